What follows belongs to an exercise in optimizing a design on an open flow for small area, a short achievable clock period and few clock cycles per item; a production flow would make more cautious choices.
Where RTL was checked, it was by simulation tests only, not by an equivalence proof against the original.
Order is by start time. A run may have started before the one above it ended, and the first run may already hold edits.
Not every run is shown, and edits may drop behaviour that the tests do not exercise.
The RTL of runs 3, 5 to 11, 19, 22, 25 and 30 was laid out without a check of its function.
Power figures rest on the tool's default switching activity, not on a simulated workload.

===== flow/config.mk =====
export PLATFORM = sky130hd
export DESIGN_NAME = pfde_seq
export DESIGN_NICKNAME = pfde_seq
export VERILOG_FILES = /design/flow/design.v
export SDC_FILE = /design/flow/constraint.sdc
export NUM_CORES = 4
export LEC_CHECK = 0
export CAP_MARGIN = 20
export CORE_MARGIN = 2
export CORE_UTILIZATION = 40
export SLEW_MARGIN = 20

===== flow/constraint.sdc =====
create_clock -name core_clock -period 5.5 [get_ports {clk}]
set_input_delay 1.1000 -clock core_clock [delete_from_list [all_inputs] [get_ports {clk}]]
set_output_delay 1.1000 -clock core_clock [all_outputs]
set_load 0.01 [all_outputs]

===== flow/design.v =====
module pfde_seq (
    input  wire        clk,
    input  wire        rst,           
    input  wire        cmd_valid,
    output wire        cmd_ready,
    input  wire [15:0] cmd_count,     
    input  wire        in_valid,
    output wire        in_ready,
    input  wire [7:0]  in_data,
    output reg         out_valid,
    input  wire        out_ready,
    output reg  [31:0] out_id,
    output reg         done,          
    output reg         err,
    output reg  [3:0]  err_code,
    output reg  [19:0] consumed
);
    localparam BS = 128;
    localparam [3:0] E_NONE        = 4'd0,
                     E_BASEVAL_RSV = 4'd2,
                     E_BAD_WIDTH   = 4'd6,
                     E_UNSUPPORTED = 4'd11;
    localparam [2:0] S_IDLE  = 3'd0,
                     S_BASE  = 3'd1,    
                     S_HDR   = 3'd2,    
                     S_CVAL  = 3'd3,    
                     S_CRUN  = 3'd4,    
                     S_FOR   = 3'd5,    
                     S_FIN   = 3'd6,    
                     S_BEMIT = 3'd7;    
    reg [2:0]  state;
    reg [15:0] rem;           
    reg [7:0]  blk_left;      
    reg [9:0]  bytes_left;    
    reg [5:0]  bw;            
    reg [31:0] prev;          
    reg [31:0] cval;          
    reg [1:0]  bv_idx;        
    reg [1:0]  bv_len;        
    reg [15:0] bv_acc;        
    reg [39:0] bbuf;          
    reg [5:0]  bcnt;          
    wire out_free = !out_valid || out_ready;
    wire [7:0]  hdr_nb   = (rem > BS) ? BS[7:0] : rem[7:0];
    wire [5:0]  hdr_b    = in_data[5:0];
    wire [1:0]  hdr_type = in_data[7:6];
    wire [13:0] for_bits  = hdr_nb * hdr_b;
    wire [13:0] for_bsum  = for_bits + 14'd7;
    wire [9:0]  for_bytes = for_bsum[12:3];
    wire [31:0] bmask = (bw >= 6'd32) ? 32'hFFFF_FFFF : ((32'd1 << bw) - 32'd1);
    wire        for_take  = (state == S_FOR) && (blk_left != 8'd0) &&
                            (bcnt >= bw) && out_free;
    wire [31:0] field     = bbuf[31:0] & bmask;
    wire [39:0] bbuf_sh   = for_take ? (bbuf >> bw) : bbuf;
    wire [5:0]  bcnt_sh   = for_take ? (bcnt - bw) : bcnt;
    wire        for_fill  = (state == S_FOR) && (bytes_left != 10'd0) &&
                            (bcnt_sh <= 6'd32);
    assign in_ready  = (state == S_BASE) || (state == S_HDR) ||
                       (state == S_CVAL) || for_fill;
    assign cmd_ready = (state == S_IDLE);
    wire byte_in = in_valid && in_ready;
    always @(posedge clk) begin
        if (rst) begin
            state      <= S_IDLE;
            out_valid  <= 1'b0;
            out_id     <= 32'd0;
            done       <= 1'b0;
            err        <= 1'b0;
            err_code   <= E_NONE;
            consumed   <= 20'd0;
            rem        <= 16'd0;
            blk_left   <= 8'd0;
            bytes_left <= 10'd0;
            bw         <= 6'd0;
            prev       <= 32'd0;
            cval       <= 32'd0;
            bv_idx     <= 2'd0;
            bv_len     <= 2'd0;
            bv_acc     <= 16'd0;
            bbuf       <= 40'd0;
            bcnt       <= 6'd0;
        end else begin
            done <= 1'b0;
            if (out_valid && out_ready)
                out_valid <= 1'b0;
            if (byte_in)
                consumed <= consumed + 20'd1;
            case (state)
            S_IDLE: begin
                if (cmd_valid) begin
                    consumed <= 20'd0;
                    err      <= 1'b0;
                    err_code <= E_NONE;
                    rem      <= cmd_count;
                    bv_idx   <= 2'd0;
                    if (cmd_count == 16'd0)
                        state <= S_FIN;
                    else
                        state <= S_BASE;
                end
            end
            S_BASE: begin
                if (byte_in) begin
                    case (bv_idx)
                    2'd0: begin
                        bv_acc <= {8'd0, in_data};
                        if (in_data >= 8'hE0) begin
                            err      <= 1'b1;
                            err_code <= E_BASEVAL_RSV;
                            state    <= S_FIN;
                        end else if (in_data < 8'h80) begin
                            prev  <= {24'd0, in_data};
                            state <= S_BEMIT;
                        end else begin
                            bv_idx <= 2'd1;
                            bv_len <= (in_data < 8'hC0) ? 2'd2 : 2'd3;
                        end
                    end
                    2'd1: begin
                        if (bv_len == 2'd2) begin
                            prev  <= {18'd0, bv_acc[5:0], in_data};
                            state <= S_BEMIT;
                        end else begin
                            bv_acc <= {bv_acc[7:0], in_data};
                            bv_idx <= 2'd2;
                        end
                    end
                    default: begin
                        prev  <= {11'd0, bv_acc[12:8], in_data, bv_acc[7:0]};
                        state <= S_BEMIT;
                    end
                    endcase
                end
            end
            S_BEMIT: begin
                if (out_free) begin
                    out_valid <= 1'b1;
                    out_id    <= prev;
                    rem       <= rem - 16'd1;
                    state     <= (rem == 16'd1) ? S_FIN : S_HDR;
                end
            end
            S_HDR: begin
                if (byte_in) begin
                    blk_left <= hdr_nb;
                    bw       <= hdr_b;
                    if (hdr_b > 6'd32) begin
                        err      <= 1'b1;
                        err_code <= E_BAD_WIDTH;
                        state    <= S_FIN;
                    end else if (hdr_type == 2'd3) begin
                        cval       <= 32'd0;
                        bytes_left <= {7'd0, hdr_b[5:3]} + {9'd0, |hdr_b[2:0]};
                        bv_idx     <= 2'd0;
                        if (hdr_b == 6'd0)
                            state <= S_CRUN;
                        else
                            state <= S_CVAL;
                    end else if (hdr_type == 2'd0) begin
                        if (hdr_b == 6'd0) begin
                            cval  <= 32'd0;
                            state <= S_CRUN;
                        end else begin
                            bytes_left <= for_bytes;
                            bbuf       <= 40'd0;
                            bcnt       <= 6'd0;
                            state      <= S_FOR;
                        end
                    end else begin
                        err      <= 1'b1;
                        err_code <= E_UNSUPPORTED;
                        state    <= S_FIN;
                    end
                end
            end
            S_CVAL: begin
                if (byte_in) begin
                    case (bv_idx)
                    2'd0: cval[7:0]   <= in_data;
                    2'd1: cval[15:8]  <= in_data;
                    2'd2: cval[23:16] <= in_data;
                    default: cval[31:24] <= in_data;
                    endcase
                    bv_idx     <= bv_idx + 2'd1;
                    bytes_left <= bytes_left - 10'd1;
                    if (bytes_left == 10'd1)
                        state <= S_CRUN;
                end
            end
            S_CRUN: begin
                if (out_free) begin
                    out_valid <= 1'b1;
                    out_id    <= prev + (cval & bmask) + 32'd1;
                    prev      <= prev + (cval & bmask) + 32'd1;
                    blk_left  <= blk_left - 8'd1;
                    rem       <= rem - 16'd1;
                    if (blk_left == 8'd1)
                        state <= (rem == 16'd1) ? S_FIN : S_HDR;
                end
            end
            S_FOR: begin
                if (for_take) begin
                    out_valid <= 1'b1;
                    out_id    <= prev + field + 32'd1;
                    prev      <= prev + field + 32'd1;
                    blk_left  <= blk_left - 8'd1;
                    rem       <= rem - 16'd1;
                end
                if (byte_in) begin
                    bbuf       <= bbuf_sh | ({32'd0, in_data} << bcnt_sh);
                    bcnt       <= bcnt_sh + 6'd8;
                    bytes_left <= bytes_left - 10'd1;
                end else begin
                    bbuf <= bbuf_sh;
                    bcnt <= bcnt_sh;
                end
                if (for_take && blk_left == 8'd1)
                    state <= (rem == 16'd1) ? S_FIN : S_HDR;
            end
            S_FIN: begin
                if (!out_valid) begin
                    done  <= 1'b1;
                    state <= S_IDLE;
                end
            end
            default: state <= S_IDLE;
            endcase
        end
    end
endmodule

===== flow/run.sh =====
#!/bin/bash
# synth_recipe.tcl (not shown) runs the flow's synth.tcl, then flattens the netlist and writes it again
# the make line also repeats each setting of config.mk as NAME=value (left out here)
make -C /OpenROAD-flow-scripts/flow DESIGN_CONFIG=/design/flow/config.mk WORK_HOME=/design/flow/orfs CLKGATE_MAP_FILE= SYNTH_SCRIPT=/design/flow/synth_recipe.tcl finish

==> results.txt, run 1 <==
# TYPE chip_impl_metric gauge
chip_impl_metric{name="clock-skew-final",unit="ns"} 0.0166
chip_impl_metric{name="routed-via-count",unit=""} 20300
chip_impl_metric{name="dieWidth",unit="um"} 224
chip_impl_metric{name="drt-wirelength-per-cell",unit="um"} 22.0
chip_impl_metric{name="proportion_of_synthesized_chip_area_in_sequential_cells",unit=""} 0.236
chip_impl_metric{name="tritoncts_num_sinks",unit=""} 227
chip_impl_metric{name="antenna_cells_inserted",unit=""} 0
chip_impl_metric{name="syn2layout_area_growth",unit="%"} 15.9
chip_impl_metric{name="number_of_buffers_added_by_the_clock_tree_synthesis_step",unit=""} 29
chip_impl_metric{name="holdPathStages",unit=""} 2
chip_impl_metric{name="maxSlewViolCount",unit=""} 0
chip_impl_metric{name="fmax",unit="MHz"} 191
chip_impl_metric{name="die-height",unit="um"} 224
chip_impl_metric{name="synth_enable_flop_cells",unit=""} 0
chip_impl_metric{name="cts.htree.levels",unit=""} 1
chip_impl_metric{name="drtPass1Iterations",unit=""} 7
chip_impl_metric{name="cap_violations",unit=""} 0
chip_impl_metric{name="crit_fanout",unit=""} 15
chip_impl_metric{name="grt_antenna_before_repair",unit=""} 1
chip_impl_metric{name="critical_path_required",unit="ns"} 6.02
chip_impl_metric{name="vias_per_cell",unit=""} 6.18
chip_impl_info{name="clockRootBuffer",value="clkbuf_16"} 1
chip_impl_metric{name="switchingPower",unit="W"} 0.00351
chip_impl_metric{name="power_density",unit="nW/um^2"} 362
chip_impl_metric{name="power.share.sequential",unit=""} 0.255
chip_impl_info{name="worstReg2RegStart",value="rem[2]"} 1
chip_impl_metric{name="dp.cells",unit=""} 3221
chip_impl_metric{name="dieArea",unit="um^2"} 50000
chip_impl_info{name="cts_tree",value="built"} 1
chip_impl_info{name="reg2reg_to",value="bytes_left[9]"} 1
chip_impl_metric{name="std_cell_rows",unit=""} 80
chip_impl_info{name="netlist_top_cells_area",value="dfxtp_1 (24%), ha_1 (7.7%), a21oi_1 (6.2%), nand2_1 (5.6%), nor2_1 (5.1%)"} 1
chip_impl_metric{name="first_global_vias",unit=""} 19300
chip_impl_metric{name="synth_seq_cells",unit=""} 227
chip_impl_metric{name="fillCellCount",unit=""} 4834
chip_impl_metric{name="netlist-cell-type-count",unit=""} 94
chip_impl_info{name="cp-end-kind",value="register"} 1
chip_impl_info{name="criticalPathCategory",value="register to register"} 1
chip_impl_metric{name="place_congestion",unit=""} 0.977
chip_impl_metric{name="initialDrtViolationCount",unit=""} 1893
chip_impl_metric{name="largest_net_degree_at_the_start_of_global_routing",unit=""} 64
chip_impl_metric{name="yosys_warnings",unit=""} 1
chip_impl_metric{name="timing.reg2reg.worst_path_depth",unit=""} 20
chip_impl_metric{name="yosys.area.top_type_share",unit=""} 0.236
chip_impl_metric{name="effective_utilization_at_floorplan",unit=""} 0.405
chip_impl_metric{name="final_antenna_net_count",unit=""} 0
chip_impl_metric{name="core-area",unit="um^2"} 47600
chip_impl_metric{name="timing.final.hold_violations",unit=""} 0
chip_impl_metric{name="finish.cell_count_without_fillers",unit=""} 3280
chip_impl_metric{name="clkLatencyLatePin",unit="ns"} 0.60
chip_impl_metric{name="grt_first_pass_wirelength",unit="um"} 111000
chip_impl_info{name="largest_area_contributor_in_the_synthesized_netlist",value="dfxtp_1"} 1
chip_impl_metric{name="io-pin-count",unit=""} 90
chip_impl_metric{name="fin_setup_tns",unit="ns"} 0
chip_impl_info{name="min_from",value="bv_acc[7]"} 1
chip_impl_metric{name="place_area",unit="um^2"} 21100
chip_impl_metric{name="half_perimeter_wire_length_of_the_detailed_placement_result",unit="um"} 54500
chip_impl_metric{name="final_standard_cell_utilization_of_the_core",unit=""} 0.469
chip_impl_metric{name="final_area",unit="um^2"} 22300
chip_impl_metric{name="clock_share_of_power",unit=""} 0.258
chip_impl_metric{name="fin_nets",unit=""} 2816
chip_impl_metric{name="power.share.switching",unit=""} 0.434
chip_impl_metric{name="post-route-period-util",unit=""} 0.954
chip_impl_metric{name="worst_ir_drop_vdd",unit="mV"} 0.389
chip_impl_info{name="min_path_type",value="register to register"} 1
chip_impl_metric{name="p_int",unit="W"} 0.00458
chip_impl_metric{name="count_of_port_buffers_added_during_placement",unit=""} 89
chip_impl_metric{name="power_leakage",unit="nW"} 9.25
chip_impl_metric{name="syn-instance-count",unit=""} 2578
chip_impl_info{name="status",value="finished clean"} 1
chip_impl_metric{name="worst_ep_arrival_time",unit="ns"} 5.77
chip_impl_metric{name="rrSetupSlack",unit="ns"} 0.25
chip_impl_metric{name="drcViolationCount",unit=""} 0
chip_impl_metric{name="post_route_cells_drive_above_1_share",unit=""} 0.0923
chip_impl_metric{name="clock_transition_at_the_registers_of_the_reported_paths",unit="ns"} 0.06
chip_impl_metric{name="max_slew_margin",unit=""} 0.283
chip_impl_metric{name="setup-violations-final",unit=""} 0
chip_impl_info{name="whs_endpoint",value="bv_acc[7]"} 1
chip_impl_metric{name="wirelength",unit="um"} 72300
chip_impl_info{name="ys_dominant_reg_cell",value="dfxtp_1"} 1
chip_impl_metric{name="gate_power_share",unit=""} 0.487
chip_impl_metric{name="gr-usage-all-layers",unit=""} 0.281
chip_impl_metric{name="syn_nets",unit=""} 2751
chip_impl_metric{name="worst-slew-pin-transition",unit="ns"} 1.07
chip_impl_metric{name="synthesized_area_per_cell",unit="um^2"} 7.48
chip_impl_info{name="timing.critical_path.from_type",value="register"} 1
chip_impl_metric{name="grt_overflow",unit=""} 0
chip_impl_metric{name="post_synthesis_instance_area",unit="um^2"} 19300
chip_impl_metric{name="cts-root-to-sink-buffers",unit=""} 3
chip_impl_metric{name="layout_min_cycle_time",unit="ns"} 5.25
chip_impl_metric{name="synthArstFlopShare",unit=""} 0
-- worst max path at each step --
stage	slack, ns	start	depth (start not counted)	end
floorplan	0.005	rem[5]	21	bytes_left[9]
global placement	-0.16	in_data[0]	19	bytes_left[7]
detailed placement	-0.20	in_data[0]	18	bytes_left[9]
CTS	0.001	rem[2]	20	bytes_left[9]
global route	-0.03	rem[2]	21	bytes_left[7]
finish	0.25	rem[2]	20	bytes_left[9]
-- layout by cell type (no fill, tap or decap), types with 39 or more instances in the layout --
master	netlist	layout
ha_1	118	115
xnor2_1	48	48
a31oi_1	39	39
a21oi_1	240	238
inv_1	64	64
mux2i_1	94	94
nor2_1	260	258
clkdlybuf4s50_1	0	88
a211oi_1	48	48
buf_4	4	110
o21ai_0	189	188
nand3_1	88	87
and3_1	59	59
dfxtp_1	227	223
nor2b_1	61	60
nor3_1	64	64
a22oi_1	41	41
nand2_1	286	286
-- state kept, by name (all words and copies together) (netlist names), 3 cells and up --
| register | cells |
|---|---|
| cval | 32 |
| bytes_left | 10 |
| out_id | 32 |
| prev | 32 |
| bcnt | 6 |
| err_code | 3 |
| consumed | 20 |
| blk_left | 8 |
| state | 3 |
| rem | 16 |
| bv_acc | 13 |
| bbuf | 40 |
| bw | 6 |
-- logic make-up (layout without fill, tap and decap cells) --
family | count (synthesis) | in the layout | share of synthesized area
DFF | 227 | 227 | 0.236
AOI/OAI and AO/OA | 809 | 809 | 0.266
muxes | 121 | 121 | 0.0738
adders and majority gates | 144 | 144 | 0.104
buffers and inverters | 238 | 325 | 0.0488
xor gates and xnor gates | 85 | 85 | 0.0386
and+or+nand+nor | 954 | 954 | 0.234
-- critical path, stage by stage (launching register included) --
cell	delay, ns
dfxtp_1	0.31
or4_4	0.56
o31ai_4	0.24
and2_4	0.18
buf_8	0.14
buf_8	0.12
and3_1	0.18
fa_1	0.44
fa_1	0.52
fa_1	0.61
ha_4	0.23
ha_4	0.26
buf_4	0.10
nand3_1	0.09
o21ai_2	0.19
a21oi_2	0.08
o21bai_2	0.14
a21o_1	0.16
a21oi_1	0.08
or4_1	0.47
o211ai_1	0.10
-- power groups by stage --
stage               Clock, W  Sequential, W  Combinational [W]
floorplan                  0        0.00203            0.00247
detailed placement         0        0.00209            0.00371
CTS                  0.00211        0.00206            0.00374
global route         0.00219        0.00209            0.00432
finish               0.00209        0.00207            0.00394
global placement           0        0.00208            0.00368
-- synthesized netlist by cell type, types with 18 or more instances --
cell	instances
and3_1	59
nor4_1	18
nand3_1	88
nor2b_1	61
o21a_1	21
xnor2_1	48
a211oi_1	48
a22oi_1	41
mux2i_1	94
dfxtp_1	227
nor2_1	260
ha_1	118
nand2_1	286
fa_1	26
o21ai_0	189
a31oi_1	39
and2_1	30
clkbuf_1	127
a21oi_1	240
o22ai_1	19
nor3_1	64
o211ai_1	24
xor2_1	37
inv_1	64
or3_1	25
a21o_1	34
buf_1	23
-- stage by stage --
stage / power, W / hold WS (ns) / worst slack (ns)
after floorplan: 0.00450 / 0.436 / 0.00516
after global placement: 0.00576 / 0.440 / -0.164
after CTS: 0.00790 / 0.456 / 0.00135
after global routing: 0.00859 / 0.465 / -0.0255
after detailed placement: 0.00580 / 0.448 / -0.202
final: 0.00810 / 0.455 / 0.255
-- layout make-up --
class	instances	area [um^2]	share of cell area
Multi-Input combinational cell	2113	14000	0.625
Timing Repair Buffer	204	1800	0.0804
Clock buffer	40	837	0.0375
Tap cell	615	769	0.0344
Inverter	68	255	0.0114
Clock inverter	13	181	0.00812
Sequential cell	227	4550	0.204
-- routing by layer --
metal / track usage / share of wire / up-vias
met3: 0.0352 / 0.061 / 174
li1: - / - / 9541
met4: 0.121 / 0.046 / 0
met5: 0 / 0 / -
met1: 0.358 / 0.42 / 9759
met2: 0.479 / 0.47 / 780
-- repair_timing --
item,CTS,global route
setup buffers,0,5
resized for setup,0,26
hold buffers,0,0
endpoints found under the setup margin,0,8
Testbench counts, summed over its fixed seeds: cycles 120,340, items 81,405.
==> inputs of run 2 (changes only) <==
==> flow/design.v (replaced) <==
module pfde_seq (
    input  wire        clk,
    input  wire        rst,           
    input  wire        cmd_valid,
    output wire        cmd_ready,
    input  wire [15:0] cmd_count,     
    input  wire        in_valid,
    output wire        in_ready,
    input  wire [7:0]  in_data,
    output reg         out_valid,
    input  wire        out_ready,
    output reg  [31:0] out_id,
    output reg         done,          
    output wire        err,
    output wire [3:0]  err_code,
    output reg  [19:0] consumed
);
    localparam [2:0] S_IDLE = 3'd0,
                     S_BV0  = 3'd1,    
                     S_BV1  = 3'd2,    
                     S_BV2  = 3'd3,    
                     S_HDR  = 3'd4,    
                     S_FOR  = 3'd5,    
                     S_CON  = 3'd6,    
                     S_FIN  = 3'd7;    
    reg  [2:0]  state;
    reg  [15:0] rem;        
    reg  [6:0]  blkc;       
    reg  [5:0]  bw;         
    reg  [47:0] q;          
    reg  [5:0]  p;          
    reg         bv3;        
    reg         ec3, ec2, ec1;    
    assign err_code = {ec3, ec2, ec1, ec3};
    assign err      = ec1;
    wire out_free = !out_valid || out_ready;
    wire [6:0] p_b   = {1'b0, p} + {1'b0, bw};            
    wire [7:0] p_2b  = {2'b0, p} + {1'b0, bw, 1'b0};
    wire       have  = (p_b <= 7'd48);                     
    wire       have2 = (p_2b <= 8'd48);                    
    wire       last_seq = (rem == 16'd1);
    wire       last_blk = (blkc == 7'd0) || last_seq;
    wire is_for = (state == S_FOR);
    wire is_con = (state == S_CON);
    wire take   = (is_for || is_con) && have && out_free;
    wire want_for = !have || (!last_blk && !have2 && (p >= 6'd8));
    assign in_ready = (state == S_BV0) || (state == S_BV1) || (state == S_BV2) ||
                      (state == S_HDR) || (is_for && want_for) || (is_con && !have);
    assign cmd_ready = (state == S_IDLE);
    wire byte_in = in_valid && in_ready;
    wire [31:0] bmask = (bw[5]) ? 32'hFFFF_FFFF : ((32'd1 << bw[4:0]) - 32'd1);
    wire [31:0] field = (q >> p) & bmask;
    wire [31:0] next_id = out_id + field + 32'd1;
    wire [5:0] hdr_b    = in_data[5:0];
    wire [1:0] hdr_type = in_data[7:6];
    always @(posedge clk) begin
        if (rst) begin
            state     <= S_IDLE;
            out_valid <= 1'b0;
            done      <= 1'b0;
        end else begin
            done <= 1'b0;
            if (out_valid && out_ready)
                out_valid <= 1'b0;
            if (byte_in)
                consumed <= consumed + 20'd1;
            case (state)
            S_IDLE: begin
                if (cmd_valid) begin
                    consumed <= 20'd0;
                    ec3 <= 1'b0;
                    ec2 <= 1'b0;
                    ec1 <= 1'b0;
                    rem <= cmd_count;
                    state <= (cmd_count == 16'd0) ? S_FIN : S_BV0;
                end
            end
            S_BV0: begin
                if (byte_in) begin
                    bv3 <= in_data[6];
                    if (in_data[7:5] == 3'b111) begin
                        ec1 <= 1'b1;     
                        state <= S_FIN;
                    end else if (!in_data[7]) begin
                        out_id    <= {25'd0, in_data[6:0]};
                        out_valid <= 1'b1;
                        rem       <= rem - 16'd1;
                        state     <= last_seq ? S_FIN : S_HDR;
                    end else if (!in_data[6]) begin
                        out_id <= {18'd0, in_data[5:0], 8'd0};
                        state  <= S_BV1;
                    end else begin
                        out_id <= {11'd0, in_data[4:0], 16'd0};
                        state  <= S_BV1;
                    end
                end
            end
            S_BV1: begin
                if (byte_in) begin
                    out_id[7:0] <= in_data;
                    if (!bv3) begin
                        out_valid <= 1'b1;
                        rem       <= rem - 16'd1;
                        state     <= last_seq ? S_FIN : S_HDR;
                    end else
                        state <= S_BV2;
                end
            end
            S_BV2: begin
                if (byte_in) begin
                    out_id[15:8] <= in_data;
                    out_valid    <= 1'b1;
                    rem          <= rem - 16'd1;
                    state        <= last_seq ? S_FIN : S_HDR;
                end
            end
            S_HDR: begin
                if (byte_in) begin
                    bw   <= hdr_b;
                    p    <= 6'd48;
                    blkc <= 7'd127;
                    if (hdr_b > 6'd32) begin
                        ec2 <= 1'b1;     
                        ec1 <= 1'b1;
                        state <= S_FIN;
                    end else if (hdr_type == 2'd3)
                        state <= S_CON;
                    else if (hdr_type == 2'd0)
                        state <= S_FOR;
                    else begin
                        ec3 <= 1'b1;     
                        ec1 <= 1'b1;
                        state <= S_FIN;
                    end
                end
            end
            S_FOR, S_CON: begin
                if (byte_in)
                    q <= {in_data, q[47:8]};
                p <= p + ((take && is_for) ? bw : 6'd0) - (byte_in ? 6'd8 : 6'd0);
                if (take) begin
                    out_valid <= 1'b1;
                    out_id    <= next_id;
                    rem       <= rem - 16'd1;
                    blkc      <= blkc - 7'd1;
                    if (last_blk)
                        state <= last_seq ? S_FIN : S_HDR;
                end
            end
            default: begin  
                if (out_free) begin
                    done  <= 1'b1;
                    state <= S_IDLE;
                end
            end
            endcase
        end
    end
endmodule
==> run 2 against run 1 <==
Effect of this change:
- via count fell by 46%
- clock skew rose by 0.0013 ns
- non-clock buffer count fell by 74
- critical endpoint is now out_id[31]
- global-route usage fell by 4.5 points
- still clean on timing, DRC and antenna
==> results.txt, run 2 <==
# TYPE chip_impl_metric gauge
chip_impl_metric{name="post_route_cells_drive_above_1_share",unit=""} 0.106
chip_impl_metric{name="syn-instance-count",unit=""} 1360
chip_impl_metric{name="synth_enable_flop_cells",unit=""} 139
chip_impl_info{name="mostFrequentLayoutCell",value="nand2_1"} 1
chip_impl_info{name="criticalPathCategory",value="register to register"} 1
chip_impl_metric{name="worst_ep_arrival_time",unit="ns"} 5.39
chip_impl_metric{name="clock-skew-final",unit="ns"} 0.0179
chip_impl_metric{name="post_synthesis_instance_area",unit="um^2"} 12200
chip_impl_metric{name="clkLatencyLatePin",unit="ns"} 0.44
chip_impl_metric{name="yosys_warnings",unit=""} 1
chip_impl_metric{name="synthArstFlopShare",unit=""} 0
chip_impl_metric{name="fmax",unit="MHz"} 192
chip_impl_metric{name="fillCellCount",unit=""} 2862
chip_impl_metric{name="drt-wirelength-per-cell",unit="um"} 20.1
chip_impl_metric{name="std_cell_rows",unit=""} 63
chip_impl_info{name="top_regs",value="q x48, out_id x32, consumed x20"} 1
chip_impl_metric{name="initialDrtViolationCount",unit=""} 1113
chip_impl_metric{name="critical_path_required",unit="ns"} 5.69
chip_impl_metric{name="max_slew_margin",unit=""} 0.421
chip_impl_metric{name="fin_hold_ws",unit="ns"} 0.493
chip_impl_metric{name="fin_nets",unit=""} 1517
chip_impl_metric{name="worst_ir_drop_vdd",unit="mV"} 0.224
chip_impl_metric{name="timing.final.hold_violations",unit=""} 0
chip_impl_metric{name="dieWidth",unit="um"} 178
chip_impl_metric{name="wirelength",unit="um"} 36800
chip_impl_metric{name="cap_violations",unit=""} 0
chip_impl_metric{name="maxSlewViolCount",unit=""} 0
chip_impl_info{name="synth_common_cells",value="nand2_1 (193), edfxtp_1 (139), nor2_1 (112)"} 1
chip_impl_metric{name="final_area",unit="um^2"} 14100
chip_impl_metric{name="final_antenna_net_count",unit=""} 0
chip_impl_metric{name="cts.htree.levels",unit=""} 4
chip_impl_info{name="final_cell_mix",value="nand2_1 (193), edfxtp_1 (139), nor2_1 (111), a21oi_1 (105), o21ai_0 (94)"} 1
chip_impl_metric{name="cts-root-to-sink-buffers",unit=""} 2
chip_impl_metric{name="register_area",unit="um^2"} 4270
chip_impl_metric{name="syn2layout_area_growth",unit="%"} 16.1
chip_impl_metric{name="drcViolationCount",unit=""} 0
chip_impl_info{name="min_path_type",value="register to register"} 1
chip_impl_metric{name="worst-slew-pin-transition",unit="ns"} 0.859
chip_impl_metric{name="total_power",unit="W"} 0.00454
chip_impl_metric{name="layout_min_cycle_time",unit="ns"} 5.20
chip_impl_metric{name="post-route-period-util",unit=""} 0.945
chip_impl_metric{name="multi_input_comb_area",unit="um^2"} 7370
chip_impl_metric{name="number_of_buffers_added_by_the_clock_tree_synthesis_step",unit=""} 17
chip_impl_metric{name="power_density",unit="nW/um^2"} 321
chip_impl_metric{name="first_global_vias",unit=""} 10500
chip_impl_metric{name="proportion_of_synthesized_chip_area_in_sequential_cells",unit=""} 0.351
chip_impl_info{name="cp-end-kind",value="register"} 1
chip_impl_info{name="largest_area_contributor_in_the_synthesized_netlist",value="edfxtp_1"} 1
chip_impl_metric{name="setup-violations-final",unit=""} 0
chip_impl_metric{name="gr-usage-all-layers",unit=""} 0.236
chip_impl_metric{name="grt_antenna_before_repair",unit=""} 0
chip_impl_metric{name="synthesized_area_per_cell",unit="um^2"} 8.95
chip_impl_metric{name="core-area",unit="um^2"} 29800
chip_impl_info{name="grt_setup_unrepaired",value="false"} 1
chip_impl_metric{name="routed-via-count",unit=""} 10900
chip_impl_metric{name="drtPass1Iterations",unit=""} 6
chip_impl_metric{name="largest_register_ffs",unit=""} 48
chip_impl_metric{name="grt_first_pass_wirelength",unit="um"} 58500
chip_impl_metric{name="clock_transition_at_the_registers_of_the_reported_paths",unit="ns"} 0.07
chip_impl_metric{name="netlist-cell-type-count",unit=""} 81
chip_impl_info{name="status",value="finished clean"} 1
chip_impl_metric{name="effective_utilization_at_floorplan",unit=""} 0.409
chip_impl_metric{name="die-height",unit="um"} 178
chip_impl_info{name="cts_tree",value="built"} 1
chip_impl_metric{name="tritoncts_num_sinks",unit=""} 144
chip_impl_info{name="clockRootBuffer",value="clkbuf_16"} 1
chip_impl_info{name="timing.critical_path.from_type",value="register"} 1
chip_impl_metric{name="antenna_cells_inserted",unit=""} 0
chip_impl_metric{name="syn_nets",unit=""} 1449
chip_impl_info{name="netlist_top_cells_area",value="edfxtp_1 (34%), nand2_1 (6.0%), ha_1 (5.8%), mux4_2 (5.2%), mux2i_1 (4.9%)"} 1
chip_impl_info{name="regMostFlops",value="q"} 1
chip_impl_metric{name="vias_per_cell",unit=""} 5.93
chip_impl_metric{name="fin_setup_tns",unit="ns"} 0
chip_impl_metric{name="power_leakage",unit="nW"} 5.31
chip_impl_metric{name="place_congestion",unit=""} 0.969
chip_impl_metric{name="grt_overflow",unit=""} 0
chip_impl_metric{name="synth_seq_cells",unit=""} 144
chip_impl_metric{name="io-pin-count",unit=""} 90
chip_impl_metric{name="yosys.area.top_type_share",unit=""} 0.343
chip_impl_info{name="yosys.cell_count.top_type",value="nand2_1"} 1
chip_impl_metric{name="place_area",unit="um^2"} 13500
chip_impl_info{name="ys_dominant_reg_cell",value="edfxtp_1"} 1
chip_impl_metric{name="count_of_port_buffers_added_during_placement",unit=""} 89
chip_impl_metric{name="largest_net_degree_at_the_start_of_global_routing",unit=""} 59
chip_impl_metric{name="dieArea",unit="um^2"} 31800
chip_impl_metric{name="final_standard_cell_utilization_of_the_core",unit=""} 0.475
chip_impl_metric{name="crit_fanout",unit=""} 16
chip_impl_metric{name="half_perimeter_wire_length_of_the_detailed_placement_result",unit="um"} 27100
chip_impl_metric{name="number_of_buffers_added_for_setup_after_cts",unit=""} 0
==> run 2: cell types whose count changed after synthesis, sizes merged, moves of 45 or more <==
cell,before,now
nand3,88,36
nor2b,61,16
nor2,260,112
dfxtp,227,5
a21oi,242,108
o21ai,196,95
ha,118,56
clkbuf,127,56
edfxtp,0,139
nand2,288,193
==> run 2: final timing paths <==
check	start	to	slack, ns	depth (start not counted)
worst max register to register	p[1]	out_id[31]	0.30	16
worst min-delay path	q[37]	q[29]	0.49	0
worst max-delay path	p[1]	out_id[31]	0.30	16
worst min register to register	q[37]	q[29]	0.49	0
==> run 2: cell families after synthesis <==
logic type | count (synthesis) | share of synthesized area
adders and majority gates | 60 | 0.0641
buffers and inverters | 133 | 0.0466
DFF | 144 | 0.351
xor gates and xnor gates | 47 | 0.0338
AOI/OAI and AO/OA | 372 | 0.196
and+or+nand+nor | 501 | 0.193
muxes | 103 | 0.115
==> run 2: per-layer routing <==
metal  vias to the layer above  routed length [um]  global-route usage
li1                       5216                   -                   -
met1                      5184               16400               0.331
met2                       413               17000               0.376
met3                        49                2700              0.0409
met4                         0                 722              0.0606
met5                         -                   0                   0
==> run 2: critical path, cell delays in order (launching register included) <==
cell and delay [ns]:
edfxtp_1 0.80, buf_4 0.28, mux2i_1 0.12, mux4_2 0.53, nand2_1 0.09, o21ai_0 0.13
a2111oi_0 0.75, buf_4 0.22, ha_1 0.27, and3_1 0.20, a2111oi_1 0.44, nor2_1 0.12
o31ai_1 0.34, o311a_1 0.26, or2_2 0.13, a2111oi_0 0.07, o21bai_1 0.19
==> run 2: layout make-up <==
cell class	count	area share
Multi-Input combinational cell	1083	0.521
Clock buffer	18	0.0311
Tap cell	390	0.0345
Clock inverter	14	0.0104
Sequential cell	144	0.302
Timing Repair Buffer	130	0.0865
Inverter	52	0.0140
==> run 2: where the power goes <==
part / leakage (nW) / switching, W / internal [W]
Combinational: 3.71 / 0.00104 / 0.000703
Sequential: 1.31 / 0.000154 / 0.00143
Clock: 0.285 / 0.000559 / 0.000654
==> run 2: metrics by stage <==
step	cells	setup WS, ns
global placement	1799	0.238
floorplan	1360	0.166
CTS	1831	0.195
detailed placement	1799	0.252
finish	1831	0.300
global route	1831	0.0251
==> run 2: repair_timing <==
item,CTS,global route
hold buffers,0,0
resized for setup,0,4
endpoints found under the hold margin,0,0
setup endpoints to repair,0,11
Testbench counts for the RTL of run 2, summed over its fixed seeds: cycles 119,980, items 81,405.
==> inputs of run 3 (changes only) <==
--- a/flow/design.v
+++ b/flow/design.v
@@ -27,41 +27,49 @@
     reg  [15:0] rem;        
     reg  [6:0]  blkc;       
     reg  [5:0]  bw;         
-    reg  [47:0] q;          
-    reg  [5:0]  p;          
+    reg  [46:0] q;          
+    reg  [5:0]  bcnt;       
+    reg  [31:0] gap;        
+    reg         gv;         
     reg         bv3;        
     reg         ec3, ec2, ec1;    
     assign err_code = {ec3, ec2, ec1, ec3};
     assign err      = ec1;
     wire out_free = !out_valid || out_ready;
-    wire [6:0] p_b   = {1'b0, p} + {1'b0, bw};            
-    wire [7:0] p_2b  = {2'b0, p} + {1'b0, bw, 1'b0};
-    wire       have  = (p_b <= 7'd48);                     
-    wire       have2 = (p_2b <= 8'd48);                    
+    wire add      = gv && out_free;               
+    wire gap_free = !gv || out_free;
+    wire       have  = (bcnt >= bw);                      
+    wire       have2 = ({1'b0, bcnt} >= {bw, 1'b0});      
     wire       last_seq = (rem == 16'd1);
     wire       last_blk = (blkc == 7'd0) || last_seq;
     wire is_for = (state == S_FOR);
     wire is_con = (state == S_CON);
-    wire take   = (is_for || is_con) && have && out_free;
-    wire want_for = !have || (!last_blk && !have2 && (p >= 6'd8));
+    wire take   = (is_for || is_con) && have && gap_free;
+    wire want_for = !have || (!last_blk && !have2 && (bcnt <= 6'd39));
     assign in_ready = (state == S_BV0) || (state == S_BV1) || (state == S_BV2) ||
                       (state == S_HDR) || (is_for && want_for) || (is_con && !have);
     assign cmd_ready = (state == S_IDLE);
     wire byte_in = in_valid && in_ready;
     wire [31:0] bmask = (bw[5]) ? 32'hFFFF_FFFF : ((32'd1 << bw[4:0]) - 32'd1);
-    wire [31:0] field = (q >> p) & bmask;
-    wire [31:0] next_id = out_id + field + 32'd1;
+    wire [63:0] qv    = {1'b0, q, 16'd0};
+    wire [31:0] field = (qv >> (~bcnt)) & bmask;
     wire [5:0] hdr_b    = in_data[5:0];
     wire [1:0] hdr_type = in_data[7:6];
     always @(posedge clk) begin
         if (rst) begin
             state     <= S_IDLE;
             out_valid <= 1'b0;
+            gv        <= 1'b0;
             done      <= 1'b0;
         end else begin
             done <= 1'b0;
             if (out_valid && out_ready)
                 out_valid <= 1'b0;
+            if (add) begin
+                out_valid <= 1'b1;
+                out_id    <= out_id + gap + 32'd1;
+                gv        <= 1'b0;
+            end
             if (byte_in)
                 consumed <= consumed + 20'd1;
             case (state)
@@ -79,7 +87,7 @@
                 if (byte_in) begin
                     bv3 <= in_data[6];
                     if (in_data[7:5] == 3'b111) begin
-                        ec1 <= 1'b1;     
+                        ec1   <= 1'b1;     
                         state <= S_FIN;
                     end else if (!in_data[7]) begin
                         out_id    <= {25'd0, in_data[6:0]};
@@ -117,38 +125,38 @@
             S_HDR: begin
                 if (byte_in) begin
                     bw   <= hdr_b;
-                    p    <= 6'd48;
+                    bcnt <= 6'd0;
                     blkc <= 7'd127;
                     if (hdr_b > 6'd32) begin
-                        ec2 <= 1'b1;     
-                        ec1 <= 1'b1;
+                        ec2   <= 1'b1;     
+                        ec1   <= 1'b1;
                         state <= S_FIN;
                     end else if (hdr_type == 2'd3)
                         state <= S_CON;
                     else if (hdr_type == 2'd0)
                         state <= S_FOR;
                     else begin
-                        ec3 <= 1'b1;     
-                        ec1 <= 1'b1;
+                        ec3   <= 1'b1;     
+                        ec1   <= 1'b1;
                         state <= S_FIN;
                     end
                 end
             end
             S_FOR, S_CON: begin
                 if (byte_in)
-                    q <= {in_data, q[47:8]};
-                p <= p + ((take && is_for) ? bw : 6'd0) - (byte_in ? 6'd8 : 6'd0);
+                    q <= {in_data, q[46:8]};
+                bcnt <= bcnt - ((take && is_for) ? bw : 6'd0) + (byte_in ? 6'd8 : 6'd0);
                 if (take) begin
-                    out_valid <= 1'b1;
-                    out_id    <= next_id;
-                    rem       <= rem - 16'd1;
-                    blkc      <= blkc - 7'd1;
+                    gap  <= field;
+                    gv   <= 1'b1;
+                    rem  <= rem - 16'd1;
+                    blkc <= blkc - 7'd1;
                     if (last_blk)
                         state <= last_seq ? S_FIN : S_HDR;
                 end
             end
             default: begin  
-                if (out_free) begin
+                if (!gv && out_free) begin
                     done  <= 1'b1;
                     state <= S_IDLE;
                 end
--- a/flow/config.mk
+++ b/flow/config.mk
@@ -5,7 +5,9 @@
 export SDC_FILE = /design/flow/constraint.sdc
 export NUM_CORES = 4
 export LEC_CHECK = 0
+export ABC_CLOCK_PERIOD_IN_PS = 3000
 export CAP_MARGIN = 20
 export CORE_MARGIN = 2
 export CORE_UTILIZATION = 40
+export SETUP_SLACK_MARGIN = 2.5
 export SLEW_MARGIN = 20
==> run 3 against run 2 <==
Effect of this change:
- largest cell class unchanged
- clock power about the same
- hold slack better by 0.039 ns
- sequential power increased by 18%
- critical path type unchanged
- non-clock buffer count increased by 80
- clock-buffer cell count unchanged
- core utilization up 5.1 points
==> results.txt, run 3 <==
# TYPE chip_impl_metric gauge
chip_impl_metric{name="final_antenna_net_count",unit=""} 0
chip_impl_metric{name="netlist-cell-type-count",unit=""} 82
chip_impl_info{name="timing.critical_path.from_type",value="register"} 1
chip_impl_metric{name="power_density",unit="nW/um^2"} 295
chip_impl_metric{name="setup-violations-final",unit=""} 0
chip_impl_metric{name="cts-root-to-sink-buffers",unit=""} 2
chip_impl_metric{name="syn-instance-count",unit=""} 1432
chip_impl_metric{name="power_leakage",unit="nW"} 6.20
chip_impl_info{name="ys_dominant_reg_cell",value="edfxtp_1"} 1
chip_impl_metric{name="synth_seq_cells",unit=""} 176
chip_impl_metric{name="place_area",unit="um^2"} 14600
chip_impl_metric{name="largest_net_degree_at_the_start_of_global_routing",unit=""} 66
chip_impl_info{name="critical_path.cell_chain",value="buf_12 -> clkinvlp_4 -> ha_4 -> o21a_1 -> o211ai_1 -> o21ai_4 -> buf_6 -> nor2b_4 -> o31ai_4 -> nand2_8 -> clkinv_8 -> fa_2 -> ha_4 -> a21o_1 -> a21oi_2 -> xnor2_1 -> xnor2_1 -> nor2_1"} 1
chip_impl_metric{name="grt_first_pass_wirelength",unit="um"} 61900
chip_impl_metric{name="worstSetupPathDepth",unit=""} 18
chip_impl_metric{name="initialDrtViolationCount",unit=""} 1181
chip_impl_metric{name="std_cell_rows",unit=""} 66
chip_impl_metric{name="critical_path_required",unit="ns"} 5.67
chip_impl_info{name="critPathSlowestCell",value="fa_2"} 1
chip_impl_metric{name="gr-usage-all-layers",unit=""} 0.232
chip_impl_info{name="cts_tree",value="built"} 1
chip_impl_metric{name="fillCellCount",unit=""} 2851
chip_impl_info{name="criticalPathCategory",value="register to register"} 1
chip_impl_metric{name="half_perimeter_wire_length_of_the_detailed_placement_result",unit="um"} 27400
chip_impl_metric{name="timing.reg2reg.worst_path_depth",unit=""} 18
chip_impl_info{name="worstSetupEndpoint",value="bcnt[5]"} 1
chip_impl_metric{name="clkLatencyLatePin",unit="ns"} 0.45
chip_impl_info{name="status",value="finished clean"} 1
chip_impl_metric{name="synthArstFlopShare",unit=""} 0
chip_impl_metric{name="fmax",unit="MHz"} 267
chip_impl_info{name="critPathTopFamily",value="adder cells"} 1
chip_impl_metric{name="wirelength",unit="um"} 41200
chip_impl_metric{name="fin_setup_tns",unit="ns"} 0
chip_impl_metric{name="antenna_cells_inserted",unit=""} 0
chip_impl_info{name="largest_area_contributor_in_the_synthesized_netlist",value="edfxtp_1"} 1
chip_impl_metric{name="worst-slew-pin-transition",unit="ns"} 1.08
chip_impl_metric{name="first_global_vias",unit=""} 10900
chip_impl_metric{name="largest_register_ffs",unit=""} 47
chip_impl_metric{name="core-area",unit="um^2"} 32600
chip_impl_metric{name="fin_nets",unit=""} 1653
chip_impl_info{name="startpoint",value="bw[3]"} 1
chip_impl_info{name="grt_setup_unrepaired",value="true"} 1
chip_impl_metric{name="synthesized_area_per_cell",unit="um^2"} 9.26
chip_impl_metric{name="yosys.area.top_type_share",unit=""} 0.385
chip_impl_metric{name="timing.critical_path.slowest_cell_delay",unit="ns"} 0.55
chip_impl_metric{name="detailedPlace.worstSlack",unit="ns"} 1.23
chip_impl_info{name="min_path_type",value="register to register"} 1
chip_impl_metric{name="fin_hold_ws",unit="ns"} 0.532
chip_impl_metric{name="timing.final.hold_violations",unit=""} 0
chip_impl_metric{name="vias_per_cell",unit=""} 5.91
chip_impl_metric{name="effective_utilization_at_floorplan",unit=""} 0.406
chip_impl_metric{name="final_critical_path_setup_slack",unit="ns"} 1.76
chip_impl_metric{name="clock_transition_at_the_registers_of_the_reported_paths",unit="ns"} 0.07
chip_impl_metric{name="final_standard_cell_utilization_of_the_core",unit=""} 0.525
chip_impl_info{name="worstReg2RegStart",value="bw[3]"} 1
chip_impl_info{name="synth_common_cells",value="nand2_1 (229), edfxtp_1 (170), nor2_1 (115)"} 1
chip_impl_metric{name="grt_overflow",unit=""} 0
chip_impl_metric{name="ctsHoldBuffers",unit=""} 0
chip_impl_metric{name="die-height",unit="um"} 186
chip_impl_metric{name="post-route-period-util",unit=""} 0.681
chip_impl_metric{name="proportion_of_synthesized_chip_area_in_sequential_cells",unit=""} 0.394
chip_impl_metric{name="rrSetupSlack",unit="ns"} 1.76
chip_impl_metric{name="io-pin-count",unit=""} 90
chip_impl_metric{name="place_congestion",unit=""} 0.905
chip_impl_metric{name="layout_min_cycle_time",unit="ns"} 3.74
chip_impl_metric{name="worst_ir_drop_vdd",unit="mV"} 0.224
chip_impl_info{name="final_cell_mix",value="nand2_1 (226), edfxtp_1 (170), nor2_1 (110), a21oi_1 (99), o21ai_0 (92)"} 1
chip_impl_info{name="regMostFlops",value="q"} 1
chip_impl_metric{name="post_route_cells_drive_above_1_share",unit=""} 0.214
chip_impl_info{name="netlist_top_cells_area",value="edfxtp_1 (39%), nand2_1 (6.5%), mux4_2 (5.4%), ha_1 (5.3%), o21ai_0 (4.2%)"} 1
chip_impl_metric{name="post_synthesis_instance_area",unit="um^2"} 13300
chip_impl_info{name="cp-end-kind",value="register"} 1
chip_impl_metric{name="synth_enable_flop_cells",unit=""} 170
chip_impl_metric{name="worst_ep_arrival_time",unit="ns"} 3.91
chip_impl_metric{name="routed-via-count",unit=""} 11900
chip_impl_metric{name="max_slew_margin",unit=""} 0.277
chip_impl_metric{name="number_of_buffers_added_by_the_clock_tree_synthesis_step",unit=""} 17
chip_impl_metric{name="drcViolationCount",unit=""} 0
chip_impl_metric{name="syn_nets",unit=""} 1520
chip_impl_metric{name="critPathBufInv",unit=""} 4
chip_impl_metric{name="crit_fanout",unit=""} 6
chip_impl_info{name="yosys.cell_count.top_type",value="nand2_1"} 1
chip_impl_metric{name="dieWidth",unit="um"} 186
chip_impl_metric{name="count_of_port_buffers_added_during_placement",unit=""} 89
chip_impl_metric{name="tritoncts_num_sinks",unit=""} 176
chip_impl_metric{name="syn2layout_area_growth",unit="%"} 29.3
chip_impl_metric{name="cap_violations",unit=""} 0
chip_impl_metric{name="grt_antenna_before_repair",unit=""} 4
chip_impl_info{name="reg2reg_to",value="bcnt[5]"} 1
chip_impl_info{name="top_regs",value="q x47, gap x32, out_id x32"} 1
chip_impl_metric{name="clock-skew-final",unit="ns"} 0.0131
chip_impl_metric{name="drtPass1Iterations",unit=""} 6
chip_impl_metric{name="yosys_warnings",unit=""} 1
chip_impl_metric{name="cts.htree.levels",unit=""} 4
chip_impl_metric{name="final_area",unit="um^2"} 17100
chip_impl_metric{name="dieArea",unit="um^2"} 34600
chip_impl_metric{name="drt-wirelength-per-cell",unit="um"} 20.4
chip_impl_info{name="mostFrequentLayoutCell",value="nand2_1"} 1
chip_impl_info{name="clockRootBuffer",value="clkbuf_16"} 1
chip_impl_metric{name="maxSlewViolCount",unit=""} 0
==> run 3: stage by stage <==
step           total power (W)  std cells
6_report               0.00505       2020
5_1_grt                0.00532       2020
4_1_cts                0.00481       1981
3_5_place_dp           0.00345       1891
3_3_place_gp           0.00343       1891
2_1_floorplan          0.00293       1432
==> run 3: cell families (layout without fill, tap and decap cells) <==
family / Yosys count / after routing / share of synthesized area
AO/OA/AOI/OAI: 384 / 384 / 0.185
XOR/XNOR: 57 / 57 / 0.0377
adder cells (fa/ha/maj): 59 / 59 / 0.0574
buffers and inverters: 134 / 280 / 0.0412
flip-flops: 176 / 176 / 0.394
multiplexers: 90 / 90 / 0.0990
AND/OR/NAND/NOR: 532 / 532 / 0.185
==> run 3: repair_timing <==
| action | in CTS | in global routing |
|---|---|---|
| pin swaps | 33 | 64 |
| gates cloned | 7 | 7 |
| gates resized for setup | 108 | 110 |
| setup buffers | 51 | 31 |
| endpoints found under the setup margin | 138 | 129 |
==> run 3: worst min-delay path by stage <==
| stage | depth (start not counted) | startpoint | to | slack [ns] |
|---|---|---|---|---|
| 3_3_place_gp | 0 | q[42] | q[34] | 0.50 |
| 6_report | 0 | q[44] | q[36] | 0.53 |
| 5_1_grt | 0 | q[44] | q[36] | 0.54 |
| 3_5_place_dp | 0 | q[43] | q[35] | 0.48 |
| 4_1_cts | 0 | q[43] | q[35] | 0.53 |
| 2_1_floorplan | 0 | q[44] | q[36] | 0.44 |
==> run 3: per-layer routing <==
layer  wire length (um)  track usage  share of wire
met1              18300        0.323           0.44
met2              19700        0.374           0.48
met3               2170       0.0248          0.053
met4               1030       0.0825          0.025
met5                  0            0              0
==> run 3: power by group <==
part	switching, W	internal (W)	total [W]	leakage, nW
Sequential	0.000177	0.00169	0.00187	1.63
Clock	0.000569	0.000631	0.00120	0.269
Combinational	0.00107	0.000911	0.00198	4.29
==> run 3: cell type report <==
type / instances / area, um^2 / share of cell area
inverters: 37 / 176 / 0.0103
repair buffers: 210 / 2340 / 0.136
clock inverters: 14 / 131 / 0.00767
repair inverters: 1 / 5.00 / 0.000292
well taps: 442 / 553 / 0.0323
flip-flops and latches: 176 / 5230 / 0.305
multi-input cells: 1122 / 8270 / 0.483
clock buffers: 18 / 429 / 0.0250
==> inputs of run 4 (changes only) <==
==> flow/design.v: back to that of run 2 <==
==> run 4 against run 3 <==
Effect of this change:
- largest power group unchanged
- critical path depth up 2
- sequential share of layout area down 4.5 points
- via count down 1.7%
- flip-flop and latch count down 32
- largest cell class unchanged
- fmax down 16%
- synthesized cell count down 5.0%
- critical endpoint is now out_id[30]
- clock power up 5%
==> results.txt, run 4 <==
# TYPE chip_impl_metric gauge
chip_impl_metric{name="antenna_cells_inserted",unit=""} 0
chip_impl_metric{name="final_antenna_net_count",unit=""} 0
chip_impl_info{name="clockRootBuffer",value="clkbuf_16"} 1
chip_impl_metric{name="max_slew_margin",unit=""} 0.418
chip_impl_metric{name="worst_ep_arrival_time",unit="ns"} 4.64
chip_impl_metric{name="cts.htree.levels",unit=""} 4
chip_impl_metric{name="io-pin-count",unit=""} 90
chip_impl_metric{name="syn_nets",unit=""} 1449
chip_impl_metric{name="drt-wirelength-per-cell",unit="um"} 22.1
chip_impl_info{name="grt_setup_unrepaired",value="true"} 1
chip_impl_metric{name="effective_utilization_at_floorplan",unit=""} 0.409
chip_impl_metric{name="tritoncts_num_sinks",unit=""} 144
chip_impl_info{name="regMostFlops",value="q"} 1
chip_impl_metric{name="fin_nets",unit=""} 1596
chip_impl_info{name="netlist_top_cells_area",value="edfxtp_1 (34%), nand2_1 (6.0%), ha_1 (5.8%), mux4_2 (5.2%), mux2i_1 (4.9%)"} 1
chip_impl_metric{name="dieArea",unit="um^2"} 31800
chip_impl_info{name="synth_common_cells",value="nand2_1 (193), edfxtp_1 (139), nor2_1 (112)"} 1
chip_impl_info{name="top_regs",value="q x48, out_id x32, consumed x20"} 1
chip_impl_metric{name="post-route-period-util",unit=""} 0.808
chip_impl_metric{name="wirelength",unit="um"} 42100
chip_impl_metric{name="clkLatencyLatePin",unit="ns"} 0.45
chip_impl_metric{name="initialDrtViolationCount",unit=""} 1139
chip_impl_metric{name="crit_fanout",unit=""} 11
chip_impl_metric{name="power_density",unit="nW/um^2"} 313
chip_impl_metric{name="yosys.area.top_type_share",unit=""} 0.343
chip_impl_info{name="status",value="finished clean"} 1
chip_impl_metric{name="syn-instance-count",unit=""} 1360
chip_impl_metric{name="clock-skew-final",unit="ns"} 0.0216
chip_impl_metric{name="fillCellCount",unit=""} 2626
chip_impl_metric{name="synth_seq_cells",unit=""} 144
chip_impl_metric{name="die-height",unit="um"} 178
chip_impl_metric{name="yosys_warnings",unit=""} 1
chip_impl_metric{name="worst-slew-pin-transition",unit="ns"} 0.864
chip_impl_metric{name="routed-via-count",unit=""} 11700
chip_impl_info{name="criticalPathCategory",value="register to register"} 1
chip_impl_metric{name="critical_path_required",unit="ns"} 5.70
chip_impl_metric{name="total_power",unit="W"} 0.00515
chip_impl_metric{name="largest_net_degree_at_the_start_of_global_routing",unit=""} 47
chip_impl_metric{name="layout_min_cycle_time",unit="ns"} 4.44
chip_impl_metric{name="cts-root-to-sink-buffers",unit=""} 2
chip_impl_info{name="mostFrequentLayoutCell",value="nand2_1"} 1
chip_impl_metric{name="vias_per_cell",unit=""} 6.15
chip_impl_metric{name="std_cell_rows",unit=""} 63
chip_impl_metric{name="drtPass1Iterations",unit=""} 6
chip_impl_metric{name="maxSlewViolCount",unit=""} 0
chip_impl_metric{name="fin_setup_tns",unit="ns"} 0
chip_impl_info{name="yosys.cell_count.top_type",value="nand2_1"} 1
chip_impl_metric{name="synth_enable_flop_cells",unit=""} 139
chip_impl_metric{name="drcViolationCount",unit=""} 0
chip_impl_metric{name="gr-usage-all-layers",unit=""} 0.263
chip_impl_metric{name="first_global_vias",unit=""} 11400
chip_impl_info{name="ys_dominant_reg_cell",value="edfxtp_1"} 1
chip_impl_metric{name="syn2layout_area_growth",unit="%"} 34.9
chip_impl_info{name="largest_area_contributor_in_the_synthesized_netlist",value="edfxtp_1"} 1
chip_impl_metric{name="clock_transition_at_the_registers_of_the_reported_paths",unit="ns"} 0.07
chip_impl_metric{name="count_of_port_buffers_added_during_placement",unit=""} 89
chip_impl_metric{name="post_synthesis_instance_area",unit="um^2"} 12200
chip_impl_metric{name="synthesized_area_per_cell",unit="um^2"} 8.95
chip_impl_metric{name="place_congestion",unit=""} 1.01
chip_impl_metric{name="netlist-cell-type-count",unit=""} 81
chip_impl_metric{name="fmax",unit="MHz"} 225
chip_impl_metric{name="worst_ir_drop_vdd",unit="mV"} 0.253
chip_impl_metric{name="proportion_of_synthesized_chip_area_in_sequential_cells",unit=""} 0.351
chip_impl_metric{name="grt_overflow",unit=""} 0
chip_impl_info{name="cp-end-kind",value="register"} 1
chip_impl_metric{name="largest_register_ffs",unit=""} 48
chip_impl_metric{name="setup-violations-final",unit=""} 0
chip_impl_info{name="min_path_type",value="register to register"} 1
chip_impl_metric{name="timing.final.hold_violations",unit=""} 0
chip_impl_metric{name="grt_antenna_before_repair",unit=""} 0
chip_impl_metric{name="core-area",unit="um^2"} 29800
chip_impl_metric{name="number_of_buffers_added_by_the_clock_tree_synthesis_step",unit=""} 17
chip_impl_metric{name="dieWidth",unit="um"} 178
chip_impl_info{name="final_cell_mix",value="nand2_1 (183), edfxtp_1 (139), nor2_1 (99), clkdlybuf4s50_1 (87), buf_4 (74)"} 1
chip_impl_metric{name="power_leakage",unit="nW"} 5.99
chip_impl_info{name="cts_tree",value="built"} 1
chip_impl_metric{name="post_route_cells_drive_above_1_share",unit=""} 0.271
chip_impl_metric{name="synthArstFlopShare",unit=""} 0
chip_impl_metric{name="grt_first_pass_wirelength",unit="um"} 64900
chip_impl_metric{name="cap_violations",unit=""} 0
chip_impl_info{name="timing.critical_path.from_type",value="register"} 1
chip_impl_metric{name="half_perimeter_wire_length_of_the_detailed_placement_result",unit="um"} 27800
==> run 4: cell count changes after synthesis, moves of 11 or more <==
cell,previous run,this run
nand2_1,229,193
edfxtp_1,170,139
nor4_1,27,9
o211ai_1,21,6
o21ai_0,110,95
xnor2_1,39,25
clkbuf_1,66,53
inv_1,34,47
mux2i_1,49,60
==> run 4: critical path, cell delays in order, from the launching register on <==
cell and delay [ns]:
edfxtp_1 0.42, buf_8 0.18, buf_16 0.16, mux2i_4 0.20, mux2i_2 0.25, mux2i_1 0.18
nand2_1 0.13, nand2_1 0.08, o22a_1 0.19, nor2_2 0.17, o32ai_4 0.12, ha_2 0.24
fa_2 0.42, nor2b_4 0.16, o31ai_4 0.09, a211oi_4 0.28, o21ai_2 0.14, a31oi_4 0.28
o211ai_1 0.20, a22oi_1 0.21, mux2i_1 0.10
==> run 4: cell families (layout without fill, tap and decap cells) <==
group	Yosys count	after routing	share of synthesized area
simple gates	501	501	0.193
compound gates	372	372	0.196
flops	144	144	0.351
buf+inv	133	293	0.0466
mux	103	103	0.115
fa+ha+maj	60	60	0.0641
xor+xnor	47	47	0.0338
==> run 4: path summary, 6_finish.rpt <==
path                             from          to  slack, ns  cells after the start
worst min register to register  q[45]       q[37]       0.51                      0
worst min-delay path            q[45]       q[37]       0.51                      0
worst max-delay path             p[1]  out_id[30]       1.06                     20
worst max register to register   p[1]  out_id[30]       1.06                     20
==> run 4: layout make-up <==
class,count,area [um^2],area share
Timing Repair Buffer,208,2260,0.138
Tap cell,390,488,0.0297
Sequential cell,144,4280,0.260
Clock inverter,12,148,0.00899
Clock buffer,20,457,0.0278
Inverter,52,228,0.0139
Timing Repair inverter,1,8.76,0.000533
Multi-Input combinational cell,1083,8560,0.521
==> run 4: per-layer routing <==
layer	GRT usage	routed length [um]	up-vias
met1	0.353	17800	5705
met3	0.0356	2880	104
met2	0.432	19900	548
met5	0	0	-
met4	0.0955	1540	0
li1	-	-	5388
==> run 4: what timing repair did <==
item / 4_1_cts / 5_1_grt
setup buffers: 65 / 18
cloned: 9 / 5
hold buffers: 0 / 0
endpoints found under the setup margin: 175 / 172
gates resized for setup: 143 / 92
pin swaps: 87 / 40
==> run 4: per-stage QoR <==
stage	hold slack (ns)	util	instance area, um^2	std cells	worst slack, ns
CTS	0.509	0.528	15700	1887	1.23
detailed placement	0.491	0.463	13800	1781	0.407
global route	0.525	0.551	16400	1910	0.912
global placement	0.487	0.463	13800	1781	0.252
finish	0.511	0.551	16400	1910	1.06
floorplan	0.449	-	12700	1360	1.26
==> run 4: power breakdown <==
part,internal (W),switching (W)
Clock,0.000706,0.000557
Combinational,0.00102,0.00128
Sequential,0.00143,0.000160
Total,0.00315,0.00200
Testbench counts for the RTL of run 4, summed over its fixed seeds: cycles 119,980, items 81,405.
==> inputs of run 5 (changes only) <==
--- a/flow/design.v
+++ b/flow/design.v
@@ -27,30 +27,65 @@
     reg  [15:0] rem;        
     reg  [6:0]  blkc;       
     reg  [5:0]  bw;         
-    reg  [47:0] q;          
-    reg  [5:0]  p;          
+    reg         wide;       
+    reg         st2;        
+    reg  [31:0] q;          
+    reg  [5:0]  bcnt;       
     reg         bv3;        
     reg         ec3, ec2, ec1;    
     assign err_code = {ec3, ec2, ec1, ec3};
     assign err      = ec1;
+    function [15:0] rev16(input [15:0] x);
+        integer i;
+        for (i = 0; i < 16; i = i + 1) rev16[i] = x[15 - i];
+    endfunction
+    function [7:0] rev8(input [7:0] x);
+        integer i;
+        for (i = 0; i < 8; i = i + 1) rev8[i] = x[7 - i];
+    endfunction
+    function [15:0] tmask(input [4:0] k);
+        integer i;
+        for (i = 0; i < 16; i = i + 1) tmask[i] = (k > i);
+    endfunction
     wire out_free = !out_valid || out_ready;
-    wire [6:0] p_b   = {1'b0, p} + {1'b0, bw};            
-    wire [7:0] p_2b  = {2'b0, p} + {1'b0, bw, 1'b0};
-    wire       have  = (p_b <= 7'd48);                     
-    wire       have2 = (p_2b <= 8'd48);                    
-    wire       last_seq = (rem == 16'd1);
-    wire       last_blk = (blkc == 7'd0) || last_seq;
+    wire [4:0] klo  = wide ? 5'd16 : bw[4:0];             
+    wire [4:0] khi  = bw[5] ? 5'd16 : {1'b0, bw[3:0]};    
+    wire [4:0] kcur = st2 ? khi : klo;
+    wire [5:0] rgap = st2 ? {1'b0, khi} : bw;             
+    wire last_seq = (rem == 16'd1);
+    wire rem_ge3  = (rem[15:2] != 14'd0) || (rem[1] && rem[0]);
+    wire more1    = (blkc != 7'd0) && !last_seq;          
+    wire more2    = (blkc[6:1] != 6'd0) && rem_ge3;       
+    wire last_blk = !more1;
     wire is_for = (state == S_FOR);
     wire is_con = (state == S_CON);
-    wire take   = (is_for || is_con) && have && out_free;
-    wire want_for = !have || (!last_blk && !have2 && (p >= 6'd8));
+    wire have  = (bcnt >= {1'b0, kcur});
+    wire room  = (bcnt <= 6'd24);
+    wire [6:0] need = {1'b0, rgap} + (more1 ? {1'b0, bw} : 7'd0);
+    wire want_for = room && (({1'b0, bcnt} < need) || (wide && more2));
+    wire con_full = (bcnt >= bw);
+    wire con_run  = con_full && (!wide || bcnt[5]);
+    wire con_pad  = is_con && con_full && wide && !bcnt[5];
+    wire step   = is_for && have && (st2 || out_free);
+    wire cemit  = is_con && con_run && out_free;
+    wire fin_id = (step && !(wide && !st2)) || cemit;     
     assign in_ready = (state == S_BV0) || (state == S_BV1) || (state == S_BV2) ||
-                      (state == S_HDR) || (is_for && want_for) || (is_con && !have);
+                      (state == S_HDR) || (is_for && want_for) || (is_con && !con_full);
     assign cmd_ready = (state == S_IDLE);
     wire byte_in = in_valid && in_ready;
-    wire [31:0] bmask = (bw[5]) ? 32'hFFFF_FFFF : ((32'd1 << bw[4:0]) - 32'd1);
-    wire [31:0] field = (q >> p) & bmask;
-    wire [31:0] next_id = out_id + field + 32'd1;
+    wire [47:0] qx  = {q, 16'd0};
+    wire [46:0] sh5 = bcnt[5] ? {31'd0, qx[47:32]} : qx[46:0];
+    wire [30:0] sh4 = bcnt[4] ? sh5[46:16] : sh5[30:0];
+    wire [22:0] sh3 = bcnt[3] ? sh4[30:8]  : sh4[22:0];
+    wire [18:0] sh2 = bcnt[2] ? sh3[22:4]  : sh3[18:0];
+    wire [16:0] sh1 = bcnt[1] ? sh2[18:2]  : sh2[16:0];
+    wire [15:0] qsh = bcnt[0] ? sh1[16:1]  : sh1[15:0];
+    wire [15:0] ext = rev16(qsh[15:0]);                   
+    wire [15:0] mlo = tmask(klo);
+    wire [15:0] mhi = wide ? tmask(khi) : 16'd0;
+    wire [15:0] b_lo = st2 ? 16'd0 : (ext & mlo);
+    wire [15:0] b_hi = st2 ? (ext & mhi) : (is_con ? (rev16(q[15:0]) & mhi) : 16'd0);
+    wire [31:0] sum  = out_id + {b_hi, b_lo} + {31'd0, !st2};
     wire [5:0] hdr_b    = in_data[5:0];
     wire [1:0] hdr_type = in_data[7:6];
     always @(posedge clk) begin
@@ -79,7 +114,7 @@
                 if (byte_in) begin
                     bv3 <= in_data[6];
                     if (in_data[7:5] == 3'b111) begin
-                        ec1 <= 1'b1;     
+                        ec1   <= 1'b1;     
                         state <= S_FIN;
                     end else if (!in_data[7]) begin
                         out_id    <= {25'd0, in_data[6:0]};
@@ -117,32 +152,39 @@
             S_HDR: begin
                 if (byte_in) begin
                     bw   <= hdr_b;
-                    p    <= 6'd48;
+                    wide <= (hdr_b > 6'd16);
+                    st2  <= 1'b0;
+                    bcnt <= 6'd0;
                     blkc <= 7'd127;
                     if (hdr_b > 6'd32) begin
-                        ec2 <= 1'b1;     
-                        ec1 <= 1'b1;
+                        ec2   <= 1'b1;     
+                        ec1   <= 1'b1;
                         state <= S_FIN;
                     end else if (hdr_type == 2'd3)
                         state <= S_CON;
                     else if (hdr_type == 2'd0)
                         state <= S_FOR;
                     else begin
-                        ec3 <= 1'b1;     
-                        ec1 <= 1'b1;
+                        ec3   <= 1'b1;     
+                        ec1   <= 1'b1;
                         state <= S_FIN;
                     end
                 end
             end
             S_FOR, S_CON: begin
-                if (byte_in)
-                    q <= {in_data, q[47:8]};
-                p <= p + ((take && is_for) ? bw : 6'd0) - (byte_in ? 6'd8 : 6'd0);
-                if (take) begin
-                    out_valid <= 1'b1;
-                    out_id    <= next_id;
-                    rem       <= rem - 16'd1;
-                    blkc      <= blkc - 7'd1;
+                if (byte_in || con_pad)
+                    q <= {q[23:0], byte_in ? rev8(in_data) : 8'd0};
+                bcnt <= bcnt - (step ? {1'b0, kcur} : 6'd0) +
+                        ((byte_in || con_pad) ? 6'd8 : 6'd0);
+                if (step || cemit) begin
+                    out_id    <= sum;
+                    out_valid <= fin_id;
+                end
+                if (step && wide)
+                    st2 <= !st2;
+                if (fin_id) begin
+                    rem  <= rem - 16'd1;
+                    blkc <= blkc - 7'd1;
                     if (last_blk)
                         state <= last_seq ? S_FIN : S_HDR;
                 end
--- a/flow/config.mk
+++ b/flow/config.mk
@@ -5,7 +5,6 @@
 export SDC_FILE = /design/flow/constraint.sdc
 export NUM_CORES = 4
 export LEC_CHECK = 0
-export ABC_CLOCK_PERIOD_IN_PS = 3000
 export CAP_MARGIN = 20
 export CORE_MARGIN = 2
 export CORE_UTILIZATION = 40
==> run 5 against run 4 <==
Effect of this change:
- via count down 11%
- core utilization increased by 4.7 points
- critical endpoint is now bcnt[5]
- clock-buffer cell count is 3 lower
- still clean
- combinational power increased by 31%
- critical path depth up 2
- clock power is 4% lower
==> results.txt, run 5 <==
# TYPE chip_impl_metric gauge
chip_impl_info{name="status",value="finished clean"} 1
chip_impl_metric{name="std_cell_rows",unit=""} 59
chip_impl_info{name="netlist_top_cells_area",value="edfxtp_1 (36%), ha_1 (7.7%), a21oi_1 (4.8%), nand2_1 (4.7%), mux2i_1 (4.3%)"} 1
chip_impl_info{name="ys_dominant_reg_cell",value="edfxtp_1"} 1
chip_impl_metric{name="grt_antenna_before_repair",unit=""} 0
chip_impl_metric{name="grt_overflow",unit=""} 0
chip_impl_info{name="cts_tree",value="built"} 1
chip_impl_metric{name="power.share.sequential",unit=""} 0.262
chip_impl_info{name="clockRootBuffer",value="clkbuf_16"} 1
chip_impl_metric{name="crit_fanout",unit=""} 3
chip_impl_metric{name="place_congestion",unit=""} 0.912
chip_impl_metric{name="wirelength",unit="um"} 36900
chip_impl_metric{name="proportion_of_synthesized_chip_area_in_sequential_cells",unit=""} 0.365
chip_impl_metric{name="fin_nets",unit=""} 1472
chip_impl_info{name="timing.critical_path.from_type",value="register"} 1
chip_impl_metric{name="syn2layout_area_growth",unit="%"} 47.4
chip_impl_metric{name="synthArstFlopShare",unit=""} 0
chip_impl_metric{name="fin_setup_tns",unit="ns"} 0
chip_impl_metric{name="grt_first_pass_wirelength",unit="um"} 56400
chip_impl_metric{name="core-area",unit="um^2"} 26000
chip_impl_metric{name="largest_net_degree_at_the_start_of_global_routing",unit=""} 40
chip_impl_metric{name="cap_violations",unit=""} 0
chip_impl_info{name="largest_area_contributor_in_the_synthesized_netlist",value="edfxtp_1"} 1
chip_impl_metric{name="count_of_port_buffers_added_during_placement",unit=""} 89
chip_impl_info{name="final_cell_mix",value="edfxtp_1 (125), nand2_1 (119), buf_4 (99), clkdlybuf4s50_1 (87), a21oi_1 (63)"} 1
chip_impl_metric{name="rrSetupSlack",unit="ns"} 0.63
chip_impl_metric{name="final_antenna_net_count",unit=""} 0
chip_impl_metric{name="die-height",unit="um"} 166
chip_impl_metric{name="worstSetupPathDepth",unit=""} 22
chip_impl_metric{name="final_critical_path_setup_slack",unit="ns"} 0.634
chip_impl_metric{name="detailedPlace.worstSlack",unit="ns"} 0.389
chip_impl_metric{name="timing.critical_path.slowest_cell_delay",unit="ns"} 0.53
chip_impl_metric{name="setup-violations-final",unit=""} 0
chip_impl_metric{name="yosys_warnings",unit=""} 1
chip_impl_metric{name="worst-slew-pin-transition",unit="ns"} 1.07
chip_impl_metric{name="p_int",unit="W"} 0.00341
chip_impl_metric{name="io-pin-count",unit=""} 90
chip_impl_metric{name="dieWidth",unit="um"} 166
chip_impl_metric{name="gr-usage-all-layers",unit=""} 0.255
chip_impl_info{name="min_path_type",value="register to register"} 1
chip_impl_metric{name="clock-skew-final",unit="ns"} 0.0148
chip_impl_metric{name="gate_power_share",unit=""} 0.526
chip_impl_info{name="grt_setup_unrepaired",value="true"} 1
chip_impl_metric{name="timing.reg2reg.worst_path_depth",unit=""} 22
chip_impl_metric{name="critPathBufInv",unit=""} 1
chip_impl_metric{name="worst_ep_arrival_time",unit="ns"} 5.03
chip_impl_metric{name="dieArea",unit="um^2"} 27700
chip_impl_info{name="critPathTopFamily",value="adder cells"} 1
chip_impl_info{name="worstReg2RegStart",value="rem[4]"} 1
chip_impl_metric{name="drtPass1Iterations",unit=""} 7
chip_impl_metric{name="synthesized_area_per_cell",unit="um^2"} 9.02
chip_impl_metric{name="switchingPower",unit="W"} 0.00231
chip_impl_info{name="critPathSlowestCell",value="fa_2"} 1
chip_impl_metric{name="half_perimeter_wire_length_of_the_detailed_placement_result",unit="um"} 23300
chip_impl_metric{name="worst_ir_drop_vdd",unit="mV"} 0.224
chip_impl_metric{name="vias_per_cell",unit=""} 6.06
chip_impl_info{name="cp-end-kind",value="register"} 1
chip_impl_info{name="critical_path.cell_chain",value="or3_4 -> nor4_4 -> and4_4 -> nor2_1 -> and2_1 -> ha_2 -> fa_2 -> inv_2 -> ha_4 -> a21o_1 -> a21o_1 -> a21oi_2 -> o21ai_2 -> a41oi_2 -> nor2_2 -> o21ai_2 -> fa_1 -> ha_4 -> a21o_1 -> a21oi_2 -> xnor2_1 -> nor2_1"} 1
chip_impl_metric{name="routed-via-count",unit=""} 10400
chip_impl_info{name="cpMostUsedCell",value="a21o_1"} 1
chip_impl_metric{name="yosys.area.top_type_share",unit=""} 0.356
chip_impl_metric{name="post-route-period-util",unit=""} 0.885
chip_impl_metric{name="clock_share_of_power",unit=""} 0.212
chip_impl_info{name="startpoint",value="rem[4]"} 1
chip_impl_metric{name="tritoncts_num_sinks",unit=""} 130
chip_impl_metric{name="fmax",unit="MHz"} 205
chip_impl_metric{name="cts.htree.levels",unit=""} 4
chip_impl_info{name="worstSetupEndpoint",value="bcnt[5]"} 1
chip_impl_info{name="top_regs",value="out_id x32, q x32, consumed x20"} 1
chip_impl_metric{name="power_density",unit="nW/um^2"} 368
chip_impl_metric{name="syn-instance-count",unit=""} 1170
chip_impl_metric{name="netlist-cell-type-count",unit=""} 80
chip_impl_info{name="mostFrequentLayoutCell",value="edfxtp_1"} 1
chip_impl_metric{name="synth_seq_cells",unit=""} 130
chip_impl_metric{name="power_leakage",unit="nW"} 6.02
chip_impl_metric{name="critical_path_required",unit="ns"} 5.67
chip_impl_metric{name="layout_min_cycle_time",unit="ns"} 4.87
chip_impl_metric{name="number_of_buffers_added_by_the_clock_tree_synthesis_step",unit=""} 17
chip_impl_metric{name="clock_transition_at_the_registers_of_the_reported_paths",unit="ns"} 0.08
chip_impl_info{name="criticalPathCategory",value="register to register"} 1
chip_impl_metric{name="maxSlewViolCount",unit=""} 0
chip_impl_info{name="synth_common_cells",value="nand2_1 (132), edfxtp_1 (125), a21oi_1 (102)"} 1
chip_impl_info{name="yosys.cell_count.top_type",value="nand2_1"} 1
chip_impl_metric{name="synth_enable_flop_cells",unit=""} 125
chip_impl_info{name="reg2reg_to",value="bcnt[5]"} 1
chip_impl_metric{name="post_synthesis_instance_area",unit="um^2"} 10500
chip_impl_metric{name="timing.final.hold_violations",unit=""} 0
chip_impl_metric{name="ctsHoldBuffers",unit=""} 0
chip_impl_metric{name="effective_utilization_at_floorplan",unit=""} 0.406
chip_impl_metric{name="cts-root-to-sink-buffers",unit=""} 2
chip_impl_metric{name="drt-wirelength-per-cell",unit="um"} 21.4
chip_impl_metric{name="power.share.switching",unit=""} 0.404
chip_impl_metric{name="clkLatencyLatePin",unit="ns"} 0.44
chip_impl_metric{name="drcViolationCount",unit=""} 0
chip_impl_metric{name="first_global_vias",unit=""} 10100
chip_impl_metric{name="syn_nets",unit=""} 1269
chip_impl_metric{name="antenna_cells_inserted",unit=""} 0
chip_impl_metric{name="post_route_cells_drive_above_1_share",unit=""} 0.330
chip_impl_metric{name="initialDrtViolationCount",unit=""} 1197
chip_impl_metric{name="max_slew_margin",unit=""} 0.281
run 5: cell count changes after synthesis, sizes merged, moves of 12 or more:
| cell | change |
|---|---|
| edfxtp | -14 |
| a21o | +17 |
| mux2i | -15 |
| nor2 | -37 |
| inv | -20 |
| mux4 | -26 |
| nand3 | -16 |
| a31oi | -12 |
| nand2 | -61 |
run 5: cells by family (layout without fill, tap and decap cells):
logic type,after synthesis,in the layout,synth area share
simple gates,401,403,0.186
flops,130,130,0.365
mux,59,59,0.0598
compound gates,349,349,0.213
xor+xnor,56,56,0.0465
fa+ha+maj,70,70,0.0866
buf+inv,105,319,0.0426
run 5: metrics by stage:
step | hold WS (ns) | util | instances | cell area (um^2) | power [W]
detailed placement | 0.474 | 0.462 | 1547 | 12000 | 0.00352
floorplan | 0.442 | - | 1170 | 10900 | 0.00294
CTS | 0.488 | 0.571 | 1694 | 14800 | 0.00544
global route | 0.505 | 0.598 | 1721 | 15500 | 0.00600
finish | 0.494 | 0.598 | 1721 | 15500 | 0.00572
global placement | 0.471 | 0.462 | 1547 | 12000 | 0.00351
run 5: timing repair:
| action | 4_1_cts | 5_1_grt |
|---|---|---|
| gates resized for setup | 236 | 95 |
| setup buffers | 106 | 27 |
| cloned | 9 | 0 |
| setup endpoints to repair | 161 | 160 |
| pin swaps | 106 | 74 |
run 5: final cells by class:
cell class / count / area, um^2
clock inverters: 15 / 181
multi-input cells: 937 / 7930
inverters: 31 / 128
clock buffers: 17 / 425
fillers: 2169 / 10400
repair buffers: 256 / 2620
flip-flops and latches: 130 / 3850
well taps: 335 / 419
run 5: how the worst min path moves through the flow:
stage          depth (start not counted)  startpoint    end  slack (ns)
6_report                               0       q[22]  q[30]        0.49
5_1_grt                                0       q[20]  q[28]        0.50
4_1_cts                                0       q[22]  q[30]        0.49
3_5_place_dp                           0       q[23]  q[31]        0.47
3_3_place_gp                           0       q[16]  q[24]        0.47
2_1_floorplan                          0       q[15]  q[23]        0.44
run 5: routing by layer:
layer	share of wire	GRT usage	up-vias
met4	0.027	0.0678	0
met5	0	0	-
met1	0.43	0.350	5097
met3	0.069	0.0431	93
met2	0.47	0.417	447
li1	-	-	4787
run 5: power by group through the flow:
stage	clock [W]	combinational [W]	sequential (W)
2_1_floorplan	0	0.00146	0.00148
3_3_place_gp	0	0.00200	0.00151
3_5_place_dp	0	0.00202	0.00151
4_1_cts	0.00122	0.00273	0.00149
5_1_grt	0.00126	0.00323	0.00151
6_report	0.00121	0.00301	0.00150
==> inputs of run 6 (changes only) <==
==> flow/design.v (replaced) <==
module pfde_seq (
    input  wire        clk,
    input  wire        rst,           
    input  wire        cmd_valid,
    output wire        cmd_ready,
    input  wire [15:0] cmd_count,     
    input  wire        in_valid,
    output wire        in_ready,
    input  wire [7:0]  in_data,
    output reg         out_valid,
    input  wire        out_ready,
    output reg  [31:0] out_id,
    output reg         done,          
    output wire        err,
    output wire [3:0]  err_code,
    output reg  [19:0] consumed
);
    localparam [2:0] S_IDLE = 3'd0,
                     S_BV0  = 3'd1,    
                     S_BV1  = 3'd2,    
                     S_BV2  = 3'd3,    
                     S_HDR  = 3'd4,    
                     S_FOR  = 3'd5,    
                     S_CON  = 3'd6,    
                     S_FIN  = 3'd7;    
    reg  [2:0]  state;
    reg  [15:0] rem;        
    reg  [7:0]  bl;         
    reg         lastblk;    
    reg  [5:0]  bw;         
    reg         wide;       
    reg         st2;        
    reg  [31:0] q;          
    reg  [5:0]  bcnt;       
    reg         pv;         
    reg  [15:0] pe;         
    reg         phi;        
    reg         pfin;       
    reg         bv3;        
    reg         ec3, ec2, ec1;    
    assign err_code = {ec3, ec2, ec1, ec3};
    assign err      = ec1;
    function [15:0] rev16(input [15:0] x);
        integer i;
        for (i = 0; i < 16; i = i + 1) rev16[i] = x[15 - i];
    endfunction
    function [7:0] rev8(input [7:0] x);
        integer i;
        for (i = 0; i < 8; i = i + 1) rev8[i] = x[7 - i];
    endfunction
    function [15:0] tmask(input [4:0] k);
        integer i;
        for (i = 0; i < 16; i = i + 1) tmask[i] = (k > i);
    endfunction
    wire out_free = !out_valid || out_ready;
    wire s2_go  = pv && (phi || out_free);
    wire p_free = !pv || s2_go;
    wire [4:0] klo  = wide ? 5'd16 : bw[4:0];             
    wire [4:0] khi  = bw[5] ? 5'd16 : {1'b0, bw[3:0]};    
    wire [4:0] kcur = st2 ? khi : klo;
    wire [15:0] mlo = tmask(klo);
    wire [15:0] mhi = wide ? tmask(khi) : 16'd0;
    wire more1 = (bl[7:1] != 7'd0);                       
    wire more2 = (bl[7:2] != 6'd0) || (bl[1] && bl[0]);   
    wire rem_big = (rem[15:8] != 8'd0) || (rem[7] && (rem[6:0] != 7'd0));
    wire is_for = (state == S_FOR);
    wire is_con = (state == S_CON);
    wire have_lo = (bcnt >= {1'b0, klo});
    wire have_hi = (bcnt >= {1'b0, khi});
    wire have    = st2 ? have_hi : have_lo;
    wire room    = (bcnt <= 6'd23);
    wire [6:0] need = (more1 ? {bw, 1'b0} : {1'b0, bw}) - (st2 ? 7'd16 : 7'd0);
    wire want_for = room && (({1'b0, bcnt} < need) || (wide && more2));
    wire con_full = (bcnt >= bw);
    wire con_run  = bcnt[5] || (bw == 6'd0);
    wire con_pad  = is_con && con_full && !con_run;
    wire step   = is_for && have && p_free;
    wire fin    = !wide || st2;                           
    wire cemit  = is_con && con_run && !pv && out_free;
    wire id_end = (step && fin) || cemit;
    assign in_ready = (state == S_BV0) || (state == S_BV1) || (state == S_BV2) ||
                      (state == S_HDR) || (is_for && want_for) || (is_con && !con_full);
    assign cmd_ready = (state == S_IDLE);
    wire byte_in = in_valid && in_ready;
    wire [46:0] qx  = {q[30:0], 16'd0};
    wire [30:0] sh4 = bcnt[4] ? qx[46:16] : qx[30:0];
    wire [22:0] sh3 = bcnt[3] ? sh4[30:8] : sh4[22:0];
    wire [18:0] sh2 = bcnt[2] ? sh3[22:4] : sh3[18:0];
    wire [16:0] sh1 = bcnt[1] ? sh2[18:2] : sh2[16:0];
    wire [15:0] sh0 = bcnt[0] ? sh1[16:1] : sh1[15:0];
    wire [15:0] ext = rev16(sh0) & (st2 ? mhi : mlo);
    wire [31:0] addend = cemit ? ({rev16(q[15:0]), rev16(q[31:16])} & {mhi, mlo}) :
                         phi   ? {pe, 16'd0} : {16'd0, pe};
    wire [31:0] sum    = out_id + addend + {31'd0, cemit || !phi};
    wire [5:0] bc_in   = bcnt + ((byte_in || con_pad) ? 6'd8 : 6'd0);
    wire [5:0] bc_take = bc_in - {1'b0, kcur};
    wire [5:0] hdr_b    = in_data[5:0];
    wire [1:0] hdr_type = in_data[7:6];
    always @(posedge clk) begin
        if (rst) begin
            state     <= S_IDLE;
            out_valid <= 1'b0;
            pv        <= 1'b0;
            done      <= 1'b0;
        end else begin
            done <= 1'b0;
            if (out_valid && out_ready)
                out_valid <= 1'b0;
            if (byte_in)
                consumed <= consumed + 20'd1;
            if (s2_go || cemit) begin
                out_id <= sum;
                if (s2_go ? pfin : 1'b1)
                    out_valid <= 1'b1;
            end
            if (step) begin
                pv   <= 1'b1;
                pe   <= ext;
                phi  <= st2;
                pfin <= fin;
            end else if (s2_go)
                pv <= 1'b0;
            case (state)
            S_IDLE: begin
                if (cmd_valid) begin
                    consumed <= 20'd0;
                    ec3 <= 1'b0;
                    ec2 <= 1'b0;
                    ec1 <= 1'b0;
                    rem <= cmd_count - 16'd1;
                    state <= (cmd_count == 16'd0) ? S_FIN : S_BV0;
                end
            end
            S_BV0: begin
                if (byte_in) begin
                    bv3 <= in_data[6];
                    if (in_data[7:5] == 3'b111) begin
                        ec1   <= 1'b1;     
                        state <= S_FIN;
                    end else if (!in_data[7]) begin
                        out_id    <= {25'd0, in_data[6:0]};
                        out_valid <= 1'b1;
                        state     <= (rem == 16'd0) ? S_FIN : S_HDR;
                    end else if (!in_data[6]) begin
                        out_id <= {18'd0, in_data[5:0], 8'd0};
                        state  <= S_BV1;
                    end else begin
                        out_id <= {11'd0, in_data[4:0], 16'd0};
                        state  <= S_BV1;
                    end
                end
            end
            S_BV1: begin
                if (byte_in) begin
                    out_id[7:0] <= in_data;
                    if (!bv3) begin
                        out_valid <= 1'b1;
                        state     <= (rem == 16'd0) ? S_FIN : S_HDR;
                    end else
                        state <= S_BV2;
                end
            end
            S_BV2: begin
                if (byte_in) begin
                    out_id[15:8] <= in_data;
                    out_valid    <= 1'b1;
                    state        <= (rem == 16'd0) ? S_FIN : S_HDR;
                end
            end
            S_HDR: begin
                if (byte_in) begin
                    bw   <= hdr_b;
                    wide <= (hdr_b > 6'd16);
                    st2  <= 1'b0;
                    bcnt <= 6'd0;
                    lastblk <= !rem_big;
                    if (rem_big) begin
                        bl  <= 8'd128;
                        rem <= {rem[15:7] - 9'd1, rem[6:0]};
                    end else
                        bl  <= rem[7:0];
                    if (hdr_b > 6'd32) begin
                        ec2   <= 1'b1;     
                        ec1   <= 1'b1;
                        state <= S_FIN;
                    end else if (hdr_type == 2'd3)
                        state <= S_CON;
                    else if (hdr_type == 2'd0)
                        state <= S_FOR;
                    else begin
                        ec3   <= 1'b1;     
                        ec1   <= 1'b1;
                        state <= S_FIN;
                    end
                end
            end
            S_FOR, S_CON: begin
                if (byte_in || con_pad)
                    q <= {q[23:0], byte_in ? rev8(in_data) : 8'd0};
                bcnt <= step ? bc_take : bc_in;
                if (step && wide)
                    st2 <= !st2;
                if (id_end) begin
                    bl <= bl - 8'd1;
                    if (!more1)
                        state <= lastblk ? S_FIN : S_HDR;
                end
            end
            default: begin  
                if (!pv && out_free) begin
                    done  <= 1'b1;
                    state <= S_IDLE;
                end
            end
            endcase
        end
    end
endmodule
==> run 6 against run 5 <==
Effect of this change:
- fmax grew 3.3%
- routed wire length shrank 0.67%
- die area grew 9.8%
- sequential power grew 6%
- global-route usage shrank 1.8 points
- core utilization shrank 7.4 points
==> results.txt, run 6 <==
# TYPE chip_impl_metric gauge
chip_impl_info{name="status",value="finished clean"} 1
chip_impl_metric{name="worst_ep_arrival_time",unit="ns"} 3.61
chip_impl_metric{name="dieWidth",unit="um"} 174
chip_impl_metric{name="finish.cell_count_without_fillers",unit=""} 1833
chip_impl_metric{name="io-pin-count",unit=""} 90
chip_impl_metric{name="holdPathStages",unit=""} 0
chip_impl_metric{name="std_cell_rows",unit=""} 62
chip_impl_metric{name="wirelength",unit="um"} 36600
chip_impl_info{name="synth_common_cells",value="edfxtp_1 (145), nand2_1 (144), o21ai_0 (122)"} 1
chip_impl_metric{name="ctsHoldBuffers",unit=""} 0
chip_impl_metric{name="power_leakage",unit="nW"} 5.66
chip_impl_metric{name="gr-usage-all-layers",unit=""} 0.237
chip_impl_metric{name="proportion_of_synthesized_chip_area_in_sequential_cells",unit=""} 0.386
chip_impl_metric{name="yosys.area.top_type_share",unit=""} 0.375
chip_impl_metric{name="total_power",unit="W"} 0.00473
chip_impl_metric{name="fin_nets",unit=""} 1533
chip_impl_info{name="mostFrequentLayoutCell",value="edfxtp_1"} 1
chip_impl_metric{name="drcViolationCount",unit=""} 0
chip_impl_metric{name="yosys_warnings",unit=""} 1
chip_impl_metric{name="drtPass1Iterations",unit=""} 8
chip_impl_metric{name="cts.htree.levels",unit=""} 4
chip_impl_metric{name="synth_seq_cells",unit=""} 151
chip_impl_metric{name="worst_ir_drop_vdd",unit="mV"} 0.206
chip_impl_metric{name="core-area",unit="um^2"} 28600
chip_impl_metric{name="largest_net_degree_at_the_start_of_global_routing",unit=""} 56
chip_impl_metric{name="count_of_port_buffers_added_during_placement",unit=""} 89
chip_impl_info{name="min_path_type",value="register to register"} 1
chip_impl_info{name="cp-end-kind",value="output pin"} 1
chip_impl_info{name="largest_area_contributor_in_the_synthesized_netlist",value="edfxtp_1"} 1
chip_impl_metric{name="dp.cells",unit=""} 1739
chip_impl_info{name="netlist_top_cells_area",value="edfxtp_1 (38%), ha_1 (7.0%), o21ai_0 (5.3%), nand2_1 (4.7%), a21oi_1 (4.4%)"} 1
chip_impl_metric{name="clock_transition_at_the_registers_of_the_reported_paths",unit="ns"} 0.07
chip_impl_metric{name="post-route-period-util",unit=""} 0.857
chip_impl_metric{name="setup-violations-final",unit=""} 0
chip_impl_metric{name="fin_setup_tns",unit="ns"} 0
chip_impl_metric{name="crit_fanout",unit=""} 2
chip_impl_info{name="timing.critical_path.from_type",value="register"} 1
chip_impl_metric{name="synth_enable_flop_cells",unit=""} 145
chip_impl_metric{name="post_route_cells_drive_above_1_share",unit=""} 0.202
chip_impl_info{name="criticalPathCategory",value="register to output pin"} 1
chip_impl_metric{name="clkLatencyLatePin",unit="ns"} 0.45
chip_impl_metric{name="antenna_cells_inserted",unit=""} 0
chip_impl_metric{name="tritoncts_num_sinks",unit=""} 151
chip_impl_metric{name="timing.reg2reg.worst_path_depth",unit=""} 19
chip_impl_metric{name="max_slew_margin",unit=""} 0.413
chip_impl_metric{name="grt_overflow",unit=""} 0
chip_impl_info{name="grt_setup_unrepaired",value="true"} 1
chip_impl_metric{name="clock-skew-final",unit="ns"} 0.0184
chip_impl_info{name="worstReg2RegStart",value="bl[5]"} 1
chip_impl_info{name="min_from",value="q[22]"} 1
chip_impl_metric{name="layout_min_cycle_time",unit="ns"} 4.71
chip_impl_metric{name="cap_violations",unit=""} 0
chip_impl_metric{name="final_critical_path_setup_slack",unit="ns"} 0.788
chip_impl_info{name="yosys.cell_count.top_type",value="edfxtp_1"} 1
chip_impl_metric{name="first_global_vias",unit=""} 9940
chip_impl_metric{name="maxSlewViolCount",unit=""} 0
chip_impl_metric{name="post_synthesis_instance_area",unit="um^2"} 11600
chip_impl_metric{name="number_of_buffers_added_by_the_clock_tree_synthesis_step",unit=""} 17
chip_impl_metric{name="syn_nets",unit=""} 1404
chip_impl_metric{name="cts-root-to-sink-buffers",unit=""} 2
chip_impl_info{name="top_regs",value="out_id x32, q x32, consumed x20"} 1
chip_impl_metric{name="timing.final.hold_violations",unit=""} 0
chip_impl_metric{name="dieArea",unit="um^2"} 30400
chip_impl_metric{name="critical_path_required",unit="ns"} 4.40
chip_impl_metric{name="effective_utilization_at_floorplan",unit=""} 0.405
chip_impl_metric{name="synthArstFlopShare",unit=""} 0
chip_impl_metric{name="netlist-cell-type-count",unit=""} 75
chip_impl_metric{name="rrSetupSlack",unit="ns"} 0.84
chip_impl_metric{name="worst-slew-pin-transition",unit="ns"} 0.877
chip_impl_metric{name="grt_antenna_before_repair",unit=""} 0
chip_impl_metric{name="detailedPlace.worstSlack",unit="ns"} 0.126
chip_impl_metric{name="grt_first_pass_wirelength",unit="um"} 56300
chip_impl_metric{name="initialDrtViolationCount",unit=""} 1023
chip_impl_metric{name="vias_per_cell",unit=""} 5.81
chip_impl_metric{name="synthesized_area_per_cell",unit="um^2"} 8.88
chip_impl_metric{name="syn2layout_area_growth",unit="%"} 29.3
chip_impl_metric{name="power_density",unit="nW/um^2"} 315
chip_impl_metric{name="fmax",unit="MHz"} 212
chip_impl_info{name="reg2reg_to",value="bcnt[5]"} 1
chip_impl_metric{name="half_perimeter_wire_length_of_the_detailed_placement_result",unit="um"} 25900
chip_impl_metric{name="place_congestion",unit=""} 0.947
chip_impl_metric{name="routed-via-count",unit=""} 10700
chip_impl_info{name="final_cell_mix",value="edfxtp_1 (145), nand2_1 (137), nor2_1 (100), o21ai_0 (91), a21oi_1 (86)"} 1
chip_impl_metric{name="die-height",unit="um"} 174
chip_impl_info{name="whs_endpoint",value="q[30]"} 1
chip_impl_info{name="clockRootBuffer",value="clkbuf_16"} 1
chip_impl_metric{name="drt-wirelength-per-cell",unit="um"} 20.0
chip_impl_metric{name="final_antenna_net_count",unit=""} 0
chip_impl_info{name="ys_dominant_reg_cell",value="edfxtp_1"} 1
chip_impl_info{name="cts_tree",value="built"} 1
chip_impl_metric{name="fin_hold_ws",unit="ns"} 0.516
chip_impl_metric{name="syn-instance-count",unit=""} 1307
==> run 6: timing repair <==
| action | 4_1_cts | 5_1_grt |
|---|---|---|
| hold endpoints to repair | 0 | 0 |
| endpoints found under the setup margin | 152 | 147 |
| pin swaps | 65 | 46 |
| setup buffers | 41 | 16 |
| resized for setup | 104 | 81 |
| cloned | 3 | 2 |
==> run 6: kinds of logic after synthesis <==
| group | Yosys count | synth area share |
|---|---|---|
| simple gates | 466 | 0.194 |
| compound gates | 384 | 0.207 |
| flops | 151 | 0.386 |
| buf+inv | 126 | 0.0431 |
| fa+ha+maj | 68 | 0.0753 |
| xor+xnor | 60 | 0.0453 |
| mux | 52 | 0.0502 |
==> run 6: layout make-up <==
type	instances	area, um^2
clock buffers	17	425
clock inverters	15	175
well taps	384	480
repair buffers	189	1770
fillers	2590	13600
inverters	45	179
multi-input cells	1032	7500
flip-flops and latches	151	4470
==> run 6: worst max-delay path, cell delays in order, from the launching register on <==
cell       delay, ns
edfxtp_1        0.40
or4_4           0.57
nor4_4          0.27
buf_4           0.17
mux2i_2         0.26
ha_4            0.24
ha_4            0.27
o2111ai_4       0.09
a21oi_2         0.12
a211o_1         0.15
a31oi_4         0.12
or3_4           0.38
buf_6           0.13
==> run 6: how the worst max path moves through the flow <==
stage,startpoint,endpoint,cells after the start
detailed placement,out_ready,out_id[30],17
global route,bl[5],bcnt[5],19
global placement,out_ready,out_id[28],17
finish,bl[5],in_ready,12
floorplan,out_ready,out_id[30],18
CTS,bl[3],in_ready,12
==> run 6: report_power, final <==
| part | total [W] | internal, W | switching [W] |
|---|---|---|---|
| Clock | 0.00124 | 0.000654 | 0.000584 |
| Sequential | 0.00159 | 0.00145 | 0.000138 |
| Combinational | 0.00190 | 0.000873 | 0.00102 |
==> run 6: routing by layer <==
| layer | up-vias | global-route usage | routed length [um] |
|---|---|---|---|
| li1 | 5094 | - | - |
| met1 | 5084 | 0.317 | 15700 |
| met2 | 391 | 0.384 | 17400 |
| met3 | 84 | 0.0389 | 2300 |
| met4 | 0 | 0.0928 | 1310 |
| met5 | - | 0 | 0 |
==> run 6: stage by stage <==
step / utilization / area [um^2]
2_1_floorplan: - / 12000
3_5_place_dp: 0.464 / 13300
6_report: 0.524 / 15000
3_3_place_gp: 0.464 / 13300
4_1_cts: 0.509 / 14600
5_1_grt: 0.524 / 15000
==> inputs of run 7 (changes only) <==
--- a/flow/design.v
+++ b/flow/design.v
@@ -5,7 +5,7 @@
     output wire        cmd_ready,
     input  wire [15:0] cmd_count,     
     input  wire        in_valid,
-    output wire        in_ready,
+    output reg         in_ready,
     input  wire [7:0]  in_data,
     output reg         out_valid,
     input  wire        out_ready,
@@ -62,24 +62,28 @@
     wire [15:0] mhi = wide ? tmask(khi) : 16'd0;
     wire more1 = (bl[7:1] != 7'd0);                       
     wire more2 = (bl[7:2] != 6'd0) || (bl[1] && bl[0]);   
+    wire more3 = (bl[7:2] > 6'd1);                        
     wire rem_big = (rem[15:8] != 8'd0) || (rem[7] && (rem[6:0] != 7'd0));
     wire is_for = (state == S_FOR);
     wire is_con = (state == S_CON);
     wire have_lo = (bcnt >= {1'b0, klo});
     wire have_hi = (bcnt >= {1'b0, khi});
     wire have    = st2 ? have_hi : have_lo;
-    wire room    = (bcnt <= 6'd23);
-    wire [6:0] need = (more1 ? {bw, 1'b0} : {1'b0, bw}) - (st2 ? 7'd16 : 7'd0);
-    wire want_for = room && (({1'b0, bcnt} < need) || (wide && more2));
+    wire [6:0] b1 = {1'b0, bw};
+    wire [6:0] b2 = {bw, 1'b0};
+    wire [6:0] thr   = (wide && more2) ? 7'd127 :
+                       ((more1 ? b2 : b1) - (st2 ? 7'd16 : 7'd0));
+    wire [6:0] thr_s = (!wide)        ? (more2 ? b2 : b1) :
+                       (!st2)         ? (more2 ? 7'd127 : ((more1 ? b2 : b1) - 7'd16)) :
+                                        (more3 ? 7'd127 : (more2 ? b2 : b1));
     wire con_full = (bcnt >= bw);
-    wire con_run  = bcnt[5] || (bw == 6'd0);
+    wire con_full8 = ({1'b0, bcnt} + 7'd8 >= b1);
+    wire con_run  = bcnt[5];
     wire con_pad  = is_con && con_full && !con_run;
     wire step   = is_for && have && p_free;
     wire fin    = !wide || st2;                           
     wire cemit  = is_con && con_run && !pv && out_free;
     wire id_end = (step && fin) || cemit;
-    assign in_ready = (state == S_BV0) || (state == S_BV1) || (state == S_BV2) ||
-                      (state == S_HDR) || (is_for && want_for) || (is_con && !con_full);
     assign cmd_ready = (state == S_IDLE);
     wire byte_in = in_valid && in_ready;
     wire [46:0] qx  = {q[30:0], 16'd0};
@@ -89,16 +93,25 @@
     wire [16:0] sh1 = bcnt[1] ? sh2[18:2] : sh2[16:0];
     wire [15:0] sh0 = bcnt[0] ? sh1[16:1] : sh1[15:0];
     wire [15:0] ext = rev16(sh0) & (st2 ? mhi : mlo);
-    wire [31:0] addend = cemit ? ({rev16(q[15:0]), rev16(q[31:16])} & {mhi, mlo}) :
+    wire [31:0] addend = cemit ? {rev16(q[15:0]), rev16(q[31:16])} :
                          phi   ? {pe, 16'd0} : {16'd0, pe};
     wire [31:0] sum    = out_id + addend + {31'd0, cemit || !phi};
-    wire [5:0] bc_in   = bcnt + ((byte_in || con_pad) ? 6'd8 : 6'd0);
-    wire [5:0] bc_take = bc_in - {1'b0, kcur};
+    wire [5:0] bc_8   = bcnt + 6'd8;
+    wire [5:0] bc_k   = bcnt - {1'b0, kcur};
+    wire [5:0] bc_8k  = bc_8 - {1'b0, kcur};
+    wire c00 = (bcnt  <= 6'd23) && ({1'b0, bcnt}  < thr);
+    wire c10 = (bc_8  <= 6'd23) && ({1'b0, bc_8}  < thr);
+    wire c01 = (bc_k  <= 6'd23) && ({1'b0, bc_k}  < thr_s);
+    wire c11 = (bc_8k <= 6'd23) && ({1'b0, bc_8k} < thr_s);
+    wire ir_for = step ? (byte_in ? c11 : c01) : (byte_in ? c10 : c00);
+    wire [7:0] cmask = (con_full8 && (bw[2:0] != 3'd0)) ? ~(8'hFF << bw[2:0]) : 8'hFF;
+    wire [7:0] qin   = is_con ? (in_data & cmask) : in_data;
     wire [5:0] hdr_b    = in_data[5:0];
     wire [1:0] hdr_type = in_data[7:6];
     always @(posedge clk) begin
         if (rst) begin
             state     <= S_IDLE;
+            in_ready  <= 1'b0;
             out_valid <= 1'b0;
             pv        <= 1'b0;
             done      <= 1'b0;
@@ -122,6 +135,7 @@
                 pv <= 1'b0;
             case (state)
             S_IDLE: begin
+                in_ready <= cmd_valid && (cmd_count != 16'd0);
                 if (cmd_valid) begin
                     consumed <= 20'd0;
                     ec3 <= 1'b0;
@@ -135,11 +149,13 @@
                 if (byte_in) begin
                     bv3 <= in_data[6];
                     if (in_data[7:5] == 3'b111) begin
-                        ec1   <= 1'b1;     
-                        state <= S_FIN;
+                        ec1      <= 1'b1;     
+                        in_ready <= 1'b0;
+                        state    <= S_FIN;
                     end else if (!in_data[7]) begin
                         out_id    <= {25'd0, in_data[6:0]};
                         out_valid <= 1'b1;
+                        in_ready  <= (rem != 16'd0);
                         state     <= (rem == 16'd0) ? S_FIN : S_HDR;
                     end else if (!in_data[6]) begin
                         out_id <= {18'd0, in_data[5:0], 8'd0};
@@ -155,6 +171,7 @@
                     out_id[7:0] <= in_data;
                     if (!bv3) begin
                         out_valid <= 1'b1;
+                        in_ready  <= (rem != 16'd0);
                         state     <= (rem == 16'd0) ? S_FIN : S_HDR;
                     end else
                         state <= S_BV2;
@@ -164,6 +181,7 @@
                 if (byte_in) begin
                     out_id[15:8] <= in_data;
                     out_valid    <= 1'b1;
+                    in_ready     <= (rem != 16'd0);
                     state        <= (rem == 16'd0) ? S_FIN : S_HDR;
                 end
             end
@@ -179,14 +197,16 @@
                         rem <= {rem[15:7] - 9'd1, rem[6:0]};
                     end else
                         bl  <= rem[7:0];
+                    in_ready <= (hdr_type == 2'd0 || hdr_type == 2'd3) &&
+                                (hdr_b <= 6'd32) && (hdr_b != 6'd0);
                     if (hdr_b > 6'd32) begin
                         ec2   <= 1'b1;     
                         ec1   <= 1'b1;
                         state <= S_FIN;
-                    end else if (hdr_type == 2'd3)
+                    end else if (hdr_type == 2'd3 && hdr_b != 6'd0)
                         state <= S_CON;
-                    else if (hdr_type == 2'd0)
-                        state <= S_FOR;
+                    else if (hdr_type == 2'd0 || hdr_type == 2'd3)
+                        state <= S_FOR;      
                     else begin
                         ec3   <= 1'b1;     
                         ec1   <= 1'b1;
@@ -196,17 +216,22 @@
             end
             S_FOR, S_CON: begin
                 if (byte_in || con_pad)
-                    q <= {q[23:0], byte_in ? rev8(in_data) : 8'd0};
-                bcnt <= step ? bc_take : bc_in;
+                    q <= {q[23:0], byte_in ? rev8(qin) : 8'd0};
+                bcnt <= step ? (byte_in ? bc_8k : bc_k) :
+                        ((byte_in || con_pad) ? bc_8 : bcnt);
                 if (step && wide)
                     st2 <= !st2;
+                in_ready <= is_for ? ir_for : (byte_in ? !con_full8 : !con_full);
                 if (id_end) begin
                     bl <= bl - 8'd1;
-                    if (!more1)
-                        state <= lastblk ? S_FIN : S_HDR;
+                    if (!more1) begin
+                        in_ready <= !lastblk;
+                        state    <= lastblk ? S_FIN : S_HDR;
+                    end
                 end
             end
             default: begin  
+                in_ready <= 1'b0;
                 if (!pv && out_free) begin
                     done  <= 1'b1;
                     state <= S_IDLE;
==> run 7 against run 6 <==
Effect of this change:
- cell area increased by 3.0%
- global-route usage is 0.18 points lower
- core utilization down 1.7 points
- register-to-register slack improved by 0.81 ns
- non-clock buffer count rose by 4
- routed wire length is 7.2% higher
- clock power shrank 4%
- clock-buffer cell count is 1 higher
- area after synthesis is 6.3% higher
==> results.txt, run 7 <==
# TYPE chip_impl_metric gauge
chip_impl_info{name="status",value="finished clean"} 1
chip_impl_metric{name="synth.area.mux_share",unit=""} 0.0409
chip_impl_metric{name="post_synthesis_instance_area",unit="um^2"} 12300
chip_impl_info{name="final_cell_mix",value="nand2_1 (182), edfxtp_1 (145), nor2_1 (116), a21oi_1 (97), buf_4 (95)"} 1
chip_impl_metric{name="clock-skew-final",unit="ns"} 0.00932
chip_impl_metric{name="worstSetupPathDepth",unit=""} 17
chip_impl_metric{name="fin_nets",unit=""} 1663
chip_impl_info{name="cp-end-kind",value="register"} 1
chip_impl_metric{name="worst-slew-pin-transition",unit="ns"} 0.779
chip_impl_metric{name="critical_path_required",unit="ns"} 5.68
chip_impl_metric{name="register_area",unit="um^2"} 4500
chip_impl_metric{name="layout_min_cycle_time",unit="ns"} 4.01
chip_impl_metric{name="synth_seq_cells",unit=""} 152
chip_impl_metric{name="post_route_cells_drive_above_1_share",unit=""} 0.178
chip_impl_metric{name="routed-via-count",unit=""} 11700
chip_impl_metric{name="cts.htree.levels",unit=""} 4
chip_impl_metric{name="syn_nets",unit=""} 1543
chip_impl_info{name="criticalPathCategory",value="input port to register"} 1
chip_impl_info{name="critPathSlowestCell",value="fa_2"} 1
chip_impl_metric{name="worst_ep_arrival_time",unit="ns"} 4.20
chip_impl_metric{name="half_perimeter_wire_length_of_the_detailed_placement_result",unit="um"} 27500
chip_impl_metric{name="timing.final.hold_violations",unit=""} 0
chip_impl_info{name="timing.critical_path.from_type",value="input port"} 1
chip_impl_info{name="cts_tree",value="built"} 1
chip_impl_metric{name="cap_violations",unit=""} 0
chip_impl_metric{name="grt_overflow",unit=""} 0
chip_impl_metric{name="fin_setup_tns",unit="ns"} 0
chip_impl_info{name="clockRootBuffer",value="clkbuf_16"} 1
chip_impl_metric{name="ctsHoldBuffers",unit=""} 0
chip_impl_info{name="mostFrequentLayoutCell",value="nand2_1"} 1
chip_impl_metric{name="power_density",unit="nW/um^2"} 277
chip_impl_info{name="top_regs",value="out_id x32, q x32, consumed x20"} 1
chip_impl_info{name="min_path_type",value="register to register"} 1
chip_impl_metric{name="grt_first_pass_wirelength",unit="um"} 60600
chip_impl_metric{name="vias_per_cell",unit=""} 5.96
chip_impl_metric{name="timing.reg2reg.worst_path_depth",unit=""} 15
chip_impl_metric{name="largest_net_degree_at_the_start_of_global_routing",unit=""} 54
chip_impl_info{name="critical_path.cell_chain",value="buf_6 -> nand2b_4 -> nor2b_4 -> and3_4 -> o21ai_2 -> fa_2 -> fa_2 -> a211oi_4 -> o21ai_2 -> buf_4 -> nand3_2 -> o211ai_1 -> a21boi_2 -> o21bai_1 -> a21oi_1 -> mux2i_1 -> nand3_1"} 1
chip_impl_metric{name="die-height",unit="um"} 180
chip_impl_metric{name="multi_input_comb_area",unit="um^2"} 8000
chip_impl_info{name="critPathTopFamily",value="compound AO/OA/AOI/OAI gates"} 1
chip_impl_metric{name="core-area",unit="um^2"} 30500
chip_impl_metric{name="place_congestion",unit=""} 0.930
chip_impl_metric{name="synthesized_area_per_cell",unit="um^2"} 8.62
chip_impl_metric{name="critPathBufInv",unit=""} 2
chip_impl_metric{name="syn2layout_area_growth",unit="%"} 25.4
chip_impl_metric{name="max_slew_margin",unit=""} 0.481
chip_impl_metric{name="drt-wirelength-per-cell",unit="um"} 20.0
chip_impl_info{name="synth_common_cells",value="nand2_1 (190), edfxtp_1 (145), a21oi_1 (123)"} 1
chip_impl_metric{name="number_of_buffers_added_by_the_clock_tree_synthesis_step",unit=""} 17
chip_impl_metric{name="worst_ir_drop_vdd",unit="mV"} 0.230
chip_impl_metric{name="yosys.area.top_type_share",unit=""} 0.353
chip_impl_metric{name="timing.critical_path.slowest_cell_delay",unit="ns"} 0.40
chip_impl_info{name="netlist_top_cells_area",value="edfxtp_1 (35%), ha_1 (8.1%), nand2_1 (5.8%), a21oi_1 (5.0%), o21ai_0 (4.3%)"} 1
chip_impl_metric{name="synth_enable_flop_cells",unit=""} 145
chip_impl_metric{name="drcViolationCount",unit=""} 0
chip_impl_metric{name="grt_antenna_before_repair",unit=""} 0
chip_impl_metric{name="cts-root-to-sink-buffers",unit=""} 2
chip_impl_info{name="largest_area_contributor_in_the_synthesized_netlist",value="edfxtp_1"} 1
chip_impl_metric{name="proportion_of_synthesized_chip_area_in_sequential_cells",unit=""} 0.364
chip_impl_metric{name="netlist-cell-type-count",unit=""} 80
chip_impl_info{name="ys_dominant_reg_cell",value="edfxtp_1"} 1
chip_impl_metric{name="syn-instance-count",unit=""} 1431
chip_impl_metric{name="antenna_cells_inserted",unit=""} 0
chip_impl_metric{name="holdPathStages",unit=""} 0
chip_impl_metric{name="wirelength",unit="um"} 39300
chip_impl_metric{name="io-pin-count",unit=""} 90
chip_impl_metric{name="tritoncts_num_sinks",unit=""} 152
chip_impl_metric{name="dieWidth",unit="um"} 180
chip_impl_metric{name="power_leakage",unit="nW"} 5.84
chip_impl_metric{name="setup-violations-final",unit=""} 0
chip_impl_metric{name="initialDrtViolationCount",unit=""} 1006
chip_impl_metric{name="compound_gate_portion_of_the_synthesized_area",unit=""} 0.199
chip_impl_metric{name="post-route-period-util",unit=""} 0.730
chip_impl_metric{name="dieArea",unit="um^2"} 32300
chip_impl_info{name="yosys.cell_count.top_type",value="nand2_1"} 1
chip_impl_metric{name="first_global_vias",unit=""} 10800
chip_impl_info{name="grt_setup_unrepaired",value="true"} 1
chip_impl_metric{name="crit_fanout",unit=""} 7
chip_impl_metric{name="count_of_port_buffers_added_during_placement",unit=""} 89
chip_impl_metric{name="gr-usage-all-layers",unit=""} 0.235
chip_impl_metric{name="final_antenna_net_count",unit=""} 0
chip_impl_info{name="dominant_combinational_cell_family_by_area_after_synthesis",value="simple AND/OR/NAND/NOR gates"} 1
chip_impl_metric{name="clkLatencyLatePin",unit="ns"} 0.43
chip_impl_metric{name="synth_simple_gate_area_frac",unit=""} 0.212
chip_impl_metric{name="effective_utilization_at_floorplan",unit=""} 0.404
chip_impl_metric{name="clock_transition_at_the_registers_of_the_reported_paths",unit="ns"} 0.07
chip_impl_metric{name="synthArstFlopShare",unit=""} 0
chip_impl_metric{name="yosys_warnings",unit=""} 1
chip_impl_metric{name="fillCellCount",unit=""} 2808
chip_impl_metric{name="drtPass1Iterations",unit=""} 6
chip_impl_metric{name="maxSlewViolCount",unit=""} 0
chip_impl_metric{name="fmax",unit="MHz"} 249
chip_impl_metric{name="final_standard_cell_utilization_of_the_core",unit=""} 0.507
chip_impl_metric{name="std_cell_rows",unit=""} 64
chip_impl_metric{name="synth_xor_area_frac",unit=""} 0.0532
chip_impl_metric{name="synth-adder-area-share",unit=""} 0.0902
[run 7: cell types whose count changed after synthesis, sizes merged, moves of 11 or more]
cell / previous run / this run
a21oi: 103 / 125
a31oi: 9 / 26
ha: 65 / 80
inv: 41 / 30
nand2: 144 / 191
nand2b: 20 / 33
nand3: 48 / 61
nand3b: 19 / 2
nor3: 22 / 38
o21ai: 125 / 112
[run 7: kinds of logic (layout without fill, tap and decap cells)]
family | Yosys count | count (layout)
AO/OA/AOI/OAI | 399 | 399
adder cells (fa/ha/maj) | 88 | 88
XOR/XNOR | 75 | 75
AND/OR/NAND/NOR | 549 | 549
flip-flops | 152 | 152
multiplexers | 44 | 44
buffers and inverters | 124 | 257
[run 7: final timing paths]
check	endpoint	startpoint	slack, ns
max	out_id[24]	out_ready	1.49
min	q[29]	q[21]	0.54
max reg2reg	out_id[24]	state[0]	1.65
min reg2reg	q[29]	q[21]	0.54
[run 7: layer usage]
metal  vias up  wire length (um)  part of all wire  global-route usage
met3        85              2780             0.071              0.0379
met2       472             18600              0.47               0.390
li1       5519                 -                 -                   -
met1      5602             16700              0.43               0.315
met5         -                 0                 0                   0
met4         0              1210             0.031              0.0751
[run 7: metrics by stage]
stage	instance area (um^2)	cells	power [W]	setup WS (ns)	hold slack, ns
detailed placement	13700	1849	0.00287	0.415	0.531
finish	15500	1960	0.00428	1.49	0.543
global placement	13700	1849	0.00286	0.462	0.528
CTS	15000	1935	0.00417	1.49	0.545
global route	15500	1960	0.00449	1.29	0.561
floorplan	12500	1431	0.00243	0.984	0.444
[run 7: final cells by class]
| class | instances | share of cell area |
|---|---|---|
| repair buffers | 193 | 0.114 |
| clock inverters | 14 | 0.00971 |
| inverters | 32 | 0.00850 |
| clock buffers | 18 | 0.0278 |
| multi-input cells | 1155 | 0.517 |
| flip-flops and latches | 152 | 0.291 |
| well taps | 396 | 0.0320 |
[run 7: power by group]
| group | switching, W | leakage [nW] | internal [W] |
|---|---|---|---|
| Combinational | 0.000839 | 4.15 | 0.000679 |
| Clock | 0.000520 | 0.272 | 0.000671 |
| Sequential | 0.000135 | 1.42 | 0.00143 |
[run 7: what timing repair did]
item                                    CTS  global route
setup buffers                            52            25
resized for setup                        93            77
pin swaps                                52            58
endpoints found under the setup margin  108           113
gates cloned                              2             0
==> inputs of run 8 (changes only) <==
--- a/flow/design.v
+++ b/flow/design.v
@@ -93,9 +93,32 @@
     wire [16:0] sh1 = bcnt[1] ? sh2[18:2] : sh2[16:0];
     wire [15:0] sh0 = bcnt[0] ? sh1[16:1] : sh1[15:0];
     wire [15:0] ext = rev16(sh0) & (st2 ? mhi : mlo);
-    wire [31:0] addend = cemit ? {rev16(q[15:0]), rev16(q[31:16])} :
-                         phi   ? {pe, 16'd0} : {16'd0, pe};
-    wire [31:0] sum    = out_id + addend + {31'd0, cemit || !phi};
+    wire        sel_con = is_con && !pv;
+    wire [31:0] addend  = sel_con ? {rev16(q[15:0]), rev16(q[31:16])} :
+                          phi     ? {pe, 16'd0} : {16'd0, pe};
+    wire        add_ci  = sel_con || !phi;
+    wire [31:0] ag0 = out_id & addend;
+    wire [31:0] ap0 = out_id ^ addend;
+    wire [31:0] ag [0:5];
+    wire [31:0] ap [0:5];
+    assign ag[0] = {ag0[31:1], ag0[0] | (ap0[0] & add_ci)};
+    assign ap[0] = ap0;
+    genvar lv, bt;
+    generate
+        for (lv = 0; lv < 5; lv = lv + 1) begin : g_lv
+            for (bt = 0; bt < 32; bt = bt + 1) begin : g_bt
+                if (((bt >> lv) & 1) == 1) begin : g_op
+                    localparam integer J = ((bt >> lv) << lv) - 1;
+                    assign ag[lv+1][bt] = ag[lv][bt] | (ap[lv][bt] & ag[lv][J]);
+                    assign ap[lv+1][bt] = ap[lv][bt] & ap[lv][J];
+                end else begin : g_pass
+                    assign ag[lv+1][bt] = ag[lv][bt];
+                    assign ap[lv+1][bt] = ap[lv][bt];
+                end
+            end
+        end
+    endgenerate
+    wire [31:0] sum = ap0 ^ {ag[5][30:0], add_ci};
     wire [5:0] bc_8   = bcnt + 6'd8;
     wire [5:0] bc_k   = bcnt - {1'b0, kcur};
     wire [5:0] bc_8k  = bc_8 - {1'b0, kcur};
==> run 8 against run 7 <==
Effect of this change:
- sequential power rose by 3%
- register-to-register slack better by 0.29 ns
- global-route usage rose by 0.85 points
- cell count decreased by 3.6%
- die area decreased by 4.1%
- clock power is essentially flat
- fmax increased by 13%
- highest routed layer unchanged
==> results.txt, run 8 <==
# TYPE chip_impl_metric gauge
chip_impl_info{name="status",value="finished clean"} 1
chip_impl_info{name="min_path_type",value="register to register"} 1
chip_impl_info{name="min_from",value="q[21]"} 1
chip_impl_metric{name="max_slew_margin",unit=""} 0.395
chip_impl_metric{name="half_perimeter_wire_length_of_the_detailed_placement_result",unit="um"} 26800
chip_impl_metric{name="final_antenna_net_count",unit=""} 0
chip_impl_metric{name="power_density",unit="nW/um^2"} 302
chip_impl_metric{name="drtPass1Iterations",unit=""} 8
chip_impl_metric{name="layout_min_cycle_time",unit="ns"} 3.56
chip_impl_info{name="whs_endpoint",value="q[29]"} 1
chip_impl_metric{name="holdPathStages",unit=""} 0
chip_impl_metric{name="effective_utilization_at_floorplan",unit=""} 0.409
chip_impl_metric{name="proportion_of_synthesized_chip_area_in_sequential_cells",unit=""} 0.380
chip_impl_info{name="critPathSlowestCell",value="fa_2"} 1
chip_impl_metric{name="fin_nets",unit=""} 1607
chip_impl_metric{name="post_synthesis_instance_area",unit="um^2"} 11800
chip_impl_metric{name="cts-root-to-sink-buffers",unit=""} 2
chip_impl_info{name="cp-end-kind",value="register"} 1
chip_impl_metric{name="place_congestion",unit=""} 0.884
chip_impl_info{name="cts_tree",value="built"} 1
chip_impl_metric{name="number_of_buffers_added_by_the_clock_tree_synthesis_step",unit=""} 17
chip_impl_metric{name="synthArstFlopShare",unit=""} 0
chip_impl_metric{name="fillCellCount",unit=""} 2624
chip_impl_metric{name="grt_first_pass_wirelength",unit="um"} 58400
chip_impl_metric{name="use_met2",unit=""} 0.413
chip_impl_metric{name="gr-usage-all-layers",unit=""} 0.244
chip_impl_metric{name="yosys.area.top_type_share",unit=""} 0.368
chip_impl_metric{name="core-area",unit="um^2"} 28900
chip_impl_metric{name="dieArea",unit="um^2"} 31000
chip_impl_info{name="clockRootBuffer",value="clkbuf_16"} 1
chip_impl_metric{name="critical_path_required",unit="ns"} 5.67
chip_impl_metric{name="worst-slew-pin-transition",unit="ns"} 0.900
chip_impl_metric{name="setup-violations-final",unit=""} 0
chip_impl_metric{name="tritoncts_num_sinks",unit=""} 152
chip_impl_metric{name="fmax",unit="MHz"} 281
chip_impl_metric{name="count_of_port_buffers_added_during_placement",unit=""} 89
chip_impl_metric{name="globalRouteMet1Util",unit=""} 0.314
chip_impl_metric{name="initialDrtViolationCount",unit=""} 1057
chip_impl_info{name="ys_dominant_reg_cell",value="edfxtp_1"} 1
chip_impl_metric{name="power_leakage",unit="nW"} 5.86
chip_impl_metric{name="grt_util_met3",unit=""} 0.0347
chip_impl_metric{name="io-pin-count",unit=""} 90
chip_impl_metric{name="worst_ir_drop_vdd",unit="mV"} 0.292
chip_impl_metric{name="netlist-cell-type-count",unit=""} 76
chip_impl_metric{name="worst_ep_arrival_time",unit="ns"} 3.73
chip_impl_metric{name="drcViolationCount",unit=""} 0
chip_impl_info{name="synth_common_cells",value="nand2_1 (172), edfxtp_1 (145), nor2_1 (130)"} 1
chip_impl_metric{name="syn-instance-count",unit=""} 1345
chip_impl_metric{name="timing.critical_path.slowest_cell_delay",unit="ns"} 0.38
chip_impl_info{name="critical_path.cell_chain",value="nor2b_4 -> nand2_4 -> nor2_4 -> buf_12 -> nand2_4 -> o21ai_2 -> fa_2 -> fa_2 -> a21oi_2 -> buf_4 -> o21ai_2 -> a21oi_2 -> buf_4 -> o21ba_4 -> o211ai_1 -> a31oi_1 -> xor2_1 -> or3_1 -> o221ai_2"} 1
chip_impl_metric{name="die-height",unit="um"} 176
chip_impl_metric{name="critPathBufInv",unit=""} 3
chip_impl_info{name="critPathTopFamily",value="compound AO/OA/AOI/OAI gates"} 1
chip_impl_metric{name="cts.htree.levels",unit=""} 4
chip_impl_metric{name="fin_hold_ws",unit="ns"} 0.488
chip_impl_metric{name="total_power",unit="W"} 0.00465
chip_impl_metric{name="rrSetupSlack",unit="ns"} 1.94
chip_impl_metric{name="synth_enable_flop_cells",unit=""} 145
chip_impl_metric{name="routed-via-count",unit=""} 11100
chip_impl_metric{name="dieWidth",unit="um"} 176
chip_impl_metric{name="crit_fanout",unit=""} 8
chip_impl_metric{name="yosys_warnings",unit=""} 1
chip_impl_info{name="grt_setup_unrepaired",value="true"} 1
chip_impl_info{name="yosys.cell_count.top_type",value="nand2_1"} 1
chip_impl_info{name="largest_area_contributor_in_the_synthesized_netlist",value="edfxtp_1"} 1
chip_impl_metric{name="grt_antenna_before_repair",unit=""} 0
chip_impl_info{name="mostFrequentLayoutCell",value="nand2_1"} 1
chip_impl_metric{name="vias_per_cell",unit=""} 5.86
chip_impl_info{name="criticalPathCategory",value="register to register"} 1
chip_impl_metric{name="syn_nets",unit=""} 1459
chip_impl_metric{name="antenna_cells_inserted",unit=""} 0
chip_impl_metric{name="fin_setup_tns",unit="ns"} 0
chip_impl_metric{name="post-route-period-util",unit=""} 0.647
chip_impl_metric{name="maxSlewViolCount",unit=""} 0
chip_impl_info{name="netlist_top_cells_area",value="edfxtp_1 (37%), ha_1 (8.3%), nand2_1 (5.5%), a21oi_1 (4.5%), nor2_1 (4.1%)"} 1
chip_impl_metric{name="synthesized_area_per_cell",unit="um^2"} 8.79
chip_impl_metric{name="cap_violations",unit=""} 0
chip_impl_metric{name="first_global_vias",unit=""} 10500
chip_impl_metric{name="synth_seq_cells",unit=""} 152
chip_impl_metric{name="clock-skew-final",unit="ns"} 0.0140
chip_impl_metric{name="drt-wirelength-per-cell",unit="um"} 20.4
chip_impl_info{name="reg2reg_to",value="out_id[15]"} 1
chip_impl_metric{name="wirelength",unit="um"} 38600
chip_impl_metric{name="std_cell_rows",unit=""} 62
chip_impl_metric{name="post_route_cells_drive_above_1_share",unit=""} 0.213
chip_impl_info{name="worstReg2RegStart",value="state[1]"} 1
chip_impl_info{name="grt_busiest_layer",value="met2"} 1
chip_impl_metric{name="dp.cells",unit=""} 1758
chip_impl_info{name="timing.critical_path.from_type",value="register"} 1
chip_impl_info{name="final_cell_mix",value="nand2_1 (162), edfxtp_1 (145), nor2_1 (123), buf_4 (94), a21oi_1 (83)"} 1
chip_impl_metric{name="finish.cell_count_without_fillers",unit=""} 1889
chip_impl_metric{name="clkLatencyLatePin",unit="ns"} 0.45
chip_impl_metric{name="timing.reg2reg.worst_path_depth",unit=""} 19
chip_impl_metric{name="timing.final.hold_violations",unit=""} 0
chip_impl_metric{name="syn2layout_area_growth",unit="%"} 30.0
chip_impl_metric{name="ctsHoldBuffers",unit=""} 0
chip_impl_info{name="top_regs",value="out_id x32, q x32, consumed x20"} 1
chip_impl_metric{name="clock_transition_at_the_registers_of_the_reported_paths",unit="ns"} 0.08
chip_impl_metric{name="largest_net_degree_at_the_start_of_global_routing",unit=""} 55
chip_impl_metric{name="grt_overflow",unit=""} 0
-- run 8: cell count changes in the layout (fill, tap and decap cells not counted), moves of 11 or more --
cell | before | now
nand3_1 | 60 | 34
nand2_1 | 182 | 162
a21oi_1 | 97 | 83
buf_6 | 5 | 19
inv_1 | 25 | 39
o21ai_1 | 32 | 45
a31oi_1 | 24 | 12
nor3_1 | 32 | 20
clkdlybuf4s50_1 | 84 | 73
-- run 8: how the worst max path moves through the flow --
stage              start  slack [ns]  depth (start not counted)    endpoint
6_report        state[1]        1.94                         19  out_id[15]
5_1_grt         state[1]        1.76                         20  out_id[21]
4_1_cts         state[1]        1.93                         17  out_id[31]
3_5_place_dp   out_ready        1.25                          9       bl[1]
3_3_place_gp    state[1]        1.41                         15  out_id[31]
2_1_floorplan   state[0]        1.92                         18   out_id[8]
-- run 8: cells by family after synthesis --
| family | after synthesis | share of synthesized area |
|---|---|---|
| XOR/XNOR | 72 | 0.0533 |
| flip-flops | 152 | 0.380 |
| adder cells (fa/ha/maj) | 89 | 0.0978 |
| multiplexers | 44 | 0.0383 |
| AND/OR/NAND/NOR | 490 | 0.192 |
| AO/OA/AOI/OAI | 376 | 0.198 |
| buffers and inverters | 122 | 0.0404 |
-- run 8: power breakdown --
part	internal, W	switching (W)	total (W)
clock	0.000633	0.000554	0.00119
sequential	0.00146	0.000144	0.00161
combinational	0.000830	0.00103	0.00186
total	0.00292	0.00172	0.00465
-- run 8: what timing repair did --
action                     in CTS  in global routing
resized for setup             118                 96
pin swaps                      79                 74
cloned                          1                  0
setup endpoints to repair     121                109
setup buffers                  62                 37
-- run 8: routing by layer --
| layer | wire [um] | vias to the layer above | part of all wire |
|---|---|---|---|
| li1 | - | 5236 | - |
| met1 | 16400 | 5350 | 0.42 |
| met2 | 18700 | 403 | 0.49 |
| met3 | 2180 | 89 | 0.056 |
| met4 | 1310 | 0 | 0.034 |
| met5 | 0 | - | 0 |
-- run 8: metrics by stage --
step                      worst slack (ns)  area (um^2)  utilization
after global placement                1.41        13200        0.456
final                                 1.94        15400        0.531
after detailed placement              1.25        13200        0.456
after floorplan                       1.92        12000            -
after CTS                             1.93        14800        0.510
after global routing                  1.76        15400        0.531
-- run 8: area by class of cell --
type | count | area (um^2) | area share
multi-input cells | 1072 | 7770 | 0.505
clock buffers | 17 | 425 | 0.0277
inverters | 46 | 198 | 0.0129
repair buffers | 204 | 1860 | 0.121
clock inverters | 14 | 140 | 0.00912
well taps | 384 | 480 | 0.0313
flip-flops and latches | 152 | 4500 | 0.293
==> inputs of run 9 (changes only) <==
--- a/flow/config.mk
+++ b/flow/config.mk
@@ -7,6 +7,6 @@
 export LEC_CHECK = 0
 export CAP_MARGIN = 20
 export CORE_MARGIN = 2
-export CORE_UTILIZATION = 40
+export CORE_UTILIZATION = 60
 export SETUP_SLACK_MARGIN = 2.5
 export SLEW_MARGIN = 20
==> run 9 against run 8 <==
Effect of this change:
- critical path type unchanged
- first-iteration DRC count grew 12%
- global-route usage grew 11 points
- routed wire length shrank 2.6%
- clock-buffer cell count grew 1
- largest power group unchanged
- flip-flop and latch count is the same
- critical path depth shrank 4
- fmax shrank 2.9%
- sequential power is essentially flat
- power shrank 1.3%
- cell area shrank 1.7%
- register-to-register slack lost 0.11 ns
- area after synthesis is the same
==> results.txt, run 9 <==
# TYPE chip_impl_metric gauge
chip_impl_metric{name="critical_path_required",unit="ns"} 5.79
chip_impl_metric{name="post_route_cells_drive_above_1_share",unit=""} 0.201
chip_impl_info{name="min_path_type",value="register to register"} 1
chip_impl_metric{name="power_leakage",unit="nW"} 5.83
chip_impl_metric{name="gr-usage-all-layers",unit=""} 0.353
chip_impl_info{name="netlist_top_cells_area",value="edfxtp_1 (37%), ha_1 (8.3%), nand2_1 (5.5%), a21oi_1 (4.5%), nor2_1 (4.1%)"} 1
chip_impl_metric{name="crit_fanout",unit=""} 5
chip_impl_info{name="mostFrequentLayoutCell",value="nand2_1"} 1
chip_impl_metric{name="initialDrtViolationCount",unit=""} 1185
chip_impl_metric{name="ctsHoldBuffers",unit=""} 0
chip_impl_metric{name="core-area",unit="um^2"} 19400
chip_impl_metric{name="largest_net_degree_at_the_start_of_global_routing",unit=""} 56
chip_impl_metric{name="grt_antenna_before_repair",unit=""} 0
chip_impl_metric{name="worst_ir_drop_vdd",unit="mV"} 0.248
chip_impl_info{name="timing.critical_path.from_type",value="register"} 1
chip_impl_metric{name="worst_ep_arrival_time",unit="ns"} 3.95
chip_impl_metric{name="place_congestion",unit=""} 1.01
chip_impl_metric{name="dieArea",unit="um^2"} 20800
chip_impl_info{name="largest_area_contributor_in_the_synthesized_netlist",value="edfxtp_1"} 1
chip_impl_metric{name="finish.cell_count_without_fillers",unit=""} 1768
chip_impl_metric{name="syn-instance-count",unit=""} 1345
chip_impl_metric{name="power_density",unit="nW/um^2"} 304
chip_impl_metric{name="effective_utilization_at_floorplan",unit=""} 0.610
chip_impl_metric{name="std_cell_rows",unit=""} 51
chip_impl_metric{name="io-pin-count",unit=""} 90
chip_impl_metric{name="cts.htree.levels",unit=""} 4
chip_impl_metric{name="post_synthesis_instance_area",unit="um^2"} 11800
chip_impl_info{name="synth_common_cells",value="nand2_1 (172), edfxtp_1 (145), nor2_1 (130)"} 1
chip_impl_metric{name="synth_seq_cells",unit=""} 152
chip_impl_metric{name="synthesized_area_per_cell",unit="um^2"} 8.79
chip_impl_metric{name="timing.final.hold_violations",unit=""} 0
chip_impl_metric{name="layout_min_cycle_time",unit="ns"} 3.66
chip_impl_metric{name="count_of_port_buffers_added_during_placement",unit=""} 89
chip_impl_info{name="final_cell_mix",value="nand2_1 (164), edfxtp_1 (145), nor2_1 (119), buf_4 (92), a21oi_1 (87)"} 1
chip_impl_metric{name="clkLatencyLatePin",unit="ns"} 0.44
chip_impl_metric{name="number_of_buffers_added_by_the_clock_tree_synthesis_step",unit=""} 17
chip_impl_metric{name="tritoncts_num_sinks",unit=""} 152
chip_impl_info{name="cp-end-kind",value="register"} 1
chip_impl_metric{name="syn2layout_area_growth",unit="%"} 27.8
chip_impl_metric{name="max_slew_margin",unit=""} 0.389
chip_impl_metric{name="routed-via-count",unit=""} 11300
chip_impl_metric{name="yosys.area.top_type_share",unit=""} 0.368
chip_impl_metric{name="half_perimeter_wire_length_of_the_detailed_placement_result",unit="um"} 25000
chip_impl_metric{name="drtPass1Iterations",unit=""} 5
chip_impl_metric{name="fin_nets",unit=""} 1605
chip_impl_metric{name="clock-skew-final",unit="ns"} 0.0123
chip_impl_metric{name="setup-violations-final",unit=""} 0
chip_impl_metric{name="grt_first_pass_wirelength",unit="um"} 56000
chip_impl_info{name="yosys.cell_count.top_type",value="nand2_1"} 1
chip_impl_metric{name="die-height",unit="um"} 144
chip_impl_metric{name="worst-slew-pin-transition",unit="ns"} 0.915
chip_impl_info{name="status",value="finished clean"} 1
chip_impl_metric{name="post-route-period-util",unit=""} 0.666
chip_impl_info{name="top_regs",value="out_id x32, q x32, consumed x20"} 1
chip_impl_info{name="criticalPathCategory",value="register to register"} 1
chip_impl_metric{name="yosys_warnings",unit=""} 1
chip_impl_metric{name="fmax",unit="MHz"} 273
chip_impl_metric{name="syn_nets",unit=""} 1459
chip_impl_metric{name="cts-root-to-sink-buffers",unit=""} 2
chip_impl_metric{name="synth_enable_flop_cells",unit=""} 145
chip_impl_metric{name="fin_hold_ws",unit="ns"} 0.514
chip_impl_info{name="grt_setup_unrepaired",value="true"} 1
chip_impl_metric{name="maxSlewViolCount",unit=""} 0
chip_impl_metric{name="netlist-cell-type-count",unit=""} 76
chip_impl_metric{name="vias_per_cell",unit=""} 6.41
chip_impl_metric{name="grt_overflow",unit=""} 0
chip_impl_metric{name="clock_transition_at_the_registers_of_the_reported_paths",unit="ns"} 0.07
chip_impl_metric{name="fillCellCount",unit=""} 1365
chip_impl_metric{name="wirelength",unit="um"} 37600
chip_impl_metric{name="drcViolationCount",unit=""} 0
chip_impl_metric{name="synthArstFlopShare",unit=""} 0
chip_impl_metric{name="antenna_cells_inserted",unit=""} 0
chip_impl_info{name="ys_dominant_reg_cell",value="edfxtp_1"} 1
chip_impl_metric{name="register_area",unit="um^2"} 4500
chip_impl_metric{name="drt-wirelength-per-cell",unit="um"} 21.3
chip_impl_metric{name="first_global_vias",unit=""} 10300
chip_impl_metric{name="cap_violations",unit=""} 0
chip_impl_info{name="cts_tree",value="built"} 1
chip_impl_metric{name="dp.cells",unit=""} 1637
chip_impl_metric{name="fin_setup_tns",unit="ns"} 0
chip_impl_metric{name="final_antenna_net_count",unit=""} 0
chip_impl_metric{name="proportion_of_synthesized_chip_area_in_sequential_cells",unit=""} 0.380
chip_impl_info{name="clockRootBuffer",value="clkbuf_16"} 1
chip_impl_metric{name="dieWidth",unit="um"} 144
chip_impl_metric{name="multi_input_comb_area",unit="um^2"} 7700
## run 9: timing repair
item                       in CTS  in global routing
hold endpoints to repair        0                  0
pin swaps                      80                 66
setup endpoints to repair     128                118
gates cloned                    2                  1
setup buffers                  58                 39
resized for setup             104                 83
## run 9: cell type report
| class | instances | area share |
|---|---|---|
| repair buffers | 200 | 0.120 |
| multi-input cells | 1074 | 0.510 |
| clock inverters | 13 | 0.00886 |
| flip-flops and latches | 152 | 0.298 |
| inverters | 46 | 0.0128 |
| clock buffers | 18 | 0.0284 |
| well taps | 265 | 0.0219 |
## run 9: through the flow
step	utilization	instance area (um^2)	power (W)	setup WS, ns
floorplan	-	12000	0.00261	1.92
global placement	0.672	13000	0.00308	1.30
detailed placement	0.672	13000	0.00310	1.16
CTS	0.746	14500	0.00442	1.93
global route	0.779	15100	0.00479	1.70
finish	0.779	15100	0.00459	1.84
## run 9: critical path: stages, from the launching register on
cell      delay, ns
dfxtp_4        0.35
nor2b_4        0.18
nand2_4        0.11
nor2_4         0.25
o21ai_4        0.08
fa_2           0.40
fa_2           0.39
a21oi_4        0.19
o211ai_1       0.11
nand4b_1       0.20
a31oi_4        0.14
a211oi_4       0.29
o41ai_4        0.11
a31oi_1        0.22
mux2i_1        0.28
mux2i_1        0.22
## run 9: worst paths after layout
kind / to / from / depth (start not counted) / slack [ns]
worst max-delay path: out_id[31] / state[1] / 15 / 1.84
worst min-delay path: q[25] / q[17] / 0 / 0.51
worst max register to register: out_id[31] / state[1] / 15 / 1.84
worst min register to register: q[25] / q[17] / 0 / 0.51
## run 9: kinds of logic (layout without fill, tap and decap cells)
group	after synthesis	count (layout)	synth area share
AO/OA/AOI/OAI	376	376	0.198
XOR/XNOR	72	72	0.0533
adder cells (fa/ha/maj)	89	89	0.0978
buffers and inverters	122	277	0.0404
flip-flops	152	152	0.380
multiplexers	44	44	0.0383
AND/OR/NAND/NOR	490	493	0.192
## run 9: where the power goes
group / leakage, nW / switching [W] / total (W) / internal (W)
logic: 4.14 / 0.00102 / 0.00182 / 0.000798
clock network: 0.267 / 0.000529 / 0.00116 / 0.000633
registers: 1.42 / 0.000148 / 0.00161 / 0.00146
## run 9: per-layer routing
metal,wire length (um),track usage,vias to the layer above
met1,14300,0.442,5363
met4,2020,0.193,0
met5,0,0,-
li1,-,-,5212
met2,18400,0.584,612
met3,2840,0.0606,138
==> inputs of run 10 (changes only) <==
--- a/flow/design.v
+++ b/flow/design.v
@@ -79,7 +79,7 @@
     wire con_full = (bcnt >= bw);
     wire con_full8 = ({1'b0, bcnt} + 7'd8 >= b1);
     wire con_run  = bcnt[5];
-    wire con_pad  = is_con && con_full && !con_run;
+    wire con_pad  = is_con && !in_ready && !con_run;   
     wire step   = is_for && have && p_free;
     wire fin    = !wide || st2;                           
     wire cemit  = is_con && con_run && !pv && out_free;
@@ -93,7 +93,7 @@
     wire [16:0] sh1 = bcnt[1] ? sh2[18:2] : sh2[16:0];
     wire [15:0] sh0 = bcnt[0] ? sh1[16:1] : sh1[15:0];
     wire [15:0] ext = rev16(sh0) & (st2 ? mhi : mlo);
-    wire        sel_con = is_con && !pv;
+    wire        sel_con = !pv;
     wire [31:0] addend  = sel_con ? {rev16(q[15:0]), rev16(q[31:16])} :
                           phi     ? {pe, 16'd0} : {16'd0, pe};
     wire        add_ci  = sel_con || !phi;
@@ -122,11 +122,10 @@
     wire [5:0] bc_8   = bcnt + 6'd8;
     wire [5:0] bc_k   = bcnt - {1'b0, kcur};
     wire [5:0] bc_8k  = bc_8 - {1'b0, kcur};
-    wire c00 = (bcnt  <= 6'd23) && ({1'b0, bcnt}  < thr);
-    wire c10 = (bc_8  <= 6'd23) && ({1'b0, bc_8}  < thr);
-    wire c01 = (bc_k  <= 6'd23) && ({1'b0, bc_k}  < thr_s);
-    wire c11 = (bc_8k <= 6'd23) && ({1'b0, bc_8k} < thr_s);
-    wire ir_for = step ? (byte_in ? c11 : c01) : (byte_in ? c10 : c00);
+    wire [5:0] bcnt_n = step ? (byte_in ? bc_8k : bc_k) :
+                        ((byte_in || con_pad) ? bc_8 : bcnt);
+    wire [6:0] thr_n  = step ? thr_s : thr;
+    wire ir_for = (bcnt_n <= 6'd23) && ({1'b0, bcnt_n} < thr_n);
     wire [7:0] cmask = (con_full8 && (bw[2:0] != 3'd0)) ? ~(8'hFF << bw[2:0]) : 8'hFF;
     wire [7:0] qin   = is_con ? (in_data & cmask) : in_data;
     wire [5:0] hdr_b    = in_data[5:0];
@@ -240,8 +239,7 @@
             S_FOR, S_CON: begin
                 if (byte_in || con_pad)
                     q <= {q[23:0], byte_in ? rev8(qin) : 8'd0};
-                bcnt <= step ? (byte_in ? bc_8k : bc_k) :
-                        ((byte_in || con_pad) ? bc_8 : bcnt);
+                bcnt <= bcnt_n;
                 if (step && wide)
                     st2 <= !st2;
                 in_ready <= is_for ? ir_for : (byte_in ? !con_full8 : !con_full);
--- a/flow/config.mk
+++ b/flow/config.mk
@@ -7,6 +7,6 @@
 export LEC_CHECK = 0
 export CAP_MARGIN = 20
 export CORE_MARGIN = 2
-export CORE_UTILIZATION = 60
+export CORE_UTILIZATION = 40
 export SETUP_SLACK_MARGIN = 2.5
 export SLEW_MARGIN = 20
==> run 10 against run 9 <==
Effect of this change:
- hold slack got worse by 0.020 ns
- clock power about the same
- sequential power is essentially flat
- routed wire length is 2.3% higher
- area after synthesis is 0.88% lower
- cell area up 0.41%
- setup slack better by 0.20 ns
- combinational power fell by 11%
- synthesized cell count down 0.59%
- highest routed layer unchanged
==> results.txt, run 10 <==
# TYPE chip_impl_metric gauge
chip_impl_metric{name="grt_first_pass_wirelength",unit="um"} 58300
chip_impl_metric{name="clock_transition_at_the_registers_of_the_reported_paths",unit="ns"} 0.07
chip_impl_metric{name="globalRouteMet1Util",unit=""} 0.313
chip_impl_metric{name="largest_net_degree_at_the_start_of_global_routing",unit=""} 34
chip_impl_metric{name="crit_fanout",unit=""} 8
chip_impl_metric{name="core-area",unit="um^2"} 28800
chip_impl_info{name="largest_area_contributor_in_the_synthesized_netlist",value="edfxtp_1"} 1
chip_impl_metric{name="rrSetupSlack",unit="ns"} 2.04
chip_impl_metric{name="synthesized_area_per_cell",unit="um^2"} 8.77
chip_impl_metric{name="clock-skew-final",unit="ns"} 0.0131
chip_impl_metric{name="dieWidth",unit="um"} 175
chip_impl_info{name="startpoint",value="wide"} 1
chip_impl_metric{name="grt_overflow",unit=""} 0
chip_impl_metric{name="syn2layout_area_growth",unit="%"} 29.4
chip_impl_metric{name="yosys.area.top_type_share",unit=""} 0.371
chip_impl_info{name="criticalPathCategory",value="register to register"} 1
chip_impl_metric{name="post-route-period-util",unit=""} 0.629
chip_impl_metric{name="layout_min_cycle_time",unit="ns"} 3.46
chip_impl_metric{name="power_density",unit="nW/um^2"} 289
chip_impl_metric{name="std_cell_rows",unit=""} 62
chip_impl_metric{name="syn-instance-count",unit=""} 1337
chip_impl_info{name="min_from",value="q[16]"} 1
chip_impl_metric{name="synth_seq_cells",unit=""} 152
chip_impl_metric{name="power_leakage",unit="nW"} 5.74
chip_impl_info{name="yosys.cell_count.top_type",value="nand2_1"} 1
chip_impl_metric{name="initialDrtViolationCount",unit=""} 835
chip_impl_info{name="cts_tree",value="built"} 1
chip_impl_info{name="synth_common_cells",value="nand2_1 (170), edfxtp_1 (145), nor2_1 (128)"} 1
chip_impl_info{name="ys_dominant_reg_cell",value="edfxtp_1"} 1
chip_impl_info{name="netlist_top_cells_area",value="edfxtp_1 (37%), ha_1 (7.2%), nand2_1 (5.4%), o21ai_0 (4.8%), nor2_1 (4.1%)"} 1
chip_impl_metric{name="switchingPower",unit="W"} 0.00157
chip_impl_metric{name="fillCellCount",unit=""} 2586
chip_impl_info{name="mostFrequentLayoutCell",value="nand2_1"} 1
chip_impl_metric{name="drt-wirelength-per-cell",unit="um"} 20.5
chip_impl_metric{name="setup-violations-final",unit=""} 0
chip_impl_metric{name="worst_ep_arrival_time",unit="ns"} 3.81
chip_impl_info{name="grt_busiest_layer",value="met2"} 1
chip_impl_metric{name="timing.critical_path.slowest_cell_delay",unit="ns"} 0.52
chip_impl_metric{name="worst-slew-pin-transition",unit="ns"} 0.813
chip_impl_metric{name="antenna_cells_inserted",unit=""} 0
chip_impl_info{name="clockRootBuffer",value="clkbuf_16"} 1
chip_impl_info{name="whs_endpoint",value="q[24]"} 1
chip_impl_info{name="critPathTopFamily",value="compound AO/OA/AOI/OAI gates"} 1
chip_impl_metric{name="io-pin-count",unit=""} 90
chip_impl_metric{name="total_power",unit="W"} 0.00438
chip_impl_metric{name="cts.htree.levels",unit=""} 4
chip_impl_metric{name="count_of_port_buffers_added_during_placement",unit=""} 89
chip_impl_metric{name="gate_power_share",unit=""} 0.370
chip_impl_metric{name="grt_antenna_before_repair",unit=""} 0
chip_impl_info{name="worstReg2RegStart",value="wide"} 1
chip_impl_metric{name="drcViolationCount",unit=""} 0
chip_impl_metric{name="cap_violations",unit=""} 0
chip_impl_metric{name="maxSlewViolCount",unit=""} 0
chip_impl_metric{name="wirelength",unit="um"} 38500
chip_impl_metric{name="proportion_of_synthesized_chip_area_in_sequential_cells",unit=""} 0.383
chip_impl_metric{name="timing.final.hold_violations",unit=""} 0
chip_impl_info{name="timing.critical_path.from_type",value="register"} 1
chip_impl_metric{name="finish.cell_count_without_fillers",unit=""} 1880
chip_impl_metric{name="die-height",unit="um"} 175
chip_impl_metric{name="gr-usage-all-layers",unit=""} 0.244
chip_impl_metric{name="syn_nets",unit=""} 1440
chip_impl_metric{name="fin_setup_tns",unit="ns"} 0
chip_impl_metric{name="post_synthesis_instance_area",unit="um^2"} 11700
chip_impl_metric{name="first_global_vias",unit=""} 10400
chip_impl_metric{name="clock_share_of_power",unit=""} 0.263
chip_impl_info{name="reg2reg_to",value="in_ready"} 1
chip_impl_metric{name="grt_util_met3",unit=""} 0.0359
chip_impl_metric{name="power.share.sequential",unit=""} 0.367
chip_impl_info{name="final_cell_mix",value="nand2_1 (163), edfxtp_1 (145), nor2_1 (124), buf_4 (87), clkdlybuf4s50_1 (77)"} 1
chip_impl_metric{name="yosys_warnings",unit=""} 1
chip_impl_metric{name="vias_per_cell",unit=""} 5.85
chip_impl_metric{name="half_perimeter_wire_length_of_the_detailed_placement_result",unit="um"} 25700
chip_impl_metric{name="post_route_cells_drive_above_1_share",unit=""} 0.215
chip_impl_info{name="cp-end-kind",value="register"} 1
chip_impl_info{name="min_path_type",value="register to register"} 1
chip_impl_metric{name="final_antenna_net_count",unit=""} 0
chip_impl_metric{name="netlist-cell-type-count",unit=""} 76
chip_impl_metric{name="tritoncts_num_sinks",unit=""} 152
chip_impl_info{name="critPathSlowestCell",value="edfxtp_1"} 1
chip_impl_metric{name="use_met2",unit=""} 0.411
chip_impl_metric{name="number_of_buffers_added_by_the_clock_tree_synthesis_step",unit=""} 17
chip_impl_metric{name="holdPathStages",unit=""} 0
chip_impl_metric{name="cts-root-to-sink-buffers",unit=""} 2
chip_impl_metric{name="worst_ir_drop_vdd",unit="mV"} 0.152
chip_impl_metric{name="synthArstFlopShare",unit=""} 0
chip_impl_info{name="status",value="finished clean"} 1
chip_impl_metric{name="power.share.switching",unit=""} 0.359
chip_impl_info{name="critical_path.cell_chain",value="nand2b_1 -> ha_1 -> a2111oi_4 -> o21ai_4 -> buf_4 -> and3_1 -> o21ai_0 -> ha_1 -> a21o_1 -> a221oi_2 -> a31oi_1 -> o31ai_1"} 1
chip_impl_info{name="grt_setup_unrepaired",value="true"} 1
chip_impl_metric{name="fmax",unit="MHz"} 289
chip_impl_metric{name="place_congestion",unit=""} 0.925
chip_impl_metric{name="dieArea",unit="um^2"} 30700
chip_impl_metric{name="effective_utilization_at_floorplan",unit=""} 0.407
chip_impl_metric{name="drtPass1Iterations",unit=""} 8
chip_impl_metric{name="routed-via-count",unit=""} 11000
chip_impl_info{name="top_regs",value="out_id x32, q x32, consumed x20"} 1
chip_impl_metric{name="dp.cells",unit=""} 1751
chip_impl_metric{name="critical_path_required",unit="ns"} 5.85
chip_impl_metric{name="critPathBufInv",unit=""} 1
chip_impl_metric{name="ctsHoldBuffers",unit=""} 0
chip_impl_metric{name="clkLatencyLatePin",unit="ns"} 0.44
chip_impl_metric{name="fin_nets",unit=""} 1586
chip_impl_metric{name="max_slew_margin",unit=""} 0.457
chip_impl_info{name="cpMostUsedCell",value="ha_1"} 1
chip_impl_metric{name="fin_hold_ws",unit="ns"} 0.493
chip_impl_metric{name="p_int",unit="W"} 0.00281
chip_impl_metric{name="synth_enable_flop_cells",unit=""} 145
chip_impl_metric{name="timing.reg2reg.worst_path_depth",unit=""} 12
-- run 10: changes by cell type in the layout (fill, tap and decap cells not counted), sizes merged, moves of 8 or more --
| cell | previous run | this run |
|---|---|---|
| nand2b | 40 | 17 |
| inv | 51 | 70 |
| a21oi | 106 | 95 |
| ha | 78 | 67 |
| and2 | 8 | 18 |
| mux2i | 34 | 44 |
| a31oi | 15 | 23 |
| clkinv | 3 | 11 |
| nor4 | 9 | 17 |
| o21ai | 121 | 113 |
-- run 10: routing by layer --
layer	up-vias	routed length, um
li1	5192	-
met5	-	0
met3	89	2060
met4	0	1570
met1	5283	16000
met2	437	18800
-- run 10: cell families after synthesis --
| logic type | Yosys count | share of synthesized area |
|---|---|---|
| XOR/XNOR | 64 | 0.0478 |
| buffers and inverters | 145 | 0.0488 |
| multiplexers | 53 | 0.0501 |
| AND/OR/NAND/NOR | 494 | 0.200 |
| flip-flops | 152 | 0.383 |
| AO/OA/AOI/OAI | 355 | 0.187 |
| adder cells (fa/ha/maj) | 74 | 0.0835 |
-- run 10: how the worst max path moves through the flow --
stage                     cells past startpoint  slack [ns]    endpoint
after floorplan                              17        2.10  out_id[17]
after global placement                       15        1.13    in_ready
after detailed placement                     15        0.89    in_ready
after CTS                                    15        2.09    in_ready
after global routing                         15        1.86    in_ready
final                                        12        2.04    in_ready
-- run 10: power groups by stage --
stage	clock network, W	logic, W	registers [W]
2_1_floorplan	0	0.000883	0.00160
3_5_place_dp	0	0.00131	0.00163
6_report	0.00115	0.00162	0.00161
5_1_grt	0.00121	0.00176	0.00162
3_3_place_gp	0	0.00130	0.00163
4_1_cts	0.00116	0.00147	0.00160
-- run 10: layout make-up --
type	count	area, um^2	area share
Timing Repair Buffer	196	1760	0.116
Tap cell	384	480	0.0317
Sequential cell	152	4500	0.297
Clock inverter	14	126	0.00833
Timing Repair inverter	1	5.00	0.000330
Inverter	71	284	0.0187
Multi-Input combinational cell	1044	7590	0.500
Clock buffer	18	429	0.0283
-- run 10: stage by stage --
stage	utilization	worst slack, ns	instance area, um^2
floorplan	-	2.10	11900
global placement	0.454	1.13	13100
detailed placement	0.454	0.888	13100
CTS	0.503	2.09	14500
global route	0.527	1.86	15200
finish	0.527	2.04	15200
-- run 10: what timing repair did --
item                       CTS  global route
setup endpoints to repair  133            77
pin swaps                   53            61
cloned                       3             2
resized for setup          130           101
setup buffers               64            28
==> inputs of run 11 (changes only) <==
--- a/flow/config.mk
+++ b/flow/config.mk
@@ -8,5 +8,5 @@
 export CAP_MARGIN = 20
 export CORE_MARGIN = 2
 export CORE_UTILIZATION = 40
-export SETUP_SLACK_MARGIN = 2.5
+export SETUP_SLACK_MARGIN = 3.0
 export SLEW_MARGIN = 20
==> run 11 against run 10 <==
Effect of this change:
- power increased by 6.3%
- non-clock buffer count increased by 85
- clock skew increased by 0.0098 ns
- via count increased by 5.3%
- sequential power about the same
- critical path depth increased by 1
- largest power group unchanged
- first-iteration DRC count increased by 23%
- fmax decreased by 1.6%
- flip-flop and latch count unchanged
- still clean on timing, DRC and antenna
==> results.txt, run 11 <==
# TYPE chip_impl_metric gauge
chip_impl_info{name="status",value="finished clean"} 1
chip_impl_metric{name="first_global_vias",unit=""} 10900
chip_impl_metric{name="worst_ep_arrival_time",unit="ns"} 3.72
chip_impl_metric{name="tritoncts_num_sinks",unit=""} 152
chip_impl_metric{name="synth_seq_cells",unit=""} 152
chip_impl_metric{name="largest_net_degree_at_the_start_of_global_routing",unit=""} 34
chip_impl_metric{name="layout_min_cycle_time",unit="ns"} 3.52
chip_impl_metric{name="antenna_cells_inserted",unit=""} 0
chip_impl_metric{name="dieArea",unit="um^2"} 30700
chip_impl_info{name="mostFrequentLayoutCell",value="nand2_1"} 1
chip_impl_metric{name="cap_violations",unit=""} 0
chip_impl_metric{name="post_synthesis_instance_area",unit="um^2"} 11700
chip_impl_info{name="criticalPathCategory",value="register to register"} 1
chip_impl_info{name="grt_setup_unrepaired",value="true"} 1
chip_impl_info{name="largest_area_contributor_in_the_synthesized_netlist",value="edfxtp_1"} 1
chip_impl_metric{name="clock_transition_at_the_registers_of_the_reported_paths",unit="ns"} 0.08
chip_impl_metric{name="drt-wirelength-per-cell",unit="um"} 20.7
chip_impl_metric{name="fin_setup_tns",unit="ns"} 0
chip_impl_metric{name="cts.htree.levels",unit=""} 4
chip_impl_metric{name="gr-usage-all-layers",unit=""} 0.254
chip_impl_metric{name="power.share.sequential",unit=""} 0.342
chip_impl_metric{name="proportion_of_synthesized_chip_area_in_sequential_cells",unit=""} 0.383
chip_impl_info{name="min_from",value="q[18]"} 1
chip_impl_metric{name="power.share.switching",unit=""} 0.367
chip_impl_metric{name="vias_per_cell",unit=""} 5.90
chip_impl_metric{name="worst-slew-pin-transition",unit="ns"} 0.716
chip_impl_metric{name="half_perimeter_wire_length_of_the_detailed_placement_result",unit="um"} 26100
chip_impl_metric{name="post_route_cells_drive_above_1_share",unit=""} 0.310
chip_impl_metric{name="die-height",unit="um"} 175
chip_impl_info{name="grt_busiest_layer",value="met2"} 1
chip_impl_info{name="netlist_top_cells_area",value="edfxtp_1 (37%), ha_1 (7.2%), nand2_1 (5.4%), o21ai_0 (4.8%), nor2_1 (4.1%)"} 1
chip_impl_metric{name="dieWidth",unit="um"} 175
chip_impl_metric{name="yosys.area.top_type_share",unit=""} 0.371
chip_impl_metric{name="count_of_port_buffers_added_during_placement",unit=""} 89
chip_impl_metric{name="critical_path_required",unit="ns"} 5.70
chip_impl_metric{name="grt_first_pass_wirelength",unit="um"} 60900
chip_impl_metric{name="crit_fanout",unit=""} 4
chip_impl_metric{name="p_int",unit="W"} 0.00294
chip_impl_metric{name="yosys_warnings",unit=""} 1
chip_impl_info{name="min_path_type",value="register to register"} 1
chip_impl_metric{name="initialDrtViolationCount",unit=""} 1023
chip_impl_metric{name="cts-root-to-sink-buffers",unit=""} 2
chip_impl_metric{name="use_met2",unit=""} 0.425
chip_impl_metric{name="holdPathStages",unit=""} 0
chip_impl_info{name="clockRootBuffer",value="clkbuf_16"} 1
chip_impl_metric{name="register_area",unit="um^2"} 4500
chip_impl_metric{name="place_area",unit="um^2"} 13200
chip_impl_metric{name="fmax",unit="MHz"} 284
chip_impl_metric{name="drcViolationCount",unit=""} 0
chip_impl_metric{name="final_area",unit="um^2"} 16600
chip_impl_metric{name="synthArstFlopShare",unit=""} 0
chip_impl_metric{name="timing.reg2reg.worst_path_depth",unit=""} 13
chip_impl_info{name="ys_dominant_reg_cell",value="edfxtp_1"} 1
chip_impl_metric{name="syn2layout_area_growth",unit="%"} 41.7
chip_impl_metric{name="power_leakage",unit="nW"} 6.54
chip_impl_metric{name="grt_util_met3",unit=""} 0.0326
chip_impl_metric{name="detailedPlace.worstSlack",unit="ns"} 1.07
chip_impl_metric{name="synthesized_area_per_cell",unit="um^2"} 8.77
chip_impl_metric{name="globalRouteMet1Util",unit=""} 0.332
chip_impl_metric{name="synth_enable_flop_cells",unit=""} 145
chip_impl_metric{name="setup-violations-final",unit=""} 0
chip_impl_metric{name="routed-via-count",unit=""} 11600
chip_impl_info{name="reg2reg_to",value="out_id[11]"} 1
chip_impl_metric{name="drtPass1Iterations",unit=""} 6
chip_impl_metric{name="core-area",unit="um^2"} 28800
chip_impl_metric{name="std_cell_rows",unit=""} 62
chip_impl_metric{name="final_critical_path_setup_slack",unit="ns"} 1.98
chip_impl_metric{name="post-route-period-util",unit=""} 0.639
chip_impl_metric{name="netlist-cell-type-count",unit=""} 76
chip_impl_metric{name="switchingPower",unit="W"} 0.00171
chip_impl_info{name="timing.critical_path.from_type",value="register"} 1
chip_impl_metric{name="grt_antenna_before_repair",unit=""} 0
chip_impl_metric{name="grt_overflow",unit=""} 0
chip_impl_metric{name="max_slew_margin",unit=""} 0.523
chip_impl_metric{name="dp.cells",unit=""} 1751
chip_impl_metric{name="syn-instance-count",unit=""} 1337
chip_impl_metric{name="timing.final.hold_violations",unit=""} 0
chip_impl_metric{name="syn_nets",unit=""} 1440
chip_impl_info{name="whs_endpoint",value="q[26]"} 1
chip_impl_metric{name="wirelength",unit="um"} 40700
chip_impl_metric{name="clock-skew-final",unit="ns"} 0.0228
chip_impl_info{name="cts_tree",value="built"} 1
chip_impl_metric{name="rrSetupSlack",unit="ns"} 1.98
chip_impl_metric{name="io-pin-count",unit=""} 90
chip_impl_metric{name="total_power",unit="W"} 0.00465
chip_impl_metric{name="final_antenna_net_count",unit=""} 0
chip_impl_metric{name="multi_input_comb_area",unit="um^2"} 8040
chip_impl_info{name="yosys.cell_count.top_type",value="nand2_1"} 1
chip_impl_metric{name="number_of_buffers_added_by_the_clock_tree_synthesis_step",unit=""} 17
chip_impl_info{name="synth_common_cells",value="nand2_1 (170), edfxtp_1 (145), nor2_1 (128)"} 1
chip_impl_metric{name="effective_utilization_at_floorplan",unit=""} 0.407
chip_impl_metric{name="power_density",unit="nW/um^2"} 280
chip_impl_metric{name="clock_share_of_power",unit=""} 0.268
chip_impl_metric{name="gate_power_share",unit=""} 0.390
chip_impl_metric{name="finish.cell_count_without_fillers",unit=""} 1963
chip_impl_metric{name="maxSlewViolCount",unit=""} 0
chip_impl_metric{name="fillCellCount",unit=""} 2424
chip_impl_info{name="top_regs",value="out_id x32, q x32, consumed x20"} 1
chip_impl_info{name="final_cell_mix",value="nand2_1 (157), edfxtp_1 (145), buf_4 (144), nor2_1 (111), inv_1 (60)"} 1
chip_impl_info{name="worstReg2RegStart",value="phi"} 1
chip_impl_metric{name="place_congestion",unit=""} 0.918
chip_impl_metric{name="fin_nets",unit=""} 1669
chip_impl_metric{name="worst_ir_drop_vdd",unit="mV"} 0.204
chip_impl_info{name="cp-end-kind",value="register"} 1
chip_impl_metric{name="clkLatencyLatePin",unit="ns"} 0.45
-- run 11: power groups by stage --
stage          sequential (W)  clock (W)  combinational [W]
2_1_floorplan         0.00160          0           0.000908
3_3_place_gp          0.00162          0            0.00132
3_5_place_dp          0.00163          0            0.00133
4_1_cts               0.00158    0.00125            0.00158
5_1_grt               0.00161    0.00130            0.00196
6_report              0.00159    0.00125            0.00181
-- run 11: metrics by stage --
| step | utilization | hold WS (ns) |
|---|---|---|
| 6_report | 0.577 | 0.485 |
| 5_1_grt | 0.577 | 0.512 |
| 4_1_cts | 0.537 | 0.492 |
| 3_5_place_dp | 0.459 | 0.470 |
| 3_3_place_gp | 0.459 | 0.462 |
| 2_1_floorplan | - | 0.444 |
-- run 11: cell type report --
type / count / area share
Multi-Input combinational cell: 1043 / 0.484
Sequential cell: 152 / 0.271
Timing Repair Buffer: 281 / 0.160
Tap cell: 384 / 0.0289
Clock buffer: 17 / 0.0256
Inverter: 71 / 0.0183
Clock inverter: 15 / 0.0122
-- run 11: kinds of logic (layout without fill, tap and decap cells) --
kind of cell,Yosys count,count (layout),share of synthesized area
xor gates and xnor gates,64,64,0.0478
adders and majority gates,74,74,0.0835
buffers and inverters,145,384,0.0488
AOI/OAI and AO/OA,355,357,0.187
muxes,53,53,0.0501
and+or+nand+nor,494,495,0.200
DFF,152,152,0.383
-- run 11: repair_timing --
action / in CTS / in global routing
gates resized for setup: 254 / 188
endpoints found under the setup margin: 225 / 127
pin swaps: 75 / 99
hold buffers: 0 / 0
setup buffers: 135 / 39
gates cloned: 3 / 3
-- run 11: worst max path at each step --
stage	startpoint	to	slack, ns	depth (start not counted)
floorplan	pv	out_id[17]	2.10	17
global placement	out_ready	in_ready	1.17	14
detailed placement	bcnt[0]	in_ready	1.07	15
CTS	wide	in_ready	2.15	16
global route	bw[5]	in_ready	1.82	17
finish	phi	out_id[11]	1.98	13
-- run 11: routing by layer --
| metal | share of wire | wire (um) |
|---|---|---|
| met5 | 0 | 0 |
| met3 | 0.067 | 2710 |
| met4 | 0.038 | 1550 |
| met1 | 0.41 | 16700 |
| met2 | 0.48 | 19700 |
-- run 11: worst max-delay path: stages, from the launching register on --
cell and delay (ns):
edfxtp_1 0.54, and2_4 0.25, inv_2 0.04, fa_2 0.35, fa_2 0.38, a211oi_4 0.30
o21ai_2 0.11, buf_4 0.15, and2_4 0.14, o41a_1 0.35, a21oi_2 0.15, xor2_1 0.17
nor3_1 0.07, a221o_1 0.28
==> inputs of run 12 (changes only) <==
--- a/flow/design.v
+++ b/flow/design.v
@@ -33,7 +33,8 @@
     reg  [31:0] q;          
     reg  [5:0]  bcnt;       
     reg         pv;         
-    reg  [15:0] pe;         
+    reg  [31:0] pe;         
+    reg         have;       
     reg         phi;        
     reg         pfin;       
     reg         bv3;        
@@ -66,9 +67,6 @@
     wire rem_big = (rem[15:8] != 8'd0) || (rem[7] && (rem[6:0] != 7'd0));
     wire is_for = (state == S_FOR);
     wire is_con = (state == S_CON);
-    wire have_lo = (bcnt >= {1'b0, klo});
-    wire have_hi = (bcnt >= {1'b0, khi});
-    wire have    = st2 ? have_hi : have_lo;
     wire [6:0] b1 = {1'b0, bw};
     wire [6:0] b2 = {bw, 1'b0};
     wire [6:0] thr   = (wide && more2) ? 7'd127 :
@@ -82,7 +80,7 @@
     wire con_pad  = is_con && !in_ready && !con_run;   
     wire step   = is_for && have && p_free;
     wire fin    = !wide || st2;                           
-    wire cemit  = is_con && con_run && !pv && out_free;
+    wire cemit  = is_con && con_run && p_free;
     wire id_end = (step && fin) || cemit;
     assign cmd_ready = (state == S_IDLE);
     wire byte_in = in_valid && in_ready;
@@ -93,10 +91,8 @@
     wire [16:0] sh1 = bcnt[1] ? sh2[18:2] : sh2[16:0];
     wire [15:0] sh0 = bcnt[0] ? sh1[16:1] : sh1[15:0];
     wire [15:0] ext = rev16(sh0) & (st2 ? mhi : mlo);
-    wire        sel_con = !pv;
-    wire [31:0] addend  = sel_con ? {rev16(q[15:0]), rev16(q[31:16])} :
-                          phi     ? {pe, 16'd0} : {16'd0, pe};
-    wire        add_ci  = sel_con || !phi;
+    wire [31:0] addend  = pe;
+    wire        add_ci  = !phi;
     wire [31:0] ag0 = out_id & addend;
     wire [31:0] ap0 = out_id ^ addend;
     wire [31:0] ag [0:5];
@@ -126,6 +122,9 @@
                         ((byte_in || con_pad) ? bc_8 : bcnt);
     wire [6:0] thr_n  = step ? thr_s : thr;
     wire ir_for = (bcnt_n <= 6'd23) && ({1'b0, bcnt_n} < thr_n);
+    wire st2_n  = (step && wide) ? !st2 : st2;
+    wire [4:0] kcur_n = st2_n ? khi : klo;
+    wire have_n = (bcnt_n >= {1'b0, kcur_n});
     wire [7:0] cmask = (con_full8 && (bw[2:0] != 3'd0)) ? ~(8'hFF << bw[2:0]) : 8'hFF;
     wire [7:0] qin   = is_con ? (in_data & cmask) : in_data;
     wire [5:0] hdr_b    = in_data[5:0];
@@ -143,16 +142,17 @@
                 out_valid <= 1'b0;
             if (byte_in)
                 consumed <= consumed + 20'd1;
-            if (s2_go || cemit) begin
+            if (s2_go) begin
                 out_id <= sum;
-                if (s2_go ? pfin : 1'b1)
+                if (pfin)
                     out_valid <= 1'b1;
             end
-            if (step) begin
+            if (step || cemit) begin
                 pv   <= 1'b1;
-                pe   <= ext;
-                phi  <= st2;
-                pfin <= fin;
+                pe   <= is_con ? {rev16(q[15:0]), rev16(q[31:16])} :
+                        st2    ? {ext, 16'd0} : {16'd0, ext};
+                phi  <= is_for && st2;
+                pfin <= is_con || fin;
             end else if (s2_go)
                 pv <= 1'b0;
             case (state)
@@ -210,6 +210,7 @@
             S_HDR: begin
                 if (byte_in) begin
                     bw   <= hdr_b;
+                    have <= (hdr_b == 6'd0);
                     wide <= (hdr_b > 6'd16);
                     st2  <= 1'b0;
                     bcnt <= 6'd0;
@@ -240,8 +241,8 @@
                 if (byte_in || con_pad)
                     q <= {q[23:0], byte_in ? rev8(qin) : 8'd0};
                 bcnt <= bcnt_n;
-                if (step && wide)
-                    st2 <= !st2;
+                st2  <= st2_n;
+                have <= have_n;
                 in_ready <= is_for ? ir_for : (byte_in ? !con_full8 : !con_full);
                 if (id_end) begin
                     bl <= bl - 8'd1;
--- a/flow/config.mk
+++ b/flow/config.mk
@@ -8,5 +8,5 @@
 export CAP_MARGIN = 20
 export CORE_MARGIN = 2
 export CORE_UTILIZATION = 40
-export SETUP_SLACK_MARGIN = 3.0
+export SETUP_SLACK_MARGIN = 2.5
 export SLEW_MARGIN = 20
==> run 12 against run 11 <==
Effect of this change:
- first-iteration DRC count fell by 2.9%
- cell count fell by 9.0%
- clock skew fell by 0.011 ns
- hold slack improved by 0.00061 ns
- still clean on timing, DRC and antenna
==> results.txt, run 12 <==
# TYPE chip_impl_metric gauge
chip_impl_info{name="status",value="finished clean"} 1
chip_impl_metric{name="number_of_buffers_added_by_the_clock_tree_synthesis_step",unit=""} 17
chip_impl_metric{name="layout_min_cycle_time",unit="ns"} 3.38
chip_impl_metric{name="drcViolationCount",unit=""} 0
chip_impl_metric{name="finish.cell_count_without_fillers",unit=""} 1786
chip_impl_info{name="min_path_type",value="register to register"} 1
chip_impl_metric{name="rrSetupSlack",unit="ns"} 2.12
chip_impl_metric{name="initialDrtViolationCount",unit=""} 993
chip_impl_info{name="worstReg2RegStart",value="phi"} 1
chip_impl_metric{name="core-area",unit="um^2"} 29500
chip_impl_metric{name="dieArea",unit="um^2"} 31100
chip_impl_metric{name="clkLatencyLatePin",unit="ns"} 0.43
chip_impl_info{name="cp-end-kind",value="register"} 1
chip_impl_metric{name="post-route-period-util",unit=""} 0.614
chip_impl_metric{name="clock_transition_at_the_registers_of_the_reported_paths",unit="ns"} 0.07
chip_impl_metric{name="synthesized_area_per_cell",unit="um^2"} 9.40
chip_impl_metric{name="final_area",unit="um^2"} 14700
chip_impl_metric{name="wirelength",unit="um"} 35300
chip_impl_metric{name="fin_setup_tns",unit="ns"} 0
chip_impl_info{name="mostFrequentLayoutCell",value="edfxtp_1"} 1
chip_impl_metric{name="maxSlewViolCount",unit=""} 0
chip_impl_metric{name="first_global_vias",unit=""} 9948
chip_impl_metric{name="dp.cells",unit=""} 1696
chip_impl_info{name="cts_tree",value="built"} 1
chip_impl_metric{name="route.met3.wl",unit="um"} 2470
chip_impl_metric{name="half_perimeter_wire_length_of_the_detailed_placement_result",unit="um"} 24900
chip_impl_metric{name="dieWidth",unit="um"} 176
chip_impl_info{name="timing.critical_path.from_type",value="register"} 1
chip_impl_metric{name="vias_per_cell",unit=""} 5.82
chip_impl_info{name="criticalPathCategory",value="register to register"} 1
chip_impl_metric{name="timing.critical_path.slowest_cell_delay",unit="ns"} 0.47
chip_impl_info{name="largest_area_contributor_in_the_synthesized_netlist",value="edfxtp_1"} 1
chip_impl_info{name="critPathTopFamily",value="compound AO/OA/AOI/OAI gates"} 1
chip_impl_metric{name="tritoncts_num_sinks",unit=""} 169
chip_impl_metric{name="syn-instance-count",unit=""} 1266
chip_impl_metric{name="max_slew_margin",unit=""} 0.317
chip_impl_metric{name="netlist-cell-type-count",unit=""} 85
chip_impl_metric{name="gr-usage-all-layers",unit=""} 0.227
chip_impl_metric{name="proportion_of_synthesized_chip_area_in_sequential_cells",unit=""} 0.421
chip_impl_metric{name="worst_ir_drop_vdd",unit="mV"} 0.215
chip_impl_metric{name="post_synthesis_instance_area",unit="um^2"} 11900
chip_impl_metric{name="place_congestion",unit=""} 0.912
chip_impl_metric{name="drtPass1Iterations",unit=""} 7
chip_impl_info{name="synth_common_cells",value="edfxtp_1 (162), nand2_1 (142), nor2_1 (130)"} 1
chip_impl_info{name="grt_setup_unrepaired",value="true"} 1
chip_impl_metric{name="grt_overflow",unit=""} 0
chip_impl_metric{name="timing.reg2reg.worst_path_depth",unit=""} 15
chip_impl_info{name="critPathSlowestCell",value="fa_2"} 1
chip_impl_info{name="netlist_top_cells_area",value="edfxtp_1 (41%), ha_1 (6.6%), nand2_1 (4.5%), a21oi_1 (4.3%), o21ai_0 (4.2%)"} 1
chip_impl_info{name="highest_layer",value="met4"} 1
chip_impl_metric{name="syn2layout_area_growth",unit="%"} 23.4
chip_impl_metric{name="synth_seq_cells",unit=""} 169
chip_impl_metric{name="fmax",unit="MHz"} 296
chip_impl_metric{name="holdPathStages",unit=""} 0
chip_impl_metric{name="largest_net_degree_at_the_start_of_global_routing",unit=""} 54
chip_impl_metric{name="post_route_cells_drive_above_1_share",unit=""} 0.173
chip_impl_metric{name="syn_nets",unit=""} 1365
chip_impl_metric{name="power_density",unit="nW/um^2"} 300
chip_impl_metric{name="critPathBufInv",unit=""} 4
chip_impl_metric{name="routedLengthMet1",unit="um"} 15300
chip_impl_info{name="min_from",value="q[19]"} 1
chip_impl_metric{name="yosys_warnings",unit=""} 1
chip_impl_info{name="top_regs",value="out_id x32, pe x32, q x32"} 1
chip_impl_metric{name="routed-via-count",unit=""} 10400
chip_impl_metric{name="detailedPlace.worstSlack",unit="ns"} 1.06
chip_impl_info{name="critical_path.cell_chain",value="inv_2 -> fa_2 -> inv_2 -> fa_2 -> nor2b_4 -> o31a_1 -> o41ai_4 -> buf_4 -> o21ai_4 -> buf_4 -> a31oi_4 -> fa_2 -> o21ai_2 -> a21oi_1 -> o21ai_1"} 1
chip_impl_metric{name="setup-violations-final",unit=""} 0
chip_impl_metric{name="clock-skew-final",unit="ns"} 0.0117
chip_impl_metric{name="grt_antenna_before_repair",unit=""} 0
chip_impl_metric{name="count_of_port_buffers_added_during_placement",unit=""} 89
chip_impl_metric{name="yosys.area.top_type_share",unit=""} 0.409
chip_impl_info{name="clockRootBuffer",value="clkbuf_16"} 1
chip_impl_metric{name="timing.final.hold_violations",unit=""} 0
chip_impl_metric{name="fin_hold_ws",unit="ns"} 0.486
chip_impl_metric{name="critical_path_required",unit="ns"} 5.77
chip_impl_info{name="yosys.cell_count.top_type",value="edfxtp_1"} 1
chip_impl_metric{name="cap_violations",unit=""} 0
chip_impl_metric{name="synthArstFlopShare",unit=""} 0
chip_impl_metric{name="final_critical_path_setup_slack",unit="ns"} 2.12
chip_impl_info{name="ys_dominant_reg_cell",value="edfxtp_1"} 1
chip_impl_metric{name="place_area",unit="um^2"} 13300
chip_impl_metric{name="routed-wl-met2",unit="um"} 16500
chip_impl_metric{name="final_antenna_net_count",unit=""} 0
chip_impl_metric{name="antenna_cells_inserted",unit=""} 0
chip_impl_metric{name="cts.htree.levels",unit=""} 4
chip_impl_metric{name="effective_utilization_at_floorplan",unit=""} 0.404
chip_impl_metric{name="die-height",unit="um"} 176
chip_impl_metric{name="worst-slew-pin-transition",unit="ns"} 1.02
chip_impl_info{name="cpMostUsedCell",value="fa_2"} 1
chip_impl_metric{name="crit_fanout",unit=""} 3
chip_impl_metric{name="std_cell_rows",unit=""} 63
chip_impl_metric{name="grt_first_pass_wirelength",unit="um"} 55000
chip_impl_metric{name="fin_nets",unit=""} 1483
chip_impl_metric{name="synth_enable_flop_cells",unit=""} 162
chip_impl_info{name="reg2reg_to",value="out_id[16]"} 1
chip_impl_info{name="final_cell_mix",value="edfxtp_1 (162), nand2_1 (138), nor2_1 (124), a21oi_1 (88), clkdlybuf4s50_1 (75)"} 1
chip_impl_info{name="whs_endpoint",value="q[27]"} 1
chip_impl_metric{name="io-pin-count",unit=""} 90
chip_impl_metric{name="cts-root-to-sink-buffers",unit=""} 2
chip_impl_metric{name="power_leakage",unit="nW"} 5.44
chip_impl_metric{name="drt-wirelength-per-cell",unit="um"} 19.7
chip_impl_metric{name="ctsHoldBuffers",unit=""} 0
chip_impl_metric{name="worst_ep_arrival_time",unit="ns"} 3.65
==> run 12: layout make-up <==
class | count | area (um^2)
timing repair buffer | 166 | 1460
clock buffer | 19 | 433
sequential | 169 | 5010
fill | 2763 | 14800
tap | 390 | 488
clock inverter | 12 | 151
multi-input combinational | 986 | 6970
inverter | 44 | 173
==> run 12: logic make-up after synthesis <==
logic type | after synthesis | synth area share
xor+xnor | 66 | 0.0486
simple gates | 451 | 0.182
fa+ha+maj | 71 | 0.0788
mux | 37 | 0.0362
flops | 169 | 0.421
compound gates | 360 | 0.196
buf+inv | 112 | 0.0378
==> run 12: worst max path at each step <==
stage	startpoint	to	slack, ns	cells after the start
5_1_grt	bl[3]	in_ready	1.96	15
2_1_floorplan	in_valid	have	2.02	14
6_report	phi	out_id[16]	2.12	15
3_5_place_dp	out_ready	in_ready	1.06	17
3_3_place_gp	out_ready	in_ready	1.24	17
4_1_cts	out_id[0]	out_id[31]	2.08	14
==> run 12: power by group <==
part           internal (W)  switching, W  leakage (nW)
logic              0.000644      0.000774          3.59
clock network      0.000711      0.000521         0.273
registers           0.00160      0.000164          1.58
==> run 12: worst register-to-register path, cell delays in order (launching register included) <==
cell	delay, ns
edfxtp_1	0.38
inv_2	0.06
fa_2	0.39
inv_2	0.07
fa_2	0.23
nor2b_4	0.04
o31a_1	0.34
o41ai_4	0.20
buf_4	0.18
o21ai_4	0.07
buf_4	0.17
a31oi_4	0.18
fa_2	0.47
o21ai_2	0.18
a21oi_1	0.09
o21ai_1	0.18
==> run 12: stage by stage <==
step	total power (W)	utilization
after floorplan	0.00261	-
after global placement	0.00303	0.450
after detailed placement	0.00305	0.450
after CTS	0.00435	0.488
after global routing	0.00463	0.498
final	0.00441	0.498
==> run 12: per-layer routing <==
metal,vias up,GRT usage
li1,4910,-
met1,5006,0.308
met2,412,0.356
met3,63,0.0441
met4,0,0.0888
met5,-,0
==> run 12: timing repair <==
action	in CTS	in global routing
cloned	1	0
setup endpoints to repair	72	58
setup buffers	37	21
resized for setup	84	53
pin swaps	46	40
Testbench counts for the RTL of run 12, summed over its fixed seeds: cycles 120,400, items 81,405.
==> inputs of run 13 (changes only) <==
--- a/flow/config.mk
+++ b/flow/config.mk
@@ -8,5 +8,5 @@
 export CAP_MARGIN = 20
 export CORE_MARGIN = 2
 export CORE_UTILIZATION = 40
-export SETUP_SLACK_MARGIN = 2.5
+export SETUP_SLACK_MARGIN = 2.0
 export SLEW_MARGIN = 20
==> run 13 against run 12 <==
Effect of this change:
- largest cell class unchanged
- global-route usage down 0.55 points
- routed wire length down 2.8%
- synthesized cell count unchanged
- hold slack better by 0.0025 ns
- largest power group unchanged
- area after synthesis unchanged
- clock power about the same
- clock skew about the same
- critical endpoint is now in_ready
- critical path type is now input port to register
- die area unchanged
- cell count down 1.6%
- combinational power down 5%
==> results.txt, run 13 <==
# TYPE chip_impl_metric gauge
chip_impl_metric{name="setup-violations-final",unit=""} 0
chip_impl_info{name="min_path_type",value="register to register"} 1
chip_impl_metric{name="routed-via-count",unit=""} 10100
chip_impl_metric{name="fin_nets",unit=""} 1453
chip_impl_info{name="synth_common_cells",value="edfxtp_1 (162), nand2_1 (142), nor2_1 (130)"} 1
chip_impl_metric{name="clock_transition_at_the_registers_of_the_reported_paths",unit="ns"} 0.07
chip_impl_metric{name="core-area",unit="um^2"} 29500
chip_impl_metric{name="critical_path_required",unit="ns"} 5.79
chip_impl_metric{name="worst_ir_drop_vdd",unit="mV"} 0.228
chip_impl_metric{name="power_density",unit="nW/um^2"} 303
chip_impl_metric{name="fin_setup_tns",unit="ns"} 0
chip_impl_metric{name="half_perimeter_wire_length_of_the_detailed_placement_result",unit="um"} 24700
chip_impl_metric{name="layout_min_cycle_time",unit="ns"} 3.45
chip_impl_metric{name="effective_utilization_at_floorplan",unit=""} 0.404
chip_impl_metric{name="ctsHoldBuffers",unit=""} 0
chip_impl_metric{name="power_leakage",unit="nW"} 5.23
chip_impl_metric{name="worst-slew-pin-transition",unit="ns"} 0.994
chip_impl_metric{name="netlist-cell-type-count",unit=""} 85
chip_impl_metric{name="wirelength",unit="um"} 34300
chip_impl_info{name="whs_endpoint",value="q[26]"} 1
chip_impl_metric{name="vias_per_cell",unit=""} 5.76
chip_impl_metric{name="first_global_vias",unit=""} 9678
chip_impl_metric{name="drt-wirelength-per-cell",unit="um"} 19.5
chip_impl_metric{name="grt_antenna_before_repair",unit=""} 0
chip_impl_metric{name="io-pin-count",unit=""} 90
chip_impl_metric{name="post_synthesis_instance_area",unit="um^2"} 11900
chip_impl_metric{name="fmax",unit="MHz"} 290
chip_impl_metric{name="yosys_warnings",unit=""} 1
chip_impl_metric{name="synthesized_area_per_cell",unit="um^2"} 9.40
chip_impl_info{name="status",value="finished clean"} 1
chip_impl_metric{name="antenna_cells_inserted",unit=""} 0
chip_impl_metric{name="gr-usage-all-layers",unit=""} 0.221
chip_impl_info{name="final_cell_mix",value="edfxtp_1 (162), nand2_1 (139), nor2_1 (127), a21oi_1 (98), clkdlybuf4s50_1 (86)"} 1
chip_impl_info{name="criticalPathCategory",value="input port to register"} 1
chip_impl_metric{name="tritoncts_num_sinks",unit=""} 169
chip_impl_metric{name="clkLatencyLatePin",unit="ns"} 0.45
chip_impl_metric{name="timing.reg2reg.worst_path_depth",unit=""} 15
chip_impl_info{name="cp-end-kind",value="register"} 1
chip_impl_metric{name="cts-root-to-sink-buffers",unit=""} 2
chip_impl_metric{name="place_congestion",unit=""} 0.918
chip_impl_metric{name="cts.htree.levels",unit=""} 4
chip_impl_metric{name="critPathBufInv",unit=""} 2
chip_impl_metric{name="syn-instance-count",unit=""} 1266
chip_impl_metric{name="synth_seq_cells",unit=""} 169
chip_impl_metric{name="drcViolationCount",unit=""} 0
chip_impl_info{name="critical_path.cell_chain",value="dlygate4sd2_1 -> nand2b_4 -> nor2_4 -> and2_4 -> nor2_4 -> buf_6 -> o21ai_2 -> nor2_1 -> a311oi_2 -> o22ai_1 -> ha_1 -> o21a_1 -> o21ai_1 -> a31oi_1 -> o21ai_1 -> a221oi_2 -> o32ai_1"} 1
chip_impl_metric{name="dieWidth",unit="um"} 176
chip_impl_metric{name="cap_violations",unit=""} 0
chip_impl_metric{name="timing.critical_path.slowest_cell_delay",unit="ns"} 0.32
chip_impl_metric{name="dieArea",unit="um^2"} 31100
chip_impl_metric{name="detailedPlace.worstSlack",unit="ns"} 0.913
chip_impl_metric{name="post-route-period-util",unit=""} 0.628
chip_impl_info{name="startpoint",value="out_ready"} 1
chip_impl_info{name="cts_tree",value="built"} 1
chip_impl_info{name="mostFrequentLayoutCell",value="edfxtp_1"} 1
chip_impl_info{name="largest_area_contributor_in_the_synthesized_netlist",value="edfxtp_1"} 1
chip_impl_metric{name="timing.final.hold_violations",unit=""} 0
chip_impl_metric{name="synth_enable_flop_cells",unit=""} 162
chip_impl_info{name="yosys.cell_count.top_type",value="edfxtp_1"} 1
chip_impl_metric{name="clock-skew-final",unit="ns"} 0.0116
chip_impl_metric{name="std_cell_rows",unit=""} 63
chip_impl_info{name="worstReg2RegStart",value="bl[3]"} 1
chip_impl_info{name="ys_dominant_reg_cell",value="edfxtp_1"} 1
chip_impl_metric{name="max_slew_margin",unit=""} 0.335
chip_impl_metric{name="yosys.area.top_type_share",unit=""} 0.409
chip_impl_metric{name="largest_net_degree_at_the_start_of_global_routing",unit=""} 54
chip_impl_info{name="reg2reg_to",value="in_ready"} 1
chip_impl_metric{name="grt_first_pass_wirelength",unit="um"} 54000
chip_impl_metric{name="drtPass1Iterations",unit=""} 5
chip_impl_metric{name="rrSetupSlack",unit="ns"} 2.10
chip_impl_metric{name="holdPathStages",unit=""} 0
chip_impl_metric{name="count_of_port_buffers_added_during_placement",unit=""} 89
chip_impl_metric{name="crit_fanout",unit=""} 10
chip_impl_metric{name="worst_ep_arrival_time",unit="ns"} 3.74
chip_impl_metric{name="post_route_cells_drive_above_1_share",unit=""} 0.110
chip_impl_metric{name="die-height",unit="um"} 176
chip_impl_info{name="critPathSlowestCell",value="ha_1"} 1
chip_impl_metric{name="grt_overflow",unit=""} 0
chip_impl_info{name="critPathTopFamily",value="compound AO/OA/AOI/OAI gates"} 1
chip_impl_metric{name="proportion_of_synthesized_chip_area_in_sequential_cells",unit=""} 0.421
chip_impl_metric{name="initialDrtViolationCount",unit=""} 907
chip_impl_metric{name="maxSlewViolCount",unit=""} 0
chip_impl_metric{name="syn2layout_area_growth",unit="%"} 19.0
chip_impl_info{name="clockRootBuffer",value="clkbuf_16"} 1
chip_impl_metric{name="fillCellCount",unit=""} 2780
chip_impl_info{name="min_from",value="q[18]"} 1
chip_impl_metric{name="final_critical_path_setup_slack",unit="ns"} 2.05
chip_impl_info{name="netlist_top_cells_area",value="edfxtp_1 (41%), ha_1 (6.6%), nand2_1 (4.5%), a21oi_1 (4.3%), o21ai_0 (4.2%)"} 1
chip_impl_metric{name="syn_nets",unit=""} 1365
chip_impl_metric{name="final_antenna_net_count",unit=""} 0
chip_impl_info{name="top_regs",value="out_id x32, pe x32, q x32"} 1
chip_impl_metric{name="number_of_buffers_added_by_the_clock_tree_synthesis_step",unit=""} 17
chip_impl_info{name="timing.critical_path.from_type",value="input port"} 1
chip_impl_info{name="grt_setup_unrepaired",value="true"} 1
chip_impl_metric{name="synthArstFlopShare",unit=""} 0
run 13: through the flow:
stage / std cells / cell area (um^2) / hold WS, ns / util / total power, W
after CTS: 1747 / 14000 / 0.485 / 0.474 / 0.00427
after global placement: 1698 / 13200 / 0.462 / 0.448 / 0.00302
after global routing: 1757 / 14200 / 0.493 / 0.480 / 0.00451
after detailed placement: 1698 / 13200 / 0.464 / 0.448 / 0.00304
final: 1757 / 14200 / 0.489 / 0.480 / 0.00429
after floorplan: 1266 / 11900 / 0.444 / - / 0.00258
run 13: repair_timing:
action                     4_1_cts  5_1_grt
gates resized for setup         27       26
pin swaps                       17       14
setup buffers                   17       10
setup endpoints to repair       10       35
run 13: final cells by class:
type | instances | area, um^2 | share of cell area
multi-input cells | 985 | 6640 | 0.469
flip-flops and latches | 169 | 5010 | 0.354
repair buffers | 137 | 1270 | 0.0897
well taps | 390 | 488 | 0.0345
clock buffers | 17 | 425 | 0.0300
inverters | 44 | 170 | 0.0120
clock inverters | 15 | 158 | 0.0111
run 13: worst max path at each step:
stage / to / cells after the start / slack, ns
after floorplan: have / 16 / 1.86
after global placement: have / 16 / 0.96
after detailed placement: have / 16 / 0.91
after CTS: have / 12 / 1.97
after global routing: in_ready / 17 / 1.91
final: in_ready / 17 / 2.05
run 13: logic make-up after synthesis:
group,Yosys count,synth area share
flops,169,0.421
mux,37,0.0362
fa+ha+maj,71,0.0788
simple gates,451,0.182
buf+inv,112,0.0378
xor+xnor,66,0.0486
compound gates,360,0.196
run 13: metal layers:
layer	vias to the layer above	track usage	wire [um]
met5	-	0	0
met4	0	0.0699	682
met3	43	0.0282	1870
met2	306	0.357	16100
met1	4926	0.309	15700
li1	4853	-	-
run 13: worst reg2reg max path, stage by stage (launching register included):
cell	delay [ns]
edfxtp_1	0.45
nor4_1	0.42
nor2b_4	0.30
and2_1	0.32
nand2_4	0.08
o21ai_2	0.07
nor2_1	0.07
a311oi_2	0.28
o22ai_1	0.13
ha_1	0.32
o21a_1	0.12
o21ai_1	0.06
a31oi_1	0.15
o21ai_1	0.10
a221oi_2	0.24
o32ai_1	0.11
run 13: where the power goes:
part	internal, W	switching, W
Combinational	0.000597	0.000754
Clock	0.000640	0.000574
Sequential	0.00159	0.000132
==> inputs of run 14 (changes only) <==
--- a/flow/config.mk
+++ b/flow/config.mk
@@ -8,5 +8,6 @@
 export CAP_MARGIN = 20
 export CORE_MARGIN = 2
 export CORE_UTILIZATION = 40
+export CTS_BUF_LIST = sky130_fd_sc_hd__clkbuf_8
 export SETUP_SLACK_MARGIN = 2.0
 export SLEW_MARGIN = 20
==> run 14 against run 13 <==
Effect of this change:
- clock power down 25%
- non-clock buffer count up 2
- core utilization down 0.59 points
- clock-buffer cell count unchanged
- cell area down 1.2%
- first-iteration DRC count down 6.1%
- die area unchanged
==> results.txt, run 14 <==
# TYPE chip_impl_metric gauge
chip_impl_metric{name="ctsHoldBuffers",unit=""} 0
chip_impl_info{name="yosys.cell_count.top_type",value="edfxtp_1"} 1
chip_impl_metric{name="timing.final.hold_violations",unit=""} 0
chip_impl_metric{name="drcViolationCount",unit=""} 0
chip_impl_metric{name="clock-skew-final",unit="ns"} 0.0216
chip_impl_metric{name="cap_violations",unit=""} 0
chip_impl_metric{name="gr-usage-all-layers",unit=""} 0.221
chip_impl_metric{name="io-pin-count",unit=""} 90
chip_impl_metric{name="fillCellCount",unit=""} 2803
chip_impl_metric{name="clkLatencyLatePin",unit="ns"} 0.49
chip_impl_metric{name="drtPass1Iterations",unit=""} 5
chip_impl_info{name="final_cell_mix",value="edfxtp_1 (162), nand2_1 (139), nor2_1 (127), a21oi_1 (100), o21ai_0 (88)"} 1
chip_impl_info{name="top_regs",value="out_id x32, pe x32, q x32"} 1
chip_impl_metric{name="post_synthesis_instance_area",unit="um^2"} 11900
chip_impl_metric{name="switchingPower",unit="W"} 0.00142
chip_impl_info{name="grt_setup_unrepaired",value="true"} 1
chip_impl_metric{name="setup-violations-final",unit=""} 0
chip_impl_metric{name="detailedPlace.worstSlack",unit="ns"} 0.913
chip_impl_metric{name="proportion_of_synthesized_chip_area_in_sequential_cells",unit=""} 0.421
chip_impl_info{name="criticalPathCategory",value="input port to register"} 1
chip_impl_metric{name="vias_per_cell",unit=""} 5.77
chip_impl_metric{name="power.share.switching",unit=""} 0.357
chip_impl_info{name="clockRootBuffer",value="clkbuf_8"} 1
chip_impl_metric{name="dieArea",unit="um^2"} 31100
chip_impl_metric{name="multi_input_comb_area",unit="um^2"} 6640
chip_impl_metric{name="drt-wirelength-per-cell",unit="um"} 19.4
chip_impl_metric{name="syn-instance-count",unit=""} 1266
chip_impl_info{name="largest_area_contributor_in_the_synthesized_netlist",value="edfxtp_1"} 1
chip_impl_metric{name="final_antenna_net_count",unit=""} 0
chip_impl_info{name="synth_common_cells",value="edfxtp_1 (162), nand2_1 (142), nor2_1 (130)"} 1
chip_impl_metric{name="synthArstFlopShare",unit=""} 0
chip_impl_metric{name="fmax",unit="MHz"} 289
chip_impl_metric{name="initialDrtViolationCount",unit=""} 852
chip_impl_metric{name="worst_ir_drop_vdd",unit="mV"} 0.138
chip_impl_metric{name="critical_path_required",unit="ns"} 5.88
chip_impl_metric{name="syn2layout_area_growth",unit="%"} 17.5
chip_impl_metric{name="synth_enable_flop_cells",unit=""} 162
chip_impl_metric{name="synth_seq_cells",unit=""} 169
chip_impl_metric{name="dieWidth",unit="um"} 176
chip_impl_info{name="cpMostUsedCell",value="nor2_4"} 1
chip_impl_metric{name="timing.critical_path.slowest_cell_delay",unit="ns"} 0.33
chip_impl_metric{name="total_power",unit="W"} 0.00398
chip_impl_metric{name="syn_nets",unit=""} 1365
chip_impl_metric{name="crit_fanout",unit=""} 10
chip_impl_info{name="critPathSlowestCell",value="ha_1"} 1
chip_impl_metric{name="post-route-period-util",unit=""} 0.628
chip_impl_info{name="mostFrequentLayoutCell",value="edfxtp_1"} 1
chip_impl_metric{name="critPathBufInv",unit=""} 2
chip_impl_metric{name="effective_utilization_at_floorplan",unit=""} 0.404
chip_impl_metric{name="synthesized_area_per_cell",unit="um^2"} 9.40
chip_impl_metric{name="final_critical_path_setup_slack",unit="ns"} 2.05
chip_impl_metric{name="post_route_cells_drive_above_1_share",unit=""} 0.111
chip_impl_metric{name="maxSlewViolCount",unit=""} 0
chip_impl_metric{name="power_leakage",unit="nW"} 5.17
chip_impl_metric{name="grt_antenna_before_repair",unit=""} 0
chip_impl_metric{name="clock_transition_at_the_registers_of_the_reported_paths",unit="ns"} 0.10
chip_impl_metric{name="cts.htree.levels",unit=""} 4
chip_impl_metric{name="worst_ep_arrival_time",unit="ns"} 3.84
chip_impl_metric{name="power.share.sequential",unit=""} 0.433
chip_impl_info{name="cts_tree",value="built"} 1
chip_impl_metric{name="gate_power_share",unit=""} 0.338
chip_impl_metric{name="grt_first_pass_wirelength",unit="um"} 53600
chip_impl_metric{name="wirelength",unit="um"} 34200
chip_impl_metric{name="p_int",unit="W"} 0.00256
chip_impl_metric{name="fin_nets",unit=""} 1455
chip_impl_metric{name="half_perimeter_wire_length_of_the_detailed_placement_result",unit="um"} 24700
chip_impl_metric{name="die-height",unit="um"} 176
chip_impl_metric{name="first_global_vias",unit=""} 9693
chip_impl_metric{name="clock_share_of_power",unit=""} 0.229
chip_impl_metric{name="place_congestion",unit=""} 0.918
chip_impl_metric{name="tritoncts_num_sinks",unit=""} 169
chip_impl_metric{name="yosys.area.top_type_share",unit=""} 0.409
chip_impl_info{name="critical_path.cell_chain",value="dlygate4sd2_1 -> nand2b_4 -> nor2_4 -> and2_4 -> nor2_4 -> buf_6 -> o21ai_2 -> nor2_1 -> a311oi_2 -> o22ai_1 -> ha_1 -> a211oi_1 -> a31oi_1 -> o21ai_1 -> a221oi_2 -> o32ai_1"} 1
chip_impl_info{name="timing.critical_path.from_type",value="input port"} 1
chip_impl_info{name="min_path_type",value="register to register"} 1
chip_impl_info{name="critPathTopFamily",value="compound AO/OA/AOI/OAI gates"} 1
chip_impl_metric{name="yosys_warnings",unit=""} 1
chip_impl_metric{name="grt_overflow",unit=""} 0
chip_impl_metric{name="routed-via-count",unit=""} 10200
chip_impl_metric{name="max_slew_margin",unit=""} 0.317
chip_impl_metric{name="worst-slew-pin-transition",unit="ns"} 1.02
chip_impl_metric{name="register_area",unit="um^2"} 5010
chip_impl_info{name="ys_dominant_reg_cell",value="edfxtp_1"} 1
chip_impl_metric{name="number_of_buffers_added_by_the_clock_tree_synthesis_step",unit=""} 17
chip_impl_metric{name="count_of_port_buffers_added_during_placement",unit=""} 89
chip_impl_metric{name="layout_min_cycle_time",unit="ns"} 3.45
chip_impl_metric{name="netlist-cell-type-count",unit=""} 85
chip_impl_metric{name="largest_net_degree_at_the_start_of_global_routing",unit=""} 54
chip_impl_metric{name="fin_setup_tns",unit="ns"} 0
chip_impl_metric{name="core-area",unit="um^2"} 29500
chip_impl_metric{name="std_cell_rows",unit=""} 63
chip_impl_info{name="cp-end-kind",value="register"} 1
chip_impl_metric{name="power_density",unit="nW/um^2"} 284
chip_impl_info{name="status",value="finished clean"} 1
chip_impl_info{name="netlist_top_cells_area",value="edfxtp_1 (41%), ha_1 (6.6%), nand2_1 (4.5%), a21oi_1 (4.3%), o21ai_0 (4.2%)"} 1
chip_impl_metric{name="cts-root-to-sink-buffers",unit=""} 2
## run 14: cell counts after synthesis
No cell type changed its count.
## run 14: what timing repair did
action	CTS	global route
setup buffers	15	14
endpoints found under the setup margin	9	16
pin swaps	14	9
gates resized for setup	25	26
## run 14: logic make-up after synthesis
group	after synthesis	synth area share
AO/OA/AOI/OAI	360	0.196
XOR/XNOR	66	0.0486
adder cells (fa/ha/maj)	71	0.0788
buffers and inverters	112	0.0378
flip-flops	169	0.421
multiplexers	37	0.0362
AND/OR/NAND/NOR	451	0.182
## run 14: layout make-up
class                   count  share of cell area
well taps                 390              0.0349
inverters                  44              0.0122
repair buffers            139              0.0924
clock inverters            15              0.0113
clock buffers              17              0.0167
multi-input cells         985               0.474
flip-flops and latches    169               0.358
diodes                      1            0.000179
## run 14: worst register-to-register path, delay by kind of cell (launching register included)
kind	cells	cell delay (ns)
compound gates	6	1.20
mux	1	0.24
simple gates	3	0.33
buf+inv	2	0.27
flops	1	0.44
fa+ha+maj	2	0.64
## run 14: power groups by stage
stage	combinational, W	sequential [W]	clock, W
6_report	0.00134	0.00172	0.000910
5_1_grt	0.00149	0.00174	0.000967
4_1_cts	0.00132	0.00172	0.000925
3_5_place_dp	0.00129	0.00175	0
3_3_place_gp	0.00128	0.00175	0
2_1_floorplan	0.000841	0.00174	0
## run 14: per-stage QoR
step / cell area (um^2) / hold slack [ns] / instances / util
2_1_floorplan: 11900 / 0.444 / 1266 / -
3_3_place_gp: 13200 / 0.462 / 1698 / 0.448
3_5_place_dp: 13200 / 0.464 / 1698 / 0.448
4_1_cts: 13800 / 0.494 / 1745 / 0.468
5_1_grt: 14000 / 0.500 / 1759 / 0.474
6_report: 14000 / 0.491 / 1760 / 0.474
## run 14: routing by layer
layer,part of all wire,global-route usage,vias up
li1,-,-,4838
met1,0.45,0.305,4933
met2,0.46,0.351,335
met3,0.057,0.0353,53
met4,0.029,0.0771,0
met5,0,0,-
## run 14: final timing paths
kind / cells past startpoint / start / end / slack [ns]
max: 16 / out_ready / in_ready / 2.05
min: 0 / q[18] / q[26] / 0.49
max reg2reg: 14 / out_id[0] / out_id[31] / 2.13
min reg2reg: 0 / q[18] / q[26] / 0.49
==> inputs of run 15 (changes only) <==
--- a/flow/design.v
+++ b/flow/design.v
@@ -36,6 +36,8 @@
     reg  [31:0] pe;         
     reg         have;       
     reg         phi;        
+    reg         pz;         
+    reg         pcin;       
     reg         pfin;       
     reg         bv3;        
     reg         ec3, ec2, ec1;    
@@ -92,9 +94,10 @@
     wire [15:0] sh0 = bcnt[0] ? sh1[16:1] : sh1[15:0];
     wire [15:0] ext = rev16(sh0) & (st2 ? mhi : mlo);
     wire [31:0] addend  = pe;
-    wire        add_ci  = !phi;
-    wire [31:0] ag0 = out_id & addend;
-    wire [31:0] ap0 = out_id ^ addend;
+    wire        add_ci  = pcin;
+    wire [31:0] acc     = pz ? 32'd0 : out_id;
+    wire [31:0] ag0 = acc & addend;
+    wire [31:0] ap0 = acc ^ addend;
     wire [31:0] ag [0:5];
     wire [31:0] ap [0:5];
     assign ag[0] = {ag0[31:1], ag0[0] | (ap0[0] & add_ci)};
@@ -118,13 +121,17 @@
     wire [5:0] bc_8   = bcnt + 6'd8;
     wire [5:0] bc_k   = bcnt - {1'b0, kcur};
     wire [5:0] bc_8k  = bc_8 - {1'b0, kcur};
-    wire [5:0] bcnt_n = step ? (byte_in ? bc_8k : bc_k) :
-                        ((byte_in || con_pad) ? bc_8 : bcnt);
-    wire [6:0] thr_n  = step ? thr_s : thr;
-    wire ir_for = (bcnt_n <= 6'd23) && ({1'b0, bcnt_n} < thr_n);
+    wire [5:0] bcnt_ns = (byte_in || con_pad) ? bc_8 : bcnt;
+    wire [5:0] bcnt_s  = byte_in ? bc_8k : bc_k;
+    wire [5:0] bcnt_n  = step ? bcnt_s : bcnt_ns;
+    wire ir_ns = (bcnt_ns <= 6'd23) && ({1'b0, bcnt_ns} < thr);
+    wire ir_s  = (bcnt_s  <= 6'd23) && ({1'b0, bcnt_s}  < thr_s);
+    wire ir_for = step ? ir_s : ir_ns;
     wire st2_n  = (step && wide) ? !st2 : st2;
-    wire [4:0] kcur_n = st2_n ? khi : klo;
-    wire have_n = (bcnt_n >= {1'b0, kcur_n});
+    wire [4:0] kcur_s = (wide && !st2) ? khi : klo;
+    wire have_ns = (bcnt_ns >= {1'b0, kcur});
+    wire have_s  = (bcnt_s  >= {1'b0, kcur_s});
+    wire have_n  = step ? have_s : have_ns;
     wire [7:0] cmask = (con_full8 && (bw[2:0] != 3'd0)) ? ~(8'hFF << bw[2:0]) : 8'hFF;
     wire [7:0] qin   = is_con ? (in_data & cmask) : in_data;
     wire [5:0] hdr_b    = in_data[5:0];
@@ -152,6 +159,8 @@
                 pe   <= is_con ? {rev16(q[15:0]), rev16(q[31:16])} :
                         st2    ? {ext, 16'd0} : {16'd0, ext};
                 phi  <= is_for && st2;
+                pz   <= 1'b0;
+                pcin <= !(is_for && st2);
                 pfin <= is_con || fin;
             end else if (s2_go)
                 pv <= 1'b0;
@@ -175,24 +184,28 @@
                         in_ready <= 1'b0;
                         state    <= S_FIN;
                     end else if (!in_data[7]) begin
-                        out_id    <= {25'd0, in_data[6:0]};
-                        out_valid <= 1'b1;
-                        in_ready  <= (rem != 16'd0);
-                        state     <= (rem == 16'd0) ? S_FIN : S_HDR;
+                        pe       <= {25'd0, in_data[6:0]};
+                        pv       <= 1'b1;
+                        in_ready <= (rem != 16'd0);
+                        state    <= (rem == 16'd0) ? S_FIN : S_HDR;
                     end else if (!in_data[6]) begin
-                        out_id <= {18'd0, in_data[5:0], 8'd0};
+                        pe     <= {18'd0, in_data[5:0], 8'd0};
                         state  <= S_BV1;
                     end else begin
-                        out_id <= {11'd0, in_data[4:0], 16'd0};
+                        pe     <= {11'd0, in_data[4:0], 16'd0};
                         state  <= S_BV1;
                     end
+                    phi  <= 1'b0;
+                    pz   <= 1'b1;
+                    pcin <= 1'b0;
+                    pfin <= 1'b1;
                 end
             end
             S_BV1: begin
                 if (byte_in) begin
-                    out_id[7:0] <= in_data;
+                    pe[7:0] <= in_data;
                     if (!bv3) begin
-                        out_valid <= 1'b1;
+                        pv        <= 1'b1;
                         in_ready  <= (rem != 16'd0);
                         state     <= (rem == 16'd0) ? S_FIN : S_HDR;
                     end else
@@ -201,8 +214,8 @@
             end
             S_BV2: begin
                 if (byte_in) begin
-                    out_id[15:8] <= in_data;
-                    out_valid    <= 1'b1;
+                    pe[15:8]     <= in_data;
+                    pv           <= 1'b1;
                     in_ready     <= (rem != 16'd0);
                     state        <= (rem == 16'd0) ? S_FIN : S_HDR;
                 end
==> run 15 against run 14 <==
Effect of this change:
- sequential share of layout area is 0.47 points higher
- clock power is 5.8% higher
- die area is 2.7% higher
- combinational power is 4% lower
- setup slack worse by 0.028 ns
- clock skew is 0.0018 ns lower
- cell area is 0.14% lower
- first-iteration DRC count is 38% higher
- largest cell class unchanged
- cell count is 2.3% lower
- sequential power is 4% higher
==> results.txt, run 15 <==
# TYPE chip_impl_metric gauge
chip_impl_info{name="status",value="finished clean"} 1
chip_impl_metric{name="place_area",unit="um^2"} 13400
chip_impl_metric{name="grt_first_pass_wirelength",unit="um"} 54400
chip_impl_metric{name="grt_antenna_before_repair",unit=""} 0
chip_impl_metric{name="largest_net_degree_at_the_start_of_global_routing",unit=""} 58
chip_impl_metric{name="worst_ir_drop_vdd",unit="mV"} 0.162
chip_impl_metric{name="clock-skew-final",unit="ns"} 0.0198
chip_impl_info{name="top_regs",value="out_id x32, pe x32, q x32"} 1
chip_impl_metric{name="netlist-cell-type-count",unit=""} 75
chip_impl_metric{name="synth_enable_flop_cells",unit=""} 164
chip_impl_metric{name="yosys_warnings",unit=""} 1
chip_impl_info{name="netlist_top_cells_area",value="edfxtp_1 (40%), ha_1 (6.9%), o21ai_0 (3.8%), nand2_1 (3.5%), nor2_1 (3.4%)"} 1
chip_impl_metric{name="proportion_of_synthesized_chip_area_in_sequential_cells",unit=""} 0.414
chip_impl_metric{name="number_of_buffers_added_by_the_clock_tree_synthesis_step",unit=""} 17
chip_impl_info{name="timing.critical_path.from_type",value="input port"} 1
chip_impl_metric{name="final_antenna_net_count",unit=""} 0
chip_impl_metric{name="synthArstFlopShare",unit=""} 0
chip_impl_metric{name="antenna_cells_inserted",unit=""} 0
chip_impl_info{name="largest_area_contributor_in_the_synthesized_netlist",value="edfxtp_1"} 1
chip_impl_metric{name="die-height",unit="um"} 179
chip_impl_info{name="mostFrequentLayoutCell",value="edfxtp_1"} 1
chip_impl_info{name="ys_dominant_reg_cell",value="edfxtp_1"} 1
chip_impl_info{name="criticalPathCategory",value="input port to register"} 1
chip_impl_metric{name="first_global_vias",unit=""} 9726
chip_impl_info{name="cp-end-kind",value="register"} 1
chip_impl_metric{name="fillCellCount",unit=""} 2867
chip_impl_metric{name="power_density",unit="nW/um^2"} 289
chip_impl_metric{name="syn_nets",unit=""} 1362
chip_impl_metric{name="std_cell_rows",unit=""} 64
chip_impl_metric{name="wirelength",unit="um"} 34700
chip_impl_metric{name="io-pin-count",unit=""} 90
chip_impl_metric{name="ctsHoldBuffers",unit=""} 0
chip_impl_info{name="synth_common_cells",value="edfxtp_1 (164), nand2_1 (113), nor2_1 (110)"} 1
chip_impl_metric{name="dieArea",unit="um^2"} 32000
chip_impl_metric{name="drcViolationCount",unit=""} 0
chip_impl_metric{name="worst_ep_arrival_time",unit="ns"} 3.87
chip_impl_metric{name="dieWidth",unit="um"} 179
chip_impl_metric{name="post_synthesis_instance_area",unit="um^2"} 12200
chip_impl_info{name="final_cell_mix",value="edfxtp_1 (164), nand2_1 (112), nor2_1 (110), o21ai_0 (92), clkdlybuf4s50_1 (89)"} 1
chip_impl_metric{name="effective_utilization_at_floorplan",unit=""} 0.403
chip_impl_metric{name="max_slew_margin",unit=""} 0.298
chip_impl_metric{name="drt-wirelength-per-cell",unit="um"} 20.2
chip_impl_metric{name="place_congestion",unit=""} 0.924
chip_impl_metric{name="fin_setup_tns",unit="ns"} 0
chip_impl_metric{name="cts.htree.levels",unit=""} 4
chip_impl_metric{name="tritoncts_num_sinks",unit=""} 171
chip_impl_metric{name="count_of_port_buffers_added_during_placement",unit=""} 89
chip_impl_metric{name="yosys.area.top_type_share",unit=""} 0.403
chip_impl_metric{name="cts-root-to-sink-buffers",unit=""} 2
chip_impl_metric{name="timing.final.hold_violations",unit=""} 0
chip_impl_metric{name="vias_per_cell",unit=""} 5.96
chip_impl_metric{name="maxSlewViolCount",unit=""} 0
chip_impl_metric{name="fin_nets",unit=""} 1414
chip_impl_metric{name="core-area",unit="um^2"} 30300
chip_impl_metric{name="synth_seq_cells",unit=""} 171
chip_impl_metric{name="routed-via-count",unit=""} 10300
chip_impl_info{name="min_path_type",value="register to register"} 1
chip_impl_metric{name="cap_violations",unit=""} 0
chip_impl_info{name="grt_setup_unrepaired",value="true"} 1
chip_impl_metric{name="layout_min_cycle_time",unit="ns"} 3.48
chip_impl_metric{name="clock_transition_at_the_registers_of_the_reported_paths",unit="ns"} 0.11
chip_impl_metric{name="clkLatencyLatePin",unit="ns"} 0.48
chip_impl_metric{name="drtPass1Iterations",unit=""} 6
chip_impl_info{name="yosys.cell_count.top_type",value="edfxtp_1"} 1
chip_impl_info{name="cts_tree",value="built"} 1
chip_impl_metric{name="worst-slew-pin-transition",unit="ns"} 1.05
chip_impl_metric{name="syn-instance-count",unit=""} 1259
chip_impl_metric{name="post-route-period-util",unit=""} 0.633
chip_impl_metric{name="half_perimeter_wire_length_of_the_detailed_placement_result",unit="um"} 25400
chip_impl_metric{name="initialDrtViolationCount",unit=""} 1180
chip_impl_metric{name="synthesized_area_per_cell",unit="um^2"} 9.71
chip_impl_metric{name="setup-violations-final",unit=""} 0
chip_impl_info{name="clockRootBuffer",value="clkbuf_8"} 1
chip_impl_metric{name="gr-usage-all-layers",unit=""} 0.218
chip_impl_metric{name="post_route_cells_drive_above_1_share",unit=""} 0.0785
chip_impl_metric{name="crit_fanout",unit=""} 23
chip_impl_metric{name="critical_path_required",unit="ns"} 5.89
chip_impl_metric{name="power_leakage",unit="nW"} 5.09
chip_impl_metric{name="grt_overflow",unit=""} 0
chip_impl_metric{name="fmax",unit="MHz"} 287
chip_impl_metric{name="syn2layout_area_growth",unit="%"} 14.2
chip_impl_metric{name="final_area",unit="um^2"} 14000
[run 15: path summary, 6_finish.rpt]
kind,from,to,slack [ns],cells after the start
setup / recovery,in_valid,in_ready,2.02,14
setup reg to reg,state[1],in_ready,2.12,13
hold reg to reg,pv,done,0.54,1
hold / removal,pv,done,0.54,1
[run 15: area by class of cell]
class	instances	area, um^2	area share
Clock buffer	17	234	0.0168
Inverter	43	161	0.0116
Sequential cell	171	5060	0.363
Clock inverter	15	186	0.0133
Multi-Input combinational cell	970	6780	0.486
Tap cell	396	495	0.0355
Timing Repair Buffer	108	1040	0.0745
[run 15: cells by family (layout without fill, tap and decap cells)]
kind of cell,count (synthesis),after routing,synth area share
AO/OA/AOI/OAI,340,340,0.181
buffers and inverters,118,183,0.0402
adder cells (fa/ha/maj),77,77,0.0825
multiplexers,49,49,0.0555
AND/OR/NAND/NOR,426,426,0.171
XOR/XNOR,78,78,0.0559
flip-flops,171,171,0.414
[run 15: report_power, final]
group | total, W | switching (W) | internal (W)
clock network | 0.000963 | 0.000540 | 0.000423
logic | 0.00129 | 0.000755 | 0.000534
registers | 0.00179 | 0.000146 | 0.00164
total | 0.00404 | 0.00144 | 0.00260
[run 15: critical path: stages]
cell and delay, ns:
clkdlybuf4s50_1 0.46, and2_1 0.19, buf_6 0.18, xnor2_1 0.32, xnor2_1 0.22, xnor2_1 0.18, inv_1 0.11, ha_1 0.33
nand3_1 0.09, a31oi_1 0.04, a221o_1 0.30, nand3_1 0.09, nand4b_1 0.14, o211ai_1 0.13
[run 15: per-stage QoR]
stage / std cells / util / power [W] / hold WS (ns) / worst slack (ns)
CTS: 1720 / 0.458 / 0.00404 / 0.534 / 2.03
floorplan: 1259 / - / 0.00268 / 0.450 / 2.01
detailed placement: 1687 / 0.443 / 0.00308 / 0.519 / 1.46
global route: 1720 / 0.460 / 0.00428 / 0.551 / 1.85
global placement: 1687 / 0.443 / 0.00306 / 0.514 / 1.47
finish: 1720 / 0.460 / 0.00404 / 0.540 / 2.02
[run 15: timing repair]
| action | 4_1_cts | 5_1_grt |
|---|---|---|
| gates resized for setup | 6 | 12 |
| setup buffers | 1 | 0 |
| pin swaps | 0 | 1 |
| hold endpoints to repair | 0 | 0 |
| endpoints found under the setup margin | 5 | 18 |
[run 15: metal layers]
layer / wire [um] / up-vias / global-route usage
met1: 14800 / 4913 / 0.293
met4: 909 / 0 / 0.0678
li1: - / 4829 / -
met2: 16500 / 441 / 0.359
met5: 0 / - / 0
met3: 2510 / 71 / 0.0352
Testbench counts for the RTL of run 15, summed over its fixed seeds: cycles 120,404, items 81,405.
==> inputs of run 16 (changes only) <==
==> flow/flow/run.sh (new file) <==
#!/bin/bash
# The standard layout (standard.sh, standard synthesis included), with
# the port buffers that global placement inserts made of the smallest buffer
# cell instead of the default clkdlybuf4s50_1. Every port still gets its own
# buffer; nothing else changes. ORFS's step logs stay under orfs/logs/.
set -euo pipefail
export BUFFER_PORTS_ARGS="-buffer_cell sky130_fd_sc_hd__buf_1"
bash standard.sh > standard.log 2>&1
==> flow/standard.sh (new file) <==
#!/bin/bash
# synth_recipe.tcl (not shown) runs the flow's synth.tcl, then flattens the netlist and writes it again
# the make line also repeats each setting of config.mk as NAME=value (left out here)
make -C /OpenROAD-flow-scripts/flow DESIGN_CONFIG=/design/flow/config.mk WORK_HOME=/design/flow/orfs CLKGATE_MAP_FILE= SYNTH_SCRIPT=/design/flow/synth_recipe.tcl "${@:-finish}"
removed: flow/run.sh
==> run 16 against run 15 <==
Effect of this change:
- still clean on timing, DRC and antenna
- power shrank 3.7%
- die area stayed put
- setup slack better by 0.15 ns
- non-clock buffer count is the same
- sequential share of layout area rose by 1.7 points
- largest power group unchanged
==> results.txt, run 16 <==
# TYPE chip_impl_metric gauge
chip_impl_metric{name="clock_transition_at_the_registers_of_the_reported_paths",unit="ns"} 0.11
chip_impl_metric{name="grt_antenna_before_repair",unit=""} 0
chip_impl_metric{name="detailedPlace.worstSlack",unit="ns"} 1.43
chip_impl_metric{name="antenna_cells_inserted",unit=""} 0
chip_impl_metric{name="dieArea",unit="um^2"} 32000
chip_impl_info{name="criticalPathCategory",value="register to register"} 1
chip_impl_metric{name="post_route_cells_drive_above_1_share",unit=""} 0.0770
chip_impl_info{name="netlist_top_cells_area",value="edfxtp_1 (40%), ha_1 (6.9%), o21ai_0 (3.8%), nand2_1 (3.5%), nor2_1 (3.4%)"} 1
chip_impl_info{name="top_regs",value="out_id x32, pe x32, q x32"} 1
chip_impl_metric{name="syn-instance-count",unit=""} 1259
chip_impl_metric{name="netlist-cell-type-count",unit=""} 75
chip_impl_metric{name="maxSlewViolCount",unit=""} 0
chip_impl_metric{name="vias_per_cell",unit=""} 5.98
chip_impl_metric{name="critical_path_required",unit="ns"} 5.91
chip_impl_metric{name="synthArstFlopShare",unit=""} 0
chip_impl_info{name="synth_common_cells",value="edfxtp_1 (164), nand2_1 (113), nor2_1 (110)"} 1
chip_impl_metric{name="synthesized_area_per_cell",unit="um^2"} 9.71
chip_impl_info{name="timing.critical_path.from_type",value="register"} 1
chip_impl_metric{name="die-height",unit="um"} 179
chip_impl_metric{name="std_cell_rows",unit=""} 64
chip_impl_metric{name="crit_fanout",unit=""} 9
chip_impl_metric{name="ctsHoldBuffers",unit=""} 0
chip_impl_metric{name="synth.area.mux_share",unit=""} 0.0555
chip_impl_metric{name="grt_overflow",unit=""} 0
chip_impl_info{name="dominant_combinational_cell_family_by_area_after_synthesis",value="compound AO/OA/AOI/OAI gates"} 1
chip_impl_metric{name="fmax",unit="MHz"} 300
chip_impl_metric{name="max_slew_margin",unit=""} 0.258
chip_impl_metric{name="first_global_vias",unit=""} 9745
chip_impl_metric{name="place_congestion",unit=""} 0.943
chip_impl_metric{name="final_critical_path_setup_slack",unit="ns"} 2.16
chip_impl_metric{name="drtPass1Iterations",unit=""} 7
chip_impl_info{name="critical_path.cell_chain",value="nor4_4 -> nand3_4 -> mux2i_2 -> ha_1 -> ha_1 -> and2_1 -> ha_1 -> and4_1 -> o21ai_0 -> o21ai_0 -> and3_1 -> o41ai_1 -> nand2_1 -> o211ai_1"} 1
chip_impl_metric{name="synth_seq_cells",unit=""} 171
chip_impl_metric{name="worst-slew-pin-transition",unit="ns"} 1.11
chip_impl_metric{name="worst_ep_arrival_time",unit="ns"} 3.74
chip_impl_metric{name="grt_first_pass_wirelength",unit="um"} 53800
chip_impl_metric{name="clock-skew-final",unit="ns"} 0.0160
chip_impl_metric{name="core-area",unit="um^2"} 30300
chip_impl_metric{name="drt-wirelength-per-cell",unit="um"} 20.0
chip_impl_metric{name="synth_xor_area_frac",unit=""} 0.0559
chip_impl_info{name="min_path_type",value="register to register"} 1
chip_impl_metric{name="dieWidth",unit="um"} 179
chip_impl_metric{name="synth_simple_gate_area_frac",unit=""} 0.171
chip_impl_metric{name="timing.final.hold_violations",unit=""} 0
chip_impl_info{name="largest_area_contributor_in_the_synthesized_netlist",value="edfxtp_1"} 1
chip_impl_metric{name="setup-violations-final",unit=""} 0
chip_impl_metric{name="power_density",unit="nW/um^2"} 292
chip_impl_metric{name="dp.cells",unit=""} 1687
chip_impl_metric{name="final_antenna_net_count",unit=""} 0
chip_impl_metric{name="proportion_of_synthesized_chip_area_in_sequential_cells",unit=""} 0.414
chip_impl_info{name="status",value="finished clean"} 1
chip_impl_info{name="critPathSlowestCell",value="edfxtp_1"} 1
chip_impl_info{name="ys_dominant_reg_cell",value="edfxtp_1"} 1
chip_impl_metric{name="finish.cell_count_without_fillers",unit=""} 1720
chip_impl_metric{name="synth_enable_flop_cells",unit=""} 164
chip_impl_metric{name="post-route-period-util",unit=""} 0.607
chip_impl_metric{name="drcViolationCount",unit=""} 0
chip_impl_metric{name="clkLatencyLatePin",unit="ns"} 0.48
chip_impl_metric{name="worst_ir_drop_vdd",unit="mV"} 0.147
chip_impl_metric{name="timing.critical_path.slowest_cell_delay",unit="ns"} 0.51
chip_impl_metric{name="yosys_warnings",unit=""} 1
chip_impl_metric{name="routed-via-count",unit=""} 10300
chip_impl_metric{name="power_leakage",unit="nW"} 4.79
chip_impl_metric{name="effective_utilization_at_floorplan",unit=""} 0.403
chip_impl_metric{name="io-pin-count",unit=""} 90
chip_impl_metric{name="compound_gate_portion_of_the_synthesized_area",unit=""} 0.181
chip_impl_metric{name="cts-root-to-sink-buffers",unit=""} 2
chip_impl_metric{name="count_of_port_buffers_added_during_placement",unit=""} 89
chip_impl_metric{name="initialDrtViolationCount",unit=""} 1273
chip_impl_metric{name="syn_nets",unit=""} 1362
chip_impl_metric{name="fin_hold_ws",unit="ns"} 0.522
chip_impl_metric{name="gr-usage-all-layers",unit=""} 0.218
chip_impl_info{name="cpMostUsedCell",value="ha_1"} 1
chip_impl_metric{name="wirelength",unit="um"} 34400
chip_impl_info{name="clockRootBuffer",value="clkbuf_8"} 1
chip_impl_metric{name="cap_violations",unit=""} 0
chip_impl_metric{name="layout_min_cycle_time",unit="ns"} 3.34
chip_impl_metric{name="total_power",unit="W"} 0.00389
chip_impl_metric{name="number_of_buffers_added_by_the_clock_tree_synthesis_step",unit=""} 17
chip_impl_metric{name="tritoncts_num_sinks",unit=""} 171
chip_impl_metric{name="largest_net_degree_at_the_start_of_global_routing",unit=""} 60
chip_impl_info{name="mostFrequentLayoutCell",value="edfxtp_1"} 1
chip_impl_metric{name="synth-adder-area-share",unit=""} 0.0825
chip_impl_info{name="cts_tree",value="built"} 1
chip_impl_metric{name="half_perimeter_wire_length_of_the_detailed_placement_result",unit="um"} 25200
chip_impl_info{name="yosys.cell_count.top_type",value="edfxtp_1"} 1
chip_impl_metric{name="fin_setup_tns",unit="ns"} 0
chip_impl_metric{name="syn2layout_area_growth",unit="%"} 9.08
chip_impl_info{name="cp-end-kind",value="register"} 1
chip_impl_metric{name="yosys.area.top_type_share",unit=""} 0.403
chip_impl_metric{name="cts.htree.levels",unit=""} 4
chip_impl_metric{name="post_synthesis_instance_area",unit="um^2"} 12200
chip_impl_metric{name="fillCellCount",unit=""} 2953
chip_impl_info{name="grt_setup_unrepaired",value="true"} 1
chip_impl_metric{name="fin_nets",unit=""} 1414
chip_impl_info{name="final_cell_mix",value="edfxtp_1 (164), nand2_1 (113), nor2_1 (110), o21ai_0 (92), buf_1 (90)"} 1
[run 16: cell counts after synthesis]
No cell type changed its count.
[run 16: critical path, delay by kind of cell (launching register included)]
family                   cells  cell delay [ns]
multiplexers                 1             0.23
adder cells (fa/ha/maj)      3             0.79
AO/OA/AOI/OAI                4             0.47
AND/OR/NAND/NOR              6             1.25
flip-flops                   1             0.51
[run 16: kinds of logic (layout without fill, tap and decap cells)]
logic type                 count (synthesis)  in the layout
and+or+nand+nor                          426            426
AOI/OAI and AO/OA                        340            340
DFF                                      171            171
buffers and inverters                    118            183
xor gates and xnor gates                  78             78
adders and majority gates                 77             77
muxes                                     49             49
[run 16: what timing repair did]
action | in CTS | in global routing
setup buffers | 1 | 0
resized for setup | 2 | 11
setup endpoints to repair | 3 | 16
[run 16: power breakdown]
| group | internal [W] | switching [W] |
|---|---|---|
| Clock | 0.000340 | 0.000567 |
| Combinational | 0.000453 | 0.000745 |
| Sequential | 0.00165 | 0.000145 |
| Total | 0.00244 | 0.00146 |
[run 16: through the flow]
step,instance area [um^2],util
floorplan,12200,-
global placement,12900,0.424
detailed placement,12900,0.425
CTS,13300,0.438
global route,13300,0.439
finish,13300,0.439
[run 16: path summary, 6_finish.rpt]
check              from        to  slack (ns)  cells past startpoint
setup / recovery  bl[3]  in_ready        2.16                     14
hold / removal       pv      done        0.52                      1
setup reg to reg  bl[3]  in_ready        2.16                     14
hold reg to reg      pv      done        0.52                      1
[run 16: final cells by class]
class,instances,area [um^2],area share
Clock buffer,17,234,0.0175
Timing Repair Buffer,108,477,0.0357
Sequential cell,171,5070,0.380
Multi-Input combinational cell,970,6740,0.506
Inverter,43,161,0.0121
Tap cell,396,495,0.0372
Clock inverter,15,158,0.0118
[run 16: layer usage]
layer  vias up  part of all wire  track usage  routed length [um]
met4         0             0.039       0.0962                1330
met1      4927              0.43        0.289               14800
met3        79             0.071       0.0452                2460
met5         -                 0            0                   0
met2       459              0.46        0.342               15800
li1       4829                 -            -                   -
==> inputs of run 17 (changes only) <==
--- a/flow/config.mk
+++ b/flow/config.mk
@@ -9,5 +9,5 @@
 export CORE_MARGIN = 2
 export CORE_UTILIZATION = 40
 export CTS_BUF_LIST = sky130_fd_sc_hd__clkbuf_8
-export SETUP_SLACK_MARGIN = 2.0
+export SETUP_SLACK_MARGIN = 2.7
 export SLEW_MARGIN = 20
==> run 17 against run 16 <==
Effect of this change:
- power increased by 4.4%
- flip-flop and latch count unchanged
- die area unchanged
- clock skew about the same
- first-iteration DRC count decreased by 17%
- still clean on timing, DRC and antenna
- routed wire length increased by 5.5%
- non-clock buffer count increased by 46
- global-route usage increased by 0.59 points
- critical path depth decreased by 1
==> results.txt, run 17 <==
# TYPE chip_impl_metric gauge
chip_impl_metric{name="grt_antenna_before_repair",unit=""} 0
chip_impl_info{name="yosys.cell_count.top_type",value="edfxtp_1"} 1
chip_impl_metric{name="die-height",unit="um"} 179
chip_impl_metric{name="final_critical_path_setup_slack",unit="ns"} 2.51
chip_impl_metric{name="synth-adder-area-share",unit=""} 0.0825
chip_impl_metric{name="clock-skew-final",unit="ns"} 0.0160
chip_impl_info{name="synth_common_cells",value="edfxtp_1 (164), nand2_1 (113), nor2_1 (110)"} 1
chip_impl_info{name="dominant_combinational_cell_family_by_area_after_synthesis",value="compound AO/OA/AOI/OAI gates"} 1
chip_impl_metric{name="drt-wirelength-per-cell",unit="um"} 20.6
chip_impl_metric{name="synth_simple_gate_area_frac",unit=""} 0.171
chip_impl_info{name="ys_dominant_reg_cell",value="edfxtp_1"} 1
chip_impl_metric{name="half_perimeter_wire_length_of_the_detailed_placement_result",unit="um"} 25100
chip_impl_metric{name="final_antenna_net_count",unit=""} 0
chip_impl_metric{name="timing.critical_path.slowest_cell_delay",unit="ns"} 0.35
chip_impl_info{name="cts_tree",value="built"} 1
chip_impl_metric{name="io-pin-count",unit=""} 90
chip_impl_info{name="top_regs",value="out_id x32, pe x32, q x32"} 1
chip_impl_metric{name="core-area",unit="um^2"} 30300
chip_impl_metric{name="register_area",unit="um^2"} 5070
chip_impl_metric{name="fin_nets",unit=""} 1461
chip_impl_info{name="critPathSlowestCell",value="xnor2_1"} 1
chip_impl_metric{name="detailedPlace.worstSlack",unit="ns"} 1.85
chip_impl_metric{name="grt_first_pass_wirelength",unit="um"} 55000
chip_impl_metric{name="post-route-period-util",unit=""} 0.544
chip_impl_metric{name="fmax",unit="MHz"} 334
chip_impl_info{name="final_cell_mix",value="edfxtp_1 (164), nand2_1 (106), nor2_1 (104), buf_1 (85), o21ai_0 (81)"} 1
chip_impl_metric{name="gr-usage-all-layers",unit=""} 0.223
chip_impl_metric{name="post_synthesis_instance_area",unit="um^2"} 12200
chip_impl_metric{name="post_route_cells_drive_above_1_share",unit=""} 0.191
chip_impl_metric{name="synth_seq_cells",unit=""} 171
chip_impl_metric{name="fillCellCount",unit=""} 2766
chip_impl_metric{name="synth_enable_flop_cells",unit=""} 164
chip_impl_metric{name="worst_ep_arrival_time",unit="ns"} 3.40
chip_impl_metric{name="max_slew_margin",unit=""} 0.382
chip_impl_metric{name="std_cell_rows",unit=""} 64
chip_impl_metric{name="setup-violations-final",unit=""} 0
chip_impl_metric{name="synthesized_area_per_cell",unit="um^2"} 9.71
chip_impl_info{name="cp-end-kind",value="register"} 1
chip_impl_info{name="grt_setup_unrepaired",value="true"} 1
chip_impl_info{name="min_path_type",value="register to register"} 1
chip_impl_metric{name="cts.htree.levels",unit=""} 4
chip_impl_metric{name="dp.cells",unit=""} 1684
chip_impl_metric{name="place_congestion",unit=""} 0.941
chip_impl_metric{name="synth_xor_area_frac",unit=""} 0.0559
chip_impl_metric{name="dieArea",unit="um^2"} 32000
chip_impl_metric{name="synthArstFlopShare",unit=""} 0
chip_impl_metric{name="dieWidth",unit="um"} 179
chip_impl_metric{name="fin_setup_tns",unit="ns"} 0
chip_impl_metric{name="initialDrtViolationCount",unit=""} 1052
chip_impl_metric{name="wirelength",unit="um"} 36300
chip_impl_info{name="mostFrequentLayoutCell",value="edfxtp_1"} 1
chip_impl_metric{name="power_density",unit="nW/um^2"} 279
chip_impl_metric{name="first_global_vias",unit=""} 9685
chip_impl_info{name="clockRootBuffer",value="clkbuf_8"} 1
chip_impl_metric{name="netlist-cell-type-count",unit=""} 75
chip_impl_metric{name="layout_min_cycle_time",unit="ns"} 2.99
chip_impl_metric{name="syn-instance-count",unit=""} 1259
chip_impl_metric{name="clock_transition_at_the_registers_of_the_reported_paths",unit="ns"} 0.10
chip_impl_info{name="status",value="finished clean"} 1
chip_impl_metric{name="critical_path_required",unit="ns"} 5.91
chip_impl_metric{name="grt_overflow",unit=""} 0
chip_impl_metric{name="final_area",unit="um^2"} 14600
chip_impl_metric{name="cap_violations",unit=""} 0
chip_impl_metric{name="cts-root-to-sink-buffers",unit=""} 2
chip_impl_metric{name="proportion_of_synthesized_chip_area_in_sequential_cells",unit=""} 0.414
chip_impl_metric{name="timing.final.hold_violations",unit=""} 0
chip_impl_metric{name="tritoncts_num_sinks",unit=""} 171
chip_impl_info{name="largest_area_contributor_in_the_synthesized_netlist",value="edfxtp_1"} 1
chip_impl_metric{name="clkLatencyLatePin",unit="ns"} 0.48
chip_impl_metric{name="largest_net_degree_at_the_start_of_global_routing",unit=""} 48
chip_impl_metric{name="fin_hold_ws",unit="ns"} 0.548
chip_impl_metric{name="maxSlewViolCount",unit=""} 0
chip_impl_metric{name="antenna_cells_inserted",unit=""} 0
chip_impl_metric{name="yosys_warnings",unit=""} 1
chip_impl_metric{name="synth.area.mux_share",unit=""} 0.0555
chip_impl_metric{name="syn_nets",unit=""} 1362
chip_impl_metric{name="count_of_port_buffers_added_during_placement",unit=""} 89
chip_impl_info{name="critical_path.cell_chain",value="buf_2 -> and2_4 -> xnor2_1 -> xnor2_1 -> xnor2_2 -> inv_2 -> ha_1 -> nand3_2 -> a31oi_1 -> a221o_1 -> nand3_2 -> nand4b_1 -> o211ai_1"} 1
chip_impl_info{name="netlist_top_cells_area",value="edfxtp_1 (40%), ha_1 (6.9%), o21ai_0 (3.8%), nand2_1 (3.5%), nor2_1 (3.4%)"} 1
chip_impl_metric{name="worst_ir_drop_vdd",unit="mV"} 0.264
chip_impl_metric{name="multi_input_comb_area",unit="um^2"} 7540
chip_impl_metric{name="place_area",unit="um^2"} 13000
chip_impl_metric{name="worst-slew-pin-transition",unit="ns"} 0.918
chip_impl_metric{name="syn2layout_area_growth",unit="%"} 19.3
chip_impl_info{name="timing.critical_path.from_type",value="input port"} 1
chip_impl_metric{name="compound_gate_portion_of_the_synthesized_area",unit=""} 0.181
chip_impl_metric{name="routed-via-count",unit=""} 10600
chip_impl_metric{name="number_of_buffers_added_by_the_clock_tree_synthesis_step",unit=""} 17
chip_impl_metric{name="drtPass1Iterations",unit=""} 5
chip_impl_metric{name="drcViolationCount",unit=""} 0
chip_impl_metric{name="power_leakage",unit="nW"} 5.26
chip_impl_metric{name="vias_per_cell",unit=""} 5.98
chip_impl_metric{name="effective_utilization_at_floorplan",unit=""} 0.403
chip_impl_info{name="criticalPathCategory",value="input port to register"} 1
chip_impl_metric{name="yosys.area.top_type_share",unit=""} 0.403
chip_impl_metric{name="crit_fanout",unit=""} 5
chip_impl_metric{name="finish.cell_count_without_fillers",unit=""} 1766
==> run 17: cell counts after synthesis <==
Identical to the previous run, type by type.
==> run 17: timing repair <==
item | in CTS | in global routing
cloned | 2 | 2
hold buffers | 0 | 0
pin swaps | 23 | 38
endpoints found under the setup margin | 54 | 122
resized for setup | 66 | 95
setup buffers | 30 | 17
==> run 17: power by group <==
group	internal, W	switching, W
Combinational	0.000564	0.000830
Clock	0.000359	0.000517
Sequential	0.00165	0.000150
Total	0.00257	0.00150
==> run 17: kinds of logic after synthesis <==
group | after synthesis
and+or+nand+nor | 426
DFF | 171
AOI/OAI and AO/OA | 340
buffers and inverters | 118
xor gates and xnor gates | 78
muxes | 49
adders and majority gates | 77
==> run 17: worst paths after layout <==
path	start	end	slack [ns]	depth (start not counted)
setup / recovery	in_valid	in_ready	2.51	13
hold / removal	pv	out_valid	0.55	2
setup reg to reg	pz	out_id[16]	2.51	11
hold reg to reg	pv	out_valid	0.55	2
==> run 17: stage by stage <==
stage / util / power [W]
floorplan: - / 0.00271
global placement: 0.429 / 0.00301
detailed placement: 0.429 / 0.00302
CTS: 0.459 / 0.00395
global route: 0.481 / 0.00429
finish: 0.481 / 0.00407
==> run 17: final cells by class <==
type                       count  share of cell area
multi-input combinational    971               0.517
sequential                   171               0.347
timing repair buffer         154              0.0651
tap                          396              0.0340
clock buffer                  17              0.0160
inverter                      43              0.0116
clock inverter                14             0.00849
==> run 17: metal layers <==
metal,global-route usage,up-vias,routed length [um]
li1,-,4930,-
met1,0.310,5128,15900
met2,0.349,433,16700
met3,0.0352,72,2360
met4,0.0888,0,1330
met5,0,-,0
==> run 17: worst max-delay path: cells and delay by family <==
family / cells / cell delay (ns)
xor+xnor: 3 / 0.77
simple gates: 4 / 0.50
compound gates: 3 / 0.49
fa+ha+maj: 1 / 0.30
buf+inv: 2 / 0.23
==> inputs of run 18 (changes only) <==
--- a/flow/config.mk
+++ b/flow/config.mk
@@ -9,5 +9,5 @@
 export CORE_MARGIN = 2
 export CORE_UTILIZATION = 40
 export CTS_BUF_LIST = sky130_fd_sc_hd__clkbuf_8
-export SETUP_SLACK_MARGIN = 2.7
+export SETUP_SLACK_MARGIN = 2.4
 export SLEW_MARGIN = 20
==> run 18 against run 17 <==
Effect of this change:
- still clean
- non-clock buffer count decreased by 17
- sequential power about the same
- core utilization decreased by 2.4 points
- synthesized cell count unchanged
- sequential share of layout area increased by 1.8 points
- register-to-register slack got worse by 0.10 ns
- die area unchanged
- cell area decreased by 5.0%
- combinational power decreased by 9%
- fmax decreased by 3.3%
- global-route usage decreased by 0.20 points
- via count decreased by 1.9%
- critical path type is now register to register
==> results.txt, run 18 <==
# TYPE chip_impl_metric gauge
chip_impl_info{name="status",value="finished clean"} 1
chip_impl_metric{name="power_density",unit="nW/um^2"} 286
chip_impl_info{name="yosys.cell_count.top_type",value="edfxtp_1"} 1
chip_impl_metric{name="fin_nets",unit=""} 1443
chip_impl_metric{name="routed-via-count",unit=""} 10400
chip_impl_metric{name="tritoncts_num_sinks",unit=""} 171
chip_impl_metric{name="syn2layout_area_growth",unit="%"} 13.3
chip_impl_info{name="netlist_top_cells_area",value="edfxtp_1 (40%), ha_1 (6.9%), o21ai_0 (3.8%), nand2_1 (3.5%), nor2_1 (3.4%)"} 1
chip_impl_metric{name="fin_hold_ws",unit="ns"} 0.538
chip_impl_metric{name="half_perimeter_wire_length_of_the_detailed_placement_result",unit="um"} 25200
chip_impl_info{name="timing.critical_path.from_type",value="register"} 1
chip_impl_metric{name="post-route-period-util",unit=""} 0.563
chip_impl_info{name="largest_area_contributor_in_the_synthesized_netlist",value="edfxtp_1"} 1
chip_impl_metric{name="total_power",unit="W"} 0.00396
chip_impl_metric{name="critical_path_required",unit="ns"} 5.70
chip_impl_metric{name="proportion_of_synthesized_chip_area_in_sequential_cells",unit=""} 0.414
chip_impl_metric{name="drt-wirelength-per-cell",unit="um"} 20.3
chip_impl_metric{name="io-pin-count",unit=""} 90
chip_impl_metric{name="first_global_vias",unit=""} 9683
chip_impl_metric{name="place_congestion",unit=""} 0.913
chip_impl_metric{name="initialDrtViolationCount",unit=""} 1085
chip_impl_metric{name="place_area",unit="um^2"} 12900
chip_impl_metric{name="synth_seq_cells",unit=""} 171
chip_impl_metric{name="post_route_cells_drive_above_1_share",unit=""} 0.126
chip_impl_metric{name="core-area",unit="um^2"} 30300
chip_impl_metric{name="antenna_cells_inserted",unit=""} 0
chip_impl_metric{name="max_slew_margin",unit=""} 0.395
chip_impl_metric{name="std_cell_rows",unit=""} 64
chip_impl_metric{name="syn_nets",unit=""} 1362
chip_impl_metric{name="fmax",unit="MHz"} 323
chip_impl_metric{name="cts.htree.levels",unit=""} 4
chip_impl_metric{name="worst_ep_arrival_time",unit="ns"} 3.29
chip_impl_metric{name="post_synthesis_instance_area",unit="um^2"} 12200
chip_impl_metric{name="timing.final.hold_violations",unit=""} 0
chip_impl_info{name="min_path_type",value="register to register"} 1
chip_impl_info{name="cts_tree",value="built"} 1
chip_impl_metric{name="grt_overflow",unit=""} 0
chip_impl_metric{name="effective_utilization_at_floorplan",unit=""} 0.403
chip_impl_info{name="cp-end-kind",value="register"} 1
chip_impl_metric{name="clkLatencyLatePin",unit="ns"} 0.48
chip_impl_metric{name="synth_enable_flop_cells",unit=""} 164
chip_impl_info{name="synth_common_cells",value="edfxtp_1 (164), nand2_1 (113), nor2_1 (110)"} 1
chip_impl_metric{name="grt_first_pass_wirelength",unit="um"} 54600
chip_impl_metric{name="clock_transition_at_the_registers_of_the_reported_paths",unit="ns"} 0.10
chip_impl_metric{name="number_of_buffers_added_by_the_clock_tree_synthesis_step",unit=""} 17
chip_impl_metric{name="worst_ir_drop_vdd",unit="mV"} 0.215
chip_impl_metric{name="yosys.area.top_type_share",unit=""} 0.403
chip_impl_metric{name="grt_antenna_before_repair",unit=""} 0
chip_impl_info{name="grt_setup_unrepaired",value="true"} 1
chip_impl_metric{name="gr-usage-all-layers",unit=""} 0.221
chip_impl_metric{name="largest_net_degree_at_the_start_of_global_routing",unit=""} 38
chip_impl_info{name="criticalPathCategory",value="register to register"} 1
chip_impl_metric{name="maxSlewViolCount",unit=""} 0
chip_impl_metric{name="layout_min_cycle_time",unit="ns"} 3.10
chip_impl_metric{name="final_standard_cell_utilization_of_the_core",unit=""} 0.457
chip_impl_metric{name="die-height",unit="um"} 179
chip_impl_info{name="ys_dominant_reg_cell",value="edfxtp_1"} 1
chip_impl_metric{name="setup-violations-final",unit=""} 0
chip_impl_metric{name="drcViolationCount",unit=""} 0
chip_impl_metric{name="holdPathStages",unit=""} 0
chip_impl_metric{name="count_of_port_buffers_added_during_placement",unit=""} 89
chip_impl_metric{name="vias_per_cell",unit=""} 5.92
chip_impl_metric{name="netlist-cell-type-count",unit=""} 75
chip_impl_metric{name="final_area",unit="um^2"} 13900
chip_impl_metric{name="cts-root-to-sink-buffers",unit=""} 2
chip_impl_metric{name="worst-slew-pin-transition",unit="ns"} 0.898
chip_impl_metric{name="final_antenna_net_count",unit=""} 0
chip_impl_info{name="final_cell_mix",value="edfxtp_1 (164), nand2_1 (111), nor2_1 (108), buf_1 (89), o21ai_0 (88)"} 1
chip_impl_metric{name="clock-skew-final",unit="ns"} 0.0243
chip_impl_metric{name="power_leakage",unit="nW"} 5.00
chip_impl_info{name="top_regs",value="out_id x32, pe x32, q x32"} 1
chip_impl_metric{name="wirelength",unit="um"} 35400
chip_impl_metric{name="syn-instance-count",unit=""} 1259
chip_impl_metric{name="timing.reg2reg.worst_path_depth",unit=""} 11
chip_impl_metric{name="synthArstFlopShare",unit=""} 0
chip_impl_metric{name="ctsHoldBuffers",unit=""} 0
chip_impl_info{name="clockRootBuffer",value="clkbuf_8"} 1
chip_impl_metric{name="fin_setup_tns",unit="ns"} 0
chip_impl_metric{name="dieWidth",unit="um"} 179
chip_impl_metric{name="crit_fanout",unit=""} 4
chip_impl_metric{name="yosys_warnings",unit=""} 1
chip_impl_metric{name="dieArea",unit="um^2"} 32000
chip_impl_metric{name="cap_violations",unit=""} 0
chip_impl_metric{name="synthesized_area_per_cell",unit="um^2"} 9.71
chip_impl_info{name="mostFrequentLayoutCell",value="edfxtp_1"} 1
chip_impl_metric{name="drtPass1Iterations",unit=""} 6
## run 18: cell counts after synthesis
Identical to the previous run, type by type.
## run 18: layout make-up
| type | instances | area [um^2] |
|---|---|---|
| Multi-Input combinational cell | 970 | 7010 |
| Timing Repair Buffer | 137 | 723 |
| Fill cell | 2919 | 16500 |
| Clock buffer | 17 | 234 |
| Tap cell | 396 | 495 |
| Sequential cell | 171 | 5070 |
| Clock inverter | 15 | 154 |
| Inverter | 43 | 169 |
## run 18: timing repair
action	CTS	global route
hold endpoints to repair	0	0
endpoints found under the setup margin	27	15
pin swaps	6	16
setup buffers	10	22
resized for setup	31	34
## run 18: cell families after synthesis
family / share of synthesized area
adders and majority gates: 0.0825
muxes: 0.0555
buffers and inverters: 0.0402
and+or+nand+nor: 0.171
xor gates and xnor gates: 0.0559
AOI/OAI and AO/OA: 0.181
DFF: 0.414
## run 18: per-stage QoR
step           instances  setup WS (ns)
2_1_floorplan       1259           2.40
3_3_place_gp        1685           1.84
3_5_place_dp        1685           1.82
4_1_cts             1727           2.34
5_1_grt             1749           2.24
6_report            1749           2.40
## run 18: path summary, 6_finish.rpt
kind,from,end,slack [ns]
hold reg to reg,q[21],q[29],0.54
hold / removal,q[21],q[29],0.54
setup reg to reg,st2,have,2.40
setup / recovery,st2,have,2.40
## run 18: power by group
group	internal (W)	switching, W	leakage, nW
clock	0.000338	0.000567	0.188
sequential	0.00165	0.000144	1.60
combinational	0.000490	0.000779	3.22
total	0.00247	0.00149	5.00
## run 18: per-layer routing
| layer | up-vias | track usage | wire [um] |
|---|---|---|---|
| met5 | - | 0 | 0 |
| met4 | 0 | 0.0860 | 1010 |
| met3 | 61 | 0.0377 | 2200 |
| met2 | 403 | 0.347 | 16400 |
| met1 | 4999 | 0.305 | 15900 |
| li1 | 4897 | - | - |
## run 18: worst max-delay path: stages, from the launching register on
cell and delay (ns):
edfxtp_1 0.48, mux2i_4 0.24, and2_1 0.17, ha_1 0.17
inv_1 0.09, fa_1 0.26, a21oi_1 0.10, maj3_1 0.40
xnor2_1 0.31, ha_1 0.30, a211oi_1 0.20, o31ai_1 0.10
==> inputs of run 19 (changes only) <==
--- a/flow/design.v
+++ b/flow/design.v
@@ -63,9 +63,9 @@
     wire [4:0] kcur = st2 ? khi : klo;
     wire [15:0] mlo = tmask(klo);
     wire [15:0] mhi = wide ? tmask(khi) : 16'd0;
-    wire more1 = (bl[7:1] != 7'd0);                       
-    wire more2 = (bl[7:2] != 6'd0) || (bl[1] && bl[0]);   
-    wire more3 = (bl[7:2] > 6'd1);                        
+    reg  more1, more2, more3;
+    wire bl_ge5 = (bl[7:3] != 5'd0) || (bl[2] && (bl[1] || bl[0]));
+    wire [7:0] rem8 = rem[7:0];
     wire rem_big = (rem[15:8] != 8'd0) || (rem[7] && (rem[6:0] != 7'd0));
     wire is_for = (state == S_FOR);
     wire is_con = (state == S_CON);
@@ -231,8 +231,15 @@
                     if (rem_big) begin
                         bl  <= 8'd128;
                         rem <= {rem[15:7] - 9'd1, rem[6:0]};
-                    end else
-                        bl  <= rem[7:0];
+                        more1 <= 1'b1;
+                        more2 <= 1'b1;
+                        more3 <= 1'b1;
+                    end else begin
+                        bl  <= rem8;
+                        more1 <= (rem8[7:1] != 7'd0);
+                        more2 <= (rem8[7:2] != 6'd0) || (rem8[1] && rem8[0]);
+                        more3 <= (rem8[7:2] != 6'd0);
+                    end
                     in_ready <= (hdr_type == 2'd0 || hdr_type == 2'd3) &&
                                 (hdr_b <= 6'd32) && (hdr_b != 6'd0);
                     if (hdr_b > 6'd32) begin
@@ -259,6 +266,9 @@
                 in_ready <= is_for ? ir_for : (byte_in ? !con_full8 : !con_full);
                 if (id_end) begin
                     bl <= bl - 8'd1;
+                    more1 <= more2;
+                    more2 <= more3;
+                    more3 <= bl_ge5;
                     if (!more1) begin
                         in_ready <= !lastblk;
                         state    <= lastblk ? S_FIN : S_HDR;
==> run 19 against run 18 <==
Effect of this change:
- critical path depth up 5
- first-iteration DRC count down 5.5%
- clock skew down 0.0016 ns
- combinational power up 17%
- via count up 5.2%
- die area up 3.5%
- non-clock buffer count unchanged
- sequential share of layout area down 0.54 points
- fmax down 6.8%
- clock power down 5.5%
- clock-buffer cell count unchanged
- routed wire length up 5.1%
- critical endpoint is now in_ready
- highest routed layer unchanged
==> results.txt, run 19 <==
# TYPE chip_impl_metric gauge
chip_impl_metric{name="largest_net_degree_at_the_start_of_global_routing",unit=""} 60
chip_impl_metric{name="drt-wirelength-per-cell",unit="um"} 20.7
chip_impl_info{name="largest_area_contributor_in_the_synthesized_netlist",value="edfxtp_1"} 1
chip_impl_metric{name="place_congestion",unit=""} 0.926
chip_impl_metric{name="vias_per_cell",unit=""} 6.05
chip_impl_metric{name="cts-root-to-sink-buffers",unit=""} 2
chip_impl_metric{name="yosys_warnings",unit=""} 1
chip_impl_metric{name="post-route-period-util",unit=""} 0.604
chip_impl_metric{name="fin_setup_tns",unit="ns"} 0
chip_impl_metric{name="syn-instance-count",unit=""} 1315
chip_impl_metric{name="finish.cell_count_without_fillers",unit=""} 1802
chip_impl_info{name="min_from",value="q[19]"} 1
chip_impl_metric{name="std_cell_rows",unit=""} 65
chip_impl_metric{name="dp.cells",unit=""} 1737
chip_impl_metric{name="final_antenna_net_count",unit=""} 0
chip_impl_metric{name="critical_path_required",unit="ns"} 5.90
chip_impl_info{name="cts_tree",value="built"} 1
chip_impl_metric{name="detailedPlace.worstSlack",unit="ns"} 1.51
chip_impl_metric{name="clock-skew-final",unit="ns"} 0.0227
chip_impl_metric{name="layout_min_cycle_time",unit="ns"} 3.32
chip_impl_metric{name="route.met3.wl",unit="um"} 2170
chip_impl_info{name="criticalPathCategory",value="register to register"} 1
chip_impl_info{name="grt_setup_unrepaired",value="true"} 1
chip_impl_info{name="yosys.cell_count.top_type",value="edfxtp_1"} 1
chip_impl_metric{name="synth_enable_flop_cells",unit=""} 167
chip_impl_info{name="mostFrequentLayoutCell",value="edfxtp_1"} 1
chip_impl_metric{name="drcViolationCount",unit=""} 0
chip_impl_metric{name="final_area",unit="um^2"} 14300
chip_impl_info{name="worstReg2RegStart",value="st2"} 1
chip_impl_info{name="ys_dominant_reg_cell",value="edfxtp_1"} 1
chip_impl_metric{name="io-pin-count",unit=""} 90
chip_impl_metric{name="dieArea",unit="um^2"} 33100
chip_impl_metric{name="synthArstFlopShare",unit=""} 0
chip_impl_metric{name="wirelength",unit="um"} 37200
chip_impl_metric{name="fin_nets",unit=""} 1489
chip_impl_metric{name="post_synthesis_instance_area",unit="um^2"} 12700
chip_impl_metric{name="effective_utilization_at_floorplan",unit=""} 0.403
chip_impl_metric{name="power_leakage",unit="nW"} 5.21
chip_impl_metric{name="gr-usage-all-layers",unit=""} 0.224
chip_impl_metric{name="register_area",unit="um^2"} 5160
chip_impl_metric{name="cap_violations",unit=""} 0
chip_impl_info{name="highest_layer",value="met4"} 1
chip_impl_metric{name="syn2layout_area_growth",unit="%"} 13.0
chip_impl_metric{name="clkLatencyLatePin",unit="ns"} 0.48
chip_impl_metric{name="grt_first_pass_wirelength",unit="um"} 58400
chip_impl_info{name="min_path_type",value="register to register"} 1
chip_impl_metric{name="grt_overflow",unit=""} 0
chip_impl_metric{name="max_slew_margin",unit=""} 0.372
chip_impl_metric{name="grt_antenna_before_repair",unit=""} 1
chip_impl_metric{name="routedLengthMet1",unit="um"} 16100
chip_impl_metric{name="proportion_of_synthesized_chip_area_in_sequential_cells",unit=""} 0.407
chip_impl_metric{name="number_of_buffers_added_by_the_clock_tree_synthesis_step",unit=""} 17
chip_impl_info{name="startpoint",value="st2"} 1
chip_impl_metric{name="worst_ir_drop_vdd",unit="mV"} 0.147
chip_impl_metric{name="clock_transition_at_the_registers_of_the_reported_paths",unit="ns"} 0.09
chip_impl_metric{name="synth_seq_cells",unit=""} 174
chip_impl_metric{name="fmax",unit="MHz"} 301
chip_impl_metric{name="tritoncts_num_sinks",unit=""} 174
chip_impl_info{name="top_regs",value="out_id x32, pe x32, q x32"} 1
chip_impl_metric{name="initialDrtViolationCount",unit=""} 1025
chip_impl_info{name="status",value="finished clean"} 1
chip_impl_metric{name="maxSlewViolCount",unit=""} 0
chip_impl_info{name="clockRootBuffer",value="clkbuf_8"} 1
chip_impl_metric{name="count_of_port_buffers_added_during_placement",unit=""} 89
chip_impl_metric{name="timing.final.hold_violations",unit=""} 0
chip_impl_metric{name="core-area",unit="um^2"} 31400
chip_impl_metric{name="die-height",unit="um"} 182
chip_impl_info{name="synth_common_cells",value="edfxtp_1 (167), nor2_1 (119), nand2_1 (108)"} 1
chip_impl_metric{name="drtPass1Iterations",unit=""} 6
chip_impl_metric{name="yosys.area.top_type_share",unit=""} 0.396
chip_impl_metric{name="dieWidth",unit="um"} 182
chip_impl_metric{name="routed-via-count",unit=""} 10900
chip_impl_metric{name="routed-wl-met2",unit="um"} 17600
chip_impl_info{name="final_cell_mix",value="edfxtp_1 (167), nor2_1 (119), nand2_1 (105), buf_1 (88), o21ai_0 (84)"} 1
chip_impl_metric{name="setup-violations-final",unit=""} 0
chip_impl_metric{name="multi_input_comb_area",unit="um^2"} 7330
chip_impl_info{name="timing.critical_path.from_type",value="register"} 1
chip_impl_metric{name="netlist-cell-type-count",unit=""} 83
chip_impl_metric{name="worst_ep_arrival_time",unit="ns"} 3.72
chip_impl_metric{name="synthesized_area_per_cell",unit="um^2"} 9.63
chip_impl_metric{name="fin_hold_ws",unit="ns"} 0.545
chip_impl_metric{name="place_area",unit="um^2"} 13300
chip_impl_info{name="cp-end-kind",value="register"} 1
chip_impl_metric{name="power_density",unit="nW/um^2"} 294
chip_impl_metric{name="first_global_vias",unit=""} 10400
chip_impl_metric{name="fillCellCount",unit=""} 3049
chip_impl_metric{name="post_route_cells_drive_above_1_share",unit=""} 0.129
chip_impl_metric{name="final_critical_path_setup_slack",unit="ns"} 2.18
chip_impl_metric{name="worst-slew-pin-transition",unit="ns"} 0.938
chip_impl_info{name="netlist_top_cells_area",value="edfxtp_1 (40%), ha_1 (6.6%), nor2_1 (3.5%), o21ai_0 (3.4%), nand2_1 (3.2%)"} 1
chip_impl_metric{name="ctsHoldBuffers",unit=""} 0
chip_impl_metric{name="cts.htree.levels",unit=""} 4
chip_impl_metric{name="crit_fanout",unit=""} 4
chip_impl_metric{name="half_perimeter_wire_length_of_the_detailed_placement_result",unit="um"} 26100
chip_impl_metric{name="syn_nets",unit=""} 1418
[run 19: cell types whose count changed after synthesis, sizes merged, moves of 7 or more]
cell	change
a211o	+7
clkbuf	+10
nand3	+13
nor2	+9
nor3	+14
o22ai	-10
xnor2	-8
[run 19: cells by family after synthesis]
logic type      Yosys count  share of synthesized area
compound gates          348                      0.181
xor+xnor                 72                     0.0498
fa+ha+maj                77                     0.0796
buf+inv                 130                     0.0428
flops                   174                      0.407
mux                      55                     0.0624
simple gates            459                      0.177
[run 19: final timing paths]
| path | to | slack (ns) | cells past startpoint |
|---|---|---|---|
| max | in_ready | 2.18 | 16 |
| min | q[27] | 0.55 | 0 |
| max reg2reg | in_ready | 2.18 | 16 |
| min reg2reg | q[27] | 0.55 | 0 |
[run 19: power breakdown]
group,internal (W),switching (W),total (W)
clock network,0.000318,0.000537,0.000855
logic,0.000604,0.000877,0.00148
registers,0.00170,0.000170,0.00187
total,0.00262,0.00158,0.00420
[run 19: repair_timing]
| action | CTS | global route |
|---|---|---|
| pin swaps | 20 | 19 |
| cloned | 1 | 1 |
| gates resized for setup | 46 | 31 |
| endpoints found under the setup margin | 73 | 40 |
| endpoints found under the hold margin | 0 | 0 |
| setup buffers | 24 | 6 |
[run 19: through the flow]
step | util | total power (W)
after floorplan | - | 0.00287
after global placement | 0.424 | 0.00321
after detailed placement | 0.424 | 0.00323
after CTS | 0.448 | 0.00414
after global routing | 0.456 | 0.00444
final | 0.456 | 0.00420
[run 19: cell type report]
class / count / area share
timing repair buffer: 137 / 0.0550
tap: 402 / 0.0352
multi-input combinational: 1011 / 0.512
inverter: 45 / 0.0126
clock inverter: 15 / 0.00796
antenna: 1 / 0.000175
sequential: 174 / 0.361
clock buffer: 17 / 0.0164
[run 19: critical path, stage by stage, from the launching register on]
cell,delay (ns)
edfxtp_1,0.49
clkinv_4,0.12
nand2_4,0.07
a21boi_4,0.21
and2_4,0.16
ha_2,0.17
inv_1,0.05
fa_2,0.36
xor2_2,0.17
ha_2,0.19
or3_1,0.30
a31oi_1,0.16
a211o_1,0.17
o21bai_1,0.08
a211oi_2,0.31
o211ai_1,0.12
a31oi_1,0.13
[run 19: per-layer routing]
metal,track usage,vias up
met5,0,-
met4,0.0923,0
met3,0.0335,70
met2,0.364,431
met1,0.301,5303
li1,-,5092
==> inputs of run 20 (changes only) <==
==> flow/design.v: back to that of run 12 <==
==> run 20 against run 19 <==
Effect of this change:
- still clean
- sequential power shrank 6%
- global-route usage down 0.43 points
- core utilization up 0.80 points
- first-iteration DRC count down 17%
- cell area fell by 4.5%
- largest cell class unchanged
==> results.txt, run 20 <==
# TYPE chip_impl_metric gauge
chip_impl_info{name="status",value="finished clean"} 1
chip_impl_metric{name="half_perimeter_wire_length_of_the_detailed_placement_result",unit="um"} 24100
chip_impl_info{name="worstReg2RegStart",value="out_id[0]"} 1
chip_impl_metric{name="cap_violations",unit=""} 0
chip_impl_metric{name="clkLatencyLatePin",unit="ns"} 0.48
chip_impl_metric{name="tritoncts_num_sinks",unit=""} 169
chip_impl_info{name="largest_area_contributor_in_the_synthesized_netlist",value="edfxtp_1"} 1
chip_impl_metric{name="io-pin-count",unit=""} 90
chip_impl_metric{name="switchingPower",unit="W"} 0.00145
chip_impl_metric{name="synthArstFlopShare",unit=""} 0
chip_impl_metric{name="antenna_cells_inserted",unit=""} 0
chip_impl_metric{name="timing.critical_path.slowest_cell_delay",unit="ns"} 0.44
chip_impl_info{name="min_from",value="q[20]"} 1
chip_impl_metric{name="dieWidth",unit="um"} 176
chip_impl_metric{name="gate_power_share",unit=""} 0.323
chip_impl_metric{name="multi_input_comb_area",unit="um^2"} 6800
chip_impl_metric{name="worst-slew-pin-transition",unit="ns"} 1.05
chip_impl_metric{name="largest_net_degree_at_the_start_of_global_routing",unit=""} 54
chip_impl_metric{name="routed-via-count",unit=""} 10200
chip_impl_metric{name="post_synthesis_instance_area",unit="um^2"} 11900
chip_impl_metric{name="critical_path_required",unit="ns"} 5.73
chip_impl_info{name="whs_endpoint",value="q[28]"} 1
chip_impl_info{name="top_regs",value="out_id x32, pe x32, q x32"} 1
chip_impl_metric{name="yosys_warnings",unit=""} 1
chip_impl_metric{name="syn2layout_area_growth",unit="%"} 14.9
chip_impl_metric{name="grt_first_pass_wirelength",unit="um"} 53500
chip_impl_info{name="cts_tree",value="built"} 1
chip_impl_metric{name="place_area",unit="um^2"} 12700
chip_impl_metric{name="wirelength",unit="um"} 34200
chip_impl_metric{name="holdPathStages",unit=""} 0
chip_impl_metric{name="fillCellCount",unit=""} 2832
chip_impl_metric{name="std_cell_rows",unit=""} 63
chip_impl_metric{name="drt-wirelength-per-cell",unit="um"} 19.4
chip_impl_metric{name="proportion_of_synthesized_chip_area_in_sequential_cells",unit=""} 0.421
chip_impl_metric{name="drtPass1Iterations",unit=""} 6
chip_impl_metric{name="number_of_buffers_added_by_the_clock_tree_synthesis_step",unit=""} 17
chip_impl_metric{name="max_slew_margin",unit=""} 0.297
chip_impl_metric{name="synthesized_area_per_cell",unit="um^2"} 9.40
chip_impl_info{name="cp-end-kind",value="register"} 1
chip_impl_metric{name="post-route-period-util",unit=""} 0.607
chip_impl_metric{name="worst_ir_drop_vdd",unit="mV"} 0.127
chip_impl_metric{name="yosys.area.top_type_share",unit=""} 0.409
chip_impl_metric{name="syn_nets",unit=""} 1365
chip_impl_info{name="clockRootBuffer",value="clkbuf_8"} 1
chip_impl_metric{name="fin_nets",unit=""} 1461
chip_impl_metric{name="effective_utilization_at_floorplan",unit=""} 0.404
chip_impl_metric{name="fmax",unit="MHz"} 300
chip_impl_metric{name="vias_per_cell",unit=""} 5.79
chip_impl_metric{name="syn-instance-count",unit=""} 1266
chip_impl_metric{name="netlist-cell-type-count",unit=""} 85
chip_impl_metric{name="power.share.sequential",unit=""} 0.440
chip_impl_metric{name="count_of_port_buffers_added_during_placement",unit=""} 89
chip_impl_metric{name="maxSlewViolCount",unit=""} 0
chip_impl_info{name="final_cell_mix",value="edfxtp_1 (162), nand2_1 (141), nor2_1 (127), a21oi_1 (90), buf_1 (89)"} 1
chip_impl_info{name="netlist_top_cells_area",value="edfxtp_1 (41%), ha_1 (6.6%), nand2_1 (4.5%), a21oi_1 (4.3%), o21ai_0 (4.2%)"} 1
chip_impl_metric{name="power_density",unit="nW/um^2"} 290
chip_impl_metric{name="synth_enable_flop_cells",unit=""} 162
chip_impl_metric{name="first_global_vias",unit=""} 9526
chip_impl_metric{name="worst_ep_arrival_time",unit="ns"} 3.57
chip_impl_info{name="grt_setup_unrepaired",value="true"} 1
chip_impl_metric{name="grt_overflow",unit=""} 0
chip_impl_metric{name="grt_antenna_before_repair",unit=""} 0
chip_impl_metric{name="clock_transition_at_the_registers_of_the_reported_paths",unit="ns"} 0.10
chip_impl_metric{name="clock-skew-final",unit="ns"} 0.0212
chip_impl_metric{name="synth_seq_cells",unit=""} 169
chip_impl_metric{name="gr-usage-all-layers",unit=""} 0.220
chip_impl_metric{name="cts.htree.levels",unit=""} 4
chip_impl_metric{name="register_area",unit="um^2"} 5010
chip_impl_metric{name="final_antenna_net_count",unit=""} 0
chip_impl_metric{name="fin_setup_tns",unit="ns"} 0
chip_impl_info{name="critPathSlowestCell",value="edfxtp_1"} 1
chip_impl_metric{name="power.share.switching",unit=""} 0.364
chip_impl_info{name="critPathTopFamily",value="compound AO/OA/AOI/OAI gates"} 1
chip_impl_metric{name="critPathBufInv",unit=""} 3
chip_impl_info{name="timing.critical_path.from_type",value="register"} 1
chip_impl_metric{name="crit_fanout",unit=""} 4
chip_impl_info{name="min_path_type",value="register to register"} 1
chip_impl_info{name="mostFrequentLayoutCell",value="edfxtp_1"} 1
chip_impl_info{name="ys_dominant_reg_cell",value="edfxtp_1"} 1
chip_impl_metric{name="dieArea",unit="um^2"} 31100
chip_impl_metric{name="total_power",unit="W"} 0.00397
chip_impl_info{name="synth_common_cells",value="edfxtp_1 (162), nand2_1 (142), nor2_1 (130)"} 1
chip_impl_metric{name="post_route_cells_drive_above_1_share",unit=""} 0.137
chip_impl_metric{name="initialDrtViolationCount",unit=""} 854
chip_impl_metric{name="die-height",unit="um"} 176
chip_impl_metric{name="drcViolationCount",unit=""} 0
chip_impl_info{name="criticalPathCategory",value="register to register"} 1
chip_impl_metric{name="ctsHoldBuffers",unit=""} 0
chip_impl_info{name="reg2reg_to",value="out_id[20]"} 1
chip_impl_metric{name="place_congestion",unit=""} 0.858
chip_impl_metric{name="final_area",unit="um^2"} 13700
chip_impl_metric{name="timing.reg2reg.worst_path_depth",unit=""} 15
chip_impl_info{name="yosys.cell_count.top_type",value="edfxtp_1"} 1
chip_impl_metric{name="core-area",unit="um^2"} 29500
chip_impl_metric{name="power_leakage",unit="nW"} 4.98
chip_impl_metric{name="clock_share_of_power",unit=""} 0.237
chip_impl_metric{name="rrSetupSlack",unit="ns"} 2.16
chip_impl_metric{name="layout_min_cycle_time",unit="ns"} 3.34
chip_impl_metric{name="p_int",unit="W"} 0.00252
chip_impl_metric{name="cts-root-to-sink-buffers",unit=""} 2
chip_impl_metric{name="setup-violations-final",unit=""} 0
chip_impl_info{name="critical_path.cell_chain",value="fa_2 -> inv_2 -> fa_2 -> nor2b_4 -> o31a_1 -> o41ai_4 -> buf_4 -> buf_4 -> o21a_1 -> o21ai_2 -> xnor2_1 -> nor2_1 -> a21oi_2 -> mux2_4 -> o22ai_1"} 1
chip_impl_metric{name="timing.final.hold_violations",unit=""} 0
run 20: layout make-up:
cell class | instances | share of cell area
flip-flops and latches | 169 | 0.367
clock inverters | 15 | 0.0119
clock buffers | 17 | 0.0171
well taps | 390 | 0.0357
multi-input cells | 985 | 0.497
inverters | 44 | 0.0127
repair buffers | 145 | 0.0584
run 20: per-stage QoR:
stage	setup WS, ns	hold WS (ns)	util	instances
4_1_cts	2.11	0.490	0.457	1755
5_1_grt	2.01	0.500	0.464	1765
6_report	2.16	0.490	0.464	1765
3_5_place_dp	1.50	0.473	0.429	1691
3_3_place_gp	1.63	0.466	0.429	1691
2_1_floorplan	2.02	0.444	-	1266
run 20: how the worst max path moves through the flow:
stage	from	endpoint	slack, ns	depth (start not counted)
2_1_floorplan	in_valid	have	2.02	14
3_3_place_gp	out_ready	in_ready	1.63	17
4_1_cts	out_id[0]	out_id[31]	2.11	13
3_5_place_dp	out_ready	in_ready	1.50	17
6_report	out_id[0]	out_id[20]	2.16	15
5_1_grt	out_id[0]	out_id[10]	2.01	14
run 20: power groups by stage:
stage	combinational (W)	clock [W]	sequential (W)
2_1_floorplan	0.000862	0	0.00174
3_3_place_gp	0.00113	0	0.00178
3_5_place_dp	0.00114	0	0.00178
4_1_cts	0.00124	0.000955	0.00175
5_1_grt	0.00142	0.000992	0.00177
6_report	0.00128	0.000939	0.00175
run 20: worst reg2reg max path: stages (launching register included):
cell	delay [ns]
edfxtp_1	0.44
fa_2	0.41
inv_2	0.07
fa_2	0.22
nor2b_4	0.04
o31a_1	0.28
o41ai_4	0.35
buf_4	0.20
buf_4	0.11
o21a_1	0.16
o21ai_2	0.09
xnor2_1	0.17
nor2_1	0.07
a21oi_2	0.22
mux2_4	0.19
o22ai_1	0.08
run 20: metal layers:
metal | wire length [um] | track usage | up-vias
li1 | - | - | 4859
met1 | 15300 | 0.307 | 4948
met2 | 15700 | 0.348 | 348
met3 | 2120 | 0.0347 | 58
met4 | 994 | 0.0758 | 0
met5 | 0 | 0 | -
run 20: cells by family (layout without fill, tap and decap cells):
group,Yosys count,in the layout,share of synthesized area
compound gates,360,360,0.196
simple gates,451,451,0.182
xor+xnor,66,66,0.0486
buf+inv,112,221,0.0378
fa+ha+maj,71,71,0.0788
mux,37,37,0.0362
flops,169,169,0.421
run 20: repair_timing:
action / in CTS / in global routing
setup endpoints to repair: 34 / 57
setup buffers: 32 / 10
resized for setup: 53 / 31
pin swaps: 30 / 22
cloned: 0 / 0
Testbench counts for the RTL of run 20, summed over its fixed seeds: cycles 120,400, items 81,405.
==> inputs of run 21 (changes only) <==
==> flow/design.v: back to that of run 15 <==
--- a/flow/config.mk
+++ b/flow/config.mk
@@ -11,3 +11,4 @@
 export CTS_BUF_LIST = sky130_fd_sc_hd__clkbuf_8
 export SETUP_SLACK_MARGIN = 2.4
 export SLEW_MARGIN = 20
+export TNS_END_PERCENT = 10
==> run 21 against run 20 <==
Effect of this change:
- still clean on timing, DRC and antenna
- critical path depth stayed put
- flip-flop and latch count is 2 higher
- clock skew is 0.0047 ns lower
- combinational power hardly changed
- cell count is 1.4% lower
- synthesized cell count is 0.55% lower
- power is 0.94% higher
- core utilization is 1.1 points lower
- cell area is 0.55% higher
- critical path type unchanged
- critical endpoint is now in_ready
- largest cell class unchanged
==> results.txt, run 21 <==
# TYPE chip_impl_metric gauge
chip_impl_metric{name="effective_utilization_at_floorplan",unit=""} 0.403
chip_impl_metric{name="post-route-period-util",unit=""} 0.573
chip_impl_info{name="min_path_type",value="register to register"} 1
chip_impl_info{name="grt_setup_unrepaired",value="true"} 1
chip_impl_info{name="clockRootBuffer",value="clkbuf_8"} 1
chip_impl_metric{name="core-area",unit="um^2"} 30300
chip_impl_metric{name="syn_nets",unit=""} 1362
chip_impl_info{name="largest_area_contributor_in_the_synthesized_netlist",value="edfxtp_1"} 1
chip_impl_metric{name="fin_setup_tns",unit="ns"} 0
chip_impl_metric{name="clkLatencyLatePin",unit="ns"} 0.48
chip_impl_metric{name="critical_path_required",unit="ns"} 5.91
chip_impl_info{name="cts_tree",value="built"} 1
chip_impl_metric{name="synth_enable_flop_cells",unit=""} 164
chip_impl_metric{name="grt_antenna_before_repair",unit=""} 0
chip_impl_metric{name="synthesized_area_per_cell",unit="um^2"} 9.71
chip_impl_metric{name="worst-slew-pin-transition",unit="ns"} 0.949
chip_impl_metric{name="final_standard_cell_utilization_of_the_core",unit=""} 0.453
chip_impl_info{name="status",value="finished clean"} 1
chip_impl_metric{name="proportion_of_synthesized_chip_area_in_sequential_cells",unit=""} 0.414
chip_impl_info{name="synth_common_cells",value="edfxtp_1 (164), nand2_1 (113), nor2_1 (110)"} 1
chip_impl_metric{name="syn-instance-count",unit=""} 1259
chip_impl_metric{name="fin_nets",unit=""} 1434
chip_impl_info{name="criticalPathCategory",value="register to register"} 1
chip_impl_metric{name="number_of_buffers_added_by_the_clock_tree_synthesis_step",unit=""} 17
chip_impl_metric{name="clock_transition_at_the_registers_of_the_reported_paths",unit="ns"} 0.10
chip_impl_metric{name="power_leakage",unit="nW"} 4.96
chip_impl_metric{name="antenna_cells_inserted",unit=""} 0
chip_impl_metric{name="initialDrtViolationCount",unit=""} 1161
chip_impl_metric{name="yosys_warnings",unit=""} 1
chip_impl_metric{name="post_route_cells_drive_above_1_share",unit=""} 0.115
chip_impl_metric{name="cts-root-to-sink-buffers",unit=""} 2
chip_impl_metric{name="drtPass1Iterations",unit=""} 7
chip_impl_metric{name="worst_ep_arrival_time",unit="ns"} 3.56
chip_impl_metric{name="cts.htree.levels",unit=""} 4
chip_impl_metric{name="power_density",unit="nW/um^2"} 292
chip_impl_metric{name="wirelength",unit="um"} 35400
chip_impl_metric{name="final_area",unit="um^2"} 13700
chip_impl_metric{name="netlist-cell-type-count",unit=""} 75
chip_impl_metric{name="half_perimeter_wire_length_of_the_detailed_placement_result",unit="um"} 25300
chip_impl_metric{name="final_antenna_net_count",unit=""} 0
chip_impl_metric{name="io-pin-count",unit=""} 90
chip_impl_metric{name="setup-violations-final",unit=""} 0
chip_impl_metric{name="yosys.area.top_type_share",unit=""} 0.403
chip_impl_metric{name="syn2layout_area_growth",unit="%"} 12.4
chip_impl_metric{name="dieWidth",unit="um"} 179
chip_impl_metric{name="fmax",unit="MHz"} 317
chip_impl_metric{name="cap_violations",unit=""} 0
chip_impl_metric{name="place_area",unit="um^2"} 12900
chip_impl_metric{name="synth_seq_cells",unit=""} 171
chip_impl_metric{name="grt_first_pass_wirelength",unit="um"} 54100
chip_impl_metric{name="layout_min_cycle_time",unit="ns"} 3.15
chip_impl_info{name="ys_dominant_reg_cell",value="edfxtp_1"} 1
chip_impl_metric{name="count_of_port_buffers_added_during_placement",unit=""} 89
chip_impl_metric{name="vias_per_cell",unit=""} 5.96
chip_impl_metric{name="maxSlewViolCount",unit=""} 0
chip_impl_info{name="netlist_top_cells_area",value="edfxtp_1 (40%), ha_1 (6.9%), o21ai_0 (3.8%), nand2_1 (3.5%), nor2_1 (3.4%)"} 1
chip_impl_info{name="final_cell_mix",value="edfxtp_1 (164), nand2_1 (111), nor2_1 (108), o21ai_0 (89), buf_1 (89)"} 1
chip_impl_metric{name="dieArea",unit="um^2"} 32000
chip_impl_metric{name="synthArstFlopShare",unit=""} 0
chip_impl_metric{name="max_slew_margin",unit=""} 0.367
chip_impl_info{name="top_regs",value="out_id x32, pe x32, q x32"} 1
chip_impl_metric{name="post_synthesis_instance_area",unit="um^2"} 12200
chip_impl_info{name="mostFrequentLayoutCell",value="edfxtp_1"} 1
chip_impl_metric{name="timing.final.hold_violations",unit=""} 0
chip_impl_metric{name="std_cell_rows",unit=""} 64
chip_impl_metric{name="place_congestion",unit=""} 0.918
chip_impl_metric{name="die-height",unit="um"} 179
chip_impl_metric{name="worst_ir_drop_vdd",unit="mV"} 0.174
chip_impl_info{name="cp-end-kind",value="register"} 1
chip_impl_metric{name="clock-skew-final",unit="ns"} 0.0165
chip_impl_metric{name="largest_net_degree_at_the_start_of_global_routing",unit=""} 37
chip_impl_metric{name="drcViolationCount",unit=""} 0
chip_impl_metric{name="first_global_vias",unit=""} 9761
chip_impl_info{name="yosys.cell_count.top_type",value="edfxtp_1"} 1
chip_impl_metric{name="tritoncts_num_sinks",unit=""} 171
chip_impl_info{name="timing.critical_path.from_type",value="register"} 1
chip_impl_metric{name="grt_overflow",unit=""} 0
chip_impl_metric{name="crit_fanout",unit=""} 4
chip_impl_metric{name="fillCellCount",unit=""} 2903
chip_impl_metric{name="gr-usage-all-layers",unit=""} 0.219
chip_impl_metric{name="routed-via-count",unit=""} 10400
chip_impl_metric{name="drt-wirelength-per-cell",unit="um"} 20.3
==> run 21: path summary, 6_finish.rpt <==
kind / depth (start not counted) / endpoint / slack (ns) / start
max reg2reg: 15 / in_ready / 2.35 / bl[3]
max: 15 / in_ready / 2.35 / bl[3]
min: 0 / q[24] / 0.54 / q[16]
min reg2reg: 0 / q[24] / 0.54 / q[16]
==> run 21: cells by family after synthesis <==
group,count (synthesis),share of synthesized area
adders and majority gates,77,0.0825
muxes,49,0.0555
and+or+nand+nor,426,0.171
AOI/OAI and AO/OA,340,0.181
xor gates and xnor gates,78,0.0559
DFF,171,0.414
buffers and inverters,118,0.0402
==> run 21: critical path: stages, from the launching register on <==
cell,delay [ns]
edfxtp_1,0.46
buf_6,0.15
nor4_4,0.38
nand3_4,0.17
mux2i_4,0.24
ha_4,0.21
ha_4,0.25
and2_4,0.15
ha_4,0.20
and4_1,0.14
o21ai_1,0.07
o21ai_1,0.06
and3_1,0.17
o41ai_2,0.27
nand2_1,0.08
o211ai_1,0.09
==> run 21: what timing repair did <==
item                                    4_1_cts  5_1_grt
hold buffers                                  0        0
resized for setup                            21       40
pin swaps                                     3       10
endpoints found under the setup margin       29       45
setup buffers                                 9       12
==> run 21: power breakdown <==
| group | internal [W] | switching (W) |
|---|---|---|
| combinational | 0.000476 | 0.000771 |
| sequential | 0.00165 | 0.000145 |
| clock | 0.000422 | 0.000547 |
| total | 0.00254 | 0.00146 |
==> run 21: stage by stage <==
stage	total power [W]	hold WS, ns	instances	setup WS, ns
after floorplan	0.00268	0.450	1259	1.37
after global placement	0.00298	0.509	1687	1.72
after detailed placement	0.00300	0.507	1687	1.65
after CTS	0.00399	0.530	1728	2.30
after global routing	0.00424	0.556	1740	2.24
final	0.00401	0.540	1740	2.35
==> run 21: area by class of cell <==
cell class                      instances  area (um^2)  area share
Clock buffer                           17          234      0.0170
Clock inverter                         15          181      0.0132
Inverter                               43          161      0.0117
Multi-Input combinational cell        970         6960       0.506
Sequential cell                       171         5070       0.369
Tap cell                              396          495      0.0360
Timing Repair Buffer                  128          649      0.0472
==> run 21: per-layer routing <==
metal	track usage	up-vias	wire length (um)
met5	0	-	0
met4	0.0684	0	865
met3	0.0399	57	2370
met2	0.362	445	17000
met1	0.291	5003	15200
li1	-	4868	-
Testbench counts for the RTL of run 21, summed over its fixed seeds: cycles 120,404, items 81,405.
==> inputs of run 22 (changes only) <==
--- a/flow/design.v
+++ b/flow/design.v
@@ -60,7 +60,7 @@
     wire p_free = !pv || s2_go;
     wire [4:0] klo  = wide ? 5'd16 : bw[4:0];             
     wire [4:0] khi  = bw[5] ? 5'd16 : {1'b0, bw[3:0]};    
-    wire [4:0] kcur = st2 ? khi : klo;
+    reg  [4:0] kcur, kcur_s;
     wire [15:0] mlo = tmask(klo);
     wire [15:0] mhi = wide ? tmask(khi) : 16'd0;
     wire more1 = (bl[7:1] != 7'd0);                       
@@ -128,7 +128,6 @@
     wire ir_s  = (bcnt_s  <= 6'd23) && ({1'b0, bcnt_s}  < thr_s);
     wire ir_for = step ? ir_s : ir_ns;
     wire st2_n  = (step && wide) ? !st2 : st2;
-    wire [4:0] kcur_s = (wide && !st2) ? khi : klo;
     wire have_ns = (bcnt_ns >= {1'b0, kcur});
     wire have_s  = (bcnt_s  >= {1'b0, kcur_s});
     wire have_n  = step ? have_s : have_ns;
@@ -225,6 +224,9 @@
                     bw   <= hdr_b;
                     have <= (hdr_b == 6'd0);
                     wide <= (hdr_b > 6'd16);
+                    kcur <= (hdr_b > 6'd16) ? 5'd16 : hdr_b[4:0];
+                    kcur_s <= (hdr_b > 6'd16) ? (hdr_b[5] ? 5'd16 : {1'b0, hdr_b[3:0]}) :
+                                                hdr_b[4:0];
                     st2  <= 1'b0;
                     bcnt <= 6'd0;
                     lastblk <= !rem_big;
@@ -255,6 +257,10 @@
                     q <= {q[23:0], byte_in ? rev8(qin) : 8'd0};
                 bcnt <= bcnt_n;
                 st2  <= st2_n;
+                if (step && wide) begin
+                    kcur   <= kcur_s;
+                    kcur_s <= kcur;
+                end
                 have <= have_n;
                 in_ready <= is_for ? ir_for : (byte_in ? !con_full8 : !con_full);
                 if (id_end) begin
--- a/flow/config.mk
+++ b/flow/config.mk
@@ -11,4 +11,3 @@
 export CTS_BUF_LIST = sky130_fd_sc_hd__clkbuf_8
 export SETUP_SLACK_MARGIN = 2.4
 export SLEW_MARGIN = 20
-export TNS_END_PERCENT = 10
==> run 22 against run 21 <==
Effect of this change:
- still clean on timing, DRC and antenna
- clock skew about the same
- area after synthesis increased by 5.6%
- synthesized cell count increased by 5.8%
- non-clock buffer count increased by 8
- critical endpoint unchanged
- largest cell class unchanged
==> results.txt, run 22 <==
# TYPE chip_impl_metric gauge
chip_impl_info{name="status",value="finished clean"} 1
chip_impl_metric{name="finish.cell_count_without_fillers",unit=""} 1826
chip_impl_metric{name="timing.final.hold_violations",unit=""} 0
chip_impl_metric{name="syn_nets",unit=""} 1438
chip_impl_metric{name="critical_path_required",unit="ns"} 5.91
chip_impl_metric{name="clock_share_of_power",unit=""} 0.222
chip_impl_metric{name="worst-slew-pin-transition",unit="ns"} 0.932
chip_impl_info{name="ys_dominant_reg_cell",value="edfxtp_1"} 1
chip_impl_info{name="netlist_top_cells_area",value="edfxtp_1 (40%), ha_1 (6.8%), mux4_2 (4.2%), o21ai_0 (4.1%), nand2_1 (3.8%)"} 1
chip_impl_metric{name="cap_violations",unit=""} 0
chip_impl_metric{name="initialDrtViolationCount",unit=""} 1116
chip_impl_metric{name="detailedPlace.worstSlack",unit="ns"} 1.52
chip_impl_metric{name="power_leakage",unit="nW"} 5.28
chip_impl_metric{name="synth_seq_cells",unit=""} 181
chip_impl_metric{name="dieWidth",unit="um"} 184
chip_impl_metric{name="die-height",unit="um"} 184
chip_impl_metric{name="fin_setup_tns",unit="ns"} 0
chip_impl_metric{name="drt-wirelength-per-cell",unit="um"} 20.5
chip_impl_metric{name="synth_enable_flop_cells",unit=""} 174
chip_impl_metric{name="worst_ep_arrival_time",unit="ns"} 3.85
chip_impl_metric{name="antenna_cells_inserted",unit=""} 0
chip_impl_metric{name="grt_overflow",unit=""} 0
chip_impl_metric{name="timing.reg2reg.worst_path_depth",unit=""} 11
chip_impl_info{name="min_path_type",value="register to register"} 1
chip_impl_metric{name="power.share.switching",unit=""} 0.377
chip_impl_metric{name="cts.htree.levels",unit=""} 4
chip_impl_metric{name="total_power",unit="W"} 0.00423
chip_impl_metric{name="largest_net_degree_at_the_start_of_global_routing",unit=""} 42
chip_impl_metric{name="register_area",unit="um^2"} 5370
chip_impl_metric{name="half_perimeter_wire_length_of_the_detailed_placement_result",unit="um"} 26800
chip_impl_metric{name="grt_antenna_before_repair",unit=""} 0
chip_impl_metric{name="drcViolationCount",unit=""} 0
chip_impl_info{name="min_from",value="pv"} 1
chip_impl_info{name="synth_common_cells",value="edfxtp_1 (174), nand2_1 (130), o21ai_0 (106)"} 1
chip_impl_metric{name="number_of_buffers_added_by_the_clock_tree_synthesis_step",unit=""} 17
chip_impl_info{name="cts_tree",value="built"} 1
chip_impl_info{name="clockRootBuffer",value="clkbuf_8"} 1
chip_impl_metric{name="fin_nets",unit=""} 1517
chip_impl_metric{name="final_antenna_net_count",unit=""} 0
chip_impl_metric{name="yosys.area.top_type_share",unit=""} 0.405
chip_impl_info{name="mostFrequentLayoutCell",value="edfxtp_1"} 1
chip_impl_metric{name="multi_input_comb_area",unit="um^2"} 7270
chip_impl_metric{name="netlist-cell-type-count",unit=""} 78
chip_impl_info{name="worstReg2RegStart",value="bl[3]"} 1
chip_impl_metric{name="syn-instance-count",unit=""} 1332
chip_impl_metric{name="syn2layout_area_growth",unit="%"} 12.2
chip_impl_metric{name="core-area",unit="um^2"} 31600
chip_impl_metric{name="std_cell_rows",unit=""} 65
chip_impl_metric{name="worst_ir_drop_vdd",unit="mV"} 0.208
chip_impl_metric{name="setup-violations-final",unit=""} 0
chip_impl_metric{name="clock_transition_at_the_registers_of_the_reported_paths",unit="ns"} 0.11
chip_impl_info{name="reg2reg_to",value="in_ready"} 1
chip_impl_metric{name="holdPathStages",unit=""} 2
chip_impl_info{name="timing.critical_path.from_type",value="register"} 1
chip_impl_metric{name="cts-root-to-sink-buffers",unit=""} 2
chip_impl_info{name="critPathSlowestCell",value="or4_4"} 1
chip_impl_metric{name="post_synthesis_instance_area",unit="um^2"} 12900
chip_impl_metric{name="layout_min_cycle_time",unit="ns"} 3.44
chip_impl_metric{name="yosys_warnings",unit=""} 1
chip_impl_metric{name="clkLatencyLatePin",unit="ns"} 0.49
chip_impl_metric{name="final_critical_path_setup_slack",unit="ns"} 2.06
chip_impl_metric{name="dp.cells",unit=""} 1763
chip_impl_metric{name="post_route_cells_drive_above_1_share",unit=""} 0.120
chip_impl_info{name="cp-end-kind",value="register"} 1
chip_impl_metric{name="critPathBufInv",unit=""} 0
chip_impl_metric{name="first_global_vias",unit=""} 10300
chip_impl_metric{name="tritoncts_num_sinks",unit=""} 181
chip_impl_info{name="grt_setup_unrepaired",value="true"} 1
chip_impl_info{name="final_cell_mix",value="edfxtp_1 (174), nand2_1 (129), o21ai_0 (97), nor2_1 (97)"} 1
chip_impl_metric{name="power_density",unit="nW/um^2"} 292
chip_impl_info{name="top_regs",value="out_id x32, pe x32, q x32"} 1
chip_impl_metric{name="synthArstFlopShare",unit=""} 0
chip_impl_info{name="largest_area_contributor_in_the_synthesized_netlist",value="edfxtp_1"} 1
chip_impl_info{name="whs_endpoint",value="out_valid"} 1
chip_impl_metric{name="switchingPower",unit="W"} 0.00159
chip_impl_metric{name="wirelength",unit="um"} 37400
chip_impl_metric{name="fmax",unit="MHz"} 291
chip_impl_metric{name="crit_fanout",unit=""} 2
chip_impl_metric{name="fillCellCount",unit=""} 3034
chip_impl_metric{name="gr-usage-all-layers",unit=""} 0.219
chip_impl_metric{name="worstSetupPathDepth",unit=""} 11
chip_impl_metric{name="gate_power_share",unit=""} 0.334
chip_impl_metric{name="effective_utilization_at_floorplan",unit=""} 0.408
chip_impl_metric{name="p_int",unit="W"} 0.00263
chip_impl_metric{name="routed-via-count",unit=""} 10900
chip_impl_metric{name="clock-skew-final",unit="ns"} 0.0169
chip_impl_metric{name="post-route-period-util",unit=""} 0.626
chip_impl_metric{name="dieArea",unit="um^2"} 33700
chip_impl_metric{name="maxSlewViolCount",unit=""} 0
chip_impl_metric{name="power.share.sequential",unit=""} 0.444
chip_impl_info{name="critPathTopFamily",value="simple AND/OR/NAND/NOR gates"} 1
chip_impl_info{name="critical_path.cell_chain",value="or4_4 -> or4_4 -> mux2i_4 -> ha_4 -> and2_4 -> ha_4 -> a2111oi_4 -> o21ai_1 -> a311oi_1 -> a311oi_1 -> o32ai_1"} 1
chip_impl_info{name="yosys.cell_count.top_type",value="edfxtp_1"} 1
chip_impl_metric{name="proportion_of_synthesized_chip_area_in_sequential_cells",unit=""} 0.416
chip_impl_metric{name="max_slew_margin",unit=""} 0.379
chip_impl_metric{name="count_of_port_buffers_added_during_placement",unit=""} 89
chip_impl_metric{name="timing.critical_path.slowest_cell_delay",unit="ns"} 0.55
chip_impl_metric{name="place_congestion",unit=""} 0.922
chip_impl_metric{name="io-pin-count",unit=""} 90
chip_impl_metric{name="rrSetupSlack",unit="ns"} 2.06
chip_impl_metric{name="grt_first_pass_wirelength",unit="um"} 57700
chip_impl_metric{name="drtPass1Iterations",unit=""} 6
chip_impl_info{name="criticalPathCategory",value="register to register"} 1
chip_impl_metric{name="vias_per_cell",unit=""} 5.99
chip_impl_metric{name="synthesized_area_per_cell",unit="um^2"} 9.69
[run 22: changes by cell type after synthesis, moves of 11 or more]
cell      previous run  this run
nand2_1            113       130
clkbuf_1            49        62
nand3_1             35        46
o22ai_1             19         7
nor2_1             110        99
xnor2_1             41        27
o21ai_0             93       106
a21oi_1             74        94
inv_1               42        58
[run 22: how the worst max path moves through the flow]
| stage | from | to | slack (ns) |
|---|---|---|---|
| 4_1_cts | bl[4] | in_ready | 2.05 |
| 3_5_place_dp | in_valid | in_ready | 1.52 |
| 3_3_place_gp | in_valid | in_ready | 1.69 |
| 6_report | bl[3] | in_ready | 2.06 |
| 5_1_grt | bl[3] | in_ready | 2.01 |
| 2_1_floorplan | bl[3] | in_ready | 2.05 |
[run 22: what timing repair did]
item | in CTS | in global routing
endpoints found under the hold margin | 0 | 0
pin swaps | 9 | 13
gates resized for setup | 33 | 29
hold buffers | 0 | 0
setup buffers | 16 | 14
cloned | 0 | 1
setup endpoints to repair | 74 | 31
[run 22: cell type report]
| class | count | area share |
|---|---|---|
| multi-input cells | 1014 | 0.502 |
| repair buffers | 136 | 0.0483 |
| flip-flops and latches | 181 | 0.371 |
| clock inverters | 15 | 0.0115 |
| inverters | 61 | 0.0168 |
| well taps | 402 | 0.0347 |
| clock buffers | 17 | 0.0162 |
[run 22: power groups by stage]
stage	logic [W]	clock network [W]	registers [W]
floorplan	0.000999	0	0.00187
global placement	0.00129	0	0.00191
detailed placement	0.00131	0	0.00191
CTS	0.00135	0.000958	0.00188
global route	0.00158	0.00100	0.00190
finish	0.00141	0.000937	0.00188
[run 22: per-stage QoR]
step	util	instance area (um^2)	hold slack (ns)
global route	0.458	14500	0.520
finish	0.458	14500	0.501
global placement	0.430	13600	0.479
CTS	0.451	14300	0.498
detailed placement	0.430	13600	0.483
floorplan	-	13000	0.450
[run 22: per-layer routing]
metal  share of wire  GRT usage  wire [um]
met2            0.46      0.351      17200
met4           0.025     0.0714        947
met5               0          0          0
met1            0.45      0.307      16700
met3           0.066     0.0311       2460
[run 22: kinds of logic after synthesis]
| logic type | count (synthesis) | synth area share |
|---|---|---|
| simple gates | 447 | 0.170 |
| compound gates | 372 | 0.185 |
| flops | 181 | 0.416 |
| buf+inv | 138 | 0.0429 |
| fa+ha+maj | 77 | 0.0787 |
| xor+xnor | 69 | 0.0468 |
| mux | 48 | 0.0611 |
[run 22: worst register-to-register path: stages (launching register included)]
cell,delay [ns]
edfxtp_1,0.40
or4_4,0.55
or4_4,0.47
mux2i_4,0.22
ha_4,0.31
and2_4,0.14
ha_4,0.20
a2111oi_4,0.29
o21ai_1,0.13
a311oi_1,0.29
a311oi_1,0.10
o32ai_1,0.26
==> inputs of run 23 (changes only) <==
--- a/flow/design.v
+++ b/flow/design.v
@@ -60,7 +60,7 @@
     wire p_free = !pv || s2_go;
     wire [4:0] klo  = wide ? 5'd16 : bw[4:0];             
     wire [4:0] khi  = bw[5] ? 5'd16 : {1'b0, bw[3:0]};    
-    reg  [4:0] kcur, kcur_s;
+    wire [4:0] kcur = st2 ? khi : klo;
     wire [15:0] mlo = tmask(klo);
     wire [15:0] mhi = wide ? tmask(khi) : 16'd0;
     wire more1 = (bl[7:1] != 7'd0);                       
@@ -128,6 +128,7 @@
     wire ir_s  = (bcnt_s  <= 6'd23) && ({1'b0, bcnt_s}  < thr_s);
     wire ir_for = step ? ir_s : ir_ns;
     wire st2_n  = (step && wide) ? !st2 : st2;
+    wire [4:0] kcur_s = (wide && !st2) ? khi : klo;
     wire have_ns = (bcnt_ns >= {1'b0, kcur});
     wire have_s  = (bcnt_s  >= {1'b0, kcur_s});
     wire have_n  = step ? have_s : have_ns;
@@ -224,9 +225,6 @@
                     bw   <= hdr_b;
                     have <= (hdr_b == 6'd0);
                     wide <= (hdr_b > 6'd16);
-                    kcur <= (hdr_b > 6'd16) ? 5'd16 : hdr_b[4:0];
-                    kcur_s <= (hdr_b > 6'd16) ? (hdr_b[5] ? 5'd16 : {1'b0, hdr_b[3:0]}) :
-                                                hdr_b[4:0];
                     st2  <= 1'b0;
                     bcnt <= 6'd0;
                     lastblk <= !rem_big;
@@ -257,10 +255,6 @@
                     q <= {q[23:0], byte_in ? rev8(qin) : 8'd0};
                 bcnt <= bcnt_n;
                 st2  <= st2_n;
-                if (step && wide) begin
-                    kcur   <= kcur_s;
-                    kcur_s <= kcur;
-                end
                 have <= have_n;
                 in_ready <= is_for ? ir_for : (byte_in ? !con_full8 : !con_full);
                 if (id_end) begin
==> flow/config.mk (replaced) <==
export PLATFORM = sky130hd
export DESIGN_NAME = pfde_seq
export DESIGN_NICKNAME = pfde_seq
export VERILOG_FILES = /design/flow/design.v
export SDC_FILE = /design/flow/constraint.sdc
export NUM_CORES = 4
export LEC_CHECK = 0
export CAP_MARGIN = 10
export CORE_MARGIN = 2
export CORE_UTILIZATION = 40
export CTS_BUF_LIST = sky130_fd_sc_hd__clkbuf_8
export SETUP_SLACK_MARGIN = 2.55
export SLEW_MARGIN = 10
export TNS_END_PERCENT = 10
==> run 23 against run 22 <==
Effect of this change:
- non-clock buffer count up 13
- hold slack better by 0.052 ns
- setup slack better by 0.31 ns
- clock power up 9.9%
- cell area down 2.3%
- critical path type unchanged
- largest cell class unchanged
- largest power group unchanged
- highest routed layer unchanged
==> results.txt, run 23 <==
# TYPE chip_impl_metric gauge
chip_impl_metric{name="initialDrtViolationCount",unit=""} 1262
chip_impl_metric{name="worst-slew-pin-transition",unit="ns"} 1.04
chip_impl_metric{name="critical_path_required",unit="ns"} 5.69
chip_impl_metric{name="timing.reg2reg.worst_path_depth",unit=""} 13
chip_impl_info{name="worstReg2RegStart",value="wide"} 1
chip_impl_metric{name="clock-skew-final",unit="ns"} 0.0163
chip_impl_metric{name="count_of_port_buffers_added_during_placement",unit=""} 89
chip_impl_metric{name="drt-wirelength-per-cell",unit="um"} 20.1
chip_impl_info{name="min_path_type",value="register to register"} 1
chip_impl_metric{name="yosys.area.top_type_share",unit=""} 0.403
chip_impl_metric{name="io-pin-count",unit=""} 90
chip_impl_info{name="yosys.cell_count.top_type",value="edfxtp_1"} 1
chip_impl_info{name="synth_common_cells",value="edfxtp_1 (164), nand2_1 (113), nor2_1 (110)"} 1
chip_impl_metric{name="detailedPlace.worstSlack",unit="ns"} 1.65
chip_impl_metric{name="antenna_cells_inserted",unit=""} 0
chip_impl_metric{name="syn-instance-count",unit=""} 1259
chip_impl_metric{name="ctsHoldBuffers",unit=""} 0
chip_impl_info{name="top_regs",value="out_id x32, pe x32, q x32"} 1
chip_impl_metric{name="fin_nets",unit=""} 1455
chip_impl_metric{name="grt_antenna_before_repair",unit=""} 0
chip_impl_metric{name="holdPathStages",unit=""} 2
chip_impl_metric{name="final_area",unit="um^2"} 14100
chip_impl_metric{name="half_perimeter_wire_length_of_the_detailed_placement_result",unit="um"} 25300
chip_impl_metric{name="cts.htree.levels",unit=""} 4
chip_impl_metric{name="fillCellCount",unit=""} 2847
chip_impl_metric{name="drtPass1Iterations",unit=""} 6
chip_impl_metric{name="post_route_cells_drive_above_1_share",unit=""} 0.147
chip_impl_metric{name="crit_fanout",unit=""} 5
chip_impl_metric{name="final_standard_cell_utilization_of_the_core",unit=""} 0.466
chip_impl_metric{name="max_slew_margin",unit=""} 0.307
chip_impl_metric{name="proportion_of_synthesized_chip_area_in_sequential_cells",unit=""} 0.414
chip_impl_metric{name="post_synthesis_instance_area",unit="um^2"} 12200
chip_impl_metric{name="syn2layout_area_growth",unit="%"} 15.7
chip_impl_metric{name="effective_utilization_at_floorplan",unit=""} 0.403
chip_impl_metric{name="gr-usage-all-layers",unit=""} 0.222
chip_impl_metric{name="routed-via-count",unit=""} 10500
chip_impl_metric{name="final_critical_path_setup_slack",unit="ns"} 2.37
chip_impl_metric{name="fmax",unit="MHz"} 320
chip_impl_metric{name="netlist-cell-type-count",unit=""} 75
chip_impl_metric{name="rrSetupSlack",unit="ns"} 2.37
chip_impl_metric{name="wirelength",unit="um"} 35500
chip_impl_metric{name="synth_seq_cells",unit=""} 171
chip_impl_metric{name="grt_overflow",unit=""} 0
chip_impl_metric{name="synth_enable_flop_cells",unit=""} 164
chip_impl_metric{name="syn_nets",unit=""} 1362
chip_impl_metric{name="clkLatencyLatePin",unit="ns"} 0.48
chip_impl_metric{name="dieWidth",unit="um"} 179
chip_impl_info{name="reg2reg_to",value="have"} 1
chip_impl_metric{name="dieArea",unit="um^2"} 32000
chip_impl_metric{name="power_density",unit="nW/um^2"} 292
chip_impl_metric{name="final_antenna_net_count",unit=""} 0
chip_impl_info{name="mostFrequentLayoutCell",value="edfxtp_1"} 1
chip_impl_metric{name="worst_ir_drop_vdd",unit="mV"} 0.173
chip_impl_metric{name="place_area",unit="um^2"} 12900
chip_impl_metric{name="grt_first_pass_wirelength",unit="um"} 55000
chip_impl_metric{name="largest_net_degree_at_the_start_of_global_routing",unit=""} 38
chip_impl_info{name="timing.critical_path.from_type",value="register"} 1
chip_impl_metric{name="setup-violations-final",unit=""} 0
chip_impl_metric{name="cts-root-to-sink-buffers",unit=""} 2
chip_impl_metric{name="synthesized_area_per_cell",unit="um^2"} 9.71
chip_impl_metric{name="std_cell_rows",unit=""} 64
chip_impl_info{name="criticalPathCategory",value="register to register"} 1
chip_impl_metric{name="maxSlewViolCount",unit=""} 0
chip_impl_metric{name="cap_violations",unit=""} 0
chip_impl_metric{name="drcViolationCount",unit=""} 0
chip_impl_metric{name="timing.final.hold_violations",unit=""} 0
chip_impl_info{name="cts_tree",value="built"} 1
chip_impl_metric{name="number_of_buffers_added_by_the_clock_tree_synthesis_step",unit=""} 17
chip_impl_info{name="final_cell_mix",value="edfxtp_1 (164), nand2_1 (110), nor2_1 (107), buf_1 (89), o21ai_0 (86)"} 1
chip_impl_metric{name="worst_ep_arrival_time",unit="ns"} 3.32
chip_impl_info{name="largest_area_contributor_in_the_synthesized_netlist",value="edfxtp_1"} 1
chip_impl_metric{name="core-area",unit="um^2"} 30300
chip_impl_info{name="min_from",value="pv"} 1
chip_impl_info{name="clockRootBuffer",value="clkbuf_8"} 1
chip_impl_metric{name="fin_setup_tns",unit="ns"} 0
chip_impl_info{name="netlist_top_cells_area",value="edfxtp_1 (40%), ha_1 (6.9%), o21ai_0 (3.8%), nand2_1 (3.5%), nor2_1 (3.4%)"} 1
chip_impl_metric{name="vias_per_cell",unit=""} 5.96
chip_impl_metric{name="first_global_vias",unit=""} 9869
chip_impl_info{name="ys_dominant_reg_cell",value="edfxtp_1"} 1
chip_impl_info{name="whs_endpoint",value="out_valid"} 1
chip_impl_metric{name="tritoncts_num_sinks",unit=""} 171
chip_impl_metric{name="power_leakage",unit="nW"} 5.15
chip_impl_info{name="grt_setup_unrepaired",value="true"} 1
chip_impl_metric{name="layout_min_cycle_time",unit="ns"} 3.13
chip_impl_info{name="status",value="finished clean"} 1
chip_impl_info{name="cp-end-kind",value="register"} 1
chip_impl_metric{name="yosys_warnings",unit=""} 1
chip_impl_metric{name="post-route-period-util",unit=""} 0.569
chip_impl_metric{name="die-height",unit="um"} 179
chip_impl_metric{name="place_congestion",unit=""} 0.929
chip_impl_metric{name="synthArstFlopShare",unit=""} 0
chip_impl_metric{name="clock_transition_at_the_registers_of_the_reported_paths",unit="ns"} 0.10
-- run 23: cell types whose count changed in the layout (fill, tap and decap cells not counted), moves of 11 or more --
cell and delta:
o21ai_0 -11, nand2_1 -19, o22ai_1 +12, a21oi_1 -21, xnor2_1 +14, nand3_1 -15, inv_1 -19
-- run 23: area by class of cell --
class,count,area (um^2),area share
well taps,396,495,0.0350
flip-flops and latches,171,5070,0.359
clock inverters,15,210,0.0149
repair buffers,149,845,0.0597
inverters,43,169,0.0119
multi-input cells,970,7120,0.503
clock buffers,17,234,0.0165
-- run 23: power by group --
| part | internal [W] | switching (W) |
|---|---|---|
| Combinational | 0.000513 | 0.000793 |
| Sequential | 0.00165 | 0.000148 |
| Clock | 0.000506 | 0.000525 |
| Total | 0.00267 | 0.00147 |
-- run 23: metal layers --
metal,part of all wire,vias up,track usage
met4,0.035,0,0.0854
li1,-,4912,-
met2,0.46,459,0.353
met1,0.43,5043,0.301
met3,0.068,78,0.0382
met5,0,-,0
-- run 23: logic make-up (layout without fill, tap and decap cells) --
kind of cell	after synthesis	after routing	share of synthesized area
buf+inv	118	224	0.0402
fa+ha+maj	77	77	0.0825
compound gates	340	340	0.181
xor+xnor	78	78	0.0559
mux	49	49	0.0555
simple gates	426	426	0.171
flops	171	171	0.414
-- run 23: worst max-delay path: stages, from the launching register on --
cell and delay (ns):
edfxtp_1 0.44, buf_12 0.16, mux2i_4 0.23, and2_1 0.17
ha_2 0.17, inv_2 0.04, fa_2 0.36, buf_4 0.16
a21oi_4 0.14, maj3_2 0.25, xnor2_2 0.13, ha_1 0.26
a211oi_2 0.22, o31ai_1 0.10
-- run 23: what timing repair did --
item                       in CTS  in global routing
setup endpoints to repair      74                 51
pin swaps                      24                 26
cloned                          1                  0
resized for setup              65                 40
setup buffers                  26                 16
-- run 23: worst max-delay path by stage --
stage | cells past startpoint | slack [ns] | from | to
floorplan | 13 | 2.22 | pz | out_id[22]
detailed placement | 13 | 1.65 | in_valid | in_ready
global route | 12 | 2.25 | wide | have
CTS | 14 | 2.44 | wide | in_ready
finish | 13 | 2.37 | wide | have
global placement | 13 | 1.77 | in_valid | in_ready
-- run 23: per-stage QoR --
step / hold WS (ns) / total power, W / instances
floorplan: 0.450 / 0.00268 / 1259
CTS: 0.545 / 0.00408 / 1745
finish: 0.553 / 0.00413 / 1761
global placement: 0.524 / 0.00298 / 1686
global route: 0.572 / 0.00437 / 1761
detailed placement: 0.525 / 0.00300 / 1686
Testbench counts for the RTL of run 23, summed over its fixed seeds: cycles 120,404, items 81,405.
==> inputs of run 24 (changes only) <==
==> flow/config.mk (replaced) <==
export PLATFORM = sky130hd
export DESIGN_NAME = pfde_seq
export DESIGN_NICKNAME = pfde_seq
export VERILOG_FILES = /design/flow/design.v
export SDC_FILE = /design/flow/constraint.sdc
export NUM_CORES = 4
export LEC_CHECK = 0
export CAP_MARGIN = 20
export CORE_MARGIN = 2
export CORE_UTILIZATION = 55
export CTS_BUF_LIST = sky130_fd_sc_hd__clkbuf_8
export SETUP_SLACK_MARGIN = 2.45
export SLEW_MARGIN = 20
export TNS_END_PERCENT = 10
==> run 24 against run 23 <==
Effect of this change:
- die area shrank 27%
- clock power shrank 5%
- critical path type unchanged
- clock-buffer cell count is 2 higher
- still clean on timing, DRC and antenna
- critical endpoint is now out_id[31]
==> results.txt, run 24 <==
# TYPE chip_impl_metric gauge
chip_impl_info{name="status",value="finished clean"} 1
chip_impl_info{name="worstSetupEndpoint",value="out_id[31]"} 1
chip_impl_metric{name="post_route_cells_drive_above_1_share",unit=""} 0.112
chip_impl_metric{name="io-pin-count",unit=""} 90
chip_impl_metric{name="initialDrtViolationCount",unit=""} 1054
chip_impl_metric{name="cts-root-to-sink-buffers",unit=""} 2
chip_impl_metric{name="antenna_cells_inserted",unit=""} 0
chip_impl_metric{name="syn-instance-count",unit=""} 1259
chip_impl_metric{name="worst-slew-pin-transition",unit="ns"} 1.03
chip_impl_metric{name="gr-usage-all-layers",unit=""} 0.294
chip_impl_metric{name="fin_nets",unit=""} 1433
chip_impl_metric{name="power_density",unit="nW/um^2"} 296
chip_impl_info{name="critPathSlowestCell",value="o21ai_0"} 1
chip_impl_metric{name="post-route-period-util",unit=""} 0.587
chip_impl_info{name="yosys.cell_count.top_type",value="edfxtp_1"} 1
chip_impl_metric{name="clock-skew-final",unit="ns"} 0.0222
chip_impl_info{name="mostFrequentLayoutCell",value="edfxtp_1"} 1
chip_impl_info{name="ys_dominant_reg_cell",value="edfxtp_1"} 1
chip_impl_metric{name="rrSetupSlack",unit="ns"} 2.27
chip_impl_info{name="min_path_type",value="register to register"} 1
chip_impl_metric{name="maxSlewViolCount",unit=""} 0
chip_impl_metric{name="synth_seq_cells",unit=""} 171
chip_impl_metric{name="grt_antenna_before_repair",unit=""} 1
chip_impl_metric{name="proportion_of_synthesized_chip_area_in_sequential_cells",unit=""} 0.414
chip_impl_metric{name="setup-violations-final",unit=""} 0
chip_impl_info{name="startpoint",value="pz"} 1
chip_impl_metric{name="synth_enable_flop_cells",unit=""} 164
chip_impl_metric{name="yosys.area.top_type_share",unit=""} 0.403
chip_impl_metric{name="timing.critical_path.slowest_cell_delay",unit="ns"} 0.48
chip_impl_metric{name="timing.final.hold_violations",unit=""} 0
chip_impl_metric{name="layout_min_cycle_time",unit="ns"} 3.23
chip_impl_metric{name="max_slew_margin",unit=""} 0.310
chip_impl_metric{name="cts.htree.levels",unit=""} 4
chip_impl_info{name="cp-end-kind",value="register"} 1
chip_impl_metric{name="drtPass1Iterations",unit=""} 5
chip_impl_info{name="reg2reg_to",value="out_id[31]"} 1
chip_impl_info{name="netlist_top_cells_area",value="edfxtp_1 (40%), ha_1 (6.9%), o21ai_0 (3.8%), nand2_1 (3.5%), nor2_1 (3.4%)"} 1
chip_impl_metric{name="syn_nets",unit=""} 1362
chip_impl_metric{name="drcViolationCount",unit=""} 0
chip_impl_metric{name="cap_violations",unit=""} 0
chip_impl_metric{name="final_antenna_net_count",unit=""} 0
chip_impl_info{name="largest_area_contributor_in_the_synthesized_netlist",value="edfxtp_1"} 1
chip_impl_metric{name="tritoncts_num_sinks",unit=""} 171
chip_impl_metric{name="syn2layout_area_growth",unit="%"} 11.2
chip_impl_metric{name="timing.reg2reg.worst_path_depth",unit=""} 12
chip_impl_metric{name="effective_utilization_at_floorplan",unit=""} 0.560
chip_impl_metric{name="largest_net_degree_at_the_start_of_global_routing",unit=""} 60
chip_impl_metric{name="final_critical_path_setup_slack",unit="ns"} 2.27
chip_impl_metric{name="finish.cell_count_without_fillers",unit=""} 1623
chip_impl_metric{name="critical_path_required",unit="ns"} 5.73
chip_impl_metric{name="synthesized_area_per_cell",unit="um^2"} 9.71
chip_impl_info{name="clockRootBuffer",value="clkbuf_8"} 1
chip_impl_metric{name="grt_overflow",unit=""} 0
chip_impl_info{name="critPathTopFamily",value="compound AO/OA/AOI/OAI gates"} 1
chip_impl_metric{name="place_congestion",unit=""} 0.937
chip_impl_metric{name="dieWidth",unit="um"} 153
chip_impl_metric{name="vias_per_cell",unit=""} 6.37
chip_impl_metric{name="fmax",unit="MHz"} 310
chip_impl_metric{name="drt-wirelength-per-cell",unit="um"} 21.3
chip_impl_metric{name="fin_setup_tns",unit="ns"} 0
chip_impl_metric{name="clkLatencyLatePin",unit="ns"} 0.48
chip_impl_metric{name="dp.cells",unit=""} 1569
chip_impl_metric{name="netlist-cell-type-count",unit=""} 75
chip_impl_metric{name="half_perimeter_wire_length_of_the_detailed_placement_result",unit="um"} 24700
chip_impl_metric{name="yosys_warnings",unit=""} 1
chip_impl_info{name="final_cell_mix",value="edfxtp_1 (164), nand2_1 (112), nor2_1 (108), o21ai_0 (89), buf_1 (89)"} 1
chip_impl_metric{name="ctsHoldBuffers",unit=""} 0
chip_impl_metric{name="grt_first_pass_wirelength",unit="um"} 54500
chip_impl_metric{name="dieArea",unit="um^2"} 23400
chip_impl_metric{name="crit_fanout",unit=""} 16
chip_impl_metric{name="worst_ep_arrival_time",unit="ns"} 3.45
chip_impl_metric{name="holdPathStages",unit=""} 0
chip_impl_metric{name="detailedPlace.worstSlack",unit="ns"} 1.71
chip_impl_metric{name="core-area",unit="um^2"} 21800
chip_impl_info{name="cts_tree",value="built"} 1
chip_impl_metric{name="wirelength",unit="um"} 34600
chip_impl_metric{name="count_of_port_buffers_added_during_placement",unit=""} 89
chip_impl_info{name="worstReg2RegStart",value="pz"} 1
chip_impl_info{name="timing.critical_path.from_type",value="register"} 1
chip_impl_metric{name="std_cell_rows",unit=""} 54
chip_impl_metric{name="power_leakage",unit="nW"} 4.97
chip_impl_metric{name="worstSetupPathDepth",unit=""} 12
chip_impl_info{name="top_regs",value="out_id x32, pe x32, q x32"} 1
chip_impl_metric{name="die-height",unit="um"} 153
chip_impl_metric{name="synthArstFlopShare",unit=""} 0
chip_impl_metric{name="worst_ir_drop_vdd",unit="mV"} 0.186
chip_impl_info{name="synth_common_cells",value="edfxtp_1 (164), nand2_1 (113), nor2_1 (110)"} 1
chip_impl_info{name="criticalPathCategory",value="register to register"} 1
chip_impl_info{name="critical_path.cell_chain",value="buf_4 -> buf_12 -> nor2b_1 -> ha_1 -> nand2_1 -> o21ai_0 -> a211oi_1 -> o21ba_2 -> a31o_2 -> a31oi_1 -> a21oi_1 -> xnor2_1"} 1
chip_impl_metric{name="first_global_vias",unit=""} 9578
chip_impl_metric{name="routed-via-count",unit=""} 10300
chip_impl_metric{name="number_of_buffers_added_by_the_clock_tree_synthesis_step",unit=""} 17
chip_impl_metric{name="clock_transition_at_the_registers_of_the_reported_paths",unit="ns"} 0.10
chip_impl_metric{name="critPathBufInv",unit=""} 2
chip_impl_metric{name="post_synthesis_instance_area",unit="um^2"} 12200
chip_impl_info{name="grt_setup_unrepaired",value="true"} 1
## run 24: cell types whose count changed in the layout (fill, tap and decap cells not counted), sizes merged
cell      change
clkinv        +1
bufbuf        -1
inv           +2
clkbuf        +3
buf          -22
bufinv        -2
clkinvlp      -3
## run 24: repair_timing
action,4_1_cts,5_1_grt
pin swaps,4,11
resized for setup,32,27
endpoints found under the setup margin,61,39
setup buffers,17,4
cloned,0,1
## run 24: logic make-up after synthesis
group,share of synthesized area
xor+xnor,0.0559
buf+inv,0.0402
mux,0.0555
compound gates,0.181
simple gates,0.171
flops,0.414
fa+ha+maj,0.0825
## run 24: final cells by class
cell class	count	area, um^2
Clock buffer	19	262
Clock inverter	13	155
Fill cell	1908	8230
Inverter	43	161
Multi-Input combinational cell	970	6940
Sequential cell	171	5070
Tap cell	280	350
Timing Repair Buffer	127	657
## run 24: worst min-delay path by stage
stage                     start     to  slack, ns
after floorplan           q[23]  q[31]       0.45
after global placement    q[23]  q[31]       0.51
after detailed placement  q[23]  q[31]       0.52
after CTS                    pv   done       0.53
after global routing      q[23]  q[31]       0.55
final                     q[23]  q[31]       0.52
## run 24: per-stage QoR
step	instance area (um^2)	total power, W	util	hold slack, ns
3_5_place_dp	12700	0.00298	0.583	0.516
3_3_place_gp	12700	0.00297	0.583	0.515
2_1_floorplan	12200	0.00268	-	0.450
5_1_grt	13600	0.00424	0.623	0.554
6_report	13600	0.00402	0.623	0.524
4_1_cts	13400	0.00399	0.614	0.530
## run 24: routing by layer
| layer | global-route usage | routed length (um) | up-vias |
|---|---|---|---|
| li1 | - | - | 4854 |
| met1 | 0.413 | 14900 | 5015 |
| met2 | 0.483 | 16600 | 420 |
| met3 | 0.0422 | 2340 | 57 |
| met4 | 0.0736 | 692 | 0 |
| met5 | 0 | 0 | - |
## run 24: worst register-to-register path, cell delays in order, from the launching register on
cell,delay [ns]
edfxtp_1,0.42
buf_4,0.15
buf_12,0.15
nor2b_1,0.08
ha_1,0.41
nand2_1,0.09
o21ai_0,0.48
a211oi_1,0.17
o21ba_2,0.28
a31o_2,0.24
a31oi_1,0.25
a21oi_1,0.12
xnor2_1,0.14
## run 24: report_power, final
group | internal [W] | leakage [nW] | switching (W)
combinational | 0.000483 | 3.16 | 0.000745
sequential | 0.00165 | 1.60 | 0.000165
clock | 0.000442 | 0.213 | 0.000535
==> inputs of run 25 (changes only) <==
--- a/flow/design.v
+++ b/flow/design.v
@@ -71,10 +71,12 @@
     wire is_con = (state == S_CON);
     wire [6:0] b1 = {1'b0, bw};
     wire [6:0] b2 = {bw, 1'b0};
+    wire [6:0] b1m = b1 - 7'd16;
+    wire [6:0] b2m = b2 - 7'd16;
     wire [6:0] thr   = (wide && more2) ? 7'd127 :
-                       ((more1 ? b2 : b1) - (st2 ? 7'd16 : 7'd0));
+                       more1 ? (st2 ? b2m : b2) : (st2 ? b1m : b1);
     wire [6:0] thr_s = (!wide)        ? (more2 ? b2 : b1) :
-                       (!st2)         ? (more2 ? 7'd127 : ((more1 ? b2 : b1) - 7'd16)) :
+                       (!st2)         ? (more2 ? 7'd127 : (more1 ? b2m : b1m)) :
                                         (more3 ? 7'd127 : (more2 ? b2 : b1));
     wire con_full = (bcnt >= bw);
     wire con_full8 = ({1'b0, bcnt} + 7'd8 >= b1);
--- a/flow/config.mk
+++ b/flow/config.mk
@@ -7,8 +7,7 @@
 export LEC_CHECK = 0
 export CAP_MARGIN = 20
 export CORE_MARGIN = 2
-export CORE_UTILIZATION = 55
+export CORE_UTILIZATION = 40
 export CTS_BUF_LIST = sky130_fd_sc_hd__clkbuf_8
-export SETUP_SLACK_MARGIN = 2.45
+export SETUP_SLACK_MARGIN = 2.4
 export SLEW_MARGIN = 20
-export TNS_END_PERCENT = 10
==> run 25 against run 24 <==
Effect of this change:
- still clean on timing, DRC and antenna
- routed wire length rose by 6.3%
- hold slack got worse by 0.0082 ns
- first-iteration DRC count decreased by 5.6%
- area after synthesis up 1.1%
- flip-flop and latch count is the same
- critical path type is now input port to register
==> results.txt, run 25 <==
# TYPE chip_impl_metric gauge
chip_impl_info{name="synth_common_cells",value="edfxtp_1 (164), nor2_1 (141), nand2_1 (103)"} 1
chip_impl_metric{name="grt_first_pass_wirelength",unit="um"} 57600
chip_impl_metric{name="maxSlewViolCount",unit=""} 0
chip_impl_info{name="critPathSlowestCell",value="and2_1"} 1
chip_impl_metric{name="cap_violations",unit=""} 0
chip_impl_metric{name="routed-via-count",unit=""} 10800
chip_impl_metric{name="critPathBufInv",unit=""} 1
chip_impl_metric{name="drt-wirelength-per-cell",unit="um"} 20.3
chip_impl_info{name="mostFrequentLayoutCell",value="edfxtp_1"} 1
chip_impl_metric{name="timing.critical_path.slowest_cell_delay",unit="ns"} 0.41
chip_impl_info{name="min_path_type",value="register to register"} 1
chip_impl_metric{name="first_global_vias",unit=""} 10400
chip_impl_metric{name="dieArea",unit="um^2"} 32300
chip_impl_metric{name="finish.cell_count_without_fillers",unit=""} 1811
chip_impl_metric{name="vias_per_cell",unit=""} 5.97
chip_impl_metric{name="tritoncts_num_sinks",unit=""} 171
chip_impl_metric{name="half_perimeter_wire_length_of_the_detailed_placement_result",unit="um"} 25900
chip_impl_metric{name="yosys.area.top_type_share",unit=""} 0.398
chip_impl_metric{name="drcViolationCount",unit=""} 0
chip_impl_info{name="final_cell_mix",value="edfxtp_1 (164), nor2_1 (139), nand2_1 (100), buf_1 (89), o21ai_0 (70)"} 1
chip_impl_metric{name="clkLatencyLatePin",unit="ns"} 0.48
chip_impl_metric{name="power.share.switching",unit=""} 0.375
chip_impl_metric{name="clock-skew-final",unit="ns"} 0.0178
chip_impl_metric{name="post-route-period-util",unit=""} 0.586
chip_impl_info{name="cp-end-kind",value="register"} 1
chip_impl_metric{name="core-area",unit="um^2"} 30500
chip_impl_metric{name="fin_nets",unit=""} 1504
chip_impl_metric{name="post_route_cells_drive_above_1_share",unit=""} 0.156
chip_impl_metric{name="power.share.sequential",unit=""} 0.431
chip_impl_metric{name="effective_utilization_at_floorplan",unit=""} 0.405
chip_impl_info{name="top_regs",value="out_id x32, pe x32, q x32"} 1
chip_impl_metric{name="wirelength",unit="um"} 36800
chip_impl_info{name="cts_tree",value="built"} 1
chip_impl_metric{name="p_int",unit="W"} 0.00261
chip_impl_info{name="yosys.cell_count.top_type",value="edfxtp_1"} 1
chip_impl_metric{name="syn_nets",unit=""} 1401
chip_impl_metric{name="io-pin-count",unit=""} 90
chip_impl_metric{name="syn-instance-count",unit=""} 1299
chip_impl_metric{name="die-height",unit="um"} 180
chip_impl_metric{name="fmax",unit="MHz"} 310
chip_impl_metric{name="critical_path_required",unit="ns"} 5.88
chip_impl_metric{name="max_slew_margin",unit=""} 0.407
chip_impl_metric{name="total_power",unit="W"} 0.00418
chip_impl_metric{name="power_leakage",unit="nW"} 5.20
chip_impl_metric{name="gr-usage-all-layers",unit=""} 0.222
chip_impl_metric{name="timing.final.hold_violations",unit=""} 0
chip_impl_metric{name="drtPass1Iterations",unit=""} 5
chip_impl_info{name="grt_setup_unrepaired",value="true"} 1
chip_impl_metric{name="final_area",unit="um^2"} 14400
chip_impl_info{name="largest_area_contributor_in_the_synthesized_netlist",value="edfxtp_1"} 1
chip_impl_info{name="timing.critical_path.from_type",value="input port"} 1
chip_impl_metric{name="synth_enable_flop_cells",unit=""} 164
chip_impl_info{name="critical_path.cell_chain",value="buf_1 -> and2_1 -> xnor2_4 -> xnor2_2 -> xor2_2 -> ha_1 -> o21a_1 -> o21ai_1 -> a41oi_2 -> a221oi_2 -> or3_1 -> a311oi_2 -> o21ai_1"} 1
chip_impl_info{name="netlist_top_cells_area",value="edfxtp_1 (40%), ha_1 (6.7%), nor2_1 (4.3%), a21oi_1 (3.4%), o21ai_0 (3.4%)"} 1
chip_impl_metric{name="crit_fanout",unit=""} 5
chip_impl_metric{name="worst_ir_drop_vdd",unit="mV"} 0.152
chip_impl_info{name="status",value="finished clean"} 1
chip_impl_metric{name="gate_power_share",unit=""} 0.354
chip_impl_info{name="critPathTopFamily",value="simple AND/OR/NAND/NOR gates"} 1
chip_impl_info{name="cpMostUsedCell",value="o21ai_1"} 1
chip_impl_metric{name="post_synthesis_instance_area",unit="um^2"} 12400
chip_impl_metric{name="clock_transition_at_the_registers_of_the_reported_paths",unit="ns"} 0.11
chip_impl_metric{name="dieWidth",unit="um"} 180
chip_impl_info{name="clockRootBuffer",value="clkbuf_8"} 1
chip_impl_metric{name="proportion_of_synthesized_chip_area_in_sequential_cells",unit=""} 0.410
chip_impl_metric{name="place_congestion",unit=""} 0.909
chip_impl_info{name="ys_dominant_reg_cell",value="edfxtp_1"} 1
chip_impl_metric{name="syn2layout_area_growth",unit="%"} 16.5
chip_impl_metric{name="synthArstFlopShare",unit=""} 0
chip_impl_metric{name="fin_setup_tns",unit="ns"} 0
chip_impl_metric{name="switchingPower",unit="W"} 0.00157
chip_impl_metric{name="setup-violations-final",unit=""} 0
chip_impl_metric{name="place_area",unit="um^2"} 13100
chip_impl_metric{name="yosys_warnings",unit=""} 1
chip_impl_metric{name="dp.cells",unit=""} 1729
chip_impl_metric{name="count_of_port_buffers_added_during_placement",unit=""} 89
chip_impl_metric{name="clock_share_of_power",unit=""} 0.216
chip_impl_metric{name="synth_seq_cells",unit=""} 171
chip_impl_metric{name="worst_ep_arrival_time",unit="ns"} 3.60
chip_impl_metric{name="final_antenna_net_count",unit=""} 0
chip_impl_metric{name="initialDrtViolationCount",unit=""} 995
chip_impl_metric{name="fin_hold_ws",unit="ns"} 0.516
chip_impl_metric{name="number_of_buffers_added_by_the_clock_tree_synthesis_step",unit=""} 17
chip_impl_metric{name="power_density",unit="nW/um^2"} 290
chip_impl_metric{name="largest_net_degree_at_the_start_of_global_routing",unit=""} 63
chip_impl_metric{name="grt_antenna_before_repair",unit=""} 4
chip_impl_info{name="criticalPathCategory",value="input port to register"} 1
chip_impl_metric{name="cts-root-to-sink-buffers",unit=""} 2
chip_impl_metric{name="std_cell_rows",unit=""} 64
chip_impl_metric{name="layout_min_cycle_time",unit="ns"} 3.22
chip_impl_metric{name="cts.htree.levels",unit=""} 4
chip_impl_metric{name="grt_overflow",unit=""} 0
chip_impl_metric{name="synthesized_area_per_cell",unit="um^2"} 9.52
chip_impl_metric{name="netlist-cell-type-count",unit=""} 72
chip_impl_metric{name="worst-slew-pin-transition",unit="ns"} 0.890
[run 25: metal layers]
layer  track usage  share of wire  wire (um)
met1         0.298           0.43      15800
met2         0.360           0.46      17100
met3        0.0365          0.068       2490
met4        0.0898          0.036       1340
met5             0        0.00065         24
[run 25: area by class of cell]
type                    instances  area (um^2)
multi-input cells            1005         7310
clock inverters                14          141
flip-flops and latches        171         5070
repair buffers                163          976
fillers                      2888        16100
well taps                     396          495
diodes                          1         2.50
clock buffers                  17          234
inverters                      44          174
[run 25: through the flow]
stage	worst slack, ns	utilization
2_1_floorplan	2.12	-
3_3_place_gp	1.65	0.430
3_5_place_dp	1.55	0.430
4_1_cts	2.21	0.455
5_1_grt	2.10	0.472
6_report	2.28	0.472
[run 25: power groups by stage]
stage	sequential, W	combinational (W)	clock [W]
finish	0.00180	0.00148	0.000900
global route	0.00182	0.00164	0.000960
floorplan	0.00178	0.000995	0
detailed placement	0.00183	0.00131	0
global placement	0.00183	0.00129	0
CTS	0.00180	0.00137	0.000918
[run 25: repair_timing]
item,in CTS,in global routing
cloned,0,2
setup buffers,30,18
resized for setup,44,69
endpoints found under the hold margin,0,0
hold buffers,0,0
endpoints found under the setup margin,44,35
pin swaps,21,28
[run 25: tightest hold or removal path: stages, from the launching register on]
cell	delay [ns]
dfxtp_1	0.35
nand2_1	0.07
a21oi_1	0.06
[run 25: kinds of logic (layout without fill, tap and decap cells)]
group | Yosys count | after routing | share of synthesized area
AO/OA/AOI/OAI | 344 | 344 | 0.180
XOR/XNOR | 76 | 76 | 0.0538
adder cells (fa/ha/maj) | 75 | 75 | 0.0798
buffers and inverters | 123 | 238 | 0.0390
flip-flops | 171 | 171 | 0.410
multiplexers | 56 | 56 | 0.0590
other | 0 | 1 | 0
AND/OR/NAND/NOR | 454 | 454 | 0.178
[run 25: path summary, 6_finish.rpt]
kind	from	to	slack, ns	cells after the start
worst max-delay path	in_valid	in_ready	2.28	13
worst min-delay path	pv	out_valid	0.52	2
worst max register to register	wide	in_ready	2.28	15
worst min register to register	pv	out_valid	0.52	2
==> inputs of run 26 (changes only) <==
--- a/flow/design.v
+++ b/flow/design.v
@@ -71,12 +71,10 @@
     wire is_con = (state == S_CON);
     wire [6:0] b1 = {1'b0, bw};
     wire [6:0] b2 = {bw, 1'b0};
-    wire [6:0] b1m = b1 - 7'd16;
-    wire [6:0] b2m = b2 - 7'd16;
     wire [6:0] thr   = (wide && more2) ? 7'd127 :
-                       more1 ? (st2 ? b2m : b2) : (st2 ? b1m : b1);
+                       ((more1 ? b2 : b1) - (st2 ? 7'd16 : 7'd0));
     wire [6:0] thr_s = (!wide)        ? (more2 ? b2 : b1) :
-                       (!st2)         ? (more2 ? 7'd127 : (more1 ? b2m : b1m)) :
+                       (!st2)         ? (more2 ? 7'd127 : ((more1 ? b2 : b1) - 7'd16)) :
                                         (more3 ? 7'd127 : (more2 ? b2 : b1));
     wire con_full = (bcnt >= bw);
     wire con_full8 = ({1'b0, bcnt} + 7'd8 >= b1);
--- a/flow/config.mk
+++ b/flow/config.mk
@@ -9,5 +9,7 @@
 export CORE_MARGIN = 2
 export CORE_UTILIZATION = 40
 export CTS_BUF_LIST = sky130_fd_sc_hd__clkbuf_8
+export CTS_CLUSTER_DIAMETER = 100
+export CTS_CLUSTER_SIZE = 30
 export SETUP_SLACK_MARGIN = 2.4
 export SLEW_MARGIN = 20
==> run 26 against run 25 <==
Effect of this change:
- critical path depth decreased by 2
- area after synthesis decreased by 1.1%
- hold slack improved by 0.023 ns
- first-iteration DRC count increased by 9.0%
- core utilization decreased by 1.6 points
- setup slack improved by 0.13 ns
- critical path type is now register to register
- largest cell class unchanged
- largest power group unchanged
==> results.txt, run 26 <==
# TYPE chip_impl_metric gauge
chip_impl_info{name="status",value="finished clean"} 1
chip_impl_metric{name="fillCellCount",unit=""} 2919
chip_impl_metric{name="netlist-cell-type-count",unit=""} 75
chip_impl_metric{name="grt_overflow",unit=""} 0
chip_impl_metric{name="proportion_of_synthesized_chip_area_in_sequential_cells",unit=""} 0.414
chip_impl_metric{name="maxSlewViolCount",unit=""} 0
chip_impl_metric{name="grt_first_pass_wirelength",unit="um"} 54600
chip_impl_metric{name="final_area",unit="um^2"} 13900
chip_impl_metric{name="timing.final.hold_violations",unit=""} 0
chip_impl_metric{name="tritoncts_num_sinks",unit=""} 171
chip_impl_metric{name="setup-violations-final",unit=""} 0
chip_impl_metric{name="antenna_cells_inserted",unit=""} 0
chip_impl_info{name="synth_common_cells",value="edfxtp_1 (164), nand2_1 (113), nor2_1 (110)"} 1
chip_impl_metric{name="core-area",unit="um^2"} 30300
chip_impl_metric{name="vias_per_cell",unit=""} 5.92
chip_impl_info{name="ys_dominant_reg_cell",value="edfxtp_1"} 1
chip_impl_info{name="critical_path.cell_chain",value="mux2i_4 -> and2_1 -> ha_1 -> inv_1 -> fa_1 -> a21oi_1 -> maj3_1 -> xnor2_1 -> ha_1 -> a211oi_1 -> o31ai_1"} 1
chip_impl_metric{name="gr-usage-all-layers",unit=""} 0.221
chip_impl_info{name="timing.critical_path.from_type",value="register"} 1
chip_impl_metric{name="synth_enable_flop_cells",unit=""} 164
chip_impl_metric{name="max_slew_margin",unit=""} 0.395
chip_impl_metric{name="yosys.area.top_type_share",unit=""} 0.403
chip_impl_info{name="critPathTopFamily",value="adder cells"} 1
chip_impl_info{name="cts_tree",value="built"} 1
chip_impl_metric{name="critPathBufInv",unit=""} 1
chip_impl_info{name="cp-end-kind",value="register"} 1
chip_impl_metric{name="synthesized_area_per_cell",unit="um^2"} 9.71
chip_impl_info{name="criticalPathCategory",value="register to register"} 1
chip_impl_metric{name="syn_nets",unit=""} 1362
chip_impl_info{name="grt_setup_unrepaired",value="true"} 1
chip_impl_metric{name="syn-instance-count",unit=""} 1259
chip_impl_metric{name="final_critical_path_setup_slack",unit="ns"} 2.40
chip_impl_metric{name="final_antenna_net_count",unit=""} 0
chip_impl_metric{name="half_perimeter_wire_length_of_the_detailed_placement_result",unit="um"} 25200
chip_impl_info{name="critPathSlowestCell",value="edfxtp_1"} 1
chip_impl_metric{name="layout_min_cycle_time",unit="ns"} 3.10
chip_impl_metric{name="synth_seq_cells",unit=""} 171
chip_impl_metric{name="largest_net_degree_at_the_start_of_global_routing",unit=""} 38
chip_impl_metric{name="power_density",unit="nW/um^2"} 286
chip_impl_info{name="top_regs",value="out_id x32, pe x32, q x32"} 1
chip_impl_metric{name="drtPass1Iterations",unit=""} 6
chip_impl_metric{name="worst_ep_arrival_time",unit="ns"} 3.29
chip_impl_metric{name="fmax",unit="MHz"} 323
chip_impl_info{name="netlist_top_cells_area",value="edfxtp_1 (40%), ha_1 (6.9%), o21ai_0 (3.8%), nand2_1 (3.5%), nor2_1 (3.4%)"} 1
chip_impl_metric{name="power_leakage",unit="nW"} 5.00
chip_impl_metric{name="timing.critical_path.slowest_cell_delay",unit="ns"} 0.48
chip_impl_metric{name="place_congestion",unit=""} 0.913
chip_impl_metric{name="std_cell_rows",unit=""} 64
chip_impl_metric{name="effective_utilization_at_floorplan",unit=""} 0.403
chip_impl_metric{name="wirelength",unit="um"} 35400
chip_impl_metric{name="cap_violations",unit=""} 0
chip_impl_metric{name="detailedPlace.worstSlack",unit="ns"} 1.82
chip_impl_metric{name="critical_path_required",unit="ns"} 5.70
chip_impl_metric{name="count_of_port_buffers_added_during_placement",unit=""} 89
chip_impl_metric{name="dieWidth",unit="um"} 179
chip_impl_info{name="yosys.cell_count.top_type",value="edfxtp_1"} 1
chip_impl_metric{name="finish.cell_count_without_fillers",unit=""} 1749
chip_impl_metric{name="crit_fanout",unit=""} 4
chip_impl_metric{name="cts.htree.levels",unit=""} 4
chip_impl_metric{name="dp.cells",unit=""} 1685
chip_impl_metric{name="die-height",unit="um"} 179
chip_impl_info{name="min_path_type",value="register to register"} 1
chip_impl_metric{name="post_synthesis_instance_area",unit="um^2"} 12200
chip_impl_metric{name="number_of_buffers_added_by_the_clock_tree_synthesis_step",unit=""} 17
chip_impl_metric{name="fin_nets",unit=""} 1443
chip_impl_info{name="final_cell_mix",value="edfxtp_1 (164), nand2_1 (111), nor2_1 (108), buf_1 (89), o21ai_0 (88)"} 1
chip_impl_metric{name="worst-slew-pin-transition",unit="ns"} 0.898
chip_impl_metric{name="dieArea",unit="um^2"} 32000
chip_impl_metric{name="worst_ir_drop_vdd",unit="mV"} 0.215
chip_impl_info{name="clockRootBuffer",value="clkbuf_8"} 1
chip_impl_metric{name="place_area",unit="um^2"} 12900
chip_impl_metric{name="clkLatencyLatePin",unit="ns"} 0.48
chip_impl_metric{name="yosys_warnings",unit=""} 1
chip_impl_metric{name="drt-wirelength-per-cell",unit="um"} 20.3
chip_impl_metric{name="post-route-period-util",unit=""} 0.563
chip_impl_metric{name="synthArstFlopShare",unit=""} 0
chip_impl_metric{name="clock_transition_at_the_registers_of_the_reported_paths",unit="ns"} 0.10
chip_impl_info{name="mostFrequentLayoutCell",value="edfxtp_1"} 1
chip_impl_metric{name="first_global_vias",unit=""} 9683
chip_impl_info{name="largest_area_contributor_in_the_synthesized_netlist",value="edfxtp_1"} 1
chip_impl_metric{name="fin_setup_tns",unit="ns"} 0
chip_impl_metric{name="total_power",unit="W"} 0.00396
chip_impl_info{name="cpMostUsedCell",value="ha_1"} 1
chip_impl_metric{name="post_route_cells_drive_above_1_share",unit=""} 0.126
chip_impl_metric{name="io-pin-count",unit=""} 90
chip_impl_metric{name="drcViolationCount",unit=""} 0
chip_impl_metric{name="syn2layout_area_growth",unit="%"} 13.3
chip_impl_metric{name="clock-skew-final",unit="ns"} 0.0243
chip_impl_metric{name="initialDrtViolationCount",unit=""} 1085
chip_impl_metric{name="routed-via-count",unit=""} 10400
chip_impl_metric{name="cts-root-to-sink-buffers",unit=""} 2
chip_impl_metric{name="grt_antenna_before_repair",unit=""} 0
run 26: cell types whose count changed in the layout (fill, tap and decap cells not counted), sizes merged, moves of 8 or more:
cell	before	now
nand2	103	113
and3	10	19
a21o	12	21
o21ai	85	93
nor2	141	110
a21oi	83	75
nor3	43	27
a221oi	37	28
buf	161	136
run 26: cells by family after synthesis:
| kind of cell | after synthesis | synth area share |
|---|---|---|
| multiplexers | 49 | 0.0555 |
| XOR/XNOR | 78 | 0.0559 |
| adder cells (fa/ha/maj) | 77 | 0.0825 |
| flip-flops | 171 | 0.414 |
| AO/OA/AOI/OAI | 340 | 0.181 |
| AND/OR/NAND/NOR | 426 | 0.171 |
| buffers and inverters | 118 | 0.0402 |
run 26: metal layers:
metal / vias to the layer above / share of wire / track usage
li1: 4897 / - / -
met1: 4999 / 0.45 / 0.305
met2: 403 / 0.46 / 0.347
met3: 61 / 0.062 / 0.0377
met4: 0 / 0.028 / 0.0860
met5: - / 0 / 0
run 26: cell type report:
class                      count  area [um^2]  share of cell area
clock inverter                15          154              0.0111
timing repair buffer         137          723              0.0522
sequential                   171         5070               0.366
clock buffer                  17          234              0.0169
multi-input combinational    970         7010               0.506
inverter                      43          169              0.0122
tap                          396          495              0.0358
run 26: final timing paths:
check,slack [ns],from,cells after the start,end
max,2.40,st2,11,have
min,0.54,q[21],0,q[29]
max reg2reg,2.40,st2,11,have
min reg2reg,0.54,q[21],0,q[29]
run 26: metrics by stage:
stage | hold WS [ns] | util
after floorplan | 0.450 | -
after global placement | 0.510 | 0.426
after detailed placement | 0.517 | 0.426
after CTS | 0.536 | 0.446
after global routing | 0.551 | 0.457
final | 0.538 | 0.457
run 26: power by group:
group	total, W	leakage [nW]	switching, W	internal, W
sequential	0.00179	1.60	0.000144	0.00165
combinational	0.00127	3.22	0.000779	0.000490
clock	0.000905	0.188	0.000567	0.000338
total	0.00396	5.00	0.00149	0.00247
run 26: what timing repair did:
item	CTS	global route
resized for setup	31	34
setup buffers	10	22
hold buffers	0	0
pin swaps	6	16
gates cloned	0	0
setup endpoints to repair	27	15
Testbench counts for the RTL of run 26, summed over its fixed seeds: cycles 120,404, items 81,405.
==> inputs of run 27 (changes only) <==
--- a/flow/config.mk
+++ b/flow/config.mk
@@ -9,7 +9,7 @@
 export CORE_MARGIN = 2
 export CORE_UTILIZATION = 40
 export CTS_BUF_LIST = sky130_fd_sc_hd__clkbuf_8
-export CTS_CLUSTER_DIAMETER = 100
-export CTS_CLUSTER_SIZE = 30
-export SETUP_SLACK_MARGIN = 2.4
+export GPL_ROUTABILITY_DRIVEN = 0
+export SETUP_SLACK_MARGIN = 2.3
 export SLEW_MARGIN = 20
+export TNS_END_PERCENT = 10
==> run 27 against run 26 <==
Effect of this change:
- clock skew shrank 0.0080 ns
- still clean
- largest cell class unchanged
- sequential share of layout area up 0.32 points
- clock-buffer cell count is the same
- highest routed layer unchanged
- first-iteration DRC count fell by 15%
- area after synthesis did not move
- setup slack worse by 0.14 ns
- synthesized cell count did not move
- die area unchanged
- via count down 0.74%
==> results.txt, run 27 <==
# TYPE chip_impl_metric gauge
chip_impl_info{name="status",value="finished clean"} 1
chip_impl_metric{name="power.share.switching",unit=""} 0.359
chip_impl_metric{name="count_of_port_buffers_added_during_placement",unit=""} 89
chip_impl_info{name="grt_setup_unrepaired",value="true"} 1
chip_impl_metric{name="worst_ir_drop_vdd",unit="mV"} 0.171
chip_impl_metric{name="core-area",unit="um^2"} 30300
chip_impl_metric{name="post_route_cells_drive_above_1_share",unit=""} 0.112
chip_impl_info{name="yosys.cell_count.top_type",value="edfxtp_1"} 1
chip_impl_metric{name="dp.cells",unit=""} 1687
chip_impl_metric{name="timing.critical_path.slowest_cell_delay",unit="ns"} 0.61
chip_impl_metric{name="syn2layout_area_growth",unit="%"} 12.3
chip_impl_metric{name="setup-violations-final",unit=""} 0
chip_impl_metric{name="clock-skew-final",unit="ns"} 0.0162
chip_impl_metric{name="final_antenna_net_count",unit=""} 0
chip_impl_metric{name="syn_nets",unit=""} 1362
chip_impl_info{name="largest_area_contributor_in_the_synthesized_netlist",value="edfxtp_1"} 1
chip_impl_metric{name="die-height",unit="um"} 179
chip_impl_info{name="ys_dominant_reg_cell",value="edfxtp_1"} 1
chip_impl_metric{name="cts-root-to-sink-buffers",unit=""} 2
chip_impl_metric{name="synth-adder-area-share",unit=""} 0.0825
chip_impl_metric{name="synth_seq_cells",unit=""} 171
chip_impl_metric{name="drcViolationCount",unit=""} 0
chip_impl_metric{name="tritoncts_num_sinks",unit=""} 171
chip_impl_metric{name="first_global_vias",unit=""} 9717
chip_impl_metric{name="final_standard_cell_utilization_of_the_core",unit=""} 0.452
chip_impl_metric{name="drtPass1Iterations",unit=""} 5
chip_impl_metric{name="grt_antenna_before_repair",unit=""} 0
chip_impl_metric{name="worst_ep_arrival_time",unit="ns"} 3.45
chip_impl_metric{name="grt_overflow",unit=""} 0
chip_impl_info{name="min_path_type",value="register to register"} 1
chip_impl_metric{name="crit_fanout",unit=""} 32
chip_impl_metric{name="maxSlewViolCount",unit=""} 0
chip_impl_metric{name="proportion_of_synthesized_chip_area_in_sequential_cells",unit=""} 0.414
chip_impl_metric{name="max_slew_margin",unit=""} 0.383
chip_impl_metric{name="synthArstFlopShare",unit=""} 0
chip_impl_metric{name="p_int",unit="W"} 0.00254
chip_impl_info{name="min_from",value="q[17]"} 1
chip_impl_metric{name="post_synthesis_instance_area",unit="um^2"} 12200
chip_impl_metric{name="synth_simple_gate_area_frac",unit=""} 0.171
chip_impl_metric{name="yosys_warnings",unit=""} 1
chip_impl_info{name="cpMostUsedCell",value="mux4_2"} 1
chip_impl_info{name="final_cell_mix",value="edfxtp_1 (164), nand2_1 (110), nor2_1 (109), o21ai_0 (89), buf_1 (89)"} 1
chip_impl_metric{name="antenna_cells_inserted",unit=""} 0
chip_impl_metric{name="fin_nets",unit=""} 1438
chip_impl_metric{name="gr-usage-all-layers",unit=""} 0.216
chip_impl_metric{name="synth_xor_area_frac",unit=""} 0.0559
chip_impl_metric{name="number_of_buffers_added_by_the_clock_tree_synthesis_step",unit=""} 17
chip_impl_metric{name="drt-wirelength-per-cell",unit="um"} 20.0
chip_impl_metric{name="cap_violations",unit=""} 0
chip_impl_metric{name="layout_min_cycle_time",unit="ns"} 3.24
chip_impl_metric{name="gate_power_share",unit=""} 0.313
chip_impl_metric{name="switchingPower",unit="W"} 0.00142
chip_impl_metric{name="worst-slew-pin-transition",unit="ns"} 0.926
chip_impl_info{name="cp-end-kind",value="register"} 1
chip_impl_metric{name="wirelength",unit="um"} 34900
chip_impl_metric{name="fin_setup_tns",unit="ns"} 0
chip_impl_metric{name="half_perimeter_wire_length_of_the_detailed_placement_result",unit="um"} 25200
chip_impl_metric{name="timing.reg2reg.worst_path_depth",unit=""} 7
chip_impl_info{name="criticalPathCategory",value="register to register"} 1
chip_impl_metric{name="timing.final.hold_violations",unit=""} 0
chip_impl_metric{name="std_cell_rows",unit=""} 64
chip_impl_metric{name="netlist-cell-type-count",unit=""} 75
chip_impl_metric{name="io-pin-count",unit=""} 90
chip_impl_metric{name="rrSetupSlack",unit="ns"} 2.26
chip_impl_info{name="mostFrequentLayoutCell",value="edfxtp_1"} 1
chip_impl_metric{name="clkLatencyLatePin",unit="ns"} 0.48
chip_impl_metric{name="finish.cell_count_without_fillers",unit=""} 1744
chip_impl_metric{name="effective_utilization_at_floorplan",unit=""} 0.403
chip_impl_info{name="critPathTopFamily",value="multiplexers"} 1
chip_impl_metric{name="clock_transition_at_the_registers_of_the_reported_paths",unit="ns"} 0.10
chip_impl_metric{name="power_density",unit="nW/um^2"} 288
chip_impl_metric{name="dieArea",unit="um^2"} 32000
chip_impl_info{name="reg2reg_to",value="pe[16]"} 1
chip_impl_metric{name="routed-via-count",unit=""} 10300
chip_impl_metric{name="dieWidth",unit="um"} 179
chip_impl_metric{name="largest_net_degree_at_the_start_of_global_routing",unit=""} 37
chip_impl_metric{name="power_leakage",unit="nW"} 4.99
chip_impl_metric{name="holdPathStages",unit=""} 0
chip_impl_info{name="cts_tree",value="built"} 1
chip_impl_metric{name="vias_per_cell",unit=""} 5.90
chip_impl_metric{name="synthesized_area_per_cell",unit="um^2"} 9.71
chip_impl_metric{name="synth_enable_flop_cells",unit=""} 164
chip_impl_info{name="critPathSlowestCell",value="mux4_2"} 1
chip_impl_info{name="timing.critical_path.from_type",value="register"} 1
chip_impl_metric{name="initialDrtViolationCount",unit=""} 923
chip_impl_metric{name="synth.area.mux_share",unit=""} 0.0555
chip_impl_metric{name="critPathBufInv",unit=""} 1
chip_impl_metric{name="cts.htree.levels",unit=""} 4
chip_impl_metric{name="grt_first_pass_wirelength",unit="um"} 53700
chip_impl_info{name="top_regs",value="out_id x32, pe x32, q x32"} 1
chip_impl_info{name="whs_endpoint",value="q[25]"} 1
chip_impl_info{name="critical_path.cell_chain",value="buf_6 -> mux4_2 -> mux4_2 -> mux2i_1 -> a211oi_1 -> a221oi_1 -> o21ai_0"} 1
chip_impl_metric{name="syn-instance-count",unit=""} 1259
chip_impl_info{name="clockRootBuffer",value="clkbuf_8"} 1
chip_impl_info{name="dominant_combinational_cell_family_by_area_after_synthesis",value="compound AO/OA/AOI/OAI gates"} 1
chip_impl_metric{name="power.share.sequential",unit=""} 0.453
chip_impl_metric{name="post-route-period-util",unit=""} 0.589
chip_impl_metric{name="yosys.area.top_type_share",unit=""} 0.403
chip_impl_metric{name="fmax",unit="MHz"} 309
chip_impl_metric{name="clock_share_of_power",unit=""} 0.234
chip_impl_info{name="synth_common_cells",value="edfxtp_1 (164), nand2_1 (113), nor2_1 (110)"} 1
chip_impl_metric{name="compound_gate_portion_of_the_synthesized_area",unit=""} 0.181
chip_impl_info{name="worstReg2RegStart",value="bcnt[3]"} 1
chip_impl_metric{name="critical_path_required",unit="ns"} 5.71
chip_impl_info{name="netlist_top_cells_area",value="edfxtp_1 (40%), ha_1 (6.9%), o21ai_0 (3.8%), nand2_1 (3.5%), nor2_1 (3.4%)"} 1
## run 27: changes by cell type in the layout (fill, tap and decap cells not counted), sizes merged
cell      before  now
buf          136  132
bufinv         0    2
clkbuf        18   17
clkinv         6    5
clkinvlp       5    0
inv           47   51
## run 27: cell type report
| type | instances | area, um^2 |
|---|---|---|
| Timing Repair Buffer | 132 | 676 |
| Fill cell | 2929 | 16600 |
| Inverter | 43 | 161 |
| Tap cell | 396 | 495 |
| Clock inverter | 15 | 160 |
| Sequential cell | 171 | 5070 |
| Clock buffer | 17 | 234 |
| Multi-Input combinational cell | 970 | 6940 |
## run 27: stage by stage
stage / power (W) / setup WS, ns / instance area (um^2) / hold slack, ns
floorplan: 0.00268 / 1.37 / 12200 / 0.450
global placement: 0.00298 / 1.85 / 12900 / 0.516
detailed placement: 0.00299 / 1.81 / 12900 / 0.511
CTS: 0.00392 / 2.14 / 13300 / 0.530
global route: 0.00419 / 2.16 / 13700 / 0.548
finish: 0.00395 / 2.26 / 13700 / 0.527
## run 27: power by group through the flow
stage / clock, W / combinational, W / sequential (W)
floorplan: 0 / 0.000910 / 0.00177
global placement: 0 / 0.00116 / 0.00182
detailed placement: 0 / 0.00118 / 0.00182
CTS: 0.000941 / 0.00119 / 0.00179
global route: 0.000992 / 0.00139 / 0.00181
finish: 0.000924 / 0.00124 / 0.00179
## run 27: cells by family after synthesis
family                   after synthesis
multiplexers                          49
flip-flops                           171
AO/OA/AOI/OAI                        340
adder cells (fa/ha/maj)               77
XOR/XNOR                              78
AND/OR/NAND/NOR                      426
buffers and inverters                118
## run 27: how the worst max path moves through the flow
stage | from | end | depth (start not counted)
2_1_floorplan | in_valid | q[0] | 4
3_3_place_gp | in_valid | have | 11
3_5_place_dp | in_valid | have | 11
4_1_cts | wide | have | 13
5_1_grt | bcnt[3] | pe[16] | 7
6_report | bcnt[3] | pe[16] | 7
## run 27: layer usage
metal | wire length [um] | track usage | part of all wire
met5 | 0 | 0 | 0
met4 | 1050 | 0.0793 | 0.030
met2 | 16300 | 0.345 | 0.47
met1 | 14900 | 0.285 | 0.43
met3 | 2590 | 0.0520 | 0.074
## run 27: what timing repair did
item                       CTS  global route
gates resized for setup      6            49
setup endpoints to repair   14            31
hold buffers                 0             0
gates cloned                 0             0
setup buffers                1            23
pin swaps                    0             8
==> inputs of run 28 (changes only) <==
--- a/flow/config.mk
+++ b/flow/config.mk
@@ -9,7 +9,5 @@
 export CORE_MARGIN = 2
 export CORE_UTILIZATION = 40
 export CTS_BUF_LIST = sky130_fd_sc_hd__clkbuf_8
-export GPL_ROUTABILITY_DRIVEN = 0
-export SETUP_SLACK_MARGIN = 2.3
+export SETUP_SLACK_MARGIN = 2.5
 export SLEW_MARGIN = 20
-export TNS_END_PERCENT = 10
==> run 28 against run 27 <==
Effect of this change:
- first-iteration DRC count rose by 22%
- fmax up 5.3%
- die area is the same
- non-clock buffer count increased by 10
- sequential power hardly changed
- global-route usage is 0.53 points higher
- setup slack improved by 0.16 ns
- power up 2.0%
- flip-flop and latch count did not move
- hold slack got worse by 0.0024 ns
- critical endpoint is now in_ready
==> results.txt, run 28 <==
# TYPE chip_impl_metric gauge
chip_impl_metric{name="ctsHoldBuffers",unit=""} 0
chip_impl_metric{name="power.share.sequential",unit=""} 0.446
chip_impl_metric{name="maxSlewViolCount",unit=""} 0
chip_impl_metric{name="half_perimeter_wire_length_of_the_detailed_placement_result",unit="um"} 25500
chip_impl_metric{name="post_synthesis_instance_area",unit="um^2"} 12200
chip_impl_metric{name="clock_transition_at_the_registers_of_the_reported_paths",unit="ns"} 0.11
chip_impl_metric{name="syn2layout_area_growth",unit="%"} 15.0
chip_impl_info{name="final_cell_mix",value="edfxtp_1 (164), nand2_1 (109), nor2_1 (106), buf_1 (87), o21ai_0 (85)"} 1
chip_impl_metric{name="total_power",unit="W"} 0.00403
chip_impl_metric{name="cts-root-to-sink-buffers",unit=""} 2
chip_impl_metric{name="rrSetupSlack",unit="ns"} 2.43
chip_impl_metric{name="tritoncts_num_sinks",unit=""} 171
chip_impl_metric{name="worstSetupPathDepth",unit=""} 14
chip_impl_metric{name="critical_path_required",unit="ns"} 5.91
chip_impl_metric{name="yosys_warnings",unit=""} 1
chip_impl_info{name="critical_path.cell_chain",value="nor4_4 -> buf_4 -> nand3_4 -> mux2i_4 -> ha_2 -> and2_1 -> ha_4 -> a21o_1 -> a21oi_1 -> o21ai_1 -> and3_1 -> o41ai_2 -> nand2_1 -> o211ai_1"} 1
chip_impl_info{name="netlist_top_cells_area",value="edfxtp_1 (40%), ha_1 (6.9%), o21ai_0 (3.8%), nand2_1 (3.5%), nor2_1 (3.4%)"} 1
chip_impl_metric{name="grt_first_pass_wirelength",unit="um"} 55200
chip_impl_metric{name="clkLatencyLatePin",unit="ns"} 0.49
chip_impl_metric{name="timing.reg2reg.worst_path_depth",unit=""} 14
chip_impl_info{name="largest_area_contributor_in_the_synthesized_netlist",value="edfxtp_1"} 1
chip_impl_metric{name="power_leakage",unit="nW"} 5.09
chip_impl_info{name="cp-end-kind",value="register"} 1
chip_impl_metric{name="synth_seq_cells",unit=""} 171
chip_impl_info{name="worstSetupEndpoint",value="in_ready"} 1
chip_impl_metric{name="drtPass1Iterations",unit=""} 7
chip_impl_metric{name="antenna_cells_inserted",unit=""} 0
chip_impl_info{name="grt_setup_unrepaired",value="true"} 1
chip_impl_metric{name="crit_fanout",unit=""} 6
chip_impl_metric{name="multi_input_comb_area",unit="um^2"} 7150
chip_impl_metric{name="p_int",unit="W"} 0.00251
chip_impl_info{name="timing.critical_path.from_type",value="register"} 1
chip_impl_metric{name="synthArstFlopShare",unit=""} 0
chip_impl_metric{name="power.share.switching",unit=""} 0.379
chip_impl_metric{name="netlist-cell-type-count",unit=""} 75
chip_impl_info{name="min_path_type",value="register to register"} 1
chip_impl_metric{name="syn_nets",unit=""} 1362
chip_impl_metric{name="core-area",unit="um^2"} 30300
chip_impl_metric{name="drcViolationCount",unit=""} 0
chip_impl_metric{name="cap_violations",unit=""} 0
chip_impl_metric{name="synth_xor_area_frac",unit=""} 0.0559
chip_impl_metric{name="clock-skew-final",unit="ns"} 0.0216
chip_impl_metric{name="fillCellCount",unit=""} 2861
chip_impl_metric{name="max_slew_margin",unit=""} 0.411
chip_impl_metric{name="compound_gate_portion_of_the_synthesized_area",unit=""} 0.181
chip_impl_metric{name="setup-violations-final",unit=""} 0
chip_impl_metric{name="clock_share_of_power",unit=""} 0.226
chip_impl_metric{name="timing.critical_path.slowest_cell_delay",unit="ns"} 0.48
chip_impl_metric{name="yosys.area.top_type_share",unit=""} 0.403
chip_impl_metric{name="io-pin-count",unit=""} 90
chip_impl_info{name="dominant_combinational_cell_family_by_area_after_synthesis",value="compound AO/OA/AOI/OAI gates"} 1
chip_impl_metric{name="fmax",unit="MHz"} 325
chip_impl_metric{name="std_cell_rows",unit=""} 64
chip_impl_metric{name="drt-wirelength-per-cell",unit="um"} 20.5
chip_impl_metric{name="post-route-period-util",unit=""} 0.559
chip_impl_metric{name="gr-usage-all-layers",unit=""} 0.222
chip_impl_metric{name="wirelength",unit="um"} 36000
chip_impl_metric{name="timing.final.hold_violations",unit=""} 0
chip_impl_metric{name="gate_power_share",unit=""} 0.328
chip_impl_info{name="synth_common_cells",value="edfxtp_1 (164), nand2_1 (113), nor2_1 (110)"} 1
chip_impl_metric{name="grt_antenna_before_repair",unit=""} 0
chip_impl_metric{name="worst_ep_arrival_time",unit="ns"} 3.48
chip_impl_metric{name="final_area",unit="um^2"} 14100
chip_impl_metric{name="routed-via-count",unit=""} 10600
chip_impl_info{name="status",value="finished clean"} 1
chip_impl_metric{name="proportion_of_synthesized_chip_area_in_sequential_cells",unit=""} 0.414
chip_impl_metric{name="critPathBufInv",unit=""} 1
chip_impl_info{name="critPathSlowestCell",value="edfxtp_1"} 1
chip_impl_metric{name="worst_ir_drop_vdd",unit="mV"} 0.202
chip_impl_info{name="clockRootBuffer",value="clkbuf_8"} 1
chip_impl_metric{name="synth_simple_gate_area_frac",unit=""} 0.171
chip_impl_info{name="criticalPathCategory",value="register to register"} 1
chip_impl_info{name="ys_dominant_reg_cell",value="edfxtp_1"} 1
chip_impl_metric{name="synthesized_area_per_cell",unit="um^2"} 9.71
chip_impl_metric{name="place_congestion",unit=""} 0.946
chip_impl_metric{name="register_area",unit="um^2"} 5070
chip_impl_metric{name="layout_min_cycle_time",unit="ns"} 3.07
chip_impl_info{name="critPathTopFamily",value="simple AND/OR/NAND/NOR gates"} 1
chip_impl_metric{name="fin_nets",unit=""} 1449
chip_impl_info{name="cts_tree",value="built"} 1
chip_impl_metric{name="worst-slew-pin-transition",unit="ns"} 0.883
chip_impl_metric{name="initialDrtViolationCount",unit=""} 1128
chip_impl_info{name="startpoint",value="bl[6]"} 1
chip_impl_metric{name="synth.area.mux_share",unit=""} 0.0555
chip_impl_metric{name="largest_net_degree_at_the_start_of_global_routing",unit=""} 60
chip_impl_metric{name="dieArea",unit="um^2"} 32000
chip_impl_metric{name="first_global_vias",unit=""} 9929
chip_impl_metric{name="finish.cell_count_without_fillers",unit=""} 1755
chip_impl_info{name="top_regs",value="out_id x32, pe x32, q x32"} 1
chip_impl_metric{name="synth_enable_flop_cells",unit=""} 164
chip_impl_info{name="mostFrequentLayoutCell",value="edfxtp_1"} 1
chip_impl_metric{name="power_density",unit="nW/um^2"} 287
chip_impl_metric{name="place_area",unit="um^2"} 12900
chip_impl_metric{name="dp.cells",unit=""} 1685
chip_impl_metric{name="final_standard_cell_utilization_of_the_core",unit=""} 0.463
chip_impl_metric{name="vias_per_cell",unit=""} 6.03
chip_impl_metric{name="post_route_cells_drive_above_1_share",unit=""} 0.148
chip_impl_metric{name="dieWidth",unit="um"} 179
chip_impl_info{name="yosys.cell_count.top_type",value="edfxtp_1"} 1
chip_impl_metric{name="switchingPower",unit="W"} 0.00153
chip_impl_info{name="worstReg2RegStart",value="bl[6]"} 1
chip_impl_metric{name="grt_overflow",unit=""} 0
chip_impl_metric{name="die-height",unit="um"} 179
chip_impl_info{name="reg2reg_to",value="in_ready"} 1
chip_impl_metric{name="count_of_port_buffers_added_during_placement",unit=""} 89
chip_impl_metric{name="fin_setup_tns",unit="ns"} 0
chip_impl_metric{name="final_antenna_net_count",unit=""} 0
chip_impl_metric{name="syn-instance-count",unit=""} 1259
chip_impl_metric{name="synth-adder-area-share",unit=""} 0.0825
chip_impl_metric{name="cts.htree.levels",unit=""} 4
chip_impl_metric{name="number_of_buffers_added_by_the_clock_tree_synthesis_step",unit=""} 17
chip_impl_metric{name="effective_utilization_at_floorplan",unit=""} 0.403
-- run 28: cell counts after synthesis --
Identical to the previous run, type by type.
-- run 28: per-layer routing --
layer / global-route usage / vias to the layer above / part of all wire
li1: - / 4907 / -
met3: 0.0348 / 67 / 0.072
met5: 0 / - / 0
met4: 0.0722 / 0 / 0.030
met2: 0.359 / 465 / 0.47
met1: 0.303 / 5152 / 0.43
-- run 28: per-stage QoR --
| step | setup slack, ns | hold slack [ns] |
|---|---|---|
| final | 2.43 | 0.525 |
| after global routing | 2.29 | 0.566 |
| after floorplan | 2.40 | 0.450 |
| after CTS | 2.15 | 0.531 |
| after detailed placement | 1.84 | 0.514 |
| after global placement | 1.80 | 0.505 |
-- run 28: cell type report --
type,count,area share
Timing Repair Buffer,142,0.0566
Tap cell,396,0.0352
Multi-Input combinational cell,971,0.508
Inverter,43,0.0117
Sequential cell,171,0.360
Clock buffer,17,0.0166
Clock inverter,15,0.0111
-- run 28: worst min-delay path by stage --
stage	from	to	slack (ns)	cells past startpoint
6_report	pv	out_valid	0.53	2
5_1_grt	pv	out_valid	0.57	2
4_1_cts	pv	out_valid	0.53	2
3_5_place_dp	q[23]	q[31]	0.51	0
3_3_place_gp	q[23]	q[31]	0.50	0
2_1_floorplan	q[23]	q[31]	0.45	0
-- run 28: power groups by stage --
stage          sequential (W)  clock (W)  combinational, W
2_1_floorplan         0.00177          0          0.000931
3_3_place_gp          0.00182          0           0.00117
5_1_grt               0.00182   0.000968           0.00147
4_1_cts               0.00179   0.000927           0.00124
3_5_place_dp          0.00182          0           0.00119
6_report              0.00180   0.000912           0.00132
-- run 28: worst reg2reg max path: stages (launching register included) --
cell and delay, ns:
edfxtp_1 0.48, nor4_4 0.30, buf_4 0.19, nand3_4 0.11, mux2i_4 0.22, ha_2 0.35, and2_1 0.19, ha_4 0.23
a21o_1 0.18, a21oi_1 0.13, o21ai_1 0.08, and3_1 0.17, o41ai_2 0.21, nand2_1 0.08, o211ai_1 0.09
-- run 28: timing repair --
item	CTS	global route
endpoints found under the setup margin	60	44
pin swaps	6	14
setup buffers	16	20
gates cloned	0	2
gates resized for setup	33	68
-- run 28: cell families after synthesis --
| logic type | count (synthesis) |
|---|---|
| multiplexers | 49 |
| XOR/XNOR | 78 |
| flip-flops | 171 |
| AO/OA/AOI/OAI | 340 |
| AND/OR/NAND/NOR | 426 |
| buffers and inverters | 118 |
| adder cells (fa/ha/maj) | 77 |
==> inputs of run 29 (changes only) <==
--- a/flow/config.mk
+++ b/flow/config.mk
@@ -9,5 +9,5 @@
 export CORE_MARGIN = 2
 export CORE_UTILIZATION = 40
 export CTS_BUF_LIST = sky130_fd_sc_hd__clkbuf_8
-export SETUP_SLACK_MARGIN = 2.5
+export SETUP_SLACK_MARGIN = 2.3
 export SLEW_MARGIN = 20
==> run 29 against run 28 <==
Effect of this change:
- cell count fell by 1.1%
- combinational power fell by 6%
- power fell by 1.0%
- still clean on timing, DRC and antenna
- die area stayed put
- largest power group unchanged
- setup slack lost 0.088 ns
- sequential power about the same
- synthesized cell count unchanged
- largest cell class unchanged
- critical path type unchanged
==> results.txt, run 29 <==
# TYPE chip_impl_metric gauge
chip_impl_info{name="status",value="finished clean"} 1
chip_impl_metric{name="final_antenna_net_count",unit=""} 0
chip_impl_metric{name="switchingPower",unit="W"} 0.00149
chip_impl_metric{name="post_route_cells_drive_above_1_share",unit=""} 0.105
chip_impl_metric{name="fin_nets",unit=""} 1429
chip_impl_info{name="reg2reg_to",value="in_ready"} 1
chip_impl_metric{name="proportion_of_synthesized_chip_area_in_sequential_cells",unit=""} 0.414
chip_impl_metric{name="first_global_vias",unit=""} 9495
chip_impl_metric{name="antenna_cells_inserted",unit=""} 0
chip_impl_metric{name="tritoncts_num_sinks",unit=""} 171
chip_impl_metric{name="worstSetupPathDepth",unit=""} 15
chip_impl_metric{name="timing.critical_path.slowest_cell_delay",unit="ns"} 0.41
chip_impl_info{name="cp-end-kind",value="register"} 1
chip_impl_metric{name="std_cell_rows",unit=""} 64
chip_impl_metric{name="ctsHoldBuffers",unit=""} 0
chip_impl_metric{name="wirelength",unit="um"} 35100
chip_impl_info{name="cts_tree",value="built"} 1
chip_impl_metric{name="fmax",unit="MHz"} 316
chip_impl_metric{name="power.share.switching",unit=""} 0.372
chip_impl_info{name="final_cell_mix",value="edfxtp_1 (164), nand2_1 (112), nor2_1 (109), buf_1 (89), o21ai_0 (88)"} 1
chip_impl_metric{name="syn2layout_area_growth",unit="%"} 11.4
chip_impl_metric{name="yosys.area.top_type_share",unit=""} 0.403
chip_impl_metric{name="worst_ep_arrival_time",unit="ns"} 3.58
chip_impl_metric{name="cts-root-to-sink-buffers",unit=""} 2
chip_impl_metric{name="grt_overflow",unit=""} 0
chip_impl_metric{name="timing.final.hold_violations",unit=""} 0
chip_impl_metric{name="syn-instance-count",unit=""} 1259
chip_impl_metric{name="worst_ir_drop_vdd",unit="mV"} 0.166
chip_impl_metric{name="post-route-period-util",unit=""} 0.575
chip_impl_metric{name="final_area",unit="um^2"} 13600
chip_impl_info{name="clockRootBuffer",value="clkbuf_8"} 1
chip_impl_metric{name="number_of_buffers_added_by_the_clock_tree_synthesis_step",unit=""} 17
chip_impl_metric{name="drtPass1Iterations",unit=""} 6
chip_impl_info{name="worstReg2RegStart",value="bl[3]"} 1
chip_impl_metric{name="synth_seq_cells",unit=""} 171
chip_impl_metric{name="crit_fanout",unit=""} 4
chip_impl_metric{name="layout_min_cycle_time",unit="ns"} 3.16
chip_impl_info{name="mostFrequentLayoutCell",value="edfxtp_1"} 1
chip_impl_metric{name="cts.htree.levels",unit=""} 4
chip_impl_metric{name="die-height",unit="um"} 179
chip_impl_metric{name="critPathBufInv",unit=""} 1
chip_impl_metric{name="critical_path_required",unit="ns"} 5.91
chip_impl_metric{name="gr-usage-all-layers",unit=""} 0.217
chip_impl_info{name="largest_area_contributor_in_the_synthesized_netlist",value="edfxtp_1"} 1
chip_impl_metric{name="effective_utilization_at_floorplan",unit=""} 0.403
chip_impl_metric{name="grt_first_pass_wirelength",unit="um"} 53400
chip_impl_metric{name="routed-via-count",unit=""} 10300
chip_impl_info{name="whs_endpoint",value="done"} 1
chip_impl_metric{name="clkLatencyLatePin",unit="ns"} 0.48
chip_impl_info{name="yosys.cell_count.top_type",value="edfxtp_1"} 1
chip_impl_info{name="netlist_top_cells_area",value="edfxtp_1 (40%), ha_1 (6.9%), o21ai_0 (3.8%), nand2_1 (3.5%), nor2_1 (3.4%)"} 1
chip_impl_metric{name="count_of_port_buffers_added_during_placement",unit=""} 89
chip_impl_info{name="criticalPathCategory",value="register to register"} 1
chip_impl_metric{name="power_density",unit="nW/um^2"} 293
chip_impl_info{name="critPathTopFamily",value="simple AND/OR/NAND/NOR gates"} 1
chip_impl_info{name="top_regs",value="out_id x32, pe x32, q x32"} 1
chip_impl_metric{name="clock_share_of_power",unit=""} 0.240
chip_impl_info{name="timing.critical_path.from_type",value="register"} 1
chip_impl_metric{name="yosys_warnings",unit=""} 1
chip_impl_metric{name="io-pin-count",unit=""} 90
chip_impl_info{name="min_from",value="pv"} 1
chip_impl_metric{name="rrSetupSlack",unit="ns"} 2.34
chip_impl_metric{name="place_congestion",unit=""} 0.922
chip_impl_metric{name="dieArea",unit="um^2"} 32000
chip_impl_metric{name="grt_util_met3",unit=""} 0.0397
chip_impl_metric{name="holdPathStages",unit=""} 1
chip_impl_metric{name="dieWidth",unit="um"} 179
chip_impl_metric{name="synth_enable_flop_cells",unit=""} 164
chip_impl_metric{name="drt-wirelength-per-cell",unit="um"} 20.2
chip_impl_info{name="grt_setup_unrepaired",value="true"} 1
chip_impl_metric{name="maxSlewViolCount",unit=""} 0
chip_impl_metric{name="netlist-cell-type-count",unit=""} 75
chip_impl_metric{name="drcViolationCount",unit=""} 0
chip_impl_metric{name="setup-violations-final",unit=""} 0
chip_impl_metric{name="largest_net_degree_at_the_start_of_global_routing",unit=""} 37
chip_impl_info{name="ys_dominant_reg_cell",value="edfxtp_1"} 1
chip_impl_metric{name="power_leakage",unit="nW"} 4.93
chip_impl_info{name="cpMostUsedCell",value="ha_1"} 1
chip_impl_metric{name="grt_antenna_before_repair",unit=""} 0
chip_impl_metric{name="synthesized_area_per_cell",unit="um^2"} 9.71
chip_impl_metric{name="synthArstFlopShare",unit=""} 0
chip_impl_info{name="critPathSlowestCell",value="edfxtp_1"} 1
chip_impl_metric{name="max_slew_margin",unit=""} 0.268
chip_impl_metric{name="half_perimeter_wire_length_of_the_detailed_placement_result",unit="um"} 25500
chip_impl_info{name="grt_busiest_layer",value="met2"} 1
chip_impl_metric{name="clock-skew-final",unit="ns"} 0.0157
chip_impl_metric{name="use_met2",unit=""} 0.358
chip_impl_metric{name="gate_power_share",unit=""} 0.311
chip_impl_metric{name="globalRouteMet1Util",unit=""} 0.289
chip_impl_metric{name="initialDrtViolationCount",unit=""} 1198
chip_impl_metric{name="place_area",unit="um^2"} 12900
chip_impl_metric{name="vias_per_cell",unit=""} 5.94
chip_impl_metric{name="clock_transition_at_the_registers_of_the_reported_paths",unit="ns"} 0.11
chip_impl_metric{name="core-area",unit="um^2"} 30300
chip_impl_metric{name="fin_setup_tns",unit="ns"} 0
chip_impl_info{name="critical_path.cell_chain",value="buf_4 -> nor4_4 -> nand3_4 -> mux2i_4 -> ha_2 -> ha_1 -> and2_1 -> ha_1 -> and4_1 -> o21ai_0 -> o21ai_1 -> and3_1 -> o41ai_2 -> nand2_1 -> o211ai_1"} 1
chip_impl_info{name="min_path_type",value="register to register"} 1
chip_impl_metric{name="power.share.sequential",unit=""} 0.449
chip_impl_metric{name="syn_nets",unit=""} 1362
chip_impl_metric{name="cap_violations",unit=""} 0
chip_impl_metric{name="worst-slew-pin-transition",unit="ns"} 1.09
chip_impl_metric{name="timing.reg2reg.worst_path_depth",unit=""} 15
chip_impl_info{name="synth_common_cells",value="edfxtp_1 (164), nand2_1 (113), nor2_1 (110)"} 1
chip_impl_metric{name="p_int",unit="W"} 0.00251
chip_impl_metric{name="post_synthesis_instance_area",unit="um^2"} 12200
-- run 29: cell types whose count changed in the layout (fill, tap and decap cells not counted), moves of 4 or more --
cell,before,now
inv_6,1,5
ha_1,62,66
buf_4,46,31
a21oi_1,67,71
-- run 29: worst max path at each step --
stage                        start        to  slack [ns]
final                        bl[3]  in_ready        2.34
after detailed placement  in_valid  in_ready        1.45
after CTS                     wide      have        2.22
after global placement    in_valid  in_ready        1.52
after global routing         bw[1]  in_ready        2.16
after floorplan           in_valid  in_ready        2.29
-- run 29: repair_timing --
action                                  CTS  global route
hold endpoints to repair                  0             0
resized for setup                        18            33
endpoints found under the setup margin   29            38
setup buffers                             6            12
pin swaps                                 1             6
-- run 29: cell families (layout without fill, tap and decap cells) --
group / Yosys count / count (layout) / synth area share
AOI/OAI and AO/OA: 340 / 340 / 0.181
adders and majority gates: 77 / 77 / 0.0825
DFF: 171 / 171 / 0.414
muxes: 49 / 49 / 0.0555
and+or+nand+nor: 426 / 426 / 0.171
xor gates and xnor gates: 78 / 78 / 0.0559
buffers and inverters: 118 / 198 / 0.0402
-- run 29: routing by layer --
layer	part of all wire	routed length [um]
met3	0.063	2230
met2	0.48	16700
met1	0.43	15300
met4	0.027	947
met5	0	0
-- run 29: worst reg2reg max path, delay by kind of cell, from the launching register on --
| kind | cells | cell delay, ns |
|---|---|---|
| and+or+nand+nor | 6 | 1.11 |
| adders and majority gates | 3 | 0.74 |
| AOI/OAI and AO/OA | 4 | 0.44 |
| DFF | 1 | 0.41 |
| muxes | 1 | 0.23 |
| buffers and inverters | 1 | 0.17 |
-- run 29: power groups by stage --
stage / Combinational [W] / Clock [W] / Sequential [W]
after floorplan: 0.000912 / 0 / 0.00177
after global placement: 0.00116 / 0 / 0.00182
after detailed placement: 0.00117 / 0 / 0.00182
after CTS: 0.00120 / 0.000973 / 0.00179
after global routing: 0.00138 / 0.00102 / 0.00181
final: 0.00124 / 0.000957 / 0.00179
-- run 29: cell type report --
| type | instances | area (um^2) |
|---|---|---|
| sequential | 171 | 5070 |
| inverter | 43 | 165 |
| timing repair buffer | 123 | 608 |
| fill | 2931 | 16700 |
| tap | 396 | 495 |
| multi-input combinational | 970 | 6880 |
| clock buffer | 17 | 234 |
| clock inverter | 15 | 176 |
-- run 29: metrics by stage --
step / total power [W] / utilization / setup WS, ns / hold slack (ns) / std cells
floorplan: 0.00268 / - / 2.29 / 0.450 / 1259
global placement: 0.00298 / 0.425 / 1.52 / 0.503 / 1685
detailed placement: 0.00299 / 0.425 / 1.45 / 0.517 / 1685
CTS: 0.00397 / 0.442 / 2.22 / 0.506 / 1723
global route: 0.00421 / 0.449 / 2.16 / 0.552 / 1735
finish: 0.00399 / 0.449 / 2.34 / 0.518 / 1735
==> inputs of run 30 (changes only) <==
--- a/flow/design.v
+++ b/flow/design.v
@@ -60,21 +60,23 @@
     wire p_free = !pv || s2_go;
     wire [4:0] klo  = wide ? 5'd16 : bw[4:0];             
     wire [4:0] khi  = bw[5] ? 5'd16 : {1'b0, bw[3:0]};    
-    wire [4:0] kcur = st2 ? khi : klo;
+    reg  [4:0] kcur, kcur_s;
     wire [15:0] mlo = tmask(klo);
     wire [15:0] mhi = wide ? tmask(khi) : 16'd0;
-    wire more1 = (bl[7:1] != 7'd0);                       
-    wire more2 = (bl[7:2] != 6'd0) || (bl[1] && bl[0]);   
-    wire more3 = (bl[7:2] > 6'd1);                        
+    reg  more1, more2, more3;
+    wire bl_ge5 = (bl[7:3] != 5'd0) || (bl[2] && (bl[1] || bl[0]));
+    wire [7:0] rem8 = rem[7:0];
     wire rem_big = (rem[15:8] != 8'd0) || (rem[7] && (rem[6:0] != 7'd0));
     wire is_for = (state == S_FOR);
     wire is_con = (state == S_CON);
     wire [6:0] b1 = {1'b0, bw};
     wire [6:0] b2 = {bw, 1'b0};
+    wire [6:0] b1m = b1 - 7'd16;
+    wire [6:0] b2m = b2 - 7'd16;
     wire [6:0] thr   = (wide && more2) ? 7'd127 :
-                       ((more1 ? b2 : b1) - (st2 ? 7'd16 : 7'd0));
+                       more1 ? (st2 ? b2m : b2) : (st2 ? b1m : b1);
     wire [6:0] thr_s = (!wide)        ? (more2 ? b2 : b1) :
-                       (!st2)         ? (more2 ? 7'd127 : ((more1 ? b2 : b1) - 7'd16)) :
+                       (!st2)         ? (more2 ? 7'd127 : (more1 ? b2m : b1m)) :
                                         (more3 ? 7'd127 : (more2 ? b2 : b1));
     wire con_full = (bcnt >= bw);
     wire con_full8 = ({1'b0, bcnt} + 7'd8 >= b1);
@@ -128,7 +130,6 @@
     wire ir_s  = (bcnt_s  <= 6'd23) && ({1'b0, bcnt_s}  < thr_s);
     wire ir_for = step ? ir_s : ir_ns;
     wire st2_n  = (step && wide) ? !st2 : st2;
-    wire [4:0] kcur_s = (wide && !st2) ? khi : klo;
     wire have_ns = (bcnt_ns >= {1'b0, kcur});
     wire have_s  = (bcnt_s  >= {1'b0, kcur_s});
     wire have_n  = step ? have_s : have_ns;
@@ -225,14 +226,24 @@
                     bw   <= hdr_b;
                     have <= (hdr_b == 6'd0);
                     wide <= (hdr_b > 6'd16);
+                    kcur <= (hdr_b > 6'd16) ? 5'd16 : hdr_b[4:0];
+                    kcur_s <= (hdr_b > 6'd16) ? (hdr_b[5] ? 5'd16 : {1'b0, hdr_b[3:0]}) :
+                                                hdr_b[4:0];
                     st2  <= 1'b0;
                     bcnt <= 6'd0;
                     lastblk <= !rem_big;
                     if (rem_big) begin
                         bl  <= 8'd128;
                         rem <= {rem[15:7] - 9'd1, rem[6:0]};
-                    end else
-                        bl  <= rem[7:0];
+                        more1 <= 1'b1;
+                        more2 <= 1'b1;
+                        more3 <= 1'b1;
+                    end else begin
+                        bl  <= rem8;
+                        more1 <= (rem8[7:1] != 7'd0);
+                        more2 <= (rem8[7:2] != 6'd0) || (rem8[1] && rem8[0]);
+                        more3 <= (rem8[7:2] != 6'd0);
+                    end
                     in_ready <= (hdr_type == 2'd0 || hdr_type == 2'd3) &&
                                 (hdr_b <= 6'd32) && (hdr_b != 6'd0);
                     if (hdr_b > 6'd32) begin
@@ -255,10 +266,17 @@
                     q <= {q[23:0], byte_in ? rev8(qin) : 8'd0};
                 bcnt <= bcnt_n;
                 st2  <= st2_n;
+                if (step && wide) begin
+                    kcur   <= kcur_s;
+                    kcur_s <= kcur;
+                end
                 have <= have_n;
                 in_ready <= is_for ? ir_for : (byte_in ? !con_full8 : !con_full);
                 if (id_end) begin
                     bl <= bl - 8'd1;
+                    more1 <= more2;
+                    more2 <= more3;
+                    more3 <= bl_ge5;
                     if (!more1) begin
                         in_ready <= !lastblk;
                         state    <= lastblk ? S_FIN : S_HDR;
--- a/flow/config.mk
+++ b/flow/config.mk
@@ -9,5 +9,5 @@
 export CORE_MARGIN = 2
 export CORE_UTILIZATION = 40
 export CTS_BUF_LIST = sky130_fd_sc_hd__clkbuf_8
-export SETUP_SLACK_MARGIN = 2.3
+export SETUP_SLACK_MARGIN = 2.6
 export SLEW_MARGIN = 20
==> run 30 against run 29 <==
Effect of this change:
- still clean on timing, DRC and antenna
- hold slack lost 0.014 ns
- fmax grew 4.0%
- sequential share of layout area shrank 0.43 points
- non-clock buffer count grew 39
- setup slack gained 0.12 ns
==> results.txt, run 30 <==
# TYPE chip_impl_metric gauge
chip_impl_info{name="min_path_type",value="register to register"} 1
chip_impl_metric{name="vias_per_cell",unit=""} 5.90
chip_impl_metric{name="effective_utilization_at_floorplan",unit=""} 0.406
chip_impl_metric{name="wirelength",unit="um"} 37700
chip_impl_metric{name="gr-usage-all-layers",unit=""} 0.221
chip_impl_metric{name="synth_seq_cells",unit=""} 184
chip_impl_metric{name="dp.cells",unit=""} 1752
chip_impl_metric{name="cts.htree.levels",unit=""} 4
chip_impl_metric{name="post_route_cells_drive_above_1_share",unit=""} 0.166
chip_impl_info{name="cts_tree",value="built"} 1
chip_impl_metric{name="grt_util_met3",unit=""} 0.0437
chip_impl_info{name="timing.critical_path.from_type",value="input port"} 1
chip_impl_metric{name="yosys.area.top_type_share",unit=""} 0.416
chip_impl_info{name="clockRootBuffer",value="clkbuf_8"} 1
chip_impl_metric{name="layout_min_cycle_time",unit="ns"} 3.04
chip_impl_metric{name="maxSlewViolCount",unit=""} 0
chip_impl_info{name="status",value="finished clean"} 1
chip_impl_metric{name="drcViolationCount",unit=""} 0
chip_impl_info{name="netlist_top_cells_area",value="edfxtp_1 (42%), ha_1 (6.7%), o21ai_0 (4.3%), a21oi_1 (4.3%), nand2_1 (3.7%)"} 1
chip_impl_metric{name="power_leakage",unit="nW"} 5.44
chip_impl_metric{name="syn_nets",unit=""} 1427
chip_impl_metric{name="fmax",unit="MHz"} 329
chip_impl_metric{name="routed-via-count",unit=""} 10900
chip_impl_metric{name="timing.final.hold_violations",unit=""} 0
chip_impl_metric{name="io-pin-count",unit=""} 90
chip_impl_metric{name="final_standard_cell_utilization_of_the_core",unit=""} 0.472
chip_impl_metric{name="setup-violations-final",unit=""} 0
chip_impl_metric{name="globalRouteMet1Util",unit=""} 0.304
chip_impl_metric{name="syn2layout_area_growth",unit="%"} 16.3
chip_impl_info{name="ys_dominant_reg_cell",value="edfxtp_1"} 1
chip_impl_info{name="largest_area_contributor_in_the_synthesized_netlist",value="edfxtp_1"} 1
chip_impl_info{name="critPathSlowestCell",value="maj3_2"} 1
chip_impl_info{name="grt_busiest_layer",value="met2"} 1
chip_impl_metric{name="timing.critical_path.slowest_cell_delay",unit="ns"} 0.34
chip_impl_metric{name="grt_antenna_before_repair",unit=""} 0
chip_impl_metric{name="drt-wirelength-per-cell",unit="um"} 20.5
chip_impl_metric{name="count_of_port_buffers_added_during_placement",unit=""} 89
chip_impl_metric{name="worst_ir_drop_vdd",unit="mV"} 0.168
chip_impl_metric{name="fillCellCount",unit=""} 2916
chip_impl_info{name="worstReg2RegStart",value="bcnt[3]"} 1
chip_impl_info{name="criticalPathCategory",value="input port to register"} 1
chip_impl_info{name="grt_setup_unrepaired",value="true"} 1
chip_impl_info{name="critical_path.cell_chain",value="buf_8 -> and2_4 -> xnor2_2 -> ha_1 -> a21boi_4 -> nor2_4 -> ha_2 -> o22ai_1 -> maj3_2 -> a2111oi_4 -> o41ai_2 -> a41o_1"} 1
chip_impl_info{name="top_regs",value="out_id x32, pe x32, q x32"} 1
chip_impl_metric{name="std_cell_rows",unit=""} 65
chip_impl_metric{name="largest_net_degree_at_the_start_of_global_routing",unit=""} 59
chip_impl_metric{name="worst_ep_arrival_time",unit="ns"} 3.43
chip_impl_metric{name="finish.cell_count_without_fillers",unit=""} 1843
chip_impl_metric{name="use_met2",unit=""} 0.350
chip_impl_info{name="mostFrequentLayoutCell",value="edfxtp_1"} 1
chip_impl_metric{name="worst-slew-pin-transition",unit="ns"} 1.02
chip_impl_metric{name="first_global_vias",unit=""} 10100
chip_impl_metric{name="synthesized_area_per_cell",unit="um^2"} 9.66
chip_impl_metric{name="cap_violations",unit=""} 0
chip_impl_metric{name="synth_enable_flop_cells",unit=""} 177
chip_impl_metric{name="clock-skew-final",unit="ns"} 0.0191
chip_impl_metric{name="number_of_buffers_added_by_the_clock_tree_synthesis_step",unit=""} 17
chip_impl_metric{name="grt_overflow",unit=""} 0
chip_impl_info{name="cp-end-kind",value="register"} 1
chip_impl_metric{name="critical_path_required",unit="ns"} 5.89
chip_impl_metric{name="core-area",unit="um^2"} 31500
chip_impl_metric{name="yosys_warnings",unit=""} 1
chip_impl_metric{name="drtPass1Iterations",unit=""} 6
chip_impl_metric{name="dieArea",unit="um^2"} 33400
chip_impl_metric{name="fin_nets",unit=""} 1533
chip_impl_metric{name="clkLatencyLatePin",unit="ns"} 0.50
chip_impl_info{name="synth_common_cells",value="edfxtp_1 (177), nand2_1 (127), nor2_1 (114)"} 1
chip_impl_metric{name="power_density",unit="nW/um^2"} 294
chip_impl_metric{name="cts-root-to-sink-buffers",unit=""} 2
chip_impl_info{name="final_cell_mix",value="edfxtp_1 (177), nand2_1 (125), nor2_1 (107), o21ai_0 (99), a21oi_1 (97)"} 1
chip_impl_metric{name="proportion_of_synthesized_chip_area_in_sequential_cells",unit=""} 0.427
chip_impl_metric{name="post-route-period-util",unit=""} 0.553
chip_impl_metric{name="tritoncts_num_sinks",unit=""} 184
chip_impl_metric{name="final_antenna_net_count",unit=""} 0
chip_impl_metric{name="grt_first_pass_wirelength",unit="um"} 57300
chip_impl_metric{name="place_congestion",unit=""} 0.958
chip_impl_metric{name="clock_transition_at_the_registers_of_the_reported_paths",unit="ns"} 0.10
chip_impl_metric{name="antenna_cells_inserted",unit=""} 0
chip_impl_info{name="yosys.cell_count.top_type",value="edfxtp_1"} 1
chip_impl_metric{name="ctsHoldBuffers",unit=""} 0
chip_impl_metric{name="netlist-cell-type-count",unit=""} 70
chip_impl_metric{name="crit_fanout",unit=""} 6
chip_impl_metric{name="fin_setup_tns",unit="ns"} 0
chip_impl_metric{name="max_slew_margin",unit=""} 0.323
chip_impl_metric{name="half_perimeter_wire_length_of_the_detailed_placement_result",unit="um"} 26100
chip_impl_metric{name="dieWidth",unit="um"} 183
chip_impl_metric{name="initialDrtViolationCount",unit=""} 904
chip_impl_metric{name="post_synthesis_instance_area",unit="um^2"} 12800
chip_impl_metric{name="die-height",unit="um"} 183
chip_impl_metric{name="syn-instance-count",unit=""} 1323
chip_impl_info{name="startpoint",value="in_valid"} 1
chip_impl_info{name="min_from",value="q[23]"} 1
chip_impl_metric{name="synthArstFlopShare",unit=""} 0
[run 30: cell types whose count changed after synthesis, sizes merged, moves of 7 or more]
cell	before	now
edfxtp	164	177
a21o	21	10
mux2i	25	18
o21ai	93	113
xor2	37	30
nor2b	36	49
o22ai	19	7
o2bb2ai	8	0
nand2	113	127
a21oi	75	110
[run 30: path summary, 6_finish.rpt]
check / to / slack (ns) / depth (start not counted)
worst max-delay path: in_ready / 2.46 / 12
worst min register to register: q[31] / 0.50 / 0
worst max register to register: pe[24] / 2.50 / 11
worst min-delay path: q[31] / 0.50 / 0
[run 30: cell type report]
cell class | instances | area, um^2 | area share
clock buffer | 17 | 234 | 0.0157
clock inverter | 14 | 111 | 0.00749
inverter | 52 | 215 | 0.0145
multi-input combinational | 1012 | 7260 | 0.488
sequential | 184 | 5460 | 0.368
tap | 402 | 503 | 0.0338
timing repair buffer | 162 | 1080 | 0.0726
[run 30: cell families (layout without fill, tap and decap cells)]
logic type / count (synthesis) / in the layout / synth area share
and+or+nand+nor: 440 / 441 / 0.166
AOI/OAI and AO/OA: 377 / 377 / 0.185
DFF: 184 / 184 / 0.427
buffers and inverters: 128 / 245 / 0.0426
adders and majority gates: 77 / 77 / 0.0791
xor gates and xnor gates: 69 / 69 / 0.0473
muxes: 48 / 48 / 0.0529
[run 30: routing by layer]
metal	vias to the layer above	wire length, um
li1	5144	-
met4	0	1100
met2	419	17300
met3	64	2580
met5	-	0
met1	5246	16700
[run 30: where the power goes]
part           internal (W)  leakage [nW]  switching (W)
registers           0.00178          1.71       0.000174
logic              0.000630          3.55       0.000904
clock network      0.000350         0.178       0.000529
total               0.00276          5.44        0.00161
[run 30: per-stage QoR]
| stage | hold slack [ns] | area [um^2] | setup WS, ns | power (W) |
|---|---|---|---|---|
| after floorplan | 0.444 | 12900 | 1.98 | 0.00295 |
| after global placement | 0.468 | 13500 | 1.57 | 0.00327 |
| after detailed placement | 0.476 | 13500 | 1.46 | 0.00330 |
| after CTS | 0.503 | 14200 | 2.40 | 0.00425 |
| after global routing | 0.513 | 14900 | 2.33 | 0.00462 |
| final | 0.504 | 14900 | 2.46 | 0.00437 |
[run 30: timing repair]
| item | 4_1_cts | 5_1_grt |
|---|---|---|
| setup endpoints to repair | 80 | 50 |
| pin swaps | 18 | 32 |
| setup buffers | 28 | 27 |
| cloned | 1 | 4 |
| resized for setup | 50 | 84 |
[run 30: worst max-delay path: cells and delay by family]
family                     cells  cell delay, ns
xor gates and xnor gates       1            0.14
buffers and inverters          1            0.11
adders and majority gates      3            0.98
and+or+nand+nor                2            0.24
AOI/OAI and AO/OA              5            0.85

-- re-timing with driven ports --
Ports are ideal in the flow. The routed layouts listed here were re-timed in OpenROAD. Step 1: set_driving_cell puts a clkbuf_16 on clk and a buf_2 on each other input, an assumption about the parent block. Step 2 moves the port delays by t, midway between the first and last clock arrival at a register: inputs arrive t later, outputs are due t later. That takes back most of the time a late clock gives input paths. a / b / c = no drivers / after step 1 / after step 2; a / b = the first two.
| run | t (ns) | slack for setup (ns) | worst hold slack (ns) | worst setup path at the end |
|---|---|---|---|---|
| run 1 | 0.651 | 0.255 / 0.231 / -0.088 | 0.455 / 0.455 / 0.455 | input to register |
| run 2 | 0.482 | 0.300 / 0.300 / 0.300 | 0.493 / 0.493 / 0.493 | register to register |
| run 3 | 0.493 | 1.755 / 1.743 / 1.435 | 0.532 / 0.532 / 0.532 | input to register |
| run 4 | 0.490 | 1.056 / 1.056 / 1.056 | 0.511 / 0.511 / 0.511 | register to register |
| run 5 | 0.486 | 0.634 / 0.586 / 0.634 | 0.494 / 0.494 / 0.494 | register to register |
| run 6 | 0.493 | 0.788 / 0.737 / 0.749 | 0.516 / 0.516 / 0.516 | input to register |
| run 7 | 0.474 | 1.486 / 1.495 / 1.021 | 0.543 / 0.543 / 0.543 | input to register |
| run 8 | 0.486 | 1.943 / 1.943 / 1.533 | 0.488 / 0.488 / 0.488 | input to register |
| run 9 | 0.485 | 1.836 / 1.836 / 1.665 | 0.514 / 0.514 / 0.514 | input to register |
| run 10 | 0.480 | 2.041 / 2.041 / 1.713 | 0.493 / 0.493 / 0.493 | input to register |
| run 11 | 0.485 | 1.984 / 1.984 / 1.899 | 0.485 / 0.485 / 0.485 | input to register |
| run 12 | 0.475 | 2.123 / 2.123 / 1.689 | 0.486 / 0.486 / 0.486 | input to register |
| run 13 | 0.487 | 2.048 / 2.077 / 1.589 | 0.489 / 0.489 / 0.489 | input to register |
| run 14 | 0.518 | 2.045 / 2.068 / 1.550 | 0.491 / 0.491 / 0.491 | input to register |
| run 15 | 0.514 | 2.017 / 2.027 / 1.513 | 0.540 / 0.540 / 0.540 | input to register |
| run 16 | 0.518 | 2.164 / 2.164 / 1.703 | 0.522 / 0.522 / 0.522 | input to register |
| run 17 | 0.522 | 2.506 / 2.513 / 2.011 | 0.548 / 0.548 / 0.548 | input to register |
| run 18 | 0.518 | 2.405 / 2.405 / 1.973 | 0.538 / 0.538 / 0.538 | input to register |
| run 19 | 0.516 | 2.178 / 2.178 / 1.818 | 0.545 / 0.545 / 0.545 | input to register |
| run 20 | 0.514 | 2.164 / 2.164 / 1.698 | 0.490 / 0.490 / 0.490 | input to register |
| run 21 | 0.516 | 2.346 / 2.346 / 1.900 | 0.540 / 0.540 / 0.540 | input to register |
| run 22 | 0.532 | 2.059 / 2.059 / 1.611 | 0.501 / 0.501 / 0.501 | input to register |
| run 23 | 0.512 | 2.371 / 2.371 / 1.948 | 0.553 / 0.553 / 0.553 | input to register |
| run 24 | 0.510 | 2.273 / 2.273 / 1.821 | 0.524 / 0.524 / 0.524 | input to register |
| run 25 | 0.516 | 2.277 / 2.283 / 1.783 | 0.516 / 0.516 / 0.516 | input to register |
| run 26 | 0.518 | 2.405 / 2.405 / 1.973 | 0.538 / 0.538 / 0.538 | input to register |
| run 27 | 0.512 | 2.262 / 2.262 / 1.837 | 0.527 / 0.527 / 0.527 | input to register |
| run 28 | 0.524 | 2.426 / 2.426 / 1.970 | 0.525 / 0.525 / 0.525 | input to register |
| run 29 | 0.516 | 2.337 / 2.337 / 1.911 | 0.518 / 0.518 / 0.518 | input to register |
| run 30 | 0.536 | 2.458 / 2.449 / 1.912 | 0.504 / 0.504 / 0.504 | input to register |
With both steps, setup timing fails in run 1, where it was met with ideal ports. The setup slack of run 30, which loses most, moves by -0.009 ns with the drivers and by -0.546 ns with both steps.
